From an optimization exercise on the open Yosys and OpenROAD flow, aimed at small area, a short achievable clock period and few clock cycles; shortcuts taken in it are not production practice.
At most, simulation tests tie the RTL to the original design; equivalence was not proved.
Order is by start time. A run may have started before the one above it ended, and the first run may already hold edits.
Some runs may be left out. An edit can pass the tests and still lose a function that they never use.
The RTL of runs 3, 4, 7, 12 and 13 was laid out without a check of its function.
Power figures rest on the tool's default switching activity, not on a simulated workload.

==> design/flow/design.v <==
module cu_divider #(
    parameter NW = 72,             
    parameter DW = 36              
) (
    input  wire          clk,
    input  wire          rst,
    input  wire          start,
    input  wire [NW-1:0] dividend,
    input  wire [DW-1:0] divisor,
    output reg           done,
    output wire [NW-1:0] quotient
);
    localparam CW = $clog2(NW + 1);
    reg  [NW-1:0] quo;             
    reg  [DW:0]   rem;             
    reg  [DW-1:0] dvs;
    reg  [CW-1:0] count;
    reg           busy;
    wire [DW:0]   rem_shift = {rem[DW-1:0], quo[NW-1]};
    wire [DW+1:0] diff      = {1'b0, rem_shift} - {2'b00, dvs};
    wire          fits      = ~diff[DW+1];
    assign quotient = quo;
    always @(posedge clk) begin
        if (rst) begin
            busy  <= 1'b0;
            done  <= 1'b0;
            count <= {CW{1'b0}};
            rem   <= {(DW+1){1'b0}};
            quo   <= {NW{1'b0}};
            dvs   <= {DW{1'b0}};
        end else begin
            done <= 1'b0;
            if (start) begin
                busy  <= 1'b1;
                count <= NW[CW-1:0];
                rem   <= {(DW+1){1'b0}};
                quo   <= dividend;
                dvs   <= divisor;
            end else if (busy) begin
                rem   <= fits ? diff[DW:0] : rem_shift;
                quo   <= {quo[NW-2:0], fits};
                count <= count - 1'b1;
                if (count == 1) begin
                    busy <= 1'b0;
                    done <= 1'b1;
                end
            end
        end
    end
endmodule
module cu_compensate (
    input  wire               clk,
    input  wire               rst,
    input  wire               start,
    input  wire        [15:0] cal_t1,      
    input  wire signed [15:0] cal_t2,
    input  wire signed [15:0] cal_t3,
    input  wire        [15:0] cal_p1,      
    input  wire signed [15:0] cal_p2,
    input  wire signed [15:0] cal_p3,
    input  wire signed [15:0] cal_p4,
    input  wire signed [15:0] cal_p5,
    input  wire signed [15:0] cal_p6,
    input  wire signed [15:0] cal_p7,
    input  wire signed [15:0] cal_p8,
    input  wire signed [15:0] cal_p9,
    input  wire        [19:0] adc_t,
    input  wire        [19:0] adc_p,
    output reg                done,
    output reg                err,         
    output reg         [31:0] temp,        
    output reg         [31:0] press_q8,    
    output reg         [24:0] press_pa     
);
    localparam S_IDLE  = 4'd0,
               S_TEMP  = 4'd1,      
               S_PV1   = 4'd2,      
               S_PVSQ  = 4'd3,      
               S_PV2   = 4'd4,      
               S_PV1C  = 4'd5,      
               S_ZCHK  = 4'd6,      
               S_DIVW  = 4'd7,      
               S_CORR1 = 4'd8,
               S_CORR2 = 4'd9,
               S_SUM   = 4'd10,
               S_DONE  = 4'd11;
    reg [3:0] state;
    wire signed [17:0] t1_s   = $signed({2'b00, cal_t1});
    wire signed [18:0] d1     = $signed({2'b00, adc_t[19:3]}) - (t1_s <<< 1);
    wire signed [34:0] tv1_m  = d1 * cal_t2;
    wire signed [23:0] tv1    = tv1_m >>> 11;
    wire signed [17:0] ta     = $signed({2'b00, adc_t[19:4]}) - t1_s;
    wire signed [35:0] ta_sq  = ta * ta;
    wire signed [23:0] ta_sh  = ta_sq >>> 12;
    wire signed [39:0] tv2_m  = ta_sh * cal_t3;
    wire signed [23:0] tv2    = tv2_m >>> 14;
    reg  signed [23:0] fine_t;
    reg  signed [17:0] tc;
    wire signed [26:0] tc_m   = (fine_t * 5) + 128;
    reg  signed [23:0] pv1;
    reg  signed [47:0] pv1_sq;
    reg  signed [61:0] pv2;
    reg  signed [53:0] pv1b;
    reg  signed [36:0] pv1c;
    reg  signed [72:0] num;
    wire signed [16:0] p1_s   = $signed({1'b0, cal_p1});
    wire signed [64:0] pv2_a  = pv1_sq * cal_p6;
    wire signed [40:0] pv2_b  = pv1 * cal_p5;
    wire signed [61:0] pv2_n  = pv2_a + (pv2_b <<< 17) + (cal_p4 <<< 35);
    wire signed [64:0] pv1b_a = pv1_sq * cal_p3;
    wire signed [40:0] pv1b_b = pv1 * cal_p2;
    wire signed [53:0] pv1b_n = (pv1b_a >>> 8) + (pv1b_b <<< 12);
    wire signed [54:0] pv1c_s = (55'sd1 <<< 47) + pv1b;
    wire signed [71:0] pv1c_m = pv1c_s * p1_s;
    wire signed [21:0] p0     = 22'sd1048576 - $signed({1'b0, adc_p});
    wire signed [62:0] num_s  = (p0 <<< 31) - pv2;
    wire signed [72:0] num_n  = num_s * 13'sd3125;
    wire        [71:0] num_mag = num[72]  ? $unsigned(-num)  : $unsigned(num[71:0]);
    wire        [35:0] dvs_mag = pv1c[36] ? $unsigned(-pv1c) : $unsigned(pv1c[35:0]);
    reg                div_start;
    wire               div_done;
    wire        [71:0] div_q;
    cu_divider #(.NW(72), .DW(36)) u_div (
        .clk      (clk),
        .rst      (rst),
        .start    (div_start),
        .dividend (num_mag),
        .divisor  (dvs_mag),
        .done     (div_done),
        .quotient (div_q)
    );
    reg  signed [72:0] p1;
    wire signed [59:0] ph     = p1 >>> 13;
    reg  signed [75:0] c1_a;                   
    reg  signed [69:0] c2;
    reg  signed [109:0] c1;
    wire signed [75:0] c1_a_n = cal_p9 * ph;
    wire signed [135:0] c1_m  = c1_a * ph;
    wire signed [88:0] c2_m   = cal_p8 * p1;
    wire signed [110:0] sum   = p1 + c1 + c2;
    wire signed [103:0] q8    = (sum >>> 8) + (cal_p7 <<< 4);
    always @(posedge clk) begin
        if (rst) begin
            state     <= S_IDLE;
            done      <= 1'b0;
            err       <= 1'b0;
            div_start <= 1'b0;
            temp      <= 32'd0;
            press_q8  <= 32'd0;
            press_pa  <= 25'd0;
        end else begin
            done      <= 1'b0;
            div_start <= 1'b0;
            case (state)
                S_IDLE: begin
                    if (start)
                        state <= S_TEMP;
                end
                S_TEMP: begin
                    fine_t <= tv1 + tv2;
                    state  <= S_PV1;
                end
                S_PV1: begin
                    tc     <= tc_m >>> 8;
                    pv1    <= fine_t - 24'sd128000;
                    state  <= S_PVSQ;
                end
                S_PVSQ: begin
                    pv1_sq <= pv1 * pv1;
                    state  <= S_PV2;
                end
                S_PV2: begin
                    pv2    <= pv2_n;
                    pv1b   <= pv1b_n;
                    state  <= S_PV1C;
                end
                S_PV1C: begin
                    pv1c   <= pv1c_m >>> 33;
                    num    <= num_n;
                    state  <= S_ZCHK;
                end
                S_ZCHK: begin
                    if (pv1c == 0) begin
                        temp     <= {{14{tc[17]}}, tc};
                        press_q8 <= 32'd0;
                        press_pa <= 25'd0;
                        err      <= 1'b0;
                        done     <= 1'b1;
                        state    <= S_DONE;
                    end else begin
                        div_start <= 1'b1;
                        state     <= S_DIVW;
                    end
                end
                S_DIVW: begin
                    if (div_done) begin
                        p1    <= (num[72] ^ pv1c[36]) ? -$signed({1'b0, div_q})
                                                      :  $signed({1'b0, div_q});
                        state <= S_CORR1;
                    end
                end
                S_CORR1: begin
                    c1_a  <= c1_a_n;
                    c2    <= c2_m >>> 19;
                    state <= S_CORR2;
                end
                S_CORR2: begin
                    c1    <= c1_m >>> 25;
                    state <= S_SUM;
                end
                S_SUM: begin
                    temp     <= {{14{tc[17]}}, tc};
                    press_q8 <= q8[31:0];
                    press_pa <= ({1'b0, q8[31:0]} + 33'd128) >> 8;
                    err      <= (q8[103:32] != 0);    
                    done     <= 1'b1;
                    state    <= S_DONE;
                end
                default: begin    
                    state <= S_IDLE;
                end
            endcase
        end
    end
endmodule
==> design/flow/run.sh <==
#!/bin/bash
# synth_recipe.tcl (not shown) runs the flow's synth.tcl, then flattens the netlist and writes it again
# the make line also repeats each setting of config.mk as NAME=value (left out here)
make -C /OpenROAD-flow-scripts/flow DESIGN_CONFIG=/design/flow/config.mk WORK_HOME=/design/flow/orfs CLKGATE_MAP_FILE= SYNTH_SCRIPT=/design/flow/synth_recipe.tcl finish
==> design/flow/config.mk <==
export PLATFORM = sky130hd
export DESIGN_NAME = cu_compensate
export DESIGN_NICKNAME = cu_compensate
export VERILOG_FILES = /design/flow/design.v
export SDC_FILE = /design/flow/constraint.sdc
export NUM_CORES = 8
export LEC_CHECK = 0
export CAP_MARGIN = 20
export CORE_MARGIN = 2
export CORE_UTILIZATION = 40
export SLEW_MARGIN = 20
==> design/flow/constraint.sdc <==
create_clock -name core_clock -period 25.0 [get_ports {clk}]
set_input_delay 5.0000 -clock core_clock [delete_from_list [all_inputs] [get_ports {clk}]]
set_output_delay 5.0000 -clock core_clock [all_outputs]
set_load 0.01 [all_outputs]
==> results.json, run 1 <==
{
  "status": "finished clean",
  "routed-via-count": 308900,
  "insertion_delay_ps": 980,
  "cts_resized": 0,
  "crit_slowest_cell": "clkinv_1",
  "final_nets": 59640,
  "core_area_um2": 1076000,
  "tightest_slew_ps": 1346,
  "clkSinkCount": 903,
  "synth_mux_area_share_pct": 0.05974,
  "gp_congestion": 0.9431,
  "worstReg2RegStart": "pv1[5]",
  "final_max_slew_viol_count": 0,
  "clock-root-buffer": "clkbuf_16",
  "syn_area_per_cell_um2": 9.218,
  "fin_skew_ps": 116.8,
  "reg2reg_depth": 46,
  "fmax_mhz": 43.21,
  "grt_max_degree": 117,
  "cts_buffers": 138,
  "synth_comb_area_leader": "adder cells",
  "postRouteAntennaNets": 0,
  "routedWlPerCell_um": 22.05,
  "hold_depth": 2,
  "fin_crit_ps": 23150,
  "start_util_pct": 40.10,
  "min_to": "temp[16]",
  "hpwl_mm": 1046,
  "synth_cell_types": 103,
  "slowest_delay_ps": 690,
  "crit_arrival_ps": 23780,
  "finalSetupViolCount": 0,
  "clock_path_buffers": 4,
  "hold_viol_final": 0,
  "r2r_slack_ps": 11860,
  "drt_iter0_drc": 22500,
  "fp-row-count": 381,
  "required_ps": 25640,
  "cap_violations": 0,
  "cp_max_fo": 14,
  "min-delay-path-class": "flip-flop to flip-flop",
  "grt_pass1_wl_mm": 2058,
  "crit_top_cell": "fa_1",
  "antenna_found_initial": 114,
  "yosys_warnings": 2,
  "synth-adder-area-share_pct": 60.37,
  "routed_wl_mm": 1323,
  "io_buffers": 322,
  "cts_max_level": 4,
  "rsz0062_at_grt": "no",
  "die_h_mm": 1.043,
  "io_pins": 326,
  "fin_cells": 59990,
  "relSlewSlack_pct": 9.654,
  "area_growth_pct": 5.176,
  "placed_cells": 59680,
  "reg2reg_to": "pv2[59]",
  "first_pass_iters": 6,
  "post-route-period-util_pct": 92.58,
  "gr-total-overflow": 0,
  "hold_ws_ps": 464.8,
  "syn_inst": 46810,
  "cts_tree": "done",
  "startpoint_type": "primary input",
  "postCtsHoldBufs": 0,
  "grt_usage_pct": 24.74,
  "min-delay-start": "temp[16]",
  "endpoint_kind": "flip-flop",
  "synth.cell_area_um2": 431400,
  "synth-edff-count": 668,
  "viasPerCell": 5.149,
  "tns_ps": 0,
  "fp.dieW_mm": 1.043,
  "synth-seq-cells": 903,
  "final_util_pct": 42.18,
  "path_buf_inv": 12,
  "die_area_um2": 1087000,
  "drive_gt1_share_pct": 2.588,
  "synth_compound_area_share_pct": 4.518,
  "yosys.area_share.simple_pct": 14.57,
  "synth-main-ff-cell": "edfxtp_1",
  "post_cts_buffers": 0,
  "synthArstFlopShare_pct": 0,
  "grt_pass1_vias": 333100,
  "drc": 0,
  "synthXorXnorAreaFrac_pct": 2.656,
  "cpLargestDelayFamily": "adder cells",
  "critPathKind": "primary input to flip-flop",
  "ys_seq_area_share_pct": 5.740,
  "clk_pin_slew_ps": 60
}
-- cells in the final DEF, fill, tap and decap left out, types with 72 or more instances in the layout --
cell type | netlist | final
a211oi_1 | 238 | 238
a21o_1 | 465 | 464
a21oi_1 | 898 | 896
a31oi_1 | 97 | 97
and2_1 | 2888 | 2888
and3_1 | 94 | 94
buf_4 | 15 | 713
clkbuf_16 | 0 | 142
clkdlybuf4s50_1 | 0 | 250
dfxtp_1 | 235 | 233
edfxtp_1 | 668 | 668
fa_1 | 11440 | 11440
ha_1 | 2515 | 2514
inv_1 | 11320 | 11320
nand2_1 | 8206 | 8206
nand2b_1 | 477 | 477
nand3_1 | 232 | 232
nand4_1 | 149 | 149
nor2_1 | 898 | 889
nor2b_1 | 261 | 261
nor3_1 | 212 | 209
o21a_1 | 152 | 152
o21ai_0 | 506 | 505
o21bai_1 | 142 | 142
o31ai_1 | 74 | 74
or3_1 | 72 | 72
xnor2_1 | 824 | 814
xor2_1 | 480 | 472
-- worst max-delay path by stage --
stage,startpoint,endpoint,slack (ps),cells past startpoint
2_1_floorplan,cal_t1[1],fine_t[23],3080,78
3_3_place_gp,cal_t1[2],fine_t[23],790,78
3_5_place_dp,cal_t1[2],fine_t[23],810,78
4_1_cts,cal_t1[2],fine_t[23],1730,78
5_1_grt,cal_t1[2],fine_t[23],560,78
6_report,cal_t1[2],fine_t[23],1850,78
-- Yosys cell counts (all sizes together) (34+ instances only) --
cell type / number / area share, %
nor4: 61 / 0.10
o31ai: 75 / 0.13
o21ai: 519 / 0.60
nand2: 8208 / 7.1
nor3: 214 / 0.25
o41ai: 37 / 0.079
a21o: 465 / 0.81
nand2b: 479 / 0.70
a31oi: 99 / 0.15
and3: 94 / 0.14
nor2b: 261 / 0.38
nand3: 232 / 0.27
or3: 74 / 0.11
or4: 42 / 0.076
a211oi: 239 / 0.42
o21bai: 142 / 0.25
xnor2: 825 / 1.7
xor2: 480 / 0.97
o21a: 152 / 0.26
inv: 11330 / 9.9
a22oi: 42 / 0.073
fa: 11440 / 53
or2: 45 / 0.065
dfxtp: 235 / 1.1
edfxtp: 668 / 4.6
clkbuf: 2486 / 2.2
buf: 57 / 0.064
nand4: 149 / 0.22
a21oi: 898 / 1.0
nor2: 898 / 0.78
and2: 2889 / 4.2
a311oi: 34 / 0.069
ha: 2515 / 7.3
o211ai: 35 / 0.061
-- cell families (layout without fill, tap and decap cells) --
kind of cell,count (synthesis),in the layout
AOI/OAI and AO/OA,3014,3014
xor gates and xnor gates,1306,1306
adders and majority gates,13950,13950
buffers and inverters,13880,12630
DFF,903,903
muxes,25,25
other,2,77
and+or+nand+nor,13720,13720
-- layer usage --
metal | share of wire [%] | global-route usage [%] | up-vias
li1 | - | - | 133100
met4 | 4.6 | 9.137 | 52
met3 | 8.0 | 4.566 | 2238
met2 | 47 | 40.85 | 11000
met5 | 0.038 | 0.09586 | -
met1 | 40 | 32.61 | 162600
-- registers in the layout, summed over array words and instances, names as in the netlist, 4 cells and up --
| signal | flops |
|---|---|
| fine_t | 24 |
| c2 | 70 |
| pv1c | 37 |
| pv1 | 24 |
| u_div.rem | 36 |
| pv1b | 54 |
| u_div.dvs | 36 |
| p1 | 73 |
| pv2 | 62 |
| press_pa | 25 |
| u_div.quo | 72 |
| temp | 18 |
| state | 4 |
| pv1_sq | 47 |
| num | 73 |
| c1_a | 76 |
| c1 | 110 |
| press_q8 | 32 |
| tc | 18 |
| u_div.count | 7 |
-- area by class of cell --
class / count / area, µm²
inverters: 11330 / 42540
repair buffers: 1044 / 8720
well taps: 14360 / 17970
clock inverters: 81 / 1030
multi-input cells: 32030 / 354800
fillers: 106300 / 622100
flip-flops and latches: 903 / 24770
diodes: 68 / 170.2
clock buffers: 168 / 3745
-- worst min-delay path, delay by kind of cell, from the launching register on --
kind	cells	cell delay [ps]
flops	1	310
compound gates	1	50
simple gates	1	50
-- metrics by stage --
| step | instance area (µm²) | setup slack [ps] |
|---|---|---|
| after floorplan | 431500 | 3084 |
| after global placement | 448800 | 793.6 |
| after detailed placement | 448800 | 813.9 |
| after CTS | 453600 | 1725 |
| after global routing | 453700 | 564.3 |
| final | 453800 | 1855 |
Testbench counts, summed over its fixed seeds: cycles 32,640.
Power of run 1 is not shown: default switching activity piles up to over one toggle a cycle in this logic, so the estimate is an artifact.
==> run 2: too many edits to list; what changed since run 1 <==
design/flow/design.v: 225 -> 528 lines; modules unchanged: 0
  cu_booth_mul: new, 49 lines, not shown
  cu_divstep: new, 18 lines, not shown
  cu_compensate: edited, 175 -> 461 lines, shown in part
  removed: cu_divider
==> module cu_compensate, changes in run 2, first 20 of 582 lines <==
@@ -19,152 +19,434 @@
     output reg                done,
-    output reg                err,         
-    output reg         [31:0] temp,        
-    output reg         [31:0] press_q8,    
-    output reg         [24:0] press_pa     
+    output wire               err,         
+    output wire        [31:0] temp,        
+    output wire        [31:0] press_q8,    
+    output wire        [24:0] press_pa     
 );
-    localparam S_IDLE  = 4'd0,
-               S_TEMP  = 4'd1,      
-               S_PV1   = 4'd2,      
-               S_PVSQ  = 4'd3,      
-               S_PV2   = 4'd4,      
-               S_PV1C  = 4'd5,      
-               S_ZCHK  = 4'd6,      
-               S_DIVW  = 4'd7,      
-               S_CORR1 = 4'd8,
==> results.json, run 2 <==
{
  "layout_commonest_cell": "nand2_1",
  "fp.dieW_um": 350.4,
  "cp_max_fo": 65,
  "drc": 0,
  "synth_largest_area_cell": "edfxtp_1",
  "post-route-period-util_pct": 65.46,
  "synth-seq-cells": 297,
  "yosys-top-cells-count": "nand2_1 (497), inv_1 (481), nor2_1 (421)",
  "relSlewSlack_pct": 9.017,
  "rsz0062_at_grt": "no",
  "clock_path_buffers": 3,
  "min-delay-path-class": "flip-flop to flip-flop",
  "post_cts_buffers": 0,
  "required_ps": 25480,
  "drt_iter0_drc": 8172,
  "worstReg2RegStart": "sgnZ",
  "tns_ps": 0,
  "crit_top_cell": "fa_1",
  "synthXorXnorAreaFrac_pct": 9.238,
  "synth-adder-area-share_pct": 22.16,
  "fin_crit_ps": 16360,
  "mostFrequentLayoutCells": "nand2_1 (496), inv_1 (481), nor2_1 (405)",
  "synthArstFlopShare_pct": 0,
  "syn_inst": 5729,
  "place_ws_ps": 9242,
  "core_area_um2": 119500,
  "cts_tree": "done",
  "min_to": "V[74]",
  "routed-via-count": 49840,
  "reg2reg_to": "state[3]",
  "crit_arrival_ps": 16840,
  "antenna_found_initial": 16,
  "start_util_pct": 40.17,
  "r2r_slack_ps": 8640,
  "synth_area_leaders": "edfxtp_1 (18%), fa_1 (16%), xnor2_1 (6.4%)",
  "routed_wl_mm": 264.7,
  "final_max_slew_viol_count": 0,
  "clock-root-buffer": "clkbuf_16",
  "first_pass_iters": 7,
  "gr-total-overflow": 0,
  "syn_area_per_cell_um2": 8.379,
  "reg2reg_depth": 39,
  "routedWlPerCell_um": 35.71,
  "synth.most_common_cell": "nand2_1",
  "slowest_delay_ps": 1040,
  "ys_seq_area_share_pct": 18.45,
  "min-delay-start": "V[72]",
  "viasPerCell": 6.723,
  "cap_violations": 0,
  "grt_usage_pct": 42.30,
  "cts_buffers": 39,
  "critPathKind": "flip-flop to flip-flop",
  "yosys_warnings": 2,
  "finalSetupViolCount": 0,
  "tightest_slew_ps": 1358,
  "hpwl_mm": 202.2,
  "synth_comb_area_leader": "compound AO/OA/AOI/OAI gates",
  "gp_congestion": 1.092,
  "io_pins": 326,
  "grt_max_degree": 69,
  "die_h_um": 350.4,
  "cts_max_level": 2,
  "postRouteAntennaNets": 0,
  "area_growth_pct": 13.51,
  "startpoint_type": "flip-flop",
  "die_area_um2": 122800,
  "final_nets": 6616,
  "status": "finished clean",
  "grt_pass1_wl_mm": 368.2,
  "synth.cell_area_um2": 48000,
  "synth_mux_area_share_pct": 2.109,
  "cts_resized": 0,
  "crit_slowest_cell": "o41ai_1",
  "yosys.area.top_type_share_pct": 18.20,
  "fp-row-count": 127,
  "hold_depth": 2,
  "fin_skew_ps": 44.86,
  "synth_cell_types": 111,
  "synth_compound_area_share_pct": 25.99,
  "insertion_delay_ps": 630,
  "synth-main-ff-cell": "edfxtp_1",
  "io_buffers": 322,
  "clkSinkCount": 297,
  "hold_viol_final": 0,
  "postCtsHoldBufs": 0,
  "synth-edff-count": 291,
  "yosys.area_share.simple_pct": 13.23,
  "largestRegisters": "ACC x76, V x76, D x42",
  "timing.final.ws_setup_ps": 8635,
  "grt_pass1_vias": 47510,
  "endpoint_kind": "flip-flop",
  "clk_pin_slew_ps": 60,
  "fmax_mhz": 61.11,
  "drive_gt1_share_pct": 7.601
}
[run 2: cell count changes after synthesis, moves of 518 or more]
cell      change
ha_1       -2273
inv_1     -10840
fa_1      -11060
and2_1     -2872
nand2_1    -7709
a21oi_1     -518
clkbuf_1   -2120
[run 2: worst max-delay path: cells and delay by family, from the launching register on]
| family | cells | cell delay [ps] |
|---|---|---|
| adders and majority gates | 9 | 4490 |
| xor gates and xnor gates | 5 | 2430 |
| and+or+nand+nor | 4 | 720 |
| buffers and inverters | 8 | 2190 |
| AOI/OAI and AO/OA | 13 | 5750 |
| DFF | 1 | 520 |
[run 2: cell families after synthesis]
kind of cell | after synthesis
compound gates | 1810
xor+xnor | 500
fa+ha+maj | 622
buf+inv | 1025
flops | 297
mux | 100
simple gates | 1375
[run 2: worst max path at each step]
stage / startpoint / end / slack, ps / depth (start not counted)
6_report: sgnZ / state[3] / 8640 / 39
5_1_grt: sgnZ / state[3] / 8350 / 39
4_1_cts: sgnZ / state[3] / 9120 / 39
3_5_place_dp: sgnZ / state[3] / 9240 / 39
3_3_place_gp: state[3] / state[3] / 9200 / 36
2_1_floorplan: rst / ACC[0] / 7050 / 2
[run 2: layer usage]
layer  global-route usage (%)  wire length (µm)  vias to the layer above
li1                         -                 -                    20710
met5                        0                69                        -
met2                    61.70            111300                     3652
met1                    54.90            101000                    24630
met3                    12.14             32560                      839
met4                    26.50             19820                       10
[run 2: cell type report]
type,instances,area (µm²)
antenna,13,32.53
clock buffer,47,1016
clock inverter,24,320.3
fill,11970,65010
inverter,489,1836
multi-input combinational,4407,35620
sequential,297,8862
tap,1612,2017
timing repair buffer,525,4778
[run 2: stage by stage]
| step | hold slack, ps | area (µm²) | instances | util (%) |
|---|---|---|---|---|
| final | 605.0 | 54480 | 7414 | 45.60 |
| after global routing | 656.3 | 54450 | 7401 | 45.57 |
| after CTS | 616.0 | 54330 | 7397 | 45.47 |
| after detailed placement | 606.3 | 53000 | 7326 | 44.35 |
| after global placement | 598.8 | 52980 | 7326 | 44.34 |
| after floorplan | 424.4 | 48000 | 5729 | - |
Testbench counts for the RTL of run 2, summed over its fixed seeds: cycles 17,672.
Power of run 2 is left out for the same reason.
==> run 3: too many edits to list; what changed since run 2 <==
design/flow/design.v: 528 -> 575 lines; modules unchanged: 2
  cu_compensate: edited, 461 -> 508 lines, not shown
==> results.json, run 3 <==
{
  "status": "finished clean",
  "fillers": 12490,
  "synth_cell_types": 94,
  "placed_cells": 7749,
  "synth_area_leaders": "edfxtp_1 (17%), fa_1 (15%), ha_1 (6.2%)",
  "fin_crit_ps": 10910,
  "postRouteAntennaNets": 0,
  "cts_resized": 0,
  "regArea_um2": 11270,
  "synth_largest_area_cell": "edfxtp_1",
  "busiest_layer": "met2",
  "grt_max_degree": 79,
  "slowest_delay_ps": 950,
  "post_cts_buffers": 0,
  "yosys-top-cells-count": "nand2_1 (553), inv_1 (537), nor2_1 (386)",
  "yosys.area.top_type_share_pct": 16.96,
  "cp_max_fo": 41,
  "routed-via-count": 51040,
  "final_max_slew_viol_count": 0,
  "synth-seq-cells": 417,
  "post-route-period-util_pct": 43.66,
  "drt_iter0_drc": 8018,
  "synth-edff-count": 292,
  "rsz0062_at_grt": "no",
  "hold_viol_final": 0,
  "core_area_um2": 128000,
  "crit_arrival_ps": 11290,
  "critPathLaunch": "state[2]",
  "io_pins": 326,
  "min-delay-start": "CREG[18]",
  "synth-main-ff-cell": "edfxtp_1",
  "start_util_pct": 40.40,
  "fmax_mhz": 91.62,
  "io_buffers": 322,
  "final_nets": 6948,
  "antenna_found_initial": 20,
  "routedWlPerCell_um": 32.21,
  "largestRegisters": "ACC x76, V x76, PSR x43",
  "fp-row-count": 131,
  "drive_gt1_share_pct": 7.012,
  "tightest_slew_ps": 1265,
  "cts_max_level": 2,
  "fin_cells": 7862,
  "synth.cell_area_um2": 51710,
  "cts_tree": "done",
  "startpoint_type": "flip-flop",
  "gp_congestion": 1.055,
  "use_met2_pct": 55.52,
  "clock_path_buffers": 3,
  "tns_ps": 0,
  "grt_pass1_wl_mm": 352.9,
  "yosys_warnings": 2,
  "first_pass_iters": 10,
  "required_ps": 25380,
  "cts_buffers": 51,
  "fin_skew_ps": 47.64,
  "grt_usage_pct": 37.00,
  "cap_violations": 0,
  "gr-total-overflow": 0,
  "viasPerCell": 6.492,
  "syn_area_per_cell_um2": 8.593,
  "relSlewSlack_pct": 15.56,
  "layout_commonest_cell": "nand2_1",
  "finalSetupViolCount": 0,
  "insertion_delay_ps": 700,
  "die_h_um": 363.6,
  "multi_input_area_um2": 36710,
  "syn_inst": 6018,
  "die_area_um2": 132200,
  "worstReg2RegStart": "state[2]",
  "postCtsHoldBufs": 0,
  "routed_wl_mm": 253.2,
  "globalRouteMet1Util_pct": 46.48,
  "fp.dieW_um": 363.6,
  "clock-root-buffer": "clkbuf_16",
  "clkSinkCount": 417,
  "grt_pass1_vias": 48280,
  "endpoint_kind": "flip-flop",
  "area_growth_pct": 13.37,
  "synth.most_common_cell": "nand2_1",
  "synthArstFlopShare_pct": 0,
  "mostFrequentLayoutCells": "nand2_1 (551), inv_1 (537), fa_1 (381)",
  "min-delay-path-class": "flip-flop to flip-flop",
  "grt_util_met3_pct": 11.47,
  "ys_seq_area_share_pct": 21.79,
  "critPathKind": "flip-flop to flip-flop",
  "drc": 0,
  "crit_slowest_cell": "o211ai_1",
  "final_util_pct": 45.80,
  "hpwl_mm": 195.2,
  "clk_pin_slew_ps": 70
}
-- run 3: layout make-up --
cell class,instances,area share [%]
inverter,544,3.483
sequential,417,19.23
multi-input combinational,4557,62.60
clock buffer,62,2.409
clock inverter,34,0.6615
timing repair buffer,504,7.862
tap,1729,3.690
antenna,15,0.06402
-- run 3: cells by family after synthesis --
group                      count (synthesis)  synth area share (%)
and+or+nand+nor                         1480                 13.17
DFF                                      417                 21.79
adders and majority gates                638                 20.97
buffers and inverters                   1044                 8.228
AOI/OAI and AO/OA                       1749                 23.56
xor gates and xnor gates                 497                 8.444
muxes                                    193                 3.840
-- run 3: through the flow --
stage	area, µm²	hold slack (ps)	setup slack (ps)
after CTS	58530	451.3	14730
after detailed placement	56730	438.1	14810
after global placement	56730	430.6	14920
after floorplan	51710	417.8	15200
after global routing	58600	471.5	13850
final	58630	444.8	14090
-- run 3: critical path: cells and delay by family, from the launching register on --
family                     cells  cell delay [ps]
DFF                            1              820
muxes                          3             1050
buffers and inverters          4             1250
AOI/OAI and AO/OA             16             5440
and+or+nand+nor                4             1010
adders and majority gates      3              980
-- run 3: final timing paths --
path,depth (start not counted),slack [ps],to
min reg2reg,0,440,BREG[18]
max reg2reg,30,14090,ACC[21]
min,0,440,BREG[18]
max,30,14090,ACC[21]
-- run 3: metal layers --
metal,part of all wire (%),vias to the layer above
met5,0.019,-
met4,7.3,8
met3,13,805
met2,43,3684
met1,37,24940
li1,-,21600
Power of run 3 is left out for the same reason.
--- run 4: outline of the changes from run 3 ---
design/flow/design.v: 575 -> 572 lines; modules unchanged: 1
  cu_divstep: edited, 18 -> 19 lines, not shown
  cu_compensate: edited, 508 -> 504 lines, shown in part
==> module cu_compensate, changes in run 4, first 29 of 395 lines <==
@@ -76,72 +76,137 @@
     assign ed[3] = 1'b1;
-    reg  [2:0]  msel;
-    reg         vxor;
-    reg         mneg;
-    reg         last;
-    reg  [1:0]  i_off;
-    reg  [2:0]  i_asel;
-    reg  [2:0]  i_bsel;
-    reg  [3:0]  i_k;
-    reg  [3:0]  i_wb;
-    reg         i_bop_breg;   
-    always @(*) begin
-        msel = M_ZERO; vxor = 1'b0; mneg = 1'b0; last = 1'b0;
-        i_off = 2'd0; i_asel = A_ZERO; i_bsel = B_ZERO; i_k = K_NONE; i_wb = WB_NONE;
-        i_bop_breg = 1'b0;
+    reg  [5:0]  state_n;
+    reg  [1:0]  j_n;
+    reg         pass2_n;
+    reg  [2:0]  c_msel;
+    reg         c_vxor;
+    reg  [1:0]  c_mneg;       
+    reg         c_last;
+    reg  [1:0]  c_off;
+    reg  [2:0]  c_asel;
+    reg  [2:0]  c_bsel;
+    reg  [3:0]  c_k;
+    reg  [3:0]  c_wb;
+    reg         c_bopb;
==> results.json, run 4 <==
{
  "status": "finished clean",
  "synth_mux_area_share_pct": 3.460,
  "cts_resized": 0,
  "post-route-period-util_pct": 38.24,
  "gp_congestion": 1.033,
  "required_ps": 25420,
  "synthArstFlopShare_pct": 0,
  "yosys.area.top_type_share_pct": 15.32,
  "yosys-top-cells-count": "inv_1 (594), nand2_1 (509), nor2_1 (487)",
  "synth.cell_area_um2": 56640,
  "place_area_um2": 62280,
  "area_growth_pct": 13.65,
  "hpwl_mm": 219.2,
  "grt_usage_pct": 37.49,
  "fin_skew_ps": 97.88,
  "die_h_um": 380.3,
  "finalSetupViolCount": 0,
  "postRouteAntennaNets": 0,
  "fmax_mhz": 104.6,
  "synth_largest_area_cell": "edfxtp_1",
  "synth-adder-area-share_pct": 21.16,
  "final_util_pct": 45.63,
  "clkSinkCount": 479,
  "synth.most_common_cell": "inv_1",
  "ys_seq_area_share_pct": 22.04,
  "fin_crit_ps": 9560,
  "first_pass_iters": 7,
  "io_buffers": 322,
  "gr-total-overflow": 0,
  "min-delay-path-class": "flip-flop to flip-flop",
  "layout_commonest_cell": "inv_1",
  "post_cts_buffers": 0,
  "synth_area_leaders": "edfxtp_1 (15%), fa_1 (14%), ha_1 (7.6%)",
  "endpoint_kind": "flip-flop",
  "synth_cell_types": 95,
  "syn_area_per_cell_um2": 8.579,
  "routedWlPerCell_um": 32.45,
  "synth-seq-cells": 479,
  "fp-row-count": 138,
  "final_max_slew_viol_count": 0,
  "tightest_slew_ps": 1347,
  "mostFrequentLayoutCells": "inv_1 (594), nand2_1 (506), nor2_1 (480)",
  "drt_iter0_drc": 7407,
  "cts_tree": "done",
  "rsz0062_at_grt": "no",
  "cts_max_level": 2,
  "antenna_found_initial": 29,
  "postCtsHoldBufs": 0,
  "final_nets": 7660,
  "die_area_um2": 144600,
  "startpoint_type": "flip-flop",
  "synth_comb_area_leader": "compound AO/OA/AOI/OAI gates",
  "insertion_delay_ps": 740,
  "clock-root-buffer": "clkbuf_16",
  "final_area_um2": 64370,
  "hold_viol_final": 0,
  "routed-via-count": 55480,
  "crit_arrival_ps": 9980,
  "io_pins": 326,
  "fp.dieW_um": 380.3,
  "cp_max_fo": 70,
  "synth-edff-count": 289,
  "cts_buffers": 59,
  "synthXorXnorAreaFrac_pct": 9.115,
  "synth-main-ff-cell": "edfxtp_1",
  "place_ws_ps": 15850,
  "fillers": 13970,
  "critPathKind": "flip-flop to flip-flop",
  "grt_max_degree": 79,
  "syn_inst": 6602,
  "clock_path_buffers": 3,
  "grt_pass1_wl_mm": 393.3,
  "clk_pin_slew_ps": 70,
  "synth_compound_area_share_pct": 23.21,
  "viasPerCell": 6.413,
  "timing.final.ws_setup_ps": 15440,
  "cap_violations": 0,
  "start_util_pct": 40.15,
  "routed_wl_mm": 280.7,
  "grt_pass1_vias": 52440,
  "yosys.area_share.simple_pct": 13.18,
  "drive_gt1_share_pct": 7.261,
  "relSlewSlack_pct": 9.523,
  "tns_ps": 0,
  "core_area_um2": 141100,
  "drc": 0,
  "yosys_warnings": 2,
  "largestRegisters": "ACC x76, V x76, PSR x43"
}
[run 4: area by class of cell]
type	count	area [µm²]	area share, %
repair buffers	526	4770	7.410
flip-flops and latches	479	12490	19.40
well taps	1890	2365	3.674
multi-input cells	5027	40450	62.84
inverters	604	2267	3.522
clock inverters	34	366.6	0.5695
diodes	14	35.03	0.05442
clock buffers	78	1629	2.531
[run 4: logic make-up (layout without fill, tap and decap cells)]
| family | Yosys count | count (layout) |
|---|---|---|
| flops | 479 | 479 |
| other cells | 0 | 14 |
| buf+inv | 1096 | 1242 |
| simple gates | 1604 | 1604 |
| xor+xnor | 586 | 586 |
| fa+ha+maj | 728 | 728 |
| mux | 189 | 189 |
| compound gates | 1920 | 1920 |
[run 4: stage by stage]
step                hold slack, ps  instances
finish                       330.5       8652
detailed placement           317.8       8525
floorplan                    309.6       6602
global placement             313.4       8524
CTS                          331.2       8637
global route                 340.8       8644
[run 4: final timing paths]
kind | to | from | slack [ps] | cells after the start
max | errp | asel2[0] | 15440 | 24
min | bsel2[0] | c_bsel[0] | 330 | 0
min reg2reg | bsel2[0] | c_bsel[0] | 330 | 0
max reg2reg | errp | asel2[0] | 15440 | 24
[run 4: layer usage]
layer / wire, µm / global-route usage (%) / part of all wire (%) / vias to the layer above
met2: 119400 / 55.78 / 43 / 3774
met3: 32270 / 10.89 / 11 / 822
met5: 75 / 0 / 0.027 / -
li1: - / - / - / 23750
met1: 104800 / 46.40 / 37 / 27130
met4: 24110 / 26.72 / 8.6 / 10
[run 4: worst max-delay path, cell delays in order, from the launching register on]
cell      delay (ps)
dfxtp_1          600
nor2b_1          470
nor2b_4          220
buf_4            610
a221o_1          540
fa_1             480
fa_1             490
inv_1             50
fa_1             500
inv_1             80
ha_1             620
nand4_1          260
or4_1            550
inv_1             80
o211ai_1         330
a41oi_1          610
o21ai_1          250
o31ai_2          550
mux2i_1          240
nor2_1            60
buf_4            220
inv_2            250
nor4_1           110
and4_1           220
o41ai_1          790
Power of run 4 is left out for the same reason.
--- run 5: outline of the changes from run 4 ---
design/flow/design.v: 572 -> 573 lines; modules unchanged: 1
  cu_booth_mul: edited, 49 -> 55 lines, not shown
  cu_compensate: edited, 504 -> 499 lines, not shown
==> results.json, run 5 <==
{
  "crit_top_cell": "buf_4",
  "hpwl_mm": 211.5,
  "fin_skew_ps": 60.95,
  "synth.most_common_cell": "nor2_1",
  "fillers": 13360,
  "crit_arrival_ps": 8770,
  "first_pass_iters": 10,
  "tightest_slew_ps": 1278,
  "start_util_pct": 40.26,
  "cts_buffers": 59,
  "die_area_um2": 141400,
  "clock-root-buffer": "clkbuf_16",
  "fp-row-count": 136,
  "min-delay-path-class": "flip-flop to flip-flop",
  "area_growth_pct": 13.68,
  "cellPowerDensity_nw_per_um2": 115.9,
  "synth-edff-count": 289,
  "highest_layer": "met5",
  "cp.depth": 22,
  "routedWlPerCell_um": 32.80,
  "wl_met2_mm": 115.7,
  "cts_tree": "done",
  "yosys.area.top_type_share_pct": 15.68,
  "synth-seq-cells": 454,
  "critPathKind": "flip-flop to flip-flop",
  "core_area_um2": 137500,
  "min-delay-start": "c_asel[2]",
  "viasPerCell": 6.548,
  "reg2reg_depth": 22,
  "place_ws_ps": 16100,
  "grt_pass1_wl_mm": 385.0,
  "status": "finished clean",
  "drc": 0,
  "final_nets": 7499,
  "startpoint_type": "flip-flop",
  "relSlewSlack_pct": 14.17,
  "hold_viol_final": 0,
  "r2r_slack_ps": 16690,
  "synth_largest_area_cell": "edfxtp_1",
  "fp.dieW_um": 376.0,
  "fin_crit_ps": 8306,
  "reg2reg_to": "errp",
  "postRouteAntennaNets": 0,
  "path_cells": "buf_4, nand2b_1, nor2_1, buf_4, a221oi_1, fa_1, inv_1, ha_1, a21oi_1, o211ai_1, a21boi_1, o221ai_1, o2bb2ai_1, o31ai_1, a21oi_2, xnor2_1, buf_4, or4_1, nor4_1, nand3_1, or4b_1, a31o_1",
  "insertion_delay_ps": 740,
  "finalSetupViolCount": 0,
  "grt_usage_pct": 37.77,
  "gp_congestion": 1.037,
  "p_leak_nw": 25.42,
  "layout_commonest_cell": "nor2_1",
  "routed_wl_mm": 275.2,
  "drt_iter0_drc": 8748,
  "yosys-top-cells-count": "nor2_1 (513), nand2_1 (482), inv_1 (475)",
  "io_buffers": 322,
  "cpLargestDelayFamily": "compound AO/OA/AOI/OAI gates",
  "synth_area_leaders": "edfxtp_1 (16%), fa_1 (13%), ha_1 (8.8%)",
  "crit_slowest_cell": "nand2b_1",
  "grt_pass1_vias": 52380,
  "synth_cell_types": 101,
  "largestRegisters": "ACC x76, V x76, PSR x43",
  "cap_violations": 0,
  "peakVddDrop_mv": 0.1173,
  "tns_ps": 0,
  "die_h_um": 376.0,
  "synthArstFlopShare_pct": 0,
  "min_to": "asel2[2]",
  "endpoint_kind": "flip-flop",
  "post-route-period-util_pct": 33.22,
  "cp_max_fo": 47,
  "yosys_warnings": 2,
  "post_cts_buffers": 0,
  "syn_area_per_cell_um2": 8.586,
  "drive_gt1_share_pct": 7.450,
  "clock_path_buffers": 3,
  "io_pins": 326,
  "mostFrequentLayoutCells": "nor2_1 (502), nand2_1 (479), inv_1 (475)",
  "clk_pin_slew_ps": 60,
  "synth-main-ff-cell": "edfxtp_1",
  "required_ps": 25470,
  "ys_seq_area_share_pct": 21.65,
  "final_area_um2": 62920,
  "timing.final.ws_setup_ps": 16690,
  "synth.cell_area_um2": 55350,
  "place_area_um2": 60780,
  "routed-via-count": 54950,
  "final_max_slew_viol_count": 0,
  "gr-total-overflow": 0,
  "antenna_found_initial": 28,
  "grt_max_degree": 79,
  "syn_inst": 6447,
  "fmax_mhz": 120.4,
  "wl_met3_mm": 32.52,
  "slowest_delay_ps": 840,
  "postCtsHoldBufs": 0,
  "cts_resized": 0,
  "rsz0062_at_grt": "no",
  "cts_max_level": 2,
  "clkSinkCount": 454,
  "path_buf_inv": 4,
  "worstReg2RegStart": "asel2[2]",
  "hold_depth": 0,
  "drt-met1-wl_mm": 100.4
}
[run 5: changes by cell type in the layout (fill, tap and decap cells not counted), moves of 29 or more]
cell and delta:
a22o_1 -67, ha_1 +44, o22ai_1 +29, a22oi_1 -45, fa_1 -33, a21oi_1 +30, o221ai_1 -30, inv_1 -119
[run 5: power by group]
| group | switching [mW] | internal [mW] |
|---|---|---|
| clock | 0.401 | 0.503 |
| sequential | 0.170 | 0.980 |
| combinational | 3.59 | 1.65 |
[run 5: worst max-delay path by stage]
| stage | from | end | slack, ps |
|---|---|---|---|
| after CTS | start | c_wb[1] | 16850 |
| after detailed placement | start | c_wb[1] | 16100 |
| after floorplan | rst | ACC[0] | 15410 |
| after global placement | start | c_wb[1] | 16060 |
| final | asel2[2] | errp | 16690 |
| after global routing | asel2[1] | errp | 16650 |
[run 5: metal layers]
| metal | vias up | track usage (%) |
|---|---|---|
| met4 | 24 | 30.00 |
| li1 | 23320 | - |
| met2 | 3905 | 55.39 |
| met1 | 26660 | 46.00 |
| met5 | - | 0.1029 |
| met3 | 1036 | 11.40 |
[run 5: kinds of logic (layout without fill, tap and decap cells)]
kind of cell	Yosys count	count (layout)	synth area share, %
AO/OA/AOI/OAI	1944	1944	23.92
XOR/XNOR	578	578	9.146
adder cells (fa/ha/maj)	738	738	21.43
buffers and inverters	991	1121	7.276
flip-flops	454	454	21.65
multiplexers	204	204	3.800
other	0	21	0
AND/OR/NAND/NOR	1538	1538	12.78
[run 5: cell type report]
cell class,instances,area (µm²),share of cell area [%]
multi-input cells,5002,40050,63.64
well taps,1794,2245,3.567
clock buffers,80,1649,2.621
clock inverters,32,370.4,0.5886
diodes,21,52.55,0.08351
flip-flops and latches,454,11990,19.05
repair buffers,528,4767,7.576
inverters,481,1805,2.869
[run 5: stage by stage]
| step | hold slack (ps) | util [%] | power [mW] | cells |
|---|---|---|---|---|
| 3_5_place_dp | 314.2 | 44.21 | 6.077 | 8258 |
| 2_1_floorplan | 309.6 | - | 3.832 | 6447 |
| 3_3_place_gp | 317.2 | 44.20 | 6.042 | 8258 |
| 5_1_grt | 337.7 | 45.73 | 7.573 | 8374 |
| 4_1_cts | 332.9 | 45.67 | 7.000 | 8370 |
| 6_report | 328.5 | 45.77 | 7.293 | 8392 |
Testbench counts for the RTL of run 5, summed over its fixed seeds: cycles 20,360.
==> run 6, diff against run 5 <==
==> design/flow/flow/run.sh (new file) <==
#!/bin/bash
# Layout flow: the standard flow (standard.sh, standard synthesis unchanged) with two
# changes to how the layout is made: the port buffers are buf_1 cells instead of delay
# buffers, and the timing repair steps aim for 17 ns of setup slack at the design's period.
# make's full output goes to flow.log; each ORFS step keeps its own log under orfs/logs.
set -uo pipefail
bash standard.sh BUFFER_PORTS_ARGS="-buffer_cell sky130_fd_sc_hd__buf_1" SETUP_SLACK_MARGIN=17 finish > flow.log 2>&1
==> design/flow/standard.sh (new file) <==
#!/bin/bash
# synth_recipe.tcl (not shown) runs the flow's synth.tcl, then flattens the netlist and writes it again
# the make line also repeats each setting of config.mk as NAME=value (left out here)
make -C /OpenROAD-flow-scripts/flow DESIGN_CONFIG=/design/flow/config.mk WORK_HOME=/design/flow/orfs CLKGATE_MAP_FILE= SYNTH_SCRIPT=/design/flow/synth_recipe.tcl "${@:-finish}"
removed: design/flow/run.sh
==> results.json, run 6 <==
{
  "status": "finished clean",
  "synth-main-ff-cell": "edfxtp_1",
  "grt_pass1_wl_mm": 383.2,
  "insertion_delay_ps": 720,
  "tns_ps": 0,
  "worstReg2RegStart": "asel2[1]",
  "endpoint_kind": "flip-flop",
  "start_util_pct": 40.26,
  "reg2reg_depth": 23,
  "share_seq_of_total_power_pct": 15.4,
  "clock-root-buffer": "clkbuf_16",
  "placed_cells": 8265,
  "p_leak_nw": 24.54,
  "yosys_warnings": 2,
  "relSlewSlack_pct": 6.175,
  "grt_usage_pct": 37.55,
  "cts_max_level": 2,
  "cap_violations": 0,
  "power_frac_clock_pct": 11.9,
  "post-route-period-util_pct": 31.55,
  "synth-edff-count": 289,
  "grt_util_met3_pct": 11.65,
  "synth_cell_types": 101,
  "ys_seq_area_share_pct": 21.65,
  "fp.dieW_um": 376.0,
  "peakVddDrop_mv": 0.1249,
  "critPathKind": "primary input to flip-flop",
  "synth.cell_area_um2": 55350,
  "switching_share_pct": 57.16,
  "io_pins": 326,
  "grt_pass1_vias": 52410,
  "cp_max_fo": 6,
  "busiest_layer": "met2",
  "final_nets": 7506,
  "gp_congestion": 1.082,
  "io_buffers": 322,
  "timing.final.ws_setup_ps": 17110,
  "largestRegisters": "ACC x76, V x76, PSR x43",
  "finalSetupViolCount": 0,
  "startpoint_type": "primary input",
  "rsz0062_at_grt": "no",
  "p_sw_mw": 4.221,
  "required_ps": 25460,
  "synth.most_common_cell": "nor2_1",
  "use_met2_pct": 55.90,
  "synthArstFlopShare_pct": 0,
  "cts_tree": "done",
  "clkSinkCount": 454,
  "routed_wl_mm": 273.1,
  "fin_cells": 8391,
  "postRouteAntennaNets": 0,
  "grt_max_degree": 79,
  "reg2reg_to": "errp",
  "min-delay-start": "c_asel[2]",
  "gr-total-overflow": 0,
  "r2r_slack_ps": 17110,
  "fmax_mhz": 126.8,
  "drc": 0,
  "min-delay-path-class": "flip-flop to flip-flop",
  "fp-row-count": 136,
  "die_area_um2": 141400,
  "drt_iter0_drc": 8670,
  "routed-via-count": 55230,
  "mostFrequentLayoutCells": "nor2_1 (500), nand2_1 (478), inv_1 (475)",
  "viasPerCell": 6.581,
  "place_ws_ps": 16270,
  "antenna_found_initial": 29,
  "p_int_mw": 3.164,
  "synth-seq-cells": 454,
  "finalPower_mw": 7.385,
  "first_pass_iters": 9,
  "synth_area_leaders": "edfxtp_1 (16%), fa_1 (13%), ha_1 (8.8%)",
  "cellPowerDensity_nw_per_um2": 121.2,
  "pwr-share-comb_pct": 72.7,
  "clk_pin_slew_ps": 70,
  "core_area_um2": 137500,
  "cts_buffers": 57,
  "crit_arrival_ps": 8350,
  "drive_gt1_share_pct": 7.719,
  "layout_commonest_cell": "nor2_1",
  "clock_path_buffers": 3,
  "hold_depth": 0,
  "min_to": "asel2[2]",
  "hpwl_mm": 209.9,
  "yosys.area.top_type_share_pct": 15.68,
  "syn_inst": 6447,
  "routedWlPerCell_um": 32.55,
  "synth_largest_area_cell": "edfxtp_1",
  "die_h_um": 376.0,
  "hold_viol_final": 0,
  "final_max_slew_viol_count": 0,
  "area_growth_pct": 10.09,
  "fin_skew_ps": 80.34,
  "tightest_slew_ps": 1400,
  "fin_crit_ps": 7889,
  "yosys-top-cells-count": "nor2_1 (513), nand2_1 (482), inv_1 (475)",
  "globalRouteMet1Util_pct": 45.53,
  "syn_area_per_cell_um2": 8.586
}
## run 6: timing repair
action	in CTS	in global routing
cloned	0	0
hold buffers	0	0
hold endpoints to repair	0	0
pin swaps	0	1
setup endpoints to repair	2	70
setup buffers	1	1
resized for setup	6	14
## run 6: kinds of logic (layout without fill, tap and decap cells)
logic type                 count (synthesis)  after routing  synth area share, %
AOI/OAI and AO/OA                       1944           1944                23.92
xor gates and xnor gates                 578            578                9.146
adders and majority gates                738            738                21.43
buffers and inverters                    991           1125                7.276
DFF                                      454            454                21.65
muxes                                    204            204                3.800
other                                      0             16                    0
and+or+nand+nor                         1538           1538                12.78
## run 6: how the worst max path moves through the flow
stage / cells past startpoint / to / startpoint
CTS: 22 / errp / asel2[0]
global route: 20 / errp / asel2[2]
floorplan: 2 / ACC[0] / rst
detailed placement: 23 / errp / asel2[1]
global placement: 23 / errp / asel2[1]
finish: 9 / errp / start
## run 6: per-stage QoR
step	utilization [%]	hold slack (ps)	area [µm²]
3_3_place_gp	42.75	313.1	58780
6_report	44.32	307.2	60940
2_1_floorplan	-	309.6	55360
5_1_grt	44.30	318.0	60900
3_5_place_dp	42.77	320.5	58810
4_1_cts	44.19	323.6	60760
## run 6: worst max-delay path, cell delays in order
cell and delay, ps:
buf_1 190, nand4_1 660, nand2_1 660, nand4_1 150
or4_1 410, or4_1 510, nor4_1 270, a31oi_1 170
a31o_1 320
## run 6: cell type report
type                       count  area [µm²]
multi-input combinational   5002       40090
timing repair buffer         537        2846
antenna                       16       40.04
fill                       13610       76550
clock buffer                  77        1604
tap                         1794        2245
clock inverter                30       319.1
inverter                     481        1805
sequential                   454       11990
## run 6: per-layer routing
layer | vias up | routed length [µm]
li1 | 23340 | -
met1 | 26550 | 98360
met3 | 1143 | 34070
met5 | - | 151
met2 | 4173 | 115300
met4 | 24 | 25270
## run 6: power groups by stage
stage	registers [mW]	clock network (mW)	logic, mW
6_report	1.14	0.878	5.37
2_1_floorplan	1.03	0	2.80
3_3_place_gp	1.14	0	5.05
3_5_place_dp	1.14	0	5.06
4_1_cts	1.12	0.871	5.11
5_1_grt	1.13	0.902	5.64
--- run 7: outline of the changes from run 6 ---
design/flow/design.v: 573 -> 581 lines; modules unchanged: 1
  cu_booth_mul: edited, 55 -> 55 lines, not shown
  cu_compensate: edited, 499 -> 507 lines, not shown
==> design/flow/flow/run.sh (replaced) <==
#!/bin/bash
# Layout flow: the standard flow (standard.sh, standard synthesis unchanged) with two
# changes to how the layout is made: the port buffers are buf_1 cells instead of delay
# buffers, and the timing repair steps aim for 18 ns of setup slack at the design's period.
# make's full output goes to flow.log; each ORFS step keeps its own log under orfs/logs.
set -uo pipefail
bash standard.sh BUFFER_PORTS_ARGS="-buffer_cell sky130_fd_sc_hd__buf_1" SETUP_SLACK_MARGIN=18 finish > flow.log 2>&1
==> results.json, run 7 <==
{
  "clkSinkCount": 459,
  "synth_area_leaders": "edfxtp_1 (16%), fa_1 (13%), ha_1 (8.8%)",
  "antenna_found_initial": 31,
  "post-route-period-util_pct": 27.92,
  "routed-via-count": 55680,
  "tns_ps": 0,
  "startpoint_type": "flip-flop",
  "fp.dieW_um": 376.3,
  "grt_max_degree": 95,
  "final_nets": 7476,
  "endpoint_kind": "flip-flop",
  "die_h_um": 376.3,
  "critPathKind": "flip-flop to flip-flop",
  "io_buffers": 322,
  "synth_largest_area_cell": "edfxtp_1",
  "postRouteAntennaNets": 0,
  "yosys.area.top_type_share_pct": 15.54,
  "synth-seq-cells": 459,
  "cts_tree": "done",
  "grt_usage_pct": 38.02,
  "die_area_um2": 141600,
  "synth.cell_area_um2": 55450,
  "core_area_um2": 137500,
  "syn_inst": 6447,
  "hold_viol_final": 0,
  "relSlewSlack_pct": 8.370,
  "fmax_mhz": 143.3,
  "clk_pin_slew_ps": 70,
  "first_pass_iters": 12,
  "yosys_warnings": 2,
  "hold_ws_ps": 440.7,
  "rsz0062_at_grt": "no",
  "cts_buffers": 56,
  "io_pins": 326,
  "required_ps": 25470,
  "mostFrequentLayoutCells": "inv_1 (536), nand2_1 (493), nor2_1 (447)",
  "drive_gt1_share_pct": 7.329,
  "tightest_slew_ps": 1368,
  "drc": 0,
  "largestRegisters": "ACC x76, V x76, PSR x43",
  "clock_path_buffers": 3,
  "grt_pass1_vias": 52430,
  "cts_max_level": 2,
  "reg2reg_depth": 15,
  "grt_pass1_wl_mm": 387.7,
  "viasPerCell": 6.655,
  "fp-row-count": 136,
  "synthArstFlopShare_pct": 0,
  "cap_violations": 0,
  "routedWlPerCell_um": 33.35,
  "min-delay-path-class": "flip-flop to flip-flop",
  "syn_area_per_cell_um2": 8.602,
  "fillers": 13590,
  "synth-edff-count": 287,
  "gr-total-overflow": 0,
  "drt_iter0_drc": 9686,
  "cp_max_fo": 9,
  "fin_skew_ps": 94.90,
  "insertion_delay_ps": 760,
  "routed_wl_mm": 279.0,
  "synth-main-ff-cell": "edfxtp_1",
  "yosys-top-cells-count": "inv_1 (537), nand2_1 (494), nor2_1 (460)",
  "hpwl_mm": 210.8,
  "crit_arrival_ps": 7450,
  "hold_depth": 1,
  "ys_seq_area_share_pct": 21.75,
  "final_max_slew_viol_count": 0,
  "gp_congestion": 1.031,
  "status": "finished clean",
  "fin_crit_ps": 6979,
  "finalSetupViolCount": 0,
  "layout_commonest_cell": "inv_1",
  "final_util_pct": 44.44,
  "synth_cell_types": 109,
  "synth.most_common_cell": "inv_1",
  "clock-root-buffer": "clkbuf_16",
  "area_growth_pct": 10.18,
  "start_util_pct": 40.33
}
run 7: cell types whose count changed after synthesis, sizes merged, moves of 49 or more:
cell / change
a222oi: +85
inv: +62
nor2: -51
buf: +65
clkbuf: -49
a22o: +50
xnor2: -88
run 7: metrics by stage:
| stage | cell area (µm²) | std cells | setup slack [ps] |
|---|---|---|---|
| final | 61100 | 8366 | 18020 |
| after global routing | 61060 | 8349 | 17990 |
| after CTS | 60750 | 8337 | 18020 |
| after detailed placement | 58680 | 8229 | 17170 |
| after global placement | 58650 | 8228 | 17110 |
| after floorplan | 55530 | 6447 | 17960 |
run 7: logic make-up after synthesis:
kind of cell,share of synthesized area (%)
DFF,21.75
xor gates and xnor gates,7.985
buffers and inverters,8.021
muxes,2.762
adders and majority gates,21.45
and+or+nand+nor,12.36
AOI/OAI and AO/OA,25.67
run 7: final timing paths:
path,from,endpoint,slack [ps]
worst min-delay path,c_wb[3],wb2[3],440
worst max register to register,ACC[21],ACC[6],18020
worst max-delay path,ACC[21],ACC[6],18020
worst min register to register,c_wb[3],wb2[3],440
run 7: worst max-delay path, stage by stage, from the launching register on:
cell	delay, ps
edfxtp_1	700
a222oi_1	530
nand2_1	140
fa_1	600
ha_1	250
ha_1	470
nand3_1	240
nor4_1	900
a41oi_1	560
o21ai_0	630
a21boi_0	360
o21a_1	320
xnor2_1	140
buf_4	210
a221oi_1	490
o21ai_0	150
run 7: what timing repair did:
item                       in CTS  in global routing
resized for setup              16                 35
setup endpoints to repair      94                121
hold buffers                    0                  0
setup buffers                   0                  4
cloned                          2                  1
pin swaps                       2                  5
run 7: metal layers:
layer	vias up	GRT usage [%]	wire, µm
met2	4123	56.31	117400
li1	23540	-	-
met5	-	0	175
met4	26	27.43	24530
met3	1042	12.07	35220
met1	26940	46.49	101700
run 7: layout make-up:
class	instances	area, µm²	area share, %
Sequential cell	459	12080	19.77
Antenna cell	23	57.56	0.09420
Multi-Input combinational cell	4924	39930	65.36
Clock buffer	79	1632	2.670
Timing Repair Buffer	519	2775	4.542
Inverter	541	2034	3.330
Tap cell	1794	2245	3.674
Clock inverter	27	342.8	0.5611
Power of run 7 is not shown: the default activity estimate is doubtful for this run.
==> run 8, diff against run 7 <==
--- a/design/flow/design.v
+++ b/design/flow/design.v
@@ -58,3 +58,2 @@
     input  wire [34:0] d,
-    input  wire [36:0] d3,
     input  wire        f1,
@@ -63,2 +62,3 @@
     output wire        q2,
+    output wire        ge4,       
     output wire [34:0] r2
@@ -68,5 +68,7 @@
     wire [37:0] s2 = {1'b0, y} - {2'b00, d, 1'b0};
-    wire [37:0] s3 = {1'b0, y} - {1'b0, d3};
+    wire [37:0] s3 = {1'b0, y} - {2'b00, d, 1'b0} - {3'b000, d};
     wire ge1 = ~s1[37], ge2 = ~s2[37], ge3 = ~s3[37];
     assign q1 = ge2;
+    wire [37:0] s4 = {1'b0, y} - {1'b0, d, 2'b00};
+    assign ge4 = ~s4[37];
     assign q2 = ge2 ? ge3 : ge1;
@@ -111,3 +113,3 @@
                      C_P8 = 4'd10, C_P9 = 4'd11, C_AP = 4'd12;
-    localparam [2:0] M_ZERO = 3'd0, M_CREG = 3'd1, M_CREG2 = 3'd2,
+    localparam [2:0] M_ZERO = 3'd0, M_CREG = 3'd1, M_CREG2 = 3'd2, M_ACC = 3'd3,
                      M_FIVE = 3'd4, M_SLO = 3'd5, M_VD = 3'd6, M_DD = 3'd7;
@@ -163,2 +165,3 @@
     wire        dneg_v;
+    wire        dbig;         
     wire        q1, q2;
@@ -184,3 +187,3 @@
             S_Y6W:  state_n = S_NS;
-            S_NS:   begin j_n = j + 2'd1; if (c_last) begin j_n = 2'd0; state_n = S_NSW; end end
+            S_NS:   begin j_n = j + 2'd1; if (c_last) begin j_n = 2'd0; state_n = S_MS; end end
             S_NSW:  state_n = S_MS;
@@ -188,3 +191,3 @@
                 j_n = j + 2'd1;
-                if (j == 2'd0 && c_mneg[0] != sgnN) j_n = 2'd0;
+                if (j == 2'd1 && c_mneg[0] != sgnN) j_n = 2'd0;
                 else if (c_last) begin j_n = 2'd0; state_n = S_MSW; end
@@ -194,4 +197,4 @@
                 if (cnt == 6'd0 && dneg_v)  state_n = S_DNEG;
-                else if (cnt == 6'd0 && q1) state_n = S_DSI;
-                else if (cnt == 6'd17)      state_n = S_PAF;
+                else if (cnt == 6'd0 && dbig) state_n = S_DSI;
+                else if (cnt == 6'd16)      state_n = S_PAF;
             end
@@ -218,3 +221,2 @@
         endcase
-        if (rst) state_n = S_IDLE;
     end
@@ -230,3 +232,4 @@
     wire        evn = ev[j_n];
-    wire [5:0]  state_d = (state == S_DIVF) ? ((cnt == 6'd17) ? S_PAF : S_DIVF) : state_n;
+    wire [5:0]  state_d = (state == S_IDLE) ? S_IDLE :
+                          (state == S_DIVF) ? ((cnt == 6'd16) ? S_PAF : S_DIVF) : state_n;
     wire        edn = ed[j_n];
@@ -262,3 +265,4 @@
             S_MS: begin
-                n_msel = M_VD; n_mneg = {1'b0, sgnN}; n_last = (j_n != 2'd0) && evn; n_off = j_n;
+                n_msel = (j_n == 2'd0 && state == S_NS) ? M_ACC : M_VD;
+                n_mneg = {1'b0, sgnN}; n_last = (j_n[1] == 1'b1) && evn; n_off = j_n;
                 n_asel = (j_n == 2'd0) ? A_ZERO : A_ACC;
@@ -297,3 +301,4 @@
         c_off <= n_off; c_asel <= n_asel; c_bsel <= n_bsel; c_k <= n_k;
-        c_wb <= n_wb;
+        if (rst) c_wb <= WB_NONE;
+        else     c_wb <= n_wb;
     end
@@ -332,2 +337,3 @@
             M_DD:    M = {last & dsgn, ddig};
+            M_ACC:   M = {1'b0, ACC[16:0]};
             default: M = 18'd0;
@@ -402,12 +408,11 @@
     reg         dfast;        
-    reg  [36:0] D3;           
-    always @(posedge clk) begin
-        dfast <= (state_n == S_DIVF);
-        D3 <= {2'b00, D[34:0]} + {1'b0, D[34:0], 1'b0};
-    end
-    wire        f1 = dfast ? V[35] : V[W-1];
-    wire        f2 = dfast ? V[34] : V[W-2];
+    always @(posedge clk) dfast <= (state_n == S_DIVF);
+    wire        f1 = dfast ? V[33] : V[W-1];
+    wire        f2 = dfast ? V[32] : V[W-2];
     wire [34:0] r2;
     assign dneg_v = V[W-1];
-    cu_divstep u_div (.r(ACC[34:0]), .d(D[34:0]), .d3(D3), .f1(f1), .f2(f2), .q1(q1), .q2(q2), .r2(r2));
+    wire        ge4;
+    cu_divstep u_div (.r(ACC[34:0]), .d(D[34:0]), .f1(f1), .f2(f2), .q1(q1), .q2(q2), .ge4(ge4),
+                      .r2(r2));
+    assign dbig = ge4 | (ACC[37:35] != 3'd0);
     reg [3:0]  csel;
@@ -460,3 +465,3 @@
         end
-        state <= state_n;
+        state <= rst ? S_IDLE : state_n;
         j     <= j_n;
@@ -485,8 +490,8 @@
                     cnt <= cnt + 6'd1;
-                    if (!(cnt == 6'd0 && (dneg_v || q1))) begin
+                    if (!(cnt == 6'd0 && (dneg_v || dbig))) begin
                         ACC <= {{(W-35){1'b0}}, r2};
-                        V[35:0] <= {V[33:0], q1, q2};
-                        if (cnt == 6'd0) V[W-1:36] <= {(W-36){1'b0}};
-                        if (cnt == 6'd17) begin
-                            S <= {2'b00, V[33:11]} ^ {25{sgnQ}};
+                        V[33:0] <= {V[31:0], q1, q2};
+                        if (cnt == 6'd0) V[W-1:34] <= {(W-34){1'b0}};
+                        if (cnt == 6'd16) begin
+                            S <= {4'b0000, V[31:11]} ^ {25{sgnQ}};
                             D_slow <= 1'b0;
@@ -560,3 +565,3 @@
                     V <= T;
-                    ACC <= {{36{T[W-1]}}, T[W-1:36]};
+                    ACC <= {{34{T[W-1]}}, T[W-1:34]};
                 end
==> results.json, run 8 <==
{
  "drive_gt1_share_pct": 7.861,
  "cts_buffers": 53,
  "yosys.area.top_type_share_pct": 15.60,
  "drc": 0,
  "min-delay-path-class": "flip-flop to flip-flop",
  "final_nets": 7446,
  "synthXorXnorAreaFrac_pct": 7.674,
  "synth_compound_area_share_pct": 24.28,
  "syn_area_per_cell_um2": 8.575,
  "cts_max_level": 2,
  "first_pass_iters": 15,
  "yosys.area_share.simple_pct": 13.86,
  "r2r_slack_ps": 18100,
  "clock_path_buffers": 3,
  "yosys-top-cells-count": "nand2_1 (572), inv_1 (509), nor2_1 (503)",
  "synth.cell_area_um2": 55260,
  "routed-via-count": 55750,
  "routedWlPerCell_um": 32.47,
  "tightest_slew_ps": 1318,
  "fp.dieW_um": 375.7,
  "synth_mux_area_share_pct": 4.970,
  "synth_area_leaders": "edfxtp_1 (16%), fa_1 (13%), ha_1 (8.3%)",
  "core_area_um2": 137300,
  "io_pins": 326,
  "synth-main-ff-cell": "edfxtp_1",
  "cp_max_fo": 5,
  "grt_pass1_wl_mm": 376.7,
  "syn_inst": 6444,
  "hpwl_mm": 204.7,
  "layout_commonest_cell": "nand2_1",
  "min_to": "wb2[0]",
  "insertion_delay_ps": 690,
  "startpoint_type": "primary input",
  "synth-edff-count": 287,
  "gr-total-overflow": 0,
  "place_area_um2": 58240,
  "die_h_um": 375.7,
  "post-route-period-util_pct": 27.74,
  "reg2reg_depth": 18,
  "synth_cell_types": 110,
  "cts_tree": "done",
  "synth-adder-area-share_pct": 20.98,
  "synth_comb_area_leader": "compound AO/OA/AOI/OAI gates",
  "final_max_slew_viol_count": 0,
  "routed_wl_mm": 271.2,
  "grt_usage_pct": 36.86,
  "worstReg2RegStart": "j[0]",
  "clock-root-buffer": "clkbuf_16",
  "min-delay-start": "c_wb[0]",
  "rsz0062_at_grt": "no",
  "synthArstFlopShare_pct": 0,
  "fin_crit_ps": 6934,
  "hold_depth": 1,
  "tns_ps": 0,
  "postRouteAntennaNets": 0,
  "relSlewSlack_pct": 12.03,
  "fp-row-count": 136,
  "hold_viol_final": 0,
  "start_util_pct": 40.24,
  "final_area_um2": 60360,
  "finalSetupViolCount": 0,
  "fmax_mhz": 144.2,
  "reg2reg_to": "PSR[20]",
  "ys_seq_area_share_pct": 20.49,
  "gp_congestion": 1.044,
  "synth_largest_area_cell": "edfxtp_1",
  "status": "finished clean",
  "required_ps": 25590,
  "grt_max_degree": 77,
  "fin_skew_ps": 34.01,
  "crit_arrival_ps": 7530,
  "area_growth_pct": 9.236,
  "viasPerCell": 6.674,
  "largestRegisters": "ACC x76, V x76, PSR x43",
  "cap_violations": 0,
  "postCtsHoldBufs": 0,
  "die_area_um2": 141100,
  "yosys_warnings": 2,
  "clk_pin_slew_ps": 60,
  "grt_pass1_vias": 51120,
  "drt_iter0_drc": 9594,
  "antenna_found_initial": 26,
  "mostFrequentLayoutCells": "nand2_1 (570), inv_1 (509), nor2_1 (491)",
  "io_buffers": 322,
  "endpoint_kind": "flip-flop",
  "critPathKind": "primary input to flip-flop",
  "clkSinkCount": 422,
  "synth.most_common_cell": "nand2_1",
  "synth-seq-cells": 422
}
==> run 8: per-stage QoR <==
step | instances | utilization [%] | setup WS [ps] | hold WS (ps)
floorplan | 6444 | - | 17990 | 401.8
global placement | 8224 | 42.40 | 17150 | 429.3
detailed placement | 8224 | 42.41 | 17130 | 427.2
CTS | 8326 | 43.76 | 18010 | 443.0
global route | 8337 | 43.92 | 17990 | 471.6
finish | 8354 | 43.96 | 18070 | 441.5
==> run 8: worst max path at each step <==
stage              end  slack [ps]     from
2_1_floorplan    TC[0]       17990      rst
3_3_place_gp   c_wb[3]       17150    start
3_5_place_dp   c_wb[1]       17130    start
4_1_cts          V[66]       18010  off2[0]
5_1_grt        PSR[21]       17990     j[0]
6_report       c_wb[2]       18070    start
==> run 8: what timing repair did <==
item	CTS	global route
resized for setup	11	30
gates cloned	1	0
setup buffers	1	5
endpoints found under the setup margin	96	102
pin swaps	2	3
==> run 8: metal layers <==
layer / share of wire [%] / GRT usage [%] / up-vias / wire [µm]
met3: 13 / 12.48 / 1058 / 36140
met4: 8.1 / 23.91 / 18 / 21950
met2: 41 / 52.91 / 4104 / 112000
li1: - / - / 23550 / -
met1: 37 / 46.90 / 27020 / 100900
met5: 0.097 / 0.8233 / - / 264
==> run 8: cell type report <==
type                       count  area, µm²
inverter                     513       1926
timing repair buffer         499       2594
multi-input combinational   5005      40440
clock buffer                  68       1550
sequential                   422      11340
antenna                       21      52.55
clock inverter                32      211.5
tap                         1794       2245
fill                       13450      76960
==> run 8: worst max-delay path, cell delays in order <==
cell	delay, ps
buf_1	100
nand3_2	280
o2111ai_1	240
nor4bb_2	450
a31oi_1	250
nor2b_1	240
nand3_1	240
nor3b_1	220
a41o_1	320
a41oi_1	190
==> run 8: cell families after synthesis <==
logic type / after synthesis
flip-flops: 422
AND/OR/NAND/NOR: 1651
multiplexers: 265
adder cells (fa/ha/maj): 717
buffers and inverters: 1018
AO/OA/AOI/OAI: 1901
XOR/XNOR: 470
Testbench counts for the RTL of run 8, summed over its fixed seeds: cycles 18,432.
Power of run 8 is not shown: the default activity estimate is doubtful for this run.
==> run 9, diff against run 8 <==
--- a/design/flow/design.v
+++ b/design/flow/design.v
@@ -170,4 +170,3 @@
         case (state)
-            S_IDLE: if (start) state_n = S_TA;
-            S_TA:   state_n = S_TC;
+            S_IDLE: if (start) state_n = S_TC;
             S_TC:   state_n = S_TB;
@@ -239,2 +238,3 @@
         case (state_d)
+            S_IDLE,
             S_TC: begin n_msel = M_SLO; n_wb = WB_SA2S; end
@@ -301,4 +301,4 @@
         c_off <= n_off; c_asel <= n_asel; c_bsel <= n_bsel; c_k <= n_k;
-        if (rst) c_wb <= WB_NONE;
-        else     c_wb <= n_wb;
+        if (rst || (state_d == S_IDLE && !(state == S_IDLE && start))) c_wb <= WB_NONE;
+        else                                                             c_wb <= n_wb;
     end
@@ -306,37 +306,25 @@
     wire mneg = c_mneg[0];
-    wire        vx = c_vxor & sgnQ;
-    reg  [16:0] vdig0;
-    reg         vsgn0;
-    always @(*) begin
-        case (j)
-            2'd0: begin vdig0 = V[16:0];  vsgn0 = V[17]; end
-            2'd1: begin vdig0 = V[33:17]; vsgn0 = V[34]; end
-            2'd2: begin vdig0 = V[50:34]; vsgn0 = V[51]; end
-            default: begin vdig0 = V[67:51]; vsgn0 = V[68]; end
-        endcase
-    end
-    wire [16:0] vdig = vdig0 ^ {17{vx}};
-    wire        vsgn = vsgn0 ^ vx;
-    reg  [16:0] ddig;
-    reg         dsgn;
-    always @(*) begin
-        case (j)
-            2'd0: begin ddig = D[16:0];  dsgn = D[17]; end
-            2'd1: begin ddig = D[33:17]; dsgn = D[34]; end
-            default: begin ddig = {{9{D[41]}}, D[41:34]}; dsgn = D[41]; end
-        endcase
-    end
-    reg [17:0] M;
-    always @(*) begin
-        case (c_msel)
-            M_CREG:  M = CREG[17:0];
-            M_CREG2: M = {CREG[16:0], 1'b0};
-            M_FIVE:  M = 18'd5;
-            M_SLO:   M = S[17:0];
-            M_VD:    M = {last & vsgn, vdig};
-            M_DD:    M = {last & dsgn, ddig};
-            M_ACC:   M = {1'b0, ACC[16:0]};
-            default: M = 18'd0;
-        endcase
-    end
+    reg  [3:0]  jv;           
+    reg  [7:0]  mv;           
+    reg         vxr;          
+    always @(posedge clk) begin
+        jv  <= 4'd1 << j_n;
+        mv  <= 8'd1 << n_msel;
+        vxr <= n_vxor & sgnQ;
+    end
+    wire [16:0] vdig0 = ({17{jv[0]}} & V[16:0])  | ({17{jv[1]}} & V[33:17])
+                      | ({17{jv[2]}} & V[50:34]) | ({17{jv[3]}} & V[67:51]);
+    wire        vsgn0 = (jv[0] & V[17]) | (jv[1] & V[34]) | (jv[2] & V[51]) | (jv[3] & V[68]);
+    wire [16:0] vdig = vdig0 ^ {17{vxr}};
+    wire        vsgn = vsgn0 ^ vxr;
+    wire [16:0] ddig = ({17{jv[0]}} & D[16:0]) | ({17{jv[1]}} & D[33:17])
+                     | ({17{jv[2] | jv[3]}} & {{9{D[41]}}, D[41:34]});
+    wire        dsgn = (jv[0] & D[17]) | (jv[1] & D[34]) | ((jv[2] | jv[3]) & D[41]);
+    wire [17:0] M = ({18{mv[M_CREG]}}  & CREG[17:0])
+                  | ({18{mv[M_CREG2]}} & {CREG[16:0], 1'b0})
+                  | ({18{mv[M_FIVE]}}  & 18'd5)
+                  | ({18{mv[M_SLO]}}   & S[17:0])
+                  | ({18{mv[M_VD]}}    & {last & vsgn, vdig})
+                  | ({18{mv[M_DD]}}    & {last & dsgn, ddig})
+                  | ({18{mv[M_ACC]}}   & {1'b0, ACC[16:0]});
     wire [43:0] cr_s = {{24{CREG[19]}}, CREG};
@@ -362,7 +350,4 @@
             K_TE:  ck = CKB + 45'd640128;
-            K_XSL: case (j)                                   
-                       2'd1:    ck = CKB + (45'd1 << 38);
-                       2'd2:    ck = CKB + (45'd1 << 21);
-                       default: ck = CKB + (45'd1 << 4);
-                   endcase
+            K_XSL: ck = jv[1] ? CKB + (45'd1 << 38) :         
+                        jv[2] ? CKB + (45'd1 << 21) : CKB + (45'd1 << 4);
             K_ZS0: ck = sgnZ ? (CKB + (45'd1 << 33) - 45'd1) : CKB;
@@ -440,4 +425,3 @@
         case (state)
-            S_IDLE: begin csel = C_T1; cload = start; end
-            S_TA:   begin csel = C_T2; cload = 1'b1; end
+            S_IDLE: begin csel = C_T2; cload = start; end
             S_TB:   begin csel = C_T3; cload = 1'b1; end
@@ -459,3 +443,3 @@
     wire [24:0]  ph_hi = Vsx[54:30];
-    wire [16:0]  a_sub = {1'b0, S[15:0]} - {1'b0, CREG[15:0]};     
+    wire [16:0]  a_sub = {1'b0, adc_t[19:4]} - {1'b0, cal_t1};     
     always @(posedge clk) begin
@@ -479,3 +463,3 @@
                 S_IDLE: if (start) begin
-                    S  <= {9'd0, adc_t[19:4]};
+                    S  <= {{8{a_sub[16]}}, a_sub};
                     b3 <= adc_t[3];
@@ -483,3 +467,2 @@
                 end
-                S_TA: S <= {{8{a_sub[16]}}, a_sub};
                 S_XS: if (last) S <= {9'd0, CREG[15:0]};
==> design/flow/flow/run.sh (replaced) <==
#!/bin/bash
# Layout flow: the standard flow (standard.sh, standard synthesis unchanged) with three
# changes to how the layout is made: the port buffers are buf_1 cells instead of delay
# buffers, the clock tree uses clkbuf_8 cells, and the timing repair steps aim for 18 ns of
# setup slack at the design's period.
# make's full output goes to flow.log; each ORFS step keeps its own log under orfs/logs.
set -uo pipefail
bash standard.sh BUFFER_PORTS_ARGS="-buffer_cell sky130_fd_sc_hd__buf_1" \
  CTS_BUF_LIST="sky130_fd_sc_hd__clkbuf_8" SETUP_SLACK_MARGIN=18 finish > flow.log 2>&1
==> results.json, run 9 <==
{
  "routedWlPerCell_um": 32.79,
  "critPathKind": "flip-flop to flip-flop",
  "fp.dieW_um": 369.7,
  "clock_path_buffers": 3,
  "fmax_mhz": 141.8,
  "die_area_um2": 136600,
  "mostFrequentLayoutCells": "inv_1 (519), nand2_1 (484), a21oi_1 (426)",
  "gp_congestion": 1.028,
  "core_area_um2": 133100,
  "antenna_found_initial": 29,
  "gr-total-overflow": 0,
  "tns_ps": 0,
  "rsz0062_at_grt": "yes",
  "fp-row-count": 134,
  "yosys-top-cells-count": "inv_1 (496), nand2_1 (488), a21oi_1 (430)",
  "synth-adder-area-share_pct": 21.60,
  "grt_usage_pct": 37.40,
  "grt_max_degree": 88,
  "fin_crit_ps": 7051,
  "insertion_delay_ps": 780,
  "required_ps": 25460,
  "largestRegisters": "ACC x76, V x76, PSR x43",
  "postRouteAntennaNets": 0,
  "cts_tree": "done",
  "syn_inst": 6157,
  "routed_wl_mm": 265.8,
  "first_pass_iters": 13,
  "clk_pin_slew_ps": 70,
  "synth_area_leaders": "edfxtp_1 (16%), fa_1 (13%), ha_1 (8.5%)",
  "yosys.area_share.simple_pct": 12.28,
  "synth.cell_area_um2": 53480,
  "startpoint_type": "flip-flop",
  "synth_cell_types": 105,
  "cts_max_level": 3,
  "relSlewSlack_pct": 10.39,
  "tightest_slew_ps": 1323,
  "drc": 0,
  "synth-seq-cells": 430,
  "fin_skew_ps": 65.04,
  "postCtsHoldBufs": 0,
  "synth-main-ff-cell": "edfxtp_1",
  "drive_gt1_share_pct": 8.140,
  "synth-edff-count": 287,
  "crit_arrival_ps": 7510,
  "layout_commonest_cell": "inv_1",
  "synth_compound_area_share_pct": 26.76,
  "post-route-period-util_pct": 28.20,
  "synthXorXnorAreaFrac_pct": 8.041,
  "ys_seq_area_share_pct": 21.47,
  "grt_pass1_vias": 49650,
  "area_growth_pct": 10.06,
  "min-delay-path-class": "flip-flop to flip-flop",
  "final_area_um2": 58860,
  "yosys_warnings": 2,
  "cap_violations": 0,
  "clock-root-buffer": "clkbuf_8",
  "synth.most_common_cell": "inv_1",
  "hpwl_mm": 203.3,
  "routed-via-count": 54160,
  "place_area_um2": 56700,
  "synth_mux_area_share_pct": 2.159,
  "clkSinkCount": 430,
  "grt_pass1_wl_mm": 369.5,
  "io_buffers": 322,
  "die_h_um": 369.7,
  "status": "finished clean",
  "critPathLaunch": "ACC[7]",
  "syn_area_per_cell_um2": 8.686,
  "drt_iter0_drc": 9179,
  "endpoint_kind": "flip-flop",
  "synth_largest_area_cell": "edfxtp_1",
  "min-delay-start": "c_wb[1]",
  "hold_ws_ps": 426.6,
  "final_util_pct": 44.22,
  "synth_comb_area_leader": "compound AO/OA/AOI/OAI gates",
  "synthArstFlopShare_pct": 0,
  "io_pins": 326,
  "viasPerCell": 6.681,
  "final_nets": 7209,
  "yosys.area.top_type_share_pct": 16.11,
  "cp_max_fo": 7,
  "hold_viol_final": 0,
  "start_util_pct": 40.17,
  "cts_buffers": 82,
  "finalSetupViolCount": 0,
  "final_max_slew_viol_count": 0,
  "worstReg2RegStart": "ACC[7]"
}
-- run 9: cell count changes in the layout (fill, tap and decap cells not counted), moves of 44 or more --
cell	delta
nand2_1	-86
mux2i_1	-112
a22oi_1	+106
o21ai_0	-44
nor2_1	-161
clkbuf_16	-59
clkbuf_8	+96
-- run 9: layer usage --
layer,vias to the layer above,track usage [%],share of wire (%)
li1,22820,-,-
met1,26460,50.10,39
met2,3930,53.42,42
met3,925,10.88,13
met4,30,21.35,6.9
met5,-,0,0.094
-- run 9: worst paths after layout --
check             endpoint  slack (ps)  cells past startpoint
setup reg to reg     V[58]       17950                     15
hold reg to reg     wb2[1]         430                      1
hold / removal      wb2[1]         430                      1
setup / recovery     V[58]       17950                     15
-- run 9: cell families (layout without fill, tap and decap cells) --
| logic type | after synthesis | count (layout) |
|---|---|---|
| multiplexers | 115 | 115 |
| XOR/XNOR | 491 | 491 |
| other | 0 | 12 |
| flip-flops | 430 | 430 |
| buffers and inverters | 999 | 1169 |
| AO/OA/AOI/OAI | 2034 | 2034 |
| adder cells (fa/ha/maj) | 714 | 714 |
| AND/OR/NAND/NOR | 1374 | 1374 |
-- run 9: area by class of cell --
cell class,instances,area [µm²]
Fill cell,13200,74260
Clock inverter,51,466.7
Multi-Input combinational cell,4728,38670
Clock buffer,100,1376
Tap cell,1768,2212
Timing Repair Buffer,521,2734
Antenna cell,12,30.03
Sequential cell,430,11490
Inverter,497,1874
-- run 9: through the flow --
| stage | setup slack (ps) | cells |
|---|---|---|
| 2_1_floorplan | 17700 | 6157 |
| 3_3_place_gp | 17110 | 7928 |
| 3_5_place_dp | 17050 | 7928 |
| 4_1_cts | 18010 | 8080 |
| 5_1_grt | 17940 | 8097 |
| 6_report | 17950 | 8107 |
-- run 9: repair_timing --
item / CTS / global route
pin swaps: 1 / 3
gates resized for setup: 7 / 15
gates cloned: 0 / 0
setup buffers: 1 / 13
hold endpoints to repair: 0 / 0
endpoints found under the setup margin: 85 / 102
-- run 9: critical path, cell delays in order, from the launching register on --
cell       delay (ps)
edfxtp_1          690
a221oi_1          900
fa_1              540
inv_1              70
ha_1              260
ha_1              370
a21o_1            240
or3_1             340
o21ai_1           390
o21ba_2           280
nand4bb_1         270
a21oi_1           130
o21ai_1           600
o21ai_0           430
xnor2_1          1010
o221ai_1          240
Testbench counts for the RTL of run 9, summed over its fixed seeds: cycles 18,048.
Power of run 9 is left out: the tool's default activity adds up to more than one toggle a clock period on the data nets, which glitch-free logic cannot reach.
==> run 10: too many edits to list; what changed since run 9 <==
design/flow/design.v: 569 -> 594 lines; modules unchanged: 2
  cu_compensate: edited, 493 -> 518 lines, shown in part
==> module cu_compensate, changes in run 10, first 5 of 187 lines <==
@@ -37,4 +37,4 @@
                      C_P8 = 4'd10, C_P9 = 4'd11, C_AP = 4'd12;
-    localparam [2:0] M_ZERO = 3'd0, M_CREG = 3'd1, M_CREG2 = 3'd2, M_ACC = 3'd3,
-                     M_FIVE = 3'd4, M_SLO = 3'd5, M_VD = 3'd6, M_DD = 3'd7;
+    localparam [3:0] M_ZERO = 4'd0, M_CREG = 4'd1, M_CREG2 = 4'd2, M_ACC = 4'd3,
==> design/flow/flow/run.sh (replaced) <==
#!/bin/bash
# Layout flow: the standard flow (standard.sh, standard synthesis unchanged) with three
# changes to how the layout is made: the port buffers are buf_1 cells instead of delay
# buffers, the clock tree uses clkbuf_8 cells, and the timing repair steps aim for 19 ns of
# setup slack at the design's period.
# make's full output goes to flow.log; each ORFS step keeps its own log under orfs/logs.
set -uo pipefail
bash standard.sh BUFFER_PORTS_ARGS="-buffer_cell sky130_fd_sc_hd__buf_1" \
  CTS_BUF_LIST="sky130_fd_sc_hd__clkbuf_8" SETUP_SLACK_MARGIN=19 finish > flow.log 2>&1
==> results.json, run 10 <==
{
  "status": "finished clean",
  "synth-main-ff-cell": "edfxtp_1",
  "finalSetupViolCount": 0,
  "grt_pass1_wl_mm": 399.1,
  "first_pass_iters": 12,
  "synth-adder-area-share_pct": 20.69,
  "core_area_um2": 139000,
  "crit_arrival_ps": 1560,
  "drive_gt1_share_pct": 12.87,
  "tns_ps": 0,
  "synth_cell_types": 116,
  "grt_usage_pct": 39.06,
  "antenna_found_initial": 25,
  "viasPerCell": 6.688,
  "synth-edff-count": 345,
  "fillers": 13500,
  "synth_mux_area_share_pct": 1.790,
  "final_max_slew_viol_count": 0,
  "fp.dieW_um": 377.7,
  "clock-root-buffer": "clkbuf_8",
  "die_h_um": 377.7,
  "yosys-top-cells-count": "nand2_1 (562), inv_1 (497), nor2_1 (396)",
  "required_ps": 20000,
  "syn_inst": 6337,
  "clk_pin_slew_ps": 60,
  "hpwl_mm": 218.3,
  "post-route-period-util_pct": 26.23,
  "drc": 0,
  "fmax_mhz": 152.5,
  "cts_max_level": 3,
  "io_buffers": 322,
  "endpoint_kind": "output port",
  "cp_max_fo": 15,
  "gp_congestion": 1.044,
  "synth_comb_area_leader": "compound AO/OA/AOI/OAI gates",
  "postRouteAntennaNets": 0,
  "ys_seq_area_share_pct": 23.71,
  "synth_largest_area_cell": "edfxtp_1",
  "routedWlPerCell_um": 33.57,
  "min-delay-path-class": "flip-flop to flip-flop",
  "area_growth_pct": 15.36,
  "synth.cell_area_um2": 55850,
  "clock_path_buffers": 3,
  "tightest_slew_ps": 1349,
  "insertion_delay_ps": 890,
  "io_pins": 326,
  "hold_depth": 1,
  "drt_iter0_drc": 9491,
  "yosys.area.top_type_share_pct": 18.55,
  "cts_tree": "done",
  "largestRegisters": "ACC x76, V x76, PSR x43",
  "synth_area_leaders": "edfxtp_1 (19%), fa_1 (13%), ha_1 (8.2%)",
  "routed_wl_mm": 288.6,
  "routed-via-count": 57490,
  "mostFrequentLayoutCells": "nand2_1 (558), inv_1 (515), nor2_1 (382)",
  "fp-row-count": 137,
  "start_util_pct": 40.17,
  "die_area_um2": 142600,
  "synthXorXnorAreaFrac_pct": 8.054,
  "yosys.area_share.simple_pct": 12.60,
  "fin_skew_ps": 78.91,
  "final_nets": 7575,
  "grt_max_degree": 88,
  "fin_crit_ps": 6556,
  "synth.most_common_cell": "nand2_1",
  "synthArstFlopShare_pct": 0,
  "synth-seq-cells": 489,
  "reg2reg_depth": 16,
  "rsz0062_at_grt": "yes",
  "cts_buffers": 95,
  "grt_pass1_vias": 53810,
  "hold_viol_final": 0,
  "critPathKind": "flip-flop to output port",
  "clkSinkCount": 489,
  "cap_violations": 0,
  "syn_area_per_cell_um2": 8.813,
  "postCtsHoldBufs": 0,
  "startpoint_type": "flip-flop",
  "gr-total-overflow": 0,
  "relSlewSlack_pct": 9.368,
  "yosys_warnings": 2,
  "synth_compound_area_share_pct": 26.28,
  "layout_commonest_cell": "nand2_1"
}
==> run 10: cell count changes in the layout (fill, tap and decap cells not counted), sizes merged, moves of 27 or more <==
cell | before | now
a22o | 101 | 131
buf | 519 | 601
xor2 | 207 | 245
clkbuf | 102 | 167
nand3 | 79 | 113
nor2 | 337 | 400
a21oi | 434 | 363
nand2 | 488 | 564
a221oi | 103 | 136
and2 | 55 | 28
edfxtp | 287 | 345
o21ai | 343 | 378
==> run 10: cells by family after synthesis <==
| family | Yosys count |
|---|---|
| DFF | 489 |
| muxes | 99 |
| and+or+nand+nor | 1506 |
| xor gates and xnor gates | 508 |
| adders and majority gates | 714 |
| AOI/OAI and AO/OA | 2049 |
| buffers and inverters | 972 |
==> run 10: metal layers <==
| layer | wire, µm | global-route usage (%) | part of all wire (%) |
|---|---|---|---|
| met4 | 24380 | 26.54 | 8.4 |
| met5 | 85 | 0 | 0.029 |
| met2 | 121900 | 58.13 | 42 |
| met1 | 105100 | 48.07 | 36 |
| met3 | 37120 | 12.50 | 13 |
==> run 10: stage by stage <==
stage | instances | instance area [µm²] | hold WS, ps | util (%) | setup WS [ps]
after floorplan | 6337 | 56050 | 401.8 | - | 17160
after global placement | 8263 | 59720 | 516.6 | 42.96 | 17300
after detailed placement | 8265 | 59770 | 532.1 | 43.00 | 17310
after CTS | 8509 | 62990 | 536.5 | 45.31 | 18380
after global routing | 8581 | 64390 | 578.3 | 46.32 | 18380
final | 8596 | 64430 | 540.6 | 46.34 | 18440
==> run 10: worst max-delay path, cell delays in order, from the launching register on <==
cell      delay, ps
edfxtp_1        410
buf_12          160
buf_1           130
==> run 10: final timing paths <==
path                 start        to  slack (ps)
hold / removal    c_off[0]   off2[2]         540
setup reg to reg     jv[3]   PSR[14]       19020
hold reg to reg   c_off[0]   off2[2]         540
setup / recovery    TC[17]  temp[24]       18440
==> run 10: final cells by class <==
cell class                      instances  area, µm²  area share [%]
Inverter                              503       1903           2.954
Tap cell                             1876       2347           3.643
Antenna cell                           17      42.54         0.06603
Timing Repair Buffer                  659       4383           6.803
Multi-Input combinational cell       4878      40570           62.97
Clock inverter                         64      406.6          0.6312
Clock buffer                          110       1514           2.350
Sequential cell                       489      13260           20.59
==> run 10: what timing repair did <==
item | in CTS | in global routing
cloned | 2 | 3
setup endpoints to repair | 499 | 359
setup buffers | 68 | 65
gates resized for setup | 129 | 200
pin swaps | 33 | 53
endpoints found under the hold margin | 0 | 0
Testbench counts for the RTL of run 10, summed over its fixed seeds: cycles 17,280.
Power of run 10 is not shown: the default activity estimate is doubtful for this run.
==> run 11, diff against run 10 <==
==> design/flow/flow/run.sh (replaced) <==
#!/bin/bash
# Layout flow: the standard flow (standard.sh, standard synthesis unchanged) with three
# changes to how the layout is made: the port buffers are buf_1 cells instead of delay
# buffers, clock-tree sink clusters of up to 30 flip-flops, and the timing repair steps
# aim for 19 ns of setup slack at the design's period.
# make's full output goes to flow.log; each ORFS step keeps its own log under orfs/logs.
set -uo pipefail
bash standard.sh BUFFER_PORTS_ARGS="-buffer_cell sky130_fd_sc_hd__buf_1" \
  CTS_CLUSTER_SIZE=30 SETUP_SLACK_MARGIN=19 finish > flow.log 2>&1
==> results.json, run 11 <==
{
  "gp_congestion": 1.044,
  "drc": 0,
  "routed-via-count": 57360,
  "synth_comb_area_leader": "compound AO/OA/AOI/OAI gates",
  "post-route-period-util_pct": 25.76,
  "area_growth_pct": 16.39,
  "grt_usage_pct": 39.00,
  "postRouteAntennaNets": 0,
  "first_pass_iters": 13,
  "path_buf_inv": 1,
  "hpwl_mm": 218.3,
  "fin_skew_ps": 65.18,
  "slowest_delay_ps": 570,
  "fp.dieW_um": 377.7,
  "synth_largest_area_cell": "edfxtp_1",
  "yosys_warnings": 2,
  "endpoint_kind": "flip-flop",
  "antenna_found_initial": 22,
  "synthXorXnorAreaFrac_pct": 8.054,
  "synth-seq-cells": 489,
  "synthArstFlopShare_pct": 0,
  "final_nets": 7561,
  "grt_max_degree": 88,
  "routedWlPerCell_um": 33.87,
  "io_buffers": 322,
  "tightest_slew_ps": 1219,
  "die_h_um": 377.7,
  "gr-total-overflow": 0,
  "required_ps": 25570,
  "min-delay-path-class": "flip-flop to flip-flop",
  "core_area_um2": 139000,
  "viasPerCell": 6.707,
  "routed_wl_mm": 289.7,
  "cts_tree": "done",
  "die_area_um2": 142600,
  "largestRegisters": "ACC x76, V x76, PSR x43",
  "start_util_pct": 40.17,
  "hold_ws_ps": 566.4,
  "synth_cell_types": 116,
  "finalSetupViolCount": 0,
  "cts_max_level": 2,
  "rsz0062_at_grt": "yes",
  "drive_gt1_share_pct": 12.77,
  "clock-root-buffer": "clkbuf_16",
  "mostFrequentLayoutCells": "nand2_1 (558), inv_1 (490), nor2_1 (384)",
  "cp_max_fo": 5,
  "synth-adder-area-share_pct": 20.69,
  "cap_violations": 0,
  "cpLargestDelayFamily": "simple AND/OR/NAND/NOR gates",
  "clk_pin_slew_ps": 70,
  "fmax_mhz": 155.3,
  "layout_commonest_cell": "nand2_1",
  "fin_crit_ps": 6440,
  "synth_area_leaders": "edfxtp_1 (19%), fa_1 (13%), ha_1 (8.2%)",
  "ys_seq_area_share_pct": 23.71,
  "fin_cells": 8552,
  "cts_buffers": 59,
  "startpoint_type": "primary input",
  "synth.cell_area_um2": 55850,
  "drt_iter0_drc": 9756,
  "clkSinkCount": 489,
  "clock_path_buffers": 3,
  "yosys.area_share.simple_pct": 12.60,
  "syn_inst": 6337,
  "synth_mux_area_share_pct": 1.790,
  "tns_ps": 0,
  "final_util_pct": 46.76,
  "insertion_delay_ps": 740,
  "synth.most_common_cell": "nand2_1",
  "synth-main-ff-cell": "edfxtp_1",
  "synth-edff-count": 345,
  "status": "finished clean",
  "path_cells": "buf_12, nand2_8, o2111ai_4, or4b_4, o21ai_4, or2_4, a21o_1, nor4b_4, a31oi_4, o31a_1",
  "relSlewSlack_pct": 17.98,
  "synth_compound_area_share_pct": 26.28,
  "yosys.area.top_type_share_pct": 18.55,
  "placed_cells": 8265,
  "postCtsHoldBufs": 0,
  "syn_area_per_cell_um2": 8.813,
  "crit_arrival_ps": 7010,
  "crit_slowest_cell": "or4b_4",
  "io_pins": 326,
  "grt_pass1_wl_mm": 399.0,
  "grt_pass1_vias": 53440,
  "hold_viol_final": 0,
  "final_max_slew_viol_count": 0,
  "yosys-top-cells-count": "nand2_1 (562), inv_1 (497), nor2_1 (396)",
  "critPathKind": "primary input to flip-flop",
  "fp-row-count": 137
}
[run 11: cell counts after synthesis]
Identical to the previous run, type by type.
[run 11: per-layer routing]
layer | wire (µm) | vias up | GRT usage, %
met2 | 122300 | 4249 | 57.89
li1 | - | 23920 | -
met3 | 37010 | 1097 | 11.77
met5 | 103 | - | 0
met1 | 105900 | 28080 | 48.68
met4 | 24330 | 12 | 26.14
[run 11: repair_timing]
item                                    4_1_cts  5_1_grt
gates resized for setup                     137      196
setup buffers                                73       81
endpoints found under the setup margin      501      382
pin swaps                                    32       58
gates cloned                                  2        4
[run 11: layout make-up]
cell class | instances | area, µm²
diodes | 13 | 32.53
clock buffers | 74 | 1667
multi-input cells | 4879 | 40620
flip-flops and latches | 489 | 13260
repair buffers | 680 | 4584
clock inverters | 38 | 579.3
fillers | 13380 | 74020
inverters | 503 | 1903
well taps | 1876 | 2347
[run 11: stage by stage]
step / worst slack (ps) / cell area [µm²]
2_1_floorplan: 17160 / 56050
6_report: 18560 / 65000
3_5_place_dp: 17310 / 59770
5_1_grt: 18540 / 64970
4_1_cts: 18540 / 63380
3_3_place_gp: 17300 / 59720
[run 11: cells by family after synthesis]
| group | Yosys count |
|---|---|
| flops | 489 |
| xor+xnor | 508 |
| compound gates | 2049 |
| fa+ha+maj | 714 |
| simple gates | 1506 |
| buf+inv | 972 |
| mux | 99 |
[run 11: path summary, 6_finish.rpt]
check | start | to | slack (ps) | cells past startpoint
max | start | c_wb[2] | 18560 | 10
min | c_off[0] | off2[2] | 570 | 1
max reg2reg | ACC[15] | ACC[6] | 19010 | 19
min reg2reg | c_off[0] | off2[2] | 570 | 1
Power of run 11 is not shown: the default activity estimate is doubtful for this run.
==> run 12, diff against run 11 <==
--- a/design/flow/design.v
+++ b/design/flow/design.v
@@ -121,3 +121,3 @@
                      K_ZS0 = 4'd5, K_NS0 = 4'd6, K_NS1 = 4'd7, K_MS0 = 4'd8, K_PE = 4'd9;
-    localparam [3:0] WB_NONE = 4'd0, WB_PE = 4'd1, WB_ACC = 4'd2, WB_SA2S = 4'd3, WB_PV1 = 4'd4,
+    localparam [3:0] WB_NONE = 4'd0, WB_ACC = 4'd2, WB_SA2S = 4'd3, WB_PV1 = 4'd4,
                      WB_TC = 4'd5, WB_V = 4'd6, WB_XL = 4'd7, WB_ZL = 4'd8, WB_NL = 4'd9,
@@ -143,4 +143,2 @@
     reg          WV;          
-    reg  [31:0]  OQ8;         
-    reg  [24:0]  OPA;
     wire sgnQ = sgnN ^ sgnZ;
@@ -305,3 +303,3 @@
             end
-            S_PE: begin n_asel = A_ACC; n_k = K_PE; n_wb = WB_PE; end
+            S_PE: begin n_asel = A_ACC; n_k = K_PE; n_wb = WB_ACC; end
             default: ;
@@ -528,4 +526,4 @@
                 S_DEGN: begin
-                    OQ8 <= 32'd0;
-                    OPA <= 25'd0;
+                    ACC <= {W{1'b0}};
+                    V <= {W{1'b0}};
                     errr <= 1'b0;
@@ -582,5 +580,3 @@
                     V <= T;
-                    OQ8 <= T[41:10];
                 end
-                WB_PE:   OPA <= T[42:18];
                 default: ;
@@ -591,4 +587,4 @@
     assign temp     = {{14{TC[17]}}, TC};
-    assign press_q8 = OQ8;
-    assign press_pa = OPA;
+    assign press_q8 = V[41:10];
+    assign press_pa = ACC[42:18];
 endmodule
==> design/flow/flow/run.sh (replaced) <==
#!/bin/bash
# Layout flow: the standard flow (standard.sh, standard synthesis unchanged) with two
# changes to how the layout is made: the port buffers are buf_1 cells instead of delay
# buffers, and the timing repair steps aim for 19 ns of setup slack at the design's period.
# make's full output goes to flow.log; each ORFS step keeps its own log under orfs/logs.
set -uo pipefail
bash standard.sh BUFFER_PORTS_ARGS="-buffer_cell sky130_fd_sc_hd__buf_1" \
  SETUP_SLACK_MARGIN=19 finish > flow.log 2>&1
==> results.json, run 12 <==
{
  "tightest_slew_ps": 1283,
  "critPathKind": "primary input to flip-flop",
  "synthXorXnorAreaFrac_pct": 7.538,
  "routed-via-count": 57700,
  "synth-edff-count": 288,
  "yosys.area_share.simple_pct": 12.86,
  "fin_skew_ps": 50.20,
  "synth-adder-area-share_pct": 21.29,
  "die_area_um2": 138600,
  "synth.most_common_cell": "nand2_1",
  "yosys.area.top_type_share_pct": 15.94,
  "grt_pass1_vias": 53310,
  "synth.cell_area_um2": 54260,
  "min_to": "wb2[1]",
  "fin_crit_ps": 6677,
  "area_growth_pct": 16.99,
  "min-delay-start": "c_wb[1]",
  "grt_pass1_wl_mm": 402.1,
  "synth_area_leaders": "edfxtp_1 (16%), fa_1 (13%), ha_1 (8.4%)",
  "clock-root-buffer": "clkbuf_16",
  "grt_usage_pct": 40.48,
  "routed_wl_mm": 292.8,
  "drc": 0,
  "drive_gt1_share_pct": 14.10,
  "mostFrequentLayoutCells": "nand2_1 (547), inv_1 (490), buf_4 (378)",
  "post-route-period-util_pct": 26.71,
  "grt_max_degree": 88,
  "slowest_delay_ps": 450,
  "crit_slowest_cell": "or4_4",
  "status": "finished clean",
  "io_pins": 326,
  "io_buffers": 322,
  "fp.dieW_um": 372.3,
  "final_max_slew_viol_count": 0,
  "core_area_um2": 135100,
  "fillers": 13060,
  "tns_ps": 0,
  "hpwl_mm": 212.2,
  "postCtsHoldBufs": 0,
  "relSlewSlack_pct": 13.83,
  "reg2reg_to": "ACC[7]",
  "endpoint_kind": "flip-flop",
  "cts_tree": "done",
  "synth_largest_area_cell": "edfxtp_1",
  "cts_max_level": 2,
  "first_pass_iters": 12,
  "hold_depth": 1,
  "min-delay-path-class": "flip-flop to flip-flop",
  "largestRegisters": "ACC x76, V x76, PSR x43",
  "gp_congestion": 1.033,
  "synth_cell_types": 89,
  "syn_area_per_cell_um2": 8.555,
  "cap_violations": 0,
  "crit_arrival_ps": 7260,
  "worstReg2RegStart": "V[75]",
  "antenna_found_initial": 21,
  "required_ps": 25580,
  "gr-total-overflow": 0,
  "clock_path_buffers": 3,
  "r2r_slack_ps": 18650,
  "drt_iter0_drc": 10470,
  "synth_comb_area_leader": "compound AO/OA/AOI/OAI gates",
  "die_h_um": 372.3,
  "startpoint_type": "primary input",
  "final_nets": 7593,
  "ys_seq_area_share_pct": 21.25,
  "synth_compound_area_share_pct": 27.17,
  "layout_commonest_cell": "nand2_1",
  "reg2reg_depth": 26,
  "fmax_mhz": 149.8,
  "clk_pin_slew_ps": 70,
  "cts_buffers": 53,
  "viasPerCell": 6.805,
  "postRouteAntennaNets": 0,
  "yosys_warnings": 2,
  "path_cells": "buf_1, buf_6, nand2_4, a2111o_1, nand4_1, nor2_2, a41o_4, or4_4, nor2_4, nor4_2, a41o_1, a31oi_1",
  "finalSetupViolCount": 0,
  "start_util_pct": 40.15,
  "syn_inst": 6342,
  "fp-row-count": 135,
  "clkSinkCount": 432,
  "synth_mux_area_share_pct": 2.133,
  "rsz0062_at_grt": "yes",
  "synth-seq-cells": 432,
  "yosys-top-cells-count": "nand2_1 (561), inv_1 (493), clkbuf_1 (418)",
  "routedWlPerCell_um": 34.53,
  "cp_max_fo": 5,
  "insertion_delay_ps": 690,
  "synth-main-ff-cell": "edfxtp_1",
  "synthArstFlopShare_pct": 0,
  "hold_viol_final": 0
}
run 12: cell types whose count changed in the layout (fill, tap and decap cells not counted), moves of 22 or more:
cell and delta:
nor2_1 -37, a22o_1 -22, edfxtp_1 -57, buf_4 +78, xnor2_1 -49, a21oi_1 +29
a21o_1 +30, o21ai_1 -32, buf_6 +31, a211oi_1 +24, buf_1 +23
run 12: through the flow:
step	area, µm²	worst slack (ps)	std cells	utilization [%]	hold WS, ps
final	63480	18320	8479	46.98	581.0
after global routing	63450	18260	8470	46.96	573.2
after CTS	61650	18360	8384	45.62	582.5
after detailed placement	57520	17410	8099	42.56	564.0
after global placement	57480	17390	8099	42.54	569.6
after floorplan	54410	18120	6342	-	401.6
run 12: worst max-delay path: cells and delay by family:
family | cells | cell delay (ps)
AOI/OAI and AO/OA | 4 | 1140
buffers and inverters | 2 | 240
and+or+nand+nor | 6 | 870
run 12: worst max path at each step:
stage / start / endpoint / slack, ps / cells after the start
floorplan: start / c_wb[2] / 18120 / 10
global placement: start / c_wb[1] / 17390 / 10
detailed placement: V[33] / ACC[26] / 17410 / 25
CTS: start / c_wb[3] / 18360 / 12
global route: start / c_wb[3] / 18260 / 12
finish: start / c_wb[3] / 18320 / 12
run 12: metal layers:
layer  GRT usage [%]  wire length (µm)
met1           52.42            108200
met2           57.05            117700
met3           13.71             42290
met4           26.21             24490
met5          0.4545                94
run 12: cells by family after synthesis:
logic type	Yosys count
muxes	114
buffers and inverters	1041
xor gates and xnor gates	467
DFF	432
adders and majority gates	714
and+or+nand+nor	1496
AOI/OAI and AO/OA	2078
run 12: area by class of cell:
class / instances / area (µm²) / share of cell area [%]
sequential: 432 / 11560 / 18.21
multi-input combinational: 4878 / 40520 / 63.84
tap: 1781 / 2228 / 3.511
timing repair buffer: 781 / 5489 / 8.647
inverter: 498 / 1872 / 2.949
clock inverter: 23 / 216.5 / 0.3410
antenna: 10 / 25.02 / 0.03942
clock buffer: 76 / 1567 / 2.468
run 12: repair_timing:
item	CTS	global route
setup buffers	175	79
gates cloned	11	4
pin swaps	38	69
gates resized for setup	160	265
setup endpoints to repair	486	371
Power of run 12 is not shown: default switching activity piles up to over one toggle a cycle in this logic, so the estimate is an artifact.
==> run 13, diff against run 12 <==
==> design/flow/flow/run.sh (replaced) <==
#!/bin/bash
# Layout flow: the standard flow (standard.sh, standard synthesis unchanged) with two
# changes to how the layout is made: the port buffers are buf_1 cells instead of delay
# buffers, and the timing repair steps aim for 18.5 ns of setup slack at the design's period.
# make's full output goes to flow.log; each ORFS step keeps its own log under orfs/logs.
set -uo pipefail
bash standard.sh BUFFER_PORTS_ARGS="-buffer_cell sky130_fd_sc_hd__buf_1" \
  SETUP_SLACK_MARGIN=18.5 finish > flow.log 2>&1
==> results.json, run 13 <==
{
  "hpwl_mm": 209.3,
  "drive_gt1_share_pct": 9.358,
  "syn_area_per_cell_um2": 8.555,
  "routed-via-count": 56940,
  "clkSinkCount": 432,
  "synth.most_common_cell": "nand2_1",
  "min-delay-path-class": "flip-flop to flip-flop",
  "clock_path_buffers": 3,
  "drc": 0,
  "synth-edff-count": 288,
  "gp_congestion": 1.046,
  "slowest_delay_ps": 460,
  "tightest_slew_ps": 1276,
  "startpoint_type": "primary input",
  "clock-root-buffer": "clkbuf_16",
  "tns_ps": 0,
  "postRouteAntennaNets": 0,
  "hold_viol_final": 0,
  "die_area_um2": 138600,
  "io_pins": 326,
  "synth_area_leaders": "edfxtp_1 (16%), fa_1 (13%), ha_1 (8.4%)",
  "final_max_slew_viol_count": 0,
  "crit_slowest_cell": "o41a_1",
  "grt_max_degree": 88,
  "relSlewSlack_pct": 14.83,
  "mostFrequentLayoutCells": "nand2_1 (557), inv_1 (491), a21oi_1 (378)",
  "cts_buffers": 52,
  "die_h_um": 372.3,
  "ys_seq_area_share_pct": 21.25,
  "cap_violations": 0,
  "viasPerCell": 6.832,
  "synth_compound_area_share_pct": 27.17,
  "crit_arrival_ps": 7170,
  "first_pass_iters": 14,
  "cts_max_level": 2,
  "fin_skew_ps": 52.97,
  "synth-seq-cells": 432,
  "core_area_um2": 135100,
  "yosys-top-cells-count": "nand2_1 (561), inv_1 (493), clkbuf_1 (418)",
  "grt_pass1_vias": 52210,
  "fmax_mhz": 152.5,
  "insertion_delay_ps": 700,
  "synth_mux_area_share_pct": 2.133,
  "cpLargestDelayFamily": "compound AO/OA/AOI/OAI gates",
  "synth_largest_area_cell": "edfxtp_1",
  "gr-total-overflow": 0,
  "grt_pass1_wl_mm": 388.6,
  "yosys_warnings": 2,
  "io_buffers": 322,
  "endpoint_kind": "flip-flop",
  "synth_comb_area_leader": "compound AO/OA/AOI/OAI gates",
  "status": "finished clean",
  "drt_iter0_drc": 10300,
  "synthArstFlopShare_pct": 0,
  "cts_tree": "done",
  "rsz0062_at_grt": "yes",
  "post-route-period-util_pct": 26.22,
  "fillers": 13330,
  "syn_inst": 6342,
  "final_nets": 7434,
  "synth.cell_area_um2": 54260,
  "synth-adder-area-share_pct": 21.29,
  "yosys.area.top_type_share_pct": 15.94,
  "synthXorXnorAreaFrac_pct": 7.538,
  "layout_commonest_cell": "nand2_1",
  "routedWlPerCell_um": 33.78,
  "largestRegisters": "ACC x76, V x76, PSR x43",
  "path_buf_inv": 2,
  "start_util_pct": 40.15,
  "synth-main-ff-cell": "edfxtp_1",
  "cp_max_fo": 4,
  "critPathKind": "primary input to flip-flop",
  "grt_usage_pct": 38.96,
  "fp-row-count": 135,
  "routed_wl_mm": 281.5,
  "area_growth_pct": 11.91,
  "yosys.area_share.simple_pct": 12.86,
  "required_ps": 25610,
  "synth_cell_types": 89,
  "finalSetupViolCount": 0,
  "fp.dieW_um": 372.3,
  "fin_crit_ps": 6556,
  "clk_pin_slew_ps": 60,
  "path_cells": "buf_12, nand2_4, a2111o_1, nand4_1, nor2_1, a41o_2, buf_6, o41a_1, a41o_1, a41oi_2",
  "antenna_found_initial": 41
}
[run 13: per-stage QoR]
stage               worst slack (ps)  utilization (%)  hold WS [ps]  cells  instance area (µm²)
floorplan                      18120                -         401.8   6342                54330
global placement               17170            42.48         549.4   8092                57410
detailed placement             17130            42.49         546.4   8092                57410
CTS                            18440            44.29         543.2   8252                59850
global route                   18260            44.89         577.5   8311                60660
finish                         18440            44.93         554.0   8334                60720
[run 13: cell type report]
type	instances	area (µm²)	area share [%]
antenna	24	60.06	0.09891
clock buffer	63	1384	2.279
clock inverter	35	362.8	0.5976
inverter	498	1873	3.085
multi-input combinational	4870	39550	65.14
sequential	432	11550	19.02
tap	1781	2228	3.670
timing repair buffer	631	3706	6.104
[run 13: repair_timing]
item                                    4_1_cts  5_1_grt
hold buffers                                  0        0
resized for setup                            52       53
cloned                                        1        3
pin swaps                                    13       13
setup buffers                                61       55
endpoints found under the setup margin      209      218
[run 13: final timing paths]
path / start / endpoint / slack, ps / depth (start not counted)
worst max-delay path: start / c_wb[2] / 18440 / 10
worst min-delay path: c_wb[2] / wb2[2] / 550 / 1
worst max register to register: D[1] / ACC[26] / 18450 / 25
worst min register to register: c_wb[2] / wb2[2] / 550 / 1
[run 13: logic make-up (layout without fill, tap and decap cells)]
| kind of cell | count (synthesis) | count (layout) |
|---|---|---|
| buf+inv | 1041 | 1227 |
| compound gates | 2078 | 2078 |
| xor+xnor | 467 | 468 |
| simple gates | 1496 | 1496 |
| mux | 114 | 114 |
| fa+ha+maj | 714 | 714 |
| other cells | 0 | 24 |
| flops | 432 | 432 |
[run 13: metal layers]
metal  vias to the layer above  routed length, µm  global-route usage (%)
met5                         -                283                  0.4895
met4                        28              22730                   24.78
met3                      1108              38640                   13.81
met2                      4573             115400                   55.87
met1                     27580             104500                   49.45
li1                      23650                  -                       -
Power of run 13 is left out for the same reason.
==> run 14, diff against run 13 <==
--- a/design/flow/design.v
+++ b/design/flow/design.v
@@ -172,15 +172,17 @@
     wire        q1, q2;
+    reg  [5:0]  state_x;
+    always @(*) state_n = (state == S_IDLE && start) ? S_TA : state_x;
     always @(*) begin
-        state_n = state; j_n = j; pass2_n = pass2;
+        state_x = state; j_n = j; pass2_n = pass2;
         case (state)
-            S_IDLE: if (start) state_n = S_TA;
-            S_TA:   state_n = S_TC;
-            S_TC:   state_n = S_TB;
-            S_TB:   state_n = S_TD;
-            S_TD:   state_n = S_TDW;
-            S_TDW:  state_n = S_TF;
-            S_TF:   state_n = S_TE;
-            S_TE:   begin state_n = S_XS; j_n = 2'd0; end
-            S_XS:   begin j_n = j + 2'd1; if (c_last) begin j_n = 2'd0; state_n = S_XSW; end end
-            S_XSW:  state_n = S_ZS;
+            S_IDLE: ;
+            S_TA:   state_x = S_TC;
+            S_TC:   state_x = S_TB;
+            S_TB:   state_x = S_TD;
+            S_TD:   state_x = S_TDW;
+            S_TDW:  state_x = S_TF;
+            S_TF:   state_x = S_TE;
+            S_TE:   begin state_x = S_XS; j_n = 2'd0; end
+            S_XS:   begin j_n = j + 2'd1; if (c_last) begin j_n = 2'd0; state_x = S_XSW; end end
+            S_XSW:  state_x = S_ZS;
             S_ZS:   begin
@@ -188,8 +190,8 @@
                 if (j == 2'd0 && c_mneg[0] != sgnZ) j_n = 2'd0;
-                else if (c_last) begin j_n = 2'd0; state_n = S_Y6; end
+                else if (c_last) begin j_n = 2'd0; state_x = S_Y6; end
             end
-            S_Y6:   state_n = S_Y6W;
-            S_Y6W:  state_n = S_NS;
-            S_NS:   begin j_n = j + 2'd1; if (c_last) begin j_n = 2'd0; state_n = S_MS; end end
-            S_NSW:  state_n = S_MS;
+            S_Y6:   state_x = S_Y6W;
+            S_Y6W:  state_x = S_NS;
+            S_NS:   begin j_n = j + 2'd1; if (c_last) begin j_n = 2'd0; state_x = S_MS; end end
+            S_NSW:  state_x = S_MS;
             S_MS:   begin
@@ -197,19 +199,19 @@
                 if (j == 2'd1 && c_mneg[0] != sgnN) j_n = 2'd0;
-                else if (c_last) begin j_n = 2'd0; state_n = S_MSW; end
+                else if (c_last) begin j_n = 2'd0; state_x = S_MSW; end
             end
-            S_MSW:  state_n = (D == 42'd0) ? S_DEGN : S_DIVF;
+            S_MSW:  state_x = (D == 42'd0) ? S_DEGN : S_DIVF;
             S_DIVF: begin
                 j_n = 2'd0; pass2_n = 1'b0;
-                if (cnt == 6'd0 && dneg_v)  state_n = S_DNEG;
-                else if (cnt == 6'd0 && dbig) state_n = S_DSI;
-                else if (cnt == 6'd16) begin state_n = S_PB; j_n = 2'd1; pass2_n = 1'b0; end
+                if (cnt == 6'd0 && dneg_v)  state_x = S_DNEG;
+                else if (cnt == 6'd0 && dbig) state_x = S_DSI;
+                else if (cnt == 6'd16) begin state_x = S_PB; j_n = 2'd1; pass2_n = 1'b0; end
             end
-            S_DSI:  state_n = S_DIVS;
-            S_DIVS: if (cnt == 6'd37) state_n = S_DSCK;
-            S_DSCK: state_n = (V[W-1:53] != {(W-53){1'b0}}) ? S_ERRX : S_PAS0;
-            S_PAF:  begin state_n = S_PAFW; j_n = 2'd0; pass2_n = 1'b0; end
-            S_PAFW: state_n = S_PB;
-            S_PAS0: state_n = S_PAS1;
-            S_PAS1: begin state_n = S_PASW; j_n = 2'd0; pass2_n = 1'b0; end
-            S_PASW: state_n = S_PB;
+            S_DSI:  state_x = S_DIVS;
+            S_DIVS: if (cnt == 6'd37) state_x = S_DSCK;
+            S_DSCK: state_x = (V[W-1:53] != {(W-53){1'b0}}) ? S_ERRX : S_PAS0;
+            S_PAF:  begin state_x = S_PAFW; j_n = 2'd0; pass2_n = 1'b0; end
+            S_PAFW: state_x = S_PB;
+            S_PAS0: state_x = S_PAS1;
+            S_PAS1: begin state_x = S_PASW; j_n = 2'd0; pass2_n = 1'b0; end
+            S_PASW: state_x = S_PB;
             S_PB: begin
@@ -219,9 +221,9 @@
                     if (D_slow && !pass2) pass2_n = 1'b1;
-                    else                  state_n = S_PC;
+                    else                  state_x = S_PC;
                 end
             end
-            S_PC:   begin j_n = j + 2'd1; if (c_last) begin j_n = 2'd0; state_n = S_PE; end end
-            S_PE:   state_n = S_PEW;
-            S_DNEG: state_n = S_PAF;
-            default: state_n = S_IDLE;    
+            S_PC:   begin j_n = j + 2'd1; if (c_last) begin j_n = 2'd0; state_x = S_PE; end end
+            S_PE:   state_x = S_PEW;
+            S_DNEG: state_x = S_PAF;
+            default: state_x = S_IDLE;    
         endcase
@@ -238,6 +240,5 @@
     wire        evn = ev[j_n];
-    wire [5:0]  state_d = (state == S_IDLE) ? S_IDLE :
-                          (state == S_DIVF) ? ((cnt == 6'd11) ? S_PAF :
+    wire [5:0]  state_d = (state == S_DIVF) ? ((cnt == 6'd11) ? S_PAF :
                                                (cnt == 6'd15) ? S_PB :
-                                               (cnt == 6'd16) ? S_PB : S_DIVF) : state_n;
+                                               (cnt == 6'd16) ? S_PB : S_DIVF) : state_x;
     wire        wvn = WV | (state == S_DIVF);
==> results.json, run 14 <==
{
  "yosys.area.top_type_share_pct": 16.09,
  "endpoint_kind": "output port",
  "io_pins": 326,
  "r2r_slack_ps": 18530,
  "tightest_slew_ps": 1393,
  "required_ps": 20000,
  "ys_seq_area_share_pct": 21.45,
  "path_cells": "buf_1",
  "yosys_warnings": 2,
  "gp_congestion": 1.064,
  "die_h_um": 370.6,
  "gr-total-overflow": 0,
  "fmax_mhz": 153.1,
  "synth-seq-cells": 432,
  "synth_cell_types": 102,
  "p_leak_nw": 25.32,
  "path_buf_inv": 1,
  "cap_violations": 0,
  "cellPowerDensity_nw_per_um2": 115.3,
  "finalPower_mw": 6.980,
  "clk_pin_slew_ps": 60,
  "cts_max_level": 2,
  "min-delay-path-class": "flip-flop to flip-flop",
  "finalSetupViolCount": 0,
  "synthArstFlopShare_pct": 0,
  "core_area_um2": 133500,
  "cts_tree": "done",
  "fin_skew_ps": 109.3,
  "synth.cell_area_um2": 53750,
  "timing.final.ws_setup_ps": 18470,
  "syn_inst": 6259,
  "area_growth_pct": 12.61,
  "syn_area_per_cell_um2": 8.587,
  "yosys-top-cells-count": "nand2_1 (574), inv_1 (482), a21oi_1 (394)",
  "clock-root-buffer": "clkbuf_16",
  "worstReg2RegStart": "jv[3]",
  "placed_cells": 8027,
  "drive_gt1_share_pct": 9.332,
  "clock_path_buffers": 3,
  "final_max_slew_viol_count": 0,
  "insertion_delay_ps": 750,
  "globalRouteMet1Util_pct": 47.70,
  "cp_max_fo": 5,
  "status": "finished clean",
  "fillers": 13260,
  "fp-row-count": 134,
  "grt_usage_pct": 38.60,
  "rsz0062_at_grt": "yes",
  "hold_viol_final": 0,
  "drt_iter0_drc": 9759,
  "die_area_um2": 137300,
  "antenna_found_initial": 27,
  "post-route-period-util_pct": 26.13,
  "first_pass_iters": 15,
  "fp.dieW_um": 370.6,
  "fin_crit_ps": 6532,
  "synth.most_common_cell": "nand2_1",
  "start_util_pct": 40.27,
  "grt_pass1_vias": 52120,
  "grt_util_met3_pct": 14.50,
  "mostFrequentLayoutCells": "nand2_1 (573), inv_1 (481), a21oi_1 (387)",
  "peakVddDrop_mv": 0.1363,
  "cts_buffers": 54,
  "cpLargestDelayFamily": "flip-flops",
  "synth-edff-count": 288,
  "tns_ps": 0,
  "hpwl_mm": 205.4,
  "use_met2_pct": 56.52,
  "fin_cells": 8296,
  "slowest_delay_ps": 560,
  "grt_max_degree": 88,
  "routed_wl_mm": 275.7,
  "place_ws_ps": 17530,
  "busiest_layer": "met2",
  "grt_pass1_wl_mm": 383.3,
  "routed-via-count": 56160,
  "critPathKind": "flip-flop to output port",
  "synth-main-ff-cell": "edfxtp_1",
  "final_nets": 7397,
  "reg2reg_depth": 17,
  "routedWlPerCell_um": 33.23,
  "clkSinkCount": 432,
  "viasPerCell": 6.770,
  "drc": 0,
  "largestRegisters": "ACC x76, V x76, PSR x43",
  "io_buffers": 322,
  "relSlewSlack_pct": 7.154,
  "critPathLaunch": "V[23]",
  "crit_end": "press_q8[13]",
  "layout_commonest_cell": "nand2_1",
  "synth_area_leaders": "edfxtp_1 (16%), fa_1 (13%), ha_1 (8.5%)",
  "crit_slowest_cell": "edfxtp_1",
  "startpoint_type": "flip-flop",
  "cp.depth": 1,
  "synth_largest_area_cell": "edfxtp_1",
  "reg2reg_to": "PSR[14]",
  "crit_arrival_ps": 1530,
  "postRouteAntennaNets": 0
}
[run 14: cell count changes in the layout (fill, tap and decap cells not counted), moves of 11 or more]
| cell | before | now |
|---|---|---|
| mux2i_1 | 100 | 81 |
| o221ai_1 | 74 | 57 |
| nand2_1 | 557 | 573 |
| nor2_1 | 355 | 370 |
| xnor2_1 | 206 | 221 |
| a21o_1 | 139 | 126 |
| o22ai_1 | 52 | 39 |
| a211oi_1 | 54 | 43 |
| a31o_2 | 15 | 4 |
[run 14: kinds of logic (layout without fill, tap and decap cells)]
logic type	after synthesis	count (layout)	synth area share, %
XOR/XNOR	484	486	7.887
adder cells (fa/ha/maj)	714	714	21.50
AO/OA/AOI/OAI	2064	2064	27.21
flip-flops	432	432	21.45
AND/OR/NAND/NOR	1484	1487	12.70
buffers and inverters	992	1222	7.580
multiplexers	89	89	1.674
other	0	34	0
[run 14: cell type report]
class	count	area, µm²	area share (%)
inverter	485	1824	3.014
timing repair buffer	635	3734	6.169
multi-input combinational	4840	39310	64.94
sequential	432	11550	19.09
clock buffer	67	1473	2.433
tap	1768	2212	3.655
clock inverter	35	337.8	0.5582
antenna	34	85.08	0.1406
[run 14: layer usage]
metal	up-vias	part of all wire [%]	wire length, µm
li1	23430	-	-
met1	27260	36	99570
met3	1057	14	38950
met4	20	7.7	21180
met5	-	0.16	433
met2	4394	42	115600
[run 14: worst min path at each step]
stage,startpoint,end,slack (ps),depth (start not counted)
after floorplan,c_off[1],off2[0],400,1
after global placement,c_wb[1],wb2[1],420,1
after detailed placement,c_wb[1],wb2[1],430,1
after CTS,c_wb[1],wb2[1],460,1
after global routing,c_wb[1],wb2[1],460,1
final,c_wb[1],wb2[1],460,1
[run 14: where the power goes]
group          leakage [nW]  switching [mW]  internal [mW]
logic                  20.6            3.41           1.63
registers              3.85           0.181          0.943
clock network         0.882           0.385          0.439
total                  25.3            3.97           3.01
[run 14: timing repair]
action                                  CTS  global route
hold endpoints to repair                  0             0
pin swaps                                 8            10
resized for setup                        42            43
setup buffers                            57            70
hold buffers                              0             0
gates cloned                              5             0
endpoints found under the setup margin  226           149
[run 14: metrics by stage]
stage	hold WS, ps	instance area (µm²)	utilization [%]
floorplan	401.8	53830	-
global placement	423.8	56960	42.68
detailed placement	433.1	57000	42.71
CTS	460.1	59540	44.61
global route	462.5	60450	45.29
finish	463.9	60520	45.35
Testbench counts for the RTL of run 14, summed over its fixed seeds: cycles 17,280.
==> run 15, diff against run 14 <==
--- a/design/flow/design.v
+++ b/design/flow/design.v
@@ -121,3 +121,3 @@
                      K_ZS0 = 4'd5, K_NS0 = 4'd6, K_NS1 = 4'd7, K_MS0 = 4'd8, K_PE = 4'd9;
-    localparam [3:0] WB_NONE = 4'd0, WB_ACC = 4'd2, WB_SA2S = 4'd3, WB_PV1 = 4'd4,
+    localparam [3:0] WB_NONE = 4'd0, WB_PE = 4'd1, WB_ACC = 4'd2, WB_SA2S = 4'd3, WB_PV1 = 4'd4,
                      WB_TC = 4'd5, WB_V = 4'd6, WB_XL = 4'd7, WB_ZL = 4'd8, WB_NL = 4'd9,
@@ -143,2 +143,4 @@
     reg          WV;          
+    reg  [31:0]  OQ8;         
+    reg  [24:0]  OPA;
     wire sgnQ = sgnN ^ sgnZ;
@@ -304,3 +306,3 @@
             end
-            S_PE: begin n_asel = A_ACC; n_k = K_PE; n_wb = WB_ACC; end
+            S_PE: begin n_asel = A_ACC; n_k = K_PE; n_wb = WB_PE; end
             default: ;
@@ -527,4 +529,4 @@
                 S_DEGN: begin
-                    ACC <= {W{1'b0}};
-                    V <= {W{1'b0}};
+                    OQ8 <= 32'd0;
+                    OPA <= 25'd0;
                     errr <= 1'b0;
@@ -581,3 +583,5 @@
                     V <= T;
+                    OQ8 <= T[41:10];
                 end
+                WB_PE:   OPA <= T[42:18];
                 default: ;
@@ -588,4 +592,4 @@
     assign temp     = {{14{TC[17]}}, TC};
-    assign press_q8 = V[41:10];
-    assign press_pa = ACC[42:18];
+    assign press_q8 = OQ8;
+    assign press_pa = OPA;
 endmodule
==> results.json, run 15 <==
{
  "r2r_slack_ps": 18410,
  "placed_cells": 8365,
  "synth_mux_area_share_pct": 1.735,
  "wl_met2_mm": 118.8,
  "p_int_mw": 3.185,
  "clkSinkCount": 489,
  "routedWlPerCell_um": 33.30,
  "status": "finished clean",
  "die_area_um2": 143600,
  "synth_compound_area_share_pct": 26.33,
  "syn_area_per_cell_um2": 8.695,
  "grt_usage_pct": 38.28,
  "cap_violations": 0,
  "synth-edff-count": 345,
  "finalPower_mw": 7.097,
  "drt-met1-wl_mm": 105.5,
  "yosys-top-cells-count": "nand2_1 (550), inv_1 (513), nor2_1 (406)",
  "p_sw_mw": 3.912,
  "synth-main-ff-cell": "edfxtp_1",
  "clock_path_buffers": 3,
  "die_h_um": 379.0,
  "gp_congestion": 1.083,
  "grt_max_degree": 88,
  "clock-root-buffer": "clkbuf_16",
  "cp_max_fo": 12,
  "grt_pass1_vias": 53450,
  "fin_skew_ps": 92.78,
  "syn_inst": 6469,
  "highest_layer": "met5",
  "synth_comb_area_leader": "compound AO/OA/AOI/OAI gates",
  "cts_tree": "done",
  "layout_commonest_cell": "nand2_1",
  "drt_iter0_drc": 9875,
  "grt_pass1_wl_mm": 395.0,
  "worstReg2RegStart": "ACC[12]",
  "cellPowerDensity_nw_per_um2": 112.4,
  "reg2reg_to": "S[20]",
  "min-delay-path-class": "flip-flop to flip-flop",
  "ys_seq_area_share_pct": 23.54,
  "io_pins": 326,
  "gr-total-overflow": 0,
  "required_ps": 25280,
  "core_area_um2": 139500,
  "drive_gt1_share_pct": 8.034,
  "power_frac_clock_pct": 13.6,
  "fillers": 13770,
  "startpoint_type": "flip-flop",
  "p_leak_nw": 25.87,
  "relSlewSlack_pct": 6.240,
  "crit_end": "S[20]",
  "fp-row-count": 137,
  "hpwl_mm": 216.1,
  "rsz0062_at_grt": "no",
  "wl_met3_mm": 36.96,
  "viasPerCell": 6.752,
  "final_max_slew_viol_count": 0,
  "synth-adder-area-share_pct": 20.54,
  "switching_share_pct": 55.12,
  "largestRegisters": "ACC x76, V x76, PSR x43",
  "yosys.area_share.simple_pct": 13.26,
  "final_nets": 7556,
  "crit_arrival_ps": 6870,
  "cts_max_level": 2,
  "insertion_delay_ps": 760,
  "endpoint_kind": "flip-flop",
  "critPathLaunch": "ACC[12]",
  "postRouteAntennaNets": 0,
  "critPathKind": "flip-flop to flip-flop",
  "peakVddDrop_mv": 0.1322,
  "fin_crit_ps": 6593,
  "share_seq_of_total_power_pct": 16.9,
  "yosys_warnings": 2,
  "synth_largest_area_cell": "edfxtp_1",
  "finalSetupViolCount": 0,
  "cts_buffers": 61,
  "synth-seq-cells": 489,
  "synth_area_leaders": "edfxtp_1 (18%), fa_1 (12%), ha_1 (8.1%)",
  "tightest_slew_ps": 1396,
  "fp.dieW_um": 379.0,
  "drc": 0,
  "start_util_pct": 40.31,
  "synth_cell_types": 110,
  "area_growth_pct": 12.25,
  "hold_viol_final": 0,
  "fmax_mhz": 151.7,
  "tns_ps": 0,
  "synth.cell_area_um2": 56250,
  "first_pass_iters": 14,
  "clk_pin_slew_ps": 70,
  "yosys.area.top_type_share_pct": 18.42,
  "synthXorXnorAreaFrac_pct": 7.654,
  "reg2reg_depth": 13,
  "fin_cells": 8556,
  "pwr-share-comb_pct": 69.4,
  "synth.most_common_cell": "nand2_1",
  "post-route-period-util_pct": 26.37,
  "routed-via-count": 57770,
  "mostFrequentLayoutCells": "nand2_1 (550), inv_1 (512), nor2_1 (395)",
  "synthArstFlopShare_pct": 0,
  "routed_wl_mm": 284.9,
  "antenna_found_initial": 16,
  "io_buffers": 322
}
## run 15: cell types whose count changed in the layout (fill, tap and decap cells not counted), moves of 23 or more
| cell | delta |
|---|---|
| inv_1 | +31 |
| nor2_1 | +25 |
| edfxtp_1 | +57 |
| a221o_1 | -26 |
| buf_4 | -81 |
| o21ai_0 | +31 |
| o221ai_1 | +24 |
| nand2_1 | -23 |
## run 15: what timing repair did
action                     CTS  global route
setup endpoints to repair  196           126
pin swaps                    7            16
resized for setup           32            46
hold buffers                 0             0
setup buffers               11            33
gates cloned                 1             2
## run 15: stage by stage
step	setup slack, ps	area (µm²)	utilization (%)	hold slack (ps)
2_1_floorplan	18050	56350	-	401.8
3_3_place_gp	17640	59920	42.94	496.9
3_5_place_dp	17640	59930	42.95	486.1
4_1_cts	18520	62330	44.67	448.4
5_1_grt	18450	63100	45.22	491.9
6_report	18410	63140	45.25	478.6
## run 15: worst min path at each step
stage	from	to	slack, ps	depth (start not counted)
after floorplan	c_off[1]	off2[0]	400	1
after detailed placement	c_wb[1]	wb2[1]	490	1
after global placement	c_wb[1]	wb2[1]	500	1
final	c_wb[3]	wb2[3]	480	1
after global routing	c_wb[3]	wb2[3]	490	1
after CTS	c_wb[2]	wb2[2]	450	1
## run 15: logic make-up (layout without fill, tap and decap cells)
logic type,Yosys count,in the layout
AND/OR/NAND/NOR,1580,1580
flip-flops,489,489
AO/OA/AOI/OAI,2101,2103
other,0,21
XOR/XNOR,489,489
multiplexers,96,96
adder cells (fa/ha/maj),714,714
buffers and inverters,1000,1188
## run 15: layer usage
layer / vias to the layer above / track usage, %
met1: 28150 / 48.34
met2: 4409 / 55.46
met4: 8 / 26.03
met5: - / 0.8233
met3: 1009 / 12.14
li1: 24190 / -
## run 15: power groups by stage
stage                     registers [mW]  logic (mW)  clock network [mW]
after floorplan                     1.10        2.40                   0
after global placement              1.21        4.52                   0
after detailed placement            1.21        4.54                   0
after CTS                           1.19        4.59               0.965
after global routing                1.20        5.19               0.993
final                               1.20        4.93               0.968
## run 15: layout make-up
class	instances	area [µm²]	share of cell area (%)
antenna	21	52.55	0.08323
clock buffer	73	1612	2.552
clock inverter	42	528.0	0.8363
inverter	516	1941	3.074
multi-input combinational	4982	40190	63.65
sequential	489	13260	21.01
tap	1876	2347	3.718
timing repair buffer	557	3211	5.085
## run 15: worst max-delay path: stages, from the launching register on
cell and delay (ps):
edfxtp_1 790, a222oi_1 490, nand2_1 170, fa_1 580
ha_1 240, ha_1 420, a21oi_1 320, o21ai_0 180
o21bai_1 200, a221o_1 410, o21ai_1 540, nand2_1 260
xnor2_4 910, o221ai_1 540
Testbench counts for the RTL of run 15, summed over its fixed seeds: cycles 17,280.
==> run 16, diff against run 15 <==
--- a/design/flow/design.v
+++ b/design/flow/design.v
@@ -121,3 +121,3 @@
                      K_ZS0 = 4'd5, K_NS0 = 4'd6, K_NS1 = 4'd7, K_MS0 = 4'd8, K_PE = 4'd9;
-    localparam [3:0] WB_NONE = 4'd0, WB_PE = 4'd1, WB_ACC = 4'd2, WB_SA2S = 4'd3, WB_PV1 = 4'd4,
+    localparam [3:0] WB_NONE = 4'd0, WB_ACC = 4'd2, WB_SA2S = 4'd3, WB_PV1 = 4'd4,
                      WB_TC = 4'd5, WB_V = 4'd6, WB_XL = 4'd7, WB_ZL = 4'd8, WB_NL = 4'd9,
@@ -143,4 +143,2 @@
     reg          WV;          
-    reg  [31:0]  OQ8;         
-    reg  [24:0]  OPA;
     wire sgnQ = sgnN ^ sgnZ;
@@ -306,3 +304,3 @@
             end
-            S_PE: begin n_asel = A_ACC; n_k = K_PE; n_wb = WB_PE; end
+            S_PE: begin n_asel = A_ACC; n_k = K_PE; n_wb = WB_ACC; end
             default: ;
@@ -529,4 +527,4 @@
                 S_DEGN: begin
-                    OQ8 <= 32'd0;
-                    OPA <= 25'd0;
+                    ACC <= {W{1'b0}};
+                    V <= {W{1'b0}};
                     errr <= 1'b0;
@@ -583,5 +581,3 @@
                     V <= T;
-                    OQ8 <= T[41:10];
                 end
-                WB_PE:   OPA <= T[42:18];
                 default: ;
@@ -592,4 +588,4 @@
     assign temp     = {{14{TC[17]}}, TC};
-    assign press_q8 = OQ8;
-    assign press_pa = OPA;
+    assign press_q8 = V[41:10];
+    assign press_pa = ACC[42:18];
 endmodule
==> design/flow/flow/run.sh (replaced) <==
#!/bin/bash
# Layout flow: the standard flow (standard.sh, standard synthesis unchanged) with two
# changes to how the layout is made: the port buffers are buf_1 cells instead of delay
# buffers, and the timing repair steps aim for 18.25 ns of setup slack at the design's period.
# make's full output goes to flow.log; each ORFS step keeps its own log under orfs/logs.
set -uo pipefail
bash standard.sh BUFFER_PORTS_ARGS="-buffer_cell sky130_fd_sc_hd__buf_1" \
  SETUP_SLACK_MARGIN=18.25 finish > flow.log 2>&1
==> results.json, run 16 <==
{
  "antenna_found_initial": 25,
  "final_max_slew_viol_count": 0,
  "cts_tree": "done",
  "die_area_um2": 137300,
  "grt_usage_pct": 38.78,
  "synth-edff-count": 288,
  "cpLargestDelayFamily": "flip-flops",
  "synth_largest_area_cell": "edfxtp_1",
  "postCtsHoldBufs": 0,
  "insertion_delay_ps": 720,
  "grt_pass1_vias": 51660,
  "clock_path_buffers": 3,
  "tightest_slew_ps": 1322,
  "yosys-top-cells-count": "nand2_1 (574), inv_1 (482), a21oi_1 (394)",
  "min-delay-path-class": "flip-flop to flip-flop",
  "slowest_delay_ps": 830,
  "largestRegisters": "ACC x76, V x76, PSR x43",
  "yosys.area.top_type_share_pct": 16.09,
  "fin_cells": 8209,
  "synth.most_common_cell": "nand2_1",
  "first_pass_iters": 12,
  "drive_gt1_share_pct": 7.890,
  "die_h_um": 370.6,
  "post-route-period-util_pct": 27.15,
  "clkSinkCount": 432,
  "gr-total-overflow": 0,
  "viasPerCell": 6.746,
  "rsz0062_at_grt": "no",
  "relSlewSlack_pct": 11.57,
  "drc": 0,
  "grt_max_degree": 88,
  "area_growth_pct": 11.04,
  "fp-row-count": 134,
  "fin_skew_ps": 73.97,
  "clk_pin_slew_ps": 60,
  "fmax_mhz": 147.3,
  "io_buffers": 322,
  "status": "finished clean",
  "routedWlPerCell_um": 33.64,
  "cp_max_fo": 5,
  "syn_inst": 6259,
  "placed_cells": 8042,
  "synthArstFlopShare_pct": 0,
  "routed-via-count": 55380,
  "final_nets": 7326,
  "synth_cell_types": 102,
  "start_util_pct": 40.27,
  "path_cells": "buf_1",
  "synth-seq-cells": 432,
  "fp.dieW_um": 370.6,
  "routed_wl_mm": 276.1,
  "syn_area_per_cell_um2": 8.587,
  "yosys_warnings": 2,
  "endpoint_kind": "output port",
  "required_ps": 20000,
  "grt_pass1_wl_mm": 384.5,
  "fillers": 13310,
  "synth-main-ff-cell": "edfxtp_1",
  "cellPowerDensity_nw_per_um2": 117.3,
  "cap_violations": 0,
  "clock-root-buffer": "clkbuf_16",
  "critPathKind": "flip-flop to output port",
  "mostFrequentLayoutCells": "nand2_1 (573), inv_1 (482), a21oi_1 (389)",
  "cts_buffers": 57,
  "hold_viol_final": 0,
  "io_pins": 326,
  "synth.cell_area_um2": 53750,
  "crit_slowest_cell": "edfxtp_1",
  "hold_ws_ps": 438.6,
  "gp_congestion": 1.061,
  "cts_max_level": 2,
  "core_area_um2": 133500,
  "ys_seq_area_share_pct": 21.45,
  "postRouteAntennaNets": 0,
  "drt_iter0_drc": 9692,
  "finalSetupViolCount": 0,
  "p_leak_nw": 24.98,
  "regArea_um2": 11550,
  "crit_arrival_ps": 1790,
  "path_buf_inv": 1,
  "peakVddDrop_mv": 0.1232,
  "synth_area_leaders": "edfxtp_1 (16%), fa_1 (13%), ha_1 (8.5%)",
  "layout_commonest_cell": "nand2_1",
  "startpoint_type": "flip-flop",
  "fin_crit_ps": 6788,
  "hpwl_mm": 209.2,
  "multi_input_area_um2": 39020,
  "tns_ps": 0
}
[run 16: cell types whose count changed in the layout (fill, tap and decap cells not counted), sizes merged, moves of 21 or more]
cell,change
a221o,+26
o211ai,-21
xnor2,-27
inv,-22
xor2,+23
o221ai,-23
nor2,-21
nand2,+23
o21ai,-43
nand3,-21
edfxtp,-57
[run 16: timing repair]
action | CTS | global route
gates resized for setup | 6 | 23
setup buffers | 14 | 23
cloned | 2 | 2
pin swaps | 3 | 7
setup endpoints to repair | 55 | 123
[run 16: through the flow]
stage / worst slack, ps / utilization (%) / cell area, µm² / power, mW
floorplan: 17550 / - / 53820 / 3.487
global placement: 17810 / 42.77 / 57080 / 5.858
detailed placement: 17690 / 42.78 / 57090 / 5.870
CTS: 18220 / 44.39 / 59240 / 6.789
global route: 18250 / 44.69 / 59640 / 7.272
finish: 18210 / 44.72 / 59680 / 6.999
[run 16: where the power goes]
| group | internal [mW] | switching, mW | total (mW) |
|---|---|---|---|
| Combinational | 1.59 | 3.41 | 5.00 |
| Sequential | 0.943 | 0.174 | 1.12 |
| Clock | 0.500 | 0.382 | 0.883 |
[run 16: kinds of logic after synthesis]
group | Yosys count | synth area share, %
AO/OA/AOI/OAI | 2064 | 27.21
AND/OR/NAND/NOR | 1484 | 12.70
buffers and inverters | 992 | 7.580
adder cells (fa/ha/maj) | 714 | 21.50
XOR/XNOR | 484 | 7.887
flip-flops | 432 | 21.45
multiplexers | 89 | 1.674
[run 16: area by class of cell]
| cell class | instances | area share [%] |
|---|---|---|
| antenna | 15 | 0.06289 |
| timing repair buffer | 562 | 5.120 |
| clock buffer | 75 | 2.744 |
| clock inverter | 33 | 0.5786 |
| multi-input combinational | 4839 | 65.38 |
| tap | 1768 | 3.707 |
| sequential | 432 | 19.35 |
| inverter | 485 | 3.050 |
[run 16: per-layer routing]
layer	part of all wire (%)	wire length (µm)	vias to the layer above	GRT usage [%]
met1	37	101100	26860	48.24
li1	-	-	23300	-
met2	42	116700	4174	57.52
met3	14	37500	1023	13.82
met5	0.14	400	-	1.119
met4	7.4	20410	18	22.87
[run 16: path summary, 6_finish.rpt]
check / start / end / slack [ps] / depth (start not counted)
hold reg to reg: c_wb[0] / wb2[0] / 440 / 1
setup reg to reg: asel2[1] / V[74] / 18290 / 19
hold / removal: c_wb[0] / wb2[0] / 440 / 1
setup / recovery: V[31] / press_q8[21] / 18210 / 1
Testbench counts for the RTL of run 16, summed over its fixed seeds: cycles 17,280.
==> run 17, diff against run 16 <==
==> design/flow/flow/run.sh (replaced) <==
#!/bin/bash
# Layout flow: the standard flow (standard.sh, standard synthesis unchanged) with two
# changes to how the layout is made: the port buffers are buf_1 cells instead of delay
# buffers, and the timing repair steps aim for 18.75 ns of setup slack at the design's period.
# make's full output goes to flow.log; each ORFS step keeps its own log under orfs/logs.
set -uo pipefail
bash standard.sh BUFFER_PORTS_ARGS="-buffer_cell sky130_fd_sc_hd__buf_1" \
  SETUP_SLACK_MARGIN=18.75 finish > flow.log 2>&1
==> results.json, run 17 <==
{
  "status": "finished clean",
  "clock-root-buffer": "clkbuf_16",
  "synth.most_common_cell": "nand2_1",
  "synth_largest_area_cell": "edfxtp_1",
  "synth_cell_types": 102,
  "crit_arrival_ps": 1490,
  "final_nets": 7483,
  "cpLargestDelayFamily": "flip-flops",
  "fin_cells": 8372,
  "multi_input_area_um2": 39510,
  "synth-edff-count": 288,
  "routedWlPerCell_um": 34.21,
  "relSlewSlack_pct": 13.57,
  "syn_area_per_cell_um2": 8.587,
  "postRouteAntennaNets": 0,
  "die_area_um2": 137300,
  "crit_slowest_cell": "edfxtp_1",
  "timing.final.ws_setup_ps": 18510,
  "routed-via-count": 56570,
  "r2r_slack_ps": 18700,
  "syn_inst": 6259,
  "gp_congestion": 1.061,
  "cp.depth": 1,
  "hold_depth": 1,
  "yosys.area.top_type_share_pct": 16.09,
  "regArea_um2": 11550,
  "cts_buffers": 56,
  "cap_violations": 0,
  "routed_wl_mm": 286.4,
  "drt-met1-wl_mm": 105.8,
  "required_ps": 20000,
  "wl_met2_mm": 120.6,
  "start_util_pct": 40.27,
  "synth.cell_area_um2": 53750,
  "startpoint_type": "flip-flop",
  "critPathKind": "flip-flop to output port",
  "place_area_um2": 57160,
  "ys_seq_area_share_pct": 21.45,
  "synth_area_leaders": "edfxtp_1 (16%), fa_1 (13%), ha_1 (8.5%)",
  "hold_ws_ps": 539.1,
  "core_area_um2": 133500,
  "fp-row-count": 134,
  "cp_max_fo": 2,
  "synthArstFlopShare_pct": 0,
  "peakVddDrop_mv": 0.2095,
  "post-route-period-util_pct": 25.95,
  "grt_usage_pct": 39.72,
  "grt_pass1_wl_mm": 392.3,
  "path_cells": "buf_1",
  "synth-main-ff-cell": "edfxtp_1",
  "viasPerCell": 6.757,
  "critPathLaunch": "V[39]",
  "antenna_found_initial": 28,
  "hold_viol_final": 0,
  "path_buf_inv": 1,
  "first_pass_iters": 15,
  "fin_skew_ps": 96.50,
  "hpwl_mm": 210.6,
  "clkSinkCount": 432,
  "place_ws_ps": 17500,
  "min_to": "wb2[3]",
  "largestRegisters": "ACC x76, V x76, PSR x43",
  "p_leak_nw": 26.11,
  "min-delay-path-class": "flip-flop to flip-flop",
  "highest_layer": "met5",
  "worstReg2RegStart": "ACC[0]",
  "fmax_mhz": 154.1,
  "fillers": 13100,
  "reg2reg_depth": 23,
  "die_h_um": 370.6,
  "tightest_slew_ps": 1290,
  "io_buffers": 322,
  "rsz0062_at_grt": "yes",
  "clk_pin_slew_ps": 60,
  "slowest_delay_ps": 540,
  "finalPower_mw": 7.285,
  "fin_crit_ps": 6487,
  "final_max_slew_viol_count": 0,
  "drc": 0,
  "endpoint_kind": "output port",
  "clock_path_buffers": 3,
  "drt_iter0_drc": 10330,
  "synth-seq-cells": 432,
  "placed_cells": 8046,
  "fp.dieW_um": 370.6,
  "area_growth_pct": 15.17,
  "yosys_warnings": 2,
  "grt_pass1_vias": 52180,
  "io_pins": 326,
  "wl_met3_mm": 38.32,
  "cellPowerDensity_nw_per_um2": 117.7,
  "cts_tree": "done",
  "drive_gt1_share_pct": 11.67,
  "tns_ps": 0,
  "gr-total-overflow": 0,
  "reg2reg_to": "ACC[12]",
  "final_area_um2": 61900,
  "finalSetupViolCount": 0,
  "yosys-top-cells-count": "nand2_1 (574), inv_1 (482), a21oi_1 (394)",
  "final_util_pct": 46.38,
  "mostFrequentLayoutCells": "nand2_1 (572), inv_1 (479), a21oi_1 (387)",
  "min-delay-start": "c_wb[3]",
  "cts_max_level": 2,
  "grt_max_degree": 88,
  "layout_commonest_cell": "nand2_1",
  "insertion_delay_ps": 750
}
## run 17: layer usage
layer,up-vias,GRT usage (%)
met5,-,0
met4,24,24.67
met3,983,12.83
met2,4362,58.54
met1,27580,50.19
li1,23630,-
## run 17: cell families (layout without fill, tap and decap cells)
family          count (synthesis)  in the layout  share of synthesized area, %
compound gates               2064           2066                         27.21
simple gates                 1484           1488                         12.70
buf+inv                       992           1309                         7.580
fa+ha+maj                     714            714                         21.50
xor+xnor                      484            484                         7.887
flops                         432            432                         21.45
mux                            89             89                         1.674
other cells                     0             22                             0
## run 17: worst max-delay path by stage
| stage | end | slack [ps] |
|---|---|---|
| after floorplan | ACC[0] | 17550 |
| after global routing | press_pa[4] | 18510 |
| after CTS | press_pa[1] | 18520 |
| after global placement | ACC[12] | 17600 |
| after detailed placement | ACC[12] | 17500 |
| final | press_q8[29] | 18510 |
## run 17: report_power, final
group	switching [mW]	leakage, nW	internal [mW]
Clock	0.403	0.997	0.517
Combinational	3.54	21.3	1.71
Sequential	0.177	3.85	0.943
## run 17: area by class of cell
class / count / area share, %
clock inverter: 42 / 0.8146
multi-input combinational: 4841 / 63.82
timing repair buffer: 718 / 7.586
clock buffer: 64 / 2.500
antenna: 22 / 0.08894
sequential: 432 / 18.66
tap: 1768 / 3.574
inverter: 485 / 2.953
## run 17: timing repair
action	4_1_cts	5_1_grt
hold buffers	0	0
cloned	3	6
endpoints found under the setup margin	310	301
setup buffers	111	76
pin swaps	12	38
resized for setup	101	123
--- run 18: outline of the changes from run 17 ---
design/flow/design.v: 591 -> 591 lines; modules unchanged: 1
  cu_booth_mul: edited, 55 -> 52 lines, not shown
  cu_compensate: edited, 515 -> 518 lines, shown in part
==> module cu_compensate, changes in run 18, first 7 of 133 lines <==
@@ -49,8 +49,9 @@
                      WB_VW = 4'd15;
-    localparam [W-1:0] K0 = -((76'd1 << 25) + (76'd1 << 27) + (76'd1 << 29) + (76'd1 << 31) +
-                              (76'd1 << 33) + (76'd1 << 35) + (76'd1 << 37) + (76'd1 << 39) +
-                              (76'd1 << 41));
-    localparam [44:0] CKB = (45'd1 << 43) + K0[44:0];
-    localparam [W-1:0] KOFF0 = -(76'd1 << 44);
==> design/flow/flow/run.sh (replaced) <==
#!/bin/bash
# Layout flow: the standard flow (standard.sh, standard synthesis unchanged) with two
# changes to how the layout is made: the port buffers are buf_1 cells instead of delay
# buffers, and the timing repair steps aim for 18.5 ns of setup slack at the design's period.
# make's full output goes to flow.log; each ORFS step keeps its own log under orfs/logs.
set -uo pipefail
bash standard.sh BUFFER_PORTS_ARGS="-buffer_cell sky130_fd_sc_hd__buf_1" \
  SETUP_SLACK_MARGIN=18.5 finish > flow.log 2>&1
==> results.json, run 18 <==
{
  "status": "finished clean",
  "layout_commonest_cell": "nand2_1",
  "cts_buffers": 53,
  "placed_cells": 7772,
  "cellPowerDensity_nw_per_um2": 112.4,
  "grt_max_degree": 90,
  "clk_pin_slew_ps": 70,
  "gp_congestion": 1.087,
  "yosys_warnings": 2,
  "tns_ps": 0,
  "path_cells": "buf_1",
  "fp.dieW_um": 366.1,
  "tightest_slew_ps": 1345,
  "cap_violations": 0,
  "peakVddDrop_mv": 0.1351,
  "p_leak_nw": 23.99,
  "final_nets": 7097,
  "routed-via-count": 55160,
  "cts_max_level": 2,
  "insertion_delay_ps": 710,
  "critPathKind": "flip-flop to output port",
  "die_area_um2": 134100,
  "path_buf_inv": 1,
  "fp-row-count": 132,
  "timing.final.ws_setup_ps": 18380,
  "antenna_found_initial": 45,
  "globalRouteMet1Util_pct": 47.56,
  "die_h_um": 366.1,
  "hpwl_mm": 214.2,
  "synth_area_leaders": "edfxtp_1 (16%), fa_1 (13%), ha_1 (7.8%)",
  "use_met2_pct": 59.77,
  "fin_skew_ps": 40.15,
  "postRouteAntennaNets": 0,
  "clkSinkCount": 431,
  "post-route-period-util_pct": 26.48,
  "grt_util_met3_pct": 15.15,
  "drive_gt1_share_pct": 9.324,
  "ys_seq_area_share_pct": 21.85,
  "place_area_um2": 55620,
  "required_ps": 20000,
  "core_area_um2": 129800,
  "synthArstFlopShare_pct": 0,
  "hold_viol_final": 0,
  "finalSetupViolCount": 0,
  "final_area_um2": 59110,
  "crit_arrival_ps": 1620,
  "drt_iter0_drc": 9548,
  "io_pins": 326,
  "crit_slowest_cell": "edfxtp_1",
  "synth-main-ff-cell": "edfxtp_1",
  "cts_tree": "done",
  "busiest_layer": "met2",
  "clock_path_buffers": 3,
  "mostFrequentLayoutCells": "nand2_1 (467), inv_1 (425), a21oi_1 (368)",
  "io_buffers": 322,
  "clock-root-buffer": "clkbuf_16",
  "cpLargestDelayFamily": "flip-flops",
  "fin_crit_ps": 6620,
  "synth-edff-count": 283,
  "grt_usage_pct": 41.00,
  "area_growth_pct": 12.69,
  "slowest_delay_ps": 700,
  "min-delay-path-class": "flip-flop to flip-flop",
  "yosys-top-cells-count": "nand2_1 (468), inv_1 (429), a21oi_1 (376)",
  "synth_cell_types": 98,
  "final_max_slew_viol_count": 0,
  "gr-total-overflow": 0,
  "routed_wl_mm": 285.6,
  "endpoint_kind": "output port",
  "largestRegisters": "ACC x76, V x76, PSR x44",
  "relSlewSlack_pct": 10.26,
  "r2r_slack_ps": 18530,
  "drc": 0,
  "yosys.area.top_type_share_pct": 16.20,
  "startpoint_type": "flip-flop",
  "fin_cells": 8026,
  "grt_pass1_vias": 51220,
  "rsz0062_at_grt": "yes",
  "place_ws_ps": 17350,
  "fmax_mhz": 151.1,
  "grt_pass1_wl_mm": 395.1,
  "hold_ws_ps": 330.2,
  "first_pass_iters": 12,
  "synth.most_common_cell": "nand2_1",
  "viasPerCell": 6.873,
  "start_util_pct": 40.41,
  "syn_inst": 6022,
  "synth_largest_area_cell": "edfxtp_1",
  "routedWlPerCell_um": 35.58,
  "cp_max_fo": 2,
  "synth-seq-cells": 431,
  "synth.cell_area_um2": 52460,
  "syn_area_per_cell_um2": 8.711
}
==> run 18: per-layer routing <==
metal  wire (µm)  vias to the layer above
li1            -                    22690
met1       98090                    26600
met2      119000                     4511
met3       37740                     1336
met4       30630                       20
met5         193                        -
==> run 18: repair_timing <==
item | CTS | global route
pin swaps | 4 | 14
setup endpoints to repair | 282 | 185
gates resized for setup | 55 | 73
hold buffers | 0 | 0
gates cloned | 2 | 3
setup buffers | 55 | 47
==> run 18: final timing paths <==
kind / from / to / depth (start not counted)
worst max-delay path: V[30] / press_q8[20] / 1
worst min-delay path: c_k[1] / k2[1] / 0
worst max register to register: jv[2] / PSR[22] / 18
worst min register to register: c_k[1] / k2[1] / 0
==> run 18: final cells by class <==
| type | instances | area (µm²) |
|---|---|---|
| Clock inverter | 37 | 367.9 |
| Inverter | 434 | 1644 |
| Sequential cell | 431 | 11480 |
| Clock buffer | 63 | 1394 |
| Tap cell | 1742 | 2180 |
| Multi-Input combinational cell | 4652 | 38210 |
| Fill cell | 12930 | 70700 |
| Timing Repair Buffer | 625 | 3734 |
| Antenna cell | 42 | 105.1 |
==> run 18: report_power, final <==
| group | leakage [nW] | internal (mW) | total (mW) | switching (mW) |
|---|---|---|---|---|
| Combinational | 19.3 | 1.54 | 4.75 | 3.21 |
| Clock | 0.870 | 0.445 | 0.808 | 0.363 |
| Sequential | 3.82 | 0.930 | 1.09 | 0.160 |
==> run 18: kinds of logic after synthesis <==
family / count (synthesis) / synth area share (%)
adder cells (fa/ha/maj): 665 / 20.71
XOR/XNOR: 541 / 9.033
AND/OR/NAND/NOR: 1368 / 12.22
multiplexers: 68 / 1.312
flip-flops: 431 / 21.85
AO/OA/AOI/OAI: 2007 / 27.50
buffers and inverters: 942 / 7.370
==> run 18: per-stage QoR <==
stage	total power [mW]	util, %
after floorplan	3.433	-
after CTS	6.345	44.77
after detailed placement	5.450	42.84
after global routing	6.893	45.48
after global placement	5.443	42.83
final	6.645	45.54
Testbench counts for the RTL of run 18, summed over its fixed seeds: cycles 17,280.
==> run 19, diff against run 18 <==
--- a/design/flow/design.v
+++ b/design/flow/design.v
@@ -202,6 +202,9 @@
             S_DIVF: begin
-                j_n = 2'd0; pass2_n = 1'b0;
+                j_n = (cnt == 6'd15) ? 2'd1 : 2'd0; pass2_n = 1'b0;
                 if (cnt == 6'd0 && dneg_v)  state_x = S_DNEG;
                 else if (cnt == 6'd0 && dbig) state_x = S_DSI;
-                else if (cnt == 6'd16) begin state_x = S_PB; j_n = 2'd1; pass2_n = 1'b0; end
+                else if (cnt == 6'd16) begin
+                    if (c_last) state_x = S_PC;
+                    else begin state_x = S_PB; j_n = 2'd2; end
+                end
             end
@@ -240,4 +243,5 @@
     wire [5:0]  state_d = (state == S_DIVF) ? ((cnt == 6'd11) ? S_PAF :
+                                               (cnt == 6'd14) ? S_PB :
                                                (cnt == 6'd15) ? S_PB :
-                                               (cnt == 6'd16) ? S_PB : S_DIVF) : state_x;
+                                               (cnt == 6'd16) ? state_x : S_DIVF) : state_x;
     wire        wvn = WV | (state == S_DIVF);
@@ -450,3 +454,6 @@
             S_PAF:  begin csel = C_P8; cload = 1'b1; end
-            S_DIVF: begin csel = C_P8; cload = (cnt == 6'd12); end
+            S_DIVF: begin
+                csel = (cnt == 6'd16) ? C_P7 : C_P8;
+                cload = (cnt == 6'd12) | (cnt == 6'd16 && last);
+            end
             S_PAS1: begin csel = C_P8; cload = 1'b1; end
@@ -491,4 +498,6 @@
                     cnt <= cnt + 6'd1;
+                    if (cnt == 6'd16 && last)                       
+                        S <= {4'd0, ~CREG[15], {3{CREG[15]}}, CREG[15:0]};
                     if (!(cnt == 6'd0 && (dneg_v || dbig))) begin
-                        ACC <= {{(W-35){1'b0}}, r2};
+                        if (cnt != 6'd16) ACC <= {{(W-35){1'b0}}, r2};
                         V[33:0] <= {V[31:0], q1, q2};
==> results.json, run 19 <==
{
  "status": "finished clean",
  "io_buffers": 322,
  "crit_slowest_cell": "edfxtp_1",
  "tns_ps": 0,
  "cp_max_fo": 4,
  "hold_ws_ps": 437.1,
  "crit_arrival_ps": 1540,
  "fmax_mhz": 153.0,
  "cap_violations": 0,
  "post-route-period-util_pct": 26.15,
  "layout_commonest_cell": "nand2_1",
  "viasPerCell": 6.862,
  "yosys.area.top_type_share_pct": 16.06,
  "p_int_mw": 2.938,
  "final_nets": 7203,
  "peakVddDrop_mv": 0.1882,
  "ys_seq_area_share_pct": 21.65,
  "start_util_pct": 40.26,
  "switching_share_pct": 56.67,
  "grt_pass1_vias": 51770,
  "clkSinkCount": 431,
  "area_growth_pct": 12.63,
  "wl_met3_mm": 36.75,
  "gr-total-overflow": 0,
  "drt-met1-wl_mm": 101.5,
  "grt_pass1_wl_mm": 392.5,
  "fin_crit_ps": 6537,
  "clock-root-buffer": "clkbuf_16",
  "hold_viol_final": 0,
  "relSlewSlack_pct": 14.41,
  "endpoint_kind": "output port",
  "drive_gt1_share_pct": 9.940,
  "cts_buffers": 55,
  "share_seq_of_total_power_pct": 15.7,
  "cts_tree": "done",
  "clock_path_buffers": 3,
  "rsz0062_at_grt": "yes",
  "antenna_found_initial": 31,
  "core_area_um2": 131500,
  "largestRegisters": "ACC x76, V x76, PSR x44",
  "synth_largest_area_cell": "edfxtp_1",
  "synth-seq-cells": 431,
  "clk_pin_slew_ps": 60,
  "syn_inst": 6124,
  "power_frac_clock_pct": 12.6,
  "p_sw_mw": 3.843,
  "cellPowerDensity_nw_per_um2": 113.7,
  "die_area_um2": 135300,
  "mostFrequentLayoutCells": "nand2_1 (490), a21oi_1 (438), inv_1 (436)",
  "synth.most_common_cell": "nand2_1",
  "cts_max_level": 2,
  "finalSetupViolCount": 0,
  "multi_input_area_um2": 38540,
  "routed_wl_mm": 283.9,
  "hpwl_mm": 210.6,
  "drc": 0,
  "final_max_slew_viol_count": 0,
  "syn_area_per_cell_um2": 8.643,
  "fillers": 12950,
  "synth.cell_area_um2": 52930,
  "routedWlPerCell_um": 34.94,
  "yosys_warnings": 2,
  "synth-main-ff-cell": "edfxtp_1",
  "p_leak_nw": 24.15,
  "startpoint_type": "flip-flop",
  "synthArstFlopShare_pct": 0,
  "path_buf_inv": 1,
  "wl_met2_mm": 117.9,
  "postCtsHoldBufs": 0,
  "grt_usage_pct": 40.28,
  "yosys-top-cells-count": "nand2_1 (492), a21oi_1 (447), inv_1 (439)",
  "tightest_slew_ps": 1283,
  "min-delay-path-class": "flip-flop to flip-flop",
  "die_h_um": 367.8,
  "insertion_delay_ps": 700,
  "synth_cell_types": 104,
  "slowest_delay_ps": 630,
  "io_pins": 326,
  "synth-edff-count": 283,
  "required_ps": 20000,
  "postRouteAntennaNets": 0,
  "drt_iter0_drc": 9808,
  "critPathKind": "flip-flop to output port",
  "highest_layer": "met5",
  "fin_skew_ps": 55.81,
  "fp-row-count": 133,
  "gp_congestion": 1.059,
  "pwr-share-comb_pct": 71.8,
  "regArea_um2": 11480,
  "cpLargestDelayFamily": "flip-flops",
  "synth_area_leaders": "edfxtp_1 (16%), fa_1 (13%), ha_1 (7.7%)",
  "first_pass_iters": 12,
  "grt_max_degree": 90,
  "path_cells": "buf_1",
  "fp.dieW_um": 367.8,
  "routed-via-count": 55760
}
[run 19: cell count changes after synthesis, moves of 27 or more]
cell     previous run  this run
a21oi_1           376       447
a22oi_1           312       339
mux2i_1            62        26
nor2_1            373       290
o21ai_0           240       329
xor2_1            202       171
[run 19: timing repair]
action                                  CTS  global route
cloned                                    1             2
endpoints found under the setup margin  272           215
pin swaps                                 4             8
gates resized for setup                  55            54
setup buffers                            75            36
[run 19: logic make-up (layout without fill, tap and decap cells)]
logic type	after synthesis	after routing	share of synthesized area [%]
other	0	23	0
muxes	35	35	0.6832
and+or+nand+nor	1321	1321	11.83
xor gates and xnor gates	536	537	8.883
adders and majority gates	666	666	20.55
AOI/OAI and AO/OA	2169	2169	28.88
buffers and inverters	966	1189	7.524
DFF	431	431	21.65
[run 19: routing by layer]
metal / GRT usage [%] / vias to the layer above
met5: 0.4986 / -
met4: 31.06 / 22
met3: 14.17 / 1178
met2: 58.45 / 4513
met1: 48.58 / 26990
li1: - / 23060
[run 19: final timing paths]
path / from / end / slack, ps / cells past startpoint
hold reg to reg: c_wb[0] / wb2[0] / 440 / 1
hold / removal: c_wb[0] / wb2[0] / 440 / 1
setup / recovery: V[26] / press_q8[16] / 18460 / 1
setup reg to reg: sgnZ / S[8] / 18580 / 18
[run 19: final cells by class]
class	instances	area share, %
Clock buffer	64	2.468
Timing Repair Buffer	644	6.386
Tap cell	1755	3.683
Multi-Input combinational cell	4728	64.65
Sequential cell	431	19.25
Inverter	442	2.806
Antenna cell	23	0.09654
Clock inverter	39	0.6569
[run 19: per-stage QoR]
stage	area (µm²)	util [%]	setup WS, ps	std cells	power [mW]
floorplan	53000	-	18090	6124	3.325
global placement	56070	42.65	17430	7878	5.472
detailed placement	56110	42.68	17360	7881	5.492
CTS	58870	44.78	18490	8060	6.440
global route	59580	45.32	18440	8113	6.966
finish	59620	45.35	18460	8126	6.780
[run 19: power by group through the flow]
| stage | clock, mW | combinational (mW) | sequential (mW) |
|---|---|---|---|
| 2_1_floorplan | 0 | 2.34 | 0.984 |
| 3_3_place_gp | 0 | 4.40 | 1.07 |
| 3_5_place_dp | 0 | 4.42 | 1.07 |
| 4_1_cts | 0.851 | 4.54 | 1.05 |
| 5_1_grt | 0.876 | 5.03 | 1.06 |
| 6_report | 0.854 | 4.87 | 1.06 |
Testbench counts for the RTL of run 19, summed over its fixed seeds: cycles 16,896.
==> run 20, diff against run 19 <==
==> design/flow/flow/run.sh (replaced) <==
#!/bin/bash
# Layout flow: the standard flow (standard.sh, standard synthesis unchanged) with these
# changes to how the layout is made: the port buffers are buf_1 cells instead of delay
# buffers, the core is 50% utilized, and the timing repair steps aim for 18.5 ns of setup
# slack at the design's period.
# make's full output goes to flow.log; each ORFS step keeps its own log under orfs/logs.
set -uo pipefail
bash standard.sh BUFFER_PORTS_ARGS="-buffer_cell sky130_fd_sc_hd__buf_1" \
  CORE_UTILIZATION=50 SETUP_SLACK_MARGIN=18.5 finish > flow.log 2>&1
==> results.json, run 20 <==
{
  "synth-seq-cells": 431,
  "synth_largest_area_cell": "edfxtp_1",
  "highest_layer": "met5",
  "largestRegisters": "ACC x76, V x76, PSR x44",
  "clk_pin_slew_ps": 70,
  "synthArstFlopShare_pct": 0,
  "antenna_found_initial": 22,
  "r2r_slack_ps": 18420,
  "core_area_um2": 105100,
  "cp_max_fo": 12,
  "fin_crit_ps": 6576,
  "io_pins": 326,
  "cts_tree": "done",
  "first_pass_iters": 11,
  "viasPerCell": 7.220,
  "drt-met1-wl_mm": 99.85,
  "fin_skew_ps": 46.48,
  "routedWlPerCell_um": 35.59,
  "place_ws_ps": 17230,
  "critPathKind": "flip-flop to flip-flop",
  "path_cells": "buf_4, nor2b_2, nand3_4, fa_1, inv_1, fa_1, ha_1, a21oi_1, nor2_1, o21ai_0, nand3_1, a211o_1, a21oi_2, o31ai_2, and4_1, or3_1, o221a_1, nor2_1",
  "grt_pass1_wl_mm": 374.5,
  "peakVddDrop_mv": 0.1566,
  "synth_area_leaders": "edfxtp_1 (16%), fa_1 (13%), ha_1 (7.7%)",
  "synth_cell_types": 104,
  "p_leak_nw": 23.82,
  "hold_viol_final": 0,
  "wl_met2_mm": 111.2,
  "area_growth_pct": 10.62,
  "grt_pass1_vias": 50010,
  "fmax_mhz": 152.1,
  "grt_max_degree": 88,
  "tns_ps": 0,
  "wl_met3_mm": 40.08,
  "gp_congestion": 1.070,
  "slowest_delay_ps": 720,
  "fp.dieW_um": 329.4,
  "hpwl_mm": 203.2,
  "mostFrequentLayoutCells": "nand2_1 (491), a21oi_1 (439), inv_1 (437)",
  "required_ps": 25520,
  "clock_path_buffers": 3,
  "fp-row-count": 119,
  "rsz0062_at_grt": "yes",
  "cts_buffers": 52,
  "final_nets": 7132,
  "die_area_um2": 108500,
  "crit_slowest_cell": "or3_1",
  "syn_area_per_cell_um2": 8.643,
  "timing.final.ws_setup_ps": 18420,
  "synth-main-ff-cell": "edfxtp_1",
  "clkSinkCount": 431,
  "drt_iter0_drc": 9861,
  "cts_max_level": 2,
  "status": "finished clean",
  "cap_violations": 0,
  "routed-via-count": 55480,
  "crit_arrival_ps": 7100,
  "startpoint_type": "flip-flop",
  "drive_gt1_share_pct": 8.813,
  "postRouteAntennaNets": 0,
  "post-route-period-util_pct": 26.31,
  "yosys.area.top_type_share_pct": 16.06,
  "die_h_um": 329.4,
  "layout_commonest_cell": "nand2_1",
  "start_util_pct": 50.35,
  "syn_inst": 6124,
  "synth.cell_area_um2": 52930,
  "insertion_delay_ps": 680,
  "synth-edff-count": 283,
  "routed_wl_mm": 273.4,
  "finalSetupViolCount": 0,
  "io_buffers": 322,
  "endpoint_kind": "flip-flop",
  "grt_usage_pct": 48.22,
  "yosys-top-cells-count": "nand2_1 (492), a21oi_1 (447), inv_1 (439)",
  "yosys_warnings": 2,
  "fillers": 9816,
  "drc": 0,
  "final_max_slew_viol_count": 0,
  "clock-root-buffer": "clkbuf_16",
  "synth.most_common_cell": "nand2_1",
  "cellPowerDensity_nw_per_um2": 114.1,
  "gr-total-overflow": 0,
  "relSlewSlack_pct": 15.52,
  "tightest_slew_ps": 1263,
  "ys_seq_area_share_pct": 21.65,
  "min-delay-path-class": "flip-flop to flip-flop"
}
run 20: per-layer routing:
layer  up-vias  track usage [%]
met5         -                0
met4        16            31.31
met3      1061            16.98
met1     26920            62.24
met2      4550            68.10
li1      22940                -
run 20: layout make-up:
type	instances	area, µm²	share of cell area, %
diodes	18	45.04	0.07693
clock inverters	39	481.7	0.8227
flip-flops and latches	431	11480	19.60
well taps	1391	1740	2.972
repair buffers	575	3216	5.492
inverters	442	1669	2.851
clock buffers	59	1349	2.304
multi-input cells	4729	38570	65.88
run 20: timing repair:
action	CTS	global route
cloned	1	3
setup buffers	56	18
pin swaps	8	12
gates resized for setup	46	55
hold buffers	0	0
setup endpoints to repair	253	165
run 20: kinds of logic (layout without fill, tap and decap cells):
group / after synthesis / in the layout / share of synthesized area, %
AO/OA/AOI/OAI: 2169 / 2169 / 28.88
AND/OR/NAND/NOR: 1321 / 1321 / 11.83
buffers and inverters: 966 / 1115 / 7.524
adder cells (fa/ha/maj): 666 / 666 / 20.55
XOR/XNOR: 536 / 538 / 8.883
flip-flops: 431 / 431 / 21.65
multiplexers: 35 / 35 / 0.6832
other: 0 / 18 / 0
run 20: where the power goes:
| part | switching [mW] | total (mW) | internal (mW) |
|---|---|---|---|
| Combinational | 3.24 | 4.75 | 1.51 |
| Clock | 0.371 | 0.848 | 0.478 |
| Sequential | 0.156 | 1.08 | 0.928 |
| Total | 3.77 | 6.68 | 2.91 |
run 20: metrics by stage:
stage          util [%]  total power, mW  instances  hold WS, ps  instance area, µm²
2_1_floorplan         -            3.325       6124        309.6               53000
3_3_place_gp      52.72            5.399       7489        312.4               55420
3_5_place_dp      52.73            5.437       7489        314.7               55420
4_1_cts           55.18            6.366       7644        330.6               58010
5_1_grt           55.66            6.882       7666        333.3               58510
6_report          55.70            6.679       7684        332.5               58550
run 20: path summary, 6_finish.rpt:
check             startpoint     to  cells past startpoint
hold reg to reg       c_k[3]  k2[3]                      0
hold / removal        c_k[3]  k2[3]                      0
setup reg to reg        sgnZ  V[53]                     18
setup / recovery        sgnZ  V[53]                     18
run 20: critical path, delay by kind of cell (launching register included):
kind / cells / cell delay [ps]
AO/OA/AOI/OAI: 6 / 2180
AND/OR/NAND/NOR: 7 / 2140
adder cells (fa/ha/maj): 3 / 1390
buffers and inverters: 2 / 370
flip-flops: 1 / 310
==> run 21, diff against run 20 <==
--- a/design/flow/design.v
+++ b/design/flow/design.v
@@ -137,4 +137,4 @@
     reg  [W-1:0] ACC, V;
-    reg  [41:0]  D;
-    reg  [17:0]  TC;
+    reg  [53:0]  D;
+    reg  [23:0]  TC;          
     reg          b3, sgnZ, sgnN, errr, errp;
@@ -149,5 +149,5 @@
     wire [3:0] ed;
-    assign ed[0] = (D[41:17] == {25{D[41]}});
-    assign ed[1] = (D[41:34] == {8{D[41]}});
-    assign ed[2] = 1'b1;
+    assign ed[0] = (D[53:17] == {37{D[53]}});
+    assign ed[1] = (D[53:34] == {20{D[53]}});
+    assign ed[2] = (D[53:51] == {3{D[53]}});
     wire [3:0] ew;
@@ -183,3 +183,3 @@
             S_TF:   state_x = S_TE;
-            S_TE:   begin state_x = S_XS; j_n = 2'd0; end
+            S_TE:   begin state_x = S_XS; j_n = 2'd0; end         
             S_XS:   begin j_n = j + 2'd1; if (c_last) begin j_n = 2'd0; state_x = S_XSW; end end
@@ -189,6 +189,4 @@
                 if (j == 2'd0 && c_mneg[0] != sgnZ) j_n = 2'd0;
-                else if (c_last) begin j_n = 2'd0; state_x = S_Y6; end
+                else if (c_last) begin j_n = 2'd0; state_x = S_NS; end
             end
-            S_Y6:   state_x = S_Y6W;
-            S_Y6W:  state_x = S_NS;
             S_NS:   begin j_n = j + 2'd1; if (c_last) begin j_n = 2'd0; state_x = S_MS; end end
@@ -200,3 +198,3 @@
             end
-            S_MSW:  state_x = (D == 42'd0) ? S_DEGN : S_DIVF;
+            S_MSW:  state_x = (D == 54'd0) ? S_DEGN : S_DIVF;
             S_DIVF: begin
@@ -256,3 +254,2 @@
             S_TF: begin n_msel = M_CREG; n_bsel = B_S20; n_wb = WB_V; end
-            S_TE: begin n_msel = M_FIVE; n_k = K_TE; n_wb = WB_TC; end
             S_XS: begin
@@ -263,4 +260,5 @@
             end
+            S_XSW: begin n_msel = M_CREG; n_bsel = B_S17; n_wb = WB_V; end        
             S_ZS: begin
-                n_msel = M_VD; n_mneg = {1'b0, sgnZ}; n_last = (j_n != 2'd0) && evn; n_off = j_n;
+                n_msel = M_DD; n_mneg = {1'b0, sgnZ}; n_last = (j_n != 2'd0) && edn; n_off = j_n;
                 n_asel = (j_n == 2'd0) ? A_ZERO : A_ACC;
@@ -269,3 +267,3 @@
             end
-            S_Y6: begin n_msel = M_CREG; n_bsel = B_S17; n_wb = WB_V; end
+            S_MSW: begin n_msel = M_FIVE; n_k = K_TE; n_wb = WB_TC; end          
             S_NS: begin
@@ -335,5 +333,5 @@
     wire        hsgn = (jv[0] & V[51]) | (jv[1] & V[68]) | ((jv[2] | jv[3]) & V[W-1]);
-    wire [16:0] ddig = ({17{jv[0]}} & D[16:0]) | ({17{jv[1]}} & D[33:17])
-                     | ({17{jv[2] | jv[3]}} & {{9{D[41]}}, D[41:34]});
-    wire        dsgn = (jv[0] & D[17]) | (jv[1] & D[34]) | ((jv[2] | jv[3]) & D[41]);
+    wire [16:0] ddig = ({17{jv[0]}} & D[16:0])  | ({17{jv[1]}} & D[33:17])
+                     | ({17{jv[2]}} & D[50:34]) | ({17{jv[3]}} & {{14{D[53]}}, D[53:51]});
+    wire        dsgn = (jv[0] & D[17]) | (jv[1] & D[34]) | (jv[2] & D[51]) | (jv[3] & D[53]);
     wire [17:0] M = ({18{mv[M_CREG]}}  & CREG[17:0])
@@ -356,3 +354,3 @@
             B_N14: bb = ~(cr_z << 14);                       
-            B_ND:  bb = sgnQ ? ~{2'b00, D} : 44'd0;         
+            B_ND:  bb = sgnQ ? ~{2'b00, D[41:0]} : 44'd0;   
             B_S14: bb = cr_s << 14;
@@ -448,6 +446,5 @@
             S_TDW:  begin csel = C_P3; cload = 1'b1; end
-            S_TF:   begin csel = C_P1; cload = 1'b1; end
-            S_XS:   begin csel = C_P5; cload = last; end
-            S_ZS:   begin csel = C_P6; cload = last; end
-            S_Y6:   begin csel = C_P4; cload = 1'b1; end
+            S_TF:   begin csel = C_P5; cload = 1'b1; end
+            S_TE:   begin csel = C_P6; cload = 1'b1; end
+            S_XSW:  begin csel = C_P4; cload = 1'b1; end
             S_NS:   begin csel = (j == 2'd0) ? C_AP : C_P9; cload = (j == 2'd0) | last; end
@@ -492,5 +489,6 @@
                 S_TA: S <= {{7{a_sub[16]}}, a_sub};
-                S_XS: if (last) S <= {8'd0, CREG[15:0]};
-                S_ZS: if (last) S <= D[23:0];
+                S_XSW: S <= {8'd0, cal_p1};                      
+                S_ZS: if (last) S <= TC;                         
                 S_NS: if (last) S <= 24'd3125;
+                S_MS: if (last) S <= TC;                         
                 S_MSW: cnt <= 6'd0;
@@ -558,5 +556,5 @@
                     S <= T[37:14];
-                    D <= {{18{T[37]}}, T[37:14]};
+                    TC <= T[37:14];
                 end
-                WB_TC:   TC <= T[25:8];
+                WB_TC:   TC <= {6'd0, T[25:8]};
                 WB_V:    V <= T;
@@ -564,3 +562,3 @@
                     ACC <= T;
-                    V <= {{8{T[W-1]}}, T[W-1:8]};
+                    D <= T[61:8];                                 
                     sgnZ <= T[W-1];
@@ -569,3 +567,3 @@
                     ACC <= T;
-                    D <= {6'd0, T[68:33]};
+                    D <= {18'd0, T[68:33]};
                 end
@@ -580,6 +578,6 @@
                 end
-                WB_D:    D <= T[41:0];
+                WB_D:    D <= {{12{T[41]}}, T[41:0]};
                 WB_VW:   V[W-1:34] <= T[41:0];
                 WB_DCK: begin
-                    D <= T[41:0];
+                    D <= {{12{T[41]}}, T[41:0]};
                     ACC <= T;
@@ -596,3 +594,3 @@
     assign err      = errr;
-    assign temp     = {{14{TC[17]}}, TC};
+    assign temp     = {{14{TC[17]}}, TC[17:0]};
     assign press_q8 = V[41:10];
==> design/flow/flow/run.sh (replaced) <==
#!/bin/bash
# Layout flow: the standard flow (standard.sh, standard synthesis unchanged) with two
# changes to how the layout is made: the port buffers are buf_1 cells instead of delay
# buffers, and the timing repair steps aim for 18.5 ns of setup slack at the design's period.
# make's full output goes to flow.log; each ORFS step keeps its own log under orfs/logs.
set -uo pipefail
bash standard.sh BUFFER_PORTS_ARGS="-buffer_cell sky130_fd_sc_hd__buf_1" \
  SETUP_SLACK_MARGIN=18.5 finish > flow.log 2>&1
==> results.json, run 21 <==
{
  "ys_seq_area_share_pct": 22.41,
  "regArea_um2": 12020,
  "final_nets": 7240,
  "critPathLaunch": "TC[13]",
  "synth-edff-count": 301,
  "grt_usage_pct": 40.24,
  "cap_violations": 0,
  "fp.dieW_um": 369.9,
  "yosys.area.top_type_share_pct": 16.88,
  "min-delay-path-class": "flip-flop to flip-flop",
  "wl_met2_mm": 119.1,
  "routed-via-count": 55620,
  "largestRegisters": "ACC x76, V x76, D x54",
  "core_area_um2": 133100,
  "clock-root-buffer": "clkbuf_16",
  "clock_path_buffers": 3,
  "tightest_slew_ps": 1331,
  "drt-met1-wl_mm": 104.4,
  "yosys-top-cells-count": "nand2_1 (580), a21oi_1 (423), inv_1 (412)",
  "fmax_mhz": 152.9,
  "final_max_slew_viol_count": 0,
  "worstReg2RegStart": "k2[2]",
  "first_pass_iters": 13,
  "cp_max_fo": 2,
  "timing.final.ws_setup_ps": 18460,
  "antenna_found_initial": 19,
  "reg2reg_depth": 19,
  "reg2reg_to": "ACC[22]",
  "mostFrequentLayoutCells": "nand2_1 (577), a21oi_1 (419), inv_1 (410)",
  "die_area_um2": 136800,
  "hold_depth": 1,
  "syn_inst": 6208,
  "endpoint_kind": "output port",
  "synth.most_common_cell": "nand2_1",
  "highest_layer": "met5",
  "hold_viol_final": 0,
  "fin_skew_ps": 81.58,
  "startpoint_type": "flip-flop",
  "fin_cells": 8172,
  "path_buf_inv": 1,
  "fin_crit_ps": 6541,
  "r2r_slack_ps": 18630,
  "insertion_delay_ps": 730,
  "synth.cell_area_um2": 53560,
  "min_to": "wb2[2]",
  "synth-main-ff-cell": "edfxtp_1",
  "gp_congestion": 1.057,
  "crit_slowest_cell": "edfxtp_1",
  "start_util_pct": 40.23,
  "layout_commonest_cell": "nand2_1",
  "synth-seq-cells": 449,
  "io_buffers": 322,
  "hpwl_mm": 219.0,
  "fp-row-count": 134,
  "clkSinkCount": 449,
  "synthArstFlopShare_pct": 0,
  "place_ws_ps": 17460,
  "relSlewSlack_pct": 10.64,
  "slowest_delay_ps": 620,
  "postRouteAntennaNets": 0,
  "post-route-period-util_pct": 26.16,
  "syn_area_per_cell_um2": 8.627,
  "area_growth_pct": 12.17,
  "path_cells": "buf_1",
  "grt_pass1_wl_mm": 394.3,
  "placed_cells": 7956,
  "routedWlPerCell_um": 35.07,
  "io_pins": 326,
  "multi_input_area_um2": 38600,
  "grt_max_degree": 89,
  "die_h_um": 369.9,
  "gr-total-overflow": 0,
  "cts_max_level": 2,
  "viasPerCell": 6.806,
  "final_area_um2": 60080,
  "synth_cell_types": 108,
  "cpLargestDelayFamily": "flip-flops",
  "cts_buffers": 56,
  "clk_pin_slew_ps": 70,
  "cts_tree": "done",
  "yosys_warnings": 2,
  "routed_wl_mm": 286.6,
  "status": "finished clean",
  "drc": 0,
  "fillers": 13210,
  "place_area_um2": 56670,
  "grt_pass1_vias": 51850,
  "drive_gt1_share_pct": 9.050,
  "drt_iter0_drc": 9696,
  "finalSetupViolCount": 0,
  "crit_arrival_ps": 1540,
  "tns_ps": 0,
  "rsz0062_at_grt": "yes",
  "synth_largest_area_cell": "edfxtp_1",
  "min-delay-start": "c_wb[2]",
  "critPathKind": "flip-flop to output port",
  "wl_met3_mm": 36.17,
  "required_ps": 20000,
  "synth_area_leaders": "edfxtp_1 (17%), fa_1 (13%), ha_1 (7.6%)"
}
## run 21: per-layer routing
layer	track usage (%)	vias to the layer above
met5	0	-
met4	30.59	8
met3	11.78	972
met2	58.71	4356
met1	49.97	27110
li1	-	23170
## run 21: logic make-up (layout without fill, tap and decap cells)
kind of cell / count (synthesis) / after routing / synth area share (%)
multiplexers: 31 / 31 / 0.5934
XOR/XNOR: 538 / 538 / 8.798
other: 0 / 17 / 0
AO/OA/AOI/OAI: 2130 / 2131 / 27.87
flip-flops: 449 / 449 / 22.41
AND/OR/NAND/NOR: 1438 / 1439 / 12.58
adder cells (fa/ha/maj): 666 / 666 / 20.31
buffers and inverters: 956 / 1133 / 7.438
## run 21: area by class of cell
type | count | share of cell area (%)
well taps | 1768 | 3.682
flip-flops and latches | 449 | 20.00
clock inverters | 24 | 0.5706
repair buffers | 612 | 5.890
clock buffers | 82 | 2.928
inverters | 415 | 2.605
multi-input cells | 4805 | 64.25
diodes | 17 | 0.07081
## run 21: repair_timing
| action | CTS | global route |
|---|---|---|
| cloned | 1 | 1 |
| setup endpoints to repair | 246 | 186 |
| gates resized for setup | 45 | 43 |
| pin swaps | 6 | 13 |
| setup buffers | 69 | 21 |
| hold buffers | 0 | 0 |
## run 21: through the flow
step	util, %	hold WS, ps
floorplan	-	309.6
global placement	42.54	422.2
detailed placement	42.57	421.2
CTS	44.74	431.1
global route	45.10	455.5
finish	45.13	433.0
## run 21: how the worst max path moves through the flow
stage	slack (ps)	cells past startpoint	to
2_1_floorplan	17940	3	ACC[0]
3_3_place_gp	17490	18	ACC[22]
3_5_place_dp	17460	27	ACC[22]
4_1_cts	18370	18	ACC[22]
5_1_grt	18410	27	ACC[30]
6_report	18460	1	temp[13]
## run 21: worst reg2reg max path, delay by kind of cell (launching register included)
| family | cells | cell delay [ps] |
|---|---|---|
| AOI/OAI and AO/OA | 7 | 2180 |
| adders and majority gates | 3 | 1440 |
| xor gates and xnor gates | 2 | 470 |
| DFF | 1 | 500 |
| and+or+nand+nor | 7 | 1500 |
Testbench counts for the RTL of run 21, summed over its fixed seeds: cycles 16,128.
Power of run 21 is not shown: the default activity estimate is doubtful for this run.
==> run 22, diff against run 21 <==
==> design/flow/flow/run.sh (replaced) <==
#!/bin/bash
# Layout flow: the standard flow (standard.sh, standard synthesis unchanged) with two
# changes to how the layout is made: the port buffers are buf_1 cells instead of delay
# buffers, and the timing repair steps aim for 18.5 ns of setup slack at the design's period, and ABC maps for a 6.5 ns clock.
# make's full output goes to flow.log; each ORFS step keeps its own log under orfs/logs.
set -uo pipefail
bash standard.sh BUFFER_PORTS_ARGS="-buffer_cell sky130_fd_sc_hd__buf_1" \
  SETUP_SLACK_MARGIN=18.5 ABC_CLOCK_PERIOD_IN_PS=6500 finish > flow.log 2>&1
==> results.json, run 22 <==
{
  "min-delay-path-class": "flip-flop to flip-flop",
  "hold_depth": 1,
  "die_area_um2": 136800,
  "grt_pass1_wl_mm": 394.3,
  "synth-seq-cells": 449,
  "synth-adder-area-share_pct": 20.31,
  "drc": 0,
  "r2r_slack_ps": 18630,
  "synth_compound_area_share_pct": 27.87,
  "endpoint_kind": "output port",
  "cpLargestDelayFamily": "flip-flops",
  "fp.dieW_um": 369.9,
  "tns_ps": 0,
  "synth_mux_area_share_pct": 0.5934,
  "tightest_slew_ps": 1331,
  "synth-main-ff-cell": "edfxtp_1",
  "rsz0062_at_grt": "yes",
  "mostFrequentLayoutCells": "nand2_1 (577), a21oi_1 (419), inv_1 (410)",
  "synthXorXnorAreaFrac_pct": 8.798,
  "postCtsHoldBufs": 0,
  "synth_cell_types": 108,
  "synth_area_leaders": "edfxtp_1 (17%), fa_1 (13%), ha_1 (7.6%)",
  "yosys-top-cells-count": "nand2_1 (580), a21oi_1 (423), inv_1 (412)",
  "yosys.area_share.simple_pct": 12.58,
  "largestRegisters": "ACC x76, V x76, D x54",
  "path_buf_inv": 1,
  "synth_comb_area_leader": "compound AO/OA/AOI/OAI gates",
  "wl_met3_mm": 36.17,
  "viasPerCell": 6.806,
  "hold_ws_ps": 433.0,
  "die_h_um": 369.9,
  "postRouteAntennaNets": 0,
  "layout_commonest_cell": "nand2_1",
  "synthArstFlopShare_pct": 0,
  "place_ws_ps": 17460,
  "clkSinkCount": 449,
  "final_nets": 7240,
  "drive_gt1_share_pct": 9.050,
  "relSlewSlack_pct": 10.64,
  "reg2reg_to": "ACC[22]",
  "grt_usage_pct": 40.24,
  "timing.final.ws_setup_ps": 18460,
  "crit_arrival_ps": 1540,
  "crit_slowest_cell": "edfxtp_1",
  "area_growth_pct": 12.17,
  "hold_viol_final": 0,
  "final_area_um2": 60080,
  "drt-met1-wl_mm": 104.4,
  "syn_inst": 6208,
  "fmax_mhz": 152.9,
  "critPathKind": "flip-flop to output port",
  "yosys_warnings": 2,
  "syn_area_per_cell_um2": 8.627,
  "io_pins": 326,
  "grt_pass1_vias": 51850,
  "cp_max_fo": 2,
  "hpwl_mm": 219.0,
  "highest_layer": "met5",
  "worstReg2RegStart": "k2[2]",
  "gr-total-overflow": 0,
  "gp_congestion": 1.057,
  "ys_seq_area_share_pct": 22.41,
  "start_util_pct": 40.23,
  "insertion_delay_ps": 730,
  "finalSetupViolCount": 0,
  "clk_pin_slew_ps": 70,
  "fp-row-count": 134,
  "drt_iter0_drc": 9696,
  "synth.most_common_cell": "nand2_1",
  "place_area_um2": 56670,
  "clock_path_buffers": 3,
  "wl_met2_mm": 119.1,
  "yosys.area.top_type_share_pct": 16.88,
  "min_to": "wb2[2]",
  "first_pass_iters": 13,
  "synth_largest_area_cell": "edfxtp_1",
  "slowest_delay_ps": 620,
  "antenna_found_initial": 19,
  "routedWlPerCell_um": 35.07,
  "fin_crit_ps": 6541,
  "startpoint_type": "flip-flop",
  "cts_max_level": 2,
  "io_buffers": 322,
  "post-route-period-util_pct": 26.16,
  "routed-via-count": 55620,
  "required_ps": 20000,
  "clock-root-buffer": "clkbuf_16",
  "routed_wl_mm": 286.6,
  "cts_tree": "done",
  "synth.cell_area_um2": 53560,
  "final_max_slew_viol_count": 0,
  "fin_skew_ps": 81.58,
  "path_cells": "buf_1",
  "cap_violations": 0,
  "cts_buffers": 56,
  "min-delay-start": "c_wb[2]",
  "status": "finished clean",
  "synth-edff-count": 301,
  "grt_max_degree": 89,
  "reg2reg_depth": 19,
  "core_area_um2": 133100
}
==> run 22: layer usage <==
layer  global-route usage (%)  vias up
met4                    30.59        8
met1                    49.97    27110
met2                    58.71     4356
li1                         -    23170
met5                        0        -
met3                    11.78      972
==> run 22: layout make-up <==
cell class,instances,area (µm²)
Tap cell,1768,2212
Timing Repair Buffer,612,3538
Clock inverter,24,342.8
Clock buffer,82,1759
Multi-Input combinational cell,4805,38600
Inverter,415,1565
Antenna cell,17,42.54
Sequential cell,449,12020
Fill cell,13210,73040
==> run 22: cells by family (layout without fill, tap and decap cells) <==
family / count (synthesis) / after routing
AOI/OAI and AO/OA: 2130 / 2131
xor gates and xnor gates: 538 / 538
adders and majority gates: 666 / 666
buffers and inverters: 956 / 1133
DFF: 449 / 449
muxes: 31 / 31
other: 0 / 17
and+or+nand+nor: 1438 / 1439
==> run 22: through the flow <==
stage | utilization (%) | std cells
2_1_floorplan | - | 6208
3_5_place_dp | 42.57 | 7956
3_3_place_gp | 42.54 | 7956
5_1_grt | 45.10 | 8157
4_1_cts | 44.74 | 8132
6_report | 45.13 | 8172
==> run 22: repair_timing <==
| item | 4_1_cts | 5_1_grt |
|---|---|---|
| setup endpoints to repair | 246 | 186 |
| gates resized for setup | 45 | 43 |
| pin swaps | 6 | 13 |
| setup buffers | 69 | 21 |
| gates cloned | 1 | 1 |
==> run 22: worst max path at each step <==
stage,start,end,slack (ps),cells after the start
final,TC[13],temp[13],18460,1
after global routing,V[75],ACC[30],18410,27
after CTS,sgnZ,ACC[22],18370,18
after detailed placement,V[75],ACC[22],17460,27
after global placement,off2[0],ACC[22],17490,18
after floorplan,rst,ACC[0],17940,3
Power of run 22 is not shown: the default activity estimate is doubtful for this run.
==> run 23, diff against run 22 <==
--- a/design/flow/design.v
+++ b/design/flow/design.v
@@ -5,2 +5,3 @@
     input  wire [44:0] brow,
+    input  wire [44:0] cn,        
     output wire [44:0] ps,
@@ -32,3 +33,3 @@
     end
-    assign row[9]  = nb;
+    assign row[9]  = nb | cn;
     assign row[10] = brow;
@@ -115,5 +116,6 @@
     localparam [2:0] B_ZERO = 3'd0, B_B3 = 3'd1, B_S20 = 3'd2, B_S17 = 3'd3,
-                     B_N14 = 3'd5, B_ND = 3'd6, B_S14 = 3'd7;
+                     B_ONE = 3'd4, B_N14 = 3'd5, B_ND = 3'd6, B_S14 = 3'd7;
     localparam [3:0] K_NONE = 4'd0, K_TD = 4'd2, K_TE = 4'd3, K_XSL = 4'd4,
-                     K_ZS0 = 4'd5, K_NS0 = 4'd6, K_NS1 = 4'd7, K_MS0 = 4'd8, K_PE = 4'd9;
+                     K_ZS0 = 4'd5, K_NS0 = 4'd6, K_NS1 = 4'd7, K_MS0 = 4'd8, K_PE = 4'd9,
+                     K_XS0 = 4'd10;
     localparam [3:0] WB_NONE = 4'd0, WB_ACC = 4'd2, WB_SA2S = 4'd3, WB_PV1 = 4'd4,
@@ -122,9 +124,6 @@
                      WB_VW = 4'd15;
-    localparam [W-1:0] K0 = -((76'd1 << 24) + (76'd1 << 26) + (76'd1 << 28) + (76'd1 << 30) +
-                              (76'd1 << 32) + (76'd1 << 34) + (76'd1 << 36) + (76'd1 << 38) +
-                              (76'd1 << 40));
-    localparam [W-1:0] KB0 = K0 - (76'd1 << 43);
-    localparam [W-1:0] KB1 = KB0 << 17;
-    localparam [W-1:0] KB2 = KB0 << 34;
-    localparam [W-1:0] KB3 = KB0 << 51;
+    localparam [44:0] K0 = (45'd1 << 24) + (45'd1 << 26) + (45'd1 << 28) + (45'd1 << 30) +
+                           (45'd1 << 32) + (45'd1 << 34) + (45'd1 << 36) + (45'd1 << 38) +
+                           (45'd1 << 40);
+    localparam [44:0] CN0 = (45'd1 << 43) - K0;
     reg  [5:0]   state;
@@ -257,3 +256,3 @@
                 n_asel = (j_n == 2'd0) ? A_ZERO : A_ACC;
-                n_k = n_last ? K_XSL : K_NONE;
+                n_k = (j_n == 2'd0) ? K_XS0 : K_NONE;           
                 n_wb = n_last ? WB_XL : WB_ACC;
@@ -271,3 +270,3 @@
                 n_asel = (j_n == 2'd0) ? A_N35 : A_ACC;
-                n_bsel = (j_n == 2'd1) ? B_N14 : B_ZERO;
+                n_bsel = (j_n == 2'd0) ? B_ONE : (j_n == 2'd1) ? B_N14 : B_ZERO;    
                 n_k = (j_n == 2'd0) ? K_NS0 : (j_n == 2'd1) ? K_NS1 : K_NONE;
@@ -353,2 +352,3 @@
             B_S17: bb = br_s << 17;
+            B_ONE: bb = 44'd1;
             B_N14: bb = ~(cr_z << 14);                       
@@ -360,4 +360,14 @@
     wire [44:0] brow = {1'b0, ~bb[43], bb[42:0]};           
+    reg  [44:0] cn;
+    always @(*) begin
+        case (c_k)
+            K_TD:    cn = CN0 - (45'd128000 << 14);
+            K_NS0:   cn = CN0 + (45'd1 << 17);
+            K_NS1:   cn = CN0 + (45'd1 << 34);                   
+            K_PE:    cn = CN0 + (45'd1 << 17);
+            default: cn = CN0;
+        endcase
+    end
     wire [44:0] Ps, Pc;
-    cu_booth_mul u_mul (.s(S), .m(M), .neg(mneg), .brow(brow), .ps(Ps), .pc(Pc));
+    cu_booth_mul u_mul (.s(S), .m(M), .neg(mneg), .brow(brow), .cn(cn), .ps(Ps), .pc(Pc));
     reg [44:0] PSR, PCR;
@@ -376,6 +386,7 @@
     end
-    wire [W-1:0] Psp = ({W{off2[0]}} & {31'd0, PSR})
-                     | ({W{off2[1]}} & {14'd0, PSR, 17'd0})
-                     | ({W{off2[2]}} & {PSR[41:0], 34'd0})
-                     | ({W{off2[3]}} & {PSR[24:0], 51'd0});
+    wire [44:0] PSRs = {~PSR[44], PSR[43:0]};                  
+    wire [W-1:0] Psp = ({W{off2[0]}} & {{31{~PSR[44]}}, PSRs})
+                     | ({W{off2[1]}} & {{14{~PSR[44]}}, PSRs, 17'd0})
+                     | ({W{off2[2]}} & {PSRs[41:0], 34'd0})
+                     | ({W{off2[3]}} & {PSRs[24:0], 51'd0});
     wire [W-1:0] Pcp = ({W{off2[0]}} & {31'd0, PCR})
@@ -384,15 +395,10 @@
                      | ({W{off2[3]}} & {PCR[24:0], 51'd0});
-    reg  [W-1:0] kc;
+    reg  [W-1:0] ka;
     always @(*) begin
         case (k2)
-            K_TD:  kc = KB0 - (76'd128000 << 14);
-            K_TE:  kc = KB0 + 76'd640128;
-            K_XSL: kc = off2[1] ? KB1 + (76'd1 << 55) :                        
-                        off2[2] ? KB2 + (76'd1 << 55) : KB3 + (76'd1 << 55);
-            K_ZS0: kc = sgnZ ? KB0 + (76'd1 << 33) - 76'd1 : KB0;
-            K_NS0: kc = KB0 + 76'd1;
-            K_NS1: kc = KB1 + (76'd1 << 51) + (76'd1 << 17);
-            K_MS0: kc = sgnQ ? KB0 + 76'd1 : KB0;
-            K_PE:  kc = KB0 + (76'd1 << 17);
-            default: kc = off2[0] ? KB0 : off2[1] ? KB1 : off2[2] ? KB2 : KB3;
+            K_TE:  ka = 76'd640128;
+            K_XS0: ka = 76'd1 << 55;
+            K_ZS0: ka = sgnZ ? (76'd1 << 33) - 76'd1 : 76'd0;
+            K_MS0: ka = {75'd0, sgnQ};
+            default: ka = 76'd0;
         endcase
@@ -403,4 +409,5 @@
                        | ({W{asel2[A_C1]}}   & {ACC[W-12:8], 19'd0})
-                       | ({W{asel2[A_N35]}}  & ~({{(W-16){BREG[15]}}, BREG} << 35));    
-    wire [W-1:0] T = Psp + Pcp + Aterm + kc;
+                       | ({W{asel2[A_N35]}}  & ~({{(W-16){BREG[15]}}, BREG} << 35))     
+                       | ka;
+    wire [W-1:0] T = Psp + Pcp + Aterm;
     wire Asame41 = (ACC[W-1:41] == {(W-41){ACC[W-1]}});
==> design/flow/flow/run.sh (replaced) <==
#!/bin/bash
# Layout flow: the standard flow (standard.sh, standard synthesis unchanged) with two
# changes to how the layout is made: the port buffers are buf_1 cells instead of delay
# buffers, and the timing repair steps aim for 18.5 ns of setup slack at the design's period.
# make's full output goes to flow.log; each ORFS step keeps its own log under orfs/logs.
set -uo pipefail
bash standard.sh BUFFER_PORTS_ARGS="-buffer_cell sky130_fd_sc_hd__buf_1" \
  SETUP_SLACK_MARGIN=18.5 finish > flow.log 2>&1
==> results.json, run 23 <==
{
  "crit_top_cell": "o21ai_0",
  "grt_pass1_wl_mm": 384.6,
  "rsz0062_at_grt": "yes",
  "yosys_warnings": 2,
  "drc": 0,
  "grt_pass1_vias": 51190,
  "clock_path_buffers": 3,
  "min-delay-path-class": "flip-flop to flip-flop",
  "die_area_um2": 133900,
  "cts_max_level": 2,
  "clock-root-buffer": "clkbuf_16",
  "path_cells": "buf_4, a222oi_1, nand2_1, fa_1, ha_1, a21oi_1, o21ai_0, nor3_1, o31ai_1, nor3_2, o21ai_0, a311oi_1, xor2_2, o21ai_0, a31o_1",
  "tns_ps": 0,
  "final_max_slew_viol_count": 0,
  "r2r_slack_ps": 18220,
  "critPathKind": "flip-flop to flip-flop",
  "min_to": "wb2[3]",
  "hold_viol_final": 0,
  "hpwl_mm": 209.7,
  "area_growth_pct": 11.85,
  "fillers": 13040,
  "first_pass_iters": 14,
  "cts_buffers": 57,
  "drt_iter0_drc": 9182,
  "drive_gt1_share_pct": 8.798,
  "final_area_um2": 58600,
  "place_ws_ps": 17650,
  "reg2reg_to": "ACC[27]",
  "fin_crit_ps": 6785,
  "fin_skew_ps": 58.92,
  "post-route-period-util_pct": 27.14,
  "postRouteAntennaNets": 0,
  "yosys-top-cells-count": "nand2_1 (599), a21oi_1 (429), inv_1 (420)",
  "cpLargestDelayFamily": "compound AO/OA/AOI/OAI gates",
  "slowest_delay_ps": 940,
  "grt_usage_pct": 39.71,
  "tightest_slew_ps": 1386,
  "syn_area_per_cell_um2": 8.462,
  "gp_congestion": 1.059,
  "required_ps": 25420,
  "multi_input_area_um2": 37350,
  "mostFrequentLayoutCells": "nand2_1 (595), a21oi_1 (425), inv_1 (419)",
  "clk_pin_slew_ps": 60,
  "synth_area_leaders": "edfxtp_1 (17%), fa_1 (11%), ha_1 (7.6%)",
  "viasPerCell": 6.713,
  "final_util_pct": 45.14,
  "cp_max_fo": 76,
  "gr-total-overflow": 0,
  "antenna_found_initial": 30,
  "core_area_um2": 129800,
  "fmax_mhz": 147.4,
  "clkSinkCount": 449,
  "cap_violations": 0,
  "synth-edff-count": 301,
  "final_nets": 7147,
  "synthArstFlopShare_pct": 0,
  "io_buffers": 322,
  "largestRegisters": "ACC x76, V x76, D x54",
  "syn_inst": 6192,
  "insertion_delay_ps": 710,
  "synth.most_common_cell": "nand2_1",
  "endpoint_kind": "flip-flop",
  "relSlewSlack_pct": 7.522,
  "worstReg2RegStart": "asel2[1]",
  "layout_commonest_cell": "nand2_1",
  "start_util_pct": 40.36,
  "synth.cell_area_um2": 52390,
  "path_buf_inv": 1,
  "crit_arrival_ps": 7210,
  "synth-seq-cells": 449,
  "crit_slowest_cell": "xor2_2",
  "finalSetupViolCount": 0,
  "cts_tree": "done",
  "routed_wl_mm": 277.7,
  "io_pins": 326,
  "fp.dieW_um": 365.9,
  "grt_max_degree": 83,
  "synth_cell_types": 106,
  "fp-row-count": 132,
  "die_h_um": 365.9,
  "regArea_um2": 12020,
  "routedWlPerCell_um": 34.17,
  "ys_seq_area_share_pct": 22.91,
  "place_area_um2": 55430,
  "synth-main-ff-cell": "edfxtp_1",
  "yosys.area.top_type_share_pct": 17.25,
  "status": "finished clean",
  "synth_largest_area_cell": "edfxtp_1",
  "timing.final.ws_setup_ps": 18220,
  "min-delay-start": "c_wb[3]",
  "routed-via-count": 54560,
  "reg2reg_depth": 15,
  "startpoint_type": "flip-flop",
  "hold_depth": 1
}
[run 23: cell types whose count changed in the layout (fill, tap and decap cells not counted), sizes merged, moves of 22 or more]
| cell | delta |
|---|---|
| a22oi | +22 |
| a222oi | -25 |
| o21ai | +33 |
| xnor2 | -30 |
| xor2 | +26 |
| fa | -63 |
[run 23: what timing repair did]
item	CTS	global route
cloned	1	0
endpoints found under the setup margin	222	196
pin swaps	1	3
gates resized for setup	18	43
setup buffers	54	32
hold buffers	0	0
[run 23: layout make-up]
class	count	area share, %
Multi-Input combinational cell	4783	63.73
Sequential cell	449	20.52
Timing Repair Buffer	603	5.829
Tap cell	1742	3.719
Clock buffer	79	2.893
Inverter	424	2.722
Clock inverter	27	0.5018
Antenna cell	20	0.08540
[run 23: worst max-delay path by stage]
stage,start,end,cells after the start
floorplan,rst,ACC[0],2
global route,sgnZ,ACC[27],15
global placement,V[33],ACC[27],21
finish,asel2[1],ACC[27],15
CTS,off2[1],ACC[61],17
detailed placement,rst,ACC[63],3
[run 23: cells by family after synthesis]
logic type | Yosys count | synth area share, %
AO/OA/AOI/OAI | 2158 | 28.69
flip-flops | 449 | 22.91
AND/OR/NAND/NOR | 1463 | 13.07
XOR/XNOR | 534 | 8.927
buffers and inverters | 961 | 7.630
multiplexers | 33 | 0.6400
adder cells (fa/ha/maj) | 594 | 18.14
[run 23: routing by layer]
| layer | part of all wire (%) | track usage, % | wire (µm) |
|---|---|---|---|
| met1 | 35 | 45.75 | 96060 |
| met3 | 12 | 13.11 | 34160 |
| met5 | 0.033 | 0 | 91 |
| met4 | 9.9 | 31.46 | 27390 |
| met2 | 43 | 60.52 | 120000 |
[run 23: metrics by stage]
stage,hold slack [ps],cells
after floorplan,335.9,6192
after global placement,423.1,7913
after detailed placement,428.4,7913
after CTS,447.7,8074
after global routing,467.3,8112
final,445.0,8127
Testbench counts for the RTL of run 23, summed over its fixed seeds: cycles 16,128.
Power of run 23 is not shown: the default activity estimate is doubtful for this run.
==> run 24, diff against run 23 <==
==> design/flow/flow/run.sh (replaced) <==
#!/bin/bash
# Layout flow: the standard flow (standard.sh, standard synthesis script unchanged) with
# three changes to how the layout is made: ABC maps with its area script, the port buffers
# are buf_1 cells instead of delay buffers, and the timing repair steps aim for 18.5 ns of
# setup slack at the design's period.
# make's full output goes to flow.log; each ORFS step keeps its own log under orfs/logs.
set -uo pipefail
bash standard.sh BUFFER_PORTS_ARGS="-buffer_cell sky130_fd_sc_hd__buf_1" \
  SETUP_SLACK_MARGIN=18.5 ABC_AREA=1 finish > flow.log 2>&1
==> results.json, run 24 <==
{
  "fp-row-count": 136,
  "r2r_slack_ps": 18390,
  "gp_congestion": 1.137,
  "busiest_layer": "met2",
  "finalSetupViolCount": 0,
  "min-delay-path-class": "flip-flop to flip-flop",
  "rsz0062_at_grt": "no",
  "hold_viol_final": 0,
  "clk_pin_slew_ps": 70,
  "clkSinkCount": 449,
  "drive_gt1_share_pct": 7.169,
  "min-delay-start": "c_k[0]",
  "wl_met3_mm": 45.31,
  "first_pass_iters": 8,
  "die_h_um": 376.8,
  "required_ps": 25570,
  "routed_wl_mm": 342.5,
  "synthArstFlopShare_pct": 0,
  "synth.most_common_cell": "nand2_1",
  "synth_area_leaders": "edfxtp_1 (16%), fa_1 (9.9%), nand2_1 (9.4%)",
  "crit_arrival_ps": 7180,
  "gr-total-overflow": 0,
  "syn_inst": 7784,
  "critPathKind": "flip-flop to flip-flop",
  "io_buffers": 322,
  "final_max_slew_viol_count": 0,
  "cap_violations": 0,
  "area_growth_pct": 10.30,
  "start_util_pct": 40.39,
  "fp.dieW_um": 376.8,
  "fin_crit_ps": 6614,
  "postCtsHoldBufs": 0,
  "layout_commonest_cell": "nand2_1",
  "syn_area_per_cell_um2": 7.143,
  "grt_pass1_vias": 58680,
  "grt_max_degree": 72,
  "min_to": "k2[0]",
  "cts_max_level": 2,
  "viasPerCell": 6.504,
  "ys_seq_area_share_pct": 21.58,
  "cp_max_fo": 41,
  "synth_cell_types": 75,
  "status": "finished clean",
  "yosys-top-cells-count": "nand2_1 (1392), inv_1 (1043), o21ai_0 (675)",
  "drt_iter0_drc": 10510,
  "largestRegisters": "ACC x76, V x76, D x54",
  "startpoint_type": "flip-flop",
  "reg2reg_depth": 18,
  "routed-via-count": 63770,
  "fin_skew_ps": 81.38,
  "yosys.area.top_type_share_pct": 16.26,
  "wl_met2_mm": 140.0,
  "endpoint_kind": "flip-flop",
  "grt_util_met3_pct": 16.00,
  "globalRouteMet1Util_pct": 55.72,
  "cts_tree": "done",
  "grt_pass1_wl_mm": 462.9,
  "synth.cell_area_um2": 55600,
  "reg2reg_to": "ACC[32]",
  "regArea_um2": 12010,
  "drc": 0,
  "use_met2_pct": 67.69,
  "drt-met1-wl_mm": 122.7,
  "fillers": 14420,
  "synth-edff-count": 301,
  "hold_depth": 0,
  "cts_buffers": 58,
  "insertion_delay_ps": 770,
  "clock_path_buffers": 3,
  "fmax_mhz": 151.2,
  "grt_usage_pct": 46.58,
  "routedWlPerCell_um": 34.93,
  "clock-root-buffer": "clkbuf_16",
  "core_area_um2": 137700,
  "tns_ps": 0,
  "die_area_um2": 142000,
  "highest_layer": "met5",
  "antenna_found_initial": 53,
  "post-route-period-util_pct": 26.46,
  "hpwl_mm": 271.8,
  "tightest_slew_ps": 1260,
  "worstReg2RegStart": "asel2[3]",
  "final_nets": 8758,
  "synth-main-ff-cell": "edfxtp_1",
  "yosys_warnings": 2,
  "synth-seq-cells": 449,
  "relSlewSlack_pct": 15.77,
  "synth_largest_area_cell": "edfxtp_1",
  "io_pins": 326,
  "multi_input_area_um2": 37880,
  "postRouteAntennaNets": 0,
  "mostFrequentLayoutCells": "nand2_1 (1377), inv_1 (1025), o21ai_0 (666)"
}
[run 24: cell count changes in the layout (fill, tap and decap cells not counted), sizes merged, moves of 75 or more]
| cell | delta |
|---|---|
| xor2 | +119 |
| nand3 | +293 |
| nor2 | +287 |
| a21o | -79 |
| o221ai | +75 |
| a222oi | -106 |
| buf | -83 |
| o22ai | +173 |
| inv | +662 |
| nand2 | +818 |
| a22oi | -378 |
| xnor2 | -277 |
| o21ai | +360 |
[run 24: logic make-up (layout without fill, tap and decap cells)]
kind of cell | after synthesis | count (layout) | share of synthesized area (%)
compound gates | 2087 | 2087 | 22.86
fa+ha+maj | 594 | 594 | 17.09
simple gates | 2728 | 2728 | 21.10
buf+inv | 1550 | 1745 | 11.40
xor+xnor | 376 | 376 | 5.963
other cells | 0 | 32 | 0
flops | 449 | 449 | 21.58
[run 24: repair_timing]
action / in CTS / in global routing
setup endpoints to repair: 197 / 184
pin swaps: 1 / 5
gates resized for setup: 50 / 65
cloned: 0 / 1
endpoints found under the hold margin: 0 / 0
setup buffers: 42 / 29
[run 24: how the worst max path moves through the flow]
stage	startpoint	endpoint	cells after the start
detailed placement	S[6]	PSR[11]	17
global route	D[6]	ACC[6]	26
floorplan	rst	ACC[0]	2
global placement	S[6]	PSR[19]	15
CTS	jv[1]	PSR[11]	23
finish	asel2[3]	ACC[32]	18
[run 24: final cells by class]
class	instances	share of cell area [%]
Antenna cell	32	0.1306
Inverter	1114	6.967
Sequential cell	449	19.57
Multi-Input combinational cell	5785	61.76
Clock inverter	40	0.7446
Clock buffer	70	2.593
Tap cell	1794	3.660
Timing Repair Buffer	520	4.562
Timing Repair inverter	1	0.008160
[run 24: worst max-delay path: stages, from the launching register on]
cell and delay, ps:
dfxtp_1 300, buf_4 280, inv_1 690, o22ai_1 330, a221oi_1 360, nand2_1 230, fa_1 540, ha_1 410
nand2_1 120, o21ai_0 680, a21oi_1 70, o21ai_1 440, a21oi_1 180, inv_1 370, or2_2 210, nand2_2 400
o21ai_0 650, inv_1 80, nand2_1 80
[run 24: metrics by stage]
| stage | hold WS [ps] | utilization (%) | setup slack, ps | std cells | cell area (µm²) |
|---|---|---|---|---|---|
| floorplan | 351.1 | - | 18170 | 7784 | 55670 |
| global placement | 367.5 | 42.20 | 17420 | 9588 | 58090 |
| detailed placement | 377.9 | 42.21 | 17380 | 9589 | 58110 |
| CTS | 385.9 | 44.12 | 18500 | 9741 | 60730 |
| global route | 399.5 | 44.52 | 18490 | 9787 | 61290 |
| finish | 389.9 | 44.55 | 18390 | 9805 | 61330 |
Power of run 24 is not shown: the default activity estimate is doubtful for this run.
==> run 25, diff against run 24 <==
==> design/flow/flow/run.sh (replaced) <==
#!/bin/bash
# Layout flow: the standard flow (standard.sh, standard synthesis unchanged) with three
# changes to how the layout is made: the port buffers are buf_1 cells instead of delay
# buffers, the timing repair steps aim for 18.5 ns of setup slack at the design's period,
# and clock tree synthesis clusters up to 18 flip-flops per leaf buffer.
# make's full output goes to flow.log; each ORFS step keeps its own log under orfs/logs.
set -uo pipefail
bash standard.sh BUFFER_PORTS_ARGS="-buffer_cell sky130_fd_sc_hd__buf_1" \
  SETUP_SLACK_MARGIN=18.5 CTS_CLUSTER_SIZE=18 CTS_CLUSTER_DIAMETER=100 finish > flow.log 2>&1
==> results.json, run 25 <==
{
  "rsz0062_at_grt": "no",
  "min_to": "wb2[3]",
  "largestRegisters": "ACC x76, V x76, D x54",
  "startpoint_type": "flip-flop",
  "grt_pass1_wl_mm": 382.8,
  "synth_cell_types": 106,
  "cts_max_level": 2,
  "syn_area_per_cell_um2": 8.462,
  "final_area_um2": 57570,
  "area_growth_pct": 9.875,
  "yosys-top-cells-count": "nand2_1 (599), a21oi_1 (429), inv_1 (420)",
  "grt_pass1_vias": 50750,
  "timing.final.ws_setup_ps": 18190,
  "tightest_slew_ps": 1254,
  "yosys.area.top_type_share_pct": 17.25,
  "tns_ps": 0,
  "hold_depth": 1,
  "mostFrequentLayoutCells": "nand2_1 (595), a21oi_1 (425), inv_1 (420)",
  "drt_iter0_drc": 8821,
  "synth.most_common_cell": "nand2_1",
  "final_util_pct": 44.35,
  "finalSetupViolCount": 0,
  "fp-row-count": 132,
  "final_max_slew_viol_count": 0,
  "reg2reg_to": "ACC[27]",
  "reg2reg_depth": 15,
  "synth_largest_area_cell": "edfxtp_1",
  "first_pass_iters": 12,
  "hold_viol_final": 0,
  "relSlewSlack_pct": 15.80,
  "fp.dieW_um": 365.9,
  "synth-seq-cells": 449,
  "routedWlPerCell_um": 34.22,
  "post-route-period-util_pct": 27.25,
  "insertion_delay_ps": 650,
  "grt_max_degree": 83,
  "min-delay-path-class": "flip-flop to flip-flop",
  "drive_gt1_share_pct": 8.020,
  "crit_arrival_ps": 7210,
  "worstReg2RegStart": "asel2[1]",
  "r2r_slack_ps": 18190,
  "gr-total-overflow": 0,
  "status": "finished clean",
  "synth_comb_area_leader": "compound AO/OA/AOI/OAI gates",
  "synth_mux_area_share_pct": 0.6400,
  "place_area_um2": 55430,
  "required_ps": 25400,
  "synth.cell_area_um2": 52390,
  "die_h_um": 365.9,
  "place_ws_ps": 17650,
  "fin_skew_ps": 58.43,
  "gp_congestion": 1.059,
  "hpwl_mm": 209.7,
  "cp_max_fo": 76,
  "synth-adder-area-share_pct": 18.14,
  "synthArstFlopShare_pct": 0,
  "ys_seq_area_share_pct": 22.91,
  "io_buffers": 322,
  "fin_crit_ps": 6814,
  "cts_buffers": 34,
  "die_area_um2": 133900,
  "endpoint_kind": "flip-flop",
  "min-delay-start": "c_wb[3]",
  "core_area_um2": 129800,
  "io_pins": 326,
  "synth_compound_area_share_pct": 28.69,
  "clock-root-buffer": "clkbuf_16",
  "layout_commonest_cell": "nand2_1",
  "synth-main-ff-cell": "edfxtp_1",
  "synth-edff-count": 301,
  "drc": 0,
  "cap_violations": 0,
  "syn_inst": 6192,
  "clock_path_buffers": 3,
  "yosys.area_share.simple_pct": 13.07,
  "final_nets": 7112,
  "routed-via-count": 54300,
  "routed_wl_mm": 276.2,
  "clkSinkCount": 449,
  "grt_usage_pct": 39.50,
  "antenna_found_initial": 21,
  "fmax_mhz": 146.8,
  "viasPerCell": 6.727,
  "start_util_pct": 40.36,
  "synth_area_leaders": "edfxtp_1 (17%), fa_1 (11%), ha_1 (7.6%)",
  "postRouteAntennaNets": 0,
  "clk_pin_slew_ps": 90,
  "cts_tree": "done",
  "synthXorXnorAreaFrac_pct": 8.927,
  "critPathKind": "flip-flop to flip-flop",
  "yosys_warnings": 2
}
-- run 25: cell count changes after synthesis, moves of 75 or more --
| cell | before | now |
|---|---|---|
| clkbuf_1 | 230 | 360 |
| o22ai_1 | 229 | 56 |
| a22oi_1 | 16 | 393 |
| o21ai_0 | 675 | 356 |
| inv_1 | 1043 | 420 |
| o221ai_1 | 138 | 63 |
| nor2_1 | 576 | 313 |
| xor2_1 | 325 | 209 |
| a222oi_1 | 0 | 106 |
| xnor2_1 | 48 | 325 |
| nand2_1 | 1392 | 599 |
| nand3_1 | 393 | 109 |
| a21o_1 | 35 | 114 |
-- run 25: how the worst max path moves through the flow --
| stage | to | from |
|---|---|---|
| global placement | ACC[27] | V[33] |
| global route | ACC[61] | rst |
| CTS | press_q8[6] | V[16] |
| floorplan | ACC[0] | rst |
| finish | ACC[27] | asel2[1] |
| detailed placement | ACC[63] | rst |
-- run 25: final cells by class --
class,count,area (µm²)
inverters,424,1592
clock buffers,48,917.1
diodes,21,52.55
well taps,1742,2180
clock inverters,14,123.9
flip-flops and latches,449,12020
repair buffers,591,3347
fillers,13150,72250
multi-input cells,4783,37330
-- run 25: logic make-up (layout without fill, tap and decap cells) --
kind of cell             Yosys count  after routing
XOR/XNOR                         534            534
AO/OA/AOI/OAI                   2158           2159
buffers and inverters            961           1077
adder cells (fa/ha/maj)          594            594
AND/OR/NAND/NOR                 1463           1463
multiplexers                      33             33
flip-flops                       449            449
other                              0             21
-- run 25: per-stage QoR --
stage	hold WS, ps	std cells
final	455.6	8072
after global routing	473.4	8057
after CTS	458.1	8017
after detailed placement	428.4	7913
after global placement	423.1	7913
after floorplan	335.9	6192
-- run 25: critical path, stage by stage, from the launching register on --
cell and delay [ps]:
dfxtp_2 320, buf_4 350, a222oi_1 700, nand2_1 310, fa_1 550, ha_1 460, a21oi_1 390, o21ai_0 200
nor3_1 270, o31ai_1 150, o21ai_0 470, o21ai_0 280, a311oi_2 400, xor2_2 980, o21ai_0 410, a31o_1 280
-- run 25: routing by layer --
metal | routed length [µm] | GRT usage [%] | vias up | part of all wire, %
li1 | - | - | 22990 | -
met1 | 95540 | 45.96 | 26150 | 35
met2 | 119500 | 60.46 | 4096 | 43
met4 | 26940 | 30.53 | 8 | 9.8
met5 | 119 | 0.4630 | - | 0.043
met3 | 34120 | 12.36 | 1062 | 12
-- run 25: repair_timing --
item	in CTS	in global routing
gates resized for setup	19	39
hold buffers	0	0
setup buffers	41	34
endpoints found under the setup margin	210	213
gates cloned	1	0
pin swaps	1	6
Power of run 25 is not shown: the default activity estimate is doubtful for this run.
==> run 26, diff against run 25 <==
==> design/flow/flow/run.sh (replaced) <==
#!/bin/bash
# Layout flow: the standard flow (standard.sh, standard synthesis unchanged) with two
# changes to how the layout is made: the port buffers are buf_1 cells instead of delay
# buffers, and the timing repair steps aim for 18.5 ns of setup slack at the design's period.
# make's full output goes to flow.log; each ORFS step keeps its own log under orfs/logs.
set -uo pipefail
bash standard.sh BUFFER_PORTS_ARGS="-buffer_cell sky130_fd_sc_hd__buf_1" \
  SETUP_SLACK_MARGIN=18.5 RECOVER_POWER=30 finish > flow.log 2>&1
==> results.json, run 26 <==
{
  "synth.cell_area_um2": 52390,
  "status": "failed layout checks",
  "start_util_pct": 40.36,
  "reg2reg_to": "PSR[21]",
  "hpwl_mm": 209.7,
  "drive_gt1_share_pct": 7.714,
  "min-delay-start": "c_wb[3]",
  "syn_area_per_cell_um2": 8.462,
  "routedWlPerCell_um": 34.13,
  "post-route-period-util_pct": 39.67,
  "min_to": "wb2[3]",
  "grt_max_degree": 83,
  "min-delay-path-class": "flip-flop to flip-flop",
  "grt_pass1_vias": 51190,
  "cts_buffers": 57,
  "final_nets": 7147,
  "fmax_mhz": 100.8,
  "startpoint_type": "flip-flop",
  "clkSinkCount": 449,
  "clock_path_buffers": 3,
  "io_pins": 326,
  "crit_arrival_ps": 10440,
  "required_ps": 25520,
  "synth_largest_area_cell": "edfxtp_1",
  "cap_violations": 22,
  "hold_viol_final": 0,
  "drc": 0,
  "postRouteAntennaNets": 0,
  "routed_wl_mm": 277.5,
  "fin_skew_ps": 64.43,
  "clk_pin_slew_ps": 60,
  "mostFrequentLayoutCells": "nand2_1 (595), a21oi_1 (426), inv_1 (421)",
  "synthArstFlopShare_pct": 0,
  "synth.most_common_cell": "nand2_1",
  "io_buffers": 322,
  "insertion_delay_ps": 710,
  "cts_tree": "done",
  "tns_ps": 0,
  "fillers": 13110,
  "fp-row-count": 132,
  "final_max_slew_viol_count": 323,
  "yosys-top-cells-count": "nand2_1 (599), a21oi_1 (429), inv_1 (420)",
  "largestRegisters": "ACC x76, V x76, D x54",
  "cp_max_fo": 37,
  "fp.dieW_um": 365.9,
  "layout_commonest_cell": "nand2_1",
  "cts_max_level": 2,
  "first_pass_iters": 15,
  "syn_inst": 6192,
  "postCtsHoldBufs": 0,
  "die_area_um2": 133900,
  "grt_usage_pct": 39.71,
  "synth-main-ff-cell": "edfxtp_1",
  "finalSetupViolCount": 0,
  "endpoint_kind": "flip-flop",
  "final_util_pct": 44.87,
  "routed-via-count": 54730,
  "grt_pass1_wl_mm": 384.6,
  "antenna_found_initial": 30,
  "so_faults": "capacitance limit, slew limit",
  "synth-edff-count": 301,
  "rsz0062_at_grt": "yes",
  "core_area_um2": 129800,
  "gr-total-overflow": 0,
  "clock-root-buffer": "clkbuf_16",
  "hold_ws_ps": 455.1,
  "ys_seq_area_share_pct": 22.91,
  "synth_cell_types": 106,
  "tightest_slew_ps": 2660,
  "hold_depth": 1,
  "reg2reg_depth": 18,
  "viasPerCell": 6.732,
  "r2r_slack_ps": 15080,
  "area_growth_pct": 11.17,
  "gp_congestion": 1.059,
  "drt_iter0_drc": 9218,
  "die_h_um": 365.9,
  "fin_crit_ps": 9918,
  "critPathKind": "flip-flop to flip-flop",
  "relSlewSlack_pct": -77.92,
  "worstReg2RegStart": "jv[2]",
  "synth-seq-cells": 449,
  "synth_area_leaders": "edfxtp_1 (17%), fa_1 (11%), ha_1 (7.6%)",
  "yosys_warnings": 2,
  "yosys.area.top_type_share_pct": 17.25
}
-- run 26: cell counts after synthesis --
Identical to the previous run, type by type.
-- run 26: area by class of cell --
class	instances	area (µm²)	area share, %
clock buffers	79	1695	2.911
clock inverters	27	294.0	0.5048
well taps	1742	2180	3.742
inverters	424	1595	2.739
repair buffers	603	3246	5.572
flip-flops and latches	449	12020	20.64
multi-input cells	4783	37160	63.79
diodes	23	57.56	0.09881
-- run 26: layer usage --
layer / global-route usage [%] / vias to the layer above / wire, µm
met1: 45.75 / 26290 / 95920
met5: 0 / - / 98
met2: 60.52 / 4202 / 119600
met3: 13.11 / 1137 / 34220
li1: - / 23090 / -
met4: 31.46 / 14 / 27600
-- run 26: timing repair --
action,CTS,global route
resized for setup,18,43
setup buffers,54,32
setup endpoints to repair,222,196
cloned,1,0
pin swaps,1,3
-- run 26: cell families after synthesis --
group,count (synthesis),share of synthesized area [%]
AO/OA/AOI/OAI,2158,28.69
AND/OR/NAND/NOR,1463,13.07
buffers and inverters,961,7.630
adder cells (fa/ha/maj),594,18.14
XOR/XNOR,534,8.927
flip-flops,449,22.91
multiplexers,33,0.6400
-- run 26: how the worst max path moves through the flow --
| stage | start | endpoint |
|---|---|---|
| after floorplan | rst | ACC[0] |
| after global routing | jv[2] | PSR[23] |
| after detailed placement | rst | ACC[63] |
| after CTS | off2[1] | ACC[61] |
| after global placement | V[33] | ACC[27] |
| final | jv[2] | PSR[21] |
-- run 26: through the flow --
stage	worst slack (ps)	std cells	cell area, µm²
finish	15080	8130	58250
floorplan	16270	6192	52480
global route	14690	8113	58200
global placement	17550	7913	55420
detailed placement	17650	7913	55430
CTS	18500	8074	57950
-- run 26: critical path, stage by stage, from the launching register on --
cell      delay [ps]
dfxtp_1          300
clkbuf_1        1350
or2_0            940
a222oi_1         260
o21ai_0          220
a221o_2          140
clkbuf_1        1780
nand2_1          150
o21ai_0          230
clkbuf_1        1050
a22oi_1          210
xnor2_1          230
fa_1             530
inv_1             70
fa_1             520
fa_1             550
inv_1             70
fa_1             510
fa_1             520
Power of run 26 is not shown: the default activity estimate is doubtful for this run.
==> run 27, diff against run 26 <==
==> design/flow/flow/run.sh (replaced) <==
#!/bin/bash
# Layout flow: the standard flow (standard.sh, standard synthesis unchanged) with two
# changes to how the layout is made: the port buffers are buf_1 cells instead of delay
# buffers, and the timing repair steps aim for 18.5 ns of setup slack at the design's period; global placement packs cells to a density of 0.75.
# make's full output goes to flow.log; each ORFS step keeps its own log under orfs/logs.
set -uo pipefail
bash standard.sh BUFFER_PORTS_ARGS="-buffer_cell sky130_fd_sc_hd__buf_1" \
  SETUP_SLACK_MARGIN=18.5 PLACE_DENSITY=0.75 finish > flow.log 2>&1
==> results.json, run 27 <==
{
  "place_area_um2": 55480,
  "io_buffers": 322,
  "ys_seq_area_share_pct": 22.91,
  "drc": 0,
  "synth_area_leaders": "edfxtp_1 (17%), fa_1 (11%), ha_1 (7.6%)",
  "fillers": 12870,
  "reg2reg_depth": 16,
  "viasPerCell": 6.868,
  "cp_max_fo": 2,
  "cts_buffers": 54,
  "synth-seq-cells": 449,
  "grt_pass1_wl_mm": 386.1,
  "synth-edff-count": 301,
  "wl_met2_mm": 115.7,
  "synthArstFlopShare_pct": 0,
  "finalSetupViolCount": 0,
  "slowest_delay_ps": 620,
  "io_pins": 326,
  "path_buf_inv": 1,
  "worstReg2RegStart": "sgnZ",
  "insertion_delay_ps": 700,
  "fp.dieW_um": 365.9,
  "status": "finished clean",
  "drt_iter0_drc": 10270,
  "fin_cells": 8110,
  "gr-total-overflow": 0,
  "yosys-top-cells-count": "nand2_1 (599), a21oi_1 (429), inv_1 (420)",
  "die_area_um2": 133900,
  "required_ps": 20000,
  "highest_layer": "met5",
  "first_pass_iters": 17,
  "r2r_slack_ps": 18530,
  "relSlewSlack_pct": 10.03,
  "cpLargestDelayFamily": "flip-flops",
  "post-route-period-util_pct": 26.11,
  "fin_crit_ps": 6528,
  "drive_gt1_share_pct": 8.279,
  "clock-root-buffer": "clkbuf_16",
  "cap_violations": 0,
  "clock_path_buffers": 3,
  "synth.cell_area_um2": 52390,
  "clkSinkCount": 449,
  "critPathKind": "flip-flop to output port",
  "synth_cell_types": 106,
  "final_nets": 7125,
  "postRouteAntennaNets": 0,
  "hold_viol_final": 0,
  "fin_skew_ps": 64.51,
  "final_util_pct": 44.82,
  "path_cells": "buf_1",
  "reg2reg_to": "ACC[68]",
  "placed_cells": 7920,
  "critPathLaunch": "V[24]",
  "drt-met1-wl_mm": 94.24,
  "crit_end": "press_q8[14]",
  "layout_commonest_cell": "nand2_1",
  "synth.most_common_cell": "nand2_1",
  "yosys.area.top_type_share_pct": 17.25,
  "final_area_um2": 58180,
  "routed-via-count": 55700,
  "cts_tree": "done",
  "min-delay-path-class": "flip-flop to flip-flop",
  "tightest_slew_ps": 1348,
  "crit_arrival_ps": 1530,
  "endpoint_kind": "output port",
  "gp_congestion": 1.062,
  "hpwl_mm": 208.8,
  "fp-row-count": 132,
  "tns_ps": 0,
  "syn_area_per_cell_um2": 8.462,
  "crit_slowest_cell": "edfxtp_1",
  "grt_max_degree": 87,
  "core_area_um2": 129800,
  "rsz0062_at_grt": "yes",
  "synth_largest_area_cell": "edfxtp_1",
  "cts_max_level": 2,
  "final_max_slew_viol_count": 0,
  "area_growth_pct": 11.05,
  "startpoint_type": "flip-flop",
  "yosys_warnings": 2,
  "die_h_um": 365.9,
  "cp.depth": 1,
  "largestRegisters": "ACC x76, V x76, D x54",
  "routed_wl_mm": 279.3,
  "antenna_found_initial": 26,
  "fmax_mhz": 153.2,
  "synth-main-ff-cell": "edfxtp_1",
  "start_util_pct": 40.36,
  "grt_pass1_vias": 52010,
  "routedWlPerCell_um": 34.44,
  "clk_pin_slew_ps": 60,
  "grt_usage_pct": 39.73,
  "wl_met3_mm": 38.20,
  "syn_inst": 6192,
  "mostFrequentLayoutCells": "nand2_1 (595), a21oi_1 (426), inv_1 (419)"
}
## run 27: through the flow
step / worst slack (ps) / hold WS, ps
after floorplan: 16270 / 335.9
after global placement: 17730 / 424.3
after detailed placement: 17700 / 430.0
after CTS: 18500 / 439.4
after global routing: 18480 / 454.1
final: 18470 / 439.2
## run 27: layer usage
metal	vias to the layer above	GRT usage [%]
li1	23040	-
met1	26530	45.63
met2	4817	58.67
met3	1310	13.78
met4	8	34.78
met5	-	0
## run 27: area by class of cell
type | instances | area [µm²] | area share, %
antenna | 27 | 67.56 | 0.1161
sequential | 449 | 12020 | 20.65
tap | 1742 | 2180 | 3.746
inverter | 424 | 1595 | 2.742
timing repair buffer | 583 | 3237 | 5.563
clock inverter | 30 | 319.1 | 0.5484
multi-input combinational | 4784 | 37250 | 64.02
clock buffer | 71 | 1519 | 2.611
## run 27: worst min-delay path by stage
stage	start	end	depth (start not counted)
global placement	c_wb[3]	wb2[3]	1
floorplan	c_k[3]	k2[3]	0
CTS	c_wb[2]	wb2[2]	1
detailed placement	c_wb[2]	wb2[2]	1
global route	c_wb[0]	wb2[0]	1
finish	c_wb[2]	wb2[2]	1
## run 27: logic make-up after synthesis
logic type | synth area share, %
mux | 0.6400
simple gates | 13.07
buf+inv | 7.630
xor+xnor | 8.927
flops | 22.91
fa+ha+maj | 18.14
compound gates | 28.69
## run 27: repair_timing
item | CTS | global route
resized for setup | 15 | 36
setup buffers | 47 | 10
endpoints found under the setup margin | 234 | 147
hold buffers | 0 | 0
pin swaps | 0 | 4
cloned | 0 | 3
Power of run 27 is not shown: the default activity estimate is doubtful for this run.
==> run 28, diff against run 27 <==
==> design/flow/flow/run.sh (replaced) <==
#!/bin/bash
# Layout flow: the standard flow (standard.sh, standard synthesis unchanged) with three
# changes to how the layout is made: the port buffers are buf_1 cells instead of delay
# buffers, the timing repair steps aim for 18.5 ns of setup slack at the design's period,
# and the repair after global routing estimates wires 20% heavier (flow/grt_rc.tcl).
# make's full output goes to flow.log; each ORFS step keeps its own log under orfs/logs.
set -uo pipefail
bash standard.sh BUFFER_PORTS_ARGS="-buffer_cell sky130_fd_sc_hd__buf_1" \
  SETUP_SLACK_MARGIN=18.5 PRE_GLOBAL_ROUTE_TCL="$PWD/flow/grt_rc.tcl" finish > flow.log 2>&1
==> design/flow/flow/grt_rc.tcl (new file) <==
set_layer_rc -layer li1  -capacitance [expr 1.2 * 1.499e-04]   -resistance [expr 1.2 * 7.176e-02]
set_layer_rc -layer met1 -capacitance [expr 1.2 * 1.72375E-04] -resistance [expr 1.2 * 8.929e-04]
set_layer_rc -layer met2 -capacitance [expr 1.2 * 1.36233E-04] -resistance [expr 1.2 * 8.929e-04]
set_layer_rc -layer met3 -capacitance [expr 1.2 * 2.14962E-04] -resistance [expr 1.2 * 1.567e-04]
set_layer_rc -layer met4 -capacitance [expr 1.2 * 1.48128E-04] -resistance [expr 1.2 * 1.567e-04]
set_layer_rc -layer met5 -capacitance [expr 1.2 * 1.54087E-04] -resistance [expr 1.2 * 1.781e-05]
set_wire_rc -signal -layer met1
set_wire_rc -clock -layer met3
==> results.json, run 28 <==
{
  "yosys-top-cells-count": "nand2_1 (599), a21oi_1 (429), inv_1 (420)",
  "largestRegisters": "ACC x76, V x76, D x54",
  "insertion_delay_ps": 710,
  "grt_max_degree": 83,
  "cts_buffers": 57,
  "endpoint_kind": "output port",
  "syn_inst": 6192,
  "cts_tree": "done",
  "layout_commonest_cell": "nand2_1",
  "status": "finished clean",
  "die_area_um2": 133900,
  "critPathKind": "flip-flop to output port",
  "synth-edff-count": 301,
  "fillers": 12980,
  "clock-root-buffer": "clkbuf_16",
  "path_cells": "buf_12, buf_1",
  "fp-row-count": 132,
  "first_pass_iters": 13,
  "gp_congestion": 1.059,
  "cts_max_level": 2,
  "gr-total-overflow": 0,
  "synth.cell_area_um2": 52390,
  "crit_arrival_ps": 1460,
  "post-route-period-util_pct": 25.85,
  "hold_viol_final": 0,
  "viasPerCell": 6.717,
  "crit_slowest_cell": "edfxtp_1",
  "start_util_pct": 40.36,
  "synth_largest_area_cell": "edfxtp_1",
  "rsz0062_at_grt": "yes",
  "grt_usage_pct": 39.71,
  "synth-adder-area-share_pct": 18.14,
  "startpoint_type": "flip-flop",
  "routedWlPerCell_um": 34.01,
  "grt_pass1_wl_mm": 384.7,
  "regArea_um2": 12020,
  "finalSetupViolCount": 0,
  "timing.final.ws_setup_ps": 18540,
  "synth_cell_types": 106,
  "final_util_pct": 45.72,
  "min-delay-path-class": "flip-flop to flip-flop",
  "area_growth_pct": 13.27,
  "synthArstFlopShare_pct": 0,
  "ys_seq_area_share_pct": 22.91,
  "clk_pin_slew_ps": 60,
  "postCtsHoldBufs": 0,
  "yosys.area.top_type_share_pct": 17.25,
  "clkSinkCount": 449,
  "clock_path_buffers": 3,
  "place_ws_ps": 17650,
  "final_max_slew_viol_count": 0,
  "hpwl_mm": 209.7,
  "routed_wl_mm": 278.0,
  "yosys_warnings": 2,
  "synth_mux_area_share_pct": 0.6400,
  "syn_area_per_cell_um2": 8.462,
  "antenna_found_initial": 30,
  "io_pins": 326,
  "synth_comb_area_leader": "compound AO/OA/AOI/OAI gates",
  "required_ps": 20000,
  "synth_area_leaders": "edfxtp_1 (17%), fa_1 (11%), ha_1 (7.6%)",
  "cp_max_fo": 15,
  "fin_skew_ps": 65.15,
  "io_buffers": 322,
  "yosys.area_share.simple_pct": 13.07,
  "cap_violations": 0,
  "relSlewSlack_pct": 22.00,
  "synth_compound_area_share_pct": 28.69,
  "routed-via-count": 54910,
  "drive_gt1_share_pct": 9.764,
  "core_area_um2": 129800,
  "fp.dieW_um": 365.9,
  "drt_iter0_drc": 8989,
  "synth-main-ff-cell": "edfxtp_1",
  "synth.most_common_cell": "nand2_1",
  "synthXorXnorAreaFrac_pct": 8.927,
  "postRouteAntennaNets": 0,
  "grt_pass1_vias": 51200,
  "fin_crit_ps": 6462,
  "tightest_slew_ps": 1163,
  "tns_ps": 0,
  "slowest_delay_ps": 430,
  "mostFrequentLayoutCells": "nand2_1 (595), a21oi_1 (423), inv_1 (419)",
  "multi_input_area_um2": 37570,
  "drc": 0,
  "die_h_um": 365.9,
  "final_nets": 7193,
  "synth-seq-cells": 449,
  "fmax_mhz": 154.8
}
==> run 28: per-stage QoR <==
| step | hold WS (ps) | cells | cell area [µm²] |
|---|---|---|---|
| 2_1_floorplan | 335.9 | 6192 | 52480 |
| 3_3_place_gp | 423.1 | 7913 | 55420 |
| 3_5_place_dp | 428.4 | 7913 | 55430 |
| 4_1_cts | 447.7 | 8074 | 57950 |
| 5_1_grt | 472.6 | 8161 | 59310 |
| 6_report | 444.5 | 8175 | 59350 |
==> run 28: logic make-up (layout without fill, tap and decap cells) <==
group                      Yosys count  after routing
AOI/OAI and AO/OA                 2158           2159
and+or+nand+nor                   1463           1464
buffers and inverters              961           1178
adders and majority gates          594            594
xor gates and xnor gates           534            534
DFF                                449            449
muxes                               33             33
other                                0             22
==> run 28: metal layers <==
metal | vias to the layer above | global-route usage [%] | wire length (µm)
li1 | 23200 | - | -
met1 | 26370 | 45.71 | 95870
met2 | 4207 | 60.61 | 120800
met3 | 1129 | 13.13 | 34670
met4 | 14 | 31.33 | 26600
met5 | - | 0 | 133
==> run 28: what timing repair did <==
action / in CTS / in global routing
setup buffers: 54 / 71
resized for setup: 18 / 83
gates cloned: 1 / 1
pin swaps: 1 / 13
endpoints found under the setup margin: 222 / 311
==> run 28: final timing paths <==
check	start	to	slack (ps)	cells after the start
setup / recovery	TC[17]	temp[31]	18540	2
hold reg to reg	c_wb[3]	wb2[3]	440	1
hold / removal	c_wb[3]	wb2[3]	440	1
setup reg to reg	sgnZ	D[29]	18760	18
==> run 28: layout make-up <==
cell class	instances	share of cell area, %
Antenna cell	22	0.09277
Clock buffer	79	2.857
Clock inverter	27	0.4955
Inverter	424	2.688
Multi-Input combinational cell	4784	63.30
Sequential cell	449	20.26
Tap cell	1742	3.673
Timing Repair Buffer	648	6.629
==> run 28: worst max-delay path: cells and delay by family, from the launching register on <==
family                 cells  cell delay (ps)
buffers and inverters      2              310
flip-flops                 1              430
Power of run 28 is not shown: the default activity estimate is doubtful for this run.
==> run 29, diff against run 28 <==
==> design/flow/flow/run.sh (replaced) <==
#!/bin/bash
# Layout flow: the standard flow (standard.sh, standard synthesis unchanged) with four
# changes to how the layout is made: the port buffers are buf_1 cells instead of delay
# buffers, the timing repair steps aim for 18.5 ns of setup slack at the design's period,
# clock tree synthesis clusters up to 18 flip-flops per leaf buffer, and the repair after
# global routing estimates wires 20% heavier (flow/grt_rc.tcl).
# make's full output goes to flow.log; each ORFS step keeps its own log under orfs/logs.
set -uo pipefail
bash standard.sh BUFFER_PORTS_ARGS="-buffer_cell sky130_fd_sc_hd__buf_1" \
  SETUP_SLACK_MARGIN=18.5 CTS_CLUSTER_SIZE=18 CTS_CLUSTER_DIAMETER=100 \
  PRE_GLOBAL_ROUTE_TCL="$PWD/flow/grt_rc.tcl" finish > flow.log 2>&1
==> results.json, run 29 <==
{
  "post-route-period-util_pct": 25.76,
  "yosys.area_share.simple_pct": 13.07,
  "syn_inst": 6192,
  "die_h_um": 365.9,
  "fin_skew_ps": 58.22,
  "place_area_um2": 55430,
  "fmax_mhz": 155.3,
  "mostFrequentLayoutCells": "nand2_1 (594), a21oi_1 (423), inv_1 (419)",
  "hpwl_mm": 209.7,
  "min-delay-path-class": "flip-flop to flip-flop",
  "fp-row-count": 132,
  "min-delay-start": "c_wb[3]",
  "cts_buffers": 34,
  "syn_area_per_cell_um2": 8.462,
  "crit_slowest_cell": "edfxtp_1",
  "synth-edff-count": 301,
  "relSlewSlack_pct": 22.83,
  "antenna_found_initial": 19,
  "area_growth_pct": 11.36,
  "routed_wl_mm": 276.9,
  "synth_largest_area_cell": "edfxtp_1",
  "grt_pass1_wl_mm": 382.7,
  "io_pins": 326,
  "tns_ps": 0,
  "hold_ws_ps": 454.4,
  "start_util_pct": 40.36,
  "hold_viol_final": 0,
  "startpoint_type": "flip-flop",
  "required_ps": 20000,
  "cpLargestDelayFamily": "flip-flops",
  "routed-via-count": 54540,
  "clkSinkCount": 449,
  "gp_congestion": 1.059,
  "placed_cells": 7913,
  "path_cells": "buf_1",
  "reg2reg_depth": 25,
  "grt_pass1_vias": 50810,
  "path_buf_inv": 1,
  "r2r_slack_ps": 18820,
  "grt_usage_pct": 39.50,
  "drt_iter0_drc": 8994,
  "yosys-top-cells-count": "nand2_1 (599), a21oi_1 (429), inv_1 (420)",
  "clk_pin_slew_ps": 90,
  "synth_compound_area_share_pct": 28.69,
  "worstReg2RegStart": "V[75]",
  "yosys.area.top_type_share_pct": 17.25,
  "io_buffers": 322,
  "cap_violations": 0,
  "synth-adder-area-share_pct": 18.14,
  "viasPerCell": 6.713,
  "drc": 0,
  "cts_max_level": 2,
  "layout_commonest_cell": "nand2_1",
  "first_pass_iters": 14,
  "cts_tree": "done",
  "routedWlPerCell_um": 34.09,
  "status": "finished clean",
  "endpoint_kind": "output port",
  "synthXorXnorAreaFrac_pct": 8.927,
  "crit_end": "press_q8[20]",
  "largestRegisters": "ACC x76, V x76, D x54",
  "synth-seq-cells": 449,
  "grt_max_degree": 83,
  "postRouteAntennaNets": 0,
  "rsz0062_at_grt": "no",
  "yosys_warnings": 2,
  "synth.most_common_cell": "nand2_1",
  "clock_path_buffers": 3,
  "final_max_slew_viol_count": 0,
  "core_area_um2": 129800,
  "gr-total-overflow": 0,
  "fin_crit_ps": 6441,
  "ys_seq_area_share_pct": 22.91,
  "final_nets": 7171,
  "fin_cells": 8124,
  "synthArstFlopShare_pct": 0,
  "insertion_delay_ps": 650,
  "tightest_slew_ps": 1157,
  "die_area_um2": 133900,
  "fp.dieW_um": 365.9,
  "slowest_delay_ps": 620,
  "cp_max_fo": 4,
  "synth_comb_area_leader": "compound AO/OA/AOI/OAI gates",
  "critPathKind": "flip-flop to output port",
  "cp.depth": 1,
  "clock-root-buffer": "clkbuf_16",
  "synth_area_leaders": "edfxtp_1 (17%), fa_1 (11%), ha_1 (7.6%)",
  "final_area_um2": 58350,
  "reg2reg_to": "ACC[13]",
  "critPathLaunch": "V[30]",
  "synth_mux_area_share_pct": 0.6400,
  "synth_cell_types": 106,
  "synth.cell_area_um2": 52390,
  "crit_arrival_ps": 1440,
  "synth-main-ff-cell": "edfxtp_1",
  "drive_gt1_share_pct": 9.155,
  "finalSetupViolCount": 0
}
## run 29: cell counts after synthesis
No cell type changed its count.
## run 29: cell type report
type                            count  area, µm²
Clock inverter                     14      123.9
Timing Repair Buffer              649       3925
Antenna cell                       14      35.03
Fill cell                       13080      71470
Clock buffer                       48      917.1
Sequential cell                   449      12020
Inverter                          424       1595
Tap cell                         1742       2180
Multi-Input combinational cell   4784      37550
## run 29: through the flow
| step | setup slack (ps) | util [%] |
|---|---|---|
| floorplan | 16270 | - |
| CTS | 18500 | 43.85 |
| finish | 18560 | 44.95 |
| global route | 18460 | 44.93 |
| global placement | 17550 | 42.69 |
| detailed placement | 17650 | 42.70 |
## run 29: how the worst min path moves through the flow
stage | endpoint | slack, ps | cells after the start
CTS | wb2[3] | 460 | 1
finish | wb2[3] | 450 | 1
detailed placement | wb2[3] | 430 | 1
global route | wb2[3] | 480 | 1
global placement | wb2[1] | 420 | 1
floorplan | k2[3] | 340 | 0
## run 29: cell families after synthesis
family | count (synthesis)
AOI/OAI and AO/OA | 2158
xor gates and xnor gates | 534
adders and majority gates | 594
buffers and inverters | 961
DFF | 449
muxes | 33
and+or+nand+nor | 1463
## run 29: worst register-to-register path, delay by kind of cell (launching register included)
family | cells | cell delay [ps]
xor gates and xnor gates | 1 | 200
and+or+nand+nor | 5 | 900
AOI/OAI and AO/OA | 11 | 2660
adders and majority gates | 3 | 900
buffers and inverters | 4 | 610
muxes | 1 | 200
DFF | 1 | 440
## run 29: timing repair
item	in CTS	in global routing
pin swaps	1	13
setup endpoints to repair	210	320
gates resized for setup	19	83
gates cloned	1	2
setup buffers	41	83
hold endpoints to repair	0	0
hold buffers	0	0
## run 29: routing by layer
metal / share of wire, % / wire [µm] / GRT usage (%) / vias up
li1: - / - / - / 23100
met1: 35 / 96070 / 45.76 / 26280
met2: 43 / 119800 / 60.38 / 4070
met3: 12 / 33150 / 12.51 / 1073
met4: 10 / 27560 / 30.80 / 14
met5: 0.15 / 416 / 1.140 / -
Power of run 29 is not shown: the default activity estimate is doubtful for this run.
==> run 30, diff against run 29 <==
--- a/design/flow/design.v
+++ b/design/flow/design.v
@@ -250,3 +250,3 @@
             S_TC: begin n_msel = M_SLO; n_wb = WB_SA2S; end
-            S_TB: begin n_msel = M_CREG2; n_bsel = B_B3; n_wb = WB_ACC; end
+            S_TB: begin n_msel = M_CREG; n_bsel = B_B3; n_wb = WB_ACC; end        
             S_TD: begin n_msel = M_CREG; n_asel = A_TV1; n_k = K_TD; n_wb = WB_PV1; end
@@ -286,3 +286,3 @@
             S_PB: begin
-                n_msel = wvn ? M_VH : M_DD;
+                n_msel = wvn ? M_VD : M_DD;                   
                 if (pass2_n) begin
@@ -316,3 +316,4 @@
     wire mneg = c_mneg[0];
-    reg  [3:0]  jv;           
+    reg  [4:0]  jv;           
+    reg         vpc;          
     reg  [8:0]  mv;           
@@ -320,3 +321,4 @@
     always @(posedge clk) begin
-        jv  <= 4'd1 << j_n;
+        jv  <= 5'd1 << ({1'b0, j_n} + ((state_d == S_PB && wvn) ? 3'd2 : 3'd0));
+        vpc <= n_vxor;
         mv  <= 9'd1 << n_msel;
@@ -325,9 +327,8 @@
     wire [16:0] vdig0 = ({17{jv[0]}} & V[16:0])  | ({17{jv[1]}} & V[33:17])
-                      | ({17{jv[2]}} & V[50:34]) | ({17{jv[3]}} & V[67:51]);
-    wire        vsgn0 = (jv[0] & V[17]) | (jv[1] & V[34]) | (jv[2] & V[51]) | (jv[3] & V[68]);
+                      | ({17{jv[2]}} & V[50:34]) | ({17{jv[3]}} & V[67:51])
+                      | ({17{jv[4]}} & {{9{V[W-1]}}, V[W-1:68]});
+    wire        vsgn0 = (jv[0] & V[17]) | (jv[1] & V[34]) | (jv[2] & V[51]) | (jv[3] & V[68])
+                      | (jv[4] & V[W-1]);
     wire [16:0] vdig = vdig0 ^ {17{vxr}};
-    wire        vsgn = WV ? vxr : (vsgn0 ^ vxr);     
-    wire [16:0] hdig = ({17{jv[0]}} & V[50:34]) | ({17{jv[1]}} & V[67:51])
-                     | ({17{jv[2] | jv[3]}} & {{9{V[W-1]}}, V[W-1:68]});
-    wire        hsgn = (jv[0] & V[51]) | (jv[1] & V[68]) | ((jv[2] | jv[3]) & V[W-1]);
+    wire        vsgn = (WV & vpc) ? vxr : (vsgn0 ^ vxr);   
     wire [16:0] ddig = ({17{jv[0]}} & D[16:0])  | ({17{jv[1]}} & D[33:17])
@@ -336,9 +337,7 @@
     wire [17:0] M = ({18{mv[M_CREG]}}  & CREG[17:0])
-                  | ({18{mv[M_CREG2]}} & {CREG[16:0], 1'b0})
                   | ({18{mv[M_FIVE]}}  & 18'd5)
-                  | ({18{mv[M_SLO]}}   & S[17:0])
+                  | ({18{mv[M_SLO]}}   & S[21:4])           
                   | ({18{mv[M_VD]}}    & {last & vsgn, vdig})
                   | ({18{mv[M_DD]}}    & {last & dsgn, ddig})
-                  | ({18{mv[M_ACC]}}   & {1'b0, ACC[16:0]})
-                  | ({18{mv[M_VH]}}    & {last & hsgn, hdig});
+                  | ({18{mv[M_ACC]}}   & {1'b0, ACC[16:0]});
     wire [43:0] cr_s = {{24{CREG[19]}}, CREG};
@@ -349,3 +348,3 @@
         case (c_bsel)
-            B_B3:  bb = b3 ? cr_s : 44'd0;
+            B_B3:  bb = b3 ? cr_s << 3 : 44'd0;
             B_S20: bb = br_s << 20;
@@ -375,2 +374,3 @@
     reg [5:0]  asel2;         
+    reg        ahi2;          
     reg [3:0]  wb2;
@@ -382,2 +382,3 @@
         asel2 <= 6'd1 << c_asel;
+        ahi2  <= (c_asel == A_ACC) | (c_asel == A_TV1);
         k2    <= c_k;
@@ -405,5 +406,5 @@
     end
-    wire [W-1:0] Aterm = ({W{asel2[A_ACC]}}  & ACC)
+    wire [W-1:0] Aterm = ({W{ahi2}}          & {ACC[W-1:14], 14'd0})
+                       | ({W{asel2[A_ACC]}}  & {{(W-14){1'b0}}, ACC[13:0]})
                        | ({W{asel2[A_DROP]}} & {{17{ACC[W-1]}}, ACC[W-1:17]})
-                       | ({W{asel2[A_TV1]}}  & {ACC[W-4:11], 14'd0})
                        | ({W{asel2[A_C1]}}   & {ACC[W-12:8], 19'd0})
@@ -495,3 +496,3 @@
                 end
-                S_TA: S <= {{7{a_sub[16]}}, a_sub};
+                S_TA: S <= {{3{a_sub[16]}}, a_sub, 4'd0};        
                 S_XSW: S <= {8'd0, cal_p1};                      
@@ -560,3 +561,3 @@
                 WB_ACC:  ACC <= T;
-                WB_SA2S: S <= T[35:12];
+                WB_SA2S: S <= T[39:16];                           
                 WB_PV1: begin
==> results.json, run 30 <==
{
  "largestRegisters": "ACC x76, V x76, D x54",
  "p_sw_mw": 3.370,
  "io_buffers": 322,
  "final_max_slew_viol_count": 0,
  "grt_usage_pct": 38.86,
  "postCtsHoldBufs": 0,
  "share_seq_of_total_power_pct": 18.6,
  "tightest_slew_ps": 1238,
  "worstReg2RegStart": "V[75]",
  "highest_layer": "met5",
  "drc": 0,
  "core_area_um2": 129500,
  "endpoint_kind": "output port",
  "min_to": "wb2[3]",
  "synth-main-ff-cell": "edfxtp_1",
  "min-delay-start": "c_wb[3]",
  "drive_gt1_share_pct": 8.336,
  "clkSinkCount": 449,
  "slowest_delay_ps": 580,
  "fin_cells": 8023,
  "syn_inst": 6127,
  "die_area_um2": 133300,
  "r2r_slack_ps": 18850,
  "crit_arrival_ps": 1440,
  "mostFrequentLayoutCells": "nand2_1 (531), a21oi_1 (429), inv_1 (416)",
  "postRouteAntennaNets": 0,
  "syn_area_per_cell_um2": 8.514,
  "switching_share_pct": 55.62,
  "crit_slowest_cell": "edfxtp_1",
  "yosys.area.top_type_share_pct": 17.33,
  "synth-edff-count": 301,
  "grt_pass1_vias": 50150,
  "critPathKind": "flip-flop to output port",
  "synth.most_common_cell": "nand2_1",
  "grt_max_degree": 98,
  "hold_depth": 1,
  "start_util_pct": 40.29,
  "synth-seq-cells": 449,
  "p_leak_nw": 22.89,
  "min-delay-path-class": "flip-flop to flip-flop",
  "hold_ws_ps": 440.0,
  "routed-via-count": 54900,
  "gp_congestion": 1.047,
  "synth_cell_types": 101,
  "power_frac_clock_pct": 10.2,
  "yosys-top-cells-count": "nand2_1 (534), a21oi_1 (436), inv_1 (418)",
  "synth_area_leaders": "edfxtp_1 (17%), fa_1 (11%), ha_1 (7.7%)",
  "cellPowerDensity_nw_per_um2": 105.0,
  "timing.final.ws_setup_ps": 18560,
  "reg2reg_depth": 20,
  "fin_skew_ps": 51.94,
  "cp_max_fo": 5,
  "final_nets": 7056,
  "fmax_mhz": 155.3,
  "cpLargestDelayFamily": "flip-flops",
  "cap_violations": 0,
  "cts_buffers": 34,
  "yosys_warnings": 2,
  "ys_seq_area_share_pct": 23.01,
  "placed_cells": 7852,
  "path_cells": "buf_1",
  "routed_wl_mm": 270.6,
  "routedWlPerCell_um": 33.72,
  "fin_crit_ps": 6441,
  "clk_pin_slew_ps": 80,
  "fp.dieW_um": 365.1,
  "wl_met3_mm": 38.12,
  "hpwl_mm": 203.8,
  "relSlewSlack_pct": 16.58,
  "finalSetupViolCount": 0,
  "reg2reg_to": "PSR[11]",
  "pwr-share-comb_pct": 71.2,
  "status": "finished clean",
  "required_ps": 20000,
  "tns_ps": 0,
  "synth_largest_area_cell": "edfxtp_1",
  "p_int_mw": 2.689,
  "grt_pass1_wl_mm": 373.4,
  "layout_commonest_cell": "nand2_1",
  "io_pins": 326,
  "hold_viol_final": 0,
  "gr-total-overflow": 0,
  "viasPerCell": 6.842,
  "fp-row-count": 132,
  "drt-met1-wl_mm": 101.7,
  "synthArstFlopShare_pct": 0,
  "antenna_found_initial": 28,
  "critPathLaunch": "V[17]",
  "area_growth_pct": 10.65,
  "wl_met2_mm": 111.8,
  "insertion_delay_ps": 660,
  "die_h_um": 365.1,
  "first_pass_iters": 10,
  "drt_iter0_drc": 9947,
  "peakVddDrop_mv": 0.1377,
  "post-route-period-util_pct": 25.76,
  "clock-root-buffer": "clkbuf_16",
  "synth.cell_area_um2": 52160,
  "place_ws_ps": 17280,
  "startpoint_type": "flip-flop",
  "cts_tree": "done",
  "cts_max_level": 2,
  "path_buf_inv": 1,
  "rsz0062_at_grt": "yes",
  "clock_path_buffers": 3
}
-- run 30: final cells by class --
type | instances | area (µm²)
Antenna cell | 31 | 77.57
Clock buffer | 50 | 932.1
Fill cell | 13040 | 71770
Clock inverter | 11 | 168.9
Sequential cell | 449 | 12010
Timing Repair Buffer | 589 | 3390
Inverter | 421 | 1588
Multi-Input combinational cell | 4730 | 37370
Tap cell | 1742 | 2180
-- run 30: what timing repair did --
| item | in CTS | in global routing |
|---|---|---|
| setup buffers | 34 | 35 |
| endpoints found under the setup margin | 112 | 265 |
| gates resized for setup | 17 | 83 |
| gates cloned | 0 | 3 |
| pin swaps | 3 | 13 |
-- run 30: metal layers --
metal	track usage [%]	vias to the layer above
met5	0	-
met4	23.00	18
met3	13.22	938
met2	55.45	4117
met1	50.61	26920
li1	-	22900
-- run 30: logic make-up (layout without fill, tap and decap cells) --
group                    Yosys count  after routing  share of synthesized area (%)
XOR/XNOR                         518            519                          8.697
buffers and inverters            951           1071                          7.565
adder cells (fa/ha/maj)          596            596                          18.27
multiplexers                      46             46                         0.9355
other                              0             31                              0
flip-flops                       449            449                          23.01
AND/OR/NAND/NOR                 1445           1446                          13.22
AO/OA/AOI/OAI                   2122           2123                          28.31
-- run 30: power groups by stage --
stage                     Sequential (mW)  Combinational (mW)  Clock (mW)
after detailed placement             1.13                4.00           0
final                                1.13                4.31       0.617
after global placement               1.13                3.96           0
after floorplan                      1.03                2.29           0
after global routing                 1.14                4.94       0.670
after CTS                            1.11                4.05       0.612
-- run 30: how the worst max path moves through the flow --
stage | endpoint | cells past startpoint
after floorplan | ACC[0] | 2
after global placement | ACC[26] | 25
after detailed placement | ACC[26] | 25
after CTS | ACC[24] | 14
after global routing | ACC[24] | 26
final | press_q8[7] | 1
-- run 30: metrics by stage --
| stage | util (%) | cell area (µm²) | power [mW] |
|---|---|---|---|
| after floorplan | - | 52250 | 3.313 |
| after global placement | 42.65 | 55230 | 5.092 |
| after detailed placement | 42.66 | 55240 | 5.134 |
| after CTS | 43.79 | 56700 | 5.776 |
| after global routing | 44.52 | 57650 | 6.752 |
| final | 44.58 | 57720 | 6.059 |
Testbench counts for the RTL of run 30, summed over its fixed seeds: cycles 16,128.
==> run 31, diff against run 30 <==
==> design/flow/design.v: back to that of run 23 <==
==> design/flow/flow/run.sh (replaced) <==
#!/bin/bash
# Layout flow: the standard flow (standard.sh, standard synthesis unchanged) with five
# changes to how the layout is made: global placement packs cells to a density of 0.75, the port buffers are buf_1 cells instead of delay
# buffers, the timing repair steps aim for 18.5 ns of setup slack at the design's period,
# clock tree synthesis clusters up to 18 flip-flops per leaf buffer, and the repair after
# global routing estimates wires 20% heavier (flow/grt_rc.tcl).
# make's full output goes to flow.log; each ORFS step keeps its own log under orfs/logs.
set -uo pipefail
bash standard.sh BUFFER_PORTS_ARGS="-buffer_cell sky130_fd_sc_hd__buf_1" \
  SETUP_SLACK_MARGIN=18.5 CTS_CLUSTER_SIZE=18 CTS_CLUSTER_DIAMETER=100 PLACE_DENSITY=0.75 \
  PRE_GLOBAL_ROUTE_TCL="$PWD/flow/grt_rc.tcl" finish > flow.log 2>&1
==> results.json, run 31 <==
{
  "status": "finished clean",
  "hpwl_mm": 208.8,
  "yosys-top-cells-count": "nand2_1 (599), a21oi_1 (429), inv_1 (420)",
  "ys_seq_area_share_pct": 22.91,
  "grt_pass1_wl_mm": 384.7,
  "grt_util_met3_pct": 13.66,
  "min-delay-path-class": "flip-flop to flip-flop",
  "fp-row-count": 132,
  "insertion_delay_ps": 630,
  "globalRouteMet1Util_pct": 45.50,
  "clkSinkCount": 449,
  "cts_max_level": 2,
  "routed_wl_mm": 279.5,
  "multi_input_area_um2": 37520,
  "synth-edff-count": 301,
  "final_max_slew_viol_count": 0,
  "first_pass_iters": 15,
  "finalSetupViolCount": 0,
  "rsz0062_at_grt": "yes",
  "hold_depth": 1,
  "startpoint_type": "flip-flop",
  "gr-total-overflow": 0,
  "synth.cell_area_um2": 52390,
  "fillers": 12920,
  "clk_pin_slew_ps": 90,
  "post-route-period-util_pct": 25.85,
  "path_cells": "buf_1",
  "tns_ps": 0,
  "place_ws_ps": 17700,
  "hold_viol_final": 0,
  "synthArstFlopShare_pct": 0,
  "cp_max_fo": 4,
  "synth.most_common_cell": "nand2_1",
  "mostFrequentLayoutCells": "nand2_1 (593), a21oi_1 (421), inv_1 (418)",
  "start_util_pct": 40.36,
  "largestRegisters": "ACC x76, V x76, D x54",
  "critPathKind": "flip-flop to output port",
  "clock-root-buffer": "clkbuf_16",
  "synth_cell_types": 106,
  "path_buf_inv": 1,
  "routed-via-count": 55990,
  "syn_area_per_cell_um2": 8.462,
  "die_area_um2": 133900,
  "tightest_slew_ps": 1255,
  "synth_largest_area_cell": "edfxtp_1",
  "die_h_um": 365.9,
  "fin_skew_ps": 60.94,
  "yosys_warnings": 2,
  "synth_area_leaders": "edfxtp_1 (17%), fa_1 (11%), ha_1 (7.6%)",
  "cts_tree": "done",
  "fp.dieW_um": 365.9,
  "syn_inst": 6192,
  "endpoint_kind": "output port",
  "grt_max_degree": 87,
  "gp_congestion": 1.062,
  "required_ps": 20000,
  "cp.depth": 1,
  "crit_arrival_ps": 1460,
  "yosys.area.top_type_share_pct": 17.25,
  "final_area_um2": 58300,
  "grt_pass1_vias": 51870,
  "synth-main-ff-cell": "edfxtp_1",
  "io_pins": 326,
  "busiest_layer": "met2",
  "fmax_mhz": 154.7,
  "routedWlPerCell_um": 34.37,
  "postRouteAntennaNets": 0,
  "place_area_um2": 55480,
  "reg2reg_depth": 16,
  "final_nets": 7166,
  "drt_iter0_drc": 10690,
  "fin_crit_ps": 6463,
  "cts_buffers": 34,
  "core_area_um2": 129800,
  "layout_commonest_cell": "nand2_1",
  "grt_usage_pct": 39.58,
  "relSlewSlack_pct": 16.07,
  "regArea_um2": 12030,
  "crit_slowest_cell": "edfxtp_1",
  "slowest_delay_ps": 630,
  "cpLargestDelayFamily": "flip-flops",
  "clock_path_buffers": 3,
  "viasPerCell": 6.884,
  "placed_cells": 7920,
  "cap_violations": 0,
  "fin_cells": 8133,
  "synth-seq-cells": 449,
  "drc": 0,
  "io_buffers": 322,
  "antenna_found_initial": 25,
  "use_met2_pct": 58.51,
  "area_growth_pct": 11.28,
  "drive_gt1_share_pct": 9.117,
  "timing.final.ws_setup_ps": 18540
}
==> run 31: changes by cell type after synthesis, moves of 20 or more <==
| cell | change |
|---|---|
| o21ai_0 | +20 |
| a22oi_1 | +72 |
| nand2_1 | +65 |
| nand3_1 | -27 |
| a31oi_1 | -22 |
| nor2_1 | +24 |
| a211o_1 | +25 |
| o221ai_1 | -22 |
| a221o_1 | -35 |
| a222oi_1 | +29 |
| clkbuf_1 | -24 |
| buf_2 | +20 |
==> run 31: final timing paths <==
kind	startpoint	to	slack, ps
worst max-delay path	V[24]	press_q8[14]	18540
worst min-delay path	c_wb[3]	wb2[3]	430
worst max register to register	asel2[2]	ACC[48]	18790
worst min register to register	c_wb[3]	wb2[3]	430
==> run 31: logic make-up (layout without fill, tap and decap cells) <==
kind of cell | count (synthesis) | count (layout) | synth area share (%)
AOI/OAI and AO/OA | 2158 | 2158 | 28.69
xor gates and xnor gates | 534 | 535 | 8.927
adders and majority gates | 594 | 594 | 18.14
buffers and inverters | 961 | 1128 | 7.630
DFF | 449 | 449 | 22.91
muxes | 33 | 33 | 0.6400
other | 0 | 29 | 0
and+or+nand+nor | 1463 | 1465 | 13.07
==> run 31: per-stage QoR <==
| stage | hold WS [ps] | utilization (%) |
|---|---|---|
| 3_3_place_gp | 424.3 | 42.70 |
| 2_1_floorplan | 335.9 | - |
| 3_5_place_dp | 430.0 | 42.74 |
| 5_1_grt | 453.9 | 44.87 |
| 6_report | 426.1 | 44.91 |
| 4_1_cts | 435.7 | 43.82 |
==> run 31: routing by layer <==
layer,part of all wire [%],vias up,routed length (µm)
met2,42,4822,116700
met1,33,26750,93520
li1,-,23100,-
met5,0.095,-,265
met4,11,16,30320
met3,14,1304,38740
==> run 31: timing repair <==
item | CTS | global route
hold buffers | 0 | 0
pin swaps | 0 | 16
gates cloned | 0 | 5
setup buffers | 30 | 83
setup endpoints to repair | 216 | 261
gates resized for setup | 15 | 86
==> run 31: layout make-up <==
| class | instances | area share [%] |
|---|---|---|
| Inverter | 424 | 2.736 |
| Sequential cell | 449 | 20.63 |
| Multi-Input combinational cell | 4785 | 64.35 |
| Antenna cell | 29 | 0.1245 |
| Timing Repair Buffer | 643 | 6.533 |
| Clock buffer | 47 | 1.579 |
| Tap cell | 1742 | 3.738 |
| Clock inverter | 14 | 0.3047 |
Testbench counts for the RTL of run 31, summed over its fixed seeds: cycles 16,128.
Power of run 31 is not shown: the default activity estimate is doubtful for this run.
==> run 32, diff against run 31 <==
==> design/flow/design.v: back to that of run 30 <==
==> design/flow/flow/run.sh (replaced) <==
#!/bin/bash
# Layout flow: the standard flow (standard.sh, standard synthesis unchanged) with four
# changes to how the layout is made: the port buffers are buf_1 cells instead of delay
# buffers, the timing repair steps aim for 18.5 ns of setup slack at the design's period,
# clock tree synthesis clusters up to 22 flip-flops per leaf buffer, and the repair after
# global routing estimates wires 20% heavier (flow/grt_rc.tcl).
# make's full output goes to flow.log; each ORFS step keeps its own log under orfs/logs.
set -uo pipefail
bash standard.sh BUFFER_PORTS_ARGS="-buffer_cell sky130_fd_sc_hd__buf_1" \
  SETUP_SLACK_MARGIN=18.5 CTS_CLUSTER_SIZE=22 CTS_CLUSTER_DIAMETER=80 \
  PRE_GLOBAL_ROUTE_TCL="$PWD/flow/grt_rc.tcl" finish > flow.log 2>&1
==> results.json, run 32 <==
{
  "mostFrequentLayoutCells": "nand2_1 (530), a21oi_1 (429), inv_1 (416)",
  "viasPerCell": 6.853,
  "crit_slowest_cell": "edfxtp_1",
  "status": "finished clean",
  "core_area_um2": 129500,
  "final_max_slew_viol_count": 0,
  "rsz0062_at_grt": "yes",
  "finalPower_mw": 6.107,
  "clk_pin_slew_ps": 90,
  "synth_compound_area_share_pct": 28.31,
  "cap_violations": 0,
  "synth_largest_area_cell": "edfxtp_1",
  "hold_viol_final": 0,
  "synth.cell_area_um2": 52160,
  "drive_gt1_share_pct": 8.809,
  "cts_max_level": 2,
  "grt_usage_pct": 38.89,
  "routedWlPerCell_um": 33.73,
  "cellPowerDensity_nw_per_um2": 105.3,
  "cts_tree": "done",
  "postRouteAntennaNets": 0,
  "io_buffers": 322,
  "post-route-period-util_pct": 25.78,
  "startpoint_type": "flip-flop",
  "ys_seq_area_share_pct": 23.01,
  "finalSetupViolCount": 0,
  "yosys-top-cells-count": "nand2_1 (534), a21oi_1 (436), inv_1 (418)",
  "critPathKind": "flip-flop to output port",
  "antenna_found_initial": 33,
  "synth-seq-cells": 449,
  "drc": 0,
  "die_area_um2": 133300,
  "regArea_um2": 12010,
  "placed_cells": 7852,
  "yosys.area.top_type_share_pct": 17.33,
  "fin_cells": 8027,
  "routed_wl_mm": 270.8,
  "hold_ws_ps": 441.0,
  "endpoint_kind": "output port",
  "hpwl_mm": 203.8,
  "io_pins": 326,
  "drt_iter0_drc": 10070,
  "syn_area_per_cell_um2": 8.514,
  "fmax_mhz": 155.2,
  "fp.dieW_um": 365.1,
  "synth_comb_area_leader": "compound AO/OA/AOI/OAI gates",
  "syn_inst": 6127,
  "synth-adder-area-share_pct": 18.27,
  "path_cells": "buf_4",
  "cp_max_fo": 2,
  "cts_buffers": 36,
  "path_buf_inv": 1,
  "crit_arrival_ps": 1440,
  "area_growth_pct": 11.15,
  "min-delay-path-class": "flip-flop to flip-flop",
  "layout_commonest_cell": "nand2_1",
  "tns_ps": 0,
  "clock_path_buffers": 3,
  "clock-root-buffer": "clkbuf_16",
  "synthXorXnorAreaFrac_pct": 8.697,
  "synthArstFlopShare_pct": 0,
  "synth.most_common_cell": "nand2_1",
  "fin_skew_ps": 68.17,
  "yosys.area_share.simple_pct": 13.22,
  "gp_congestion": 1.047,
  "relSlewSlack_pct": 16.68,
  "final_nets": 7069,
  "fin_crit_ps": 6445,
  "multi_input_area_um2": 37420,
  "synth_area_leaders": "edfxtp_1 (17%), fa_1 (11%), ha_1 (7.7%)",
  "clkSinkCount": 449,
  "largestRegisters": "ACC x76, V x76, D x54",
  "peakVddDrop_mv": 0.1374,
  "start_util_pct": 40.29,
  "synth-main-ff-cell": "edfxtp_1",
  "grt_pass1_vias": 50180,
  "yosys_warnings": 2,
  "fillers": 13010,
  "grt_pass1_wl_mm": 373.5,
  "insertion_delay_ps": 680,
  "grt_max_degree": 98,
  "slowest_delay_ps": 540,
  "first_pass_iters": 14,
  "p_leak_nw": 23.05,
  "gr-total-overflow": 0,
  "required_ps": 20000,
  "tightest_slew_ps": 1237,
  "routed-via-count": 55010,
  "die_h_um": 365.1,
  "synth-edff-count": 301,
  "cpLargestDelayFamily": "flip-flops",
  "synth_mux_area_share_pct": 0.9355,
  "fp-row-count": 132,
  "synth_cell_types": 101
}
==> run 32: cell count changes in the layout (fill, tap and decap cells not counted), moves of 27 or more <==
cell      change
buf_4        -38
nand2_1      -63
a221o_1      +36
a22oi_1      -73
a222oi_1     -29
nor2_1       -27
==> run 32: power by group <==
group | internal (mW) | switching (mW)
Combinational | 1.44 | 2.88
Sequential | 0.967 | 0.160
Clock | 0.307 | 0.359
Total | 2.71 | 3.40
==> run 32: layout make-up <==
class | instances | share of cell area, %
Multi-Input combinational cell | 4729 | 64.54
Sequential cell | 449 | 20.71
Timing Repair Buffer | 601 | 5.999
Tap cell | 1742 | 3.759
Inverter | 421 | 2.739
Clock buffer | 45 | 1.666
Clock inverter | 21 | 0.5050
Antenna cell | 19 | 0.08200
==> run 32: path summary, 6_finish.rpt <==
path | cells after the start | slack (ps) | to | startpoint
hold / removal | 1 | 440 | wb2[0] | c_wb[0]
setup / recovery | 1 | 18560 | press_pa[6] | ACC[24]
setup reg to reg | 18 | 18920 | ACC[14] | asel2[5]
hold reg to reg | 1 | 440 | wb2[0] | c_wb[0]
==> run 32: layer usage <==
metal / wire [µm] / share of wire (%) / global-route usage [%]
met5: 332 / 0.12 / 0
met4: 19290 / 7.1 / 22.65
met3: 37880 / 14 / 13.50
met2: 111700 / 41 / 55.48
met1: 101500 / 37 / 50.64
==> run 32: logic make-up after synthesis <==
family,count (synthesis)
mux,46
xor+xnor,518
simple gates,1445
compound gates,2122
fa+ha+maj,596
flops,449
buf+inv,951
==> run 32: per-stage QoR <==
| stage | cell area, µm² | utilization (%) | setup WS, ps |
|---|---|---|---|
| 2_1_floorplan | 52250 | - | 18080 |
| 6_report | 57980 | 44.78 | 18560 |
| 5_1_grt | 57930 | 44.74 | 18470 |
| 3_3_place_gp | 55230 | 42.65 | 17280 |
| 4_1_cts | 56880 | 43.93 | 18500 |
| 3_5_place_dp | 55240 | 42.66 | 17280 |
==> run 32: what timing repair did <==
item | 4_1_cts | 5_1_grt
gates resized for setup | 20 | 95
hold buffers | 0 | 0
endpoints found under the setup margin | 136 | 264
gates cloned | 0 | 2
pin swaps | 3 | 13
setup buffers | 35 | 45
Testbench counts for the RTL of run 32, summed over its fixed seeds: cycles 16,128.
==> run 33, diff against run 32 <==
--- a/design/flow/design.v
+++ b/design/flow/design.v
@@ -171,3 +171,3 @@
     reg  [5:0]  state_x;
-    always @(*) state_n = (state == S_IDLE && start) ? S_TA : state_x;
+    always @(*) state_n = (state == S_IDLE && start) ? S_TC : state_x;
     always @(*) begin
@@ -176,3 +176,2 @@
             S_IDLE: ;
-            S_TA:   state_x = S_TC;
             S_TC:   state_x = S_TB;
@@ -249,3 +248,3 @@
         case (state_d)
-            S_TC: begin n_msel = M_SLO; n_wb = WB_SA2S; end
+            S_IDLE: begin n_msel = M_SLO; n_wb = WB_SA2S; end                   
             S_TB: begin n_msel = M_CREG; n_bsel = B_B3; n_wb = WB_ACC; end        
@@ -384,4 +383,4 @@
         k2    <= c_k;
-        if (rst) wb2 <= WB_NONE;
-        else     wb2 <= c_wb;
+        if (rst || state == S_IDLE) wb2 <= WB_NONE;    
+        else                        wb2 <= c_wb;
     end
@@ -449,4 +448,3 @@
         case (state)
-            S_IDLE: begin csel = C_T1; cload = start; end
-            S_TA:   begin csel = C_T2; cload = 1'b1; end
+            S_IDLE: begin csel = C_T2; cload = start; end
             S_TB:   begin csel = C_T3; cload = 1'b1; end
@@ -471,3 +469,3 @@
     wire [23:0]  ph_hi = Vsx[53:30];
-    wire [16:0]  a_sub = {1'b0, S[15:0]} - {1'b0, CREG[15:0]};     
+    wire [16:0]  a_in = {1'b0, adc_t[19:4]} - {1'b0, cal_t1};       
     always @(posedge clk) begin
@@ -491,3 +489,3 @@
                 S_IDLE: if (start) begin
-                    S  <= {8'd0, adc_t[19:4]};
+                    S  <= {{3{a_in[16]}}, a_in, 4'd0};            
                     b3 <= adc_t[3];
@@ -496,3 +494,2 @@
                 end
-                S_TA: S <= {{3{a_sub[16]}}, a_sub, 4'd0};        
                 S_XSW: S <= {8'd0, cal_p1};                      
--- a/design/flow/flow/run.sh
+++ b/design/flow/flow/run.sh
@@ -4,3 +4,3 @@
 # buffers, the timing repair steps aim for 18.5 ns of setup slack at the design's period,
-# clock tree synthesis clusters up to 22 flip-flops per leaf buffer, and the repair after
+# clock tree synthesis clusters up to 18 flip-flops per leaf buffer, and the repair after
 # global routing estimates wires 20% heavier (flow/grt_rc.tcl).
@@ -9,3 +9,3 @@
 bash standard.sh BUFFER_PORTS_ARGS="-buffer_cell sky130_fd_sc_hd__buf_1" \
-  SETUP_SLACK_MARGIN=18.5 CTS_CLUSTER_SIZE=22 CTS_CLUSTER_DIAMETER=80 \
+  SETUP_SLACK_MARGIN=18.5 CTS_CLUSTER_SIZE=18 CTS_CLUSTER_DIAMETER=100 \
   PRE_GLOBAL_ROUTE_TCL="$PWD/flow/grt_rc.tcl" finish > flow.log 2>&1
==> results.json, run 33 <==
{
  "synth_mux_area_share_pct": 1.017,
  "io_pins": 326,
  "endpoint_kind": "flip-flop",
  "finalSetupViolCount": 0,
  "fmax_mhz": 141.5,
  "routed-via-count": 55750,
  "hold_viol_final": 0,
  "regArea_um2": 12020,
  "synth_compound_area_share_pct": 28.20,
  "layout_commonest_cell": "nand2_1",
  "insertion_delay_ps": 660,
  "synth-seq-cells": 449,
  "routed_wl_mm": 284.3,
  "crit_slowest_cell": "o211ai_1",
  "drt_iter0_drc": 8905,
  "synthArstFlopShare_pct": 0,
  "synth-main-ff-cell": "edfxtp_1",
  "syn_area_per_cell_um2": 8.521,
  "die_h_um": 366.8,
  "slowest_delay_ps": 360,
  "mostFrequentLayoutCells": "nand2_1 (560), inv_1 (425), a21oi_1 (368)",
  "tns_ps": 0,
  "core_area_um2": 131100,
  "post-route-period-util_pct": 28.27,
  "yosys-top-cells-count": "nand2_1 (565), inv_1 (429), a21oi_1 (378)",
  "clk_pin_slew_ps": 90,
  "synth.cell_area_um2": 52640,
  "first_pass_iters": 14,
  "relSlewSlack_pct": 19.39,
  "grt_pass1_wl_mm": 390.8,
  "hpwl_mm": 216.1,
  "fp.dieW_um": 366.8,
  "gr-total-overflow": 0,
  "synth_area_leaders": "edfxtp_1 (17%), fa_1 (10%), ha_1 (7.6%)",
  "fin_skew_ps": 86.55,
  "gp_congestion": 1.044,
  "grt_usage_pct": 40.22,
  "cts_tree": "done",
  "synthXorXnorAreaFrac_pct": 8.535,
  "min-delay-path-class": "flip-flop to flip-flop",
  "grt_pass1_vias": 51690,
  "required_ps": 25440,
  "yosys.area_share.simple_pct": 13.75,
  "critPathKind": "primary input to flip-flop",
  "synth_comb_area_leader": "compound AO/OA/AOI/OAI gates",
  "postCtsHoldBufs": 0,
  "routedWlPerCell_um": 34.84,
  "clock_path_buffers": 3,
  "viasPerCell": 6.832,
  "final_nets": 7178,
  "die_area_um2": 134500,
  "yosys_warnings": 2,
  "start_util_pct": 40.15,
  "crit_arrival_ps": 7510,
  "area_growth_pct": 12.89,
  "io_buffers": 322,
  "postRouteAntennaNets": 0,
  "cap_violations": 0,
  "synth_largest_area_cell": "edfxtp_1",
  "synth.most_common_cell": "nand2_1",
  "path_buf_inv": 1,
  "status": "finished clean",
  "cpLargestDelayFamily": "compound AO/OA/AOI/OAI gates",
  "synth-edff-count": 301,
  "multi_input_area_um2": 38400,
  "syn_inst": 6178,
  "synth_cell_types": 110,
  "yosys.area.top_type_share_pct": 17.17,
  "tightest_slew_ps": 1209,
  "ys_seq_area_share_pct": 22.80,
  "fin_crit_ps": 7066,
  "cts_max_level": 2,
  "rsz0062_at_grt": "yes",
  "crit_top_cell": "a21boi_2",
  "drive_gt1_share_pct": 10.64,
  "cts_buffers": 35,
  "largestRegisters": "ACC x76, V x76, D x54",
  "path_cells": "buf_8, ha_4, nor2b_4, o21ai_4, a21boi_2, o211ai_1, a21boi_2, o31ai_4, a211oi_2, o311a_1, mux2_4, o221ai_2",
  "clkSinkCount": 449,
  "clock-root-buffer": "clkbuf_16",
  "cp_max_fo": 2,
  "final_max_slew_viol_count": 0,
  "synth-adder-area-share_pct": 18.10,
  "grt_max_degree": 87,
  "fillers": 13120,
  "antenna_found_initial": 23,
  "fp-row-count": 133,
  "startpoint_type": "primary input",
  "drc": 0
}
## run 33: repair_timing
item	in CTS	in global routing
pin swaps	27	49
endpoints found under the setup margin	242	297
hold endpoints to repair	0	0
gates resized for setup	105	119
setup buffers	53	79
gates cloned	1	2
## run 33: area by class of cell
class / count / share of cell area [%]
diodes: 31 / 0.1305
clock buffers: 49 / 1.634
clock inverters: 15 / 0.3095
inverters: 431 / 2.769
multi-input cells: 4775 / 64.61
flip-flops and latches: 449 / 20.22
well taps: 1755 / 3.695
repair buffers: 655 / 6.636
## run 33: through the flow
step	cell area, µm²	hold slack (ps)	setup slack (ps)	instances	util (%)
floorplan	52780	335.9	17410	6178	-
finish	59430	405.0	17930	8160	45.32
global route	59370	407.5	17840	8135	45.27
detailed placement	55780	353.0	16560	7925	42.54
CTS	57880	392.0	17940	8043	44.14
global placement	55770	351.3	16580	7925	42.53
## run 33: cells by family (layout without fill, tap and decap cells)
kind of cell / after synthesis / after routing
and+or+nand+nor: 1500 / 1501
xor gates and xnor gates: 513 / 514
AOI/OAI and AO/OA: 2111 / 2112
buffers and inverters: 957 / 1150
other: 0 / 31
muxes: 52 / 52
adders and majority gates: 596 / 596
DFF: 449 / 449
## run 33: layer usage
metal	track usage, %	vias up	share of wire (%)
met4	26.95	13	8.1
met3	12.38	1027	13
met5	0.2849	-	0.14
met2	59.17	4195	42
met1	50.51	27300	37
li1	-	23210	-
## run 33: final timing paths
check / start / to / slack [ps] / depth (start not counted)
setup / recovery: adc_t[5] / S[19] / 17930 / 12
hold / removal: c_k[3] / k2[3] / 400 / 0
setup reg to reg: ACC[16] / ACC[38] / 18870 / 13
hold reg to reg: c_k[3] / k2[3] / 400 / 0
Testbench counts for the RTL of run 33, summed over its fixed seeds: cycles 15,744.
Power of run 33 is not shown: the default activity estimate is doubtful for this run.
--- run 34: outline of the changes from run 33 ---
design/flow/design.v: 603 -> 592 lines; modules unchanged: 2
  cu_compensate: edited, 529 -> 518 lines, shown in part
==> module cu_compensate, changes in run 34, first 18 of 134 lines <==
@@ -40,3 +40,3 @@
     localparam [2:0] A_ZERO = 3'd0, A_ACC = 3'd1, A_DROP = 3'd2, A_TV1 = 3'd3, A_C1 = 3'd4,
-                     A_N35 = 3'd5;
+                     A_N35 = 3'd5, A_ND = 3'd6;
     localparam [2:0] B_ZERO = 3'd0, B_B3 = 3'd1, B_S20 = 3'd2, B_S17 = 3'd3,
@@ -97,3 +97,3 @@
     reg  [5:0]  state_x;
-    always @(*) state_n = (state == S_IDLE && start) ? S_TC : state_x;
+    always @(*) state_n = (state == S_IDLE && start) ? S_TA : state_x;
     always @(*) begin
@@ -102,2 +102,3 @@
             S_IDLE: ;
+            S_TA:   state_x = S_TC;
             S_TC:   state_x = S_TB;
@@ -106,18 +107,8 @@
             S_TDW:  state_x = S_TF;
-            S_TF:   state_x = S_TE;
-            S_TE:   begin state_x = S_XS; j_n = 2'd0; end         
==> results.json, run 34 <==
{
  "status": "finished clean",
  "yosys.area_share.simple_pct": 13.16,
  "required_ps": 25370,
  "synth_compound_area_share_pct": 27.95,
  "fin_crit_ps": 6457,
  "mostFrequentLayoutCells": "nand2_1 (545), inv_1 (430), o21ai_0 (380)",
  "peakVddDrop_mv": 0.09667,
  "io_pins": 326,
  "regArea_um2": 11970,
  "syn_inst": 6043,
  "hpwl_mm": 203.5,
  "finalSetupViolCount": 0,
  "path_buf_inv": 1,
  "grt_max_degree": 85,
  "fp-row-count": 131,
  "clock-root-buffer": "clkbuf_16",
  "routed-via-count": 53960,
  "tightest_slew_ps": 1198,
  "synth_area_leaders": "edfxtp_1 (18%), fa_1 (11%), ha_1 (7.7%)",
  "gp_congestion": 1.033,
  "layout_commonest_cell": "nand2_1",
  "multi_input_area_um2": 36930,
  "cap_violations": 0,
  "fmax_mhz": 154.9,
  "synth_mux_area_share_pct": 0.5182,
  "synth-seq-cells": 447,
  "cts_tree": "done",
  "finalPower_mw": 6.252,
  "yosys_warnings": 2,
  "post-route-period-util_pct": 25.83,
  "grt_pass1_wl_mm": 373.5,
  "fp.dieW_um": 362.6,
  "cp_max_fo": 1,
  "io_buffers": 322,
  "relSlewSlack_pct": 20.07,
  "first_pass_iters": 14,
  "fillers": 12790,
  "r2r_slack_ps": 18780,
  "insertion_delay_ps": 670,
  "min-delay-path-class": "flip-flop to flip-flop",
  "cts_max_level": 2,
  "rsz0062_at_grt": "yes",
  "synthXorXnorAreaFrac_pct": 8.907,
  "die_area_um2": 131500,
  "place_area_um2": 54480,
  "synth-adder-area-share_pct": 18.46,
  "synth-edff-count": 301,
  "timing.final.ws_setup_ps": 18540,
  "drt_iter0_drc": 9171,
  "final_max_slew_viol_count": 0,
  "clock_path_buffers": 3,
  "cts_buffers": 35,
  "yosys.area.top_type_share_pct": 17.58,
  "largestRegisters": "ACC x76, V x76, D x54",
  "antenna_found_initial": 27,
  "cpLargestDelayFamily": "compound AO/OA/AOI/OAI gates",
  "gr-total-overflow": 0,
  "synthArstFlopShare_pct": 0,
  "synth_comb_area_leader": "compound AO/OA/AOI/OAI gates",
  "area_growth_pct": 12.54,
  "viasPerCell": 6.800,
  "path_cells": "buf_1, o21ai_0, nand4_1, a221oi_1, a21oi_1",
  "critPathKind": "primary input to flip-flop",
  "p_leak_nw": 23.30,
  "routedWlPerCell_um": 34.30,
  "cellPowerDensity_nw_per_um2": 108.0,
  "synth.cell_area_um2": 51430,
  "start_util_pct": 40.33,
  "crit_arrival_ps": 6830,
  "place_ws_ps": 17500,
  "final_util_pct": 45.39,
  "drc": 0,
  "ys_seq_area_share_pct": 23.26,
  "routed_wl_mm": 272.2,
  "synth_largest_area_cell": "edfxtp_1",
  "synth-main-ff-cell": "edfxtp_1",
  "tns_ps": 0,
  "die_h_um": 362.6,
  "postCtsHoldBufs": 0,
  "clkSinkCount": 447,
  "synth.most_common_cell": "nand2_1",
  "fin_skew_ps": 82.87,
  "grt_usage_pct": 39.60,
  "crit_slowest_cell": "a221oi_1",
  "drive_gt1_share_pct": 10.18,
  "grt_pass1_vias": 49780,
  "yosys-top-cells-count": "nand2_1 (551), inv_1 (436), o21ai_0 (386)",
  "final_nets": 7052,
  "core_area_um2": 127500,
  "syn_area_per_cell_um2": 8.510,
  "slowest_delay_ps": 770,
  "endpoint_kind": "flip-flop",
  "synth_cell_types": 98,
  "final_area_um2": 57880,
  "clk_pin_slew_ps": 100,
  "hold_viol_final": 0,
  "postRouteAntennaNets": 0,
  "startpoint_type": "primary input"
}
## run 34: changes by cell type after synthesis, sizes merged, moves of 16 or more
cell,before,now
xor2,200,216
a222oi,68,119
a221oi,89,60
a21boi,11,28
and3,49,32
o21ai,381,407
buf,168,149
mux2i,40,21
## run 34: logic make-up after synthesis
kind of cell | after synthesis
AND/OR/NAND/NOR | 1437
flip-flops | 447
buffers and inverters | 959
AO/OA/AOI/OAI | 2057
adder cells (fa/ha/maj) | 594
multiplexers | 26
XOR/XNOR | 523
## run 34: layer usage
metal / up-vias / track usage, % / share of wire, %
met3: 1005 / 11.57 / 13
met5: - / 0.4440 / 0.071
met2: 4190 / 60.35 / 43
met4: 12 / 26.62 / 8.5
met1: 26100 / 48.35 / 36
li1: 22650 / - / -
## run 34: stage by stage
step	instances	hold WS, ps
2_1_floorplan	6043	335.9
3_3_place_gp	7699	358.1
3_5_place_dp	7699	364.7
4_1_cts	7808	372.6
5_1_grt	7921	383.3
6_report	7935	356.0
## run 34: area by class of cell
| type | instances | area share (%) |
|---|---|---|
| Tap cell | 1662 | 3.593 |
| Antenna cell | 25 | 0.1081 |
| Sequential cell | 447 | 20.68 |
| Timing Repair Buffer | 660 | 7.015 |
| Inverter | 439 | 2.871 |
| Clock inverter | 11 | 0.2400 |
| Multi-Input combinational cell | 4641 | 63.81 |
| Clock buffer | 50 | 1.682 |
## run 34: final timing paths
kind / start / end / cells after the start
max: cal_p9[10] / CREG[10] / 5
min: c_k[1] / k2[1] / 0
max reg2reg: V[33] / ACC[12] / 23
min reg2reg: c_k[1] / k2[1] / 0
## run 34: timing repair
action / in CTS / in global routing
hold endpoints to repair: 0 / 0
gates resized for setup: 33 / 128
pin swaps: 8 / 40
cloned: 2 / 5
setup buffers: 46 / 90
endpoints found under the setup margin: 225 / 211
## run 34: where the power goes
part | switching (mW) | leakage, nW | internal, mW
registers | 0.154 | 3.98 | 0.970
clock network | 0.332 | 0.533 | 0.282
logic | 3.03 | 18.8 | 1.49
Testbench counts for the RTL of run 34, summed over its fixed seeds: cycles 15,744.
==> run 35, diff against run 34 <==
==> design/flow/flow/run.sh (replaced) <==
#!/bin/bash
# Layout flow: the standard flow (standard.sh, standard synthesis unchanged) with four
# changes to how the layout is made: the port buffers are buf_1 cells instead of delay
# buffers, the timing repair steps aim for 18.5 ns of setup slack at the design's period,
# clock tree synthesis clusters up to 18 flip-flops per leaf buffer and adds no dummy loads,
# and the repair after global routing estimates wires 20% heavier (flow/grt_rc.tcl).
# make's full output goes to flow.log; each ORFS step keeps its own log under orfs/logs.
set -uo pipefail
bash standard.sh BUFFER_PORTS_ARGS="-buffer_cell sky130_fd_sc_hd__buf_1" \
  SETUP_SLACK_MARGIN=18.5 \
  CTS_ARGS="-sink_clustering_enable -repair_clock_nets -sink_clustering_size 18 -sink_clustering_max_diameter 100 -dont_use_dummy_load" \
  PRE_GLOBAL_ROUTE_TCL="$PWD/flow/grt_rc.tcl" finish > flow.log 2>&1
==> results.json, run 35 <==
{
  "required_ps": 20000,
  "synth_mux_area_share_pct": 0.5182,
  "die_area_um2": 131500,
  "cp_max_fo": 6,
  "start_util_pct": 40.33,
  "share_seq_of_total_power_pct": 18.2,
  "finalSetupViolCount": 0,
  "endpoint_kind": "output port",
  "layout_commonest_cell": "nand2_1",
  "critPathKind": "flip-flop to output port",
  "gr-total-overflow": 0,
  "p_sw_mw": 3.474,
  "yosys.area.top_type_share_pct": 17.58,
  "synth_cell_types": 98,
  "drive_gt1_share_pct": 9.842,
  "grt_usage_pct": 39.58,
  "fp-row-count": 131,
  "path_buf_inv": 1,
  "routed-via-count": 53690,
  "viasPerCell": 6.789,
  "synth_area_leaders": "edfxtp_1 (18%), fa_1 (11%), ha_1 (7.7%)",
  "hold_depth": 0,
  "hold_ws_ps": 366.1,
  "path_cells": "buf_1",
  "min-delay-path-class": "flip-flop to flip-flop",
  "slowest_delay_ps": 600,
  "gp_congestion": 1.033,
  "p_leak_nw": 23.15,
  "yosys.area_share.simple_pct": 13.16,
  "clock-root-buffer": "clkbuf_16",
  "drt_iter0_drc": 8993,
  "synth.cell_area_um2": 51430,
  "fmax_mhz": 155.4,
  "first_pass_iters": 13,
  "synth-edff-count": 301,
  "routedWlPerCell_um": 34.36,
  "switching_share_pct": 56.10,
  "p_int_mw": 2.719,
  "final_area_um2": 57570,
  "yosys_warnings": 2,
  "synth-adder-area-share_pct": 18.46,
  "final_max_slew_viol_count": 0,
  "synthArstFlopShare_pct": 0,
  "hold_viol_final": 0,
  "status": "finished clean",
  "finalPower_mw": 6.193,
  "cts_tree": "done",
  "reg2reg_depth": 23,
  "highest_layer": "met5",
  "fp.dieW_um": 362.6,
  "clk_pin_slew_ps": 100,
  "tightest_slew_ps": 1212,
  "cap_violations": 0,
  "cellPowerDensity_nw_per_um2": 107.6,
  "core_area_um2": 127500,
  "clock_path_buffers": 3,
  "final_util_pct": 45.15,
  "wl_met3_mm": 34.25,
  "drc": 0,
  "fin_crit_ps": 6436,
  "fin_skew_ps": 109.4,
  "die_h_um": 362.6,
  "synth_largest_area_cell": "edfxtp_1",
  "insertion_delay_ps": 640,
  "ys_seq_area_share_pct": 23.26,
  "rsz0062_at_grt": "yes",
  "final_nets": 7048,
  "synthXorXnorAreaFrac_pct": 8.907,
  "synth_compound_area_share_pct": 27.95,
  "peakVddDrop_mv": 0.09735,
  "io_pins": 326,
  "syn_inst": 6043,
  "syn_area_per_cell_um2": 8.510,
  "area_growth_pct": 11.95,
  "clkSinkCount": 447,
  "drt-met1-wl_mm": 97.72,
  "routed_wl_mm": 271.7,
  "cts_max_level": 2,
  "io_buffers": 322,
  "startpoint_type": "flip-flop",
  "crit_slowest_cell": "edfxtp_1",
  "power_frac_clock_pct": 8.8,
  "pwr-share-comb_pct": 73.0,
  "grt_pass1_vias": 49830,
  "grt_max_degree": 85,
  "postRouteAntennaNets": 0,
  "mostFrequentLayoutCells": "nand2_1 (544), inv_1 (430), o21ai_0 (380)",
  "synth-seq-cells": 447,
  "synth-main-ff-cell": "edfxtp_1",
  "relSlewSlack_pct": 18.94,
  "place_area_um2": 54480,
  "synth_comb_area_leader": "compound AO/OA/AOI/OAI gates",
  "cts_buffers": 35,
  "postCtsHoldBufs": 0,
  "synth.most_common_cell": "nand2_1",
  "cp.depth": 1,
  "hpwl_mm": 203.5,
  "largestRegisters": "ACC x76, V x76, D x54",
  "wl_met2_mm": 116.9,
  "yosys-top-cells-count": "nand2_1 (551), inv_1 (436), o21ai_0 (386)",
  "cpLargestDelayFamily": "flip-flops",
  "tns_ps": 0,
  "post-route-period-util_pct": 25.74,
  "antenna_found_initial": 36,
  "crit_arrival_ps": 1440,
  "grt_pass1_wl_mm": 373.4
}
[run 35: cell types whose count changed in the layout (fill, tap and decap cells not counted), moves of 2 or more]
cell	before	now
clkbuf_1	12	0
buf_1	307	314
clkbuf_2	9	2
buf_4	308	303
clkinv_8	5	0
diode_2	25	28
buf_6	10	8
buf_8	2	4
clkbuf_8	2	0
inv_6	2	0
xnor2_2	23	25
xnor2_4	11	9
[run 35: layer usage]
metal | global-route usage [%] | vias to the layer above
met5 | 0.1480 | -
met1 | 48.01 | 26100
li1 | - | 22600
met2 | 59.88 | 4011
met4 | 28.01 | 23
met3 | 11.81 | 957
[run 35: what timing repair did]
item / CTS / global route
cloned: 2 / 5
setup buffers: 45 / 87
setup endpoints to repair: 229 / 203
gates resized for setup: 35 / 114
pin swaps: 9 / 41
endpoints found under the hold margin: 0 / 0
[run 35: path summary, 6_finish.rpt]
check               start           end  slack [ps]
setup / recovery  ACC[42]  press_pa[24]       18560
hold / removal     c_k[1]         k2[1]         370
setup reg to reg    V[33]       ACC[12]       18790
hold reg to reg    c_k[1]         k2[1]         370
[run 35: final cells by class]
type	count	area, µm²
antenna	28	70.07
clock buffer	35	875.8
fill	12800	69950
inverter	439	1659
multi-input combinational	4641	36900
sequential	447	11970
tap	1662	2079
timing repair buffer	656	4019
[run 35: stage by stage]
step | instances | setup slack (ps)
final | 7908 | 18560
after floorplan | 6043 | 17550
after detailed placement | 7699 | 17500
after global routing | 7890 | 18450
after CTS | 7781 | 18430
after global placement | 7699 | 17540
[run 35: cells by family (layout without fill, tap and decap cells)]
family	Yosys count	count (layout)
mux	26	26
other cells	0	28
simple gates	1437	1438
flops	447	447
buf+inv	959	1130
compound gates	2057	2058
xor+xnor	523	525
fa+ha+maj	594	594
[run 35: power groups by stage]
stage          sequential [mW]  combinational (mW)  clock (mW)
3_5_place_dp              1.13                4.22           0
3_3_place_gp              1.13                4.16           0
5_1_grt                   1.14                5.18       0.598
2_1_floorplan             1.03                2.27           0
6_report                  1.12                4.52       0.546
4_1_cts                   1.12                4.27       0.540
==> run 36, diff against run 35 <==
--- a/design/flow/flow/run.sh
+++ b/design/flow/flow/run.sh
@@ -3,3 +3,3 @@
 # changes to how the layout is made: the port buffers are buf_1 cells instead of delay
-# buffers, the timing repair steps aim for 18.5 ns of setup slack at the design's period,
+# buffers, the timing repair steps aim for 18.7 ns of setup slack at the design's period,
 # clock tree synthesis clusters up to 18 flip-flops per leaf buffer and adds no dummy loads,
@@ -9,3 +9,3 @@
 bash standard.sh BUFFER_PORTS_ARGS="-buffer_cell sky130_fd_sc_hd__buf_1" \
-  SETUP_SLACK_MARGIN=18.5 \
+  SETUP_SLACK_MARGIN=18.7 \
   CTS_ARGS="-sink_clustering_enable -repair_clock_nets -sink_clustering_size 18 -sink_clustering_max_diameter 100 -dont_use_dummy_load" \
==> results.json, run 36 <==
{
  "path_cells": "buf_6, buf_8, buf_6",
  "grt_pass1_vias": 50130,
  "synth_area_leaders": "edfxtp_1 (18%), fa_1 (11%), ha_1 (7.7%)",
  "fmax_mhz": 154.0,
  "cts_buffers": 34,
  "fin_skew_ps": 151.9,
  "die_area_um2": 131500,
  "tightest_slew_ps": 1164,
  "largestRegisters": "ACC x76, V x76, D x54",
  "yosys-top-cells-count": "nand2_1 (551), inv_1 (436), o21ai_0 (386)",
  "hpwl_mm": 199.8,
  "busiest_layer": "met2",
  "synth_largest_area_cell": "edfxtp_1",
  "synth_cell_types": 98,
  "endpoint_kind": "output port",
  "ys_seq_area_share_pct": 23.26,
  "routed-via-count": 54720,
  "fin_crit_ps": 6495,
  "gp_congestion": 1.035,
  "clk_pin_slew_ps": 90,
  "grt_util_met3_pct": 12.74,
  "tns_ps": 0,
  "hold_viol_final": 0,
  "fp-row-count": 131,
  "antenna_found_initial": 22,
  "syn_area_per_cell_um2": 8.510,
  "status": "finished clean",
  "synth.cell_area_um2": 51430,
  "drive_gt1_share_pct": 11.55,
  "p_leak_nw": 23.74,
  "synthArstFlopShare_pct": 0,
  "clkSinkCount": 447,
  "first_pass_iters": 15,
  "synth-edff-count": 301,
  "viasPerCell": 6.891,
  "grt_usage_pct": 39.79,
  "finalPower_mw": 6.206,
  "regArea_um2": 11980,
  "slowest_delay_ps": 430,
  "synth-adder-area-share_pct": 18.46,
  "mostFrequentLayoutCells": "nand2_1 (545), inv_1 (428), o21ai_0 (372)",
  "timing.final.ws_setup_ps": 18510,
  "io_buffers": 322,
  "min-delay-path-class": "flip-flop to flip-flop",
  "yosys_warnings": 2,
  "required_ps": 20000,
  "grt_pass1_wl_mm": 375.8,
  "insertion_delay_ps": 670,
  "crit_slowest_cell": "edfxtp_1",
  "final_area_um2": 58550,
  "grt_max_degree": 85,
  "startpoint_type": "flip-flop",
  "peakVddDrop_mv": 0.09681,
  "cts_tree": "done",
  "clock_path_buffers": 3,
  "place_ws_ps": 17750,
  "finalSetupViolCount": 0,
  "synth_comb_area_leader": "compound AO/OA/AOI/OAI gates",
  "synthXorXnorAreaFrac_pct": 8.907,
  "use_met2_pct": 58.16,
  "cp_max_fo": 2,
  "rsz0062_at_grt": "yes",
  "cellPowerDensity_nw_per_um2": 106.0,
  "synth.most_common_cell": "nand2_1",
  "relSlewSlack_pct": 22.03,
  "path_buf_inv": 3,
  "fillers": 12520,
  "postRouteAntennaNets": 0,
  "drt_iter0_drc": 9719,
  "drc": 0,
  "cts_max_level": 2,
  "cap_violations": 0,
  "yosys.area_share.simple_pct": 13.16,
  "synth-seq-cells": 447,
  "final_max_slew_viol_count": 0,
  "core_area_um2": 127500,
  "final_nets": 7092,
  "synth_compound_area_share_pct": 27.95,
  "critPathKind": "flip-flop to output port",
  "crit_arrival_ps": 1490,
  "io_pins": 326,
  "place_area_um2": 54400,
  "synth_mux_area_share_pct": 0.5182,
  "fp.dieW_um": 362.6,
  "crit_top_cell": "buf_6",
  "clock-root-buffer": "clkbuf_16",
  "post-route-period-util_pct": 25.98,
  "syn_inst": 6043,
  "routedWlPerCell_um": 34.57,
  "start_util_pct": 40.33,
  "synth-main-ff-cell": "edfxtp_1",
  "yosys.area.top_type_share_pct": 17.58,
  "layout_commonest_cell": "nand2_1",
  "area_growth_pct": 13.85,
  "multi_input_area_um2": 37160,
  "cpLargestDelayFamily": "flip-flops",
  "gr-total-overflow": 0,
  "die_h_um": 362.6,
  "globalRouteMet1Util_pct": 48.62,
  "routed_wl_mm": 274.5
}
[run 36: cell counts after synthesis]
Identical to the previous run, type by type.
[run 36: cell type report]
type,instances,share of cell area (%)
repair buffers,696,8.161
multi-input cells,4646,63.47
diodes,16,0.06838
flip-flops and latches,447,20.45
well taps,1662,3.552
clock buffers,34,1.453
inverters,439,2.844
[run 36: worst register-to-register path, cell delays in order, from the launching register on]
cell	delay (ps)
edfxtp_1	430
buf_4	200
mux2i_4	200
ha_4	170
inv_1	50
fa_2	390
a211oi_4	300
o21ai_2	110
and2_1	180
a21o_1	190
a21oi_2	180
xnor2_2	120
ha_1	360
nand3_4	130
or3_4	390
o211a_4	270
a2111oi_4	530
nor2_4	100
or4_4	490
or4b_4	370
buf_6	190
mux2i_4	240
o22ai_2	100
a211o_1	240
[run 36: per-layer routing]
metal | vias up | share of wire [%]
met2 | 4419 | 41
met5 | - | 0.12
li1 | 22690 | -
met1 | 26430 | 35
met3 | 1165 | 14
met4 | 16 | 9.7
[run 36: kinds of logic (layout without fill, tap and decap cells)]
group / count (synthesis) / in the layout
other: 0 / 16
buffers and inverters: 959 / 1169
adder cells (fa/ha/maj): 594 / 594
AND/OR/NAND/NOR: 1437 / 1439
flip-flops: 447 / 447
multiplexers: 26 / 26
XOR/XNOR: 523 / 528
AO/OA/AOI/OAI: 2057 / 2059
[run 36: what timing repair did]
item | CTS | global route
setup buffers | 99 | 88
pin swaps | 19 | 40
resized for setup | 102 | 239
hold buffers | 0 | 0
setup endpoints to repair | 321 | 346
cloned | 7 | 3
[run 36: final timing paths]
kind	cells past startpoint	from	to	slack, ps
setup / recovery	3	V[33]	press_q8[23]	18510
hold / removal	1	c_wb[3]	wb2[3]	440
setup reg to reg	23	V[33]	ACC[3]	18780
hold reg to reg	1	c_wb[3]	wb2[3]	440
[run 36: per-stage QoR]
step           instances  utilization (%)  hold WS, ps
2_1_floorplan       6043                -        335.9
3_3_place_gp        7689            42.63        419.0
3_5_place_dp        7690            42.66        423.7
4_1_cts             7830            44.33        442.7
5_1_grt             7933            45.90        462.7
6_report            7940            45.91        442.1
[run 36: power breakdown]
group	internal (mW)	switching [mW]	total [mW]
Combinational	1.51	3.03	4.54
Sequential	0.971	0.157	1.13
Clock	0.242	0.299	0.541
--- run 37: outline of the changes from run 36 ---
design/flow/design.v: 592 -> 592 lines; modules unchanged: 1
  cu_booth_mul: edited, 53 -> 53 lines, not shown
  cu_compensate: edited, 518 -> 518 lines, shown in part
==> module cu_compensate, changes in run 37, first 4 of 76 lines <==
@@ -50,6 +50,6 @@
                      WB_VW = 4'd15;
-    localparam [44:0] K0 = (45'd1 << 24) + (45'd1 << 26) + (45'd1 << 28) + (45'd1 << 30) +
-                           (45'd1 << 32) + (45'd1 << 34) + (45'd1 << 36) + (45'd1 << 38) +
--- a/design/flow/flow/run.sh
+++ b/design/flow/flow/run.sh
@@ -3,3 +3,3 @@
 # changes to how the layout is made: the port buffers are buf_1 cells instead of delay
-# buffers, the timing repair steps aim for 18.7 ns of setup slack at the design's period,
+# buffers, the timing repair steps aim for 18.5 ns of setup slack at the design's period,
 # clock tree synthesis clusters up to 18 flip-flops per leaf buffer and adds no dummy loads,
@@ -9,3 +9,3 @@
 bash standard.sh BUFFER_PORTS_ARGS="-buffer_cell sky130_fd_sc_hd__buf_1" \
-  SETUP_SLACK_MARGIN=18.7 \
+  SETUP_SLACK_MARGIN=18.5 \
   CTS_ARGS="-sink_clustering_enable -repair_clock_nets -sink_clustering_size 18 -sink_clustering_max_diameter 100 -dont_use_dummy_load" \
==> results.json, run 37 <==
{
  "status": "finished clean",
  "r2r_slack_ps": 18750,
  "ys_seq_area_share_pct": 23.28,
  "antenna_found_initial": 35,
  "yosys.area_share.simple_pct": 13.26,
  "clk_pin_slew_ps": 80,
  "min-delay-start": "c_k[3]",
  "fp-row-count": 131,
  "routed-via-count": 54340,
  "final_nets": 7017,
  "cpLargestDelayFamily": "buffers and inverters",
  "postCtsHoldBufs": 0,
  "postRouteAntennaNets": 0,
  "required_ps": 20000,
  "viasPerCell": 6.898,
  "finalSetupViolCount": 0,
  "critPathKind": "flip-flop to output port",
  "synthXorXnorAreaFrac_pct": 8.263,
  "slowest_delay_ps": 330,
  "hold_viol_final": 0,
  "mostFrequentLayoutCells": "nand2_1 (554), inv_1 (420), a21oi_1 (365)",
  "insertion_delay_ps": 680,
  "synth_area_leaders": "edfxtp_1 (18%), fa_1 (11%), ha_1 (7.7%)",
  "grt_usage_pct": 40.10,
  "cellPowerDensity_nw_per_um2": 106.6,
  "reg2reg_to": "ACC[32]",
  "area_growth_pct": 12.04,
  "tightest_slew_ps": 1375,
  "die_area_um2": 131100,
  "io_buffers": 322,
  "synth-main-ff-cell": "edfxtp_1",
  "timing.final.ws_setup_ps": 18560,
  "endpoint_kind": "output port",
  "fin_cells": 7878,
  "yosys-top-cells-count": "nand2_1 (558), inv_1 (424), clkbuf_1 (380)",
  "synth.cell_area_um2": 51300,
  "drt_iter0_drc": 9505,
  "largestRegisters": "ACC x76, V x76, D x54",
  "yosys_warnings": 2,
  "startpoint_type": "flip-flop",
  "routed_wl_mm": 274.0,
  "p_leak_nw": 23.21,
  "fin_crit_ps": 6442,
  "synth-seq-cells": 446,
  "synth_mux_area_share_pct": 1.380,
  "final_max_slew_viol_count": 0,
  "clkSinkCount": 446,
  "io_pins": 326,
  "fmax_mhz": 155.2,
  "hold_depth": 0,
  "path_buf_inv": 2,
  "cp_max_fo": 8,
  "post-route-period-util_pct": 25.77,
  "synth_cell_types": 107,
  "wl_met3_mm": 35.86,
  "synth_largest_area_cell": "edfxtp_1",
  "synth_comb_area_leader": "compound AO/OA/AOI/OAI gates",
  "tns_ps": 0,
  "start_util_pct": 40.28,
  "synth.most_common_cell": "nand2_1",
  "place_ws_ps": 17750,
  "die_h_um": 362.1,
  "cap_violations": 0,
  "worstReg2RegStart": "V[75]",
  "grt_pass1_wl_mm": 378.1,
  "peakVddDrop_mv": 0.1042,
  "yosys.area.top_type_share_pct": 17.62,
  "relSlewSlack_pct": 8.188,
  "gp_congestion": 1.067,
  "grt_max_degree": 84,
  "synth_compound_area_share_pct": 27.85,
  "grt_pass1_vias": 49930,
  "clock_path_buffers": 3,
  "cts_max_level": 2,
  "syn_area_per_cell_um2": 8.531,
  "cts_buffers": 35,
  "core_area_um2": 127400,
  "synthArstFlopShare_pct": 0,
  "min-delay-path-class": "flip-flop to flip-flop",
  "crit_arrival_ps": 1440,
  "path_cells": "buf_4, buf_1",
  "gr-total-overflow": 0,
  "hold_ws_ps": 369.6,
  "reg2reg_depth": 27,
  "placed_cells": 7664,
  "crit_slowest_cell": "edfxtp_1",
  "drive_gt1_share_pct": 10.14,
  "fp.dieW_um": 362.1,
  "synth-edff-count": 301,
  "cts_tree": "done",
  "fin_skew_ps": 131.3,
  "routedWlPerCell_um": 34.78,
  "hpwl_mm": 204.0,
  "drc": 0,
  "wl_met2_mm": 113.6,
  "fillers": 12460,
  "first_pass_iters": 11,
  "synth-adder-area-share_pct": 18.34,
  "drt-met1-wl_mm": 101.0,
  "min_to": "k2[3]",
  "rsz0062_at_grt": "yes",
  "clock-root-buffer": "clkbuf_16",
  "highest_layer": "met5",
  "layout_commonest_cell": "nand2_1",
  "syn_inst": 6013
}
-- run 37: changes by cell type after synthesis, sizes merged, moves of 17 or more --
cell | previous run | this run
a22o | 86 | 69
a22oi | 322 | 342
mux2i | 21 | 61
nor2 | 280 | 301
o21ai | 407 | 384
o22ai | 63 | 46
xor2 | 216 | 166
-- run 37: routing by layer --
metal,up-vias,global-route usage (%)
met2,4391,58.23
met1,26380,51.71
li1,22540,-
met3,1012,10.81
met4,16,27.60
met5,-,0
-- run 37: metrics by stage --
step	area (µm²)	total power, mW	util [%]
final	57480	6.126	45.13
after global routing	57440	6.782	45.10
after CTS	55800	5.756	43.81
after detailed placement	54250	5.176	42.59
after global placement	54220	5.137	42.57
after floorplan	51370	3.130	-
-- run 37: worst max-delay path by stage --
| stage | cells after the start | end | startpoint | slack [ps] |
|---|---|---|---|---|
| detailed placement | 4 | ACC[74] | rst | 17750 |
| global placement | 4 | ACC[58] | rst | 17770 |
| floorplan | 3 | ACC[0] | rst | 17960 |
| CTS | 18 | ACC[32] | asel2[2] | 18450 |
| global route | 18 | ACC[34] | asel2[2] | 18450 |
| finish | 2 | press_pa[3] | ACC[21] | 18560 |
-- run 37: timing repair --
item	CTS	global route
setup buffers	50	92
setup endpoints to repair	245	301
gates resized for setup	43	125
pin swaps	8	45
cloned	6	2
-- run 37: worst register-to-register path, stage by stage (launching register included) --
cell,delay (ps)
edfxtp_1,420
buf_8,170
clkinvlp_4,120
o21ai_4,80
inv_2,70
ha_2,170
nor2b_1,60
o31a_1,340
o2111a_1,280
a2111o_1,460
o21ai_1,180
nand2b_1,110
a41o_1,210
o41a_1,450
xor2_4,250
ha_4,260
a21oi_4,140
o21ai_2,80
a311oi_2,320
o21ai_1,130
a31oi_2,150
buf_4,160
nor3b_4,50
buf_4,140
a211o_4,360
nor2b_4,230
a222oi_1,440
o21ai_1,130
-- run 37: layout make-up --
type | instances | area, µm² | share of cell area (%)
Inverter | 426 | 1607 | 2.795
Timing Repair Buffer | 654 | 3969 | 6.905
Tap cell | 1662 | 2079 | 3.618
Sequential cell | 446 | 11960 | 20.80
Multi-Input combinational cell | 4631 | 36930 | 64.25
Clock buffer | 35 | 875.8 | 1.524
Antenna cell | 24 | 60.06 | 0.1045
-- run 37: cell families after synthesis --
family | after synthesis
AO/OA/AOI/OAI | 2035
AND/OR/NAND/NOR | 1447
XOR/XNOR | 484
adder cells (fa/ha/maj) | 588
flip-flops | 446
multiplexers | 69
buffers and inverters | 944
-- run 37: power breakdown --
group          switching, mW  total, mW  internal (mW)
Sequential             0.144       1.10          0.952
Combinational           3.01       4.47           1.47
Clock                  0.307      0.556          0.249
Testbench counts for the RTL of run 37, summed over its fixed seeds: cycles 15,744.
==> run 38, diff against run 37 <==
==> design/flow/design.v: back to that of run 34 <==
--- a/design/flow/flow/run.sh
+++ b/design/flow/flow/run.sh
@@ -3,3 +3,3 @@
 # changes to how the layout is made: the port buffers are buf_1 cells instead of delay
-# buffers, the timing repair steps aim for 18.5 ns of setup slack at the design's period,
+# buffers, the timing repair steps aim for 18.3 ns of setup slack at the design's period,
 # clock tree synthesis clusters up to 18 flip-flops per leaf buffer and adds no dummy loads,
@@ -9,3 +9,3 @@
 bash standard.sh BUFFER_PORTS_ARGS="-buffer_cell sky130_fd_sc_hd__buf_1" \
-  SETUP_SLACK_MARGIN=18.5 \
+  SETUP_SLACK_MARGIN=18.3 \
   CTS_ARGS="-sink_clustering_enable -repair_clock_nets -sink_clustering_size 18 -sink_clustering_max_diameter 100 -dont_use_dummy_load" \
==> results.json, run 38 <==
{
  "yosys-top-cells-count": "nand2_1 (551), inv_1 (436), o21ai_0 (386)",
  "grt_max_degree": 97,
  "synth_area_leaders": "edfxtp_1 (18%), fa_1 (11%), ha_1 (7.7%)",
  "cellPowerDensity_nw_per_um2": 109.1,
  "cp_max_fo": 8,
  "placed_cells": 7695,
  "post-route-period-util_pct": 26.63,
  "clock-root-buffer": "clkbuf_16",
  "postCtsHoldBufs": 0,
  "synth.most_common_cell": "nand2_1",
  "worstReg2RegStart": "V[33]",
  "fp-row-count": 131,
  "fin_crit_ps": 6658,
  "grt_usage_pct": 39.03,
  "peakVddDrop_mv": 0.1115,
  "syn_area_per_cell_um2": 8.510,
  "synth-seq-cells": 447,
  "die_h_um": 362.6,
  "crit_slowest_cell": "edfxtp_1",
  "yosys_warnings": 2,
  "slowest_delay_ps": 810,
  "synth_comb_area_leader": "compound AO/OA/AOI/OAI gates",
  "path_buf_inv": 1,
  "routedWlPerCell_um": 34.16,
  "r2r_slack_ps": 18710,
  "place_area_um2": 54410,
  "layout_commonest_cell": "nand2_1",
  "rsz0062_at_grt": "no",
  "mostFrequentLayoutCells": "nand2_1 (548), inv_1 (433), o21ai_0 (380)",
  "antenna_found_initial": 23,
  "final_nets": 6970,
  "cpLargestDelayFamily": "flip-flops",
  "reg2reg_depth": 25,
  "viasPerCell": 6.862,
  "final_area_um2": 56660,
  "tns_ps": 0,
  "synthArstFlopShare_pct": 0,
  "synth_largest_area_cell": "edfxtp_1",
  "core_area_um2": 127500,
  "fin_skew_ps": 117.9,
  "insertion_delay_ps": 650,
  "synth.cell_area_um2": 51430,
  "path_cells": "buf_1",
  "io_buffers": 322,
  "synth-adder-area-share_pct": 18.46,
  "fmax_mhz": 150.2,
  "grt_pass1_wl_mm": 369.3,
  "cts_max_level": 2,
  "clock_path_buffers": 3,
  "ys_seq_area_share_pct": 23.26,
  "largestRegisters": "ACC x76, V x76, D x54",
  "synth_cell_types": 98,
  "reg2reg_to": "ACC[6]",
  "cts_buffers": 36,
  "grt_pass1_vias": 49930,
  "die_area_um2": 131500,
  "fp.dieW_um": 362.6,
  "crit_arrival_ps": 1660,
  "clkSinkCount": 447,
  "p_leak_nw": 22.68,
  "cap_violations": 0,
  "finalPower_mw": 6.184,
  "tightest_slew_ps": 1147,
  "drt_iter0_drc": 9419,
  "status": "finished clean",
  "min-delay-path-class": "flip-flop to flip-flop",
  "synth_compound_area_share_pct": 27.95,
  "yosys.area.top_type_share_pct": 17.58,
  "drive_gt1_share_pct": 8.046,
  "synth-edff-count": 301,
  "endpoint_kind": "output port",
  "synthXorXnorAreaFrac_pct": 8.907,
  "hold_depth": 1,
  "fillers": 12720,
  "startpoint_type": "flip-flop",
  "hold_viol_final": 0,
  "clk_pin_slew_ps": 80,
  "routed_wl_mm": 267.3,
  "start_util_pct": 40.33,
  "required_ps": 20000,
  "synth-main-ff-cell": "edfxtp_1",
  "hpwl_mm": 199.4,
  "yosys.area_share.simple_pct": 13.16,
  "syn_inst": 6043,
  "drc": 0,
  "final_max_slew_viol_count": 0,
  "synth_mux_area_share_pct": 0.5182,
  "io_pins": 326,
  "gp_congestion": 1.032,
  "routed-via-count": 53680,
  "finalSetupViolCount": 0,
  "min_to": "wb2[2]",
  "min-delay-start": "c_wb[2]",
  "critPathKind": "flip-flop to output port",
  "hold_ws_ps": 438.8,
  "postRouteAntennaNets": 0,
  "first_pass_iters": 14,
  "area_growth_pct": 10.17,
  "gr-total-overflow": 0,
  "relSlewSlack_pct": 23.30,
  "cts_tree": "done",
  "fin_cells": 7823
}
[run 38: worst max-delay path by stage]
stage | end | start | depth (start not counted)
final | press_pa[0] | ACC[18] | 1
after global routing | ACC[1] | V[33] | 27
after CTS | PSR[21] | jv[3] | 16
after detailed placement | ACC[71] | rst | 4
after global placement | ACC[34] | D[1] | 22
after floorplan | ACC[0] | rst | 2
[run 38: layer usage]
layer  part of all wire (%)  GRT usage (%)
met1                     36          47.88
met2                     43          58.29
met3                     13          12.56
met4                    8.2          26.37
met5                  0.069              0
[run 38: cell type report]
type                    count  area, µm²  area share [%]
diodes                     21      52.55         0.09275
multi-input cells        4642      36690           64.75
clock buffers              36      900.9           1.590
repair buffers            576       3309           5.841
flip-flops and latches    447      11980           21.14
well taps                1662       2079           3.670
inverters                 439       1652           2.915
[run 38: timing repair]
item | 4_1_cts | 5_1_grt
hold endpoints to repair | 0 | 0
gates resized for setup | 18 | 65
pin swaps | 7 | 20
setup endpoints to repair | 100 | 221
gates cloned | 4 | 1
setup buffers | 16 | 45
[run 38: power by group]
part	switching [mW]	internal, mW	total, mW	leakage, nW
Clock	0.301	0.255	0.556	0.444
Sequential	0.153	0.970	1.12	3.98
Combinational	3.01	1.49	4.50	18.3
Total	3.47	2.72	6.18	22.7
[run 38: cells by family (layout without fill, tap and decap cells)]
logic type                 Yosys count  after routing
xor gates and xnor gates           523            526
AOI/OAI and AO/OA                 2057           2058
other                                0             21
adders and majority gates          594            594
muxes                               26             26
DFF                                447            447
buffers and inverters              959           1051
and+or+nand+nor                   1437           1438
[run 38: metrics by stage]
stage	utilization (%)	setup WS [ps]
2_1_floorplan	-	17550
3_3_place_gp	42.65	17750
3_5_place_dp	42.67	17750
4_1_cts	43.60	18300
5_1_grt	44.40	18240
6_report	44.43	18340
Testbench counts for the RTL of run 38, summed over its fixed seeds: cycles 15,744.
==> run 39, diff against run 38 <==
==> design/flow/design.v: back to that of run 37 <==
==> design/flow/flow/run.sh (replaced) <==
#!/bin/bash
# Layout flow: the standard flow (standard.sh, standard synthesis unchanged) with five
# changes to how the layout is made: the design repair aims 5% below the slew and capacitance limits (not 20%), the port buffers are buf_1 cells instead of delay
# buffers, the timing repair steps aim for 18.5 ns of setup slack at the design's period,
# clock tree synthesis clusters up to 18 flip-flops per leaf buffer and adds no dummy loads,
# and the repair after global routing estimates wires 20% heavier (flow/grt_rc.tcl).
# make's full output goes to flow.log; each ORFS step keeps its own log under orfs/logs.
set -uo pipefail
bash standard.sh BUFFER_PORTS_ARGS="-buffer_cell sky130_fd_sc_hd__buf_1" \
  SETUP_SLACK_MARGIN=18.5 SLEW_MARGIN=5 CAP_MARGIN=5 \
  CTS_ARGS="-sink_clustering_enable -repair_clock_nets -sink_clustering_size 18 -sink_clustering_max_diameter 100 -dont_use_dummy_load" \
  PRE_GLOBAL_ROUTE_TCL="$PWD/flow/grt_rc.tcl" finish > flow.log 2>&1
==> results.json, run 39 <==
{
  "status": "finished clean",
  "largestRegisters": "ACC x76, V x76, D x54",
  "finalPower_mw": 6.096,
  "yosys.area.top_type_share_pct": 17.62,
  "mostFrequentLayoutCells": "nand2_1 (555), inv_1 (421), a21oi_1 (368)",
  "syn_inst": 6013,
  "synth_comb_area_leader": "compound AO/OA/AOI/OAI gates",
  "relSlewSlack_pct": 10.44,
  "finalSetupViolCount": 0,
  "yosys-top-cells-count": "nand2_1 (558), inv_1 (424), clkbuf_1 (380)",
  "hold_ws_ps": 369.6,
  "viasPerCell": 6.873,
  "io_buffers": 322,
  "insertion_delay_ps": 680,
  "synth-seq-cells": 446,
  "start_util_pct": 40.28,
  "cts_buffers": 35,
  "endpoint_kind": "flip-flop",
  "worstReg2RegStart": "asel2[2]",
  "fp.dieW_um": 362.1,
  "grt_pass1_wl_mm": 377.7,
  "tns_ps": 0,
  "core_area_um2": 127400,
  "die_h_um": 362.1,
  "drt_iter0_drc": 9628,
  "synth.cell_area_um2": 51300,
  "fmax_mhz": 153.0,
  "fin_skew_ps": 102.2,
  "startpoint_type": "primary input",
  "clk_pin_slew_ps": 80,
  "drc": 0,
  "routed-via-count": 54060,
  "slowest_delay_ps": 510,
  "critPathKind": "primary input to flip-flop",
  "final_util_pct": 44.95,
  "postRouteAntennaNets": 0,
  "synth_compound_area_share_pct": 27.85,
  "grt_pass1_vias": 49790,
  "syn_area_per_cell_um2": 8.531,
  "grt_max_degree": 84,
  "reg2reg_depth": 19,
  "synth_area_leaders": "edfxtp_1 (18%), fa_1 (11%), ha_1 (7.7%)",
  "antenna_found_initial": 29,
  "synth.most_common_cell": "nand2_1",
  "min-delay-path-class": "flip-flop to flip-flop",
  "synth-adder-area-share_pct": 18.34,
  "drive_gt1_share_pct": 9.467,
  "critPathLaunch": "start",
  "first_pass_iters": 12,
  "layout_commonest_cell": "nand2_1",
  "clock_path_buffers": 3,
  "p_leak_nw": 23.07,
  "fp-row-count": 131,
  "synthArstFlopShare_pct": 0,
  "yosys.area_share.simple_pct": 13.26,
  "fin_crit_ps": 6535,
  "cts_max_level": 2,
  "synth-main-ff-cell": "edfxtp_1",
  "clock-root-buffer": "clkbuf_16",
  "post-route-period-util_pct": 26.14,
  "routedWlPerCell_um": 34.78,
  "synth-edff-count": 301,
  "die_area_um2": 131100,
  "ys_seq_area_share_pct": 23.28,
  "cp_max_fo": 18,
  "yosys_warnings": 2,
  "fillers": 12530,
  "required_ps": 25190,
  "peakVddDrop_mv": 0.1090,
  "crit_slowest_cell": "nand2_2",
  "gr-total-overflow": 0,
  "r2r_slack_ps": 18780,
  "gp_congestion": 1.067,
  "path_cells": "buf_1, a21o_1, o22ai_1, nor3_1, nor4_4, nand2_2",
  "clkSinkCount": 446,
  "rsz0062_at_grt": "yes",
  "area_growth_pct": 11.59,
  "hold_viol_final": 0,
  "crit_end": "CREG[3]",
  "final_nets": 6994,
  "hpwl_mm": 204.0,
  "cts_tree": "done",
  "synthXorXnorAreaFrac_pct": 8.263,
  "cap_violations": 0,
  "reg2reg_to": "ACC[32]",
  "routed_wl_mm": 273.6,
  "io_pins": 326,
  "synth_cell_types": 107,
  "tightest_slew_ps": 1342,
  "grt_usage_pct": 40.01,
  "crit_arrival_ps": 6720,
  "synth_largest_area_cell": "edfxtp_1",
  "cellPowerDensity_nw_per_um2": 106.5,
  "final_max_slew_viol_count": 0,
  "synth_mux_area_share_pct": 1.380
}
run 39: how the worst min path moves through the flow:
stage | startpoint | endpoint | slack [ps] | depth (start not counted)
2_1_floorplan | c_k[3] | k2[3] | 340 | 0
4_1_cts | c_k[3] | k2[3] | 370 | 0
3_5_place_dp | c_k[3] | k2[3] | 360 | 0
6_report | c_k[3] | k2[3] | 370 | 0
5_1_grt | c_k[1] | k2[1] | 390 | 0
3_3_place_gp | c_k[3] | k2[3] | 350 | 0
run 39: power by group:
group | internal [mW] | switching, mW
Clock | 0.249 | 0.309
Combinational | 1.45 | 2.99
Sequential | 0.952 | 0.146
Total | 2.65 | 3.44
run 39: cell families (layout without fill, tap and decap cells):
kind of cell               Yosys count  count (layout)
AOI/OAI and AO/OA                 2035            2037
xor gates and xnor gates           484             486
adders and majority gates          588             588
buffers and inverters              944            1092
DFF                                446             446
muxes                               69              69
other                                0              35
and+or+nand+nor                   1447            1451
run 39: metrics by stage:
step / instance area [µm²] / std cells / setup WS (ps)
finish: 57240 / 7866 / 18470
global route: 57190 / 7845 / 18390
CTS: 55850 / 7760 / 18470
detailed placement: 54220 / 7663 / 17750
global placement: 54220 / 7663 / 17770
floorplan: 51370 / 6013 / 17960
run 39: timing repair:
action | in CTS | in global routing
resized for setup | 50 | 111
endpoints found under the setup margin | 290 | 264
cloned | 5 | 3
setup buffers | 57 | 67
pin swaps | 6 | 26
hold buffers | 0 | 0
endpoints found under the hold margin | 0 | 0
run 39: per-layer routing:
metal  up-vias  GRT usage, %  share of wire (%)
li1      22500             -                  -
met1     26140         51.22                 37
met2      4396         58.52                 42
met3      1004         11.22                 13
met4        18         26.71                8.4
met5         -        0.6659              0.080
run 39: cell type report:
class                      instances  area, µm²  area share, %
sequential                       446      11950          20.88
multi-input combinational       4631      36850          64.37
timing repair buffer             631       3791          6.623
antenna                           35      87.58         0.1530
clock buffer                      35      875.8          1.530
tap                             1662       2079          3.633
inverter                         426       1607          2.807
run 39: critical path: cells and delay by family:
family,cells,cell delay [ps]
and+or+nand+nor,3,1090
AOI/OAI and AO/OA,2,380
buffers and inverters,1,230
Testbench counts for the RTL of run 39, summed over its fixed seeds: cycles 15,744.
==> run 40, diff against run 39 <==
--- a/design/flow/flow/run.sh
+++ b/design/flow/flow/run.sh
@@ -2,3 +2,3 @@
 # Layout flow: the standard flow (standard.sh, standard synthesis unchanged) with five
-# changes to how the layout is made: the design repair aims 5% below the slew and capacitance limits (not 20%), the port buffers are buf_1 cells instead of delay
+# changes to how the layout is made: global placement is not timing-driven, the port buffers are buf_1 cells instead of delay
 # buffers, the timing repair steps aim for 18.5 ns of setup slack at the design's period,
@@ -9,3 +9,3 @@
 bash standard.sh BUFFER_PORTS_ARGS="-buffer_cell sky130_fd_sc_hd__buf_1" \
-  SETUP_SLACK_MARGIN=18.5 SLEW_MARGIN=5 CAP_MARGIN=5 \
+  SETUP_SLACK_MARGIN=18.5 GPL_TIMING_DRIVEN=0 \
   CTS_ARGS="-sink_clustering_enable -repair_clock_nets -sink_clustering_size 18 -sink_clustering_max_diameter 100 -dont_use_dummy_load" \
==> results.json, run 40 <==
{
  "status": "finished clean",
  "io_buffers": 321,
  "cp_max_fo": 17,
  "grt_usage_pct": 44.97,
  "final_area_um2": 60640,
  "cap_violations": 0,
  "clock-root-buffer": "clkbuf_16",
  "path_cells": "buf_12, buf_4, buf_1",
  "startpoint_type": "flip-flop",
  "syn_area_per_cell_um2": 8.531,
  "gp_congestion": 1.102,
  "min-delay-path-class": "flip-flop to flip-flop",
  "postRouteAntennaNets": 0,
  "grt_max_degree": 31,
  "fp-row-count": 131,
  "hpwl_mm": 243.1,
  "die_h_um": 362.1,
  "area_growth_pct": 18.20,
  "core_area_um2": 127400,
  "tns_ps": 0,
  "first_pass_iters": 15,
  "cts_buffers": 37,
  "clk_pin_slew_ps": 90,
  "viasPerCell": 6.861,
  "postCtsHoldBufs": 0,
  "placed_cells": 8068,
  "relSlewSlack_pct": 21.97,
  "place_area_um2": 56420,
  "syn_inst": 6013,
  "fin_skew_ps": 102.8,
  "layout_commonest_cell": "nand2_1",
  "min-delay-start": "c_k[1]",
  "path_buf_inv": 3,
  "grt_pass1_wl_mm": 414.4,
  "synth_area_leaders": "edfxtp_1 (18%), fa_1 (11%), ha_1 (7.7%)",
  "routedWlPerCell_um": 37.02,
  "drc": 0,
  "synth.most_common_cell": "nand2_1",
  "hold_ws_ps": 381.4,
  "start_util_pct": 40.28,
  "synth.cell_area_um2": 51300,
  "fmax_mhz": 152.4,
  "crit_slowest_cell": "edfxtp_1",
  "critPathLaunch": "TC[17]",
  "cpLargestDelayFamily": "buffers and inverters",
  "mostFrequentLayoutCells": "nand2_1 (551), inv_1 (420), a21oi_1 (368)",
  "drt_iter0_drc": 9569,
  "crit_arrival_ps": 1560,
  "fillers": 12590,
  "final_max_slew_viol_count": 0,
  "cellPowerDensity_nw_per_um2": 108.7,
  "final_util_pct": 47.61,
  "clkSinkCount": 446,
  "fin_cells": 8295,
  "tightest_slew_ps": 1158,
  "required_ps": 20000,
  "peakVddDrop_mv": 0.1413,
  "synthArstFlopShare_pct": 0,
  "insertion_delay_ps": 700,
  "hold_viol_final": 0,
  "worstReg2RegStart": "jv[1]",
  "io_pins": 326,
  "synth_largest_area_cell": "edfxtp_1",
  "largestRegisters": "ACC x76, V x76, D x54",
  "yosys_warnings": 2,
  "fp.dieW_um": 362.1,
  "cts_tree": "done",
  "antenna_found_initial": 35,
  "routed-via-count": 56910,
  "grt_pass1_vias": 52570,
  "routed_wl_mm": 307.0,
  "fin_crit_ps": 6562,
  "finalSetupViolCount": 0,
  "post-route-period-util_pct": 26.25,
  "synth-edff-count": 301,
  "rsz0062_at_grt": "yes",
  "critPathKind": "flip-flop to output port",
  "yosys.area.top_type_share_pct": 17.62,
  "clock_path_buffers": 3,
  "die_area_um2": 131100,
  "ys_seq_area_share_pct": 23.28,
  "synth-main-ff-cell": "edfxtp_1",
  "cts_max_level": 2,
  "synth_cell_types": 107,
  "synth-seq-cells": 446,
  "yosys-top-cells-count": "nand2_1 (558), inv_1 (424), clkbuf_1 (380)",
  "slowest_delay_ps": 420,
  "p_leak_nw": 24.70,
  "drive_gt1_share_pct": 12.14,
  "final_nets": 7422,
  "endpoint_kind": "output port",
  "gr-total-overflow": 0
}
## run 40: final cells by class
| type | count | area [µm²] | area share [%] |
|---|---|---|---|
| antenna | 36 | 90.09 | 0.1486 |
| clock buffer | 37 | 925.9 | 1.527 |
| timing repair buffer | 546 | 4000 | 6.597 |
| multi-input combinational | 4624 | 37290 | 61.50 |
| inverter | 426 | 1605 | 2.647 |
| tap | 1662 | 2079 | 3.429 |
| sequential | 446 | 11940 | 19.70 |
| buffer | 518 | 2703 | 4.457 |
## run 40: worst register-to-register path: stages, from the launching register on
cell	delay (ps)
dfxtp_1	300
clkbuf_1	250
buf_2	310
a22oi_1	300
nand3_1	210
a222oi_1	370
a21boi_4	390
buf_4	190
xor2_2	130
buf_4	170
clkbuf_2	290
a22oi_1	170
xnor2_1	200
fa_1	520
inv_1	50
fa_1	500
inv_1	50
fa_1	520
inv_1	80
fa_1	520
fa_1	570
## run 40: kinds of logic after synthesis
group                      synth area share (%)
and+or+nand+nor                           13.26
buffers and inverters                     7.632
DFF                                       23.28
adders and majority gates                 18.34
AOI/OAI and AO/OA                         27.85
xor gates and xnor gates                  8.263
muxes                                     1.380
## run 40: path summary, 6_finish.rpt
check        slack [ps]       end  cells past startpoint
max               18440  temp[18]                      3
min                 380     k2[1]                      0
max reg2reg       18710   PSR[21]                     20
min reg2reg         380     k2[1]                      0
## run 40: per-stage QoR
step | worst slack [ps] | power (mW)
after floorplan | 17960 | 3.130
after global placement | 16250 | 5.130
after detailed placement | 17030 | 5.588
after CTS | 18440 | 6.202
after global routing | 18340 | 7.212
final | 18440 | 6.592
## run 40: per-layer routing
layer / up-vias / part of all wire [%] / track usage, %
met5: - / 0.083 / 0.4809
met4: 24 / 9.1 / 32.07
met3: 1236 / 14 / 16.74
met2: 4839 / 40 / 64.74
met1: 27450 / 36 / 55.07
li1: 23360 / - / -
## run 40: what timing repair did
| item | 4_1_cts | 5_1_grt |
|---|---|---|
| endpoints found under the setup margin | 335 | 330 |
| setup buffers | 89 | 60 |
| cloned | 1 | 0 |
| pin swaps | 7 | 33 |
| resized for setup | 147 | 450 |
## run 40: where the power goes
group	leakage (nW)	switching [mW]	internal, mW	total [mW]
sequential	3.99	0.144	0.952	1.10
clock	0.456	0.313	0.262	0.574
combinational	20.3	3.24	1.68	4.92
==> run 41, diff against run 40 <==
==> design/flow/flow/run.sh (replaced) <==
#!/bin/bash
# Layout flow: the standard flow (standard.sh, standard synthesis unchanged) with four
# changes to how the layout is made: the port buffers are buf_1 cells instead of delay
# buffers, the timing repair steps aim for 18.5 ns of setup slack at the design's period,
# clock tree synthesis clusters up to 18 flip-flops per leaf buffer and adds no dummy loads,
# and the repair after global routing estimates wires 30% heavier (flow/grt_rc.tcl).
# make's full output goes to flow.log; each ORFS step keeps its own log under orfs/logs.
set -uo pipefail
bash standard.sh BUFFER_PORTS_ARGS="-buffer_cell sky130_fd_sc_hd__buf_1" \
  SETUP_SLACK_MARGIN=18.5 \
  CTS_ARGS="-sink_clustering_enable -repair_clock_nets -sink_clustering_size 18 -sink_clustering_max_diameter 100 -dont_use_dummy_load" \
  PRE_GLOBAL_ROUTE_TCL="$PWD/flow/grt_rc.tcl" finish > flow.log 2>&1
==> design/flow/flow/grt_rc.tcl (replaced) <==
set_layer_rc -layer li1  -capacitance [expr 1.3 * 1.499e-04]   -resistance [expr 1.3 * 7.176e-02]
set_layer_rc -layer met1 -capacitance [expr 1.3 * 1.72375E-04] -resistance [expr 1.3 * 8.929e-04]
set_layer_rc -layer met2 -capacitance [expr 1.3 * 1.36233E-04] -resistance [expr 1.3 * 8.929e-04]
set_layer_rc -layer met3 -capacitance [expr 1.3 * 2.14962E-04] -resistance [expr 1.3 * 1.567e-04]
set_layer_rc -layer met4 -capacitance [expr 1.3 * 1.48128E-04] -resistance [expr 1.3 * 1.567e-04]
set_layer_rc -layer met5 -capacitance [expr 1.3 * 1.54087E-04] -resistance [expr 1.3 * 1.781e-05]
set_wire_rc -signal -layer met1
set_wire_rc -clock -layer met3
==> results.json, run 41 <==
{
  "status": "finished clean",
  "post-route-period-util_pct": 25.64,
  "synth_largest_area_cell": "edfxtp_1",
  "critPathKind": "flip-flop to output port",
  "finalSetupViolCount": 0,
  "tns_ps": 0,
  "final_max_slew_viol_count": 0,
  "synth_cell_types": 107,
  "synthArstFlopShare_pct": 0,
  "required_ps": 20000,
  "io_pins": 326,
  "gr-total-overflow": 0,
  "synth.cell_area_um2": 51300,
  "syn_area_per_cell_um2": 8.531,
  "synth.most_common_cell": "nand2_1",
  "share_seq_of_total_power_pct": 17.8,
  "min_to": "k2[3]",
  "fillers": 12430,
  "regArea_um2": 11960,
  "reg2reg_to": "V[74]",
  "finalPower_mw": 6.148,
  "clk_pin_slew_ps": 80,
  "hold_depth": 0,
  "placed_cells": 7664,
  "worstReg2RegStart": "ACC[20]",
  "min-delay-path-class": "flip-flop to flip-flop",
  "ys_seq_area_share_pct": 23.28,
  "p_leak_nw": 23.45,
  "mostFrequentLayoutCells": "nand2_1 (550), inv_1 (420), a21oi_1 (365)",
  "yosys.area.top_type_share_pct": 17.62,
  "gp_congestion": 1.067,
  "endpoint_kind": "output port",
  "reg2reg_depth": 21,
  "final_nets": 7041,
  "switching_share_pct": 56.32,
  "fmax_mhz": 156.0,
  "p_sw_mw": 3.463,
  "area_growth_pct": 13.15,
  "syn_inst": 6013,
  "routed-via-count": 54410,
  "cellPowerDensity_nw_per_um2": 105.9,
  "synth-main-ff-cell": "edfxtp_1",
  "p_int_mw": 2.686,
  "power_frac_clock_pct": 9.0,
  "min-delay-start": "c_k[3]",
  "cts_tree": "done",
  "fin_cells": 7902,
  "cts_buffers": 35,
  "pwr-share-comb_pct": 73.1,
  "cts_max_level": 2,
  "largestRegisters": "ACC x76, V x76, D x54",
  "startpoint_type": "flip-flop",
  "peakVddDrop_mv": 0.1057,
  "grt_usage_pct": 40.11,
  "drc": 0,
  "insertion_delay_ps": 680,
  "relSlewSlack_pct": 12.58,
  "hold_viol_final": 0,
  "fin_skew_ps": 132.3,
  "grt_max_degree": 84,
  "postCtsHoldBufs": 0,
  "grt_pass1_wl_mm": 378.1,
  "multi_input_area_um2": 37220,
  "drt_iter0_drc": 9334,
  "viasPerCell": 6.886,
  "synth_area_leaders": "edfxtp_1 (18%), fa_1 (11%), ha_1 (7.7%)",
  "r2r_slack_ps": 18860,
  "die_h_um": 362.1,
  "crit_arrival_ps": 1410,
  "clock_path_buffers": 3,
  "layout_commonest_cell": "nand2_1",
  "cap_violations": 0,
  "tightest_slew_ps": 1310,
  "antenna_found_initial": 30,
  "cp_max_fo": 15,
  "clock-root-buffer": "clkbuf_16",
  "rsz0062_at_grt": "yes",
  "postRouteAntennaNets": 0,
  "routed_wl_mm": 274.3,
  "fp.dieW_um": 362.1,
  "fin_crit_ps": 6410,
  "core_area_um2": 127400,
  "fp-row-count": 131,
  "synth-seq-cells": 446,
  "synth-edff-count": 301,
  "yosys_warnings": 2,
  "clkSinkCount": 446,
  "hpwl_mm": 204.0,
  "io_buffers": 322,
  "routedWlPerCell_um": 34.72,
  "start_util_pct": 40.28,
  "die_area_um2": 131100,
  "yosys-top-cells-count": "nand2_1 (558), inv_1 (424), clkbuf_1 (380)",
  "drive_gt1_share_pct": 10.99,
  "grt_pass1_vias": 49930,
  "first_pass_iters": 13
}
[run 41: worst max-delay path by stage]
stage / from / to
global placement: rst / ACC[58]
global route: V[75] / ACC[32]
detailed placement: rst / ACC[74]
finish: TC[17] / temp[30]
floorplan: rst / ACC[0]
CTS: asel2[2] / ACC[32]
[run 41: cell families (layout without fill, tap and decap cells)]
logic type	count (synthesis)	in the layout	share of synthesized area (%)
other cells	0	24	0
flops	446	446	23.28
fa+ha+maj	588	588	18.34
xor+xnor	484	486	8.263
mux	69	69	1.380
compound gates	2035	2037	27.85
simple gates	1447	1451	13.26
buf+inv	944	1139	7.632
[run 41: metal layers]
layer | GRT usage (%) | vias up | share of wire (%) | wire [µm]
met5 | 0 | - | 0.034 | 92
met4 | 27.63 | 16 | 8.4 | 23030
met3 | 10.87 | 1011 | 13 | 35740
met2 | 58.18 | 4374 | 42 | 114200
met1 | 51.73 | 26420 | 37 | 101200
li1 | - | 22590 | - | -
[run 41: critical path, stage by stage (launching register included)]
cell      delay [ps]
edfxtp_1         440
buf_12           180
clkbuf_2         130
[run 41: what timing repair did]
item / CTS / global route
gates resized for setup: 43 / 185
setup buffers: 50 / 117
pin swaps: 8 / 46
cloned: 6 / 2
endpoints found under the setup margin: 245 / 359
[run 41: layout make-up]
| cell class | instances | share of cell area [%] |
|---|---|---|
| antenna | 24 | 0.1035 |
| clock buffer | 35 | 1.509 |
| inverter | 426 | 2.768 |
| multi-input combinational | 4631 | 64.12 |
| sequential | 446 | 20.60 |
| tap | 1662 | 3.583 |
| timing repair buffer | 678 | 7.320 |
[run 41: power groups by stage]
| stage | logic (mW) | registers [mW] | clock network [mW] |
|---|---|---|---|
| 3_3_place_gp | 4.03 | 1.10 | 0 |
| 4_1_cts | 4.12 | 1.09 | 0.546 |
| 6_report | 4.50 | 1.10 | 0.556 |
| 2_1_floorplan | 2.12 | 1.01 | 0 |
| 3_5_place_dp | 4.07 | 1.11 | 0 |
| 5_1_grt | 5.31 | 1.12 | 0.622 |
[run 41: stage by stage]
| stage | cell area [µm²] | hold slack (ps) | utilization, % | worst slack [ps] |
|---|---|---|---|---|
| final | 58040 | 374.5 | 45.58 | 18590 |
| after global routing | 58010 | 389.8 | 45.55 | 18420 |
| after CTS | 55800 | 367.4 | 43.81 | 18450 |
| after detailed placement | 54250 | 355.7 | 42.59 | 17750 |
| after global placement | 54220 | 355.0 | 42.57 | 17770 |
| after floorplan | 51370 | 335.9 | - | 17960 |
==> run 42, diff against run 41 <==
--- a/design/flow/design.v
+++ b/design/flow/design.v
@@ -63,12 +63,12 @@
 );
-    wire [36:0] y  = {r, f1, f2};
-    wire [37:0] s1 = {1'b0, y} - {3'b000, d};
-    wire [37:0] s2 = {1'b0, y} - {2'b00, d, 1'b0};
-    wire [37:0] s3 = {1'b0, y} - {2'b00, d, 1'b0} - {3'b000, d};
-    wire ge1 = ~s1[37], ge2 = ~s2[37], ge3 = ~s3[37];
-    assign q1 = ge2;
-    wire [37:0] s4 = {1'b0, y} - {1'b0, d, 2'b00};
-    assign ge4 = ~s4[37];
-    assign q2 = ge2 ? ge3 : ge1;
-    assign r2 = ge3 ? s3[34:0] : ge2 ? s2[34:0] : ge1 ? s1[34:0] : y[34:0];
+    wire [35:0] ya = {r, f1};
+    wire [36:0] ta = {1'b0, ya} - {2'b00, d};
+    assign q1 = ~ta[36];
+    wire [34:0] ra = q1 ? ta[34:0] : ya[34:0];
+    wire [35:0] yb = {ra, f2};
+    wire [36:0] tb = {1'b0, yb} - {2'b00, d};
+    assign q2 = ~tb[36];
+    assign r2 = q2 ? tb[34:0] : yb[34:0];
+    wire [35:0] t4 = {1'b0, r} - {1'b0, d};
+    assign ge4 = ~t4[35];
 endmodule
--- a/design/flow/flow/run.sh
+++ b/design/flow/flow/run.sh
@@ -5,3 +5,3 @@
 # clock tree synthesis clusters up to 18 flip-flops per leaf buffer and adds no dummy loads,
-# and the repair after global routing estimates wires 30% heavier (flow/grt_rc.tcl).
+# and the repair after global routing estimates wires 20% heavier (flow/grt_rc.tcl).
 # make's full output goes to flow.log; each ORFS step keeps its own log under orfs/logs.
==> design/flow/flow/grt_rc.tcl (replaced) <==
set_layer_rc -layer li1  -capacitance [expr 1.2 * 1.499e-04]   -resistance [expr 1.2 * 7.176e-02]
set_layer_rc -layer met1 -capacitance [expr 1.2 * 1.72375E-04] -resistance [expr 1.2 * 8.929e-04]
set_layer_rc -layer met2 -capacitance [expr 1.2 * 1.36233E-04] -resistance [expr 1.2 * 8.929e-04]
set_layer_rc -layer met3 -capacitance [expr 1.2 * 2.14962E-04] -resistance [expr 1.2 * 1.567e-04]
set_layer_rc -layer met4 -capacitance [expr 1.2 * 1.48128E-04] -resistance [expr 1.2 * 1.567e-04]
set_layer_rc -layer met5 -capacitance [expr 1.2 * 1.54087E-04] -resistance [expr 1.2 * 1.781e-05]
set_wire_rc -signal -layer met1
set_wire_rc -clock -layer met3
==> results.json, run 42 <==
{
  "status": "finished clean",
  "grt_max_degree": 84,
  "relSlewSlack_pct": 23.47,
  "synth_cell_types": 88,
  "clock-root-buffer": "clkbuf_16",
  "critPathKind": "flip-flop to output port",
  "tightest_slew_ps": 1142,
  "synth_largest_area_cell": "edfxtp_1",
  "hpwl_mm": 193.1,
  "gp_congestion": 1.072,
  "path_buf_inv": 1,
  "clock_path_buffers": 3,
  "syn_area_per_cell_um2": 8.613,
  "tns_ps": 0,
  "required_ps": 20000,
  "fin_crit_ps": 6485,
  "fin_skew_ps": 116.5,
  "synth-seq-cells": 446,
  "cap_violations": 0,
  "drc": 0,
  "grt_pass1_wl_mm": 357.0,
  "synth-main-ff-cell": "edfxtp_1",
  "cpLargestDelayFamily": "flip-flops",
  "synthArstFlopShare_pct": 0,
  "postRouteAntennaNets": 0,
  "yosys.area.top_type_share_pct": 18.38,
  "fp.dieW_um": 354.6,
  "post-route-period-util_pct": 25.94,
  "insertion_delay_ps": 670,
  "postCtsHoldBufs": 0,
  "synth-edff-count": 301,
  "endpoint_kind": "output port",
  "syn_inst": 5710,
  "path_cells": "buf_1",
  "fmax_mhz": 154.2,
  "grt_pass1_vias": 47520,
  "regArea_um2": 11960,
  "start_util_pct": 40.35,
  "peakVddDrop_mv": 0.1103,
  "multi_input_area_um2": 35000,
  "drt_iter0_drc": 8815,
  "fp-row-count": 128,
  "die_area_um2": 125800,
  "p_leak_nw": 22.03,
  "rsz0062_at_grt": "yes",
  "yosys-top-cells-count": "nand2_1 (533), inv_1 (410), a21oi_1 (377)",
  "layout_commonest_cell": "nand2_1",
  "startpoint_type": "flip-flop",
  "gr-total-overflow": 0,
  "final_nets": 6642,
  "final_max_slew_viol_count": 0,
  "grt_usage_pct": 39.33,
  "cellPowerDensity_nw_per_um2": 112.9,
  "synth.cell_area_um2": 49180,
  "io_buffers": 322,
  "slowest_delay_ps": 610,
  "min-delay-path-class": "flip-flop to flip-flop",
  "synth_area_leaders": "edfxtp_1 (18%), fa_1 (11%), ha_1 (7.1%)",
  "drive_gt1_share_pct": 10.13,
  "place_ws_ps": 16740,
  "area_growth_pct": 12.21,
  "first_pass_iters": 14,
  "die_h_um": 354.6,
  "core_area_um2": 121900,
  "clkSinkCount": 446,
  "io_pins": 326,
  "timing.final.ws_setup_ps": 18520,
  "clk_pin_slew_ps": 90,
  "synth.most_common_cell": "nand2_1",
  "crit_slowest_cell": "edfxtp_1",
  "finalSetupViolCount": 0,
  "mostFrequentLayoutCells": "nand2_1 (526), inv_1 (408), a21oi_1 (364)",
  "yosys_warnings": 2,
  "routedWlPerCell_um": 34.41,
  "crit_arrival_ps": 1480,
  "ys_seq_area_share_pct": 24.28,
  "largestRegisters": "ACC x76, V x76, D x54",
  "cts_buffers": 36,
  "fillers": 12060,
  "routed-via-count": 51170,
  "cp_max_fo": 4,
  "antenna_found_initial": 25,
  "viasPerCell": 6.825,
  "hold_viol_final": 0,
  "cts_tree": "done",
  "cts_max_level": 2,
  "routed_wl_mm": 257.9
}
==> run 42: cell types whose count changed after synthesis, moves of 19 or more <==
cell / delta
nor3_1: -26
a22oi_1: -21
o22ai_1: +19
nand2_1: -25
a222oi_1: -21
clkbuf_1: -35
mux2i_1: -19
mux2_2: +23
nand3_1: -24
ha_1: -34
o21ai_0: -69
==> run 42: what timing repair did <==
item | 4_1_cts | 5_1_grt
endpoints found under the setup margin | 208 | 238
gates resized for setup | 56 | 124
pin swaps | 8 | 37
cloned | 6 | 5
setup buffers | 27 | 84
==> run 42: path summary, 6_finish.rpt <==
check,endpoint,slack (ps),startpoint,cells after the start
worst max-delay path,press_pa[18],18520,ACC[36],1
worst min-delay path,k2[3],410,c_k[3],0
worst max register to register,PSR[17],18760,jv[0],18
worst min register to register,k2[3],410,c_k[3],0
==> run 42: layout make-up <==
cell class,instances,area share (%)
sequential,446,21.67
clock buffer,36,1.633
inverter,416,2.846
antenna,20,0.09070
tap,1625,3.685
timing repair buffer,608,6.662
multi-input combinational,4346,63.42
==> run 42: kinds of logic (layout without fill, tap and decap cells) <==
logic type	Yosys count	after routing	share of synthesized area, %
mux	72	72	1.547
fa+ha+maj	553	553	18.22
compound gates	1880	1881	26.55
xor+xnor	487	490	8.673
buf+inv	923	1060	7.823
flops	446	446	24.28
simple gates	1349	1350	12.90
other cells	0	20	0
==> run 42: where the power goes <==
group	total, mW	switching (mW)	internal [mW]
registers	1.10	0.140	0.959
logic	4.57	3.09	1.48
clock network	0.560	0.304	0.255
total	6.23	3.54	2.69
==> run 42: worst register-to-register path: cells and delay by family (launching register included) <==
family / cells / cell delay [ps]
and+or+nand+nor: 3 / 1010
xor gates and xnor gates: 1 / 120
DFF: 1 / 310
adders and majority gates: 5 / 2750
buffers and inverters: 5 / 690
AOI/OAI and AO/OA: 4 / 1210
==> run 42: per-stage QoR <==
stage          hold slack [ps]  power [mW]  utilization [%]  instances  instance area, µm²
5_1_grt                  421.5       6.886            45.25       7483               55150
3_5_place_dp             399.1       5.340            42.66       7317               51990
6_report                 411.6       6.229            45.28       7497               55180
4_1_cts                  410.8       5.890            43.87       7386               53470
3_3_place_gp             408.7       5.278            42.65       7317               51980
2_1_floorplan            335.9       3.195                -       5710               49250
==> run 42: per-layer routing <==
layer | wire length (µm) | part of all wire [%] | vias to the layer above | global-route usage (%)
met3 | 34400 | 13 | 918 | 11.03
met5 | 86 | 0.033 | - | 0
met2 | 108600 | 42 | 4170 | 58.44
li1 | - | - | 21220 | -
met1 | 93930 | 36 | 24860 | 50.09
met4 | 20950 | 8.1 | 10 | 25.29
Testbench counts for the RTL of run 42, summed over its fixed seeds: cycles 15,744.
==> run 43, diff against run 42 <==
--- a/design/flow/flow/run.sh
+++ b/design/flow/flow/run.sh
@@ -5,3 +5,3 @@
 # clock tree synthesis clusters up to 18 flip-flops per leaf buffer and adds no dummy loads,
-# and the repair after global routing estimates wires 20% heavier (flow/grt_rc.tcl).
+# and the repair after global routing estimates wires 30% heavier (flow/grt_rc.tcl).
 # make's full output goes to flow.log; each ORFS step keeps its own log under orfs/logs.
==> design/flow/flow/grt_rc.tcl (replaced) <==
set_layer_rc -layer li1  -capacitance [expr 1.3 * 1.499e-04]   -resistance [expr 1.3 * 7.176e-02]
set_layer_rc -layer met1 -capacitance [expr 1.3 * 1.72375E-04] -resistance [expr 1.3 * 8.929e-04]
set_layer_rc -layer met2 -capacitance [expr 1.3 * 1.36233E-04] -resistance [expr 1.3 * 8.929e-04]
set_layer_rc -layer met3 -capacitance [expr 1.3 * 2.14962E-04] -resistance [expr 1.3 * 1.567e-04]
set_layer_rc -layer met4 -capacitance [expr 1.3 * 1.48128E-04] -resistance [expr 1.3 * 1.567e-04]
set_layer_rc -layer met5 -capacitance [expr 1.3 * 1.54087E-04] -resistance [expr 1.3 * 1.781e-05]
set_wire_rc -signal -layer met1
set_wire_rc -clock -layer met3
==> results.json, run 43 <==
{
  "routed_wl_mm": 259.0,
  "peakVddDrop_mv": 0.1094,
  "fp.dieW_um": 354.6,
  "grt_pass1_vias": 47510,
  "min-delay-path-class": "flip-flop to flip-flop",
  "cts_tree": "done",
  "final_nets": 6686,
  "syn_inst": 5710,
  "min-delay-start": "c_k[3]",
  "cellPowerDensity_nw_per_um2": 112.1,
  "die_area_um2": 125800,
  "io_buffers": 322,
  "critPathKind": "flip-flop to output port",
  "cts_max_level": 2,
  "antenna_found_initial": 25,
  "hold_viol_final": 0,
  "cp_max_fo": 4,
  "yosys.area.top_type_share_pct": 18.38,
  "p_leak_nw": 22.35,
  "endpoint_kind": "output port",
  "cap_violations": 0,
  "viasPerCell": 6.829,
  "clock-root-buffer": "clkbuf_16",
  "placed_cells": 7317,
  "final_max_slew_viol_count": 0,
  "tns_ps": 0,
  "routed-via-count": 51510,
  "drive_gt1_share_pct": 11.50,
  "synth-main-ff-cell": "edfxtp_1",
  "yosys-top-cells-count": "nand2_1 (533), inv_1 (410), a21oi_1 (377)",
  "clk_pin_slew_ps": 80,
  "cpLargestDelayFamily": "flip-flops",
  "drc": 0,
  "finalSetupViolCount": 0,
  "synth.cell_area_um2": 49180,
  "synth_largest_area_cell": "edfxtp_1",
  "startpoint_type": "flip-flop",
  "crit_slowest_cell": "edfxtp_1",
  "synth-seq-cells": 446,
  "fillers": 12000,
  "hpwl_mm": 193.1,
  "core_area_um2": 121900,
  "largestRegisters": "ACC x76, V x76, D x54",
  "path_cells": "buf_1",
  "clkSinkCount": 446,
  "syn_area_per_cell_um2": 8.613,
  "layout_commonest_cell": "nand2_1",
  "start_util_pct": 40.35,
  "fmax_mhz": 155.8,
  "timing.final.ws_setup_ps": 18580,
  "grt_usage_pct": 39.33,
  "first_pass_iters": 12,
  "fin_crit_ps": 6420,
  "tightest_slew_ps": 1110,
  "yosys_warnings": 2,
  "area_growth_pct": 13.75,
  "crit_arrival_ps": 1420,
  "path_buf_inv": 1,
  "synth.most_common_cell": "nand2_1",
  "fin_skew_ps": 111.1,
  "insertion_delay_ps": 670,
  "die_h_um": 354.6,
  "synth-edff-count": 301,
  "post-route-period-util_pct": 25.68,
  "required_ps": 20000,
  "status": "finished clean",
  "critPathLaunch": "ACC[19]",
  "mostFrequentLayoutCells": "nand2_1 (523), inv_1 (403), a21oi_1 (362)",
  "clock_path_buffers": 3,
  "routedWlPerCell_um": 34.33,
  "io_pins": 326,
  "fp-row-count": 128,
  "synth_cell_types": 88,
  "synthArstFlopShare_pct": 0,
  "gp_congestion": 1.072,
  "cts_buffers": 36,
  "grt_pass1_wl_mm": 357.0,
  "hold_ws_ps": 411.2,
  "slowest_delay_ps": 570,
  "relSlewSlack_pct": 25.66,
  "ys_seq_area_share_pct": 24.28,
  "drt_iter0_drc": 9068,
  "fin_cells": 7542,
  "synth_area_leaders": "edfxtp_1 (18%), fa_1 (11%), ha_1 (7.1%)",
  "grt_max_degree": 84,
  "place_ws_ps": 16740,
  "worstReg2RegStart": "V[18]",
  "gr-total-overflow": 0,
  "rsz0062_at_grt": "yes",
  "postRouteAntennaNets": 0
}
run 43: cell counts after synthesis:
No cell type changed its count.
run 43: kinds of logic (layout without fill, tap and decap cells):
kind of cell | count (synthesis) | after routing | synth area share, %
AO/OA/AOI/OAI | 1880 | 1881 | 26.55
XOR/XNOR | 487 | 489 | 8.673
adder cells (fa/ha/maj) | 553 | 553 | 18.22
buffers and inverters | 923 | 1105 | 7.823
flip-flops | 446 | 446 | 24.28
multiplexers | 72 | 72 | 1.547
other | 0 | 21 | 0
AND/OR/NAND/NOR | 1349 | 1350 | 12.90
run 43: repair_timing:
action / in CTS / in global routing
gates resized for setup: 56 / 201
gates cloned: 6 / 4
setup buffers: 27 / 123
setup endpoints to repair: 208 / 305
hold buffers: 0 / 0
pin swaps: 8 / 52
run 43: final timing paths:
| kind | endpoint | slack (ps) | depth (start not counted) |
|---|---|---|---|
| max | press_pa[1] | 18580 | 1 |
| min | k2[3] | 410 | 0 |
| max reg2reg | PSR[17] | 18870 | 17 |
| min reg2reg | k2[3] | 410 | 0 |
run 43: power breakdown:
| group | leakage [nW] | internal (mW) | switching, mW |
|---|---|---|---|
| combinational | 17.8 | 1.50 | 3.11 |
| clock | 0.444 | 0.255 | 0.303 |
| sequential | 4.08 | 0.959 | 0.140 |
| total | 22.3 | 2.72 | 3.56 |
run 43: area by class of cell:
| class | count | area (µm²) | area share (%) |
|---|---|---|---|
| Multi-Input combinational cell | 4345 | 35290 | 63.08 |
| Sequential cell | 446 | 11960 | 21.37 |
| Timing Repair Buffer | 653 | 4136 | 7.394 |
| Tap cell | 1625 | 2033 | 3.634 |
| Inverter | 416 | 1574 | 2.814 |
| Clock buffer | 36 | 900.9 | 1.610 |
| Antenna cell | 21 | 52.55 | 0.09394 |
run 43: layer usage:
| layer | wire (µm) | GRT usage (%) | vias to the layer above |
|---|---|---|---|
| li1 | - | - | 21310 |
| met1 | 93830 | 50.05 | 25000 |
| met2 | 108400 | 58.43 | 4154 |
| met3 | 34770 | 11.15 | 1026 |
| met4 | 21810 | 25.25 | 16 |
| met5 | 143 | 0 | - |
run 43: stage by stage:
step | util (%) | area (µm²) | total power [mW]
finish | 45.90 | 55940 | 6.272
global route | 45.87 | 55900 | 7.166
CTS | 43.87 | 53470 | 5.890
detailed placement | 42.66 | 51990 | 5.340
global placement | 42.65 | 51980 | 5.278
floorplan | - | 49250 | 3.195
==> run 44, diff against run 43 <==
==> design/flow/flow/run.sh (replaced) <==
#!/bin/bash
# Layout flow: the standard flow (standard.sh, standard synthesis unchanged) with five
# changes to how the layout is made: the core is sized for 50% utilization, the port buffers are buf_1 cells instead of delay
# buffers, the timing repair steps aim for 18.5 ns of setup slack at the design's period,
# clock tree synthesis clusters up to 18 flip-flops per leaf buffer and adds no dummy loads,
# and the repair after global routing estimates wires 20% heavier (flow/grt_rc.tcl).
# make's full output goes to flow.log; each ORFS step keeps its own log under orfs/logs.
set -uo pipefail
bash standard.sh BUFFER_PORTS_ARGS="-buffer_cell sky130_fd_sc_hd__buf_1" \
  SETUP_SLACK_MARGIN=18.5 CORE_UTILIZATION=50 \
  CTS_ARGS="-sink_clustering_enable -repair_clock_nets -sink_clustering_size 18 -sink_clustering_max_diameter 100 -dont_use_dummy_load" \
  PRE_GLOBAL_ROUTE_TCL="$PWD/flow/grt_rc.tcl" finish > flow.log 2>&1
==> design/flow/flow/grt_rc.tcl (replaced) <==
set_layer_rc -layer li1  -capacitance [expr 1.2 * 1.499e-04]   -resistance [expr 1.2 * 7.176e-02]
set_layer_rc -layer met1 -capacitance [expr 1.2 * 1.72375E-04] -resistance [expr 1.2 * 8.929e-04]
set_layer_rc -layer met2 -capacitance [expr 1.2 * 1.36233E-04] -resistance [expr 1.2 * 8.929e-04]
set_layer_rc -layer met3 -capacitance [expr 1.2 * 2.14962E-04] -resistance [expr 1.2 * 1.567e-04]
set_layer_rc -layer met4 -capacitance [expr 1.2 * 1.48128E-04] -resistance [expr 1.2 * 1.567e-04]
set_layer_rc -layer met5 -capacitance [expr 1.2 * 1.54087E-04] -resistance [expr 1.2 * 1.781e-05]
set_wire_rc -signal -layer met1
set_wire_rc -clock -layer met3
==> results.json, run 44 <==
{
  "status": "finished clean",
  "tns_ps": 0,
  "largestRegisters": "ACC x76, V x76, D x54",
  "synth-edff-count": 301,
  "required_ps": 20000,
  "ys_seq_area_share_pct": 24.28,
  "cap_violations": 0,
  "layout_commonest_cell": "nand2_1",
  "power_frac_clock_pct": 8.3,
  "cts_buffers": 35,
  "clk_pin_slew_ps": 90,
  "final_area_um2": 54840,
  "cellPowerDensity_nw_per_um2": 119.0,
  "crit_top_cell": "buf_4",
  "tightest_slew_ps": 1237,
  "cts_tree": "done",
  "synth.most_common_cell": "nand2_1",
  "routed_wl_mm": 257.7,
  "grt_pass1_wl_mm": 356.6,
  "drc": 0,
  "r2r_slack_ps": 18820,
  "synth.cell_area_um2": 49180,
  "share_seq_of_total_power_pct": 16.9,
  "clock-root-buffer": "clkbuf_16",
  "crit_arrival_ps": 1520,
  "fin_skew_ps": 118.6,
  "crit_slowest_cell": "edfxtp_1",
  "first_pass_iters": 11,
  "clock_path_buffers": 3,
  "cts_max_level": 2,
  "fin_crit_ps": 6518,
  "min_to": "k2[3]",
  "min-delay-path-class": "flip-flop to flip-flop",
  "pwr-share-comb_pct": 74.9,
  "critPathKind": "flip-flop to output port",
  "synth-seq-cells": 446,
  "core_area_um2": 97990,
  "endpoint_kind": "output port",
  "synth_cell_types": 88,
  "synth_area_leaders": "edfxtp_1 (18%), fa_1 (11%), ha_1 (7.1%)",
  "fp-row-count": 115,
  "yosys-top-cells-count": "nand2_1 (533), inv_1 (410), a21oi_1 (377)",
  "post-route-period-util_pct": 26.07,
  "final_max_slew_viol_count": 0,
  "synth-main-ff-cell": "edfxtp_1",
  "drive_gt1_share_pct": 10.63,
  "min-delay-start": "c_k[3]",
  "die_area_um2": 100900,
  "syn_area_per_cell_um2": 8.613,
  "p_leak_nw": 22.09,
  "p_int_mw": 2.770,
  "clkSinkCount": 446,
  "place_ws_ps": 17040,
  "viasPerCell": 7.209,
  "io_buffers": 322,
  "hpwl_mm": 191.7,
  "reg2reg_depth": 28,
  "switching_share_pct": 57.56,
  "place_area_um2": 51780,
  "rsz0062_at_grt": "yes",
  "area_growth_pct": 11.50,
  "antenna_found_initial": 38,
  "startpoint_type": "flip-flop",
  "hold_depth": 0,
  "timing.final.ws_setup_ps": 18480,
  "start_util_pct": 50.19,
  "finalSetupViolCount": 0,
  "die_h_um": 317.6,
  "fmax_mhz": 153.4,
  "routedWlPerCell_um": 35.79,
  "grt_pass1_vias": 47400,
  "synthArstFlopShare_pct": 0,
  "mostFrequentLayoutCells": "nand2_1 (527), inv_1 (402), a21oi_1 (359)",
  "worstReg2RegStart": "V[33]",
  "final_nets": 6667,
  "finalPower_mw": 6.527,
  "path_cells": "buf_4, buf_4, buf_1",
  "gp_congestion": 1.075,
  "yosys_warnings": 2,
  "hold_viol_final": 0,
  "io_pins": 326,
  "cp_max_fo": 4,
  "slowest_delay_ps": 420,
  "p_sw_mw": 3.757,
  "yosys.area.top_type_share_pct": 18.38,
  "insertion_delay_ps": 630,
  "routed-via-count": 51900,
  "drt_iter0_drc": 9809,
  "relSlewSlack_pct": 16.95,
  "gr-total-overflow": 0,
  "fp.dieW_um": 317.6,
  "grt_max_degree": 84,
  "peakVddDrop_mv": 0.2278,
  "reg2reg_to": "ACC[20]",
  "grt_usage_pct": 49.07,
  "postRouteAntennaNets": 0,
  "synth_largest_area_cell": "edfxtp_1",
  "syn_inst": 5710
}
==> run 44: logic make-up (layout without fill, tap and decap cells) <==
kind of cell | Yosys count | count (layout) | synth area share [%]
AO/OA/AOI/OAI | 1880 | 1880 | 26.55
AND/OR/NAND/NOR | 1349 | 1349 | 12.90
buffers and inverters | 923 | 1089 | 7.823
adder cells (fa/ha/maj) | 553 | 553 | 18.22
XOR/XNOR | 487 | 488 | 8.673
flip-flops | 446 | 446 | 24.28
multiplexers | 72 | 72 | 1.547
other | 0 | 35 | 0
==> run 44: layout make-up <==
type                       count  area [µm²]
multi-input combinational   4342       34830
inverter                     416        1592
fill                        9029       43150
sequential                   446       11960
tap                         1287        1610
antenna                       35       87.58
timing repair buffer         638        3879
clock buffer                  35       875.8
==> run 44: metrics by stage <==
stage	hold slack, ps	cells	util (%)
floorplan	335.9	5710	-
global placement	371.8	7000	52.76
global route	378.3	7168	55.88
detailed placement	362.5	7003	52.84
finish	348.1	7199	55.96
CTS	348.8	7073	54.26
==> run 44: repair_timing <==
action,in CTS,in global routing
setup buffers,33,82
hold buffers,0,0
resized for setup,34,150
pin swaps,5,34
hold endpoints to repair,0,0
cloned,2,4
setup endpoints to repair,134,252
==> run 44: per-layer routing <==
layer	track usage, %	routed length (µm)
met2	70.33	106000
met3	15.76	36190
met5	0	178
met4	37.67	24170
met1	61.27	91110
==> run 44: power groups by stage <==
stage	logic, mW	registers, mW	clock network [mW]
after detailed placement	4.50	1.10	0
after floorplan	2.18	1.02	0
after global placement	4.44	1.11	0
after global routing	5.50	1.12	0.589
after CTS	4.52	1.09	0.535
final	4.89	1.10	0.541
==> run 44: worst max path at each step <==
stage,from,endpoint,slack [ps],cells past startpoint
floorplan,rst,ACC[0],18050,3
global placement,V[75],ACC[30],16970,24
detailed placement,V[75],ACC[20],17040,27
CTS,asel2[6],V[50],18500,16
global route,V[33],press_q8[23],18430,3
finish,V[33],press_q8[23],18480,3
==> run 44: critical path: cells and delay by family, from the launching register on <==
kind     cells  cell delay, ps
buf+inv      3             470
flops        1             420
==> run 45, diff against run 44 <==
--- a/design/flow/design.v
+++ b/design/flow/design.v
@@ -260,3 +260,3 @@
                 n_asel = (j_n == 2'd0) ? A_N35 : A_ACC;
-                n_bsel = (j_n == 2'd0) ? B_ONE : (j_n == 2'd1) ? B_N14 : B_ZERO;    
+                n_bsel = (j_n == 2'd1) ? B_N14 : B_ZERO;
                 n_k = (j_n == 2'd0) ? K_NS0 : (j_n == 2'd1) ? K_NS1 : K_NONE;
@@ -271,3 +271,7 @@
             end
-            S_PAF:  begin n_msel = M_CREG; n_wb = (state == S_DIVF) ? WB_VW : WB_D; end
+            S_PAF:  begin
+                n_msel = M_CREG;
+                n_off = (state == S_DIVF) ? 2'd2 : 2'd0;
+                n_wb = (state == S_DIVF) ? WB_VW : WB_D;
+            end
             S_PAS0: begin n_msel = M_CREG; n_wb = WB_ACC; end
@@ -339,3 +343,2 @@
             B_S17: bb = br_s << 17;
-            B_ONE: bb = 36'd1;
             B_N14: bb = ~(cr_z << 14);                       
@@ -350,3 +353,3 @@
             K_TD:    cn = CN0 - (42'd128000 << 14);
-            K_NS0:   cn = CN0 + (42'd1 << 17);
+            K_NS0:   cn = CN0 + (42'd1 << 17) + (42'd1 << 35);    
             K_NS1:   cn = CN0 + (42'd1 << 34);                   
@@ -397,3 +400,3 @@
                        | ({W{asel2[A_C1]}}   & {ACC[W-12:8], 19'd0})
-                       | ({W{asel2[A_N35]}}  & ~({{(W-16){BREG[15]}}, BREG} << 35))     
+                       | ({W{asel2[A_N35]}}  & ({{(W-16){BREG[15]}}, BREG} << 35))      
                        | ({W{asel2[A_ND]}}   & ~{{(W-42){1'b0}}, D[41:0]})               
@@ -425,3 +428,3 @@
             C_P3: cin = {{4{cal_p3[15]}}, cal_p3};
-            C_P4: cin = {{4{cal_p4[15]}}, cal_p4};
+            C_P4: cin = ~{{4{cal_p4[15]}}, cal_p4};                 
             C_P5: cin = {{4{cal_p5[15]}}, cal_p5};
@@ -573,3 +576,3 @@
                 WB_D:    D <= {{12{T[41]}}, T[41:0]};
-                WB_VW:   V[W-1:34] <= T[41:0];
+                WB_VW:   V[W-1:34] <= T[W-1:34];
                 WB_DCK: begin
==> design/flow/flow/run.sh (replaced) <==
#!/bin/bash
# Layout flow: the standard flow (standard.sh, standard synthesis unchanged) with four
# changes to how the layout is made: the port buffers are buf_1 cells instead of delay
# buffers, the timing repair steps aim for 18.5 ns of setup slack at the design's period,
# clock tree synthesis clusters up to 18 flip-flops per leaf buffer and adds no dummy loads,
# and the repair after global routing estimates wires 20% heavier (flow/grt_rc.tcl).
# make's full output goes to flow.log; each ORFS step keeps its own log under orfs/logs.
set -uo pipefail
bash standard.sh BUFFER_PORTS_ARGS="-buffer_cell sky130_fd_sc_hd__buf_1" \
  SETUP_SLACK_MARGIN=18.5 \
  CTS_ARGS="-sink_clustering_enable -repair_clock_nets -sink_clustering_size 18 -sink_clustering_max_diameter 100 -dont_use_dummy_load" \
  PRE_GLOBAL_ROUTE_TCL="$PWD/flow/grt_rc.tcl" finish > flow.log 2>&1
==> results.json, run 45 <==
{
  "crit_end": "ACC[21]",
  "hpwl_mm": 193.6,
  "min-delay-path-class": "flip-flop to flip-flop",
  "reg2reg_depth": 27,
  "finalSetupViolCount": 0,
  "globalRouteMet1Util_pct": 48.96,
  "io_pins": 326,
  "grt_util_met3_pct": 10.10,
  "yosys-top-cells-count": "nand2_1 (548), inv_1 (406), o21ai_0 (381)",
  "required_ps": 25340,
  "synth_largest_area_cell": "edfxtp_1",
  "grt_pass1_vias": 47160,
  "gr-total-overflow": 0,
  "cts_resized": 85,
  "yosys_warnings": 2,
  "syn_area_per_cell_um2": 8.644,
  "postCtsHoldBufs": 0,
  "yosys.area.top_type_share_pct": 18.35,
  "fin_crit_ps": 6556,
  "synth.most_common_cell": "nand2_1",
  "final_nets": 6658,
  "clock_path_buffers": 3,
  "relSlewSlack_pct": 14.13,
  "tightest_slew_ps": 1282,
  "synth-edff-count": 301,
  "layout_commonest_cell": "nand2_1",
  "use_met2_pct": 58.25,
  "place_area_um2": 51900,
  "insertion_delay_ps": 660,
  "clock-root-buffer": "clkbuf_16",
  "synth_cell_types": 106,
  "mostFrequentLayoutCells": "nand2_1 (540), inv_1 (403), o21ai_0 (361)",
  "tns_ps": 0,
  "grt_usage_pct": 39.13,
  "endpoint_kind": "flip-flop",
  "highest_layer": "met5",
  "cts_buffers": 34,
  "synthArstFlopShare_pct": 0,
  "drive_gt1_share_pct": 11.06,
  "ys_seq_area_share_pct": 24.24,
  "cts_tree": "done",
  "gp_congestion": 1.024,
  "cp_max_fo": 6,
  "worstReg2RegStart": "V[33]",
  "routed_wl_mm": 257.2,
  "post-route-period-util_pct": 26.22,
  "final_max_slew_viol_count": 0,
  "drt_iter0_drc": 8671,
  "wl_met3_mm": 31.18,
  "placed_cells": 7295,
  "post_cts_buffers": 71,
  "critPathKind": "flip-flop to flip-flop",
  "die_h_um": 354.9,
  "routedWlPerCell_um": 34.19,
  "cts_max_level": 2,
  "reg2reg_to": "ACC[21]",
  "crit_arrival_ps": 6900,
  "startpoint_type": "flip-flop",
  "cap_violations": 0,
  "viasPerCell": 6.754,
  "grt_pass1_wl_mm": 355.3,
  "fmax_mhz": 152.5,
  "peakVddDrop_mv": 0.1045,
  "hold_viol_final": 0,
  "wl_met2_mm": 108.6,
  "io_buffers": 322,
  "grt_max_degree": 84,
  "core_area_um2": 122000,
  "r2r_slack_ps": 18440,
  "routed-via-count": 50790,
  "rsz0062_at_grt": "yes",
  "finalPower_mw": 5.846,
  "p_leak_nw": 21.89,
  "syn_inst": 5698,
  "synth_area_leaders": "edfxtp_1 (18%), fa_1 (11%), ha_1 (7.1%)",
  "synth-seq-cells": 446,
  "area_growth_pct": 12.45,
  "postRouteAntennaNets": 0,
  "fin_skew_ps": 125.3,
  "fp-row-count": 128,
  "clkSinkCount": 446,
  "drc": 0,
  "cellPowerDensity_nw_per_um2": 105.5,
  "status": "finished clean",
  "antenna_found_initial": 26,
  "critPathLaunch": "V[33]",
  "synth-main-ff-cell": "edfxtp_1",
  "clk_pin_slew_ps": 80,
  "final_area_um2": 55390,
  "fin_cells": 7521,
  "drt-met1-wl_mm": 94.15,
  "synth.cell_area_um2": 49250,
  "busiest_layer": "met2",
  "first_pass_iters": 10,
  "start_util_pct": 40.36,
  "fp.dieW_um": 354.9,
  "largestRegisters": "ACC x76, V x76, D x54",
  "die_area_um2": 126000
}
-- run 45: cell count changes in the layout (fill, tap and decap cells not counted), moves of 14 or more --
| cell | before | now |
|---|---|---|
| o21ai_0 | 285 | 361 |
| a21oi_1 | 359 | 300 |
| nor2_1 | 285 | 226 |
| xnor2_1 | 286 | 253 |
| o221ai_1 | 84 | 61 |
| xor2_1 | 150 | 171 |
| a22o_1 | 79 | 61 |
| o21ai_1 | 25 | 43 |
| o22ai_1 | 64 | 48 |
| a211oi_1 | 41 | 56 |
| a22oi_1 | 319 | 304 |
| o211ai_1 | 55 | 69 |
-- run 45: logic make-up (layout without fill, tap and decap cells) --
family	count (synthesis)	after routing	share of synthesized area (%)
AO/OA/AOI/OAI	1922	1923	27.17
buffers and inverters	925	1091	7.941
other	0	28	0
AND/OR/NAND/NOR	1310	1312	12.55
multiplexers	62	62	1.323
XOR/XNOR	480	481	8.566
adder cells (fa/ha/maj)	553	553	18.21
flip-flops	446	446	24.24
-- run 45: worst min-delay path by stage --
stage                        from     end  slack (ps)  cells past startpoint
final                      c_k[3]   k2[3]         450                      0
after global routing       c_k[3]   k2[3]         460                      0
after CTS                 c_wb[2]  wb2[2]         450                      1
after detailed placement  c_wb[2]  wb2[2]         430                      1
after global placement    c_wb[2]  wb2[2]         440                      1
after floorplan            c_k[3]   k2[3]         350                      0
-- run 45: cell type report --
| cell class | count | area [µm²] |
|---|---|---|
| Timing Repair Buffer | 646 | 3951 |
| Sequential cell | 446 | 11950 |
| Fill cell | 12090 | 66650 |
| Antenna cell | 28 | 70.07 |
| Clock buffer | 34 | 850.8 |
| Tap cell | 1625 | 2033 |
| Inverter | 411 | 1550 |
| Multi-Input combinational cell | 4331 | 34980 |
-- run 45: critical path: stages (launching register included) --
cell	delay [ps]
edfxtp_1	510
mux2i_2	280
ha_2	240
inv_2	40
fa_2	370
a211oi_4	260
o21ai_2	110
a211o_4	390
a211oi_4	220
buf_6	160
o31ai_4	100
a21boi_4	230
buf_6	130
buf_12	130
mux2_4	330
ha_4	250
a211oi_4	240
o21bai_2	110
o211a_1	280
a211oi_4	310
o31a_1	190
buf_6	130
o31ai_4	70
or3_4	470
buf_4	190
buf_4	140
o21ai_4	230
o221ai_2	130
-- run 45: where the power goes --
| group | switching (mW) | internal, mW |
|---|---|---|
| logic | 2.83 | 1.37 |
| registers | 0.159 | 0.950 |
| clock network | 0.298 | 0.242 |
| total | 3.29 | 2.56 |
-- run 45: through the flow --
stage,utilization [%],worst slack (ps),hold WS [ps]
after global routing,45.34,18190,462.5
after global placement,42.49,16930,436.9
after floorplan,-,18180,348.0
after CTS,44.05,18460,449.7
after detailed placement,42.53,16840,431.1
final,45.39,18440,450.1
Testbench counts for the RTL of run 45, summed over its fixed seeds: cycles 15,744.
==> run 46, diff against run 45 <==
--- a/design/flow/flow/run.sh
+++ b/design/flow/flow/run.sh
@@ -5,3 +5,3 @@
 # clock tree synthesis clusters up to 18 flip-flops per leaf buffer and adds no dummy loads,
-# and the repair after global routing estimates wires 20% heavier (flow/grt_rc.tcl).
+# and the repair after global routing estimates wires 30% heavier (flow/grt_rc.tcl).
 # make's full output goes to flow.log; each ORFS step keeps its own log under orfs/logs.
==> design/flow/flow/grt_rc.tcl (replaced) <==
set_layer_rc -layer li1  -capacitance [expr 1.3 * 1.499e-04]   -resistance [expr 1.3 * 7.176e-02]
set_layer_rc -layer met1 -capacitance [expr 1.3 * 1.72375E-04] -resistance [expr 1.3 * 8.929e-04]
set_layer_rc -layer met2 -capacitance [expr 1.3 * 1.36233E-04] -resistance [expr 1.3 * 8.929e-04]
set_layer_rc -layer met3 -capacitance [expr 1.3 * 2.14962E-04] -resistance [expr 1.3 * 1.567e-04]
set_layer_rc -layer met4 -capacitance [expr 1.3 * 1.48128E-04] -resistance [expr 1.3 * 1.567e-04]
set_layer_rc -layer met5 -capacitance [expr 1.3 * 1.54087E-04] -resistance [expr 1.3 * 1.781e-05]
set_wire_rc -signal -layer met1
set_wire_rc -clock -layer met3
==> results.json, run 46 <==
{
  "synth-main-ff-cell": "edfxtp_1",
  "die_area_um2": 126000,
  "required_ps": 20000,
  "area_growth_pct": 13.45,
  "gr-total-overflow": 0,
  "hpwl_mm": 193.6,
  "synth-edff-count": 301,
  "antenna_found_initial": 28,
  "start_util_pct": 40.36,
  "grt_usage_pct": 39.13,
  "mostFrequentLayoutCells": "nand2_1 (540), inv_1 (401), o21ai_0 (358)",
  "routed-via-count": 50930,
  "relSlewSlack_pct": 23.60,
  "fin_cells": 7541,
  "yosys.area.top_type_share_pct": 18.35,
  "min-delay-path-class": "flip-flop to flip-flop",
  "crit_arrival_ps": 1560,
  "syn_inst": 5698,
  "hold_viol_final": 0,
  "largestRegisters": "ACC x76, V x76, D x54",
  "synth_largest_area_cell": "edfxtp_1",
  "routed_wl_mm": 258.0,
  "synth-seq-cells": 446,
  "layout_commonest_cell": "nand2_1",
  "grt_pass1_vias": 47160,
  "cts_max_level": 2,
  "fp.dieW_um": 354.9,
  "cts_tree": "done",
  "critPathKind": "flip-flop to output port",
  "cap_violations": 0,
  "clock-root-buffer": "clkbuf_16",
  "postCtsHoldBufs": 0,
  "yosys_warnings": 2,
  "status": "finished clean",
  "hold_ws_ps": 454.1,
  "fmax_mhz": 152.5,
  "placed_cells": 7295,
  "finalSetupViolCount": 0,
  "io_buffers": 322,
  "synthArstFlopShare_pct": 0,
  "cts_buffers": 34,
  "synth_cell_types": 106,
  "cellPowerDensity_nw_per_um2": 105.9,
  "die_h_um": 354.9,
  "final_nets": 6683,
  "first_pass_iters": 11,
  "clkSinkCount": 446,
  "drt_iter0_drc": 8649,
  "synth.cell_area_um2": 49250,
  "ys_seq_area_share_pct": 24.24,
  "final_max_slew_viol_count": 0,
  "core_area_um2": 122000,
  "postRouteAntennaNets": 0,
  "reg2reg_depth": 27,
  "cp_max_fo": 4,
  "fp-row-count": 128,
  "clk_pin_slew_ps": 80,
  "grt_max_degree": 84,
  "tns_ps": 0,
  "p_leak_nw": 22.12,
  "drc": 0,
  "peakVddDrop_mv": 0.1029,
  "insertion_delay_ps": 650,
  "gp_congestion": 1.024,
  "hold_depth": 1,
  "post-route-period-util_pct": 26.23,
  "yosys-top-cells-count": "nand2_1 (548), inv_1 (406), o21ai_0 (381)",
  "final_util_pct": 45.79,
  "startpoint_type": "flip-flop",
  "io_pins": 326,
  "routedWlPerCell_um": 34.22,
  "rsz0062_at_grt": "yes",
  "tightest_slew_ps": 1140,
  "viasPerCell": 6.753,
  "endpoint_kind": "output port",
  "drive_gt1_share_pct": 12.15,
  "fin_crit_ps": 6558,
  "grt_pass1_wl_mm": 355.3,
  "synth_area_leaders": "edfxtp_1 (18%), fa_1 (11%), ha_1 (7.1%)",
  "syn_area_per_cell_um2": 8.644,
  "clock_path_buffers": 3,
  "fin_skew_ps": 118.5,
  "synth.most_common_cell": "nand2_1"
}
-- run 46: changes by cell type in the layout (fill, tap and decap cells not counted), sizes merged --
cell and change:
clkbuf +16, buf +8, diode -5, nor2 +1
-- run 46: path summary, 6_finish.rpt --
check	end	slack [ps]	from
setup / recovery	press_q8[23]	18440	V[33]
hold / removal	wb2[2]	450	c_wb[2]
setup reg to reg	ACC[21]	18470	V[33]
hold reg to reg	wb2[2]	450	c_wb[2]
-- run 46: through the flow --
step / total power, mW / worst slack (ps) / cell area [µm²]
6_report: 5.916 / 18440 / 55880
5_1_grt: 6.749 / 18120 / 55840
3_5_place_dp: 5.027 / 16840 / 51900
3_3_place_gp: 4.989 / 16930 / 51850
4_1_cts: 5.559 / 18460 / 53750
2_1_floorplan: 3.003 / 18180 / 49320
-- run 46: per-layer routing --
layer / vias to the layer above / GRT usage (%) / routed length, µm
li1: 21230 / - / -
met1: 24740 / 48.96 / 94950
met2: 3986 / 58.25 / 108400
met3: 954 / 10.10 / 31180
met4: 12 / 28.63 / 23470
met5: - / 0.4906 / 76
-- run 46: cell families (layout without fill, tap and decap cells) --
group,count (synthesis),in the layout,share of synthesized area (%)
AND/OR/NAND/NOR,1310,1313,12.55
other,0,23,0
adder cells (fa/ha/maj),553,553,18.21
AO/OA/AOI/OAI,1922,1923,27.17
XOR/XNOR,480,481,8.566
buffers and inverters,925,1115,7.941
multiplexers,62,62,1.323
flip-flops,446,446,24.24
-- run 46: worst max-delay path, stage by stage, from the launching register on --
cell	delay, ps
edfxtp_1	510
buf_4	240
buf_1	160
-- run 46: where the power goes --
part | internal, mW | leakage, nW | switching [mW]
clock | 0.242 | 0.419 | 0.299
combinational | 1.41 | 17.7 | 2.86
sequential | 0.950 | 3.97 | 0.159
total | 2.60 | 22.1 | 3.32
-- run 46: area by class of cell --
cell class	count	area, µm²
Fill cell	12040	66160
Multi-Input combinational cell	4332	35190
Sequential cell	446	11950
Timing Repair Buffer	670	4247
Tap cell	1625	2033
Inverter	411	1550
Clock buffer	34	850.8
Antenna cell	23	57.56
-- run 46: repair_timing --
| item | in CTS | in global routing |
|---|---|---|
| setup buffers | 71 | 101 |
| endpoints found under the setup margin | 208 | 332 |
| gates cloned | 5 | 3 |
| pin swaps | 37 | 50 |
| gates resized for setup | 85 | 181 |
==> run 47, diff against run 46 <==
--- a/design/flow/design.v
+++ b/design/flow/design.v
@@ -251,6 +251,7 @@
             S_ZS: begin
-                n_msel = M_DD; n_mneg = {1'b0, sgnZ}; n_last = (j_n != 2'd0) && edn; n_off = j_n;
-                n_asel = (j_n == 2'd0) ? A_ZERO : A_ACC;
+                n_msel = M_DD; n_mneg = {1'b0, sgnZ}; n_last = j_n[1] && edn;
+                n_off = (j_n == 2'd3) ? 2'd1 : 2'd0;
+                n_asel = (j_n == 2'd0) ? A_ZERO : (j_n == 2'd3) ? A_ACC : A_DROP;
                 n_k = (j_n == 2'd0) ? K_ZS0 : K_NONE;
-                n_wb = n_last ? WB_ZL : WB_ACC;
+                n_wb = n_last ? WB_D : WB_ACC;
             end
@@ -271,7 +272,3 @@
             end
-            S_PAF:  begin
-                n_msel = M_CREG;
-                n_off = (state == S_DIVF) ? 2'd2 : 2'd0;
-                n_wb = (state == S_DIVF) ? WB_VW : WB_D;
-            end
+            S_PAF:  begin n_msel = M_CREG; n_wb = (state == S_DIVF) ? WB_VW : WB_D; end
             S_PAS0: begin n_msel = M_CREG; n_wb = WB_ACC; end
@@ -391,3 +388,3 @@
             K_XS0: ka = 76'd1 << 55;
-            K_ZS0: ka = sgnZ ? (76'd1 << 33) - 76'd1 : 76'd0;
+            K_ZS0: ka = sgnZ ? (76'd1 << 34) - 76'd1 : 76'd0;
             K_MS0: ka = {75'd0, sgnQ};
@@ -487,3 +484,3 @@
                 S_TA: S <= {{3{a_sub[16]}}, a_sub, 4'd0};        
-                S_NS: if (last) S <= {8'd0, cal_p1};
+                S_NS: if (last) S <= {7'd0, cal_p1, 1'b0};                 
                 S_ZS: if (last) S <= 24'd3125;
@@ -562,6 +559,2 @@
                 end
-                WB_ZL: begin
-                    ACC <= T;
-                    D <= {18'd0, T[68:33]};
-                end
                 WB_NL: begin
@@ -576,3 +569,3 @@
                 WB_D:    D <= {{12{T[41]}}, T[41:0]};
-                WB_VW:   V[W-1:34] <= T[W-1:34];
+                WB_VW:   V[W-1:34] <= T[41:0];
                 WB_DCK: begin
--- a/design/flow/flow/run.sh
+++ b/design/flow/flow/run.sh
@@ -5,3 +5,3 @@
 # clock tree synthesis clusters up to 18 flip-flops per leaf buffer and adds no dummy loads,
-# and the repair after global routing estimates wires 30% heavier (flow/grt_rc.tcl).
+# and the repair after global routing estimates wires 20% heavier (flow/grt_rc.tcl).
 # make's full output goes to flow.log; each ORFS step keeps its own log under orfs/logs.
==> design/flow/flow/grt_rc.tcl (replaced) <==
set_layer_rc -layer li1  -capacitance [expr 1.2 * 1.499e-04]   -resistance [expr 1.2 * 7.176e-02]
set_layer_rc -layer met1 -capacitance [expr 1.2 * 1.72375E-04] -resistance [expr 1.2 * 8.929e-04]
set_layer_rc -layer met2 -capacitance [expr 1.2 * 1.36233E-04] -resistance [expr 1.2 * 8.929e-04]
set_layer_rc -layer met3 -capacitance [expr 1.2 * 2.14962E-04] -resistance [expr 1.2 * 1.567e-04]
set_layer_rc -layer met4 -capacitance [expr 1.2 * 1.48128E-04] -resistance [expr 1.2 * 1.567e-04]
set_layer_rc -layer met5 -capacitance [expr 1.2 * 1.54087E-04] -resistance [expr 1.2 * 1.781e-05]
set_wire_rc -signal -layer met1
set_wire_rc -clock -layer met3
==> results.json, run 47 <==
{
  "mostFrequentLayoutCells": "nand2_1 (554), inv_1 (392), o21ai_0 (377)",
  "critPathKind": "flip-flop to flip-flop",
  "startpoint_type": "flip-flop",
  "placed_cells": 7396,
  "synth_area_leaders": "edfxtp_1 (18%), fa_1 (11%), ha_1 (7.2%)",
  "io_buffers": 322,
  "area_growth_pct": 13.11,
  "cpLargestDelayFamily": "compound AO/OA/AOI/OAI gates",
  "place_ws_ps": 17100,
  "gr-total-overflow": 0,
  "clock-root-buffer": "clkbuf_16",
  "synth.cell_area_um2": 49630,
  "final_max_slew_viol_count": 0,
  "insertion_delay_ps": 690,
  "p_leak_nw": 22.37,
  "grt_pass1_vias": 47450,
  "post-route-period-util_pct": 26.74,
  "yosys.area_share.simple_pct": 13.28,
  "yosys-top-cells-count": "nand2_1 (560), inv_1 (395), o21ai_0 (390)",
  "min-delay-path-class": "flip-flop to flip-flop",
  "routed-via-count": 51940,
  "gp_congestion": 1.084,
  "routedWlPerCell_um": 34.32,
  "grt_usage_pct": 39.52,
  "cts_max_level": 2,
  "clkSinkCount": 446,
  "synth_cell_types": 98,
  "slowest_delay_ps": 440,
  "tightest_slew_ps": 1250,
  "largestRegisters": "ACC x76, V x76, D x54",
  "yosys.area.top_type_share_pct": 18.21,
  "fp.dieW_um": 356.3,
  "synth-adder-area-share_pct": 18.17,
  "synth_largest_area_cell": "edfxtp_1",
  "syn_inst": 5776,
  "yosys_warnings": 2,
  "ys_seq_area_share_pct": 24.06,
  "cts_tree": "done",
  "routed_wl_mm": 262.2,
  "synthArstFlopShare_pct": 0,
  "viasPerCell": 6.798,
  "synth_compound_area_share_pct": 26.72,
  "clk_pin_slew_ps": 90,
  "grt_pass1_wl_mm": 359.7,
  "layout_commonest_cell": "nand2_1",
  "first_pass_iters": 14,
  "start_util_pct": 40.20,
  "drive_gt1_share_pct": 10.77,
  "synth-main-ff-cell": "edfxtp_1",
  "synth_mux_area_share_pct": 1.563,
  "synthXorXnorAreaFrac_pct": 8.576,
  "final_util_pct": 45.47,
  "peakVddDrop_mv": 0.1672,
  "fp-row-count": 129,
  "required_ps": 25360,
  "core_area_um2": 123500,
  "drc": 0,
  "rsz0062_at_grt": "yes",
  "crit_slowest_cell": "edfxtp_1",
  "synth-edff-count": 301,
  "fin_cells": 7641,
  "finalSetupViolCount": 0,
  "fillers": 12170,
  "final_area_um2": 56140,
  "fin_skew_ps": 129.4,
  "synth.most_common_cell": "nand2_1",
  "fin_crit_ps": 6685,
  "fmax_mhz": 149.6,
  "synth_comb_area_leader": "compound AO/OA/AOI/OAI gates",
  "cap_violations": 0,
  "postRouteAntennaNets": 0,
  "status": "finished clean",
  "crit_arrival_ps": 7040,
  "cts_buffers": 34,
  "final_nets": 6765,
  "place_area_um2": 52400,
  "cellPowerDensity_nw_per_um2": 115.0,
  "drt_iter0_drc": 8917,
  "path_buf_inv": 6,
  "antenna_found_initial": 37,
  "synth-seq-cells": 446,
  "relSlewSlack_pct": 16.53,
  "hold_ws_ps": 438.4,
  "timing.final.ws_setup_ps": 18320,
  "die_h_um": 356.3,
  "endpoint_kind": "flip-flop",
  "tns_ps": 0,
  "syn_area_per_cell_um2": 8.593,
  "hpwl_mm": 195.5,
  "hold_viol_final": 0,
  "clock_path_buffers": 3,
  "io_pins": 326,
  "cp_max_fo": 6,
  "die_area_um2": 126900,
  "finalPower_mw": 6.454,
  "grt_max_degree": 84
}
## run 47: cell count changes after synthesis, moves of 24 or more
cell,delta
a211oi_1,-26
buf_2,-58
clkbuf_1,+50
mux2i_1,+24
nand3_1,+27
## run 47: worst paths after layout
check / start / to / slack (ps) / cells past startpoint
worst max-delay path: V[75] / ACC[29] / 18320 / 29
worst min-delay path: c_wb[1] / wb2[1] / 440 / 1
worst max register to register: V[75] / ACC[29] / 18320 / 29
worst min register to register: c_wb[1] / wb2[1] / 440 / 1
## run 47: area by class of cell
class / count / area [µm²] / share of cell area [%]
Timing Repair Buffer: 668 / 4220 / 7.517
Tap cell: 1637 / 2048 / 3.648
Multi-Input combinational cell: 4426 / 35490 / 63.21
Antenna cell: 33 / 82.58 / 0.1471
Clock buffer: 34 / 850.8 / 1.515
Sequential cell: 446 / 11960 / 21.30
Inverter: 397 / 1498 / 2.668
## run 47: worst register-to-register path, delay by kind of cell, from the launching register on
kind,cells,cell delay [ps]
DFF,1,440
muxes,3,770
buffers and inverters,6,750
and+or+nand+nor,5,840
adders and majority gates,3,880
AOI/OAI and AO/OA,12,2660
## run 47: cell families after synthesis
kind of cell	after synthesis
compound gates	1914
simple gates	1388
buf+inv	909
fa+ha+maj	557
xor+xnor	486
flops	446
mux	76
## run 47: timing repair
item	4_1_cts	5_1_grt
setup buffers	76	86
resized for setup	85	141
pin swaps	31	49
setup endpoints to repair	239	249
hold buffers	0	0
gates cloned	6	3
## run 47: power breakdown
part	switching, mW	internal (mW)
combinational	3.23	1.57
clock	0.296	0.242
sequential	0.145	0.969
## run 47: routing by layer
| metal | routed length [µm] | GRT usage, % |
|---|---|---|
| met5 | 153 | 0.3333 |
| met4 | 22890 | 26.17 |
| met3 | 37750 | 14.16 |
| met2 | 107300 | 57.50 |
| met1 | 94160 | 49.12 |
Testbench counts for the RTL of run 47, summed over its fixed seeds: cycles 15,744.
==> run 48, diff against run 47 <==
--- a/design/flow/design.v
+++ b/design/flow/design.v
@@ -404,6 +404,9 @@
     reg  chk41, chk63;        
-    reg         dfast;        
-    always @(posedge clk) dfast <= (state_n == S_DIVF);
-    wire        f1 = dfast ? V[33] : V[W-1];
-    wire        f2 = dfast ? V[32] : V[W-2];
+    reg  [1:0]  fr;
+    always @(posedge clk)
+        fr <= (state == S_MSW)  ? T[33:32] :           
+              (state == S_DIVF) ? V[31:30] :           
+              (state == S_DSI)  ? V[W-1:W-2] : V[W-3:W-4];
+    wire        f1 = fr[1];
+    wire        f2 = fr[0];
     wire [34:0] r2;
==> results.json, run 48 <==
{
  "synth.most_common_cell": "nand2_1",
  "cap_violations": 0,
  "place_area_um2": 52470,
  "gr-total-overflow": 0,
  "clk_pin_slew_ps": 90,
  "drive_gt1_share_pct": 12.17,
  "hold_viol_final": 0,
  "layout_commonest_cell": "nand2_1",
  "yosys.area.top_type_share_pct": 18.17,
  "postRouteAntennaNets": 0,
  "fillers": 12250,
  "antenna_found_initial": 31,
  "placed_cells": 7382,
  "final_max_slew_viol_count": 0,
  "tns_ps": 0,
  "ys_seq_area_share_pct": 24.04,
  "first_pass_iters": 12,
  "die_area_um2": 127200,
  "fp-row-count": 129,
  "p_leak_nw": 22.55,
  "drc": 0,
  "synth-seq-cells": 447,
  "status": "finished clean",
  "start_util_pct": 40.24,
  "hpwl_mm": 186.6,
  "fin_cells": 7643,
  "viasPerCell": 6.800,
  "die_h_um": 356.7,
  "drt_iter0_drc": 9167,
  "syn_area_per_cell_um2": 8.643,
  "synth_cell_types": 124,
  "yosys-top-cells-count": "nand2_1 (607), inv_1 (390), o21ai_0 (370)",
  "final_nets": 6768,
  "largestRegisters": "ACC x76, V x76, D x54",
  "postCtsHoldBufs": 0,
  "critPathKind": "flip-flop to flip-flop",
  "required_ps": 25310,
  "fin_skew_ps": 96.79,
  "fin_crit_ps": 6448,
  "grt_pass1_vias": 47170,
  "startpoint_type": "flip-flop",
  "cp_max_fo": 7,
  "post-route-period-util_pct": 25.79,
  "clock-root-buffer": "clkbuf_16",
  "yosys_warnings": 2,
  "area_growth_pct": 13.22,
  "fmax_mhz": 155.1,
  "routed_wl_mm": 256.3,
  "finalPower_mw": 6.276,
  "io_pins": 326,
  "synth-main-ff-cell": "edfxtp_1",
  "insertion_delay_ps": 640,
  "grt_usage_pct": 38.40,
  "syn_inst": 5756,
  "synth.cell_area_um2": 49750,
  "endpoint_kind": "flip-flop",
  "cellPowerDensity_nw_per_um2": 111.4,
  "cts_tree": "done",
  "cts_buffers": 34,
  "mostFrequentLayoutCells": "nand2_1 (601), inv_1 (377), o21ai_0 (359)",
  "synthArstFlopShare_pct": 0,
  "gp_congestion": 1.051,
  "synth_largest_area_cell": "edfxtp_1",
  "grt_max_degree": 84,
  "grt_pass1_wl_mm": 352.4,
  "peakVddDrop_mv": 0.1657,
  "fp.dieW_um": 356.7,
  "finalSetupViolCount": 0,
  "crit_arrival_ps": 6760,
  "rsz0062_at_grt": "yes",
  "routedWlPerCell_um": 33.53,
  "cts_max_level": 2,
  "clock_path_buffers": 3,
  "clkSinkCount": 447,
  "core_area_um2": 123600,
  "tightest_slew_ps": 1066,
  "routed-via-count": 51970,
  "io_buffers": 322,
  "synth-edff-count": 301,
  "relSlewSlack_pct": 28.43,
  "synth_area_leaders": "edfxtp_1 (18%), fa_1 (11%), ha_1 (7.1%)",
  "min-delay-path-class": "flip-flop to flip-flop",
  "final_area_um2": 56330
}
## run 48: logic make-up after synthesis
family	Yosys count	synth area share, %
buffers and inverters	904	7.789
and+or+nand+nor	1428	13.60
xor gates and xnor gates	490	8.641
AOI/OAI and AO/OA	1852	26.17
adders and majority gates	557	18.13
muxes	78	1.635
DFF	447	24.04
## run 48: final timing paths
kind                            startpoint  endpoint  slack [ps]  cells past startpoint
worst max-delay path               ACC[23]     S[23]       18550                     18
worst min-delay path              c_off[1]   off2[0]         460                      1
worst max register to register     ACC[23]     S[23]       18550                     18
worst min register to register    c_off[1]   off2[0]         460                      1
## run 48: area by class of cell
class | count | area, µm² | area share [%]
Sequential cell | 447 | 11980 | 21.26
Inverter | 393 | 1496 | 2.657
Multi-Input combinational cell | 4409 | 35480 | 62.99
Clock buffer | 34 | 850.8 | 1.510
Antenna cell | 32 | 80.08 | 0.1422
Timing Repair Buffer | 691 | 4394 | 7.801
Tap cell | 1637 | 2048 | 3.636
## run 48: power by group
group	switching, mW	internal (mW)
logic	3.13	1.49
clock network	0.290	0.242
registers	0.151	0.965
## run 48: repair_timing
action,in CTS,in global routing
setup buffers,38,133
pin swaps,16,50
endpoints found under the hold margin,0,0
setup endpoints to repair,153,278
gates resized for setup,57,168
cloned,8,7
## run 48: metrics by stage
step | util [%] | setup slack [ps] | hold slack, ps
2_1_floorplan | - | 18090 | 348.0
3_3_place_gp | 42.43 | 17090 | 420.8
3_5_place_dp | 42.44 | 17070 | 435.0
4_1_cts | 43.74 | 18500 | 452.7
5_1_grt | 45.50 | 18290 | 499.7
6_report | 45.56 | 18550 | 458.9
## run 48: metal layers
layer	part of all wire, %	global-route usage, %	up-vias	wire length [µm]
met5	0.031	0	-	80
met4	8.6	26.34	14	21950
met3	14	12.47	1053	36730
met2	42	56.08	4503	106600
met1	35	48.02	24950	90960
li1	-	-	21450	-
## run 48: critical path, cell delays in order (launching register included)
cell	delay (ps)
edfxtp_1	530
buf_4	230
buf_4	200
a222oi_1	650
and2_1	300
fa_1	410
inv_1	70
ha_1	280
a21o_1	230
or3_1	350
o21ai_2	240
o311ai_1	190
a2111oi_1	830
o31a_1	290
o21ba_2	260
xor2_4	650
o22ai_1	160
a21oi_1	150
nand2_1	70
Testbench counts for the RTL of run 48, summed over its fixed seeds: cycles 15,744.

==> separate check: timing with driven ports <==
The results above use ideal ports. As a check the final layouts listed here were re-extracted and re-timed, cells and wires unchanged.
Step 1, drivers: a clkbuf_16 drives clk and a buf_2 each remaining input, both assumed.
Step 2 moves the port delays by t, midway between the first and last clock arrival at a register: inputs arrive t later, outputs are due t later. That takes back most of the time a late clock gives input paths.
Slacks: ideal / step 1 / step 2; pairs: ideal / step 1.
run | t, ns | setup slack, ns | clock arrival spread, ns | worst data-port slew with drivers (ns)
run 1 | 1.043 | 1.855 / 1.950 / 0.907 | 0.130 / 0.130 | 0.43
run 2 | 0.684 | 8.635 / 8.635 / 8.635 | 0.045 / 0.045 | 0.10
run 3 | 0.734 | 14.086 / 14.086 / 14.086 | 0.048 / 0.047 | 0.09
run 4 | 0.766 | 15.440 / 15.440 / 15.440 | 0.098 / 0.098 | 0.14
run 5 | 0.780 | 16.694 / 16.694 / 16.179 | 0.062 / 0.062 | 0.11
run 6 | 0.761 | 17.112 / 17.114 / 16.406 | 0.080 / 0.080 | 0.13
run 7 | 0.788 | 18.021 / 18.010 / 17.427 | 0.094 / 0.095 | 0.14
run 8 | 0.740 | 18.066 / 18.097 / 17.372 | 0.040 / 0.039 | 0.06
run 9 | 0.825 | 17.949 / 17.949 / 17.219 | 0.065 / 0.065 | 0.08
run 10 | 0.917 | 18.444 / 18.375 / 17.732 | 0.079 / 0.079 | 0.12
run 11 | 0.780 | 18.560 / 18.495 / 17.803 | 0.066 / 0.065 | 0.11
run 12 | 0.733 | 18.323 / 18.368 / 17.635 | 0.051 / 0.050 | 0.06
run 13 | 0.740 | 18.444 / 18.418 / 17.703 | 0.054 / 0.053 | 0.09
run 14 | 0.756 | 18.468 / 18.403 / 17.837 | 0.109 / 0.109 | 0.08
run 15 | 0.784 | 18.407 / 18.407 / 17.793 | 0.092 / 0.092 | 0.09
run 16 | 0.752 | 18.212 / 18.146 / 17.831 | 0.074 / 0.074 | 0.06
run 17 | 0.769 | 18.513 / 18.449 / 18.046 | 0.097 / 0.096 | 0.09
run 18 | 0.771 | 18.380 / 18.298 / 17.862 | 0.040 / 0.040 | 0.20
run 19 | 0.744 | 18.463 / 18.391 / 17.765 | 0.056 / 0.056 | 0.15
run 20 | 0.733 | 18.424 / 18.396 / 17.885 | 0.046 / 0.046 | 0.09
run 21 | 0.764 | 18.459 / 18.380 / 17.841 | 0.081 / 0.081 | 0.20
run 22 | 0.764 | 18.459 / 18.380 / 17.841 | 0.081 / 0.081 | 0.20
run 23 | 0.764 | 18.215 / 18.215 / 17.831 | 0.059 / 0.059 | 0.20
run 24 | 0.823 | 18.386 / 18.386 / 17.874 | 0.082 / 0.081 | 0.22
run 25 | 0.706 | 18.186 / 18.186 / 17.844 | 0.058 / 0.059 | 0.18
run 26 | 0.762 | 15.082 / 15.082 / 15.082 | 0.064 / 0.065 | 0.19
run 27 | 0.744 | 18.472 / 18.398 / 17.804 | 0.064 / 0.065 | 0.18
run 28 | 0.764 | 18.538 / 18.456 / 17.975 | 0.065 / 0.065 | 0.18
run 29 | 0.706 | 18.559 / 18.476 / 17.965 | 0.059 / 0.059 | 0.18
run 30 | 0.708 | 18.559 / 18.483 / 18.037 | 0.053 / 0.053 | 0.07
run 31 | 0.680 | 18.537 / 18.459 / 18.005 | 0.060 / 0.061 | 0.18
run 32 | 0.721 | 18.555 / 18.478 / 18.007 | 0.068 / 0.068 | 0.07
run 33 | 0.701 | 17.934 / 17.968 / 17.268 | 0.086 / 0.087 | 0.09
run 34 | 0.707 | 18.543 / 18.490 / 17.894 | 0.084 / 0.083 | 0.19
run 35 | 0.667 | 18.565 / 18.485 / 18.044 | 0.110 / 0.109 | 0.19
run 36 | 0.674 | 18.505 / 18.426 / 18.116 | 0.152 / 0.152 | 0.19
run 37 | 0.695 | 18.558 / 18.475 / 17.892 | 0.131 / 0.131 | 0.31
run 38 | 0.668 | 18.342 / 18.268 / 17.939 | 0.118 / 0.118 | 0.15
run 39 | 0.707 | 18.465 / 18.419 / 17.712 | 0.102 / 0.102 | 0.20
run 40 | 0.731 | 18.438 / 18.352 / 17.938 | 0.103 / 0.103 | 0.13
run 41 | 0.694 | 18.590 / 18.508 / 17.915 | 0.132 / 0.132 | 0.30
run 42 | 0.694 | 18.515 / 18.437 / 18.026 | 0.117 / 0.116 | 0.12
run 43 | 0.687 | 18.580 / 18.503 / 18.063 | 0.111 / 0.112 | 0.12
run 44 | 0.655 | 18.482 / 18.398 / 18.060 | 0.118 / 0.119 | 0.15
run 45 | 0.672 | 18.444 / 18.375 / 18.018 | 0.126 / 0.125 | 0.13
run 46 | 0.670 | 18.442 / 18.365 / 18.045 | 0.121 / 0.121 | 0.13
run 47 | 0.700 | 18.315 / 18.315 / 18.013 | 0.129 / 0.129 | 0.17
run 48 | 0.660 | 18.552 / 18.493 / 18.017 | 0.097 / 0.097 | 0.16
For run 1, which loses most, drivers alone change the setup slack by +0.095 ns; drivers and shift together by -0.948 ns.
